This is an optimization exercise on Yosys and OpenROAD, whose aim is small area, not a production implementation. At most, simulation tests tie the RTL to the original design; equivalence was not proved. Order is by start time. A run may have started before the one above it ended, and the first run may already hold edits. Some runs may be left out. An edit can pass the tests and still lose a function that they never use. Function not checked in runs 3 to 5: the RTL went through the layout flow alone. Power figures rest on the tool's default switching activity, not on a simulated workload.

**design.v**
```verilog
module sde_sine_rom (
    input  wire [11:0] index,
    output reg  [15:0] value
);
    reg [15:0] sine_value;
    always @(*) begin
        case (index[5:0])
            6'd0: sine_value = 16'd12800;
            6'd1: sine_value = 16'd15222;
            6'd2: sine_value = 16'd17557;
            6'd3: sine_value = 16'd19720;
            6'd4: sine_value = 16'd21633;
            6'd5: sine_value = 16'd23227;
            6'd6: sine_value = 16'd24443;
            6'd7: sine_value = 16'd25239;
            6'd8: sine_value = 16'd25586;
            6'd9: sine_value = 16'd25470;
            6'd10: sine_value = 16'd24896;
            6'd11: sine_value = 16'd23885;
            6'd12: sine_value = 16'd22474;
            6'd13: sine_value = 16'd20712;
            6'd14: sine_value = 16'd18665;
            6'd15: sine_value = 16'd16406;
            6'd16: sine_value = 16'd14017;
            6'd17: sine_value = 16'd11583;
            6'd18: sine_value = 16'd9194;
            6'd19: sine_value = 16'd6935;
            6'd20: sine_value = 16'd4888;
            6'd21: sine_value = 16'd3126;
            6'd22: sine_value = 16'd1715;
            6'd23: sine_value = 16'd704;
            6'd24: sine_value = 16'd130;
            6'd25: sine_value = 16'd14;
            6'd26: sine_value = 16'd361;
            6'd27: sine_value = 16'd1157;
            6'd28: sine_value = 16'd2373;
            6'd29: sine_value = 16'd3967;
            6'd30: sine_value = 16'd5880;
            6'd31: sine_value = 16'd8043;
            6'd32: sine_value = 16'd10378;
            default: sine_value = 16'd12800;
        endcase
        value = (index < 12'd33) ? sine_value : 16'd12800;
    end
endmodule
module sde_duty_law (
    input  wire [15:0] table_value,
    input  wire [15:0] scale,
    output wire [15:0] duty
);
    wire signed [16:0] dev     = $signed({1'b0, table_value}) - 17'sd12800;
    wire signed [16:0] scale_s = $signed({1'b0, scale});
    wire signed [33:0] product = dev * scale_s;
    wire signed [33:0] rounded = (product + 34'sd16384) >>> 15;
    wire signed [33:0] result  = rounded + 34'sd12800;
    assign duty = result[15:0];
endmodule
module sde_norm #(
    parameter ADC_BITS = 12
) (
    input  wire [ADC_BITS-1:0] raw,
    output wire [15:0]         scale
);
    localparam [31:0] ADC_MAX = (32'd1 << ADC_BITS) - 32'd1;
    wire [31:0] numerator = ({{(32-ADC_BITS){1'b0}}, raw} << 16) + ADC_MAX;
    wire [31:0] quotient  = numerator / (2 * ADC_MAX);
    assign scale = quotient[15:0];
endmodule
module sde_freq_law #(
    parameter MIN_FREQ = 40,
    parameter MAX_FREQ = 60,
    parameter N        = 33
) (
    input  wire [15:0] scale,
    output wire [31:0] elec_freq,
    output wire [31:0] carrier
);
    wire [47:0] span = (MAX_FREQ - MIN_FREQ) * {32'd0, scale};
    wire [47:0] elec = MIN_FREQ * 256 + ((span + 48'd64) >> 7);
    wire [47:0] carr = elec * N;
    assign elec_freq = elec[31:0];
    assign carrier   = carr[31:0];
endmodule
module sde_top (
    input  wire        clk,
    input  wire        rst,
    input  wire        bus_valid,
    input  wire        bus_write,
    input  wire [7:0]  bus_addr,
    input  wire [1:0]  bus_size,      
    input  wire [31:0] bus_wdata,
    output wire        bus_ready,
    output reg         bus_rvalid,
    output reg  [31:0] bus_rdata,
    input  wire [31:0] int_st,        
    output reg         pwm_valid,
    output reg  [3:0]  pwm_op,
    output reg  [1:0]  pwm_ph,
    output reg  [31:0] pwm_data,
    input  wire [11:0] adc_raw,
    output reg         adc_valid,
    output reg  [1:0]  adc_op,
    input  wire [63:0] now_us
);
    localparam [11:0] N                = 12'd33;
    localparam        ADC_BITS         = 12;
    localparam        MIN_FREQ         = 40;
    localparam        MAX_FREQ         = 60;
    localparam [63:0] SAMPLE_PERIOD_US = 64'd1000000;
    localparam [31:0] CARRIER_DEFAULT  = 32'h00067200;
    localparam [63:0] LAST_T_INIT      = 64'd0;
    localparam [31:0] IDENT_VALUE      = 32'h53505737;
    localparam [31:0] PARAM_VALUE      = (ADC_BITS << 16) | {20'd0, N};
    localparam [3:0] PWM_BIND_PIN      = 4'h1;
    localparam [3:0] PWM_CONFIGURE     = 4'h2;
    localparam [3:0] PWM_DEADTIME      = 4'h3;
    localparam [3:0] PWM_ENABLE_INT    = 4'h4;
    localparam [3:0] PWM_START         = 4'h5;
    localparam [3:0] PWM_REGISTER      = 4'h6;
    localparam [3:0] PWM_SET_FREQUENCY = 4'h7;
    localparam [3:0] PWM_SET_DUTY      = 4'h8;
    localparam [3:0] PWM_READ_STATUS   = 4'h9;
    localparam [3:0] PWM_CLEAR_STATUS  = 4'hA;
    localparam [1:0] ADC_CONF_RES      = 2'd1;
    localparam [1:0] ADC_CONF_RANGE    = 2'd2;
    localparam [1:0] ADC_READ_RAW      = 2'd3;
    localparam [3:0] OP_NOP            = 4'h0;
    localparam [3:0] OP_TBL_READ       = 4'h1;
    localparam [3:0] OP_PH_INIT        = 4'h2;
    localparam [3:0] OP_PH_APPLY       = 4'h3;
    localparam [3:0] OP_PH_SET_CARRIER = 4'h4;
    localparam [3:0] OP_INV_INIT       = 4'h5;
    localparam [3:0] OP_INV_UPDATE_FS  = 4'h6;
    localparam [3:0] OP_SCALER_CHECK   = 4'h7;
    localparam [3:0] OP_FG_ITER        = 4'h8;
    localparam [3:0] OP_ADC_INIT       = 4'h9;
    localparam E_ILLEGAL_OP   = 0;
    localparam E_RSV_FIELD    = 1;
    localparam E_BAD_PHASE    = 2;
    localparam E_BUSY         = 3;
    localparam E_NOT_INIT     = 4;
    localparam E_ALREADY_INIT = 5;
    localparam E_BAD_INDEX    = 6;
    localparam E_RANGE        = 7;
    localparam E_BUS          = 8;
    localparam [7:0] A_IDENT     = 8'h00;
    localparam [7:0] A_PARAM     = 8'h04;
    localparam [7:0] A_STATUS    = 8'h08;
    localparam [7:0] A_CTRL      = 8'h0C;
    localparam [7:0] A_CMD       = 8'h10;
    localparam [7:0] A_ARG       = 8'h14;
    localparam [7:0] A_RESULT    = 8'h18;
    localparam [7:0] A_ERR       = 8'h1C;
    localparam [7:0] A_SCALE     = 8'h20;
    localparam [7:0] A_ELEC_FREQ = 8'h24;
    localparam [7:0] A_CARRIER   = 8'h28;
    localparam [7:0] A_ISR_M     = 8'h2C;
    localparam [7:0] A_LAST_T_LO = 8'h30;
    localparam [7:0] A_LAST_T_HI = 8'h34;
    localparam [3:0] S_IDLE   = 4'd0;
    localparam [3:0] S_PHINIT = 4'd1;    
    localparam [3:0] S_REGH   = 4'd2;    
    localparam [3:0] S_APPLY  = 4'd3;    
    localparam [3:0] S_SETCAR = 4'd4;    
    localparam [3:0] S_UPD0   = 4'd5;    
    localparam [3:0] S_UPDF   = 4'd6;    
    localparam [3:0] S_SCHK   = 4'd7;    
    localparam [3:0] S_SREAD  = 4'd8;    
    localparam [3:0] S_ADC0   = 4'd9;    
    localparam [3:0] S_ADC1   = 4'd10;   
    localparam [3:0] S_ISR_E  = 4'd11;   
    localparam [3:0] S_ISR_A  = 4'd12;   
    localparam [2:0] J_CMD     = 3'd0;   
    localparam [2:0] J_INVINIT = 3'd1;   
    localparam [2:0] J_FGITER  = 3'd2;   
    localparam [2:0] J_SEQ     = 3'd3;   
    localparam [2:0] J_ISR     = 3'd4;   
    reg [11:0] cursor   [0:2];
    reg [2:0]  pending;
    reg [2:0]  ch_init;
    reg [15:0] duty     [0:2];
    reg [31:0] freq     [0:2];
    reg [15:0] scale;
    reg [31:0] elec_freq;
    reg [31:0] carrier;
    reg        handler_reg;
    reg [63:0] last_t;
    reg        isr_active;
    reg [31:0] isr_m;
    reg [3:0]  fg_todo;
    reg        run_req;
    reg [31:0] arg;
    reg [31:0] result;
    reg [8:0]  err;
    reg [3:0]  state;
    reg [2:0]  job;
    reg [1:0]  ph;
    reg [2:0]  sub;
    reg [15:0] scale_in;    
    wire init_done  = handler_reg & (&ch_init);
    wire irq        = handler_reg & (int_st != 32'd0);
    wire seq_active = run_req | (fg_todo != 4'd0);
    wire [15:0] apply_table;
    wire [15:0] apply_duty;
    wire [15:0] read_table;
    wire [15:0] norm_scale;
    wire [31:0] law_elec;
    wire [31:0] law_carrier;
    sde_sine_rom u_rom_apply (.index(cursor[ph]), .value(apply_table));
    sde_sine_rom u_rom_read  (.index(bus_wdata[11:0]), .value(read_table));
    sde_duty_law u_duty (
        .table_value (apply_table),
        .scale       (scale),
        .duty        (apply_duty)
    );
    sde_norm #(.ADC_BITS(ADC_BITS)) u_norm (
        .raw   (adc_raw),
        .scale (norm_scale)
    );
    sde_freq_law #(.MIN_FREQ(MIN_FREQ), .MAX_FREQ(MAX_FREQ), .N(N)) u_freq (
        .scale     (scale_in),
        .elec_freq (law_elec),
        .carrier   (law_carrier)
    );
    wire [63:0] elapsed       = now_us - last_t;
    wire        sample_due    = elapsed > SAMPLE_PERIOD_US;
    wire [11:0] cursor_next   = (cursor[ph] == N - 12'd1) ? 12'd0 : cursor[ph] + 12'd1;
    wire bus_legal   = (bus_size == 2'd2) && (bus_addr[1:0] == 2'b00);
    wire is_cmd_wr   = bus_valid && bus_write && bus_legal && (bus_addr == A_CMD);
    wire engine_free = (state == S_IDLE) && !irq;
    wire cmd_accept  = is_cmd_wr && engine_free;
    wire bus_fire    = bus_valid && bus_ready;
    assign bus_ready = !is_cmd_wr || engine_free;
    wire       ph_reg    = (bus_addr >= 8'h40) && (bus_addr < 8'h70);
    wire [1:0] ph_idx    = (bus_addr[7:4] == 4'h4) ? 2'd0 :
                           (bus_addr[7:4] == 4'h5) ? 2'd1 : 2'd2;
    reg [31:0] rd_value;
    reg        rd_mapped;
    always @(*) begin
        rd_value  = 32'd0;
        rd_mapped = 1'b1;
        if (ph_reg) begin
            case (bus_addr[3:2])
                2'd0: rd_value = {20'd0, cursor[ph_idx]};
                2'd1: rd_value = {16'd0, duty[ph_idx]};
                2'd2: rd_value = freq[ph_idx];
                default: rd_value = {29'd0, 1'b1, ch_init[ph_idx], pending[ph_idx]};
            endcase
        end else begin
            case (bus_addr)
                A_IDENT:     rd_value = IDENT_VALUE;
                A_PARAM:     rd_value = PARAM_VALUE;
                A_STATUS:    rd_value = {20'd0, fg_todo, 3'd0, irq, handler_reg,
                                         isr_active, seq_active, init_done};
                A_CTRL:      rd_value = {31'd0, run_req};
                A_ARG:       rd_value = arg;
                A_RESULT:    rd_value = result;
                A_ERR:       rd_value = {23'd0, err};
                A_SCALE:     rd_value = {16'd0, scale};
                A_ELEC_FREQ: rd_value = elec_freq;
                A_CARRIER:   rd_value = carrier;
                A_ISR_M:     rd_value = isr_m;
                A_LAST_T_LO: rd_value = last_t[31:0];
                A_LAST_T_HI: rd_value = last_t[63:32];
                default:     rd_mapped = 1'b0;    
            endcase
        end
    end
    wire wr_mapped = (bus_addr == A_CTRL) || (bus_addr == A_CMD) ||
                     (bus_addr == A_ARG)  || (bus_addr == A_ERR);
    wire [3:0]  c_op  = bus_wdata[31:28];
    wire [1:0]  c_ph  = bus_wdata[27:26];
    wire [11:0] c_idx = bus_wdata[11:0];
    wire [15:0] c_imm = bus_wdata[15:0];
    reg [31:0] c_mbz;
    reg        c_phase_form;
    always @(*) begin
        c_phase_form = 1'b0;
        case (c_op)
            OP_TBL_READ:       c_mbz = 32'h0FFFF000;
            OP_PH_INIT,
            OP_PH_APPLY,
            OP_PH_SET_CARRIER: begin c_mbz = 32'h03FFFFFF; c_phase_form = 1'b1; end
            OP_INV_UPDATE_FS:  c_mbz = 32'h0FFF0000;
            default:           c_mbz = 32'h0FFFFFFF;
        endcase
    end
    reg [8:0] c_err;         
    always @(*) begin
        c_err = 9'd0;
        if (c_op >= 4'hA)
            c_err[E_ILLEGAL_OP] = 1'b1;
        else if ((bus_wdata & c_mbz) != 32'd0)
            c_err[E_RSV_FIELD] = 1'b1;
        else if (c_phase_form && c_ph == 2'd3)
            c_err[E_BAD_PHASE] = 1'b1;
        else if (c_op != OP_NOP && c_op != OP_TBL_READ && seq_active)
            c_err[E_BUSY] = 1'b1;
        else begin
            case (c_op)
                OP_TBL_READ:
                    if (c_idx >= N) c_err[E_BAD_INDEX] = 1'b1;
                OP_PH_INIT:
                    if (ch_init[c_ph]) c_err[E_ALREADY_INIT] = 1'b1;
                OP_PH_APPLY, OP_PH_SET_CARRIER:
                    if (!ch_init[c_ph]) c_err[E_NOT_INIT] = 1'b1;
                OP_INV_INIT:
                    if (handler_reg || ch_init != 3'd0) c_err[E_ALREADY_INIT] = 1'b1;
                OP_INV_UPDATE_FS:
                    if (!init_done) c_err[E_NOT_INIT] = 1'b1;
                    else if (c_imm > 16'h8000) c_err[E_RANGE] = 1'b1;
                OP_SCALER_CHECK, OP_FG_ITER:
                    if (!init_done) c_err[E_NOT_INIT] = 1'b1;
                default: ;
            endcase
        end
    end
    always @(*) begin
        pwm_valid = 1'b0;
        pwm_op    = 4'd0;
        pwm_ph    = ph;
        pwm_data  = 32'd0;
        adc_valid = 1'b0;
        adc_op    = 2'd0;
        case (state)
            S_PHINIT: begin
                pwm_valid = 1'b1;
                case (sub)
                    3'd0: pwm_op = PWM_BIND_PIN;
                    3'd1: begin pwm_op = PWM_BIND_PIN; pwm_data = 32'd1; end
                    3'd2: begin pwm_op = PWM_CONFIGURE; pwm_data = CARRIER_DEFAULT; end
                    3'd3: pwm_op = PWM_DEADTIME;
                    3'd4: pwm_op = PWM_ENABLE_INT;
                    default: pwm_op = PWM_START;
                endcase
            end
            S_REGH: begin
                pwm_valid = 1'b1;
                pwm_op    = PWM_REGISTER;
                pwm_ph    = 2'd0;
            end
            S_APPLY: begin
                pwm_valid = pending[ph];
                pwm_op    = PWM_SET_DUTY;
                pwm_data  = {16'd0, apply_duty};
            end
            S_SETCAR: begin
                pwm_valid = 1'b1;
                pwm_op    = PWM_SET_FREQUENCY;
                pwm_data  = arg;
            end
            S_UPDF: begin
                pwm_valid = 1'b1;
                pwm_op    = PWM_SET_FREQUENCY;
                pwm_data  = carrier;
            end
            S_ISR_E: begin
                pwm_valid = 1'b1;
                pwm_op    = PWM_READ_STATUS;
                pwm_ph    = 2'd0;
                pwm_data  = int_st;
            end
            S_ISR_A: begin
                pwm_valid = 1'b1;
                pwm_op    = PWM_CLEAR_STATUS;
                pwm_ph    = 2'd0;
                pwm_data  = isr_m;
            end
            S_SREAD: begin
                adc_valid = 1'b1;
                adc_op    = ADC_READ_RAW;
            end
            S_ADC0: begin
                adc_valid = 1'b1;
                adc_op    = ADC_CONF_RES;
            end
            S_ADC1: begin
                adc_valid = 1'b1;
                adc_op    = ADC_CONF_RANGE;
            end
            default: ;
        endcase
    end
    integer k;
    always @(posedge clk) begin
        if (rst) begin
            cursor[0]   <= 12'd0;
            cursor[1]   <= N / 3;
            cursor[2]   <= (2 * N) / 3;
            for (k = 0; k < 3; k = k + 1) begin
                duty[k] <= 16'd0;
                freq[k] <= 32'd0;
            end
            pending     <= 3'd0;
            ch_init     <= 3'd0;
            scale       <= 16'd0;
            elec_freq   <= 32'd0;
            carrier     <= 32'd0;
            handler_reg <= 1'b0;
            last_t      <= LAST_T_INIT;
            isr_active  <= 1'b0;
            isr_m       <= 32'd0;
            fg_todo     <= 4'd0;
            run_req     <= 1'b0;
            arg         <= 32'd0;
            result      <= 32'd0;
            err         <= 9'd0;
            state       <= S_IDLE;
            job         <= J_CMD;
            ph          <= 2'd0;
            sub         <= 3'd0;
            scale_in    <= 16'd0;
            bus_rvalid  <= 1'b0;
            bus_rdata   <= 32'd0;
        end else begin
            bus_rvalid <= bus_fire && !bus_write;
            if (bus_fire) begin
                if (!bus_write) begin
                    if (bus_legal && rd_mapped)
                        bus_rdata <= rd_value;
                    else begin
                        bus_rdata  <= 32'd0;
                        err[E_BUS] <= 1'b1;
                    end
                end else if (!bus_legal || !wr_mapped) begin
                    err[E_BUS] <= 1'b1;
                end else begin
                    case (bus_addr)
                        A_CTRL:
                            if (bus_wdata[0]) begin
                                if (!init_done) err[E_NOT_INIT] <= 1'b1;
                                else            run_req <= 1'b1;
                            end else
                                run_req <= 1'b0;
                        A_ARG: arg <= bus_wdata;
                        A_ERR: err <= err & ~bus_wdata[8:0];
                        default: ;    
                    endcase
                end
            end
            case (state)
                S_IDLE: begin
                    if (irq) begin
                        state <= S_ISR_E;
                        job   <= J_ISR;
                    end else if (cmd_accept) begin
                        if (c_err != 9'd0) begin
                            err <= err | c_err;
                        end else begin
                            ph  <= c_ph;
                            sub <= 3'd0;
                            job <= J_CMD;
                            case (c_op)
                                OP_TBL_READ:       result <= {16'd0, read_table};
                                OP_PH_INIT:        state  <= S_PHINIT;
                                OP_PH_APPLY:       state  <= S_APPLY;
                                OP_PH_SET_CARRIER: state  <= S_SETCAR;
                                OP_INV_INIT: begin
                                    state <= S_PHINIT;
                                    job   <= J_INVINIT;
                                    ph    <= 2'd0;
                                end
                                OP_INV_UPDATE_FS: begin
                                    state    <= S_UPD0;
                                    scale_in <= c_imm;
                                end
                                OP_SCALER_CHECK:   state <= S_SCHK;
                                OP_FG_ITER: begin
                                    state <= S_SCHK;
                                    job   <= J_FGITER;
                                end
                                OP_ADC_INIT:       state <= S_ADC0;
                                default: ;          
                            endcase
                        end
                    end else begin
                        if (run_req && fg_todo == 4'd0) begin
                            fg_todo <= 4'b1111;                  
                        end else if (fg_todo[0]) begin
                            state <= S_SCHK;  job <= J_SEQ;
                        end else if (fg_todo[1]) begin
                            state <= S_APPLY; job <= J_SEQ; ph <= 2'd0;
                        end else if (fg_todo[2]) begin
                            state <= S_APPLY; job <= J_SEQ; ph <= 2'd1;
                        end else if (fg_todo[3]) begin
                            state <= S_APPLY; job <= J_SEQ; ph <= 2'd2;
                        end
                    end
                end
                S_ISR_E: begin
                    isr_m      <= int_st;
                    isr_active <= 1'b1;
                    state      <= S_ISR_A;
                end
                S_ISR_A: begin
                    for (k = 0; k < 3; k = k + 1)
                        if (isr_m[k]) pending[k] <= 1'b1;
                    isr_active <= 1'b0;
                    state      <= S_IDLE;
                end
                S_PHINIT: begin
                    if (sub == 3'd5) begin
                        ch_init[ph] <= 1'b1;
                        duty[ph]    <= 16'd0;
                        freq[ph]    <= CARRIER_DEFAULT;
                        sub         <= 3'd0;
                        if (job == J_INVINIT) begin
                            if (ph == 2'd2) state <= S_REGH;
                            else            ph    <= ph + 2'd1;
                        end else begin
                            state <= S_IDLE;
                        end
                    end else begin
                        sub <= sub + 3'd1;
                    end
                end
                S_REGH: begin
                    handler_reg <= 1'b1;
                    state       <= S_IDLE;
                end
                S_APPLY: begin
                    if (pending[ph]) begin
                        pending[ph] <= 1'b0;
                        duty[ph]    <= apply_duty;
                        cursor[ph]  <= cursor_next;
                    end
                    if (job == J_FGITER && ph != 2'd2) begin
                        ph <= ph + 2'd1;
                    end else begin
                        if (job == J_SEQ) fg_todo[ph + 2'd1] <= 1'b0;
                        state <= S_IDLE;
                    end
                end
                S_SETCAR: begin
                    freq[ph] <= arg;
                    state    <= S_IDLE;
                end
                S_UPD0: begin
                    scale     <= scale_in;
                    elec_freq <= law_elec;
                    carrier   <= law_carrier;
                    ph        <= 2'd0;
                    state     <= S_UPDF;
                end
                S_UPDF: begin
                    freq[ph] <= carrier;
                    if (ph != 2'd2) begin
                        ph <= ph + 2'd1;
                    end else if (job == J_FGITER) begin
                        ph    <= 2'd0;
                        state <= S_APPLY;
                    end else begin
                        if (job == J_SEQ) fg_todo[0] <= 1'b0;
                        state <= S_IDLE;
                    end
                end
                S_SCHK: begin
                    if (sample_due) begin
                        last_t <= now_us;
                        state  <= S_SREAD;
                    end else if (job == J_FGITER) begin
                        ph    <= 2'd0;
                        state <= S_APPLY;
                    end else begin
                        if (job == J_SEQ) fg_todo[0] <= 1'b0;
                        state <= S_IDLE;
                    end
                end
                S_SREAD: begin
                    scale_in <= norm_scale;
                    state    <= S_UPD0;
                end
                S_ADC0: state <= S_ADC1;
                S_ADC1: state <= S_IDLE;
                default: state <= S_IDLE;
            endcase
        end
    end
endmodule
```
**run.sh**
```bash
#!/bin/bash
# synth_recipe.tcl (not shown) runs the flow's synth.tcl, then flattens the netlist and writes it again
# the make line also repeats each setting of config.mk as NAME=value (left out here)
make -C /OpenROAD-flow-scripts/flow DESIGN_CONFIG=/design/flow/config.mk WORK_HOME=/design/flow/orfs CLKGATE_MAP_FILE= SYNTH_SCRIPT=/design/flow/synth_recipe.tcl finish
```
**config.mk**
```make
export PLATFORM = sky130hd
export DESIGN_NAME = sde_top
export DESIGN_NICKNAME = sde_top
export VERILOG_FILES = /design/flow/design.v
export SDC_FILE = /design/flow/constraint.sdc
export NUM_CORES = 4
export LEC_CHECK = 0
export CAP_MARGIN = 20
export CORE_MARGIN = 2
export CORE_UTILIZATION = 40
export SLEW_MARGIN = 20
```
**constraint.sdc**
```tcl
create_clock -name core_clock -period 24.0 [get_ports {clk}]
set_input_delay 4.8000 -clock core_clock [delete_from_list [all_inputs] [get_ports {clk}]]
set_output_delay 4.8000 -clock core_clock [all_outputs]
set_load 0.01 [all_outputs]
```
==> results.yml, run 1 <==
run_status:
  status: "timing/DRC/antenna clean"
cells_and_area:
  top_regs: "freq x96, last_t x64"
  area_growth_pct: 13.1
  fillers: 11700
  final_core_util_pct: 45.5
  largest_register_ffs: 96
  regMostFlops: "freq"
  final_net_count: 6741
  stdcell_count: 7663
  drive_gt1_share_pct: 7.45
detailed_routing:
  drc_errors: 0
  wirelength_um: 186000
  via_per_inst: 6.06
  drtAntennaViolNets: 0
  drt_iter0_markers: 5512
  wl_per_cell_um: 24.2
  via_count: 46400
  firstDrtPassIters: 7
cts:
  cts_tree: "done"
  path_clk_slew_ps: 60
  clock_latency_ps: 650
  clk_path_buf_depth: 3
  ctsHoldBuffers: 0
  cts_root_buf: "clkbuf_16"
  cts.sinks: 469
  cts_htree_levels: 2
  numCtsBuffers: 53
pwr:
  sequentialPowerShare_pct: 33.5
  pwr-share-comb_pct: 34.4
  p_leak_nw: 20.8
  swShare_pct: 38.0
  p_clk_share_pct: 32.1
  power.density_mw_per_mm2: 49.0
  intPower_mw: 1.62
  finalPower_mw: 2.62
  irDropWorstVdd_uv: 52.4
  p_switching_mw: 0.996
placed_design:
  portBuffers: 229
  dp.cells: 7546
  place_hpwl_um: 140000
  place_congestion: 1.03
  place_ws_ps: -308
timing:
  hold_viol: 0
  setup_viol: 0
  drv_slew: 0
  fin_tns_setup_ps: 0
  finClkSkew_ps: 29.1
  fmax_mhz: 44.2
  slew_headroom_pct: 18.5
  worstMarginPinSlew_ps: 1210
  fin_crit_ps: 22630
  timing.final.ws_setup_ps: 1370
  timing.final.crit_share_pct: 94.3
synthesis:
  synth_nets: 6624
  synthArstFlopShare_pct: 0
  synth_cell_types: 140
  synth_top_area_share_pct: 12.2
  synth.yosys.seq_area_share_pct: 23.9
  avgSynthCellArea_um2: 7.94
  netlist_instances: 5959
  yosys_warnings: 2
  synth_seq_cells: 469
  yosysTopAreaCell: "edfxtp_1"
  netlist_area_mm2: 0.0473
  synth_edf_count: 192
  dominantRegCellSynth: "dfxtp_1"
  yosys-top-cells-area: "edfxtp_1 12%, dfxtp_1 12%, fa_1 11%, ha_1 6.6%, nand2_1 6.2%"
critical_path:
  cp.arrival_ps: 23160
  critPathMaxFanout: 16
  cp_common_cell: "ha_1"
  max_stage_delay_ps: 600
  start_kind: "input port"
  critPathKind: "input port to flip-flop"
  critPathSlowestCell: "clkdlybuf4s50_1"
  crit_required_ps: 24530
  critPathCaptureType: "flip-flop"
floorplan:
  initial_core_util_pct: 40.2
  io_pins: 230
  core_region_area_mm2: 0.118
  die_w_um: 348
  fp-row-count: 126
  die_area_mm2: 0.121
  fp.dieH_um: 348
global_routing:
  grt_pass1_wl_um: 280000
  grt_pass1_vias: 44300
  grt_usage_pct: 30.0
  grt_overflow: 0
  antenna_found_initial: 14
  grt_max_degree: 166
worst_hold_path:
  hold_class: "flip-flop to flip-flop"
job:
  drv_cap: 0
## path summary, 6_finish.rpt
| path | from | slack (ps) | to | depth (start not counted) |
|---|---|---|---|---|
| max | adc_raw[6] | 1370 | scale_in[0] | 84 |
| min | scale[11] | 460 | scale[11] | 2 |
| max reg2reg | flip-flop | 10910 | duty[0][15] | 41 |
| min reg2reg | scale[11] | 460 | scale[11] | 2 |
## cell type report
| class | instances | area, um2 | share of cell area [%] |
|---|---|---|---|
| Clock inverter | 31 | 305 | 0.571 |
| Antenna cell | 7 | 17.5 | 0.0327 |
| Multi-Input combinational cell | 4653 | 33100 | 61.8 |
| Timing Repair Buffer | 390 | 3520 | 6.58 |
| Clock buffer | 68 | 1430 | 2.68 |
| Tap cell | 1536 | 1920 | 3.59 |
| Sequential cell | 469 | 11300 | 21.1 |
| Inverter | 509 | 1920 | 3.59 |
## power groups by stage
stage,combinational (mW),sequential (mW),clock [mW]
CTS,0.873,0.879,0.843
global route,0.974,0.882,0.874
floorplan,0.590,0.875,0
finish,0.901,0.879,0.840
detailed placement,0.868,0.896,0
global placement,0.870,0.896,0
## cells by family after synthesis
| kind of cell | after synthesis | share of synthesized area (%) |
|---|---|---|
| other | 1 | 0.00793 |
| adders and majority gates | 511 | 17.7 |
| muxes | 129 | 3.26 |
| and+or+nand+nor | 2365 | 24.1 |
| buffers and inverters | 837 | 6.78 |
| xor gates and xnor gates | 200 | 3.73 |
| DFF | 469 | 23.9 |
| AOI/OAI and AO/OA | 1447 | 20.6 |
## worst max-delay path, delay by kind of cell
| kind | cells | cell delay (ps) |
|---|---|---|
| and+or+nand+nor | 32 | 7430 |
| AOI/OAI and AO/OA | 23 | 5270 |
| buffers and inverters | 15 | 2460 |
| adders and majority gates | 8 | 1810 |
| muxes | 3 | 730 |
| xor gates and xnor gates | 3 | 620 |
## layout by cell type (no fill, tap or decap), types with 141 or more instances in the layout
master | Yosys | layout
inv_1 | 499 | 499
dfxtp_1 | 277 | 277
edfxtp_1 | 192 | 192
fa_1 | 261 | 261
ha_1 | 250 | 248
a21oi_1 | 471 | 468
nand2_1 | 784 | 783
nand3_1 | 143 | 141
clkdlybuf4s50_1 | 0 | 220
nor2_1 | 634 | 622
o21ai_0 | 191 | 187
and2_1 | 174 | 173
buf_4 | 5 | 161
## what timing repair did
action	in CTS	in global routing
setup endpoints to repair	0	2
gates resized for setup	0	46
setup buffers	0	10
## per-layer routing
metal / global-route usage, % / vias to the layer above / wire [um]
met3: 5.84 / 397 / 17100
met1: 39.2 / 22600 / 75400
met5: 0 / - / 89
li1: - / 21300 / -
met2: 47.8 / 2126 / 83400
met4: 13.8 / 14 / 9620
## through the flow
step / hold WS, ps / area [um2]
floorplan: 432 / 47300
global placement: 440 / 51500
detailed placement: 453 / 51500
CTS: 461 / 53200
global route: 483 / 53500
finish: 459 / 53500
## Yosys cell counts, types with 19 or more instances
master	instances
a211oi_1	83
a21boi_0	26
a21o_1	29
a21oi_1	471
a221oi_1	47
a222oi_1	30
a22oi_1	80
a31oi_1	83
and2_1	174
and3_1	72
buf_1	32
buf_2	20
clkbuf_1	268
dfxtp_1	277
edfxtp_1	192
fa_1	261
ha_1	250
inv_1	499
mux2i_1	92
nand2_1	784
nand2b_1	77
nand3_1	143
nand4_1	53
nor2_1	634
nor2b_1	46
nor3_1	128
nor4_1	45
o2111ai_1	27
o211ai_1	34
o21a_1	31
o21ai_0	191
o21bai_1	24
o22ai_1	39
o31a_1	19
o31ai_1	25
or2_2	23
or3_1	28
or4_1	21
xnor2_1	133
xor2_1	65
==> inputs of run 2 (changes only) <==
==> design.v (replaced) <==
module sde_sine_rom (
    input  wire [5:0]  index,
    output reg  [14:0] dev
);
    always @(*) begin
        case (index)
            6'd0: dev = 15'd0;
            6'd1: dev = 15'd2422;
            6'd2: dev = 15'd4757;
            6'd3: dev = 15'd6920;
            6'd4: dev = 15'd8833;
            6'd5: dev = 15'd10427;
            6'd6: dev = 15'd11643;
            6'd7: dev = 15'd12439;
            6'd8: dev = 15'd12786;
            6'd9: dev = 15'd12670;
            6'd10: dev = 15'd12096;
            6'd11: dev = 15'd11085;
            6'd12: dev = 15'd9674;
            6'd13: dev = 15'd7912;
            6'd14: dev = 15'd5865;
            6'd15: dev = 15'd3606;
            6'd16: dev = 15'd1217;
            6'd17: dev = -15'sd1217;
            6'd18: dev = -15'sd3606;
            6'd19: dev = -15'sd5865;
            6'd20: dev = -15'sd7912;
            6'd21: dev = -15'sd9674;
            6'd22: dev = -15'sd11085;
            6'd23: dev = -15'sd12096;
            6'd24: dev = -15'sd12670;
            6'd25: dev = -15'sd12786;
            6'd26: dev = -15'sd12439;
            6'd27: dev = -15'sd11643;
            6'd28: dev = -15'sd10427;
            6'd29: dev = -15'sd8833;
            6'd30: dev = -15'sd6920;
            6'd31: dev = -15'sd4757;
            6'd32: dev = -15'sd2422;
            default: dev = 15'd0;
        endcase
    end
endmodule
module sde_duty_law (
    input  wire [14:0] d,
    input  wire [15:0] s,
    output wire [14:0] duty
);
    wire t1 = ~(~(d[13] & s[0]) ^ ~(d[12] & s[1]));
    wire t2 = ~(d[13] & s[0]) | ~(d[12] & s[1]);
    wire t3, t4;
    sde_fa u_t3 (.a(~(d[13] & s[1])), .b(~(d[12] & s[2])), .c(~(d[11] & s[3])), .s(t3), .co(t4));
    wire t5, t6;
    sde_fa u_t5 (.a(~(d[10] & s[4])), .b(~(d[9] & s[5])), .c(~(d[8] & s[6])), .s(t5), .co(t6));
    wire t7 = ~(~(d[7] & s[7]) ^ ~(d[6] & s[8]));
    wire t8 = ~(d[7] & s[7]) | ~(d[6] & s[8]);
    wire t9, t10;
    sde_fa u_t9 (.a(~(d[13] & s[2])), .b(~(d[12] & s[3])), .c(~(d[11] & s[4])), .s(t9), .co(t10));
    wire t11, t12;
    sde_fa u_t11 (.a(~(d[10] & s[5])), .b(~(d[9] & s[6])), .c(~(d[8] & s[7])), .s(t11), .co(t12));
    wire t13, t14;
    sde_fa u_t13 (.a(~(d[13] & s[3])), .b(~(d[12] & s[4])), .c(~(d[11] & s[5])), .s(t13), .co(t14));
    wire t15 = ~(~(d[9] & s[0]) ^ ~(d[8] & s[1]));
    wire t16 = ~(d[9] & s[0]) | ~(d[8] & s[1]);
    wire t17, t18;
    sde_fa u_t17 (.a(~(d[10] & s[0])), .b(~(d[9] & s[1])), .c(~(d[8] & s[2])), .s(t17), .co(t18));
    wire t19 = ~(~(d[7] & s[3]) ^ ~(d[6] & s[4]));
    wire t20 = ~(d[7] & s[3]) | ~(d[6] & s[4]);
    wire t21, t22;
    sde_fa u_t21 (.a(~(d[11] & s[0])), .b(~(d[10] & s[1])), .c(~(d[9] & s[2])), .s(t21), .co(t22));
    wire t23, t24;
    sde_fa u_t23 (.a(~(d[8] & s[3])), .b(~(d[7] & s[4])), .c(~(d[6] & s[5])), .s(t23), .co(t24));
    wire t25 = ~(~(d[5] & s[6]) ^ ~(d[4] & s[7]));
    wire t26 = ~(d[5] & s[6]) | ~(d[4] & s[7]);
    wire t27, t28;
    sde_fa u_t27 (.a(~(d[12] & s[0])), .b(~(d[11] & s[1])), .c(~(d[10] & s[2])), .s(t27), .co(t28));
    wire t29, t30;
    sde_fa u_t29 (.a(~(d[9] & s[3])), .b(~(d[8] & s[4])), .c(~(d[7] & s[5])), .s(t29), .co(t30));
    wire t31, t32;
    sde_fa u_t31 (.a(~(d[6] & s[6])), .b(~(d[5] & s[7])), .c(~(d[4] & s[8])), .s(t31), .co(t32));
    wire t33 = ~(~(d[3] & s[9]) ^ ~(d[2] & s[10]));
    wire t34 = ~(d[3] & s[9]) | ~(d[2] & s[10]);
    wire t35, t36;
    sde_fa u_t35 (.a(~(d[11] & s[2])), .b(~(d[10] & s[3])), .c(~(d[9] & s[4])), .s(t35), .co(t36));
    wire t37, t38;
    sde_fa u_t37 (.a(~(d[8] & s[5])), .b(~(d[7] & s[6])), .c(~(d[6] & s[7])), .s(t37), .co(t38));
    wire t39, t40;
    sde_fa u_t39 (.a(~(d[5] & s[8])), .b(~(d[4] & s[9])), .c(~(d[3] & s[10])), .s(t39), .co(t40));
    wire t41, t42;
    sde_fa u_t41 (.a(~(d[2] & s[11])), .b(~(d[1] & s[12])), .c(~(d[0] & s[13])), .s(t41), .co(t42));
    wire t43, t44;
    sde_fa u_t43 (.a(~(d[5] & s[9])), .b(~(d[4] & s[10])), .c(~(d[3] & s[11])), .s(t43), .co(t44));
    wire t45, t46;
    sde_fa u_t45 (.a(~(d[2] & s[12])), .b(~(d[1] & s[13])), .c(~((d[0] & s[14]))), .s(t45), .co(t46));
    wire t47, t48;
    sde_ha u_t47 (.a(~(d[14] & ~s[0])), .b(~d[14]), .s(t47), .co(t48));
    wire t49, t50;
    sde_fa u_t49 (.a(t3), .b(t5), .c(t7), .s(t49), .co(t50));
    wire t51, t52;
    sde_fa u_t51 (.a(~(d[7] & s[8])), .b(~(d[6] & s[9])), .c(~(d[5] & s[10])), .s(t51), .co(t52));
    wire t53, t54;
    sde_fa u_t53 (.a(~(d[4] & s[11])), .b(~(d[3] & s[12])), .c(~(d[2] & s[13])), .s(t53), .co(t54));
    wire t55, t56;
    sde_fa u_t55 (.a(~((d[1] & s[14]) | (d[0] & s[15]))), .b(~(d[14] & ~s[1])), .c(t9), .s(t55), .co(t56));
    wire t57, t58;
    sde_fa u_t57 (.a(t11), .b(t4), .c(t6), .s(t57), .co(t58));
    wire t59, t60;
    sde_fa u_t59 (.a(~(d[10] & s[6])), .b(~(d[9] & s[7])), .c(~(d[8] & s[8])), .s(t59), .co(t60));
    wire t61, t62;
    sde_fa u_t61 (.a(~(d[7] & s[9])), .b(~(d[6] & s[10])), .c(~(d[5] & s[11])), .s(t61), .co(t62));
    wire t63, t64;
    sde_fa u_t63 (.a(~(d[4] & s[12])), .b(~(d[3] & s[13])), .c(~((d[2] & s[14]) | (d[1] & s[15]))), .s(t63), .co(t64));
    wire t65, t66;
    sde_fa u_t65 (.a(~(d[14] & ~s[2])), .b(t13), .c(t10), .s(t65), .co(t66));
    wire t67, t68;
    sde_fa u_t67 (.a(~(d[13] & s[4])), .b(~(d[12] & s[5])), .c(~(d[11] & s[6])), .s(t67), .co(t68));
    wire t69, t70;
    sde_fa u_t69 (.a(~(d[10] & s[7])), .b(~(d[9] & s[8])), .c(~(d[8] & s[9])), .s(t69), .co(t70));
    wire t71, t72;
    sde_fa u_t71 (.a(~(d[7] & s[10])), .b(~(d[6] & s[11])), .c(~(d[5] & s[12])), .s(t71), .co(t72));
    wire t73, t74;
    sde_fa u_t73 (.a(~(d[4] & s[13])), .b(~((d[3] & s[14]) | (d[2] & s[15]))), .c(~(d[14] & ~s[3])), .s(t73), .co(t74));
    wire t75, t76;
    sde_fa u_t75 (.a(~(d[13] & s[5])), .b(~(d[12] & s[6])), .c(~(d[11] & s[7])), .s(t75), .co(t76));
    wire t77, t78;
    sde_fa u_t77 (.a(~(d[10] & s[8])), .b(~(d[9] & s[9])), .c(~(d[8] & s[10])), .s(t77), .co(t78));
    wire t79, t80;
    sde_fa u_t79 (.a(~(d[7] & s[11])), .b(~(d[6] & s[12])), .c(~(d[5] & s[13])), .s(t79), .co(t80));
    wire t81, t82;
    sde_fa u_t81 (.a(~(d[13] & s[6])), .b(~(d[12] & s[7])), .c(~(d[11] & s[8])), .s(t81), .co(t82));
    wire t83, t84;
    sde_fa u_t83 (.a(~(d[10] & s[9])), .b(~(d[9] & s[10])), .c(~(d[8] & s[11])), .s(t83), .co(t84));
    wire t85, t86;
    sde_fa u_t85 (.a(~(d[13] & s[7])), .b(~(d[12] & s[8])), .c(~(d[11] & s[9])), .s(t85), .co(t86));
    wire t87 = ~(~(d[6] & s[0]) ^ ~(d[5] & s[1]));
    wire t88 = ~(d[6] & s[0]) | ~(d[5] & s[1]);
    wire t89, t90;
    sde_fa u_t89 (.a(~(d[7] & s[0])), .b(~(d[6] & s[1])), .c(~(d[5] & s[2])), .s(t89), .co(t90));
    wire t91 = ~(~(d[4] & s[3]) ^ ~(d[3] & s[4]));
    wire t92 = ~(d[4] & s[3]) | ~(d[3] & s[4]);
    wire t93, t94;
    sde_fa u_t93 (.a(~(d[8] & s[0])), .b(~(d[7] & s[1])), .c(~(d[6] & s[2])), .s(t93), .co(t94));
    wire t95, t96;
    sde_fa u_t95 (.a(~(d[5] & s[3])), .b(~(d[4] & s[4])), .c(~(d[3] & s[5])), .s(t95), .co(t96));
    wire t97 = ~(~(d[2] & s[6]) ^ ~(d[1] & s[7]));
    wire t98 = ~(d[2] & s[6]) | ~(d[1] & s[7]);
    wire t99, t100;
    sde_fa u_t99 (.a(~(d[7] & s[2])), .b(~(d[6] & s[3])), .c(~(d[5] & s[4])), .s(t99), .co(t100));
    wire t101, t102;
    sde_fa u_t101 (.a(~(d[4] & s[5])), .b(~(d[3] & s[6])), .c(~(d[2] & s[7])), .s(t101), .co(t102));
    wire t103, t104;
    sde_fa u_t103 (.a(~(d[1] & s[8])), .b(~(d[0] & s[9])), .c(t15), .s(t103), .co(t104));
    wire t105, t106;
    sde_fa u_t105 (.a(~(d[5] & s[5])), .b(~(d[4] & s[6])), .c(~(d[3] & s[7])), .s(t105), .co(t106));
    wire t107, t108;
    sde_fa u_t107 (.a(~(d[2] & s[8])), .b(~(d[1] & s[9])), .c(~(d[0] & s[10])), .s(t107), .co(t108));
    wire t109, t110;
    sde_fa u_t109 (.a(t17), .b(t19), .c(t16), .s(t109), .co(t110));
    wire t111, t112;
    sde_fa u_t111 (.a(~(d[3] & s[8])), .b(~(d[2] & s[9])), .c(~(d[1] & s[10])), .s(t111), .co(t112));
    wire t113, t114;
    sde_fa u_t113 (.a(~(d[0] & s[11])), .b(t21), .c(t23), .s(t113), .co(t114));
    wire t115, t116;
    sde_fa u_t115 (.a(t25), .b(t18), .c(t20), .s(t115), .co(t116));
    wire t117, t118;
    sde_fa u_t117 (.a(~(d[1] & s[11])), .b(~(d[0] & s[12])), .c(t27), .s(t117), .co(t118));
    wire t119, t120;
    sde_fa u_t119 (.a(t29), .b(t31), .c(t33), .s(t119), .co(t120));
    wire t121, t122;
    sde_fa u_t121 (.a(t22), .b(t24), .c(t26), .s(t121), .co(t122));
    wire t123, t124;
    sde_fa u_t123 (.a(t1), .b(t35), .c(t37), .s(t123), .co(t124));
    wire t125, t126;
    sde_fa u_t125 (.a(t39), .b(t41), .c(t28), .s(t125), .co(t126));
    wire t127, t128;
    sde_fa u_t127 (.a(t30), .b(t32), .c(t34), .s(t127), .co(t128));
    wire t129, t130;
    sde_fa u_t129 (.a(t2), .b(t43), .c(t45), .s(t129), .co(t130));
    wire t131, t132;
    sde_fa u_t131 (.a(t47), .b(t49), .c(t36), .s(t131), .co(t132));
    wire t133, t134;
    sde_fa u_t133 (.a(t38), .b(t40), .c(t42), .s(t133), .co(t134));
    wire t135, t136;
    sde_fa u_t135 (.a(t8), .b(t51), .c(t53), .s(t135), .co(t136));
    wire t137, t138;
    sde_fa u_t137 (.a(t55), .b(t57), .c(t44), .s(t137), .co(t138));
    wire t139, t140;
    sde_fa u_t139 (.a(t46), .b(t48), .c(t50), .s(t139), .co(t140));
    wire t141, t142;
    sde_fa u_t141 (.a(t12), .b(t59), .c(t61), .s(t141), .co(t142));
    wire t143, t144;
    sde_fa u_t143 (.a(t63), .b(t65), .c(t52), .s(t143), .co(t144));
    wire t145, t146;
    sde_fa u_t145 (.a(t54), .b(t56), .c(t58), .s(t145), .co(t146));
    wire t147, t148;
    sde_fa u_t147 (.a(t14), .b(t67), .c(t69), .s(t147), .co(t148));
    wire t149, t150;
    sde_fa u_t149 (.a(t71), .b(t73), .c(t60), .s(t149), .co(t150));
    wire t151, t152;
    sde_fa u_t151 (.a(t62), .b(t64), .c(t66), .s(t151), .co(t152));
    wire t153, t154;
    sde_fa u_t153 (.a(~((d[4] & s[14]) | (d[3] & s[15]))), .b(~(d[14] & ~s[4])), .c(t75), .s(t153), .co(t154));
    wire t155, t156;
    sde_fa u_t155 (.a(t77), .b(t79), .c(t68), .s(t155), .co(t156));
    wire t157, t158;
    sde_fa u_t157 (.a(t70), .b(t72), .c(t74), .s(t157), .co(t158));
    wire t159, t160;
    sde_fa u_t159 (.a(~(d[7] & s[12])), .b(~(d[6] & s[13])), .c(~((d[5] & s[14]) | (d[4] & s[15]))), .s(t159), .co(t160));
    wire t161, t162;
    sde_fa u_t161 (.a(~(d[14] & ~s[5])), .b(t81), .c(t83), .s(t161), .co(t162));
    wire t163, t164;
    sde_fa u_t163 (.a(t76), .b(t78), .c(t80), .s(t163), .co(t164));
    wire t165, t166;
    sde_fa u_t165 (.a(~(d[10] & s[10])), .b(~(d[9] & s[11])), .c(~(d[8] & s[12])), .s(t165), .co(t166));
    wire t167, t168;
    sde_fa u_t167 (.a(~(d[7] & s[13])), .b(~((d[6] & s[14]) | (d[5] & s[15]))), .c(~(d[14] & ~s[6])), .s(t167), .co(t168));
    wire t169, t170;
    sde_fa u_t169 (.a(t85), .b(t82), .c(t84), .s(t169), .co(t170));
    wire t171, t172;
    sde_fa u_t171 (.a(~(d[13] & s[8])), .b(~(d[12] & s[9])), .c(~(d[11] & s[10])), .s(t171), .co(t172));
    wire t173, t174;
    sde_fa u_t173 (.a(~(d[10] & s[11])), .b(~(d[9] & s[12])), .c(~(d[8] & s[13])), .s(t173), .co(t174));
    wire t175, t176;
    sde_fa u_t175 (.a(~((d[7] & s[14]) | (d[6] & s[15]))), .b(~(d[14] & ~s[7])), .c(t86), .s(t175), .co(t176));
    wire t177, t178;
    sde_fa u_t177 (.a(~(d[13] & s[9])), .b(~(d[12] & s[10])), .c(~(d[11] & s[11])), .s(t177), .co(t178));
    wire t179, t180;
    sde_fa u_t179 (.a(~(d[10] & s[12])), .b(~(d[9] & s[13])), .c(~((d[8] & s[14]) | (d[7] & s[15]))), .s(t179), .co(t180));
    wire t181, t182;
    sde_fa u_t181 (.a(~(d[13] & s[10])), .b(~(d[12] & s[11])), .c(~(d[11] & s[12])), .s(t181), .co(t182));
    wire t183 = ~(~(d[13] & s[11]) ^ ~(d[12] & s[12]));
    wire t184 = ~(d[13] & s[11]) | ~(d[12] & s[12]);
    wire t185 = ~(~(d[4] & s[0]) ^ ~(d[3] & s[1]));
    wire t186 = ~(d[4] & s[0]) | ~(d[3] & s[1]);
    wire t187, t188;
    sde_fa u_t187 (.a(~(d[5] & s[0])), .b(~(d[4] & s[1])), .c(~(d[3] & s[2])), .s(t187), .co(t188));
    wire t189 = ~(~(d[2] & s[3]) ^ ~(d[1] & s[4]));
    wire t190 = ~(d[2] & s[3]) | ~(d[1] & s[4]);
    wire t191, t192;
    sde_fa u_t191 (.a(~(d[4] & s[2])), .b(~(d[3] & s[3])), .c(~(d[2] & s[4])), .s(t191), .co(t192));
    wire t193, t194;
    sde_fa u_t193 (.a(~(d[1] & s[5])), .b(~(d[0] & s[6])), .c(t87), .s(t193), .co(t194));
    wire t195, t196;
    sde_fa u_t195 (.a(~(d[2] & s[5])), .b(~(d[1] & s[6])), .c(~(d[0] & s[7])), .s(t195), .co(t196));
    wire t197, t198;
    sde_fa u_t197 (.a(t89), .b(t91), .c(t88), .s(t197), .co(t198));
    wire t199, t200;
    sde_fa u_t199 (.a(~(d[0] & s[8])), .b(t93), .c(t95), .s(t199), .co(t200));
    wire t201, t202;
    sde_fa u_t201 (.a(t97), .b(t90), .c(t92), .s(t201), .co(t202));
    wire t203, t204;
    sde_fa u_t203 (.a(t99), .b(t101), .c(t103), .s(t203), .co(t204));
    wire t205, t206;
    sde_fa u_t205 (.a(t94), .b(t96), .c(t98), .s(t205), .co(t206));
    wire t207, t208;
    sde_fa u_t207 (.a(t105), .b(t107), .c(t109), .s(t207), .co(t208));
    wire t209, t210;
    sde_fa u_t209 (.a(t100), .b(t102), .c(t104), .s(t209), .co(t210));
    wire t211, t212;
    sde_fa u_t211 (.a(t111), .b(t113), .c(t115), .s(t211), .co(t212));
    wire t213, t214;
    sde_fa u_t213 (.a(t106), .b(t108), .c(t110), .s(t213), .co(t214));
    wire t215, t216;
    sde_fa u_t215 (.a(t117), .b(t119), .c(t121), .s(t215), .co(t216));
    wire t217, t218;
    sde_fa u_t217 (.a(t112), .b(t114), .c(t116), .s(t217), .co(t218));
    wire t219, t220;
    sde_fa u_t219 (.a(t123), .b(t125), .c(t127), .s(t219), .co(t220));
    wire t221, t222;
    sde_fa u_t221 (.a(t118), .b(t120), .c(t122), .s(t221), .co(t222));
    wire t223, t224;
    sde_fa u_t223 (.a(t129), .b(t131), .c(t133), .s(t223), .co(t224));
    wire t225, t226;
    sde_fa u_t225 (.a(t124), .b(t126), .c(t128), .s(t225), .co(t226));
    wire t227, t228;
    sde_fa u_t227 (.a(t135), .b(t137), .c(t139), .s(t227), .co(t228));
    wire t229, t230;
    sde_fa u_t229 (.a(t130), .b(t132), .c(t134), .s(t229), .co(t230));
    wire t231, t232;
    sde_fa u_t231 (.a(t141), .b(t143), .c(t145), .s(t231), .co(t232));
    wire t233, t234;
    sde_fa u_t233 (.a(t136), .b(t138), .c(t140), .s(t233), .co(t234));
    wire t235, t236;
    sde_fa u_t235 (.a(t147), .b(t149), .c(t151), .s(t235), .co(t236));
    wire t237, t238;
    sde_fa u_t237 (.a(t142), .b(t144), .c(t146), .s(t237), .co(t238));
    wire t239, t240;
    sde_fa u_t239 (.a(t153), .b(t155), .c(t157), .s(t239), .co(t240));
    wire t241, t242;
    sde_fa u_t241 (.a(t148), .b(t150), .c(t152), .s(t241), .co(t242));
    wire t243, t244;
    sde_fa u_t243 (.a(t159), .b(t161), .c(t163), .s(t243), .co(t244));
    wire t245, t246;
    sde_fa u_t245 (.a(t154), .b(t156), .c(t158), .s(t245), .co(t246));
    wire t247, t248;
    sde_fa u_t247 (.a(t165), .b(t167), .c(t169), .s(t247), .co(t248));
    wire t249, t250;
    sde_fa u_t249 (.a(t160), .b(t162), .c(t164), .s(t249), .co(t250));
    wire t251, t252;
    sde_fa u_t251 (.a(t171), .b(t173), .c(t175), .s(t251), .co(t252));
    wire t253, t254;
    sde_fa u_t253 (.a(t166), .b(t168), .c(t170), .s(t253), .co(t254));
    wire t255, t256;
    sde_fa u_t255 (.a(~(d[14] & ~s[8])), .b(t177), .c(t179), .s(t255), .co(t256));
    wire t257, t258;
    sde_fa u_t257 (.a(t172), .b(t174), .c(t176), .s(t257), .co(t258));
    wire t259, t260;
    sde_fa u_t259 (.a(~(d[10] & s[13])), .b(~((d[9] & s[14]) | (d[8] & s[15]))), .c(~(d[14] & ~s[9])), .s(t259), .co(t260));
    wire t261, t262;
    sde_fa u_t261 (.a(t181), .b(t178), .c(t180), .s(t261), .co(t262));
    wire t263, t264;
    sde_fa u_t263 (.a(~(d[11] & s[13])), .b(~((d[10] & s[14]) | (d[9] & s[15]))), .c(~(d[14] & ~s[10])), .s(t263), .co(t264));
    wire t265, t266;
    sde_ha u_t265 (.a(t183), .b(t182), .s(t265), .co(t266));
    wire t267, t268;
    sde_fa u_t267 (.a(~(d[13] & s[12])), .b(~(d[12] & s[13])), .c(~((d[11] & s[14]) | (d[10] & s[15]))), .s(t267), .co(t268));
    wire t269 = ~(~(d[14] & ~s[11]) ^ t184);
    wire t270 = ~(d[14] & ~s[11]) | t184;
    wire t271 = ~(~(d[13] & s[13]) ^ ~((d[12] & s[14]) | (d[11] & s[15])));
    wire t272 = ~(d[13] & s[13]) | ~((d[12] & s[14]) | (d[11] & s[15]));
    wire t273 = ~(~(d[3] & s[0]) ^ ~(d[2] & s[1]));
    wire t274 = ~(d[3] & s[0]) | ~(d[2] & s[1]);
    wire t275, t276;
    sde_fa u_t275 (.a(~(d[2] & s[2])), .b(~(d[1] & s[3])), .c(~(d[0] & s[4])), .s(t275), .co(t276));
    wire t277, t278;
    sde_fa u_t277 (.a(~(d[0] & s[5])), .b(t187), .c(t189), .s(t277), .co(t278));
    wire t279, t280;
    sde_fa u_t279 (.a(t191), .b(t193), .c(t188), .s(t279), .co(t280));
    wire t281, t282;
    sde_fa u_t281 (.a(t195), .b(t197), .c(t192), .s(t281), .co(t282));
    wire t283, t284;
    sde_fa u_t283 (.a(t199), .b(t201), .c(t196), .s(t283), .co(t284));
    wire t285, t286;
    sde_fa u_t285 (.a(t203), .b(t205), .c(t200), .s(t285), .co(t286));
    wire t287, t288;
    sde_fa u_t287 (.a(t207), .b(t209), .c(t204), .s(t287), .co(t288));
    wire t289, t290;
    sde_fa u_t289 (.a(t211), .b(t213), .c(t208), .s(t289), .co(t290));
    wire t291, t292;
    sde_fa u_t291 (.a(t215), .b(t217), .c(t212), .s(t291), .co(t292));
    wire t293, t294;
    sde_fa u_t293 (.a(t219), .b(t221), .c(t216), .s(t293), .co(t294));
    wire t295, t296;
    sde_fa u_t295 (.a(t223), .b(t225), .c(t220), .s(t295), .co(t296));
    wire t297, t298;
    sde_fa u_t297 (.a(t227), .b(t229), .c(t224), .s(t297), .co(t298));
    wire t299, t300;
    sde_fa u_t299 (.a(t231), .b(t233), .c(t228), .s(t299), .co(t300));
    wire t301, t302;
    sde_fa u_t301 (.a(t235), .b(t237), .c(t232), .s(t301), .co(t302));
    wire t303, t304;
    sde_fa u_t303 (.a(t239), .b(t241), .c(t236), .s(t303), .co(t304));
    wire t305, t306;
    sde_fa u_t305 (.a(t243), .b(t245), .c(t240), .s(t305), .co(t306));
    wire t307, t308;
    sde_fa u_t307 (.a(t247), .b(t249), .c(t244), .s(t307), .co(t308));
    wire t309, t310;
    sde_fa u_t309 (.a(t251), .b(t253), .c(t248), .s(t309), .co(t310));
    wire t311, t312;
    sde_fa u_t311 (.a(t255), .b(t257), .c(t252), .s(t311), .co(t312));
    wire t313, t314;
    sde_fa u_t313 (.a(t259), .b(t261), .c(t256), .s(t313), .co(t314));
    wire t315, t316;
    sde_fa u_t315 (.a(t263), .b(t265), .c(t260), .s(t315), .co(t316));
    wire t317, t318;
    sde_fa u_t317 (.a(t267), .b(t269), .c(t264), .s(t317), .co(t318));
    wire t319, t320;
    sde_fa u_t319 (.a(~(d[14] & ~s[12])), .b(t271), .c(t268), .s(t319), .co(t320));
    wire t321, t322;
    sde_ha u_t321 (.a(~((d[13] & s[14]) | (d[12] & s[15]))), .b(~(d[14] & ~s[13])), .s(t321), .co(t322));
    wire t323 = ~(~((d[13] & s[15])) ^ ~(d[14] & ~s[14]));
    wire t324 = ~((d[13] & s[15])) | ~(d[14] & ~s[14]);
    wire t325 = ~(~(d[2] & s[0]) ^ ~(d[1] & s[1]));
    wire t326 = ~(d[2] & s[0]) | ~(d[1] & s[1]);
    wire t327, t328;
    sde_fa u_t327 (.a(~(d[1] & s[2])), .b(~(d[0] & s[3])), .c(t273), .s(t327), .co(t328));
    wire t329, t330;
    sde_fa u_t329 (.a(t185), .b(t275), .c(t274), .s(t329), .co(t330));
    wire t331, t332;
    sde_fa u_t331 (.a(t186), .b(t277), .c(t276), .s(t331), .co(t332));
    wire t333, t334;
    sde_fa u_t333 (.a(t190), .b(t279), .c(t278), .s(t333), .co(t334));
    wire t335, t336;
    sde_fa u_t335 (.a(t194), .b(t281), .c(t280), .s(t335), .co(t336));
    wire t337, t338;
    sde_fa u_t337 (.a(t198), .b(t283), .c(t282), .s(t337), .co(t338));
    wire t339, t340;
    sde_fa u_t339 (.a(t202), .b(t285), .c(t284), .s(t339), .co(t340));
    wire t341, t342;
    sde_fa u_t341 (.a(t206), .b(t287), .c(t286), .s(t341), .co(t342));
    wire t343, t344;
    sde_fa u_t343 (.a(t210), .b(t289), .c(t288), .s(t343), .co(t344));
    wire t345, t346;
    sde_fa u_t345 (.a(t214), .b(t291), .c(t290), .s(t345), .co(t346));
    wire t347, t348;
    sde_fa u_t347 (.a(t218), .b(t293), .c(t292), .s(t347), .co(t348));
    wire t349, t350;
    sde_fa u_t349 (.a(t222), .b(t295), .c(t294), .s(t349), .co(t350));
    wire t351, t352;
    sde_fa u_t351 (.a(t226), .b(t297), .c(t296), .s(t351), .co(t352));
    wire t353, t354;
    sde_fa u_t353 (.a(t230), .b(t299), .c(t298), .s(t353), .co(t354));
    wire t355, t356;
    sde_fa u_t355 (.a(t234), .b(t301), .c(t300), .s(t355), .co(t356));
    wire t357, t358;
    sde_fa u_t357 (.a(t238), .b(t303), .c(t302), .s(t357), .co(t358));
    wire t359, t360;
    sde_fa u_t359 (.a(t242), .b(t305), .c(t304), .s(t359), .co(t360));
    wire t361, t362;
    sde_fa u_t361 (.a(t246), .b(t307), .c(t306), .s(t361), .co(t362));
    wire t363, t364;
    sde_fa u_t363 (.a(t250), .b(t309), .c(t308), .s(t363), .co(t364));
    wire t365, t366;
    sde_fa u_t365 (.a(t254), .b(t311), .c(t310), .s(t365), .co(t366));
    wire t367, t368;
    sde_fa u_t367 (.a(t258), .b(t313), .c(t312), .s(t367), .co(t368));
    wire t369, t370;
    sde_fa u_t369 (.a(t262), .b(t315), .c(t314), .s(t369), .co(t370));
    wire t371, t372;
    sde_fa u_t371 (.a(t266), .b(t317), .c(t316), .s(t371), .co(t372));
    wire t373, t374;
    sde_fa u_t373 (.a(t270), .b(t319), .c(t318), .s(t373), .co(t374));
    wire t375, t376;
    sde_fa u_t375 (.a(t272), .b(t321), .c(t320), .s(t375), .co(t376));
    wire t377, t378;
    sde_ha u_t377 (.a(t323), .b(t322), .s(t377), .co(t378));
    wire t379 = ~(~(d[14] & ~s[15]) ^ t324);
    wire t380 = ~(d[14] & ~s[15]) | t324;
    wire t381 = ~(d[1] & s[0]) | ~(d[0] & s[1]);
    wire t382 = (~(d[0] & s[2]) & t325) | (~(d[0] & s[2]) & t381) | (t325 & t381);
    wire t383 = (t327 & t326) | (t327 & t382) | (t326 & t382);
    wire t384 = (t329 & t328) | (t329 & t383) | (t328 & t383);
    wire t385 = (t331 & t330) | (t331 & t384) | (t330 & t384);
    wire t386 = (t333 & t332) | (t333 & t385) | (t332 & t385);
    wire t387 = (t335 & t334) | (t335 & t386) | (t334 & t386);
    wire t388 = (t337 & t336) | (t337 & t387) | (t336 & t387);
    wire t389 = (t339 & t338) | (t339 & t388) | (t338 & t388);
    wire t390 = (t341 & t340) | (t341 & t389) | (t340 & t389);
    wire t391 = (t343 & t342) | (t343 & t390) | (t342 & t390);
    wire t392 = (t345 & t344) | (t345 & t391) | (t344 & t391);
    wire t393 = (t347 & t346) | (t347 & t392) | (t346 & t392);
    wire t394 = (t349 & t348) | (t349 & t393) | (t348 & t393);
    wire t395, t396;
    sde_fa u_t395 (.a(t351), .b(t350), .c(t394), .s(t395), .co(t396));
    wire t397, t398;
    sde_fa u_t397 (.a(t353), .b(t352), .c(t396), .s(t397), .co(t398));
    wire t399, t400;
    sde_fa u_t399 (.a(t355), .b(t354), .c(t398), .s(t399), .co(t400));
    wire t401, t402;
    sde_fa u_t401 (.a(t357), .b(t356), .c(t400), .s(t401), .co(t402));
    wire t403, t404;
    sde_fa u_t403 (.a(t359), .b(t358), .c(t402), .s(t403), .co(t404));
    wire t405, t406;
    sde_fa u_t405 (.a(t361), .b(t360), .c(t404), .s(t405), .co(t406));
    wire t407, t408;
    sde_fa u_t407 (.a(t363), .b(t362), .c(t406), .s(t407), .co(t408));
    wire t409, t410;
    sde_fa u_t409 (.a(t365), .b(t364), .c(t408), .s(t409), .co(t410));
    wire t411, t412;
    sde_fa u_t411 (.a(t367), .b(t366), .c(t410), .s(t411), .co(t412));
    wire t413, t414;
    sde_fa u_t413 (.a(t369), .b(t368), .c(t412), .s(t413), .co(t414));
    wire t415, t416;
    sde_fa u_t415 (.a(t371), .b(t370), .c(t414), .s(t415), .co(t416));
    wire t417, t418;
    sde_fa u_t417 (.a(t373), .b(t372), .c(t416), .s(t417), .co(t418));
    wire t419, t420;
    sde_fa u_t419 (.a(t375), .b(t374), .c(t418), .s(t419), .co(t420));
    wire t421, t422;
    sde_fa u_t421 (.a(t377), .b(t376), .c(t420), .s(t421), .co(t422));
    wire t423 = t379 ^ t378 ^ t422;
    assign duty = ~{t423, t421, t419, t417, t415, t413, t411, t409, t407, t405, t403, t401, t399, t397, t395};
endmodule
module sde_freq_law (
    input  wire [15:0] s,
    output wire [13:0] elec_freq,
    output wire [18:0] carrier
);
    wire t1, t2;
    sde_ha u_t1 (.a(s[2]), .b(s[4]), .s(t1), .co(t2));
    wire t3, t4;
    sde_ha u_t3 (.a(s[3]), .b(s[5]), .s(t3), .co(t4));
    wire t5, t6;
    sde_ha u_t5 (.a(s[4]), .b(s[6]), .s(t5), .co(t6));
    wire t7, t8;
    sde_ha u_t7 (.a(s[5]), .b(s[7]), .s(t7), .co(t8));
    wire t9, t10;
    sde_ha u_t9 (.a(s[6]), .b(s[8]), .s(t9), .co(t10));
    wire t11, t12;
    sde_ha u_t11 (.a(s[7]), .b(s[9]), .s(t11), .co(t12));
    wire t13, t14;
    sde_ha u_t13 (.a(s[8]), .b(s[10]), .s(t13), .co(t14));
    wire t15, t16;
    sde_ha u_t15 (.a(s[9]), .b(s[11]), .s(t15), .co(t16));
    wire t17, t18;
    sde_ha u_t17 (.a(s[10]), .b(s[12]), .s(t17), .co(t18));
    wire t19, t20;
    sde_ha u_t19 (.a(s[11]), .b(s[13]), .s(t19), .co(t20));
    wire t21, t22;
    sde_ha u_t21 (.a(s[12]), .b(s[14]), .s(t21), .co(t22));
    wire t23, t24;
    sde_ha u_t23 (.a(s[13]), .b(s[15]), .s(t23), .co(t24));
    wire t25 = ~s[14];
    wire t26 = s[14];
    wire t27 = s[0] & s[2];
    wire t28 = (s[1] & s[3]) | (s[1] & t27) | (s[3] & t27);
    wire t29 = (1'b1 & t1) | (1'b1 & t28) | (t1 & t28);
    wire t30, t31;
    sde_fa u_t30 (.a(t3), .b(t2), .c(t29), .s(t30), .co(t31));
    wire t32, t33;
    sde_fa u_t32 (.a(t5), .b(t4), .c(t31), .s(t32), .co(t33));
    wire t34, t35;
    sde_fa u_t34 (.a(t7), .b(t6), .c(t33), .s(t34), .co(t35));
    wire t36, t37;
    sde_fa u_t36 (.a(t9), .b(t8), .c(t35), .s(t36), .co(t37));
    wire t38, t39;
    sde_fa u_t38 (.a(t11), .b(t10), .c(t37), .s(t38), .co(t39));
    wire t40, t41;
    sde_fa u_t40 (.a(t13), .b(t12), .c(t39), .s(t40), .co(t41));
    wire t42, t43;
    sde_fa u_t42 (.a(t15), .b(t14), .c(t41), .s(t42), .co(t43));
    wire t44, t45;
    sde_fa u_t44 (.a(t17), .b(t16), .c(t43), .s(t44), .co(t45));
    wire t46, t47;
    sde_fa u_t46 (.a(t19), .b(t18), .c(t45), .s(t46), .co(t47));
    wire t48, t49;
    sde_fa u_t48 (.a(t21), .b(t20), .c(t47), .s(t48), .co(t49));
    wire t50, t51;
    sde_fa u_t50 (.a(t23), .b(t22), .c(t49), .s(t50), .co(t51));
    wire t52, t53;
    sde_fa u_t52 (.a(t25), .b(t24), .c(t51), .s(t52), .co(t53));
    wire t54, t55;
    sde_fa u_t54 (.a(s[15]), .b(t26), .c(t53), .s(t54), .co(t55));
    wire t56 = 1'b1 ^ t55;
    wire t57, t58;
    sde_ha u_t57 (.a(t30), .b(t40), .s(t57), .co(t58));
    wire t59, t60;
    sde_fa u_t59 (.a(t32), .b(t42), .c(t58), .s(t59), .co(t60));
    wire t61, t62;
    sde_fa u_t61 (.a(t34), .b(t44), .c(t60), .s(t61), .co(t62));
    wire t63, t64;
    sde_fa u_t63 (.a(t36), .b(t46), .c(t62), .s(t63), .co(t64));
    wire t65, t66;
    sde_fa u_t65 (.a(t38), .b(t48), .c(t64), .s(t65), .co(t66));
    wire t67, t68;
    sde_fa u_t67 (.a(t40), .b(t50), .c(t66), .s(t67), .co(t68));
    wire t69, t70;
    sde_fa u_t69 (.a(t42), .b(t52), .c(t68), .s(t69), .co(t70));
    wire t71, t72;
    sde_fa u_t71 (.a(t44), .b(t54), .c(t70), .s(t71), .co(t72));
    wire t73, t74;
    sde_fa u_t73 (.a(t46), .b(t56), .c(t72), .s(t73), .co(t74));
    wire t75, t76;
    sde_ha u_t75 (.a(t48), .b(t74), .s(t75), .co(t76));
    wire t77, t78;
    sde_ha u_t77 (.a(t50), .b(t76), .s(t77), .co(t78));
    wire t79, t80;
    sde_ha u_t79 (.a(t52), .b(t78), .s(t79), .co(t80));
    wire t81, t82;
    sde_ha u_t81 (.a(t54), .b(t80), .s(t81), .co(t82));
    wire t83 = t56 ^ t82;
    assign elec_freq = {t56, t54, t52, t50, t48, t46, t44, t42, t40, t38, t36, t34, t32, t30};
    assign carrier = {t83, t81, t79, t77, t75, t73, t71, t69, t67, t65, t63, t61, t59, t57, t38, t36, t34, t32, t30};
endmodule
module sde_sample_due (
    input  wire [63:0] now,
    input  wire [63:0] nlast,
    output wire        due
);
    wire t1 = ~(now[0] ^ nlast[0]);
    wire t2 = now[0] | nlast[0];
    wire t3, t4;
    sde_fa u_t3 (.a(now[1]), .b(nlast[1]), .c(t2), .s(t3), .co(t4));
    wire t5, t6;
    sde_fa u_t5 (.a(now[2]), .b(nlast[2]), .c(t4), .s(t5), .co(t6));
    wire t7, t8;
    sde_fa u_t7 (.a(now[3]), .b(nlast[3]), .c(t6), .s(t7), .co(t8));
    wire t9, t10;
    sde_fa u_t9 (.a(now[4]), .b(nlast[4]), .c(t8), .s(t9), .co(t10));
    wire t11, t12;
    sde_fa u_t11 (.a(now[5]), .b(nlast[5]), .c(t10), .s(t11), .co(t12));
    wire t13, t14;
    sde_fa u_t13 (.a(now[6]), .b(nlast[6]), .c(t12), .s(t13), .co(t14));
    wire t15, t16;
    sde_fa u_t15 (.a(now[7]), .b(nlast[7]), .c(t14), .s(t15), .co(t16));
    wire t17, t18;
    sde_fa u_t17 (.a(now[8]), .b(nlast[8]), .c(t16), .s(t17), .co(t18));
    wire t19, t20;
    sde_fa u_t19 (.a(now[9]), .b(nlast[9]), .c(t18), .s(t19), .co(t20));
    wire t21, t22;
    sde_fa u_t21 (.a(now[10]), .b(nlast[10]), .c(t20), .s(t21), .co(t22));
    wire t23, t24;
    sde_fa u_t23 (.a(now[11]), .b(nlast[11]), .c(t22), .s(t23), .co(t24));
    wire t25, t26;
    sde_fa u_t25 (.a(now[12]), .b(nlast[12]), .c(t24), .s(t25), .co(t26));
    wire t27, t28;
    sde_fa u_t27 (.a(now[13]), .b(nlast[13]), .c(t26), .s(t27), .co(t28));
    wire t29, t30;
    sde_fa u_t29 (.a(now[14]), .b(nlast[14]), .c(t28), .s(t29), .co(t30));
    wire t31, t32;
    sde_fa u_t31 (.a(now[15]), .b(nlast[15]), .c(t30), .s(t31), .co(t32));
    wire t33, t34;
    sde_fa u_t33 (.a(now[16]), .b(nlast[16]), .c(t32), .s(t33), .co(t34));
    wire t35, t36;
    sde_fa u_t35 (.a(now[17]), .b(nlast[17]), .c(t34), .s(t35), .co(t36));
    wire t37, t38;
    sde_fa u_t37 (.a(now[18]), .b(nlast[18]), .c(t36), .s(t37), .co(t38));
    wire t39, t40;
    sde_fa u_t39 (.a(now[19]), .b(nlast[19]), .c(t38), .s(t39), .co(t40));
    wire [19:0] diff_lo = {t39, t37, t35, t33, t31, t29, t27, t25, t23, t21, t19, t17, t15, t13, t11, t9, t7, t5, t3, t1};
    wire [63:20] p = now[63:20] ^ nlast[63:20];
    wire [63:21] k = now[62:20] | nlast[62:20];
    wire hi_zero = (p[20] == t40) && ((p[63:21] ^ k[63:21]) == 43'd0);
    assign due = !(hi_zero && (diff_lo <= 20'd1000000));
endmodule
module sde_fa (input wire a, input wire b, input wire c, output wire s, output wire co);
    assign s  = a ^ b ^ c;
    assign co = (a & b) | (a & c) | (b & c);
endmodule
module sde_ha (input wire a, input wire b, output wire s, output wire co);
    assign s  = a ^ b;
    assign co = a & b;
endmodule
module sde_top (
    input  wire        clk,
    input  wire        rst,
    input  wire        bus_valid,
    input  wire        bus_write,
    input  wire [7:0]  bus_addr,
    input  wire [1:0]  bus_size,      
    input  wire [31:0] bus_wdata,
    output wire        bus_ready,
    output reg         bus_rvalid,
    output reg  [31:0] bus_rdata,
    input  wire [31:0] int_st,        
    output reg         pwm_valid,
    output reg  [3:0]  pwm_op,
    output wire [1:0]  pwm_ph,
    output reg  [31:0] pwm_data,
    input  wire [11:0] adc_raw,
    output reg         adc_valid,
    output reg  [1:0]  adc_op,
    input  wire [63:0] now_us
);
    localparam [31:0] CARRIER_DEFAULT  = 32'h00067200;
    localparam [3:0] S_IDLE   = 4'd0;
    localparam [3:0] S_PHINIT = 4'd1;    
    localparam [3:0] S_REGH   = 4'd2;    
    localparam [3:0] S_APPLY  = 4'd3;    
    localparam [3:0] S_SETCAR = 4'd4;    
    localparam [3:0] S_UPD0   = 4'd5;    
    localparam [3:0] S_UPDF   = 4'd6;    
    localparam [3:0] S_SCHK   = 4'd7;    
    localparam [3:0] S_SREAD  = 4'd8;    
    localparam [3:0] S_ADC0   = 4'd9;    
    localparam [3:0] S_ADC1   = 4'd10;   
    localparam [3:0] S_ISR_E  = 4'd11;   
    localparam [3:0] S_ISR_A  = 4'd12;   
    localparam E_ILLEGAL_OP   = 0;
    localparam E_RSV_FIELD    = 1;
    localparam E_BAD_PHASE    = 2;
    localparam E_BUSY         = 3;
    localparam E_NOT_INIT     = 4;
    localparam E_ALREADY_INIT = 5;
    localparam E_BAD_INDEX    = 6;
    localparam E_RANGE        = 7;
    localparam E_BUS          = 8;
    reg [5:0]  cursor0, cursor1, cursor2;
    reg [2:0]  pending;
    reg [2:0]  ch_init;
    reg [14:0] duty0, duty1, duty2;
    reg [31:0] freq0, freq1, freq2;
    reg [15:0] scale;
    reg        law_valid;    
    reg        handler_reg;  
    reg [63:0] nlast;        
    reg [31:0] isr_m;
    reg        isr_valid;
    reg [3:0]  fg_todo;
    reg        run_req;
    reg [31:0] arg;
    reg        arg_valid;
    reg [14:0] result;
    reg        result_valid;
    reg [8:0]  err;
    reg [3:0]  state;
    reg        chain;        
    reg        seq;          
    reg [1:0]  ph;
    reg [2:0]  sub;
    reg [15:0] scale_in;     
    wire st_idle    = (state == S_IDLE);
    wire st_apply   = (state == S_APPLY);
    wire st_phinit  = (state == S_PHINIT);
    wire st_setcar  = (state == S_SETCAR);
    wire st_updf    = (state == S_UPDF);
    wire init_done  = handler_reg;
    wire irq        = handler_reg & (int_st != 32'd0);
    wire seq_active = run_req | fg_todo[3];
    wire isr_active = (state == S_ISR_A);
    reg  [5:0] cursor_ph;
    always @(*) begin
        case (ph)
            2'd0:    cursor_ph = cursor0;
            2'd1:    cursor_ph = cursor1;
            default: cursor_ph = cursor2;
        endcase
    end
    wire pend_ph = pending[ph];
    wire [5:0]  tbl_index = st_idle ? bus_wdata[5:0] : cursor_ph;
    wire [14:0] tbl_dev;
    wire [14:0] law_duty;
    wire [13:0] law_elec;
    wire [18:0] law_carrier;
    wire        sample_due;
    sde_sine_rom u_rom (.index(tbl_index), .dev(tbl_dev));
    sde_duty_law u_duty (
        .d    (tbl_dev),
        .s    ({(scale[15] & law_valid) | st_idle, scale[14:0] & {15{law_valid & ~st_idle}}}),
        .duty (law_duty)
    );
    sde_freq_law u_freq (
        .s         (scale),
        .elec_freq (law_elec),
        .carrier   (law_carrier)
    );
    sde_sample_due u_due (
        .now   (now_us),
        .nlast (nlast),
        .due   (sample_due)
    );
    wire [5:0] cursor_next = (cursor_ph == 6'd32) ? 6'd0 : cursor_ph + 6'd1;
    wire bus_legal   = (bus_size == 2'd2) && (bus_addr[1:0] == 2'b00);
    wire is_cmd_wr   = bus_valid && bus_write && bus_legal && (bus_addr == 8'h10);
    wire engine_free = st_idle && !irq;
    wire cmd_accept  = is_cmd_wr && engine_free;
    wire bus_fire    = bus_valid && bus_ready;
    assign bus_ready = !is_cmd_wr || engine_free;
    wire       a_lo   = bus_legal && (bus_addr[7:6] == 2'b00);
    wire       a_ph   = bus_legal && (bus_addr[7:6] == 2'b01) && (bus_addr[5:4] != 2'b11);
    wire [2:0] a_k    = {bus_addr[5:4] == 2'd2, bus_addr[5:4] == 2'd1, bus_addr[5:4] == 2'd0};
    wire [15:0] a_reg = a_lo ? (16'd1 << bus_addr[5:2]) : 16'd0;    
    wire [3:0]  a_phr = a_ph ? (4'd1 << bus_addr[3:2]) : 4'd0;      
    wire [2:0]  k_ok  = a_k & ch_init;
    wire [31:0] rd_value =
          ({32{a_reg[0]}}  & 32'h53505737)
        | ({32{a_reg[1]}}  & 32'h000C0021)
        | ({32{a_reg[2]}}  & {20'd0, fg_todo, 3'd0, irq, handler_reg, isr_active, seq_active, init_done})
        | ({32{a_reg[3]}}  & {31'd0, run_req})
        | ({32{a_reg[5]  & arg_valid}}    & arg)
        | ({32{a_reg[6]  & result_valid}} & {17'd0, result})
        | ({32{a_reg[7]}}  & {23'd0, err})
        | ({32{a_reg[8]  & law_valid}}    & {16'd0, scale})
        | ({32{a_reg[9]  & law_valid}}    & {18'd0, law_elec})
        | ({32{a_reg[10] & law_valid}}    & {13'd0, law_carrier})
        | ({32{a_reg[11] & isr_valid}}    & isr_m)
        | ({32{a_reg[12]}} & ~nlast[31:0])
        | ({32{a_reg[13]}} & ~nlast[63:32])
        | ({32{a_phr[0] & a_k[0]}} & {26'd0, cursor0})
        | ({32{a_phr[0] & a_k[1]}} & {26'd0, cursor1})
        | ({32{a_phr[0] & a_k[2]}} & {26'd0, cursor2})
        | ({32{a_phr[1] & k_ok[0]}} & {17'd0, duty0})
        | ({32{a_phr[1] & k_ok[1]}} & {17'd0, duty1})
        | ({32{a_phr[1] & k_ok[2]}} & {17'd0, duty2})
        | ({32{a_phr[2] & k_ok[0]}} & freq0)
        | ({32{a_phr[2] & k_ok[1]}} & freq1)
        | ({32{a_phr[2] & k_ok[2]}} & freq2)
        | ({32{a_phr[3]}} & {29'd0, 1'b1, |(a_k & ch_init), |(a_k & pending)});
    wire rd_mapped = (a_lo && bus_addr[5:2] != 4'd4 && bus_addr[5:2] < 4'd14) || a_ph;
    wire wr_mapped = (bus_addr == 8'h0C) || (bus_addr == 8'h10) ||
                     (bus_addr == 8'h14) || (bus_addr == 8'h1C);
    wire [3:0]  c_op  = bus_wdata[31:28];
    wire [1:0]  c_ph  = bus_wdata[27:26];
    wire [11:0] c_idx = bus_wdata[11:0];
    wire [15:0] c_imm = bus_wdata[15:0];
    reg [31:0] c_mbz;
    reg        c_phase_form;
    always @(*) begin
        c_phase_form = 1'b0;
        case (c_op)
            4'h1:       c_mbz = 32'h0FFFF000;
            4'h2, 4'h3, 4'h4: begin c_mbz = 32'h03FFFFFF; c_phase_form = 1'b1; end
            4'h6:       c_mbz = 32'h0FFF0000;
            default:    c_mbz = 32'h0FFFFFFF;
        endcase
    end
    reg [8:0] c_err;
    always @(*) begin
        c_err = 9'd0;
        if (c_op >= 4'hA)
            c_err[E_ILLEGAL_OP] = 1'b1;
        else if ((bus_wdata & c_mbz) != 32'd0)
            c_err[E_RSV_FIELD] = 1'b1;
        else if (c_phase_form && c_ph == 2'd3)
            c_err[E_BAD_PHASE] = 1'b1;
        else if (c_op != 4'h0 && c_op != 4'h1 && seq_active)
            c_err[E_BUSY] = 1'b1;
        else begin
            case (c_op)
                4'h1: if (c_idx >= 12'd33) c_err[E_BAD_INDEX] = 1'b1;
                4'h2: if (ch_init[c_ph]) c_err[E_ALREADY_INIT] = 1'b1;
                4'h3, 4'h4: if (!ch_init[c_ph]) c_err[E_NOT_INIT] = 1'b1;
                4'h5: if (handler_reg || ch_init != 3'd0) c_err[E_ALREADY_INIT] = 1'b1;
                4'h6: if (!init_done) c_err[E_NOT_INIT] = 1'b1;
                      else if (c_imm > 16'h8000) c_err[E_RANGE] = 1'b1;
                4'h7, 4'h8: if (!init_done) c_err[E_NOT_INIT] = 1'b1;
                default: ;
            endcase
        end
    end
    wire        ph_cfg = st_phinit && (sub == 3'd2);
    wire        fq_we  = ph_cfg || st_setcar || st_updf;
    wire [31:0] fq_new = ({32{st_setcar & arg_valid}} & arg)
                       | ({32{st_updf}} & {13'd0, law_carrier})
                       | ({32{st_phinit}} & CARRIER_DEFAULT);
    wire        du_we  = ph_cfg || (st_apply && pend_ph);
    wire [14:0] du_new = {15{st_apply}} & law_duty;
    assign pwm_ph = ph;
    always @(*) begin
        pwm_valid = 1'b0;
        pwm_op    = 4'd0;
        pwm_data  = 32'd0;
        adc_valid = 1'b0;
        adc_op    = 2'd0;
        case (state)
            S_PHINIT: begin
                pwm_valid = 1'b1;
                case (sub)
                    3'd0: pwm_op = 4'h1;
                    3'd1: begin pwm_op = 4'h1; pwm_data = 32'd1; end
                    3'd2: begin pwm_op = 4'h2; pwm_data = fq_new; end
                    3'd3: pwm_op = 4'h3;
                    3'd4: pwm_op = 4'h4;
                    default: pwm_op = 4'h5;
                endcase
            end
            S_REGH:   begin pwm_valid = 1'b1; pwm_op = 4'h6; end
            S_APPLY:  begin pwm_valid = pend_ph; pwm_op = 4'h8; pwm_data = {17'd0, law_duty}; end
            S_SETCAR: begin pwm_valid = 1'b1; pwm_op = 4'h7; pwm_data = fq_new; end
            S_UPDF:   begin pwm_valid = 1'b1; pwm_op = 4'h7; pwm_data = fq_new; end
            S_ISR_E:  begin pwm_valid = 1'b1; pwm_op = 4'h9; pwm_data = int_st; end
            S_ISR_A:  begin pwm_valid = 1'b1; pwm_op = 4'hA; pwm_data = isr_m; end
            S_SREAD:  begin adc_valid = 1'b1; adc_op = 2'd3; end
            S_ADC0:   begin adc_valid = 1'b1; adc_op = 2'd1; end
            S_ADC1:   begin adc_valid = 1'b1; adc_op = 2'd2; end
            default: ;
        endcase
    end
    always @(posedge clk) begin
        bus_rvalid <= !rst && bus_fire && !bus_write;
        bus_rdata  <= rd_value;
    end
    always @(posedge clk) begin
        if (fq_we && ph == 2'd0) freq0 <= fq_new;
        if (fq_we && ph == 2'd1) freq1 <= fq_new;
        if (fq_we && ph == 2'd2) freq2 <= fq_new;
        if (du_we && ph == 2'd0) duty0 <= du_new;
        if (du_we && ph == 2'd1) duty1 <= du_new;
        if (du_we && ph == 2'd2) duty2 <= du_new;
        if (state == S_ISR_E) isr_m <= int_st;
        if (bus_fire && bus_write && bus_legal && bus_addr == 8'h14) arg <= bus_wdata;
        if (cmd_accept && c_op == 4'h1 && c_err == 9'd0) result <= law_duty;
        if (state == S_UPD0) scale <= scale_in;
        if (state == S_SREAD)
            scale_in <= {1'b0, adc_raw, 3'd0} + {11'd0, ({1'b0, adc_raw[11:8]} + 5'd1) >> 1};
        else if (st_idle)
            scale_in <= c_imm;
    end
    always @(posedge clk) begin
        if (rst) begin
            cursor0 <= 6'd0; cursor1 <= 6'd11; cursor2 <= 6'd22;
        end else if (st_apply && pend_ph) begin
            if (ph == 2'd0) cursor0 <= cursor_next;
            if (ph == 2'd1) cursor1 <= cursor_next;
            if (ph == 2'd2) cursor2 <= cursor_next;
        end
    end
    always @(posedge clk) begin
        if (rst)
            nlast <= 64'hFFFF_FFFF_FFFF_FFFF;
        else if (state == S_SCHK && sample_due)
            nlast <= ~now_us;
    end
    always @(posedge clk) begin
        if (rst) begin
            pending      <= 3'd0;
            ch_init      <= 3'd0;
            law_valid    <= 1'b0;
            handler_reg  <= 1'b0;
            fg_todo      <= 4'd0;
            run_req      <= 1'b0;
            arg_valid    <= 1'b0;
            result_valid <= 1'b0;
            isr_valid    <= 1'b0;
            err          <= 9'd0;
            state        <= S_IDLE;
        end else begin
            if (bus_fire) begin
                if (!bus_write) begin
                    if (!rd_mapped) err[E_BUS] <= 1'b1;
                end else if (!bus_legal || !wr_mapped) begin
                    err[E_BUS] <= 1'b1;
                end else begin
                    case (bus_addr)
                        8'h0C:
                            if (bus_wdata[0]) begin
                                if (!init_done) err[E_NOT_INIT] <= 1'b1;
                                else            run_req <= 1'b1;
                            end else
                                run_req <= 1'b0;
                        8'h14: arg_valid <= 1'b1;
                        8'h1C: err <= err & ~bus_wdata[8:0];
                        default: ;
                    endcase
                end
            end
            case (state)
                S_IDLE: begin
                    if (irq) begin
                        state <= S_ISR_E;
                        ph    <= 2'd0;
                    end else if (cmd_accept) begin
                        if (c_err != 9'd0) begin
                            err <= err | c_err;
                        end else begin
                            ph    <= c_ph;
                            sub   <= 3'd0;
                            chain <= 1'b0;
                            seq   <= 1'b0;
                            case (c_op)
                                4'h1: result_valid <= 1'b1;
                                4'h2: state  <= S_PHINIT;
                                4'h3: state  <= S_APPLY;
                                4'h4: state  <= S_SETCAR;
                                4'h5: begin
                                    state <= S_PHINIT;
                                    chain <= 1'b1;
                                    ph    <= 2'd0;
                                end
                                4'h6: state <= S_UPD0;
                                4'h7: state <= S_SCHK;
                                4'h8: begin
                                    state <= S_SCHK;
                                    chain <= 1'b1;
                                end
                                4'h9: state <= S_ADC0;
                                default: ;
                            endcase
                        end
                    end else begin
                        chain <= 1'b0;
                        seq   <= 1'b1;
                        if (run_req && !fg_todo[3]) begin
                            fg_todo <= 4'b1111;
                        end else if (fg_todo[0]) begin
                            state <= S_SCHK;
                        end else if (fg_todo[1]) begin
                            state <= S_APPLY; ph <= 2'd0;
                        end else if (fg_todo[2]) begin
                            state <= S_APPLY; ph <= 2'd1;
                        end else if (fg_todo[3]) begin
                            state <= S_APPLY; ph <= 2'd2;
                        end
                    end
                end
                S_ISR_E: begin
                    isr_valid <= 1'b1;
                    state     <= S_ISR_A;
                end
                S_ISR_A: begin
                    pending <= pending | isr_m[2:0];
                    state   <= S_IDLE;
                end
                S_PHINIT: begin
                    if (sub == 3'd5) begin
                        ch_init[ph] <= 1'b1;
                        sub         <= 3'd0;
                        if (chain) begin
                            if (ph == 2'd2) begin state <= S_REGH; ph <= 2'd0; end
                            else            ph    <= ph + 2'd1;
                        end else begin
                            state <= S_IDLE;
                        end
                    end else begin
                        sub <= sub + 3'd1;
                    end
                end
                S_REGH: begin
                    handler_reg <= 1'b1;
                    state       <= S_IDLE;
                end
                S_APPLY: begin
                    if (pend_ph) pending[ph] <= 1'b0;
                    if (chain && ph != 2'd2) begin
                        ph <= ph + 2'd1;
                    end else begin
                        if (seq) fg_todo[ph + 2'd1] <= 1'b0;
                        state <= S_IDLE;
                    end
                end
                S_SETCAR: state <= S_IDLE;
                S_UPD0: begin
                    law_valid <= 1'b1;
                    ph        <= 2'd0;
                    state     <= S_UPDF;
                end
                S_UPDF: begin
                    if (ph != 2'd2) begin
                        ph <= ph + 2'd1;
                    end else if (chain) begin
                        ph    <= 2'd0;
                        state <= S_APPLY;
                    end else begin
                        if (seq) fg_todo[0] <= 1'b0;
                        state <= S_IDLE;
                    end
                end
                S_SCHK: begin
                    if (sample_due) begin
                        state <= S_SREAD;
                    end else if (chain) begin
                        ph    <= 2'd0;
                        state <= S_APPLY;
                    end else begin
                        if (seq) fg_todo[0] <= 1'b0;
                        state <= S_IDLE;
                    end
                end
                S_SREAD: state <= S_UPD0;
                S_ADC0:  state <= S_ADC1;
                S_ADC1:  state <= S_IDLE;
                default: state <= S_IDLE;
            endcase
        end
    end
endmodule
--- a/config.mk
+++ b/config.mk
@@ -9,3 +9,4 @@
 export CORE_MARGIN = 2
 export CORE_UTILIZATION = 40
 export SLEW_MARGIN = 20
+export SYNTH_HIERARCHICAL = 1
==> run 2 against run 1 <==
Net effect:
- count of clock-buffer cells in the layout fell by 8
- cell count fell by 52%
- non-clock buffer count fell by 98
- area after synthesis fell by 43%
- via count fell by 51%
- routed wire length fell by 47%
- highest routed layer unchanged
==> results.yml, run 2 <==
synthesis:
  synth_nets: 3089
  yosysTopAreaCell: "edfxtp_1"
  synth_top_area_share_pct: 28.6
  netlist_instances: 2608
  synth_cell_types: 91
  yosys_warnings: 8
  avgSynthCellArea_um2: 10.4
  synth.yosys.seq_area_share_pct: 39.2
  synth_common_cells: "330 x nand2_1, 259 x edfxtp_1, 222 x fa_1"
  netlist_area_mm2: 0.0272
  dominantRegCellSynth: "edfxtp_1"
  synth_seq_cells: 403
  yosys-top-cells-area: "edfxtp_1 29%, fa_1 16%, dfxtp_1 11%, ha_1 4.8%, nand2_1 4.6%"
  synth_edf_count: 259
  synthArstFlopShare_pct: 0
  synth.most_common_cell: "nand2_1"
timing:
  fin_crit_ps: 23320
  worstMarginPinSlew_ps: 1140
  fmax_mhz: 42.9
  drv_slew: 0
  timing.final.crit_share_pct: 97.2
  setup_viol: 0
  finClkSkew_ps: 14.0
  hold_viol: 0
  rsz0062_at_grt: "false"
  slew_headroom_pct: 23.6
  timing.final.ws_setup_ps: 676
  fin_tns_setup_ps: 0
critical_path:
  critPathKind: "input port to output port"
  start_kind: "input port"
  critPathMaxFanout: 16
  crit_required_ps: 19200
  cp_common_cell: "fa_1"
  max_stage_delay_ps: 690
  critPathSlowestCell: "clkdlybuf4s50_1"
  critPathCaptureType: "output port"
  cp.arrival_ps: 18520
job:
  drv_cap: 0
cells_and_area:
  final_net_count: 3238
  stdcell_count: 3668
  final_cell_mix: "330 x nand2_1, 259 x edfxtp_1, 229 x clkdlybuf4s50_1"
  regMostFlops: "nlast"
  area_growth_pct: 17.0
  final_common_cell: "nand2_1"
  largest_register_ffs: 64
  drive_gt1_share_pct: 7.02
  fin_area_mm2: 0.0318
detailed_routing:
  firstDrtPassIters: 6
  via_count: 22500
  wirelength_um: 99000
  wl_per_cell_um: 27.0
  drt_iter0_markers: 2637
  drc_errors: 0
  drtAntennaViolNets: 0
  via_per_inst: 6.15
placed_design:
  place_hpwl_um: 73000
  place_area_mm2: 0.0303
  place_congestion: 0.928
  portBuffers: 229
  place_ws_ps: 779
  dp.cells: 3585
global_routing:
  grt_pass1_wl_um: 146000
  antenna_found_initial: 6
  grt_usage_pct: 27.8
  grt_overflow: 0
  grt_pass1_vias: 22000
  grt_max_degree: 85
cts:
  numCtsBuffers: 43
  cts_htree_levels: 2
  cts.sinks: 403
  clock_latency_ps: 590
  cts_tree: "done"
  cts_root_buf: "clkbuf_16"
  clk_path_buf_depth: 3
  path_clk_slew_ps: 60
pwr:
  p_leak_nw: 11.4
  irDropWorstVdd_uv: 82.9
  power.density_mw_per_mm2: 102
  finalPower_mw: 3.25
floorplan:
  fp.dieH_um: 265
  core_region_area_mm2: 0.0672
  initial_core_util_pct: 40.5
  io_pins: 230
  fp-row-count: 95
  die_area_mm2: 0.0700
  die_w_um: 265
worst_hold_path:
  hold_class: "flip-flop to flip-flop"
run_status:
  status: "timing/DRC/antenna clean"
-- run 2: changes by cell type after synthesis, moves of 70 or more --
cell,delta
a31oi_1,-73
a211oi_1,-70
o21ai_0,-132
xnor2_1,-122
inv_1,-323
ha_1,-145
nor2_1,-512
dfxtp_1,-133
nand2_1,-454
a21oi_1,-370
and2_1,-105
nor3_1,-95
clkbuf_1,-147
nand3_1,-76
-- run 2: layer usage --
layer / GRT usage, % / up-vias / wire length [um]
met5: 0 / - / 13
met4: 7.54 / 2 / 2740
met3: 6.30 / 170 / 10700
met2: 41.3 / 1360 / 42700
met1: 40.9 / 11400 / 42800
li1: - / 9659 / -
-- run 2: where the power goes --
group | internal (mW) | switching (mW) | total, mW | leakage, nW
Sequential | 0.822 | 0.0165 | 0.838 | 3.51
Clock | 0.405 | 0.293 | 0.698 | 0.699
Combinational | 0.604 | 1.11 | 1.72 | 7.23
-- run 2: cell families (layout without fill, tap and decap cells) --
| kind of cell | after synthesis | after routing | share of synthesized area, % |
|---|---|---|---|
| other | 0 | 4 | 0 |
| AOI/OAI and AO/OA | 552 | 552 | 14.6 |
| adders and majority gates | 329 | 329 | 21.3 |
| buffers and inverters | 367 | 550 | 5.71 |
| DFF | 403 | 403 | 39.2 |
| muxes | 38 | 38 | 1.46 |
| and+or+nand+nor | 855 | 855 | 15.7 |
| xor gates and xnor gates | 64 | 64 | 2.06 |
-- run 2: Yosys stat by module (local to each module, per instance) --
module / flip-flops and latches / times used / cells
sde_duty_law: 0 / 1 / 349
sde_fa: 0 / 222 / 1
sde_freq_law: 0 / 1 / 39
sde_ha: 0 / 21 / 1
sde_sample_due: 0 / 1 / 203
sde_sine_rom: 0 / 1 / 140
sde_top: 403 / 1 / 1634
-- run 2: stage by stage --
stage | utilization [%] | hold slack (ps)
6_report | 47.3 | 416
5_1_grt | 47.3 | 423
4_1_cts | 47.3 | 419
3_5_place_dp | 45.1 | 405
3_3_place_gp | 45.1 | 401
2_1_floorplan | - | 400
-- run 2: cell type report --
class	instances	area (um2)
clock inverters	19	241
well taps	873	1090
multi-input cells	1838	15100
clock buffers	60	1200
flip-flops and latches	403	10700
inverters	179	674
fillers	6108	35400
repair buffers	292	2770
diodes	4	10.0
-- run 2: timing repair --
item / 4_1_cts / 5_1_grt
endpoints found under the hold margin: 0 / 0
endpoints found under the setup margin: 0 / 1
gates resized for setup: 0 / 1
hold buffers: 0 / 0
setup buffers: 0 / 0
-- run 2: final timing paths --
check | end | cells past startpoint | slack (ps) | start
worst max-delay path | pwm_data[14] | 43 | 680 | bus_wdata[0]
worst min register to register | scale[5] | 0 | 420 | scale_in[5]
worst min-delay path | scale[5] | 0 | 420 | scale_in[5]
worst max register to register | duty2[14] | 40 | 9520 | ph[1]
-- run 2: critical path, delay by kind of cell --
kind                     cells  cell delay [ps]
XOR/XNOR                     3              520
buffers and inverters        5             1990
AO/OA/AOI/OAI                9             1530
AND/OR/NAND/NOR              5              650
adder cells (fa/ha/maj)     21             8980
==> inputs of run 3 (changes only) <==
==> design.v (replaced) <==
module sde_sine_rom (
    input  wire [5:0]  index,
    output reg  [14:0] dev
);
    always @(*) begin
        case (index)
            6'd0: dev = 15'd0;
            6'd1: dev = 15'd2422;
            6'd2: dev = 15'd4757;
            6'd3: dev = 15'd6920;
            6'd4: dev = 15'd8833;
            6'd5: dev = 15'd10427;
            6'd6: dev = 15'd11643;
            6'd7: dev = 15'd12439;
            6'd8: dev = 15'd12786;
            6'd9: dev = 15'd12670;
            6'd10: dev = 15'd12096;
            6'd11: dev = 15'd11085;
            6'd12: dev = 15'd9674;
            6'd13: dev = 15'd7912;
            6'd14: dev = 15'd5865;
            6'd15: dev = 15'd3606;
            6'd16: dev = 15'd1217;
            6'd17: dev = -15'sd1217;
            6'd18: dev = -15'sd3606;
            6'd19: dev = -15'sd5865;
            6'd20: dev = -15'sd7912;
            6'd21: dev = -15'sd9674;
            6'd22: dev = -15'sd11085;
            6'd23: dev = -15'sd12096;
            6'd24: dev = -15'sd12670;
            6'd25: dev = -15'sd12786;
            6'd26: dev = -15'sd12439;
            6'd27: dev = -15'sd11643;
            6'd28: dev = -15'sd10427;
            6'd29: dev = -15'sd8833;
            6'd30: dev = -15'sd6920;
            6'd31: dev = -15'sd4757;
            6'd32: dev = -15'sd2422;
            default: dev = 15'd0;
        endcase
    end
endmodule
module sde_duty_law (
    input  wire [14:0] d,
    input  wire [15:0] s,
    input  wire [16:0] t,
    output wire [14:0] duty
);
    wire d0_1 = ~d[1] &  d[0];
    wire d0_2 =  d[1] & ~d[0];
    wire d0_3 =  d[1] &  d[0];
    wire t1 = ~((d0_1 & s[0]) | (d0_3 & t[0]));
    wire t2;
    sde_pp3 u_t2 (.a(d0_1), .x(s[1]), .b(d0_2), .y(s[0]), .c(d0_3), .z(t[1]), .pn(t2));
    wire t3;
    sde_pp3 u_t3 (.a(d0_1), .x(s[2]), .b(d0_2), .y(s[1]), .c(d0_3), .z(t[2]), .pn(t3));
    wire t4;
    sde_pp3 u_t4 (.a(d0_1), .x(s[3]), .b(d0_2), .y(s[2]), .c(d0_3), .z(t[3]), .pn(t4));
    wire t5;
    sde_pp3 u_t5 (.a(d0_1), .x(s[4]), .b(d0_2), .y(s[3]), .c(d0_3), .z(t[4]), .pn(t5));
    wire t6;
    sde_pp3 u_t6 (.a(d0_1), .x(s[5]), .b(d0_2), .y(s[4]), .c(d0_3), .z(t[5]), .pn(t6));
    wire t7;
    sde_pp3 u_t7 (.a(d0_1), .x(s[6]), .b(d0_2), .y(s[5]), .c(d0_3), .z(t[6]), .pn(t7));
    wire t8;
    sde_pp3 u_t8 (.a(d0_1), .x(s[7]), .b(d0_2), .y(s[6]), .c(d0_3), .z(t[7]), .pn(t8));
    wire t9;
    sde_pp3 u_t9 (.a(d0_1), .x(s[8]), .b(d0_2), .y(s[7]), .c(d0_3), .z(t[8]), .pn(t9));
    wire t10;
    sde_pp3 u_t10 (.a(d0_1), .x(s[9]), .b(d0_2), .y(s[8]), .c(d0_3), .z(t[9]), .pn(t10));
    wire t11;
    sde_pp3 u_t11 (.a(d0_1), .x(s[10]), .b(d0_2), .y(s[9]), .c(d0_3), .z(t[10]), .pn(t11));
    wire t12;
    sde_pp3 u_t12 (.a(d0_1), .x(s[11]), .b(d0_2), .y(s[10]), .c(d0_3), .z(t[11]), .pn(t12));
    wire t13;
    sde_pp3 u_t13 (.a(d0_1), .x(s[12]), .b(d0_2), .y(s[11]), .c(d0_3), .z(t[12]), .pn(t13));
    wire t14;
    sde_pp3 u_t14 (.a(d0_1), .x(s[13]), .b(d0_2), .y(s[12]), .c(d0_3), .z(t[13]), .pn(t14));
    wire t15;
    sde_pp3 u_t15 (.a(d0_1), .x(s[14]), .b(d0_2), .y(s[13]), .c(d0_3), .z(t[14]), .pn(t15));
    wire t16;
    sde_pp3 u_t16 (.a(d0_1), .x(s[15]), .b(d0_2), .y(s[14]), .c(d0_3), .z(t[15]), .pn(t16));
    wire t17 = ~((d0_2 & s[15]) | (d0_3 & t[16]));
    wire d1_1 = ~d[3] &  d[2];
    wire d1_2 =  d[3] & ~d[2];
    wire d1_3 =  d[3] &  d[2];
    wire t18 = ~((d1_1 & s[0]) | (d1_3 & t[0]));
    wire t19;
    sde_pp3 u_t19 (.a(d1_1), .x(s[1]), .b(d1_2), .y(s[0]), .c(d1_3), .z(t[1]), .pn(t19));
    wire t20;
    sde_pp3 u_t20 (.a(d1_1), .x(s[2]), .b(d1_2), .y(s[1]), .c(d1_3), .z(t[2]), .pn(t20));
    wire t21;
    sde_pp3 u_t21 (.a(d1_1), .x(s[3]), .b(d1_2), .y(s[2]), .c(d1_3), .z(t[3]), .pn(t21));
    wire t22;
    sde_pp3 u_t22 (.a(d1_1), .x(s[4]), .b(d1_2), .y(s[3]), .c(d1_3), .z(t[4]), .pn(t22));
    wire t23;
    sde_pp3 u_t23 (.a(d1_1), .x(s[5]), .b(d1_2), .y(s[4]), .c(d1_3), .z(t[5]), .pn(t23));
    wire t24;
    sde_pp3 u_t24 (.a(d1_1), .x(s[6]), .b(d1_2), .y(s[5]), .c(d1_3), .z(t[6]), .pn(t24));
    wire t25;
    sde_pp3 u_t25 (.a(d1_1), .x(s[7]), .b(d1_2), .y(s[6]), .c(d1_3), .z(t[7]), .pn(t25));
    wire t26;
    sde_pp3 u_t26 (.a(d1_1), .x(s[8]), .b(d1_2), .y(s[7]), .c(d1_3), .z(t[8]), .pn(t26));
    wire t27;
    sde_pp3 u_t27 (.a(d1_1), .x(s[9]), .b(d1_2), .y(s[8]), .c(d1_3), .z(t[9]), .pn(t27));
    wire t28;
    sde_pp3 u_t28 (.a(d1_1), .x(s[10]), .b(d1_2), .y(s[9]), .c(d1_3), .z(t[10]), .pn(t28));
    wire t29;
    sde_pp3 u_t29 (.a(d1_1), .x(s[11]), .b(d1_2), .y(s[10]), .c(d1_3), .z(t[11]), .pn(t29));
    wire t30;
    sde_pp3 u_t30 (.a(d1_1), .x(s[12]), .b(d1_2), .y(s[11]), .c(d1_3), .z(t[12]), .pn(t30));
    wire t31;
    sde_pp3 u_t31 (.a(d1_1), .x(s[13]), .b(d1_2), .y(s[12]), .c(d1_3), .z(t[13]), .pn(t31));
    wire t32;
    sde_pp3 u_t32 (.a(d1_1), .x(s[14]), .b(d1_2), .y(s[13]), .c(d1_3), .z(t[14]), .pn(t32));
    wire t33;
    sde_pp3 u_t33 (.a(d1_1), .x(s[15]), .b(d1_2), .y(s[14]), .c(d1_3), .z(t[15]), .pn(t33));
    wire t34 = ~((d1_2 & s[15]) | (d1_3 & t[16]));
    wire d2_1 = ~d[5] &  d[4];
    wire d2_2 =  d[5] & ~d[4];
    wire d2_3 =  d[5] &  d[4];
    wire t35 = ~((d2_1 & s[0]) | (d2_3 & t[0]));
    wire t36;
    sde_pp3 u_t36 (.a(d2_1), .x(s[1]), .b(d2_2), .y(s[0]), .c(d2_3), .z(t[1]), .pn(t36));
    wire t37;
    sde_pp3 u_t37 (.a(d2_1), .x(s[2]), .b(d2_2), .y(s[1]), .c(d2_3), .z(t[2]), .pn(t37));
    wire t38;
    sde_pp3 u_t38 (.a(d2_1), .x(s[3]), .b(d2_2), .y(s[2]), .c(d2_3), .z(t[3]), .pn(t38));
    wire t39;
    sde_pp3 u_t39 (.a(d2_1), .x(s[4]), .b(d2_2), .y(s[3]), .c(d2_3), .z(t[4]), .pn(t39));
    wire t40;
    sde_pp3 u_t40 (.a(d2_1), .x(s[5]), .b(d2_2), .y(s[4]), .c(d2_3), .z(t[5]), .pn(t40));
    wire t41;
    sde_pp3 u_t41 (.a(d2_1), .x(s[6]), .b(d2_2), .y(s[5]), .c(d2_3), .z(t[6]), .pn(t41));
    wire t42;
    sde_pp3 u_t42 (.a(d2_1), .x(s[7]), .b(d2_2), .y(s[6]), .c(d2_3), .z(t[7]), .pn(t42));
    wire t43;
    sde_pp3 u_t43 (.a(d2_1), .x(s[8]), .b(d2_2), .y(s[7]), .c(d2_3), .z(t[8]), .pn(t43));
    wire t44;
    sde_pp3 u_t44 (.a(d2_1), .x(s[9]), .b(d2_2), .y(s[8]), .c(d2_3), .z(t[9]), .pn(t44));
    wire t45;
    sde_pp3 u_t45 (.a(d2_1), .x(s[10]), .b(d2_2), .y(s[9]), .c(d2_3), .z(t[10]), .pn(t45));
    wire t46;
    sde_pp3 u_t46 (.a(d2_1), .x(s[11]), .b(d2_2), .y(s[10]), .c(d2_3), .z(t[11]), .pn(t46));
    wire t47;
    sde_pp3 u_t47 (.a(d2_1), .x(s[12]), .b(d2_2), .y(s[11]), .c(d2_3), .z(t[12]), .pn(t47));
    wire t48;
    sde_pp3 u_t48 (.a(d2_1), .x(s[13]), .b(d2_2), .y(s[12]), .c(d2_3), .z(t[13]), .pn(t48));
    wire t49;
    sde_pp3 u_t49 (.a(d2_1), .x(s[14]), .b(d2_2), .y(s[13]), .c(d2_3), .z(t[14]), .pn(t49));
    wire t50;
    sde_pp3 u_t50 (.a(d2_1), .x(s[15]), .b(d2_2), .y(s[14]), .c(d2_3), .z(t[15]), .pn(t50));
    wire t51 = ~((d2_2 & s[15]) | (d2_3 & t[16]));
    wire d3_1 = ~d[7] &  d[6];
    wire d3_2 =  d[7] & ~d[6];
    wire d3_3 =  d[7] &  d[6];
    wire t52 = ~((d3_1 & s[0]) | (d3_3 & t[0]));
    wire t53;
    sde_pp3 u_t53 (.a(d3_1), .x(s[1]), .b(d3_2), .y(s[0]), .c(d3_3), .z(t[1]), .pn(t53));
    wire t54;
    sde_pp3 u_t54 (.a(d3_1), .x(s[2]), .b(d3_2), .y(s[1]), .c(d3_3), .z(t[2]), .pn(t54));
    wire t55;
    sde_pp3 u_t55 (.a(d3_1), .x(s[3]), .b(d3_2), .y(s[2]), .c(d3_3), .z(t[3]), .pn(t55));
    wire t56;
    sde_pp3 u_t56 (.a(d3_1), .x(s[4]), .b(d3_2), .y(s[3]), .c(d3_3), .z(t[4]), .pn(t56));
    wire t57;
    sde_pp3 u_t57 (.a(d3_1), .x(s[5]), .b(d3_2), .y(s[4]), .c(d3_3), .z(t[5]), .pn(t57));
    wire t58;
    sde_pp3 u_t58 (.a(d3_1), .x(s[6]), .b(d3_2), .y(s[5]), .c(d3_3), .z(t[6]), .pn(t58));
    wire t59;
    sde_pp3 u_t59 (.a(d3_1), .x(s[7]), .b(d3_2), .y(s[6]), .c(d3_3), .z(t[7]), .pn(t59));
    wire t60;
    sde_pp3 u_t60 (.a(d3_1), .x(s[8]), .b(d3_2), .y(s[7]), .c(d3_3), .z(t[8]), .pn(t60));
    wire t61;
    sde_pp3 u_t61 (.a(d3_1), .x(s[9]), .b(d3_2), .y(s[8]), .c(d3_3), .z(t[9]), .pn(t61));
    wire t62;
    sde_pp3 u_t62 (.a(d3_1), .x(s[10]), .b(d3_2), .y(s[9]), .c(d3_3), .z(t[10]), .pn(t62));
    wire t63;
    sde_pp3 u_t63 (.a(d3_1), .x(s[11]), .b(d3_2), .y(s[10]), .c(d3_3), .z(t[11]), .pn(t63));
    wire t64;
    sde_pp3 u_t64 (.a(d3_1), .x(s[12]), .b(d3_2), .y(s[11]), .c(d3_3), .z(t[12]), .pn(t64));
    wire t65;
    sde_pp3 u_t65 (.a(d3_1), .x(s[13]), .b(d3_2), .y(s[12]), .c(d3_3), .z(t[13]), .pn(t65));
    wire t66;
    sde_pp3 u_t66 (.a(d3_1), .x(s[14]), .b(d3_2), .y(s[13]), .c(d3_3), .z(t[14]), .pn(t66));
    wire t67;
    sde_pp3 u_t67 (.a(d3_1), .x(s[15]), .b(d3_2), .y(s[14]), .c(d3_3), .z(t[15]), .pn(t67));
    wire t68 = ~((d3_2 & s[15]) | (d3_3 & t[16]));
    wire d4_1 = ~d[9] &  d[8];
    wire d4_2 =  d[9] & ~d[8];
    wire d4_3 =  d[9] &  d[8];
    wire t69 = ~((d4_1 & s[0]) | (d4_3 & t[0]));
    wire t70;
    sde_pp3 u_t70 (.a(d4_1), .x(s[1]), .b(d4_2), .y(s[0]), .c(d4_3), .z(t[1]), .pn(t70));
    wire t71;
    sde_pp3 u_t71 (.a(d4_1), .x(s[2]), .b(d4_2), .y(s[1]), .c(d4_3), .z(t[2]), .pn(t71));
    wire t72;
    sde_pp3 u_t72 (.a(d4_1), .x(s[3]), .b(d4_2), .y(s[2]), .c(d4_3), .z(t[3]), .pn(t72));
    wire t73;
    sde_pp3 u_t73 (.a(d4_1), .x(s[4]), .b(d4_2), .y(s[3]), .c(d4_3), .z(t[4]), .pn(t73));
    wire t74;
    sde_pp3 u_t74 (.a(d4_1), .x(s[5]), .b(d4_2), .y(s[4]), .c(d4_3), .z(t[5]), .pn(t74));
    wire t75;
    sde_pp3 u_t75 (.a(d4_1), .x(s[6]), .b(d4_2), .y(s[5]), .c(d4_3), .z(t[6]), .pn(t75));
    wire t76;
    sde_pp3 u_t76 (.a(d4_1), .x(s[7]), .b(d4_2), .y(s[6]), .c(d4_3), .z(t[7]), .pn(t76));
    wire t77;
    sde_pp3 u_t77 (.a(d4_1), .x(s[8]), .b(d4_2), .y(s[7]), .c(d4_3), .z(t[8]), .pn(t77));
    wire t78;
    sde_pp3 u_t78 (.a(d4_1), .x(s[9]), .b(d4_2), .y(s[8]), .c(d4_3), .z(t[9]), .pn(t78));
    wire t79;
    sde_pp3 u_t79 (.a(d4_1), .x(s[10]), .b(d4_2), .y(s[9]), .c(d4_3), .z(t[10]), .pn(t79));
    wire t80;
    sde_pp3 u_t80 (.a(d4_1), .x(s[11]), .b(d4_2), .y(s[10]), .c(d4_3), .z(t[11]), .pn(t80));
    wire t81;
    sde_pp3 u_t81 (.a(d4_1), .x(s[12]), .b(d4_2), .y(s[11]), .c(d4_3), .z(t[12]), .pn(t81));
    wire t82;
    sde_pp3 u_t82 (.a(d4_1), .x(s[13]), .b(d4_2), .y(s[12]), .c(d4_3), .z(t[13]), .pn(t82));
    wire t83;
    sde_pp3 u_t83 (.a(d4_1), .x(s[14]), .b(d4_2), .y(s[13]), .c(d4_3), .z(t[14]), .pn(t83));
    wire t84;
    sde_pp3 u_t84 (.a(d4_1), .x(s[15]), .b(d4_2), .y(s[14]), .c(d4_3), .z(t[15]), .pn(t84));
    wire t85 = ~((d4_2 & s[15]) | (d4_3 & t[16]));
    wire d5_1 = ~d[11] &  d[10];
    wire d5_2 =  d[11] & ~d[10];
    wire d5_3 =  d[11] &  d[10];
    wire t86 = ~((d5_1 & s[0]) | (d5_3 & t[0]));
    wire t87;
    sde_pp3 u_t87 (.a(d5_1), .x(s[1]), .b(d5_2), .y(s[0]), .c(d5_3), .z(t[1]), .pn(t87));
    wire t88;
    sde_pp3 u_t88 (.a(d5_1), .x(s[2]), .b(d5_2), .y(s[1]), .c(d5_3), .z(t[2]), .pn(t88));
    wire t89;
    sde_pp3 u_t89 (.a(d5_1), .x(s[3]), .b(d5_2), .y(s[2]), .c(d5_3), .z(t[3]), .pn(t89));
    wire t90;
    sde_pp3 u_t90 (.a(d5_1), .x(s[4]), .b(d5_2), .y(s[3]), .c(d5_3), .z(t[4]), .pn(t90));
    wire t91;
    sde_pp3 u_t91 (.a(d5_1), .x(s[5]), .b(d5_2), .y(s[4]), .c(d5_3), .z(t[5]), .pn(t91));
    wire t92;
    sde_pp3 u_t92 (.a(d5_1), .x(s[6]), .b(d5_2), .y(s[5]), .c(d5_3), .z(t[6]), .pn(t92));
    wire t93;
    sde_pp3 u_t93 (.a(d5_1), .x(s[7]), .b(d5_2), .y(s[6]), .c(d5_3), .z(t[7]), .pn(t93));
    wire t94;
    sde_pp3 u_t94 (.a(d5_1), .x(s[8]), .b(d5_2), .y(s[7]), .c(d5_3), .z(t[8]), .pn(t94));
    wire t95;
    sde_pp3 u_t95 (.a(d5_1), .x(s[9]), .b(d5_2), .y(s[8]), .c(d5_3), .z(t[9]), .pn(t95));
    wire t96;
    sde_pp3 u_t96 (.a(d5_1), .x(s[10]), .b(d5_2), .y(s[9]), .c(d5_3), .z(t[10]), .pn(t96));
    wire t97;
    sde_pp3 u_t97 (.a(d5_1), .x(s[11]), .b(d5_2), .y(s[10]), .c(d5_3), .z(t[11]), .pn(t97));
    wire t98;
    sde_pp3 u_t98 (.a(d5_1), .x(s[12]), .b(d5_2), .y(s[11]), .c(d5_3), .z(t[12]), .pn(t98));
    wire t99;
    sde_pp3 u_t99 (.a(d5_1), .x(s[13]), .b(d5_2), .y(s[12]), .c(d5_3), .z(t[13]), .pn(t99));
    wire t100;
    sde_pp3 u_t100 (.a(d5_1), .x(s[14]), .b(d5_2), .y(s[13]), .c(d5_3), .z(t[14]), .pn(t100));
    wire t101;
    sde_pp3 u_t101 (.a(d5_1), .x(s[15]), .b(d5_2), .y(s[14]), .c(d5_3), .z(t[15]), .pn(t101));
    wire t102 = ~((d5_2 & s[15]) | (d5_3 & t[16]));
    wire d6_1 = ~d[13] &  d[12];
    wire d6_2 =  d[13] & ~d[12];
    wire d6_3 =  d[13] &  d[12];
    wire t103 = ~((d6_1 & s[0]) | (d6_3 & t[0]));
    wire t104;
    sde_pp3 u_t104 (.a(d6_1), .x(s[1]), .b(d6_2), .y(s[0]), .c(d6_3), .z(t[1]), .pn(t104));
    wire t105;
    sde_pp3 u_t105 (.a(d6_1), .x(s[2]), .b(d6_2), .y(s[1]), .c(d6_3), .z(t[2]), .pn(t105));
    wire t106;
    sde_pp3 u_t106 (.a(d6_1), .x(s[3]), .b(d6_2), .y(s[2]), .c(d6_3), .z(t[3]), .pn(t106));
    wire t107;
    sde_pp3 u_t107 (.a(d6_1), .x(s[4]), .b(d6_2), .y(s[3]), .c(d6_3), .z(t[4]), .pn(t107));
    wire t108;
    sde_pp3 u_t108 (.a(d6_1), .x(s[5]), .b(d6_2), .y(s[4]), .c(d6_3), .z(t[5]), .pn(t108));
    wire t109;
    sde_pp3 u_t109 (.a(d6_1), .x(s[6]), .b(d6_2), .y(s[5]), .c(d6_3), .z(t[6]), .pn(t109));
    wire t110;
    sde_pp3 u_t110 (.a(d6_1), .x(s[7]), .b(d6_2), .y(s[6]), .c(d6_3), .z(t[7]), .pn(t110));
    wire t111;
    sde_pp3 u_t111 (.a(d6_1), .x(s[8]), .b(d6_2), .y(s[7]), .c(d6_3), .z(t[8]), .pn(t111));
    wire t112;
    sde_pp3 u_t112 (.a(d6_1), .x(s[9]), .b(d6_2), .y(s[8]), .c(d6_3), .z(t[9]), .pn(t112));
    wire t113;
    sde_pp3 u_t113 (.a(d6_1), .x(s[10]), .b(d6_2), .y(s[9]), .c(d6_3), .z(t[10]), .pn(t113));
    wire t114;
    sde_pp3 u_t114 (.a(d6_1), .x(s[11]), .b(d6_2), .y(s[10]), .c(d6_3), .z(t[11]), .pn(t114));
    wire t115;
    sde_pp3 u_t115 (.a(d6_1), .x(s[12]), .b(d6_2), .y(s[11]), .c(d6_3), .z(t[12]), .pn(t115));
    wire t116;
    sde_pp3 u_t116 (.a(d6_1), .x(s[13]), .b(d6_2), .y(s[12]), .c(d6_3), .z(t[13]), .pn(t116));
    wire t117;
    sde_pp3 u_t117 (.a(d6_1), .x(s[14]), .b(d6_2), .y(s[13]), .c(d6_3), .z(t[14]), .pn(t117));
    wire t118;
    sde_pp3 u_t118 (.a(d6_1), .x(s[15]), .b(d6_2), .y(s[14]), .c(d6_3), .z(t[15]), .pn(t118));
    wire t119 = ~((d6_2 & s[15]) | (d6_3 & t[16]));
    wire t120 = ~(t15 ^ t30);
    wire t121 = t15 | t30;
    wire t122 = ~(t13 ^ t28);
    wire t123 = t13 | t28;
    wire t124, t125;
    sde_fa u_t124 (.a(t14), .b(t29), .c(t44), .s(t124), .co(t125));
    wire t126, t127;
    sde_fa u_t126 (.a(t45), .b(t60), .c(t75), .s(t126), .co(t127));
    wire t128, t129;
    sde_fa u_t128 (.a(t90), .b(t105), .c(~(d[14] & ~s[0])), .s(t128), .co(t129));
    wire t130, t131;
    sde_fa u_t130 (.a(t16), .b(t31), .c(t46), .s(t130), .co(t131));
    wire t132, t133;
    sde_fa u_t132 (.a(t61), .b(t76), .c(t91), .s(t132), .co(t133));
    wire t134 = ~(t106 ^ ~(d[14] & ~s[1]));
    wire t135 = t106 | ~(d[14] & ~s[1]);
    wire t136, t137;
    sde_fa u_t136 (.a(t17), .b(t32), .c(t47), .s(t136), .co(t137));
    wire t138, t139;
    sde_fa u_t138 (.a(t62), .b(t77), .c(t92), .s(t138), .co(t139));
    wire t140 = ~(t107 ^ ~(d[14] & ~s[2]));
    wire t141 = t107 | ~(d[14] & ~s[2]);
    wire t142, t143;
    sde_fa u_t142 (.a(t33), .b(t48), .c(t63), .s(t142), .co(t143));
    wire t144, t145;
    sde_fa u_t144 (.a(t78), .b(t93), .c(t108), .s(t144), .co(t145));
    wire t146, t147;
    sde_fa u_t146 (.a(t34), .b(t49), .c(t64), .s(t146), .co(t147));
    wire t148 = ~(t79 ^ t94);
    wire t149 = t79 | t94;
    wire t150, t151;
    sde_fa u_t150 (.a(t50), .b(t65), .c(t80), .s(t150), .co(t151));
    wire t152 = ~(t51 ^ t66);
    wire t153 = t51 | t66;
    wire t154 = ~(t9 ^ t24);
    wire t155 = t9 | t24;
    wire t156, t157;
    sde_fa u_t156 (.a(t10), .b(t25), .c(t40), .s(t156), .co(t157));
    wire t158, t159;
    sde_fa u_t158 (.a(t11), .b(t26), .c(t41), .s(t158), .co(t159));
    wire t160 = ~(t56 ^ t71);
    wire t161 = t56 | t71;
    wire t162, t163;
    sde_fa u_t162 (.a(t12), .b(t27), .c(t42), .s(t162), .co(t163));
    wire t164, t165;
    sde_fa u_t164 (.a(t57), .b(t72), .c(t87), .s(t164), .co(t165));
    wire t166, t167;
    sde_fa u_t166 (.a(t43), .b(t58), .c(t73), .s(t166), .co(t167));
    wire t168, t169;
    sde_fa u_t168 (.a(t88), .b(t103), .c(t122), .s(t168), .co(t169));
    wire t170, t171;
    sde_fa u_t170 (.a(t59), .b(t74), .c(t89), .s(t170), .co(t171));
    wire t172, t173;
    sde_fa u_t172 (.a(t104), .b(t124), .c(t123), .s(t172), .co(t173));
    wire t174, t175;
    sde_ha u_t174 (.a(~d[14]), .b(t120), .s(t174), .co(t175));
    wire t176, t177;
    sde_fa u_t176 (.a(t126), .b(t128), .c(t125), .s(t176), .co(t177));
    wire t178, t179;
    sde_fa u_t178 (.a(t121), .b(t130), .c(t132), .s(t178), .co(t179));
    wire t180, t181;
    sde_fa u_t180 (.a(t134), .b(t127), .c(t129), .s(t180), .co(t181));
    wire t182, t183;
    sde_fa u_t182 (.a(t136), .b(t138), .c(t140), .s(t182), .co(t183));
    wire t184, t185;
    sde_fa u_t184 (.a(t131), .b(t133), .c(t135), .s(t184), .co(t185));
    wire t186, t187;
    sde_fa u_t186 (.a(~(d[14] & ~s[3])), .b(t142), .c(t144), .s(t186), .co(t187));
    wire t188, t189;
    sde_fa u_t188 (.a(t137), .b(t139), .c(t141), .s(t188), .co(t189));
    wire t190, t191;
    sde_fa u_t190 (.a(t109), .b(~(d[14] & ~s[4])), .c(t146), .s(t190), .co(t191));
    wire t192, t193;
    sde_fa u_t192 (.a(t148), .b(t143), .c(t145), .s(t192), .co(t193));
    wire t194, t195;
    sde_fa u_t194 (.a(t95), .b(t110), .c(~(d[14] & ~s[5])), .s(t194), .co(t195));
    wire t196, t197;
    sde_fa u_t196 (.a(t150), .b(t147), .c(t149), .s(t196), .co(t197));
    wire t198, t199;
    sde_fa u_t198 (.a(t81), .b(t96), .c(t111), .s(t198), .co(t199));
    wire t200, t201;
    sde_fa u_t200 (.a(~(d[14] & ~s[6])), .b(t152), .c(t151), .s(t200), .co(t201));
    wire t202, t203;
    sde_fa u_t202 (.a(t67), .b(t82), .c(t97), .s(t202), .co(t203));
    wire t204, t205;
    sde_fa u_t204 (.a(t112), .b(~(d[14] & ~s[7])), .c(t153), .s(t204), .co(t205));
    wire t206, t207;
    sde_fa u_t206 (.a(t68), .b(t83), .c(t98), .s(t206), .co(t207));
    wire t208 = ~(t113 ^ ~(d[14] & ~s[8]));
    wire t209 = t113 | ~(d[14] & ~s[8]);
    wire t210, t211;
    sde_fa u_t210 (.a(t84), .b(t99), .c(t114), .s(t210), .co(t211));
    wire t212, t213;
    sde_fa u_t212 (.a(t85), .b(t100), .c(t115), .s(t212), .co(t213));
    wire t214 = ~(t7 ^ t22);
    wire t215 = t7 | t22;
    wire t216, t217;
    sde_fa u_t216 (.a(t8), .b(t23), .c(t38), .s(t216), .co(t217));
    wire t218, t219;
    sde_fa u_t218 (.a(t39), .b(t54), .c(t69), .s(t218), .co(t219));
    wire t220, t221;
    sde_fa u_t220 (.a(t55), .b(t70), .c(t156), .s(t220), .co(t221));
    wire t222, t223;
    sde_fa u_t222 (.a(t86), .b(t158), .c(t160), .s(t222), .co(t223));
    wire t224, t225;
    sde_fa u_t224 (.a(t162), .b(t164), .c(t159), .s(t224), .co(t225));
    wire t226, t227;
    sde_fa u_t226 (.a(t166), .b(t168), .c(t163), .s(t226), .co(t227));
    wire t228, t229;
    sde_fa u_t228 (.a(t170), .b(t172), .c(t167), .s(t228), .co(t229));
    wire t230, t231;
    sde_fa u_t230 (.a(t174), .b(t176), .c(t171), .s(t230), .co(t231));
    wire t232, t233;
    sde_fa u_t232 (.a(t178), .b(t180), .c(t175), .s(t232), .co(t233));
    wire t234, t235;
    sde_fa u_t234 (.a(t182), .b(t184), .c(t179), .s(t234), .co(t235));
    wire t236, t237;
    sde_fa u_t236 (.a(t186), .b(t188), .c(t183), .s(t236), .co(t237));
    wire t238, t239;
    sde_fa u_t238 (.a(t190), .b(t192), .c(t187), .s(t238), .co(t239));
    wire t240, t241;
    sde_fa u_t240 (.a(t194), .b(t196), .c(t191), .s(t240), .co(t241));
    wire t242, t243;
    sde_fa u_t242 (.a(t198), .b(t200), .c(t195), .s(t242), .co(t243));
    wire t244, t245;
    sde_fa u_t244 (.a(t202), .b(t204), .c(t199), .s(t244), .co(t245));
    wire t246, t247;
    sde_fa u_t246 (.a(t206), .b(t208), .c(t203), .s(t246), .co(t247));
    wire t248, t249;
    sde_fa u_t248 (.a(~(d[14] & ~s[9])), .b(t210), .c(t207), .s(t248), .co(t249));
    wire t250, t251;
    sde_ha u_t250 (.a(~(d[14] & ~s[10])), .b(t212), .s(t250), .co(t251));
    wire t252, t253;
    sde_fa u_t252 (.a(t101), .b(t116), .c(~(d[14] & ~s[11])), .s(t252), .co(t253));
    wire t254 = ~(t102 ^ t117);
    wire t255 = t102 | t117;
    wire t256 = ~(t118 ^ ~(d[14] & ~s[13]));
    wire t257 = t118 | ~(d[14] & ~s[13]);
    wire t258 = ~(t119 ^ ~(d[14] & ~s[14]));
    wire t259 = t119 | ~(d[14] & ~s[14]);
    wire t260 = ~(t5 ^ t20);
    wire t261 = t5 | t20;
    wire t262, t263;
    sde_fa u_t262 (.a(t6), .b(t21), .c(t36), .s(t262), .co(t263));
    wire t264, t265;
    sde_fa u_t264 (.a(t37), .b(t52), .c(t214), .s(t264), .co(t265));
    wire t266, t267;
    sde_fa u_t266 (.a(t53), .b(t216), .c(t215), .s(t266), .co(t267));
    wire t268, t269;
    sde_fa u_t268 (.a(t154), .b(t218), .c(t217), .s(t268), .co(t269));
    wire t270, t271;
    sde_fa u_t270 (.a(t155), .b(t220), .c(t219), .s(t270), .co(t271));
    wire t272, t273;
    sde_fa u_t272 (.a(t157), .b(t222), .c(t221), .s(t272), .co(t273));
    wire t274, t275;
    sde_fa u_t274 (.a(t161), .b(t224), .c(t223), .s(t274), .co(t275));
    wire t276, t277;
    sde_fa u_t276 (.a(t165), .b(t226), .c(t225), .s(t276), .co(t277));
    wire t278, t279;
    sde_fa u_t278 (.a(t169), .b(t228), .c(t227), .s(t278), .co(t279));
    wire t280, t281;
    sde_fa u_t280 (.a(t173), .b(t230), .c(t229), .s(t280), .co(t281));
    wire t282, t283;
    sde_fa u_t282 (.a(t177), .b(t232), .c(t231), .s(t282), .co(t283));
    wire t284, t285;
    sde_fa u_t284 (.a(t181), .b(t234), .c(t233), .s(t284), .co(t285));
    wire t286, t287;
    sde_fa u_t286 (.a(t185), .b(t236), .c(t235), .s(t286), .co(t287));
    wire t288, t289;
    sde_fa u_t288 (.a(t189), .b(t238), .c(t237), .s(t288), .co(t289));
    wire t290, t291;
    sde_fa u_t290 (.a(t193), .b(t240), .c(t239), .s(t290), .co(t291));
    wire t292, t293;
    sde_fa u_t292 (.a(t197), .b(t242), .c(t241), .s(t292), .co(t293));
    wire t294, t295;
    sde_fa u_t294 (.a(t201), .b(t244), .c(t243), .s(t294), .co(t295));
    wire t296, t297;
    sde_fa u_t296 (.a(t205), .b(t246), .c(t245), .s(t296), .co(t297));
    wire t298, t299;
    sde_fa u_t298 (.a(t209), .b(t248), .c(t247), .s(t298), .co(t299));
    wire t300, t301;
    sde_fa u_t300 (.a(t211), .b(t250), .c(t249), .s(t300), .co(t301));
    wire t302, t303;
    sde_fa u_t302 (.a(t213), .b(t252), .c(t251), .s(t302), .co(t303));
    wire t304, t305;
    sde_fa u_t304 (.a(~(d[14] & ~s[12])), .b(t254), .c(t253), .s(t304), .co(t305));
    wire t306, t307;
    sde_ha u_t306 (.a(t256), .b(t255), .s(t306), .co(t307));
    wire t308, t309;
    sde_ha u_t308 (.a(t258), .b(t257), .s(t308), .co(t309));
    wire t310 = ~(~(d[14] & ~s[15]) ^ t259);
    wire t311 = ~(d[14] & ~s[15]) | t259;
    wire t312 = t3 | t18;
    wire t313 = (t4 & t19) | (t4 & t312) | (t19 & t312);
    wire t314 = (t35 & t260) | (t35 & t313) | (t260 & t313);
    wire t315 = (t262 & t261) | (t262 & t314) | (t261 & t314);
    wire t316 = (t264 & t263) | (t264 & t315) | (t263 & t315);
    wire t317 = (t266 & t265) | (t266 & t316) | (t265 & t316);
    wire t318 = (t268 & t267) | (t268 & t317) | (t267 & t317);
    wire t319 = (t270 & t269) | (t270 & t318) | (t269 & t318);
    wire t320 = (t272 & t271) | (t272 & t319) | (t271 & t319);
    wire t321 = (t274 & t273) | (t274 & t320) | (t273 & t320);
    wire t322 = (t276 & t275) | (t276 & t321) | (t275 & t321);
    wire t323 = (t278 & t277) | (t278 & t322) | (t277 & t322);
    wire t324 = (t280 & t279) | (t280 & t323) | (t279 & t323);
    wire t325, t326;
    sde_fa u_t325 (.a(t282), .b(t281), .c(t324), .s(t325), .co(t326));
    wire t327, t328;
    sde_fa u_t327 (.a(t284), .b(t283), .c(t326), .s(t327), .co(t328));
    wire t329, t330;
    sde_fa u_t329 (.a(t286), .b(t285), .c(t328), .s(t329), .co(t330));
    wire t331, t332;
    sde_fa u_t331 (.a(t288), .b(t287), .c(t330), .s(t331), .co(t332));
    wire t333, t334;
    sde_fa u_t333 (.a(t290), .b(t289), .c(t332), .s(t333), .co(t334));
    wire t335, t336;
    sde_fa u_t335 (.a(t292), .b(t291), .c(t334), .s(t335), .co(t336));
    wire t337, t338;
    sde_fa u_t337 (.a(t294), .b(t293), .c(t336), .s(t337), .co(t338));
    wire t339, t340;
    sde_fa u_t339 (.a(t296), .b(t295), .c(t338), .s(t339), .co(t340));
    wire t341, t342;
    sde_fa u_t341 (.a(t298), .b(t297), .c(t340), .s(t341), .co(t342));
    wire t343, t344;
    sde_fa u_t343 (.a(t300), .b(t299), .c(t342), .s(t343), .co(t344));
    wire t345, t346;
    sde_fa u_t345 (.a(t302), .b(t301), .c(t344), .s(t345), .co(t346));
    wire t347, t348;
    sde_fa u_t347 (.a(t304), .b(t303), .c(t346), .s(t347), .co(t348));
    wire t349, t350;
    sde_fa u_t349 (.a(t306), .b(t305), .c(t348), .s(t349), .co(t350));
    wire t351, t352;
    sde_fa u_t351 (.a(t308), .b(t307), .c(t350), .s(t351), .co(t352));
    wire t353 = t310 ^ t309 ^ t352;
    assign duty = ~{t353, t351, t349, t347, t345, t343, t341, t339, t337, t335, t333, t331, t329, t327, t325};
endmodule
module sde_freq_law (
    input  wire [15:0] s,
    output wire [13:0] elec_freq,
    output wire [18:0] carrier,
    output wire [16:0] triple
);
    wire t1, t2;
    sde_ha u_t1 (.a(s[2]), .b(s[4]), .s(t1), .co(t2));
    wire t3, t4;
    sde_ha u_t3 (.a(s[3]), .b(s[5]), .s(t3), .co(t4));
    wire t5, t6;
    sde_ha u_t5 (.a(s[4]), .b(s[6]), .s(t5), .co(t6));
    wire t7, t8;
    sde_ha u_t7 (.a(s[5]), .b(s[7]), .s(t7), .co(t8));
    wire t9, t10;
    sde_ha u_t9 (.a(s[6]), .b(s[8]), .s(t9), .co(t10));
    wire t11, t12;
    sde_ha u_t11 (.a(s[7]), .b(s[9]), .s(t11), .co(t12));
    wire t13, t14;
    sde_ha u_t13 (.a(s[8]), .b(s[10]), .s(t13), .co(t14));
    wire t15, t16;
    sde_ha u_t15 (.a(s[9]), .b(s[11]), .s(t15), .co(t16));
    wire t17, t18;
    sde_ha u_t17 (.a(s[10]), .b(s[12]), .s(t17), .co(t18));
    wire t19, t20;
    sde_ha u_t19 (.a(s[11]), .b(s[13]), .s(t19), .co(t20));
    wire t21, t22;
    sde_ha u_t21 (.a(s[12]), .b(s[14]), .s(t21), .co(t22));
    wire t23, t24;
    sde_ha u_t23 (.a(s[13]), .b(s[15]), .s(t23), .co(t24));
    wire t25 = ~s[14];
    wire t26 = s[14];
    wire t27 = s[0] & s[2];
    wire t28 = (s[1] & s[3]) | (s[1] & t27) | (s[3] & t27);
    wire t29 = (1'b1 & t1) | (1'b1 & t28) | (t1 & t28);
    wire t30, t31;
    sde_fa u_t30 (.a(t3), .b(t2), .c(t29), .s(t30), .co(t31));
    wire t32, t33;
    sde_fa u_t32 (.a(t5), .b(t4), .c(t31), .s(t32), .co(t33));
    wire t34, t35;
    sde_fa u_t34 (.a(t7), .b(t6), .c(t33), .s(t34), .co(t35));
    wire t36, t37;
    sde_fa u_t36 (.a(t9), .b(t8), .c(t35), .s(t36), .co(t37));
    wire t38, t39;
    sde_fa u_t38 (.a(t11), .b(t10), .c(t37), .s(t38), .co(t39));
    wire t40, t41;
    sde_fa u_t40 (.a(t13), .b(t12), .c(t39), .s(t40), .co(t41));
    wire t42, t43;
    sde_fa u_t42 (.a(t15), .b(t14), .c(t41), .s(t42), .co(t43));
    wire t44, t45;
    sde_fa u_t44 (.a(t17), .b(t16), .c(t43), .s(t44), .co(t45));
    wire t46, t47;
    sde_fa u_t46 (.a(t19), .b(t18), .c(t45), .s(t46), .co(t47));
    wire t48, t49;
    sde_fa u_t48 (.a(t21), .b(t20), .c(t47), .s(t48), .co(t49));
    wire t50, t51;
    sde_fa u_t50 (.a(t23), .b(t22), .c(t49), .s(t50), .co(t51));
    wire t52, t53;
    sde_fa u_t52 (.a(t25), .b(t24), .c(t51), .s(t52), .co(t53));
    wire t54, t55;
    sde_fa u_t54 (.a(s[15]), .b(t26), .c(t53), .s(t54), .co(t55));
    wire t56 = 1'b1 ^ t55;
    wire t57, t58;
    sde_ha u_t57 (.a(t30), .b(t40), .s(t57), .co(t58));
    wire t59, t60;
    sde_fa u_t59 (.a(t32), .b(t42), .c(t58), .s(t59), .co(t60));
    wire t61, t62;
    sde_fa u_t61 (.a(t34), .b(t44), .c(t60), .s(t61), .co(t62));
    wire t63, t64;
    sde_fa u_t63 (.a(t36), .b(t46), .c(t62), .s(t63), .co(t64));
    wire t65, t66;
    sde_fa u_t65 (.a(t38), .b(t48), .c(t64), .s(t65), .co(t66));
    wire t67, t68;
    sde_fa u_t67 (.a(t40), .b(t50), .c(t66), .s(t67), .co(t68));
    wire t69, t70;
    sde_fa u_t69 (.a(t42), .b(t52), .c(t68), .s(t69), .co(t70));
    wire t71, t72;
    sde_fa u_t71 (.a(t44), .b(t54), .c(t70), .s(t71), .co(t72));
    wire t73, t74;
    sde_fa u_t73 (.a(t46), .b(t56), .c(t72), .s(t73), .co(t74));
    wire t75, t76;
    sde_ha u_t75 (.a(t48), .b(t74), .s(t75), .co(t76));
    wire t77, t78;
    sde_ha u_t77 (.a(t50), .b(t76), .s(t77), .co(t78));
    wire t79, t80;
    sde_ha u_t79 (.a(t52), .b(t78), .s(t79), .co(t80));
    wire t81, t82;
    sde_ha u_t81 (.a(t54), .b(t80), .s(t81), .co(t82));
    wire t83 = t56 ^ t82;
    wire t84, t85;
    sde_ha u_t84 (.a(s[0]), .b(s[1]), .s(t84), .co(t85));
    wire t86, t87;
    sde_fa u_t86 (.a(s[1]), .b(s[2]), .c(t85), .s(t86), .co(t87));
    wire t88, t89;
    sde_fa u_t88 (.a(s[2]), .b(s[3]), .c(t87), .s(t88), .co(t89));
    wire t90, t91;
    sde_fa u_t90 (.a(s[3]), .b(s[4]), .c(t89), .s(t90), .co(t91));
    wire t92, t93;
    sde_fa u_t92 (.a(s[4]), .b(s[5]), .c(t91), .s(t92), .co(t93));
    wire t94, t95;
    sde_fa u_t94 (.a(s[5]), .b(s[6]), .c(t93), .s(t94), .co(t95));
    wire t96, t97;
    sde_fa u_t96 (.a(s[6]), .b(s[7]), .c(t95), .s(t96), .co(t97));
    wire t98, t99;
    sde_fa u_t98 (.a(s[7]), .b(s[8]), .c(t97), .s(t98), .co(t99));
    wire t100, t101;
    sde_fa u_t100 (.a(s[8]), .b(s[9]), .c(t99), .s(t100), .co(t101));
    wire t102, t103;
    sde_fa u_t102 (.a(s[9]), .b(s[10]), .c(t101), .s(t102), .co(t103));
    wire t104, t105;
    sde_fa u_t104 (.a(s[10]), .b(s[11]), .c(t103), .s(t104), .co(t105));
    wire t106, t107;
    sde_fa u_t106 (.a(s[11]), .b(s[12]), .c(t105), .s(t106), .co(t107));
    wire t108, t109;
    sde_fa u_t108 (.a(s[12]), .b(s[13]), .c(t107), .s(t108), .co(t109));
    wire t110, t111;
    sde_fa u_t110 (.a(s[13]), .b(s[14]), .c(t109), .s(t110), .co(t111));
    wire t112, t113;
    sde_fa u_t112 (.a(s[14]), .b(s[15]), .c(t111), .s(t112), .co(t113));
    wire t114 = s[15] ^ t113;
    assign elec_freq = {t56, t54, t52, t50, t48, t46, t44, t42, t40, t38, t36, t34, t32, t30};
    assign carrier = {t83, t81, t79, t77, t75, t73, t71, t69, t67, t65, t63, t61, t59, t57, t38, t36, t34, t32, t30};
    assign triple = {t114, t112, t110, t108, t106, t104, t102, t100, t98, t96, t94, t92, t90, t88, t86, t84, s[0]};
endmodule
module sde_sample_due (
    input  wire [63:0] now,
    input  wire [63:0] nlast,
    output wire        due
);
    wire t1 = ~(now[0] ^ nlast[0]);
    wire t2 = now[0] | nlast[0];
    wire t3, t4;
    sde_fa u_t3 (.a(now[1]), .b(nlast[1]), .c(t2), .s(t3), .co(t4));
    wire t5, t6;
    sde_fa u_t5 (.a(now[2]), .b(nlast[2]), .c(t4), .s(t5), .co(t6));
    wire t7, t8;
    sde_fa u_t7 (.a(now[3]), .b(nlast[3]), .c(t6), .s(t7), .co(t8));
    wire t9, t10;
    sde_fa u_t9 (.a(now[4]), .b(nlast[4]), .c(t8), .s(t9), .co(t10));
    wire t11, t12;
    sde_fa u_t11 (.a(now[5]), .b(nlast[5]), .c(t10), .s(t11), .co(t12));
    wire t13, t14;
    sde_fa u_t13 (.a(now[6]), .b(nlast[6]), .c(t12), .s(t13), .co(t14));
    wire t15, t16;
    sde_fa u_t15 (.a(now[7]), .b(nlast[7]), .c(t14), .s(t15), .co(t16));
    wire t17, t18;
    sde_fa u_t17 (.a(now[8]), .b(nlast[8]), .c(t16), .s(t17), .co(t18));
    wire t19, t20;
    sde_fa u_t19 (.a(now[9]), .b(nlast[9]), .c(t18), .s(t19), .co(t20));
    wire t21, t22;
    sde_fa u_t21 (.a(now[10]), .b(nlast[10]), .c(t20), .s(t21), .co(t22));
    wire t23, t24;
    sde_fa u_t23 (.a(now[11]), .b(nlast[11]), .c(t22), .s(t23), .co(t24));
    wire t25, t26;
    sde_fa u_t25 (.a(now[12]), .b(nlast[12]), .c(t24), .s(t25), .co(t26));
    wire t27, t28;
    sde_fa u_t27 (.a(now[13]), .b(nlast[13]), .c(t26), .s(t27), .co(t28));
    wire t29, t30;
    sde_fa u_t29 (.a(now[14]), .b(nlast[14]), .c(t28), .s(t29), .co(t30));
    wire t31, t32;
    sde_fa u_t31 (.a(now[15]), .b(nlast[15]), .c(t30), .s(t31), .co(t32));
    wire t33, t34;
    sde_fa u_t33 (.a(now[16]), .b(nlast[16]), .c(t32), .s(t33), .co(t34));
    wire t35, t36;
    sde_fa u_t35 (.a(now[17]), .b(nlast[17]), .c(t34), .s(t35), .co(t36));
    wire t37, t38;
    sde_fa u_t37 (.a(now[18]), .b(nlast[18]), .c(t36), .s(t37), .co(t38));
    wire t39, t40;
    sde_fa u_t39 (.a(now[19]), .b(nlast[19]), .c(t38), .s(t39), .co(t40));
    wire [19:0] diff_lo = {t39, t37, t35, t33, t31, t29, t27, t25, t23, t21, t19, t17, t15, t13, t11, t9, t7, t5, t3, t1};
    wire [63:20] p = now[63:20] ^ nlast[63:20];
    wire [63:21] k = now[62:20] | nlast[62:20];
    wire hi_zero = (p[20] == t40) && ((p[63:21] ^ k[63:21]) == 43'd0);
    assign due = !(hi_zero && (diff_lo <= 20'd1000000));
endmodule
module sde_fa (input wire a, input wire b, input wire c, output wire s, output wire co);
    assign s  = a ^ b ^ c;
    assign co = (a & b) | (a & c) | (b & c);
endmodule
module sde_pp3 (input wire a, input wire x, input wire b, input wire y,
                input wire c, input wire z, output wire pn);
    assign pn = ~((a & x) | (b & y) | (c & z));
endmodule
module sde_ha (input wire a, input wire b, output wire s, output wire co);
    assign s  = a ^ b;
    assign co = a & b;
endmodule
module sde_top (
    input  wire        clk,
    input  wire        rst,
    input  wire        bus_valid,
    input  wire        bus_write,
    input  wire [7:0]  bus_addr,
    input  wire [1:0]  bus_size,      
    input  wire [31:0] bus_wdata,
    output wire        bus_ready,
    output reg         bus_rvalid,
    output reg  [31:0] bus_rdata,
    input  wire [31:0] int_st,        
    output reg         pwm_valid,
    output reg  [3:0]  pwm_op,
    output wire [1:0]  pwm_ph,
    output reg  [31:0] pwm_data,
    input  wire [11:0] adc_raw,
    output reg         adc_valid,
    output reg  [1:0]  adc_op,
    input  wire [63:0] now_us
);
    localparam [31:0] CARRIER_DEFAULT  = 32'h00067200;
    localparam [3:0] S_IDLE   = 4'd0;
    localparam [3:0] S_PHINIT = 4'd1;    
    localparam [3:0] S_REGH   = 4'd2;    
    localparam [3:0] S_APPLY  = 4'd3;    
    localparam [3:0] S_SETCAR = 4'd4;    
    localparam [3:0] S_UPD0   = 4'd5;    
    localparam [3:0] S_UPDF   = 4'd6;    
    localparam [3:0] S_SCHK   = 4'd7;    
    localparam [3:0] S_SREAD  = 4'd8;    
    localparam [3:0] S_ADC0   = 4'd9;    
    localparam [3:0] S_ADC1   = 4'd10;   
    localparam [3:0] S_ISR_E  = 4'd11;   
    localparam [3:0] S_ISR_A  = 4'd12;   
    localparam E_ILLEGAL_OP   = 0;
    localparam E_RSV_FIELD    = 1;
    localparam E_BAD_PHASE    = 2;
    localparam E_BUSY         = 3;
    localparam E_NOT_INIT     = 4;
    localparam E_ALREADY_INIT = 5;
    localparam E_BAD_INDEX    = 6;
    localparam E_RANGE        = 7;
    localparam E_BUS          = 8;
    reg [5:0]  cursor0, cursor1, cursor2;
    reg [2:0]  pending;
    reg [2:0]  ch_init;
    reg [14:0] duty0, duty1, duty2;
    reg [31:0] freq0, freq1, freq2;
    reg [15:0] scale;
    reg        law_valid;    
    reg        handler_reg;  
    reg [63:0] nlast;        
    reg [31:0] isr_m;
    reg        isr_valid;
    reg [3:0]  fg_todo;
    reg        run_req;
    reg [31:0] arg;
    reg        arg_valid;
    reg [14:0] result;
    reg        result_valid;
    reg [8:0]  err;
    reg [3:0]  state;
    reg        chain;        
    reg        seq;          
    reg [1:0]  ph;
    reg [2:0]  sub;
    reg [16:0] scale_in;     
    wire st_idle    = (state == S_IDLE);
    wire st_apply   = (state == S_APPLY);
    wire st_phinit  = (state == S_PHINIT);
    wire st_setcar  = (state == S_SETCAR);
    wire st_updf    = (state == S_UPDF);
    wire init_done  = handler_reg;
    wire irq        = handler_reg & (int_st != 32'd0);
    wire seq_active = run_req | fg_todo[3];
    wire isr_active = (state == S_ISR_A);
    reg  [5:0] cursor_ph;
    always @(*) begin
        case (ph)
            2'd0:    cursor_ph = cursor0;
            2'd1:    cursor_ph = cursor1;
            default: cursor_ph = cursor2;
        endcase
    end
    wire pend_ph = pending[ph];
    wire [5:0]  tbl_index = st_idle ? bus_wdata[5:0] : cursor_ph;
    wire [14:0] tbl_dev;
    wire [14:0] law_duty;
    wire [13:0] law_elec;
    wire [18:0] law_carrier;
    wire [16:0] law_triple;
    wire        sample_due;
    sde_sine_rom u_rom (.index(tbl_index), .dev(tbl_dev));
    sde_duty_law u_duty (
        .d    (tbl_dev),
        .s    ({(scale[15] & law_valid) | st_idle, scale[14:0] & {15{law_valid & ~st_idle}}}),
        .t    ({(scale_in[16:15] & {2{law_valid}}) | {2{st_idle}}, scale_in[14:0] & {15{law_valid & ~st_idle}}}),
        .duty (law_duty)
    );
    sde_freq_law u_freq (
        .s         (scale),
        .elec_freq (law_elec),
        .carrier   (law_carrier),
        .triple    (law_triple)
    );
    sde_sample_due u_due (
        .now   (now_us),
        .nlast (nlast),
        .due   (sample_due)
    );
    wire [5:0] cursor_next = (cursor_ph == 6'd32) ? 6'd0 : cursor_ph + 6'd1;
    wire bus_legal   = (bus_size == 2'd2) && (bus_addr[1:0] == 2'b00);
    wire is_cmd_wr   = bus_valid && bus_write && bus_legal && (bus_addr == 8'h10);
    wire engine_free = st_idle && !irq;
    wire cmd_accept  = is_cmd_wr && engine_free;
    wire bus_fire    = bus_valid && bus_ready;
    assign bus_ready = !is_cmd_wr || engine_free;
    wire       a_lo   = bus_legal && (bus_addr[7:6] == 2'b00);
    wire       a_ph   = bus_legal && (bus_addr[7:6] == 2'b01) && (bus_addr[5:4] != 2'b11);
    wire [2:0] a_k    = {bus_addr[5:4] == 2'd2, bus_addr[5:4] == 2'd1, bus_addr[5:4] == 2'd0};
    wire [15:0] a_reg = a_lo ? (16'd1 << bus_addr[5:2]) : 16'd0;    
    wire [3:0]  a_phr = a_ph ? (4'd1 << bus_addr[3:2]) : 4'd0;      
    wire [2:0]  k_ok  = a_k & ch_init;
    wire [31:0] rd_value =
          ({32{a_reg[0]}}  & 32'h53505737)
        | ({32{a_reg[1]}}  & 32'h000C0021)
        | ({32{a_reg[2]}}  & {20'd0, fg_todo, 3'd0, irq, handler_reg, isr_active, seq_active, init_done})
        | ({32{a_reg[3]}}  & {31'd0, run_req})
        | ({32{a_reg[5]  & arg_valid}}    & arg)
        | ({32{a_reg[6]  & result_valid}} & {17'd0, result})
        | ({32{a_reg[7]}}  & {23'd0, err})
        | ({32{a_reg[8]  & law_valid}}    & {16'd0, scale})
        | ({32{a_reg[9]  & law_valid}}    & {18'd0, law_elec})
        | ({32{a_reg[10] & law_valid}}    & {13'd0, law_carrier})
        | ({32{a_reg[11] & isr_valid}}    & isr_m)
        | ({32{a_reg[12]}} & ~nlast[31:0])
        | ({32{a_reg[13]}} & ~nlast[63:32])
        | ({32{a_phr[0] & a_k[0]}} & {26'd0, cursor0})
        | ({32{a_phr[0] & a_k[1]}} & {26'd0, cursor1})
        | ({32{a_phr[0] & a_k[2]}} & {26'd0, cursor2})
        | ({32{a_phr[1] & k_ok[0]}} & {17'd0, duty0})
        | ({32{a_phr[1] & k_ok[1]}} & {17'd0, duty1})
        | ({32{a_phr[1] & k_ok[2]}} & {17'd0, duty2})
        | ({32{a_phr[2] & k_ok[0]}} & freq0)
        | ({32{a_phr[2] & k_ok[1]}} & freq1)
        | ({32{a_phr[2] & k_ok[2]}} & freq2)
        | ({32{a_phr[3]}} & {29'd0, 1'b1, |(a_k & ch_init), |(a_k & pending)});
    wire rd_mapped = (a_lo && bus_addr[5:2] != 4'd4 && bus_addr[5:2] < 4'd14) || a_ph;
    wire wr_mapped = (bus_addr == 8'h0C) || (bus_addr == 8'h10) ||
                     (bus_addr == 8'h14) || (bus_addr == 8'h1C);
    wire [3:0]  c_op  = bus_wdata[31:28];
    wire [1:0]  c_ph  = bus_wdata[27:26];
    wire [11:0] c_idx = bus_wdata[11:0];
    wire [15:0] c_imm = bus_wdata[15:0];
    reg [31:0] c_mbz;
    reg        c_phase_form;
    always @(*) begin
        c_phase_form = 1'b0;
        case (c_op)
            4'h1:       c_mbz = 32'h0FFFF000;
            4'h2, 4'h3, 4'h4: begin c_mbz = 32'h03FFFFFF; c_phase_form = 1'b1; end
            4'h6:       c_mbz = 32'h0FFF0000;
            default:    c_mbz = 32'h0FFFFFFF;
        endcase
    end
    reg [8:0] c_err;
    always @(*) begin
        c_err = 9'd0;
        if (c_op >= 4'hA)
            c_err[E_ILLEGAL_OP] = 1'b1;
        else if ((bus_wdata & c_mbz) != 32'd0)
            c_err[E_RSV_FIELD] = 1'b1;
        else if (c_phase_form && c_ph == 2'd3)
            c_err[E_BAD_PHASE] = 1'b1;
        else if (c_op != 4'h0 && c_op != 4'h1 && seq_active)
            c_err[E_BUSY] = 1'b1;
        else begin
            case (c_op)
                4'h1: if (c_idx >= 12'd33) c_err[E_BAD_INDEX] = 1'b1;
                4'h2: if (ch_init[c_ph]) c_err[E_ALREADY_INIT] = 1'b1;
                4'h3, 4'h4: if (!ch_init[c_ph]) c_err[E_NOT_INIT] = 1'b1;
                4'h5: if (handler_reg || ch_init != 3'd0) c_err[E_ALREADY_INIT] = 1'b1;
                4'h6: if (!init_done) c_err[E_NOT_INIT] = 1'b1;
                      else if (c_imm > 16'h8000) c_err[E_RANGE] = 1'b1;
                4'h7, 4'h8: if (!init_done) c_err[E_NOT_INIT] = 1'b1;
                default: ;
            endcase
        end
    end
    wire        ph_cfg = st_phinit && (sub == 3'd2);
    wire        fq_we  = ph_cfg || st_setcar || st_updf;
    wire [31:0] fq_new = ({32{st_setcar & arg_valid}} & arg)
                       | ({32{st_updf}} & {13'd0, law_carrier})
                       | ({32{st_phinit}} & CARRIER_DEFAULT);
    wire        du_we  = ph_cfg || (st_apply && pend_ph);
    wire [14:0] du_new = {15{st_apply}} & law_duty;
    assign pwm_ph = ph;
    always @(*) begin
        pwm_valid = 1'b0;
        pwm_op    = 4'd0;
        pwm_data  = 32'd0;
        adc_valid = 1'b0;
        adc_op    = 2'd0;
        case (state)
            S_PHINIT: begin
                pwm_valid = 1'b1;
                case (sub)
                    3'd0: pwm_op = 4'h1;
                    3'd1: begin pwm_op = 4'h1; pwm_data = 32'd1; end
                    3'd2: begin pwm_op = 4'h2; pwm_data = fq_new; end
                    3'd3: pwm_op = 4'h3;
                    3'd4: pwm_op = 4'h4;
                    default: pwm_op = 4'h5;
                endcase
            end
            S_REGH:   begin pwm_valid = 1'b1; pwm_op = 4'h6; end
            S_APPLY:  begin pwm_valid = pend_ph; pwm_op = 4'h8; pwm_data = {17'd0, law_duty}; end
            S_SETCAR: begin pwm_valid = 1'b1; pwm_op = 4'h7; pwm_data = fq_new; end
            S_UPDF:   begin pwm_valid = 1'b1; pwm_op = 4'h7; pwm_data = fq_new; end
            S_ISR_E:  begin pwm_valid = 1'b1; pwm_op = 4'h9; pwm_data = int_st; end
            S_ISR_A:  begin pwm_valid = 1'b1; pwm_op = 4'hA; pwm_data = isr_m; end
            S_SREAD:  begin adc_valid = 1'b1; adc_op = 2'd3; end
            S_ADC0:   begin adc_valid = 1'b1; adc_op = 2'd1; end
            S_ADC1:   begin adc_valid = 1'b1; adc_op = 2'd2; end
            default: ;
        endcase
    end
    always @(posedge clk) begin
        bus_rvalid <= !rst && bus_fire && !bus_write;
        bus_rdata  <= rd_value;
    end
    always @(posedge clk) begin
        if (fq_we && ph == 2'd0) freq0 <= fq_new;
        if (fq_we && ph == 2'd1) freq1 <= fq_new;
        if (fq_we && ph == 2'd2) freq2 <= fq_new;
        if (du_we && ph == 2'd0) duty0 <= du_new;
        if (du_we && ph == 2'd1) duty1 <= du_new;
        if (du_we && ph == 2'd2) duty2 <= du_new;
        if (state == S_ISR_E) isr_m <= int_st;
        if (bus_fire && bus_write && bus_legal && bus_addr == 8'h14) arg <= bus_wdata;
        if (cmd_accept && c_op == 4'h1 && c_err == 9'd0) result <= law_duty;
        if (state == S_UPD0) scale <= scale_in[15:0];
        if (state == S_SREAD)
            scale_in <= {2'b0, adc_raw, 3'd0} + {12'd0, ({1'b0, adc_raw[11:8]} + 5'd1) >> 1};
        else if (cmd_accept && c_op == 4'h6 && c_err == 9'd0)
            scale_in <= {1'b0, c_imm};
        else if (st_updf)
            scale_in <= law_triple;
    end
    always @(posedge clk) begin
        if (rst) begin
            cursor0 <= 6'd0; cursor1 <= 6'd11; cursor2 <= 6'd22;
        end else if (st_apply && pend_ph) begin
            if (ph == 2'd0) cursor0 <= cursor_next;
            if (ph == 2'd1) cursor1 <= cursor_next;
            if (ph == 2'd2) cursor2 <= cursor_next;
        end
    end
    always @(posedge clk) begin
        if (rst)
            nlast <= 64'hFFFF_FFFF_FFFF_FFFF;
        else if (state == S_SCHK && sample_due)
            nlast <= ~now_us;
    end
    always @(posedge clk) begin
        if (rst) begin
            pending      <= 3'd0;
            ch_init      <= 3'd0;
            law_valid    <= 1'b0;
            handler_reg  <= 1'b0;
            fg_todo      <= 4'd0;
            run_req      <= 1'b0;
            arg_valid    <= 1'b0;
            result_valid <= 1'b0;
            isr_valid    <= 1'b0;
            err          <= 9'd0;
            state        <= S_IDLE;
        end else begin
            if (bus_fire) begin
                if (!bus_write) begin
                    if (!rd_mapped) err[E_BUS] <= 1'b1;
                end else if (!bus_legal || !wr_mapped) begin
                    err[E_BUS] <= 1'b1;
                end else begin
                    case (bus_addr)
                        8'h0C:
                            if (bus_wdata[0]) begin
                                if (!init_done) err[E_NOT_INIT] <= 1'b1;
                                else            run_req <= 1'b1;
                            end else
                                run_req <= 1'b0;
                        8'h14: arg_valid <= 1'b1;
                        8'h1C: err <= err & ~bus_wdata[8:0];
                        default: ;
                    endcase
                end
            end
            case (state)
                S_IDLE: begin
                    if (irq) begin
                        state <= S_ISR_E;
                        ph    <= 2'd0;
                    end else if (cmd_accept) begin
                        if (c_err != 9'd0) begin
                            err <= err | c_err;
                        end else begin
                            ph    <= c_ph;
                            sub   <= 3'd0;
                            chain <= 1'b0;
                            seq   <= 1'b0;
                            case (c_op)
                                4'h1: result_valid <= 1'b1;
                                4'h2: state  <= S_PHINIT;
                                4'h3: state  <= S_APPLY;
                                4'h4: state  <= S_SETCAR;
                                4'h5: begin
                                    state <= S_PHINIT;
                                    chain <= 1'b1;
                                    ph    <= 2'd0;
                                end
                                4'h6: state <= S_UPD0;
                                4'h7: state <= S_SCHK;
                                4'h8: begin
                                    state <= S_SCHK;
                                    chain <= 1'b1;
                                end
                                4'h9: state <= S_ADC0;
                                default: ;
                            endcase
                        end
                    end else begin
                        chain <= 1'b0;
                        seq   <= 1'b1;
                        if (run_req && !fg_todo[3]) begin
                            fg_todo <= 4'b1111;
                        end else if (fg_todo[0]) begin
                            state <= S_SCHK;
                        end else if (fg_todo[1]) begin
                            state <= S_APPLY; ph <= 2'd0;
                        end else if (fg_todo[2]) begin
                            state <= S_APPLY; ph <= 2'd1;
                        end else if (fg_todo[3]) begin
                            state <= S_APPLY; ph <= 2'd2;
                        end
                    end
                end
                S_ISR_E: begin
                    isr_valid <= 1'b1;
                    state     <= S_ISR_A;
                end
                S_ISR_A: begin
                    pending <= pending | isr_m[2:0];
                    state   <= S_IDLE;
                end
                S_PHINIT: begin
                    if (sub == 3'd5) begin
                        ch_init[ph] <= 1'b1;
                        sub         <= 3'd0;
                        if (chain) begin
                            if (ph == 2'd2) begin state <= S_REGH; ph <= 2'd0; end
                            else            ph    <= ph + 2'd1;
                        end else begin
                            state <= S_IDLE;
                        end
                    end else begin
                        sub <= sub + 3'd1;
                    end
                end
                S_REGH: begin
                    handler_reg <= 1'b1;
                    state       <= S_IDLE;
                end
                S_APPLY: begin
                    if (pend_ph) pending[ph] <= 1'b0;
                    if (chain && ph != 2'd2) begin
                        ph <= ph + 2'd1;
                    end else begin
                        if (seq) fg_todo[ph + 2'd1] <= 1'b0;
                        state <= S_IDLE;
                    end
                end
                S_SETCAR: state <= S_IDLE;
                S_UPD0: begin
                    law_valid <= 1'b1;
                    ph        <= 2'd0;
                    state     <= S_UPDF;
                end
                S_UPDF: begin
                    if (ph != 2'd2) begin
                        ph <= ph + 2'd1;
                    end else if (chain) begin
                        ph    <= 2'd0;
                        state <= S_APPLY;
                    end else begin
                        if (seq) fg_todo[0] <= 1'b0;
                        state <= S_IDLE;
                    end
                end
                S_SCHK: begin
                    if (sample_due) begin
                        state <= S_SREAD;
                    end else if (chain) begin
                        ph    <= 2'd0;
                        state <= S_APPLY;
                    end else begin
                        if (seq) fg_todo[0] <= 1'b0;
                        state <= S_IDLE;
                    end
                end
                S_SREAD: state <= S_UPD0;
                S_ADC0:  state <= S_ADC1;
                S_ADC1:  state <= S_IDLE;
                default: state <= S_IDLE;
            endcase
        end
    end
endmodule
==> run 3 against run 2 <==
Net effect:
- routed wire length grew 6.1%
- highest routed layer is now met4
- design area is 2.5% lower
- first-iteration DRC count rose by 41%
- count of clock-buffer cells in the layout is 8 higher
- via count increased by 1.5%
- critical path depth down 5
- die area down 2.9%
- synthesized cell count shrank 4.5%
- clock skew grew 5.4 ps
==> results.yml, run 3 <==
cts:
  cts-resized-gates: 0
  clock_latency_ps: 600
  postCtsSetupBuffers: 0
  path_clk_slew_ps: 60
  cts_tree: "done"
  numCtsBuffers: 46
  ctsHoldBuffers: 0
  clk_path_buf_depth: 3
  cts_htree_levels: 2
  cts_root_buf: "clkbuf_16"
  cts.sinks: 404
floorplan:
  core_region_area_mm2: 0.0655
  io_pins: 230
  fp-row-count: 94
  fp.dieH_um: 261
  die_area_mm2: 0.0680
  initial_core_util_pct: 40.2
  die_w_um: 261
critical_path:
  cp_common_cell: "fa_1"
  crit_required_ps: 19200
  critPathKind: "input port to output port"
  crit_family: "adder cells"
  critPathSlowestCell: "fa_1"
  critPathCaptureType: "output port"
  cp.buffers_inverters: 3
  max_stage_delay_ps: 630
  cp.arrival_ps: 18270
  start_kind: "input port"
  critPathMaxFanout: 18
synthesis:
  synth_edf_count: 260
  netlist_area_mm2: 0.0264
  synthArstFlopShare_pct: 0
  yosysTopAreaCell: "edfxtp_1"
  dominantRegCellSynth: "edfxtp_1"
  avgSynthCellArea_um2: 10.6
  yosys_warnings: 8
  yosys-top-cells-area: "edfxtp_1 30%, fa_1 11%, dfxtp_1 11%, ha_1 4.9%, a222oi_1 4.8%"
  synth_common_cells: "260 x edfxtp_1, 204 x nor2_1, 194 x inv_1"
  synth_nets: 2893
  synth_seq_cells: 404
  synth.most_common_cell: "edfxtp_1"
  synth_top_area_share_pct: 29.6
  synth.yosys.seq_area_share_pct: 40.5
  netlist_instances: 2491
  synth_cell_types: 94
cells_and_area:
  largest_register_ffs: 64
  area_growth_pct: 17.5
  final_common_cell: "edfxtp_1"
  n_antenna_cell: 0
  final_net_count: 3060
  drive_gt1_share_pct: 7.57
  fillers: 6038
  final_core_util_pct: 47.3
  final_cell_mix: "260 x edfxtp_1, 228 x clkdlybuf4s50_1, 203 x nor2_1"
  multi_input_area_mm2: 0.0142
  seqCellArea_mm2: 0.0107
  fin_area_mm2: 0.0310
  regMostFlops: "nlast"
timing:
  hold_viol: 0
  slew_headroom_pct: 23.0
  finClkSkew_ps: 19.4
  fmax_mhz: 43.3
  rsz0062_at_grt: "false"
  fin_crit_ps: 23070
  fin_tns_setup_ps: 0
  timing.final.crit_share_pct: 96.1
  worstMarginPinSlew_ps: 1150
  whs_ps: 450
  drv_slew: 0
  setup_viol: 0
detailed_routing:
  via_per_inst: 6.43
  wirelength_um: 105000
  firstDrtPassIters: 15
  drtAntennaViolNets: 0
  drc_errors: 0
  wl_per_cell_um: 29.5
  via_count: 22900
  drt_iter0_markers: 3712
global_routing:
  grt_usage_pct: 30.5
  grt_max_degree: 86
  grt_pass1_vias: 22300
  grt_pass1_wl_um: 153000
  antenna_found_initial: 0
  grt_overflow: 0
placed_design:
  portBuffers: 229
  place_area_mm2: 0.0295
  place_hpwl_um: 77900
  place_congestion: 0.971
pwr:
  power.density_mw_per_mm2: 93.8
  finalPower_mw: 2.90
  p_leak_nw: 11.3
  irDropWorstVdd_uv: 70.6
worst_hold_path:
  hold_class: "flip-flop to flip-flop"
job:
  drv_cap: 0
run_status:
  status: "timing/DRC/antenna clean"
run 3: cell types whose count changed in the layout (fill, tap and decap cells not counted), moves of 64 or more:
cell,change
nand2_1,-211
o211ai_1,-64
fa_1,-77
a222oi_1,+116
nor2_1,+83
a211o_1,+76
run 3: logic make-up after synthesis:
logic type,Yosys count,share of synthesized area (%)
AOI/OAI and AO/OA,655,19.5
xor gates and xnor gates,65,2.16
adders and majority gates,248,15.9
buffers and inverters,375,6.38
DFF,404,40.5
muxes,45,1.79
and+or+nand+nor,699,13.7
run 3: worst reg2reg max path: cells and delay by family (launching register included):
family                     cells  cell delay (ps)
adders and majority gates     20             8630
AOI/OAI and AO/OA              8             2640
buffers and inverters          2              390
and+or+nand+nor                5             1460
DFF                            1              550
xor gates and xnor gates       3              450
run 3: report_power, final:
part / total [mW] / switching (mW) / internal (mW)
logic: 1.39 / 0.894 / 0.496
registers: 0.804 / 0.0121 / 0.792
clock network: 0.711 / 0.306 / 0.405
total: 2.90 / 1.21 / 1.69
run 3: per-layer routing:
layer | part of all wire (%) | vias to the layer above | global-route usage [%]
met5 | 0 | - | 0
met2 | 45 | 1482 | 47.8
met1 | 40 | 11400 | 41.7
met3 | 11 | 251 | 5.51
li1 | - | 9780 | -
met4 | 4.4 | 0 | 12.3
run 3: per-module statistics from Yosys, one instance, submodules excluded:
module,times used,cells inside,flops+latches
sde_top,1,1651,404
sde_sample_due,1,203,0
sde_duty_law,1,169,0
sde_sine_rom,1,140,0
sde_freq_law,1,57,0
sde_fa,145,1,0
sde_ha,22,1,0
sde_pp3,104,1,0
run 3: final cells by class:
class	instances	area share (%)
clock inverter	17	0.618
timing repair buffer	298	9.06
tap	864	3.49
multi-input combinational	1712	45.8
sequential	404	34.5
inverter	196	2.38
clock buffer	68	4.14
run 3: metrics by stage:
stage | std cells | setup WS, ps
2_1_floorplan | 2491 | 2700
3_3_place_gp | 3474 | 811
3_5_place_dp | 3474 | 854
4_1_cts | 3559 | 791
5_1_grt | 3559 | 219
6_report | 3559 | 929
run 3: worst paths after layout:
| check | start | end | slack (ps) | cells after the start |
|---|---|---|---|---|
| max | bus_wdata[3] | pwm_data[14] | 930 | 38 |
| min | scale_in[8] | scale[8] | 450 | 0 |
| max reg2reg | ph[1] | duty0[14] | 9580 | 38 |
| min reg2reg | scale_in[8] | scale[8] | 450 | 0 |
==> inputs of run 4 (changes only) <==
--- a/config.mk
+++ b/config.mk
@@ -7,6 +7,9 @@
 export LEC_CHECK = 0
 export CAP_MARGIN = 20
 export CORE_MARGIN = 2
-export CORE_UTILIZATION = 40
+export CORE_UTILIZATION = 60
+export CTS_BUF_LIST = sky130_fd_sc_hd__clkbuf_8
+export CTS_CLUSTER_DIAMETER = 60
+export CTS_CLUSTER_SIZE = 18
 export SLEW_MARGIN = 20
 export SYNTH_HIERARCHICAL = 1
==> run 4 against run 3 <==
Net effect:
- still clean
- synthesized cell count unchanged
- area after synthesis did not move
- cell count shrank 8.4%
- total power fell by 9.8%
- worst setup slack lost 270 ps
- design area shrank 3.3%
- flip-flop and latch count unchanged
- worst hold slack improved by 2.2 ps
- sequential power barely moved
- via count rose by 0.99%
- non-clock buffer count down 4
- largest cell class unchanged
- largest power group unchanged
==> results.yml, run 4 <==
pwr:
  irDropWorstVdd_uv: 84.7
  power.density_mw_per_mm2: 87.5
  p_leak_nw: 10.9
  finalPower_mw: 2.62
global_routing:
  grt_pass1_vias: 22200
  grt_pass1_wl_um: 141000
  grt_max_degree: 121
  antenna_found_initial: 4
  grt_usage_pct: 42.2
  grt_overflow: 0
placed_design:
  place_congestion: 1.02
  portBuffers: 229
  place_hpwl_um: 71600
synthesis:
  dominantRegCellSynth: "edfxtp_1"
  synth_edf_count: 260
  synthArstFlopShare_pct: 0
  synth.most_common_cell: "edfxtp_1"
  netlist_instances: 2491
  avgSynthCellArea_um2: 10.6
  netlist_area_mm2: 0.0264
  synth.yosys.seq_area_share_pct: 40.5
  yosysTopAreaCell: "edfxtp_1"
  yosys_warnings: 8
  synth_common_cells: "260 x edfxtp_1, 204 x nor2_1, 194 x inv_1"
  synth_comb_area_leader: "compound AO/OA/AOI/OAI gates"
  synth_top_area_share_pct: 29.6
  synth_mux_area_share_pct: 1.79
  synth_compound_area_share_pct: 19.5
  synth_seq_cells: 404
  synthSimpleGateAreaFrac_pct: 13.7
  synth_xor_xnor_area_share_pct: 2.16
  synth_cell_types: 94
  yosys-top-cells-area: "edfxtp_1 30%, fa_1 11%, dfxtp_1 11%, ha_1 4.9%, a222oi_1 4.8%"
  synth_nets: 2893
  synth_adder_area_share_pct: 15.9
cells_and_area:
  area_growth_pct: 13.6
  fillers: 3277
  final_net_count: 3047
  seqCellArea_mm2: 0.0107
  drive_gt1_share_pct: 7.33
  regMostFlops: "nlast"
  largest_register_ffs: 64
  multi_input_area_mm2: 0.0142
  final_common_cell: "edfxtp_1"
  final_cell_mix: "260 x edfxtp_1, 228 x clkdlybuf4s50_1, 203 x nor2_1"
job:
  drv_cap: 0
run_status:
  status: "timing/DRC/antenna clean"
critical_path:
  crit_required_ps: 19200
  critPathCaptureType: "output port"
  cp_common_cell: "fa_1"
  cp.arrival_ps: 18540
  start_kind: "input port"
  crit-reg2reg-launch: "ph[1]"
  critPathMaxFanout: 15
  reg2reg_slack_ps: 9490
  r2r_end: "duty2[14]"
  max_stage_delay_ps: 830
  critPathKind: "input port to output port"
  reg2reg_depth: 38
  critPathSlowestCell: "nor2b_1"
timing:
  fmax_mhz: 42.8
  finClkSkew_ps: 72.8
  drv_slew: 0
  setup_viol: 0
  timing.final.crit_share_pct: 97.3
  rsz0062_at_grt: "false"
  slew_headroom_pct: 24.3
  hold_viol: 0
  worstMarginPinSlew_ps: 1130
  fin_tns_setup_ps: 0
  fin_crit_ps: 23340
cts:
  cts_tree: "done"
  cts-resized-gates: 0
  cts_root_buf: "clkbuf_8"
  cts.sinks: 404
  path_clk_slew_ps: 110
  ctsHoldBuffers: 0
  cts_htree_levels: 2
  numCtsBuffers: 37
  clk_path_buf_depth: 3
  postCtsSetupBuffers: 0
  clock_latency_ps: 650
detailed_routing:
  wl_per_cell_um: 29.6
  via_count: 23100
  via_per_inst: 7.09
  drc_errors: 0
  wirelength_um: 96500
  drt_iter0_markers: 4579
  drtAntennaViolNets: 0
  firstDrtPassIters: 13
worst_hold_path:
  min_to: "scale[0]"
  hold_class: "flip-flop to flip-flop"
  worstHoldStart: "scale_in[0]"
  min_path_cells: 0
floorplan:
  die_area_mm2: 0.0456
  fp.dieH_um: 214
  fp-row-count: 76
  die_w_um: 214
  core_region_area_mm2: 0.0433
  initial_core_util_pct: 60.9
  io_pins: 230
[run 4: metrics by stage]
step	area (um2)	util, %	hold slack, ps	setup WS (ps)	std cells
2_1_floorplan	26400	-	418	2700	2491
3_3_place_gp	29100	67.2	425	920	3190
3_5_place_dp	29100	67.2	424	705	3190
5_1_grt	29900	69.2	458	37.9	3258
6_report	29900	69.2	453	659	3259
4_1_cts	29900	69.1	450	670	3257
[run 4: routing by layer]
layer | routed length (um) | vias up | track usage (%)
met3 | 12600 | 373 | 11.0
met2 | 43300 | 1860 | 66.6
met1 | 34000 | 11100 | 52.6
li1 | - | 9729 | -
met5 | 27 | - | 0
met4 | 6590 | 4 | 25.1
[run 4: worst max path at each step]
| stage | slack (ps) | start | depth (start not counted) | endpoint |
|---|---|---|---|---|
| 6_report | 660 | bus_wdata[0] | 39 | pwm_data[14] |
| 5_1_grt | 40 | bus_wdata[0] | 39 | pwm_data[14] |
| 4_1_cts | 670 | bus_wdata[0] | 39 | pwm_data[14] |
| 3_5_place_dp | 710 | bus_wdata[0] | 39 | pwm_data[14] |
| 3_3_place_gp | 920 | bus_wdata[0] | 39 | pwm_data[14] |
| 2_1_floorplan | 2700 | bus_wdata[0] | 38 | pwm_data[14] |
[run 4: per-module statistics from Yosys (local to each module, per instance)]
module,cells inside,flops+latches,copies in the design
sde_sample_due,203,0,1
sde_fa,1,0,145
sde_duty_law,169,0,1
sde_pp3,1,0,104
sde_sine_rom,140,0,1
sde_freq_law,57,0,1
sde_ha,1,0,22
sde_top,1651,404,1
[run 4: layout make-up]
| cell class | count | area share, % |
|---|---|---|
| clock inverters | 29 | 0.957 |
| clock buffers | 38 | 1.75 |
| repair buffers | 294 | 9.35 |
| inverters | 196 | 2.47 |
| flip-flops and latches | 404 | 35.7 |
| multi-input cells | 1712 | 47.3 |
| diodes | 1 | 0.00836 |
| well taps | 585 | 2.44 |
[run 4: worst max-delay path, delay by kind of cell]
kind	cells	cell delay [ps]
buffers and inverters	3	1340
AO/OA/AOI/OAI	9	1970
XOR/XNOR	3	500
adder cells (fa/ha/maj)	19	8100
AND/OR/NAND/NOR	5	1830
[run 4: cells by family after synthesis]
group	after synthesis
AND/OR/NAND/NOR	699
multiplexers	45
XOR/XNOR	65
buffers and inverters	375
adder cells (fa/ha/maj)	248
flip-flops	404
AO/OA/AOI/OAI	655
[run 4: report_power, final]
part / switching [mW] / internal (mW) / total [mW]
clock: 0.278 / 0.177 / 0.455
combinational: 0.877 / 0.486 / 1.36
sequential: 0.0105 / 0.791 / 0.801
total: 1.17 / 1.45 / 2.62
==> inputs of run 5 (changes only) <==
==> flow/run.sh (new file) <==
#!/bin/bash
# The standard layout (standard.sh on ORFS), with the port buffers
# that global placement inserts on every input and output made the smallest
# buffer cell instead of ORFS's default choice. Everything else, including
# the standard synthesis, is unchanged.
set -euo pipefail
cat >> config.mk <<'MK'
export BUFFER_PORTS_ARGS = -buffer_cell sky130_fd_sc_hd__buf_1
MK
bash standard.sh > standard.log 2>&1
==> standard.sh (new file) <==
#!/bin/bash
# synth_recipe.tcl (not shown) runs the flow's synth.tcl, then flattens the netlist and writes it again
# the make line also repeats each setting of config.mk as NAME=value (left out here)
make -C /OpenROAD-flow-scripts/flow DESIGN_CONFIG=/design/flow/config.mk WORK_HOME=/design/flow/orfs CLKGATE_MAP_FILE= SYNTH_SCRIPT=/design/flow/synth_recipe.tcl "${@:-finish}"
--- a/config.mk
+++ b/config.mk
@@ -8,8 +8,9 @@
 export CAP_MARGIN = 20
 export CORE_MARGIN = 2
 export CORE_UTILIZATION = 60
-export CTS_BUF_LIST = sky130_fd_sc_hd__clkbuf_8
-export CTS_CLUSTER_DIAMETER = 60
-export CTS_CLUSTER_SIZE = 18
+export CTS_BUF_LIST = sky130_fd_sc_hd__clkbuf_4
+export CTS_CLUSTER_DIAMETER = 40
+export CTS_CLUSTER_SIZE = 10
 export SLEW_MARGIN = 20
 export SYNTH_HIERARCHICAL = 1
+export BUFFER_PORTS_ARGS = -buffer_cell sky130_fd_sc_hd__buf_1
removed: run.sh
==> run 5 against run 4 <==
Net effect:
- synthesized cell count unchanged
- total power up 0.35%
- clock skew up 50 ps
- global-route usage about the same
- area after synthesis unchanged
- still clean
- largest cell class unchanged
==> results.yml, run 5 <==
global_routing:
  grt_max_degree: 115
  grt_pass1_vias: 22200
  grt_pass1_wl_um: 141000
  grt_usage_pct: 42.3
  grt_overflow: 0
  antenna_found_initial: 5
cts:
  cts-resized-gates: 0
  numCtsBuffers: 59
  path_clk_slew_ps: 110
  cts_tree: "done"
  ctsHoldBuffers: 0
  postCtsSetupBuffers: 0
  clk_path_buf_depth: 3
  cts.sinks: 404
  cts_htree_levels: 2
  cts_root_buf: "clkbuf_4"
  clock_latency_ps: 910
critical_path:
  start_kind: "input port"
  setup.worst_path.start: "bus_wdata[2]"
  cp.arrival_ps: 17930
  max_stage_delay_ps: 850
  crit_required_ps: 19200
  critPathCaptureType: "output port"
  critPathKind: "input port to output port"
  cp_common_cell: "fa_1"
  critPathSlowestCell: "nor2b_1"
  critPathMaxFanout: 24
  crit-reg2reg-launch: "ph[1]"
pwr:
  power.density_mw_per_mm2: 91.8
  p_clk_share_pct: 19.0
  pwr-share-comb_pct: 50.4
  intPower_mw: 1.46
  finalPower_mw: 2.63
  irDropWorstVdd_uv: 83.7
  sequentialPowerShare_pct: 30.6
  swShare_pct: 44.3
  p_leak_nw: 10.4
  p_switching_mw: 1.17
synthesis:
  synth_xor_xnor_area_share_pct: 2.16
  yosys-top-cells-area: "edfxtp_1 30%, fa_1 11%, dfxtp_1 11%, ha_1 4.9%, a222oi_1 4.8%"
  netlist_area_mm2: 0.0264
  synth_cell_types: 94
  synth_compound_area_share_pct: 19.5
  synth_edf_count: 260
  synth_comb_area_leader: "compound AO/OA/AOI/OAI gates"
  yosys_warnings: 8
  netlist_instances: 2491
  synth_top_area_share_pct: 29.6
  synth_nets: 2893
  synth.most_common_cell: "edfxtp_1"
  yosysTopAreaCell: "edfxtp_1"
  synth_mux_area_share_pct: 1.79
  avgSynthCellArea_um2: 10.6
  synth_common_cells: "260 x edfxtp_1, 204 x nor2_1, 194 x inv_1"
  synthSimpleGateAreaFrac_pct: 13.7
  dominantRegCellSynth: "edfxtp_1"
  synth_seq_cells: 404
  synth.yosys.seq_area_share_pct: 40.5
  synthArstFlopShare_pct: 0
  synth_adder_area_share_pct: 15.9
placed_design:
  place_hpwl_um: 72200
  dp.cells: 3191
  place_area_mm2: 0.0277
  place_ws_ps: 1480
  place_congestion: 0.986
  portBuffers: 229
detailed_routing:
  via_per_inst: 7.00
  via_count: 23100
  drt_iter0_markers: 3953
  wirelength_um: 96400
  drc_errors: 0
  firstDrtPassIters: 14
  wl_per_cell_um: 29.2
  drtAntennaViolNets: 0
timing:
  timing.final.ws_setup_ps: 1270
  slew_headroom_pct: 19.0
  rsz0062_at_grt: "false"
  fin_crit_ps: 22730
  hold_viol: 0
  drv_slew: 0
  worstMarginPinSlew_ps: 1210
  fmax_mhz: 44.0
  fin_tns_setup_ps: 0
  setup_viol: 0
  timing.final.crit_share_pct: 94.7
  finClkSkew_ps: 123
worst_hold_path:
  worstHoldStart: "scale_in[14]"
  hold_class: "flip-flop to flip-flop"
cells_and_area:
  largest_register_ffs: 64
  final_net_count: 3069
  stdcell_count: 3306
  drive_gt1_share_pct: 8.79
  final_common_cell: "edfxtp_1"
  final_cell_mix: "260 x edfxtp_1, 228 x buf_1, 203 x nor2_1"
  fin_area_mm2: 0.0286
  regMostFlops: "nlast"
  area_growth_pct: 8.58
floorplan:
  die_area_mm2: 0.0456
  die_w_um: 214
  fp-row-count: 76
  initial_core_util_pct: 60.9
  io_pins: 230
  fp.dieH_um: 214
  core_region_area_mm2: 0.0433
job:
  drv_cap: 0
run_status:
  status: "timing/DRC/antenna clean"
run 5: layer usage:
metal	vias to the layer above	wire length [um]	GRT usage [%]
li1	9809	-	-
met1	11200	34300	53.3
met2	1746	42400	64.2
met3	372	12100	10.7
met4	6	7500	29.2
met5	-	37	0
run 5: area by class of cell:
cell class	instances	area, um2
Fill cell	3459	14600
Multi-Input combinational cell	1712	14200
Sequential cell	404	10700
Timing Repair Buffer	294	1350
Inverter	196	738
Tap cell	585	732
Clock buffer	77	578
Clock inverter	35	369
Antenna cell	3	7.51
run 5: cell families (layout without fill, tap and decap cells):
group           Yosys count  count (layout)
compound gates          655             655
simple gates            699             699
mux                      45              45
fa+ha+maj               248             248
other cells               0               3
flops                   404             404
buf+inv                 375             602
xor+xnor                 65              65
run 5: critical path: cells and delay by family:
family | cells | cell delay, ps
buffers and inverters | 4 | 860
adders and majority gates | 18 | 7740
xor gates and xnor gates | 3 | 460
AOI/OAI and AO/OA | 10 | 2740
and+or+nand+nor | 4 | 1290
run 5: Yosys stat by module (local to each module, per instance):
module	area, um2	copies in the design
sde_duty_law	1030	1
sde_fa	20.0	145
sde_freq_law	419	1
sde_ha	12.5	22
sde_pp3	10.0	104
sde_sample_due	1430	1
sde_sine_rom	878	1
sde_top	18400	1
run 5: through the flow:
stage / util (%) / hold slack (ps)
final: 66.2 / 404
after global routing: 66.2 / 447
after CTS: 66.1 / 404
after detailed placement: 64.0 / 428
after global placement: 64.0 / 424
after floorplan: - / 418
run 5: power by group through the flow:
| stage | registers (mW) | clock network (mW) | logic, mW |
|---|---|---|---|
| 2_1_floorplan | 0.812 | 0 | 0.874 |
| 6_report | 0.805 | 0.500 | 1.32 |
| 3_5_place_dp | 0.820 | 0 | 1.28 |
| 5_1_grt | 0.806 | 0.529 | 1.43 |
| 3_3_place_gp | 0.820 | 0 | 1.24 |
| 4_1_cts | 0.805 | 0.502 | 1.29 |
run 5: path summary, 6_finish.rpt:
kind | end | cells after the start | slack [ps]
worst max-delay path | pwm_data[14] | 39 | 1270
worst min-delay path | scale[14] | 0 | 400
worst min register to register | scale[14] | 0 | 400
worst max register to register | duty1[14] | 39 | 9340
==> inputs of run 6 (changes only) <==
--- a/design.v
+++ b/design.v
@@ -698,11 +698,17 @@
     wire t39, t40;
     sde_fa u_t39 (.a(now[19]), .b(nlast[19]), .c(t38), .s(t39), .co(t40));
     wire [19:0] diff_lo = {t39, t37, t35, t33, t31, t29, t27, t25, t23, t21, t19, t17, t15, t13, t11, t9, t7, t5, t3, t1};
-    wire [63:20] p = now[63:20] ^ nlast[63:20];
-    wire [63:21] k = now[62:20] | nlast[62:20];
-    wire hi_zero = (p[20] == t40) && ((p[63:21] ^ k[63:21]) == 43'd0);
+    wire [63:21] z;
+    genvar gi;
+    generate for (gi = 21; gi < 64; gi = gi + 1) begin : g_z
+        sde_zbit u_z (.a(now[gi]), .b(nlast[gi]), .pa(now[gi-1]), .pb(nlast[gi-1]), .z(z[gi]));
+    end endgenerate
+    wire hi_zero = ((now[20] ^ nlast[20]) == t40) && (z == 43'd0);
     assign due = !(hi_zero && (diff_lo <= 20'd1000000));
 endmodule
+module sde_zbit (input wire a, input wire b, input wire pa, input wire pb, output wire z);
+    assign z = (a ^ b) ^ (pa | pb);
+endmodule
 module sde_fa (input wire a, input wire b, input wire c, output wire s, output wire co);
     assign s  = a ^ b ^ c;
     assign co = (a & b) | (a & c) | (b & c);
==> flow/run.sh (replaced) <==
#!/bin/bash
# The standard layout (standard.sh on ORFS, standard synthesis
# unchanged) with two changes to how the layout is made:
#  - the buffers that global placement puts on every input and output port
#    are the smallest buffer cell instead of ORFS's default choice;
#  - clock tree synthesis uses small clock buffers with small sink clusters
#    and inserts no dummy loads.
# Each tool's full output goes to the ORFS logs under orfs/logs and to
# standard.log here.
set -euo pipefail
cat >> config.mk <<'MK'
export BUFFER_PORTS_ARGS = -buffer_cell sky130_fd_sc_hd__buf_1
export CTS_ARGS = -sink_clustering_enable -repair_clock_nets -sink_clustering_size 16 -sink_clustering_max_diameter 50 -buf_list sky130_fd_sc_hd__clkbuf_8 -dont_use_dummy_load
MK
bash standard.sh > standard.log 2>&1
==> config.mk (replaced) <==
export PLATFORM = sky130hd
export DESIGN_NAME = sde_top
export DESIGN_NICKNAME = sde_top
export VERILOG_FILES = /design/flow/design.v
export SDC_FILE = /design/flow/constraint.sdc
export NUM_CORES = 4
export LEC_CHECK = 0
export CAP_MARGIN = 10
export CORE_MARGIN = 2
export CORE_UTILIZATION = 60
export SLEW_MARGIN = 10
export SYNTH_HIERARCHICAL = 1
export BUFFER_PORTS_ARGS = -buffer_cell sky130_fd_sc_hd__buf_1
export CTS_ARGS = -sink_clustering_enable -repair_clock_nets -sink_clustering_size 16 -sink_clustering_max_diameter 50 -buf_list sky130_fd_sc_hd__clkbuf_8 -dont_use_dummy_load
==> run 6 against run 5 <==
Net effect:
- first-iteration DRC count up 3.9%
- fmax down 0.66%
- clock power down 23%
- clock skew down 17 ps
- core utilization down 1.4 points
- largest cell class unchanged
==> results.yml, run 6 <==
run_status:
  status: "timing/DRC/antenna clean"
synthesis:
  synth.most_common_cell: "edfxtp_1"
  synth_nets: 2814
  netlist_instances: 2455
  netlist_area_mm2: 0.0261
  synth.yosys.seq_area_share_pct: 41.0
  synth_top_area_share_pct: 30.0
  dominantRegCellSynth: "edfxtp_1"
  synth_cell_types: 104
  synth_edf_count: 260
  synth_seq_cells: 404
  synth_common_cells: "260 x edfxtp_1, 250 x nor2_1, 145 x fa_1"
  yosysTopAreaCell: "edfxtp_1"
  yosys_warnings: 8
  yosys-top-cells-area: "edfxtp_1 30%, fa_1 11%, dfxtp_1 11%, a222oi_1 4.8%, nor2_1 3.6%"
  avgSynthCellArea_um2: 10.6
  synthArstFlopShare_pct: 0
detailed_routing:
  via_count: 22800
  met2_length_um: 42000
  drc_errors: 0
  dr_wl_met3_um: 12300
  firstDrtPassIters: 13
  via_per_inst: 7.14
  wirelength_um: 96200
  drtAntennaViolNets: 0
  top_layer_used: "met5"
  drt_iter0_markers: 4106
  drt-met1-wl_um: 34500
  wl_per_cell_um: 30.1
cells_and_area:
  fillers: 3504
  fin_area_mm2: 0.0278
  stdcell_count: 3191
  final_cell_mix: "260 x edfxtp_1, 248 x nor2_1, 228 x buf_1"
  largest_register_ffs: 64
  regMostFlops: "nlast"
  area_growth_pct: 6.82
  final_net_count: 2965
  drive_gt1_share_pct: 6.07
  final_common_cell: "edfxtp_1"
  final_core_util_pct: 64.8
critical_path:
  reg2reg_depth: 39
  critPathSlowestCell: "nor2b_1"
  crit_required_ps: 19200
  max_stage_delay_ps: 790
  critPathKind: "input port to output port"
  cp.arrival_ps: 18080
  start_kind: "input port"
  critPathMaxFanout: 15
  cp_common_cell: "fa_1"
  critPathCaptureType: "output port"
pwr:
  finalPower_mw: 2.56
  irDropWorstVdd_uv: 114
  p_leak_nw: 9.28
  power.density_mw_per_mm2: 92.0
cts:
  ctsHoldBuffers: 0
  numCtsBuffers: 41
  clk_path_buf_depth: 3
  cts.sinks: 404
  cts_root_buf: "clkbuf_8"
  cts_tree: "done"
  cts-resized-gates: 0
  clock_latency_ps: 650
  path_clk_slew_ps: 100
  cts_htree_levels: 2
  postCtsSetupBuffers: 0
global_routing:
  grt_max_degree: 92
  grt_overflow: 0
  grt_pass1_wl_um: 140000
  grt_pass1_vias: 21500
  grt_usage_pct: 42.4
  antenna_found_initial: 6
floorplan:
  core_region_area_mm2: 0.0430
  fp.dieH_um: 212
  io_pins: 230
  fp-row-count: 76
  initial_core_util_pct: 60.6
  die_area_mm2: 0.0451
  die_w_um: 212
timing:
  timing.final.crit_share_pct: 95.3
  finClkSkew_ps: 106
  whs_ps: 408
  hold_viol: 0
  slew_headroom_pct: 16.8
  fin_crit_ps: 22880
  worstMarginPinSlew_ps: 1240
  fmax_mhz: 43.7
  rsz0062_at_grt: "false"
  drv_slew: 0
  timing.final.ws_setup_ps: 1120
  fin_tns_setup_ps: 0
  setup_viol: 0
placed_design:
  dp.cells: 3148
  place_ws_ps: 1460
  place_area_mm2: 0.0273
  place_hpwl_um: 71800
  portBuffers: 229
  place_congestion: 1.02
worst_hold_path:
  min_path_cells: 0
  hold_class: "flip-flop to flip-flop"
job:
  drv_cap: 0
## run 6: cell types whose count changed after synthesis, sizes merged, moves of 12 or more
cell / previous run / this run
inv: 196 / 109
a21oi: 108 / 94
ha: 103 / 60
a221oi: 56 / 68
nor2: 204 / 251
o21ai: 56 / 79
xnor2: 11 / 52
## run 6: per-module statistics from Yosys (local to each module, per instance), excerpt
module | times used | flops+latches | cell area [um2] | cells inside
sde_sine_rom | 1 | 0 | 878 | 140
sde_freq_law | 1 | 0 | 419 | 57
sde_sample_due | 1 | 0 | 205 | 30
sde_zbit | 43 | 0 | 21.3 | 3
sde_fa | 145 | 0 | 20.0 | 1
sde_ha | 22 | 0 | 12.5 | 1
sde_pp3 | 104 | 0 | 10.0 | 1
## run 6: kinds of logic (layout without fill, tap and decap cells)
family / Yosys count / in the layout / synth area share [%]
compound gates: 651 / 651 / 19.7
xor+xnor: 107 / 107 / 3.65
fa+ha+maj: 205 / 205 / 14.0
buf+inv: 292 / 441 / 5.35
flops: 404 / 404 / 41.0
mux: 44 / 44 / 1.78
other cells: 0 / 2 / 0
simple gates: 752 / 752 / 14.5
## run 6: critical path: cells and delay by family
kind	cells	cell delay [ps]
compound gates	10	2240
simple gates	4	1610
buf+inv	4	760
xor+xnor	3	600
fa+ha+maj	19	8020
## run 6: worst paths after layout
check,slack [ps],to,start
setup / recovery,1120,pwm_data[14],bus_wdata[0]
hold / removal,410,scale[11],scale_in[11]
setup reg to reg,9170,duty1[14],ph[0]
hold reg to reg,410,scale[11],scale_in[11]
## run 6: area by class of cell
cell class	instances	area (um2)	area share, %
diodes	2	5.00	0.0180
flip-flops and latches	404	10700	38.4
inverters	110	415	1.49
well taps	585	732	2.63
multi-input cells	1759	14100	50.7
repair buffers	290	1320	4.75
clock buffers	41	564	2.03
## run 6: routing by layer
metal,vias to the layer above,GRT usage (%)
li1,9609,-
met2,1726,64.3
met4,10,27.4
met3,374,10.1
met5,-,0
met1,11100,54.6
## run 6: report_power, final
part | switching (mW) | internal [mW]
logic | 0.918 | 0.462
clock network | 0.231 | 0.152
registers | 0.0111 | 0.789
==> inputs of run 7 (changes only) <==
--- a/flow/run.sh
+++ b/flow/run.sh
@@ -10,6 +10,6 @@
 set -euo pipefail
 cat >> config.mk <<'MK'
 export BUFFER_PORTS_ARGS = -buffer_cell sky130_fd_sc_hd__buf_1
-export CTS_ARGS = -sink_clustering_enable -repair_clock_nets -sink_clustering_size 16 -sink_clustering_max_diameter 50 -buf_list sky130_fd_sc_hd__clkbuf_8 -dont_use_dummy_load
+export CTS_ARGS = -sink_clustering_enable -repair_clock_nets -sink_clustering_size 10 -sink_clustering_max_diameter 40 -buf_list sky130_fd_sc_hd__clkbuf_4 -dont_use_dummy_load
 MK
 bash standard.sh > standard.log 2>&1
==> config.mk (replaced) <==
export PLATFORM = sky130hd
export DESIGN_NAME = sde_top
export DESIGN_NICKNAME = sde_top
export VERILOG_FILES = /design/flow/design.v
export SDC_FILE = /design/flow/constraint.sdc
export NUM_CORES = 4
export LEC_CHECK = 0
export CAP_MARGIN = 20
export CORE_MARGIN = 2
export CORE_UTILIZATION = 60
export SLEW_MARGIN = 20
export SYNTH_HIERARCHICAL = 1
export BUFFER_PORTS_ARGS = -buffer_cell sky130_fd_sc_hd__buf_1
export CTS_ARGS = -sink_clustering_enable -repair_clock_nets -sink_clustering_size 10 -sink_clustering_max_diameter 40 -buf_list sky130_fd_sc_hd__clkbuf_4 -dont_use_dummy_load
==> run 7 against run 6 <==
Net effect:
- count of clock-buffer cells in the layout grew 17
- area after synthesis is the same
- fmax grew 0.23%
- synthesized cell count is the same
- global-route usage grew 0.085 points
- sequential power is essentially flat
- clock power shrank 11%
- critical path depth is the same
- cell count grew 0.60%
- worst hold slack gained 6.7 ps
- first-iteration DRC count shrank 9.6%
==> results.yml, run 7 <==
synthesis:
  synth_mux_area_share_pct: 1.78
  yosys-top-cells-area: "edfxtp_1 30%, fa_1 11%, dfxtp_1 11%, a222oi_1 4.8%, nor2_1 3.6%"
  synth_common_cells: "260 x edfxtp_1, 250 x nor2_1, 145 x fa_1"
  synth_comb_area_leader: "compound AO/OA/AOI/OAI gates"
  synth.yosys.seq_area_share_pct: 41.0
  synthArstFlopShare_pct: 0
  netlist_instances: 2455
  yosysTopAreaCell: "edfxtp_1"
  synth_seq_cells: 404
  dominantRegCellSynth: "edfxtp_1"
  synth_top_area_share_pct: 30.0
  synth_nets: 2814
  avgSynthCellArea_um2: 10.6
  synthSimpleGateAreaFrac_pct: 14.5
  synth_adder_area_share_pct: 14.0
  synth_xor_xnor_area_share_pct: 3.65
  synth_compound_area_share_pct: 19.7
  synth_cell_types: 104
  synth_edf_count: 260
  synth.most_common_cell: "edfxtp_1"
  yosys_warnings: 8
  netlist_area_mm2: 0.0261
timing:
  worstMarginPinSlew_ps: 1200
  timing.final.crit_share_pct: 95.1
  setup_viol: 0
  slew_headroom_pct: 19.2
  fin_crit_ps: 22830
  rsz0062_at_grt: "false"
  finClkSkew_ps: 168
  fin_tns_setup_ps: 0
  hold_viol: 0
  drv_slew: 0
  fmax_mhz: 43.8
global_routing:
  grt_usage_pct: 42.5
  grt_pass1_wl_um: 140000
  grt_pass1_vias: 21600
  grt_overflow: 0
  grt_max_degree: 92
  antenna_found_initial: 4
floorplan:
  io_pins: 230
  die_w_um: 212
  fp-row-count: 76
  die_area_mm2: 0.0451
  core_region_area_mm2: 0.0430
  initial_core_util_pct: 60.6
  fp.dieH_um: 212
detailed_routing:
  drc_errors: 0
  via_count: 22900
  wl_per_cell_um: 30.0
  via_per_inst: 7.13
  firstDrtPassIters: 12
  drt_iter0_markers: 3711
  wirelength_um: 96200
  drtAntennaViolNets: 0
critical_path:
  reg2reg_slack_ps: 9170
  critPathKind: "input port to output port"
  critPathCaptureType: "output port"
  max_stage_delay_ps: 820
  cp.arrival_ps: 18030
  critPathSlowestCell: "nor2b_1"
  crit_required_ps: 19200
  cp_common_cell: "fa_1"
  critPathMaxFanout: 15
  start_kind: "input port"
pwr:
  power.density_mw_per_mm2: 90.4
  finalPower_mw: 2.51
  irDropWorstVdd_uv: 109
  p_leak_nw: 9.26
cells_and_area:
  drive_gt1_share_pct: 6.64
  regMostFlops: "nlast"
  area_growth_pct: 6.36
  final_cell_mix: "260 x edfxtp_1, 248 x nor2_1, 228 x buf_1"
  multi_input_area_mm2: 0.0141
  largest_register_ffs: 64
  fillers: 3590
  final_net_count: 2982
  final_common_cell: "edfxtp_1"
  seqCellArea_mm2: 0.0107
run_status:
  status: "timing/DRC/antenna clean"
cts:
  cts_htree_levels: 2
  ctsHoldBuffers: 0
  numCtsBuffers: 58
  path_clk_slew_ps: 100
  cts_tree: "done"
  postCtsSetupBuffers: 0
  cts.sinks: 404
  cts_root_buf: "clkbuf_4"
  clock_latency_ps: 890
  clk_path_buf_depth: 3
  cts-resized-gates: 0
placed_design:
  place_congestion: 1.02
  portBuffers: 229
  place_hpwl_um: 71700
job:
  drv_cap: 0
worst_hold_path:
  hold_class: "flip-flop to flip-flop"
run 7: cell counts after synthesis:
No cell type changed its count.
run 7: cells by family after synthesis:
logic type	after synthesis
AOI/OAI and AO/OA	651
buffers and inverters	292
DFF	404
adders and majority gates	205
and+or+nand+nor	752
muxes	44
xor gates and xnor gates	107
run 7: area by class of cell:
cell class                      instances  share of cell area, %
Timing Repair Buffer                  290                   4.77
Tap cell                              585                   2.64
Multi-Input combinational cell       1759                   50.9
Sequential cell                       404                   38.6
Antenna cell                            4                 0.0361
Clock buffer                           58                   1.57
Inverter                              110                   1.50
run 7: power by group:
| group | switching (mW) | internal, mW | leakage [nW] |
|---|---|---|---|
| clock | 0.231 | 0.110 | 0.267 |
| combinational | 0.906 | 0.460 | 5.38 |
| sequential | 0.0112 | 0.789 | 3.61 |
| total | 1.15 | 1.36 | 9.26 |
run 7: critical path: cells and delay by family:
kind                       cells  cell delay, ps
adders and majority gates     19            8030
xor gates and xnor gates       3             570
buffers and inverters          4             780
AOI/OAI and AO/OA             10            2200
and+or+nand+nor                4            1630
run 7: path summary, 6_finish.rpt:
kind           startpoint       endpoint  cells after the start
max          bus_wdata[0]   pwm_data[14]                     40
min             freq2[13]  bus_rdata[13]                      2
max reg2reg         ph[0]      duty0[14]                     39
min reg2reg     freq2[13]  bus_rdata[13]                      2
run 7: through the flow:
step	std cells	setup slack [ps]	util, %	hold WS, ps	area (um2)
floorplan	2455	2660	-	418	26100
global placement	3148	1690	63.4	429	27300
detailed placement	3148	1470	63.4	424	27300
CTS	3206	1460	64.5	412	27700
global route	3207	668	64.5	444	27700
finish	3210	1170	64.5	415	27700
run 7: metal layers:
metal	part of all wire (%)	track usage (%)	vias to the layer above	wire length (um)
met3	14	11.3	368	13100
met1	35	54.1	11000	33900
met5	0.032	0	-	31
met4	8.1	29.6	6	7830
met2	43	63.2	1826	41400
li1	-	-	9670	-
run 7: per-module statistics from Yosys, one instance, submodules excluded:
| module | flip-flops and latches | cells |
|---|---|---|
| sde_sine_rom | 0 | 140 |
| sde_zbit | 0 | 3 |
| sde_duty_law | 0 | 169 |
| sde_top | 404 | 1659 |
| sde_freq_law | 0 | 57 |
| sde_sample_due | 0 | 30 |
| sde_ha | 0 | 1 |
| sde_pp3 | 0 | 1 |
| sde_fa | 0 | 1 |
==> inputs of run 8 (changes only) <==
==> design.v (replaced) <==
module sde_fa (input wire a, input wire b, input wire c, output wire s, output wire co);
    assign s  = a ^ b ^ c;
    assign co = (a & b) | (a & c) | (b & c);
endmodule
module sde_ha (input wire a, input wire b, output wire s, output wire co);
    assign s  = a ^ b;
    assign co = a & b;
endmodule
module sde_pp3 (input wire a, input wire x, input wire b, input wire y,
                input wire c, input wire z, output wire pn);
    assign pn = ~((a & x) | (b & y) | (c & z));
endmodule
module sde_zbit (input wire a, input wire b, input wire pa, input wire pb, output wire z);
    assign z = (a ^ b) ^ (pa | pb);
endmodule
module sde_top (
    input  wire        clk,
    input  wire        rst,
    input  wire        bus_valid,
    input  wire        bus_write,
    input  wire [7:0]  bus_addr,
    input  wire [1:0]  bus_size,      
    input  wire [31:0] bus_wdata,
    output wire        bus_ready,
    output reg         bus_rvalid,
    output reg  [31:0] bus_rdata,
    input  wire [31:0] int_st,        
    output reg         pwm_valid,
    output reg  [3:0]  pwm_op,
    output wire [1:0]  pwm_ph,
    output reg  [31:0] pwm_data,
    input  wire [11:0] adc_raw,
    output reg         adc_valid,
    output reg  [1:0]  adc_op,
    input  wire [63:0] now_us
);
    localparam [31:0] CARRIER_DEFAULT  = 32'h00067200;
    localparam [3:0] S_IDLE   = 4'd0;
    localparam [3:0] S_PHINIT = 4'd1;    
    localparam [3:0] S_REGH   = 4'd2;    
    localparam [3:0] S_APPLY  = 4'd3;    
    localparam [3:0] S_SETCAR = 4'd4;    
    localparam [3:0] S_UPD0   = 4'd5;    
    localparam [3:0] S_UPDF   = 4'd6;    
    localparam [3:0] S_SCHK   = 4'd7;    
    localparam [3:0] S_SREAD  = 4'd8;    
    localparam [3:0] S_ADC0   = 4'd9;    
    localparam [3:0] S_ADC1   = 4'd10;   
    localparam [3:0] S_ISR_E  = 4'd11;   
    localparam [3:0] S_ISR_A  = 4'd12;   
    localparam E_ILLEGAL_OP   = 0;
    localparam E_RSV_FIELD    = 1;
    localparam E_BAD_PHASE    = 2;
    localparam E_BUSY         = 3;
    localparam E_NOT_INIT     = 4;
    localparam E_ALREADY_INIT = 5;
    localparam E_BAD_INDEX    = 6;
    localparam E_RANGE        = 7;
    localparam E_BUS          = 8;
    reg [5:0]  cursor0, cursor1, cursor2;
    reg [2:0]  pending;
    reg [2:0]  ch_init;
    reg [14:0] duty0, duty1, duty2;
    reg [31:0] freq0, freq1, freq2;
    reg [15:0] scale;
    reg        law_valid;    
    reg        handler_reg;  
    reg [63:0] nlast;        
    reg [31:0] isr_m;
    reg        isr_valid;
    reg [3:0]  fg_todo;
    reg        run_req;
    reg [31:0] arg;
    reg        arg_valid;
    reg [14:0] result;
    reg        result_valid;
    reg [8:0]  err;
    reg [3:0]  state;
    reg        chain;        
    reg        seq;          
    reg [1:0]  ph;
    reg [2:0]  sub;
    reg [16:0] scale_in;     
    wire st_idle    = (state == S_IDLE);
    wire st_apply   = (state == S_APPLY);
    wire st_phinit  = (state == S_PHINIT);
    wire st_setcar  = (state == S_SETCAR);
    wire st_updf    = (state == S_UPDF);
    wire init_done  = handler_reg;
    wire irq        = handler_reg & (int_st != 32'd0);
    wire seq_active = run_req | fg_todo[3];
    wire isr_active = (state == S_ISR_A);
    reg  [5:0] cursor_ph;
    always @(*) begin
        case (ph)
            2'd0:    cursor_ph = cursor0;
            2'd1:    cursor_ph = cursor1;
            default: cursor_ph = cursor2;
        endcase
    end
    wire pend_ph = pending[ph];
    wire [5:0]  tbl_index = st_idle ? bus_wdata[5:0] : cursor_ph;
    wire [15:0] duty_s = {(scale[15] & law_valid) | st_idle, scale[14:0] & {15{law_valid & ~st_idle}}};
    wire [16:0] duty_t = {(scale_in[16:15] & {2{law_valid}}) | {2{st_idle}}, scale_in[14:0] & {15{law_valid & ~st_idle}}};
    reg [14:0] tbl_dev;
    always @(*) begin
        case (tbl_index)
            6'd0: tbl_dev = 15'd0;
            6'd1: tbl_dev = 15'd2422;
            6'd2: tbl_dev = 15'd4757;
            6'd3: tbl_dev = 15'd6920;
            6'd4: tbl_dev = 15'd8833;
            6'd5: tbl_dev = 15'd10427;
            6'd6: tbl_dev = 15'd11643;
            6'd7: tbl_dev = 15'd12439;
            6'd8: tbl_dev = 15'd12786;
            6'd9: tbl_dev = 15'd12670;
            6'd10: tbl_dev = 15'd12096;
            6'd11: tbl_dev = 15'd11085;
            6'd12: tbl_dev = 15'd9674;
            6'd13: tbl_dev = 15'd7912;
            6'd14: tbl_dev = 15'd5865;
            6'd15: tbl_dev = 15'd3606;
            6'd16: tbl_dev = 15'd1217;
            6'd17: tbl_dev = -15'sd1217;
            6'd18: tbl_dev = -15'sd3606;
            6'd19: tbl_dev = -15'sd5865;
            6'd20: tbl_dev = -15'sd7912;
            6'd21: tbl_dev = -15'sd9674;
            6'd22: tbl_dev = -15'sd11085;
            6'd23: tbl_dev = -15'sd12096;
            6'd24: tbl_dev = -15'sd12670;
            6'd25: tbl_dev = -15'sd12786;
            6'd26: tbl_dev = -15'sd12439;
            6'd27: tbl_dev = -15'sd11643;
            6'd28: tbl_dev = -15'sd10427;
            6'd29: tbl_dev = -15'sd8833;
            6'd30: tbl_dev = -15'sd6920;
            6'd31: tbl_dev = -15'sd4757;
            6'd32: tbl_dev = -15'sd2422;
            default: tbl_dev = 15'd0;
        endcase
    end
    wire du_d0_1 = ~tbl_dev[1] &  tbl_dev[0];
    wire du_d0_2 =  tbl_dev[1] & ~tbl_dev[0];
    wire du_d0_3 =  tbl_dev[1] &  tbl_dev[0];
    wire du_1 = ~((du_d0_1 & duty_s[0]) | (du_d0_3 & duty_t[0]));
    wire du_2;
    sde_pp3 u_du_2 (.a(du_d0_1), .x(duty_s[1]), .b(du_d0_2), .y(duty_s[0]), .c(du_d0_3), .z(duty_t[1]), .pn(du_2));
    wire du_3;
    sde_pp3 u_du_3 (.a(du_d0_1), .x(duty_s[2]), .b(du_d0_2), .y(duty_s[1]), .c(du_d0_3), .z(duty_t[2]), .pn(du_3));
    wire du_4;
    sde_pp3 u_du_4 (.a(du_d0_1), .x(duty_s[3]), .b(du_d0_2), .y(duty_s[2]), .c(du_d0_3), .z(duty_t[3]), .pn(du_4));
    wire du_5;
    sde_pp3 u_du_5 (.a(du_d0_1), .x(duty_s[4]), .b(du_d0_2), .y(duty_s[3]), .c(du_d0_3), .z(duty_t[4]), .pn(du_5));
    wire du_6;
    sde_pp3 u_du_6 (.a(du_d0_1), .x(duty_s[5]), .b(du_d0_2), .y(duty_s[4]), .c(du_d0_3), .z(duty_t[5]), .pn(du_6));
    wire du_7;
    sde_pp3 u_du_7 (.a(du_d0_1), .x(duty_s[6]), .b(du_d0_2), .y(duty_s[5]), .c(du_d0_3), .z(duty_t[6]), .pn(du_7));
    wire du_8;
    sde_pp3 u_du_8 (.a(du_d0_1), .x(duty_s[7]), .b(du_d0_2), .y(duty_s[6]), .c(du_d0_3), .z(duty_t[7]), .pn(du_8));
    wire du_9;
    sde_pp3 u_du_9 (.a(du_d0_1), .x(duty_s[8]), .b(du_d0_2), .y(duty_s[7]), .c(du_d0_3), .z(duty_t[8]), .pn(du_9));
    wire du_10;
    sde_pp3 u_du_10 (.a(du_d0_1), .x(duty_s[9]), .b(du_d0_2), .y(duty_s[8]), .c(du_d0_3), .z(duty_t[9]), .pn(du_10));
    wire du_11;
    sde_pp3 u_du_11 (.a(du_d0_1), .x(duty_s[10]), .b(du_d0_2), .y(duty_s[9]), .c(du_d0_3), .z(duty_t[10]), .pn(du_11));
    wire du_12;
    sde_pp3 u_du_12 (.a(du_d0_1), .x(duty_s[11]), .b(du_d0_2), .y(duty_s[10]), .c(du_d0_3), .z(duty_t[11]), .pn(du_12));
    wire du_13;
    sde_pp3 u_du_13 (.a(du_d0_1), .x(duty_s[12]), .b(du_d0_2), .y(duty_s[11]), .c(du_d0_3), .z(duty_t[12]), .pn(du_13));
    wire du_14;
    sde_pp3 u_du_14 (.a(du_d0_1), .x(duty_s[13]), .b(du_d0_2), .y(duty_s[12]), .c(du_d0_3), .z(duty_t[13]), .pn(du_14));
    wire du_15;
    sde_pp3 u_du_15 (.a(du_d0_1), .x(duty_s[14]), .b(du_d0_2), .y(duty_s[13]), .c(du_d0_3), .z(duty_t[14]), .pn(du_15));
    wire du_16;
    sde_pp3 u_du_16 (.a(du_d0_1), .x(duty_s[15]), .b(du_d0_2), .y(duty_s[14]), .c(du_d0_3), .z(duty_t[15]), .pn(du_16));
    wire du_17 = ~((du_d0_2 & duty_s[15]) | (du_d0_3 & duty_t[16]));
    wire du_d1_1 = ~tbl_dev[3] &  tbl_dev[2];
    wire du_d1_2 =  tbl_dev[3] & ~tbl_dev[2];
    wire du_d1_3 =  tbl_dev[3] &  tbl_dev[2];
    wire du_18 = ~((du_d1_1 & duty_s[0]) | (du_d1_3 & duty_t[0]));
    wire du_19;
    sde_pp3 u_du_19 (.a(du_d1_1), .x(duty_s[1]), .b(du_d1_2), .y(duty_s[0]), .c(du_d1_3), .z(duty_t[1]), .pn(du_19));
    wire du_20;
    sde_pp3 u_du_20 (.a(du_d1_1), .x(duty_s[2]), .b(du_d1_2), .y(duty_s[1]), .c(du_d1_3), .z(duty_t[2]), .pn(du_20));
    wire du_21;
    sde_pp3 u_du_21 (.a(du_d1_1), .x(duty_s[3]), .b(du_d1_2), .y(duty_s[2]), .c(du_d1_3), .z(duty_t[3]), .pn(du_21));
    wire du_22;
    sde_pp3 u_du_22 (.a(du_d1_1), .x(duty_s[4]), .b(du_d1_2), .y(duty_s[3]), .c(du_d1_3), .z(duty_t[4]), .pn(du_22));
    wire du_23;
    sde_pp3 u_du_23 (.a(du_d1_1), .x(duty_s[5]), .b(du_d1_2), .y(duty_s[4]), .c(du_d1_3), .z(duty_t[5]), .pn(du_23));
    wire du_24;
    sde_pp3 u_du_24 (.a(du_d1_1), .x(duty_s[6]), .b(du_d1_2), .y(duty_s[5]), .c(du_d1_3), .z(duty_t[6]), .pn(du_24));
    wire du_25;
    sde_pp3 u_du_25 (.a(du_d1_1), .x(duty_s[7]), .b(du_d1_2), .y(duty_s[6]), .c(du_d1_3), .z(duty_t[7]), .pn(du_25));
    wire du_26;
    sde_pp3 u_du_26 (.a(du_d1_1), .x(duty_s[8]), .b(du_d1_2), .y(duty_s[7]), .c(du_d1_3), .z(duty_t[8]), .pn(du_26));
    wire du_27;
    sde_pp3 u_du_27 (.a(du_d1_1), .x(duty_s[9]), .b(du_d1_2), .y(duty_s[8]), .c(du_d1_3), .z(duty_t[9]), .pn(du_27));
    wire du_28;
    sde_pp3 u_du_28 (.a(du_d1_1), .x(duty_s[10]), .b(du_d1_2), .y(duty_s[9]), .c(du_d1_3), .z(duty_t[10]), .pn(du_28));
    wire du_29;
    sde_pp3 u_du_29 (.a(du_d1_1), .x(duty_s[11]), .b(du_d1_2), .y(duty_s[10]), .c(du_d1_3), .z(duty_t[11]), .pn(du_29));
    wire du_30;
    sde_pp3 u_du_30 (.a(du_d1_1), .x(duty_s[12]), .b(du_d1_2), .y(duty_s[11]), .c(du_d1_3), .z(duty_t[12]), .pn(du_30));
    wire du_31;
    sde_pp3 u_du_31 (.a(du_d1_1), .x(duty_s[13]), .b(du_d1_2), .y(duty_s[12]), .c(du_d1_3), .z(duty_t[13]), .pn(du_31));
    wire du_32;
    sde_pp3 u_du_32 (.a(du_d1_1), .x(duty_s[14]), .b(du_d1_2), .y(duty_s[13]), .c(du_d1_3), .z(duty_t[14]), .pn(du_32));
    wire du_33;
    sde_pp3 u_du_33 (.a(du_d1_1), .x(duty_s[15]), .b(du_d1_2), .y(duty_s[14]), .c(du_d1_3), .z(duty_t[15]), .pn(du_33));
    wire du_34 = ~((du_d1_2 & duty_s[15]) | (du_d1_3 & duty_t[16]));
    wire du_d2_1 = ~tbl_dev[5] &  tbl_dev[4];
    wire du_d2_2 =  tbl_dev[5] & ~tbl_dev[4];
    wire du_d2_3 =  tbl_dev[5] &  tbl_dev[4];
    wire du_35 = ~((du_d2_1 & duty_s[0]) | (du_d2_3 & duty_t[0]));
    wire du_36;
    sde_pp3 u_du_36 (.a(du_d2_1), .x(duty_s[1]), .b(du_d2_2), .y(duty_s[0]), .c(du_d2_3), .z(duty_t[1]), .pn(du_36));
    wire du_37;
    sde_pp3 u_du_37 (.a(du_d2_1), .x(duty_s[2]), .b(du_d2_2), .y(duty_s[1]), .c(du_d2_3), .z(duty_t[2]), .pn(du_37));
    wire du_38;
    sde_pp3 u_du_38 (.a(du_d2_1), .x(duty_s[3]), .b(du_d2_2), .y(duty_s[2]), .c(du_d2_3), .z(duty_t[3]), .pn(du_38));
    wire du_39;
    sde_pp3 u_du_39 (.a(du_d2_1), .x(duty_s[4]), .b(du_d2_2), .y(duty_s[3]), .c(du_d2_3), .z(duty_t[4]), .pn(du_39));
    wire du_40;
    sde_pp3 u_du_40 (.a(du_d2_1), .x(duty_s[5]), .b(du_d2_2), .y(duty_s[4]), .c(du_d2_3), .z(duty_t[5]), .pn(du_40));
    wire du_41;
    sde_pp3 u_du_41 (.a(du_d2_1), .x(duty_s[6]), .b(du_d2_2), .y(duty_s[5]), .c(du_d2_3), .z(duty_t[6]), .pn(du_41));
    wire du_42;
    sde_pp3 u_du_42 (.a(du_d2_1), .x(duty_s[7]), .b(du_d2_2), .y(duty_s[6]), .c(du_d2_3), .z(duty_t[7]), .pn(du_42));
    wire du_43;
    sde_pp3 u_du_43 (.a(du_d2_1), .x(duty_s[8]), .b(du_d2_2), .y(duty_s[7]), .c(du_d2_3), .z(duty_t[8]), .pn(du_43));
    wire du_44;
    sde_pp3 u_du_44 (.a(du_d2_1), .x(duty_s[9]), .b(du_d2_2), .y(duty_s[8]), .c(du_d2_3), .z(duty_t[9]), .pn(du_44));
    wire du_45;
    sde_pp3 u_du_45 (.a(du_d2_1), .x(duty_s[10]), .b(du_d2_2), .y(duty_s[9]), .c(du_d2_3), .z(duty_t[10]), .pn(du_45));
    wire du_46;
    sde_pp3 u_du_46 (.a(du_d2_1), .x(duty_s[11]), .b(du_d2_2), .y(duty_s[10]), .c(du_d2_3), .z(duty_t[11]), .pn(du_46));
    wire du_47;
    sde_pp3 u_du_47 (.a(du_d2_1), .x(duty_s[12]), .b(du_d2_2), .y(duty_s[11]), .c(du_d2_3), .z(duty_t[12]), .pn(du_47));
    wire du_48;
    sde_pp3 u_du_48 (.a(du_d2_1), .x(duty_s[13]), .b(du_d2_2), .y(duty_s[12]), .c(du_d2_3), .z(duty_t[13]), .pn(du_48));
    wire du_49;
    sde_pp3 u_du_49 (.a(du_d2_1), .x(duty_s[14]), .b(du_d2_2), .y(duty_s[13]), .c(du_d2_3), .z(duty_t[14]), .pn(du_49));
    wire du_50;
    sde_pp3 u_du_50 (.a(du_d2_1), .x(duty_s[15]), .b(du_d2_2), .y(duty_s[14]), .c(du_d2_3), .z(duty_t[15]), .pn(du_50));
    wire du_51 = ~((du_d2_2 & duty_s[15]) | (du_d2_3 & duty_t[16]));
    wire du_d3_1 = ~tbl_dev[7] &  tbl_dev[6];
    wire du_d3_2 =  tbl_dev[7] & ~tbl_dev[6];
    wire du_d3_3 =  tbl_dev[7] &  tbl_dev[6];
    wire du_52 = ~((du_d3_1 & duty_s[0]) | (du_d3_3 & duty_t[0]));
    wire du_53;
    sde_pp3 u_du_53 (.a(du_d3_1), .x(duty_s[1]), .b(du_d3_2), .y(duty_s[0]), .c(du_d3_3), .z(duty_t[1]), .pn(du_53));
    wire du_54;
    sde_pp3 u_du_54 (.a(du_d3_1), .x(duty_s[2]), .b(du_d3_2), .y(duty_s[1]), .c(du_d3_3), .z(duty_t[2]), .pn(du_54));
    wire du_55;
    sde_pp3 u_du_55 (.a(du_d3_1), .x(duty_s[3]), .b(du_d3_2), .y(duty_s[2]), .c(du_d3_3), .z(duty_t[3]), .pn(du_55));
    wire du_56;
    sde_pp3 u_du_56 (.a(du_d3_1), .x(duty_s[4]), .b(du_d3_2), .y(duty_s[3]), .c(du_d3_3), .z(duty_t[4]), .pn(du_56));
    wire du_57;
    sde_pp3 u_du_57 (.a(du_d3_1), .x(duty_s[5]), .b(du_d3_2), .y(duty_s[4]), .c(du_d3_3), .z(duty_t[5]), .pn(du_57));
    wire du_58;
    sde_pp3 u_du_58 (.a(du_d3_1), .x(duty_s[6]), .b(du_d3_2), .y(duty_s[5]), .c(du_d3_3), .z(duty_t[6]), .pn(du_58));
    wire du_59;
    sde_pp3 u_du_59 (.a(du_d3_1), .x(duty_s[7]), .b(du_d3_2), .y(duty_s[6]), .c(du_d3_3), .z(duty_t[7]), .pn(du_59));
    wire du_60;
    sde_pp3 u_du_60 (.a(du_d3_1), .x(duty_s[8]), .b(du_d3_2), .y(duty_s[7]), .c(du_d3_3), .z(duty_t[8]), .pn(du_60));
    wire du_61;
    sde_pp3 u_du_61 (.a(du_d3_1), .x(duty_s[9]), .b(du_d3_2), .y(duty_s[8]), .c(du_d3_3), .z(duty_t[9]), .pn(du_61));
    wire du_62;
    sde_pp3 u_du_62 (.a(du_d3_1), .x(duty_s[10]), .b(du_d3_2), .y(duty_s[9]), .c(du_d3_3), .z(duty_t[10]), .pn(du_62));
    wire du_63;
    sde_pp3 u_du_63 (.a(du_d3_1), .x(duty_s[11]), .b(du_d3_2), .y(duty_s[10]), .c(du_d3_3), .z(duty_t[11]), .pn(du_63));
    wire du_64;
    sde_pp3 u_du_64 (.a(du_d3_1), .x(duty_s[12]), .b(du_d3_2), .y(duty_s[11]), .c(du_d3_3), .z(duty_t[12]), .pn(du_64));
    wire du_65;
    sde_pp3 u_du_65 (.a(du_d3_1), .x(duty_s[13]), .b(du_d3_2), .y(duty_s[12]), .c(du_d3_3), .z(duty_t[13]), .pn(du_65));
    wire du_66;
    sde_pp3 u_du_66 (.a(du_d3_1), .x(duty_s[14]), .b(du_d3_2), .y(duty_s[13]), .c(du_d3_3), .z(duty_t[14]), .pn(du_66));
    wire du_67;
    sde_pp3 u_du_67 (.a(du_d3_1), .x(duty_s[15]), .b(du_d3_2), .y(duty_s[14]), .c(du_d3_3), .z(duty_t[15]), .pn(du_67));
    wire du_68 = ~((du_d3_2 & duty_s[15]) | (du_d3_3 & duty_t[16]));
    wire du_d4_1 = ~tbl_dev[9] &  tbl_dev[8];
    wire du_d4_2 =  tbl_dev[9] & ~tbl_dev[8];
    wire du_d4_3 =  tbl_dev[9] &  tbl_dev[8];
    wire du_69 = ~((du_d4_1 & duty_s[0]) | (du_d4_3 & duty_t[0]));
    wire du_70;
    sde_pp3 u_du_70 (.a(du_d4_1), .x(duty_s[1]), .b(du_d4_2), .y(duty_s[0]), .c(du_d4_3), .z(duty_t[1]), .pn(du_70));
    wire du_71;
    sde_pp3 u_du_71 (.a(du_d4_1), .x(duty_s[2]), .b(du_d4_2), .y(duty_s[1]), .c(du_d4_3), .z(duty_t[2]), .pn(du_71));
    wire du_72;
    sde_pp3 u_du_72 (.a(du_d4_1), .x(duty_s[3]), .b(du_d4_2), .y(duty_s[2]), .c(du_d4_3), .z(duty_t[3]), .pn(du_72));
    wire du_73;
    sde_pp3 u_du_73 (.a(du_d4_1), .x(duty_s[4]), .b(du_d4_2), .y(duty_s[3]), .c(du_d4_3), .z(duty_t[4]), .pn(du_73));
    wire du_74;
    sde_pp3 u_du_74 (.a(du_d4_1), .x(duty_s[5]), .b(du_d4_2), .y(duty_s[4]), .c(du_d4_3), .z(duty_t[5]), .pn(du_74));
    wire du_75;
    sde_pp3 u_du_75 (.a(du_d4_1), .x(duty_s[6]), .b(du_d4_2), .y(duty_s[5]), .c(du_d4_3), .z(duty_t[6]), .pn(du_75));
    wire du_76;
    sde_pp3 u_du_76 (.a(du_d4_1), .x(duty_s[7]), .b(du_d4_2), .y(duty_s[6]), .c(du_d4_3), .z(duty_t[7]), .pn(du_76));
    wire du_77;
    sde_pp3 u_du_77 (.a(du_d4_1), .x(duty_s[8]), .b(du_d4_2), .y(duty_s[7]), .c(du_d4_3), .z(duty_t[8]), .pn(du_77));
    wire du_78;
    sde_pp3 u_du_78 (.a(du_d4_1), .x(duty_s[9]), .b(du_d4_2), .y(duty_s[8]), .c(du_d4_3), .z(duty_t[9]), .pn(du_78));
    wire du_79;
    sde_pp3 u_du_79 (.a(du_d4_1), .x(duty_s[10]), .b(du_d4_2), .y(duty_s[9]), .c(du_d4_3), .z(duty_t[10]), .pn(du_79));
    wire du_80;
    sde_pp3 u_du_80 (.a(du_d4_1), .x(duty_s[11]), .b(du_d4_2), .y(duty_s[10]), .c(du_d4_3), .z(duty_t[11]), .pn(du_80));
    wire du_81;
    sde_pp3 u_du_81 (.a(du_d4_1), .x(duty_s[12]), .b(du_d4_2), .y(duty_s[11]), .c(du_d4_3), .z(duty_t[12]), .pn(du_81));
    wire du_82;
    sde_pp3 u_du_82 (.a(du_d4_1), .x(duty_s[13]), .b(du_d4_2), .y(duty_s[12]), .c(du_d4_3), .z(duty_t[13]), .pn(du_82));
    wire du_83;
    sde_pp3 u_du_83 (.a(du_d4_1), .x(duty_s[14]), .b(du_d4_2), .y(duty_s[13]), .c(du_d4_3), .z(duty_t[14]), .pn(du_83));
    wire du_84;
    sde_pp3 u_du_84 (.a(du_d4_1), .x(duty_s[15]), .b(du_d4_2), .y(duty_s[14]), .c(du_d4_3), .z(duty_t[15]), .pn(du_84));
    wire du_85 = ~((du_d4_2 & duty_s[15]) | (du_d4_3 & duty_t[16]));
    wire du_d5_1 = ~tbl_dev[11] &  tbl_dev[10];
    wire du_d5_2 =  tbl_dev[11] & ~tbl_dev[10];
    wire du_d5_3 =  tbl_dev[11] &  tbl_dev[10];
    wire du_86 = ~((du_d5_1 & duty_s[0]) | (du_d5_3 & duty_t[0]));
    wire du_87;
    sde_pp3 u_du_87 (.a(du_d5_1), .x(duty_s[1]), .b(du_d5_2), .y(duty_s[0]), .c(du_d5_3), .z(duty_t[1]), .pn(du_87));
    wire du_88;
    sde_pp3 u_du_88 (.a(du_d5_1), .x(duty_s[2]), .b(du_d5_2), .y(duty_s[1]), .c(du_d5_3), .z(duty_t[2]), .pn(du_88));
    wire du_89;
    sde_pp3 u_du_89 (.a(du_d5_1), .x(duty_s[3]), .b(du_d5_2), .y(duty_s[2]), .c(du_d5_3), .z(duty_t[3]), .pn(du_89));
    wire du_90;
    sde_pp3 u_du_90 (.a(du_d5_1), .x(duty_s[4]), .b(du_d5_2), .y(duty_s[3]), .c(du_d5_3), .z(duty_t[4]), .pn(du_90));
    wire du_91;
    sde_pp3 u_du_91 (.a(du_d5_1), .x(duty_s[5]), .b(du_d5_2), .y(duty_s[4]), .c(du_d5_3), .z(duty_t[5]), .pn(du_91));
    wire du_92;
    sde_pp3 u_du_92 (.a(du_d5_1), .x(duty_s[6]), .b(du_d5_2), .y(duty_s[5]), .c(du_d5_3), .z(duty_t[6]), .pn(du_92));
    wire du_93;
    sde_pp3 u_du_93 (.a(du_d5_1), .x(duty_s[7]), .b(du_d5_2), .y(duty_s[6]), .c(du_d5_3), .z(duty_t[7]), .pn(du_93));
    wire du_94;
    sde_pp3 u_du_94 (.a(du_d5_1), .x(duty_s[8]), .b(du_d5_2), .y(duty_s[7]), .c(du_d5_3), .z(duty_t[8]), .pn(du_94));
    wire du_95;
    sde_pp3 u_du_95 (.a(du_d5_1), .x(duty_s[9]), .b(du_d5_2), .y(duty_s[8]), .c(du_d5_3), .z(duty_t[9]), .pn(du_95));
    wire du_96;
    sde_pp3 u_du_96 (.a(du_d5_1), .x(duty_s[10]), .b(du_d5_2), .y(duty_s[9]), .c(du_d5_3), .z(duty_t[10]), .pn(du_96));
    wire du_97;
    sde_pp3 u_du_97 (.a(du_d5_1), .x(duty_s[11]), .b(du_d5_2), .y(duty_s[10]), .c(du_d5_3), .z(duty_t[11]), .pn(du_97));
    wire du_98;
    sde_pp3 u_du_98 (.a(du_d5_1), .x(duty_s[12]), .b(du_d5_2), .y(duty_s[11]), .c(du_d5_3), .z(duty_t[12]), .pn(du_98));
    wire du_99;
    sde_pp3 u_du_99 (.a(du_d5_1), .x(duty_s[13]), .b(du_d5_2), .y(duty_s[12]), .c(du_d5_3), .z(duty_t[13]), .pn(du_99));
    wire du_100;
    sde_pp3 u_du_100 (.a(du_d5_1), .x(duty_s[14]), .b(du_d5_2), .y(duty_s[13]), .c(du_d5_3), .z(duty_t[14]), .pn(du_100));
    wire du_101;
    sde_pp3 u_du_101 (.a(du_d5_1), .x(duty_s[15]), .b(du_d5_2), .y(duty_s[14]), .c(du_d5_3), .z(duty_t[15]), .pn(du_101));
    wire du_102 = ~((du_d5_2 & duty_s[15]) | (du_d5_3 & duty_t[16]));
    wire du_d6_1 = ~tbl_dev[13] &  tbl_dev[12];
    wire du_d6_2 =  tbl_dev[13] & ~tbl_dev[12];
    wire du_d6_3 =  tbl_dev[13] &  tbl_dev[12];
    wire du_103 = ~((du_d6_1 & duty_s[0]) | (du_d6_3 & duty_t[0]));
    wire du_104;
    sde_pp3 u_du_104 (.a(du_d6_1), .x(duty_s[1]), .b(du_d6_2), .y(duty_s[0]), .c(du_d6_3), .z(duty_t[1]), .pn(du_104));
    wire du_105;
    sde_pp3 u_du_105 (.a(du_d6_1), .x(duty_s[2]), .b(du_d6_2), .y(duty_s[1]), .c(du_d6_3), .z(duty_t[2]), .pn(du_105));
    wire du_106;
    sde_pp3 u_du_106 (.a(du_d6_1), .x(duty_s[3]), .b(du_d6_2), .y(duty_s[2]), .c(du_d6_3), .z(duty_t[3]), .pn(du_106));
    wire du_107;
    sde_pp3 u_du_107 (.a(du_d6_1), .x(duty_s[4]), .b(du_d6_2), .y(duty_s[3]), .c(du_d6_3), .z(duty_t[4]), .pn(du_107));
    wire du_108;
    sde_pp3 u_du_108 (.a(du_d6_1), .x(duty_s[5]), .b(du_d6_2), .y(duty_s[4]), .c(du_d6_3), .z(duty_t[5]), .pn(du_108));
    wire du_109;
    sde_pp3 u_du_109 (.a(du_d6_1), .x(duty_s[6]), .b(du_d6_2), .y(duty_s[5]), .c(du_d6_3), .z(duty_t[6]), .pn(du_109));
    wire du_110;
    sde_pp3 u_du_110 (.a(du_d6_1), .x(duty_s[7]), .b(du_d6_2), .y(duty_s[6]), .c(du_d6_3), .z(duty_t[7]), .pn(du_110));
    wire du_111;
    sde_pp3 u_du_111 (.a(du_d6_1), .x(duty_s[8]), .b(du_d6_2), .y(duty_s[7]), .c(du_d6_3), .z(duty_t[8]), .pn(du_111));
    wire du_112;
    sde_pp3 u_du_112 (.a(du_d6_1), .x(duty_s[9]), .b(du_d6_2), .y(duty_s[8]), .c(du_d6_3), .z(duty_t[9]), .pn(du_112));
    wire du_113;
    sde_pp3 u_du_113 (.a(du_d6_1), .x(duty_s[10]), .b(du_d6_2), .y(duty_s[9]), .c(du_d6_3), .z(duty_t[10]), .pn(du_113));
    wire du_114;
    sde_pp3 u_du_114 (.a(du_d6_1), .x(duty_s[11]), .b(du_d6_2), .y(duty_s[10]), .c(du_d6_3), .z(duty_t[11]), .pn(du_114));
    wire du_115;
    sde_pp3 u_du_115 (.a(du_d6_1), .x(duty_s[12]), .b(du_d6_2), .y(duty_s[11]), .c(du_d6_3), .z(duty_t[12]), .pn(du_115));
    wire du_116;
    sde_pp3 u_du_116 (.a(du_d6_1), .x(duty_s[13]), .b(du_d6_2), .y(duty_s[12]), .c(du_d6_3), .z(duty_t[13]), .pn(du_116));
    wire du_117;
    sde_pp3 u_du_117 (.a(du_d6_1), .x(duty_s[14]), .b(du_d6_2), .y(duty_s[13]), .c(du_d6_3), .z(duty_t[14]), .pn(du_117));
    wire du_118;
    sde_pp3 u_du_118 (.a(du_d6_1), .x(duty_s[15]), .b(du_d6_2), .y(duty_s[14]), .c(du_d6_3), .z(duty_t[15]), .pn(du_118));
    wire du_119 = ~((du_d6_2 & duty_s[15]) | (du_d6_3 & duty_t[16]));
    wire du_120 = ~(du_15 ^ du_30);
    wire du_121 = du_15 | du_30;
    wire du_122 = ~(du_13 ^ du_28);
    wire du_123 = du_13 | du_28;
    wire du_124, du_125;
    sde_fa u_du_124 (.a(du_14), .b(du_29), .c(du_44), .s(du_124), .co(du_125));
    wire du_126, du_127;
    sde_fa u_du_126 (.a(du_45), .b(du_60), .c(du_75), .s(du_126), .co(du_127));
    wire du_128, du_129;
    sde_fa u_du_128 (.a(du_90), .b(du_105), .c(~(tbl_dev[14] & ~duty_s[0])), .s(du_128), .co(du_129));
    wire du_130, du_131;
    sde_fa u_du_130 (.a(du_16), .b(du_31), .c(du_46), .s(du_130), .co(du_131));
    wire du_132, du_133;
    sde_fa u_du_132 (.a(du_61), .b(du_76), .c(du_91), .s(du_132), .co(du_133));
    wire du_134 = ~(du_106 ^ ~(tbl_dev[14] & ~duty_s[1]));
    wire du_135 = du_106 | ~(tbl_dev[14] & ~duty_s[1]);
    wire du_136, du_137;
    sde_fa u_du_136 (.a(du_17), .b(du_32), .c(du_47), .s(du_136), .co(du_137));
    wire du_138, du_139;
    sde_fa u_du_138 (.a(du_62), .b(du_77), .c(du_92), .s(du_138), .co(du_139));
    wire du_140 = ~(du_107 ^ ~(tbl_dev[14] & ~duty_s[2]));
    wire du_141 = du_107 | ~(tbl_dev[14] & ~duty_s[2]);
    wire du_142, du_143;
    sde_fa u_du_142 (.a(du_33), .b(du_48), .c(du_63), .s(du_142), .co(du_143));
    wire du_144, du_145;
    sde_fa u_du_144 (.a(du_78), .b(du_93), .c(du_108), .s(du_144), .co(du_145));
    wire du_146, du_147;
    sde_fa u_du_146 (.a(du_34), .b(du_49), .c(du_64), .s(du_146), .co(du_147));
    wire du_148 = ~(du_79 ^ du_94);
    wire du_149 = du_79 | du_94;
    wire du_150, du_151;
    sde_fa u_du_150 (.a(du_50), .b(du_65), .c(du_80), .s(du_150), .co(du_151));
    wire du_152 = ~(du_51 ^ du_66);
    wire du_153 = du_51 | du_66;
    wire du_154 = ~(du_9 ^ du_24);
    wire du_155 = du_9 | du_24;
    wire du_156, du_157;
    sde_fa u_du_156 (.a(du_10), .b(du_25), .c(du_40), .s(du_156), .co(du_157));
    wire du_158, du_159;
    sde_fa u_du_158 (.a(du_11), .b(du_26), .c(du_41), .s(du_158), .co(du_159));
    wire du_160 = ~(du_56 ^ du_71);
    wire du_161 = du_56 | du_71;
    wire du_162, du_163;
    sde_fa u_du_162 (.a(du_12), .b(du_27), .c(du_42), .s(du_162), .co(du_163));
    wire du_164, du_165;
    sde_fa u_du_164 (.a(du_57), .b(du_72), .c(du_87), .s(du_164), .co(du_165));
    wire du_166, du_167;
    sde_fa u_du_166 (.a(du_43), .b(du_58), .c(du_73), .s(du_166), .co(du_167));
    wire du_168, du_169;
    sde_fa u_du_168 (.a(du_88), .b(du_103), .c(du_122), .s(du_168), .co(du_169));
    wire du_170, du_171;
    sde_fa u_du_170 (.a(du_59), .b(du_74), .c(du_89), .s(du_170), .co(du_171));
    wire du_172, du_173;
    sde_fa u_du_172 (.a(du_104), .b(du_124), .c(du_123), .s(du_172), .co(du_173));
    wire du_174, du_175;
    sde_ha u_du_174 (.a(~tbl_dev[14]), .b(du_120), .s(du_174), .co(du_175));
    wire du_176, du_177;
    sde_fa u_du_176 (.a(du_126), .b(du_128), .c(du_125), .s(du_176), .co(du_177));
    wire du_178, du_179;
    sde_fa u_du_178 (.a(du_121), .b(du_130), .c(du_132), .s(du_178), .co(du_179));
    wire du_180, du_181;
    sde_fa u_du_180 (.a(du_134), .b(du_127), .c(du_129), .s(du_180), .co(du_181));
    wire du_182, du_183;
    sde_fa u_du_182 (.a(du_136), .b(du_138), .c(du_140), .s(du_182), .co(du_183));
    wire du_184, du_185;
    sde_fa u_du_184 (.a(du_131), .b(du_133), .c(du_135), .s(du_184), .co(du_185));
    wire du_186, du_187;
    sde_fa u_du_186 (.a(~(tbl_dev[14] & ~duty_s[3])), .b(du_142), .c(du_144), .s(du_186), .co(du_187));
    wire du_188, du_189;
    sde_fa u_du_188 (.a(du_137), .b(du_139), .c(du_141), .s(du_188), .co(du_189));
    wire du_190, du_191;
    sde_fa u_du_190 (.a(du_109), .b(~(tbl_dev[14] & ~duty_s[4])), .c(du_146), .s(du_190), .co(du_191));
    wire du_192, du_193;
    sde_fa u_du_192 (.a(du_148), .b(du_143), .c(du_145), .s(du_192), .co(du_193));
    wire du_194, du_195;
    sde_fa u_du_194 (.a(du_95), .b(du_110), .c(~(tbl_dev[14] & ~duty_s[5])), .s(du_194), .co(du_195));
    wire du_196, du_197;
    sde_fa u_du_196 (.a(du_150), .b(du_147), .c(du_149), .s(du_196), .co(du_197));
    wire du_198, du_199;
    sde_fa u_du_198 (.a(du_81), .b(du_96), .c(du_111), .s(du_198), .co(du_199));
    wire du_200, du_201;
    sde_fa u_du_200 (.a(~(tbl_dev[14] & ~duty_s[6])), .b(du_152), .c(du_151), .s(du_200), .co(du_201));
    wire du_202, du_203;
    sde_fa u_du_202 (.a(du_67), .b(du_82), .c(du_97), .s(du_202), .co(du_203));
    wire du_204, du_205;
    sde_fa u_du_204 (.a(du_112), .b(~(tbl_dev[14] & ~duty_s[7])), .c(du_153), .s(du_204), .co(du_205));
    wire du_206, du_207;
    sde_fa u_du_206 (.a(du_68), .b(du_83), .c(du_98), .s(du_206), .co(du_207));
    wire du_208 = ~(du_113 ^ ~(tbl_dev[14] & ~duty_s[8]));
    wire du_209 = du_113 | ~(tbl_dev[14] & ~duty_s[8]);
    wire du_210, du_211;
    sde_fa u_du_210 (.a(du_84), .b(du_99), .c(du_114), .s(du_210), .co(du_211));
    wire du_212, du_213;
    sde_fa u_du_212 (.a(du_85), .b(du_100), .c(du_115), .s(du_212), .co(du_213));
    wire du_214 = ~(du_7 ^ du_22);
    wire du_215 = du_7 | du_22;
    wire du_216, du_217;
    sde_fa u_du_216 (.a(du_8), .b(du_23), .c(du_38), .s(du_216), .co(du_217));
    wire du_218, du_219;
    sde_fa u_du_218 (.a(du_39), .b(du_54), .c(du_69), .s(du_218), .co(du_219));
    wire du_220, du_221;
    sde_fa u_du_220 (.a(du_55), .b(du_70), .c(du_156), .s(du_220), .co(du_221));
    wire du_222, du_223;
    sde_fa u_du_222 (.a(du_86), .b(du_158), .c(du_160), .s(du_222), .co(du_223));
    wire du_224, du_225;
    sde_fa u_du_224 (.a(du_162), .b(du_164), .c(du_159), .s(du_224), .co(du_225));
    wire du_226, du_227;
    sde_fa u_du_226 (.a(du_166), .b(du_168), .c(du_163), .s(du_226), .co(du_227));
    wire du_228, du_229;
    sde_fa u_du_228 (.a(du_170), .b(du_172), .c(du_167), .s(du_228), .co(du_229));
    wire du_230, du_231;
    sde_fa u_du_230 (.a(du_174), .b(du_176), .c(du_171), .s(du_230), .co(du_231));
    wire du_232, du_233;
    sde_fa u_du_232 (.a(du_178), .b(du_180), .c(du_175), .s(du_232), .co(du_233));
    wire du_234, du_235;
    sde_fa u_du_234 (.a(du_182), .b(du_184), .c(du_179), .s(du_234), .co(du_235));
    wire du_236, du_237;
    sde_fa u_du_236 (.a(du_186), .b(du_188), .c(du_183), .s(du_236), .co(du_237));
    wire du_238, du_239;
    sde_fa u_du_238 (.a(du_190), .b(du_192), .c(du_187), .s(du_238), .co(du_239));
    wire du_240, du_241;
    sde_fa u_du_240 (.a(du_194), .b(du_196), .c(du_191), .s(du_240), .co(du_241));
    wire du_242, du_243;
    sde_fa u_du_242 (.a(du_198), .b(du_200), .c(du_195), .s(du_242), .co(du_243));
    wire du_244, du_245;
    sde_fa u_du_244 (.a(du_202), .b(du_204), .c(du_199), .s(du_244), .co(du_245));
    wire du_246, du_247;
    sde_fa u_du_246 (.a(du_206), .b(du_208), .c(du_203), .s(du_246), .co(du_247));
    wire du_248, du_249;
    sde_fa u_du_248 (.a(~(tbl_dev[14] & ~duty_s[9])), .b(du_210), .c(du_207), .s(du_248), .co(du_249));
    wire du_250, du_251;
    sde_ha u_du_250 (.a(~(tbl_dev[14] & ~duty_s[10])), .b(du_212), .s(du_250), .co(du_251));
    wire du_252, du_253;
    sde_fa u_du_252 (.a(du_101), .b(du_116), .c(~(tbl_dev[14] & ~duty_s[11])), .s(du_252), .co(du_253));
    wire du_254 = ~(du_102 ^ du_117);
    wire du_255 = du_102 | du_117;
    wire du_256 = ~(du_118 ^ ~(tbl_dev[14] & ~duty_s[13]));
    wire du_257 = du_118 | ~(tbl_dev[14] & ~duty_s[13]);
    wire du_258 = ~(du_119 ^ ~(tbl_dev[14] & ~duty_s[14]));
    wire du_259 = du_119 | ~(tbl_dev[14] & ~duty_s[14]);
    wire du_260 = ~(du_5 ^ du_20);
    wire du_261 = du_5 | du_20;
    wire du_262, du_263;
    sde_fa u_du_262 (.a(du_6), .b(du_21), .c(du_36), .s(du_262), .co(du_263));
    wire du_264, du_265;
    sde_fa u_du_264 (.a(du_37), .b(du_52), .c(du_214), .s(du_264), .co(du_265));
    wire du_266, du_267;
    sde_fa u_du_266 (.a(du_53), .b(du_216), .c(du_215), .s(du_266), .co(du_267));
    wire du_268, du_269;
    sde_fa u_du_268 (.a(du_154), .b(du_218), .c(du_217), .s(du_268), .co(du_269));
    wire du_270, du_271;
    sde_fa u_du_270 (.a(du_155), .b(du_220), .c(du_219), .s(du_270), .co(du_271));
    wire du_272, du_273;
    sde_fa u_du_272 (.a(du_157), .b(du_222), .c(du_221), .s(du_272), .co(du_273));
    wire du_274, du_275;
    sde_fa u_du_274 (.a(du_161), .b(du_224), .c(du_223), .s(du_274), .co(du_275));
    wire du_276, du_277;
    sde_fa u_du_276 (.a(du_165), .b(du_226), .c(du_225), .s(du_276), .co(du_277));
    wire du_278, du_279;
    sde_fa u_du_278 (.a(du_169), .b(du_228), .c(du_227), .s(du_278), .co(du_279));
    wire du_280, du_281;
    sde_fa u_du_280 (.a(du_173), .b(du_230), .c(du_229), .s(du_280), .co(du_281));
    wire du_282, du_283;
    sde_fa u_du_282 (.a(du_177), .b(du_232), .c(du_231), .s(du_282), .co(du_283));
    wire du_284, du_285;
    sde_fa u_du_284 (.a(du_181), .b(du_234), .c(du_233), .s(du_284), .co(du_285));
    wire du_286, du_287;
    sde_fa u_du_286 (.a(du_185), .b(du_236), .c(du_235), .s(du_286), .co(du_287));
    wire du_288, du_289;
    sde_fa u_du_288 (.a(du_189), .b(du_238), .c(du_237), .s(du_288), .co(du_289));
    wire du_290, du_291;
    sde_fa u_du_290 (.a(du_193), .b(du_240), .c(du_239), .s(du_290), .co(du_291));
    wire du_292, du_293;
    sde_fa u_du_292 (.a(du_197), .b(du_242), .c(du_241), .s(du_292), .co(du_293));
    wire du_294, du_295;
    sde_fa u_du_294 (.a(du_201), .b(du_244), .c(du_243), .s(du_294), .co(du_295));
    wire du_296, du_297;
    sde_fa u_du_296 (.a(du_205), .b(du_246), .c(du_245), .s(du_296), .co(du_297));
    wire du_298, du_299;
    sde_fa u_du_298 (.a(du_209), .b(du_248), .c(du_247), .s(du_298), .co(du_299));
    wire du_300, du_301;
    sde_fa u_du_300 (.a(du_211), .b(du_250), .c(du_249), .s(du_300), .co(du_301));
    wire du_302, du_303;
    sde_fa u_du_302 (.a(du_213), .b(du_252), .c(du_251), .s(du_302), .co(du_303));
    wire du_304, du_305;
    sde_fa u_du_304 (.a(~(tbl_dev[14] & ~duty_s[12])), .b(du_254), .c(du_253), .s(du_304), .co(du_305));
    wire du_306, du_307;
    sde_ha u_du_306 (.a(du_256), .b(du_255), .s(du_306), .co(du_307));
    wire du_308, du_309;
    sde_ha u_du_308 (.a(du_258), .b(du_257), .s(du_308), .co(du_309));
    wire du_310 = ~(~(tbl_dev[14] & ~duty_s[15]) ^ du_259);
    wire du_311 = ~(tbl_dev[14] & ~duty_s[15]) | du_259;
    wire du_312 = du_3 | du_18;
    wire du_313 = (du_4 & du_19) | (du_4 & du_312) | (du_19 & du_312);
    wire du_314 = (du_35 & du_260) | (du_35 & du_313) | (du_260 & du_313);
    wire du_315 = (du_262 & du_261) | (du_262 & du_314) | (du_261 & du_314);
    wire du_316 = (du_264 & du_263) | (du_264 & du_315) | (du_263 & du_315);
    wire du_317 = (du_266 & du_265) | (du_266 & du_316) | (du_265 & du_316);
    wire du_318 = (du_268 & du_267) | (du_268 & du_317) | (du_267 & du_317);
    wire du_319 = (du_270 & du_269) | (du_270 & du_318) | (du_269 & du_318);
    wire du_320 = (du_272 & du_271) | (du_272 & du_319) | (du_271 & du_319);
    wire du_321 = (du_274 & du_273) | (du_274 & du_320) | (du_273 & du_320);
    wire du_322 = (du_276 & du_275) | (du_276 & du_321) | (du_275 & du_321);
    wire du_323 = (du_278 & du_277) | (du_278 & du_322) | (du_277 & du_322);
    wire du_324 = (du_280 & du_279) | (du_280 & du_323) | (du_279 & du_323);
    wire du_325, du_326;
    sde_fa u_du_325 (.a(du_282), .b(du_281), .c(du_324), .s(du_325), .co(du_326));
    wire du_327, du_328;
    sde_fa u_du_327 (.a(du_284), .b(du_283), .c(du_326), .s(du_327), .co(du_328));
    wire du_329, du_330;
    sde_fa u_du_329 (.a(du_286), .b(du_285), .c(du_328), .s(du_329), .co(du_330));
    wire du_331, du_332;
    sde_fa u_du_331 (.a(du_288), .b(du_287), .c(du_330), .s(du_331), .co(du_332));
    wire du_333, du_334;
    sde_fa u_du_333 (.a(du_290), .b(du_289), .c(du_332), .s(du_333), .co(du_334));
    wire du_335, du_336;
    sde_fa u_du_335 (.a(du_292), .b(du_291), .c(du_334), .s(du_335), .co(du_336));
    wire du_337, du_338;
    sde_fa u_du_337 (.a(du_294), .b(du_293), .c(du_336), .s(du_337), .co(du_338));
    wire du_339, du_340;
    sde_fa u_du_339 (.a(du_296), .b(du_295), .c(du_338), .s(du_339), .co(du_340));
    wire du_341, du_342;
    sde_fa u_du_341 (.a(du_298), .b(du_297), .c(du_340), .s(du_341), .co(du_342));
    wire du_343, du_344;
    sde_fa u_du_343 (.a(du_300), .b(du_299), .c(du_342), .s(du_343), .co(du_344));
    wire du_345, du_346;
    sde_fa u_du_345 (.a(du_302), .b(du_301), .c(du_344), .s(du_345), .co(du_346));
    wire du_347, du_348;
    sde_fa u_du_347 (.a(du_304), .b(du_303), .c(du_346), .s(du_347), .co(du_348));
    wire du_349, du_350;
    sde_fa u_du_349 (.a(du_306), .b(du_305), .c(du_348), .s(du_349), .co(du_350));
    wire du_351, du_352;
    sde_fa u_du_351 (.a(du_308), .b(du_307), .c(du_350), .s(du_351), .co(du_352));
    wire du_353 = du_310 ^ du_309 ^ du_352;
    wire [14:0] law_duty = ~{du_353, du_351, du_349, du_347, du_345, du_343, du_341, du_339, du_337, du_335, du_333, du_331, du_329, du_327, du_325};
    wire fl_1, fl_2;
    sde_ha u_fl_1 (.a(scale[2]), .b(scale[4]), .s(fl_1), .co(fl_2));
    wire fl_3, fl_4;
    sde_ha u_fl_3 (.a(scale[3]), .b(scale[5]), .s(fl_3), .co(fl_4));
    wire fl_5, fl_6;
    sde_ha u_fl_5 (.a(scale[4]), .b(scale[6]), .s(fl_5), .co(fl_6));
    wire fl_7, fl_8;
    sde_ha u_fl_7 (.a(scale[5]), .b(scale[7]), .s(fl_7), .co(fl_8));
    wire fl_9, fl_10;
    sde_ha u_fl_9 (.a(scale[6]), .b(scale[8]), .s(fl_9), .co(fl_10));
    wire fl_11, fl_12;
    sde_ha u_fl_11 (.a(scale[7]), .b(scale[9]), .s(fl_11), .co(fl_12));
    wire fl_13, fl_14;
    sde_ha u_fl_13 (.a(scale[8]), .b(scale[10]), .s(fl_13), .co(fl_14));
    wire fl_15, fl_16;
    sde_ha u_fl_15 (.a(scale[9]), .b(scale[11]), .s(fl_15), .co(fl_16));
    wire fl_17, fl_18;
    sde_ha u_fl_17 (.a(scale[10]), .b(scale[12]), .s(fl_17), .co(fl_18));
    wire fl_19, fl_20;
    sde_ha u_fl_19 (.a(scale[11]), .b(scale[13]), .s(fl_19), .co(fl_20));
    wire fl_21, fl_22;
    sde_ha u_fl_21 (.a(scale[12]), .b(scale[14]), .s(fl_21), .co(fl_22));
    wire fl_23, fl_24;
    sde_ha u_fl_23 (.a(scale[13]), .b(scale[15]), .s(fl_23), .co(fl_24));
    wire fl_25 = ~scale[14];
    wire fl_26 = scale[14];
    wire fl_27 = scale[0] & scale[2];
    wire fl_28 = (scale[1] & scale[3]) | (scale[1] & fl_27) | (scale[3] & fl_27);
    wire fl_29 = (1'b1 & fl_1) | (1'b1 & fl_28) | (fl_1 & fl_28);
    wire fl_30, fl_31;
    sde_fa u_fl_30 (.a(fl_3), .b(fl_2), .c(fl_29), .s(fl_30), .co(fl_31));
    wire fl_32, fl_33;
    sde_fa u_fl_32 (.a(fl_5), .b(fl_4), .c(fl_31), .s(fl_32), .co(fl_33));
    wire fl_34, fl_35;
    sde_fa u_fl_34 (.a(fl_7), .b(fl_6), .c(fl_33), .s(fl_34), .co(fl_35));
    wire fl_36, fl_37;
    sde_fa u_fl_36 (.a(fl_9), .b(fl_8), .c(fl_35), .s(fl_36), .co(fl_37));
    wire fl_38, fl_39;
    sde_fa u_fl_38 (.a(fl_11), .b(fl_10), .c(fl_37), .s(fl_38), .co(fl_39));
    wire fl_40, fl_41;
    sde_fa u_fl_40 (.a(fl_13), .b(fl_12), .c(fl_39), .s(fl_40), .co(fl_41));
    wire fl_42, fl_43;
    sde_fa u_fl_42 (.a(fl_15), .b(fl_14), .c(fl_41), .s(fl_42), .co(fl_43));
    wire fl_44, fl_45;
    sde_fa u_fl_44 (.a(fl_17), .b(fl_16), .c(fl_43), .s(fl_44), .co(fl_45));
    wire fl_46, fl_47;
    sde_fa u_fl_46 (.a(fl_19), .b(fl_18), .c(fl_45), .s(fl_46), .co(fl_47));
    wire fl_48, fl_49;
    sde_fa u_fl_48 (.a(fl_21), .b(fl_20), .c(fl_47), .s(fl_48), .co(fl_49));
    wire fl_50, fl_51;
    sde_fa u_fl_50 (.a(fl_23), .b(fl_22), .c(fl_49), .s(fl_50), .co(fl_51));
    wire fl_52, fl_53;
    sde_fa u_fl_52 (.a(fl_25), .b(fl_24), .c(fl_51), .s(fl_52), .co(fl_53));
    wire fl_54, fl_55;
    sde_fa u_fl_54 (.a(scale[15]), .b(fl_26), .c(fl_53), .s(fl_54), .co(fl_55));
    wire fl_56 = 1'b1 ^ fl_55;
    wire fl_57, fl_58;
    sde_ha u_fl_57 (.a(fl_30), .b(fl_40), .s(fl_57), .co(fl_58));
    wire fl_59, fl_60;
    sde_fa u_fl_59 (.a(fl_32), .b(fl_42), .c(fl_58), .s(fl_59), .co(fl_60));
    wire fl_61, fl_62;
    sde_fa u_fl_61 (.a(fl_34), .b(fl_44), .c(fl_60), .s(fl_61), .co(fl_62));
    wire fl_63, fl_64;
    sde_fa u_fl_63 (.a(fl_36), .b(fl_46), .c(fl_62), .s(fl_63), .co(fl_64));
    wire fl_65, fl_66;
    sde_fa u_fl_65 (.a(fl_38), .b(fl_48), .c(fl_64), .s(fl_65), .co(fl_66));
    wire fl_67, fl_68;
    sde_fa u_fl_67 (.a(fl_40), .b(fl_50), .c(fl_66), .s(fl_67), .co(fl_68));
    wire fl_69, fl_70;
    sde_fa u_fl_69 (.a(fl_42), .b(fl_52), .c(fl_68), .s(fl_69), .co(fl_70));
    wire fl_71, fl_72;
    sde_fa u_fl_71 (.a(fl_44), .b(fl_54), .c(fl_70), .s(fl_71), .co(fl_72));
    wire fl_73, fl_74;
    sde_fa u_fl_73 (.a(fl_46), .b(fl_56), .c(fl_72), .s(fl_73), .co(fl_74));
    wire fl_75, fl_76;
    sde_ha u_fl_75 (.a(fl_48), .b(fl_74), .s(fl_75), .co(fl_76));
    wire fl_77, fl_78;
    sde_ha u_fl_77 (.a(fl_50), .b(fl_76), .s(fl_77), .co(fl_78));
    wire fl_79, fl_80;
    sde_ha u_fl_79 (.a(fl_52), .b(fl_78), .s(fl_79), .co(fl_80));
    wire fl_81, fl_82;
    sde_ha u_fl_81 (.a(fl_54), .b(fl_80), .s(fl_81), .co(fl_82));
    wire fl_83 = fl_56 ^ fl_82;
    wire fl_84, fl_85;
    sde_ha u_fl_84 (.a(scale[0]), .b(scale[1]), .s(fl_84), .co(fl_85));
    wire fl_86, fl_87;
    sde_fa u_fl_86 (.a(scale[1]), .b(scale[2]), .c(fl_85), .s(fl_86), .co(fl_87));
    wire fl_88, fl_89;
    sde_fa u_fl_88 (.a(scale[2]), .b(scale[3]), .c(fl_87), .s(fl_88), .co(fl_89));
    wire fl_90, fl_91;
    sde_fa u_fl_90 (.a(scale[3]), .b(scale[4]), .c(fl_89), .s(fl_90), .co(fl_91));
    wire fl_92, fl_93;
    sde_fa u_fl_92 (.a(scale[4]), .b(scale[5]), .c(fl_91), .s(fl_92), .co(fl_93));
    wire fl_94, fl_95;
    sde_fa u_fl_94 (.a(scale[5]), .b(scale[6]), .c(fl_93), .s(fl_94), .co(fl_95));
    wire fl_96, fl_97;
    sde_fa u_fl_96 (.a(scale[6]), .b(scale[7]), .c(fl_95), .s(fl_96), .co(fl_97));
    wire fl_98, fl_99;
    sde_fa u_fl_98 (.a(scale[7]), .b(scale[8]), .c(fl_97), .s(fl_98), .co(fl_99));
    wire fl_100, fl_101;
    sde_fa u_fl_100 (.a(scale[8]), .b(scale[9]), .c(fl_99), .s(fl_100), .co(fl_101));
    wire fl_102, fl_103;
    sde_fa u_fl_102 (.a(scale[9]), .b(scale[10]), .c(fl_101), .s(fl_102), .co(fl_103));
    wire fl_104, fl_105;
    sde_fa u_fl_104 (.a(scale[10]), .b(scale[11]), .c(fl_103), .s(fl_104), .co(fl_105));
    wire fl_106, fl_107;
    sde_fa u_fl_106 (.a(scale[11]), .b(scale[12]), .c(fl_105), .s(fl_106), .co(fl_107));
    wire fl_108, fl_109;
    sde_fa u_fl_108 (.a(scale[12]), .b(scale[13]), .c(fl_107), .s(fl_108), .co(fl_109));
    wire fl_110, fl_111;
    sde_fa u_fl_110 (.a(scale[13]), .b(scale[14]), .c(fl_109), .s(fl_110), .co(fl_111));
    wire fl_112, fl_113;
    sde_fa u_fl_112 (.a(scale[14]), .b(scale[15]), .c(fl_111), .s(fl_112), .co(fl_113));
    wire fl_114 = scale[15] ^ fl_113;
    wire [13:0] law_elec = {fl_56, fl_54, fl_52, fl_50, fl_48, fl_46, fl_44, fl_42, fl_40, fl_38, fl_36, fl_34, fl_32, fl_30};
    wire [18:0] law_carrier = {fl_83, fl_81, fl_79, fl_77, fl_75, fl_73, fl_71, fl_69, fl_67, fl_65, fl_63, fl_61, fl_59, fl_57, fl_38, fl_36, fl_34, fl_32, fl_30};
    wire [16:0] law_triple = {fl_114, fl_112, fl_110, fl_108, fl_106, fl_104, fl_102, fl_100, fl_98, fl_96, fl_94, fl_92, fl_90, fl_88, fl_86, fl_84, scale[0]};
    wire sd_1 = ~(now_us[0] ^ nlast[0]);
    wire sd_2 = now_us[0] | nlast[0];
    wire sd_3, sd_4;
    sde_fa u_sd_3 (.a(now_us[1]), .b(nlast[1]), .c(sd_2), .s(sd_3), .co(sd_4));
    wire sd_5, sd_6;
    sde_fa u_sd_5 (.a(now_us[2]), .b(nlast[2]), .c(sd_4), .s(sd_5), .co(sd_6));
    wire sd_7, sd_8;
    sde_fa u_sd_7 (.a(now_us[3]), .b(nlast[3]), .c(sd_6), .s(sd_7), .co(sd_8));
    wire sd_9, sd_10;
    sde_fa u_sd_9 (.a(now_us[4]), .b(nlast[4]), .c(sd_8), .s(sd_9), .co(sd_10));
    wire sd_11, sd_12;
    sde_fa u_sd_11 (.a(now_us[5]), .b(nlast[5]), .c(sd_10), .s(sd_11), .co(sd_12));
    wire sd_13, sd_14;
    sde_fa u_sd_13 (.a(now_us[6]), .b(nlast[6]), .c(sd_12), .s(sd_13), .co(sd_14));
    wire sd_15, sd_16;
    sde_fa u_sd_15 (.a(now_us[7]), .b(nlast[7]), .c(sd_14), .s(sd_15), .co(sd_16));
    wire sd_17, sd_18;
    sde_fa u_sd_17 (.a(now_us[8]), .b(nlast[8]), .c(sd_16), .s(sd_17), .co(sd_18));
    wire sd_19, sd_20;
    sde_fa u_sd_19 (.a(now_us[9]), .b(nlast[9]), .c(sd_18), .s(sd_19), .co(sd_20));
    wire sd_21, sd_22;
    sde_fa u_sd_21 (.a(now_us[10]), .b(nlast[10]), .c(sd_20), .s(sd_21), .co(sd_22));
    wire sd_23, sd_24;
    sde_fa u_sd_23 (.a(now_us[11]), .b(nlast[11]), .c(sd_22), .s(sd_23), .co(sd_24));
    wire sd_25, sd_26;
    sde_fa u_sd_25 (.a(now_us[12]), .b(nlast[12]), .c(sd_24), .s(sd_25), .co(sd_26));
    wire sd_27, sd_28;
    sde_fa u_sd_27 (.a(now_us[13]), .b(nlast[13]), .c(sd_26), .s(sd_27), .co(sd_28));
    wire sd_29, sd_30;
    sde_fa u_sd_29 (.a(now_us[14]), .b(nlast[14]), .c(sd_28), .s(sd_29), .co(sd_30));
    wire sd_31, sd_32;
    sde_fa u_sd_31 (.a(now_us[15]), .b(nlast[15]), .c(sd_30), .s(sd_31), .co(sd_32));
    wire sd_33, sd_34;
    sde_fa u_sd_33 (.a(now_us[16]), .b(nlast[16]), .c(sd_32), .s(sd_33), .co(sd_34));
    wire sd_35, sd_36;
    sde_fa u_sd_35 (.a(now_us[17]), .b(nlast[17]), .c(sd_34), .s(sd_35), .co(sd_36));
    wire sd_37, sd_38;
    sde_fa u_sd_37 (.a(now_us[18]), .b(nlast[18]), .c(sd_36), .s(sd_37), .co(sd_38));
    wire sd_39, sd_40;
    sde_fa u_sd_39 (.a(now_us[19]), .b(nlast[19]), .c(sd_38), .s(sd_39), .co(sd_40));
    wire [19:0] sd_diff_lo = {sd_39, sd_37, sd_35, sd_33, sd_31, sd_29, sd_27, sd_25, sd_23, sd_21, sd_19, sd_17, sd_15, sd_13, sd_11, sd_9, sd_7, sd_5, sd_3, sd_1};
    wire [63:21] sd_z;
    genvar sd_i;
    generate for (sd_i = 21; sd_i < 64; sd_i = sd_i + 1) begin : g_sd_z
        sde_zbit u_z (.a(now_us[sd_i]), .b(nlast[sd_i]), .pa(now_us[sd_i-1]), .pb(nlast[sd_i-1]), .z(sd_z[sd_i]));
    end endgenerate
    wire sd_hi_zero  = ((now_us[20] ^ nlast[20]) == sd_40) && (sd_z == 43'd0);
    wire sample_due  = !(sd_hi_zero && (sd_diff_lo <= 20'd1000000));
    wire        norm_top = &adc_raw[11:8];
    wire [8:0]  norm_inc = {1'b0, adc_raw[7:0]} + 9'd1;
    wire [2:0]  norm_q   = adc_raw[11:9] + {2'b0, adc_raw[8]};
    wire [15:0] norm_scale = norm_top ? {norm_inc[8], {4{~norm_inc[8]}}, norm_inc[7:0], 3'b000}
                                      : {1'b0, adc_raw, norm_q};
    wire [5:0] cursor_next = (cursor_ph == 6'd32) ? 6'd0 : cursor_ph + 6'd1;
    wire bus_legal   = (bus_size == 2'd2) && (bus_addr[1:0] == 2'b00);
    wire is_cmd_wr   = bus_valid && bus_write && bus_legal && (bus_addr == 8'h10);
    wire engine_free = st_idle && !irq;
    wire cmd_accept  = is_cmd_wr && engine_free;
    wire bus_fire    = bus_valid && bus_ready;
    assign bus_ready = !is_cmd_wr || engine_free;
    wire       a_lo   = bus_legal && (bus_addr[7:6] == 2'b00);
    wire       a_ph   = bus_legal && (bus_addr[7:6] == 2'b01) && (bus_addr[5:4] != 2'b11);
    wire [2:0] a_k    = {bus_addr[5:4] == 2'd2, bus_addr[5:4] == 2'd1, bus_addr[5:4] == 2'd0};
    wire [15:0] a_reg = a_lo ? (16'd1 << bus_addr[5:2]) : 16'd0;    
    wire [3:0]  a_phr = a_ph ? (4'd1 << bus_addr[3:2]) : 4'd0;      
    wire [2:0]  k_ok  = a_k & ch_init;
    wire [31:0] rd_value =
          ({32{a_reg[0]}}  & 32'h53505737)
        | ({32{a_reg[1]}}  & 32'h000C0021)
        | ({32{a_reg[2]}}  & {20'd0, fg_todo, 3'd0, irq, handler_reg, isr_active, seq_active, init_done})
        | ({32{a_reg[3]}}  & {31'd0, run_req})
        | ({32{a_reg[5]  & arg_valid}}    & arg)
        | ({32{a_reg[6]  & result_valid}} & {17'd0, result})
        | ({32{a_reg[7]}}  & {23'd0, err})
        | ({32{a_reg[8]  & law_valid}}    & {16'd0, scale})
        | ({32{a_reg[9]  & law_valid}}    & {18'd0, law_elec})
        | ({32{a_reg[10] & law_valid}}    & {13'd0, law_carrier})
        | ({32{a_reg[11] & isr_valid}}    & isr_m)
        | ({32{a_reg[12]}} & ~nlast[31:0])
        | ({32{a_reg[13]}} & ~nlast[63:32])
        | ({32{a_phr[0] & a_k[0]}} & {26'd0, cursor0})
        | ({32{a_phr[0] & a_k[1]}} & {26'd0, cursor1})
        | ({32{a_phr[0] & a_k[2]}} & {26'd0, cursor2})
        | ({32{a_phr[1] & k_ok[0]}} & {17'd0, duty0})
        | ({32{a_phr[1] & k_ok[1]}} & {17'd0, duty1})
        | ({32{a_phr[1] & k_ok[2]}} & {17'd0, duty2})
        | ({32{a_phr[2] & k_ok[0]}} & freq0)
        | ({32{a_phr[2] & k_ok[1]}} & freq1)
        | ({32{a_phr[2] & k_ok[2]}} & freq2)
        | ({32{a_phr[3]}} & {29'd0, 1'b1, |(a_k & ch_init), |(a_k & pending)});
    wire rd_mapped = (a_lo && bus_addr[5:2] != 4'd4 && bus_addr[5:2] < 4'd14) || a_ph;
    wire wr_mapped = (bus_addr == 8'h0C) || (bus_addr == 8'h10) ||
                     (bus_addr == 8'h14) || (bus_addr == 8'h1C);
    wire [3:0]  c_op  = bus_wdata[31:28];
    wire [1:0]  c_ph  = bus_wdata[27:26];
    wire [11:0] c_idx = bus_wdata[11:0];
    wire [15:0] c_imm = bus_wdata[15:0];
    reg [31:0] c_mbz;
    reg        c_phase_form;
    always @(*) begin
        c_phase_form = 1'b0;
        case (c_op)
            4'h1:       c_mbz = 32'h0FFFF000;
            4'h2, 4'h3, 4'h4: begin c_mbz = 32'h03FFFFFF; c_phase_form = 1'b1; end
            4'h6:       c_mbz = 32'h0FFF0000;
            default:    c_mbz = 32'h0FFFFFFF;
        endcase
    end
    reg [8:0] c_err;
    always @(*) begin
        c_err = 9'd0;
        if (c_op >= 4'hA)
            c_err[E_ILLEGAL_OP] = 1'b1;
        else if ((bus_wdata & c_mbz) != 32'd0)
            c_err[E_RSV_FIELD] = 1'b1;
        else if (c_phase_form && c_ph == 2'd3)
            c_err[E_BAD_PHASE] = 1'b1;
        else if (c_op != 4'h0 && c_op != 4'h1 && seq_active)
            c_err[E_BUSY] = 1'b1;
        else begin
            case (c_op)
                4'h1: if (c_idx >= 12'd33) c_err[E_BAD_INDEX] = 1'b1;
                4'h2: if (ch_init[c_ph]) c_err[E_ALREADY_INIT] = 1'b1;
                4'h3, 4'h4: if (!ch_init[c_ph]) c_err[E_NOT_INIT] = 1'b1;
                4'h5: if (handler_reg || ch_init != 3'd0) c_err[E_ALREADY_INIT] = 1'b1;
                4'h6: if (!init_done) c_err[E_NOT_INIT] = 1'b1;
                      else if (c_imm > 16'h8000) c_err[E_RANGE] = 1'b1;
                4'h7, 4'h8: if (!init_done) c_err[E_NOT_INIT] = 1'b1;
                default: ;
            endcase
        end
    end
    wire        ph_cfg = st_phinit && (sub == 3'd2);
    wire        fq_we  = ph_cfg || st_setcar || st_updf;
    wire [31:0] fq_new = ({32{st_setcar & arg_valid}} & arg)
                       | ({32{st_updf}} & {13'd0, law_carrier})
                       | ({32{st_phinit}} & CARRIER_DEFAULT);
    wire        du_we  = ph_cfg || (st_apply && pend_ph);
    wire [14:0] du_new = {15{st_apply}} & law_duty;
    assign pwm_ph = ph;
    always @(*) begin
        pwm_valid = 1'b0;
        pwm_op    = 4'd0;
        pwm_data  = 32'd0;
        adc_valid = 1'b0;
        adc_op    = 2'd0;
        case (state)
            S_PHINIT: begin
                pwm_valid = 1'b1;
                case (sub)
                    3'd0: pwm_op = 4'h1;
                    3'd1: begin pwm_op = 4'h1; pwm_data = 32'd1; end
                    3'd2: begin pwm_op = 4'h2; pwm_data = fq_new; end
                    3'd3: pwm_op = 4'h3;
                    3'd4: pwm_op = 4'h4;
                    default: pwm_op = 4'h5;
                endcase
            end
            S_REGH:   begin pwm_valid = 1'b1; pwm_op = 4'h6; end
            S_APPLY:  begin pwm_valid = pend_ph; pwm_op = 4'h8; pwm_data = {17'd0, law_duty}; end
            S_SETCAR: begin pwm_valid = 1'b1; pwm_op = 4'h7; pwm_data = fq_new; end
            S_UPDF:   begin pwm_valid = 1'b1; pwm_op = 4'h7; pwm_data = fq_new; end
            S_ISR_E:  begin pwm_valid = 1'b1; pwm_op = 4'h9; pwm_data = int_st; end
            S_ISR_A:  begin pwm_valid = 1'b1; pwm_op = 4'hA; pwm_data = isr_m; end
            S_SREAD:  begin adc_valid = 1'b1; adc_op = 2'd3; end
            S_ADC0:   begin adc_valid = 1'b1; adc_op = 2'd1; end
            S_ADC1:   begin adc_valid = 1'b1; adc_op = 2'd2; end
            default: ;
        endcase
    end
    always @(posedge clk) begin
        bus_rvalid <= !rst && bus_fire && !bus_write;
        bus_rdata  <= rd_value;
    end
    always @(posedge clk) begin
        if (fq_we && ph == 2'd0) freq0 <= fq_new;
        if (fq_we && ph == 2'd1) freq1 <= fq_new;
        if (fq_we && ph == 2'd2) freq2 <= fq_new;
        if (du_we && ph == 2'd0) duty0 <= du_new;
        if (du_we && ph == 2'd1) duty1 <= du_new;
        if (du_we && ph == 2'd2) duty2 <= du_new;
        if (state == S_ISR_E) isr_m <= int_st;
        if (bus_fire && bus_write && bus_legal && bus_addr == 8'h14) arg <= bus_wdata;
        if (cmd_accept && c_op == 4'h1 && c_err == 9'd0) result <= law_duty;
        if (state == S_UPD0) scale <= scale_in[15:0];
        if (state == S_SREAD)
            scale_in <= {1'b0, norm_scale};
        else if (cmd_accept && c_op == 4'h6 && c_err == 9'd0)
            scale_in <= {1'b0, c_imm};
        else if (st_updf)
            scale_in <= law_triple;
    end
    always @(posedge clk) begin
        if (rst) begin
            cursor0 <= 6'd0; cursor1 <= 6'd11; cursor2 <= 6'd22;
        end else if (st_apply && pend_ph) begin
            if (ph == 2'd0) cursor0 <= cursor_next;
            if (ph == 2'd1) cursor1 <= cursor_next;
            if (ph == 2'd2) cursor2 <= cursor_next;
        end
    end
    always @(posedge clk) begin
        if (rst)
            nlast <= 64'hFFFF_FFFF_FFFF_FFFF;
        else if (state == S_SCHK && sample_due)
            nlast <= ~now_us;
    end
    always @(posedge clk) begin
        if (rst) begin
            pending      <= 3'd0;
            ch_init      <= 3'd0;
            law_valid    <= 1'b0;
            handler_reg  <= 1'b0;
            fg_todo      <= 4'd0;
            run_req      <= 1'b0;
            arg_valid    <= 1'b0;
            result_valid <= 1'b0;
            isr_valid    <= 1'b0;
            err          <= 9'd0;
            state        <= S_IDLE;
        end else begin
            if (bus_fire) begin
                if (!bus_write) begin
                    if (!rd_mapped) err[E_BUS] <= 1'b1;
                end else if (!bus_legal || !wr_mapped) begin
                    err[E_BUS] <= 1'b1;
                end else begin
                    case (bus_addr)
                        8'h0C:
                            if (bus_wdata[0]) begin
                                if (!init_done) err[E_NOT_INIT] <= 1'b1;
                                else            run_req <= 1'b1;
                            end else
                                run_req <= 1'b0;
                        8'h14: arg_valid <= 1'b1;
                        8'h1C: err <= err & ~bus_wdata[8:0];
                        default: ;
                    endcase
                end
            end
            case (state)
                S_IDLE: begin
                    if (irq) begin
                        state <= S_ISR_E;
                        ph    <= 2'd0;
                    end else if (cmd_accept) begin
                        if (c_err != 9'd0) begin
                            err <= err | c_err;
                        end else begin
                            ph    <= c_ph;
                            sub   <= 3'd0;
                            chain <= 1'b0;
                            seq   <= 1'b0;
                            case (c_op)
                                4'h1: result_valid <= 1'b1;
                                4'h2: state  <= S_PHINIT;
                                4'h3: state  <= S_APPLY;
                                4'h4: state  <= S_SETCAR;
                                4'h5: begin
                                    state <= S_PHINIT;
                                    chain <= 1'b1;
                                    ph    <= 2'd0;
                                end
                                4'h6: state <= S_UPD0;
                                4'h7: state <= S_SCHK;
                                4'h8: begin
                                    state <= S_SCHK;
                                    chain <= 1'b1;
                                end
                                4'h9: state <= S_ADC0;
                                default: ;
                            endcase
                        end
                    end else begin
                        chain <= 1'b0;
                        seq   <= 1'b1;
                        if (run_req && !fg_todo[3]) begin
                            fg_todo <= 4'b1111;
                        end else if (fg_todo[0]) begin
                            state <= S_SCHK;
                        end else if (fg_todo[1]) begin
                            state <= S_APPLY; ph <= 2'd0;
                        end else if (fg_todo[2]) begin
                            state <= S_APPLY; ph <= 2'd1;
                        end else if (fg_todo[3]) begin
                            state <= S_APPLY; ph <= 2'd2;
                        end
                    end
                end
                S_ISR_E: begin
                    isr_valid <= 1'b1;
                    state     <= S_ISR_A;
                end
                S_ISR_A: begin
                    pending <= pending | isr_m[2:0];
                    state   <= S_IDLE;
                end
                S_PHINIT: begin
                    if (sub == 3'd5) begin
                        ch_init[ph] <= 1'b1;
                        sub         <= 3'd0;
                        if (chain) begin
                            if (ph == 2'd2) begin state <= S_REGH; ph <= 2'd0; end
                            else            ph    <= ph + 2'd1;
                        end else begin
                            state <= S_IDLE;
                        end
                    end else begin
                        sub <= sub + 3'd1;
                    end
                end
                S_REGH: begin
                    handler_reg <= 1'b1;
                    state       <= S_IDLE;
                end
                S_APPLY: begin
                    if (pend_ph) pending[ph] <= 1'b0;
                    if (chain && ph != 2'd2) begin
                        ph <= ph + 2'd1;
                    end else begin
                        if (seq) fg_todo[ph + 2'd1] <= 1'b0;
                        state <= S_IDLE;
                    end
                end
                S_SETCAR: state <= S_IDLE;
                S_UPD0: begin
                    law_valid <= 1'b1;
                    ph        <= 2'd0;
                    state     <= S_UPDF;
                end
                S_UPDF: begin
                    if (ph != 2'd2) begin
                        ph <= ph + 2'd1;
                    end else if (chain) begin
                        ph    <= 2'd0;
                        state <= S_APPLY;
                    end else begin
                        if (seq) fg_todo[0] <= 1'b0;
                        state <= S_IDLE;
                    end
                end
                S_SCHK: begin
                    if (sample_due) begin
                        state <= S_SREAD;
                    end else if (chain) begin
                        ph    <= 2'd0;
                        state <= S_APPLY;
                    end else begin
                        if (seq) fg_todo[0] <= 1'b0;
                        state <= S_IDLE;
                    end
                end
                S_SREAD: state <= S_UPD0;
                S_ADC0:  state <= S_ADC1;
                S_ADC1:  state <= S_IDLE;
                default: state <= S_IDLE;
            endcase
        end
    end
endmodule
==> run 8 against run 7 <==
Net effect:
- non-clock buffer count shrank 4
- critical path depth is the same
- critical path type unchanged
- die area fell by 1.9%
- total power is 7.8% higher
- register-to-register slack worse by 70 ps
- flip-flop and latch count unchanged
- sequential power rose by 1%
- first-iteration DRC count up 25%
==> results.yml, run 8 <==
run_status:
  status: "timing/DRC/antenna clean"
synthesis:
  synth_nets: 2782
  synth_cell_types: 99
  avgSynthCellArea_um2: 10.5
  synth_common_cells: "297 x nor2_1, 259 x edfxtp_1, 154 x nand2_1"
  synth.most_common_cell: "nor2_1"
  synth_top_area_share_pct: 30.4
  synth.yosys.seq_area_share_pct: 41.8
  yosys-top-cells-area: "edfxtp_1 30%, dfxtp_1 11%, fa_1 11%, a222oi_1 4.9%, nor2_1 4.4%"
  yosysTopAreaCell: "edfxtp_1"
  yosys_warnings: 7
  netlist_instances: 2425
  netlist_area_mm2: 0.0256
  synthArstFlopShare_pct: 0
  synth_seq_cells: 404
  synth_edf_count: 259
  dominantRegCellSynth: "edfxtp_1"
job:
  drv_cap: 0
cells_and_area:
  fillers: 3380
  regMostFlops: "nlast"
  area_growth_pct: 7.79
  seqCellArea_mm2: 0.0107
  final_cell_mix: "290 x nor2_1, 259 x edfxtp_1, 227 x buf_1"
  final_net_count: 3003
  stdcell_count: 3186
  multi_input_area_mm2: 0.0140
  final_common_cell: "nor2_1"
  drive_gt1_share_pct: 6.77
  largest_register_ffs: 64
cts:
  numCtsBuffers: 60
  clk_path_buf_depth: 3
  clock_latency_ps: 870
  cts_htree_levels: 2
  path_clk_slew_ps: 110
  cts_tree: "done"
  cts-resized-gates: 0
  cts_root_buf: "clkbuf_4"
  postCtsSetupBuffers: 0
  cts.sinks: 404
  ctsHoldBuffers: 0
detailed_routing:
  firstDrtPassIters: 16
  drt_iter0_markers: 4631
  drtAntennaViolNets: 0
  wl_per_cell_um: 29.9
  via_per_inst: 7.22
  via_count: 23000
  drc_errors: 0
  wirelength_um: 95100
timing:
  timing.final.crit_share_pct: 94.0
  finClkSkew_ps: 203
  worstMarginPinSlew_ps: 1180
  slew_headroom_pct: 20.8
  drv_slew: 0
  fmax_mhz: 44.3
  fin_tns_setup_ps: 0
  fin_crit_ps: 22550
  hold_viol: 0
  setup_viol: 0
  rsz0062_at_grt: "false"
global_routing:
  grt_overflow: 0
  grt_pass1_vias: 22000
  antenna_found_initial: 3
  grt_max_degree: 87
  grt_pass1_wl_um: 139000
  grt_usage_pct: 42.3
floorplan:
  fp.dieH_um: 210
  die_w_um: 210
  die_area_mm2: 0.0443
  io_pins: 230
  core_region_area_mm2: 0.0420
  initial_core_util_pct: 60.8
  fp-row-count: 75
critical_path:
  cp_common_cell: "fa_1"
  critPathMaxFanout: 15
  critPathSlowestCell: "nor2_1"
  critPathCaptureType: "output port"
  cp.buffers_inverters: 2
  crit_family: "adder cells"
  cp.arrival_ps: 17750
  max_stage_delay_ps: 760
  crit_required_ps: 19200
  start_kind: "input port"
  critPathKind: "input port to output port"
worst_hold_path:
  hold_class: "flip-flop to flip-flop"
placed_design:
  place_congestion: 1.01
  dp.cells: 3123
  place_hpwl_um: 70200
  portBuffers: 229
pwr:
  p_leak_nw: 9.30
  power.density_mw_per_mm2: 98.1
  irDropWorstVdd_uv: 106
[run 8: cell count changes after synthesis, moves of 10 or more]
cell and delta:
buf_4 -49, nor2_1 +47, nand2_1 +25, a221oi_1 -16, and2_1 -16, nor2b_1 -13
a22oi_1 -10, mux2i_1 +10, nand2b_1 -10, nand3_1 -10, nand4_1 -10
[run 8: final cells by class]
type / instances / area share (%)
multi-input combinational: 1787 / 51.0
sequential: 404 / 38.8
timing repair buffer: 286 / 4.69
tap: 539 / 2.45
clock buffer: 60 / 1.63
inverter: 107 / 1.46
antenna: 3 / 0.0272
[run 8: per-stage QoR]
stage	worst slack, ps	power (mW)	cell area, um2	hold slack (ps)	utilization [%]
final	1450	2.70	27600	436	65.5
after global routing	965	2.82	27600	475	65.5
after CTS	1720	2.64	27500	432	65.5
after detailed placement	1730	2.31	27100	434	64.4
after global placement	1940	2.27	27100	432	64.4
after floorplan	3230	1.79	25600	418	-
[run 8: final timing paths]
check                           slack, ps  depth (start not counted)           end          from
worst min register to register        440                          2  bus_rdata[6]      freq1[6]
worst min-delay path                  440                          2  bus_rdata[6]      freq1[6]
worst max register to register       9100                         41     duty1[14]         ph[1]
worst max-delay path                 1450                         40  pwm_data[13]  bus_wdata[1]
[run 8: routing by layer]
layer  global-route usage [%]  vias to the layer above  wire length (um)
met3                     10.1                      420             11800
met4                     30.2                        2              8330
li1                         -                     9748                 -
met2                     66.0                     1824             42100
met1                     52.0                    11000             32800
met5                        0                        -                10
[run 8: modules after synthesis, one instance, submodules excluded]
module	cell area [um2]	flip-flops and latches	cells
sde_fa	20.0	0	1
sde_ha	12.5	0	1
sde_pp3	10.0	0	1
sde_top	20400	404	2025
sde_zbit	21.3	0	3
[run 8: cells by family (layout without fill, tap and decap cells)]
group	after synthesis	count (layout)	synth area share [%]
buffers and inverters	234	453	3.59
other	0	3	0
multiplexers	46	46	1.81
AND/OR/NAND/NOR	756	756	14.1
XOR/XNOR	105	105	3.60
adder cells (fa/ha/maj)	208	208	14.4
flip-flops	404	404	41.8
AO/OA/AOI/OAI	672	672	20.7
[run 8: where the power goes]
group	leakage (nW)	internal (mW)	total, mW	switching (mW)
clock	0.276	0.113	0.345	0.231
sequential	3.68	0.793	0.812	0.0190
combinational	5.34	0.507	1.55	1.04
[run 8: worst reg2reg max path, delay by kind of cell (launching register included)]
family,cells,cell delay (ps)
flops,1,540
simple gates,9,1930
buf+inv,1,180
compound gates,7,2230
fa+ha+maj,21,8970
xor+xnor,3,670
==> inputs of run 9 (changes only) <==
==> design.v (replaced) <==
module sde_sine_rom (
    input  wire [5:0]  index,
    output reg  [14:0] dev
);
    always @(*) begin
        case (index)
            6'd0: dev = 15'd0;
            6'd1: dev = 15'd2422;
            6'd2: dev = 15'd4757;
            6'd3: dev = 15'd6920;
            6'd4: dev = 15'd8833;
            6'd5: dev = 15'd10427;
            6'd6: dev = 15'd11643;
            6'd7: dev = 15'd12439;
            6'd8: dev = 15'd12786;
            6'd9: dev = 15'd12670;
            6'd10: dev = 15'd12096;
            6'd11: dev = 15'd11085;
            6'd12: dev = 15'd9674;
            6'd13: dev = 15'd7912;
            6'd14: dev = 15'd5865;
            6'd15: dev = 15'd3606;
            6'd16: dev = 15'd1217;
            6'd17: dev = -15'sd1217;
            6'd18: dev = -15'sd3606;
            6'd19: dev = -15'sd5865;
            6'd20: dev = -15'sd7912;
            6'd21: dev = -15'sd9674;
            6'd22: dev = -15'sd11085;
            6'd23: dev = -15'sd12096;
            6'd24: dev = -15'sd12670;
            6'd25: dev = -15'sd12786;
            6'd26: dev = -15'sd12439;
            6'd27: dev = -15'sd11643;
            6'd28: dev = -15'sd10427;
            6'd29: dev = -15'sd8833;
            6'd30: dev = -15'sd6920;
            6'd31: dev = -15'sd4757;
            6'd32: dev = -15'sd2422;
            default: dev = 15'd0;
        endcase
    end
endmodule
module sde_duty_law (
    input  wire [14:0] d,
    input  wire [15:0] s,
    input  wire [16:0] t,
    output wire [14:0] duty
);
    wire d0_1 = ~d[1] &  d[0];
    wire d0_2 =  d[1] & ~d[0];
    wire d0_3 =  d[1] &  d[0];
    wire t1 = ~((d0_1 & s[0]) | (d0_3 & t[0]));
    wire t2;
    sde_pp3 u_t2 (.a(d0_1), .x(s[1]), .b(d0_2), .y(s[0]), .c(d0_3), .z(t[1]), .pn(t2));
    wire t3;
    sde_pp3 u_t3 (.a(d0_1), .x(s[2]), .b(d0_2), .y(s[1]), .c(d0_3), .z(t[2]), .pn(t3));
    wire t4;
    sde_pp3 u_t4 (.a(d0_1), .x(s[3]), .b(d0_2), .y(s[2]), .c(d0_3), .z(t[3]), .pn(t4));
    wire t5;
    sde_pp3 u_t5 (.a(d0_1), .x(s[4]), .b(d0_2), .y(s[3]), .c(d0_3), .z(t[4]), .pn(t5));
    wire t6;
    sde_pp3 u_t6 (.a(d0_1), .x(s[5]), .b(d0_2), .y(s[4]), .c(d0_3), .z(t[5]), .pn(t6));
    wire t7;
    sde_pp3 u_t7 (.a(d0_1), .x(s[6]), .b(d0_2), .y(s[5]), .c(d0_3), .z(t[6]), .pn(t7));
    wire t8;
    sde_pp3 u_t8 (.a(d0_1), .x(s[7]), .b(d0_2), .y(s[6]), .c(d0_3), .z(t[7]), .pn(t8));
    wire t9;
    sde_pp3 u_t9 (.a(d0_1), .x(s[8]), .b(d0_2), .y(s[7]), .c(d0_3), .z(t[8]), .pn(t9));
    wire t10;
    sde_pp3 u_t10 (.a(d0_1), .x(s[9]), .b(d0_2), .y(s[8]), .c(d0_3), .z(t[9]), .pn(t10));
    wire t11;
    sde_pp3 u_t11 (.a(d0_1), .x(s[10]), .b(d0_2), .y(s[9]), .c(d0_3), .z(t[10]), .pn(t11));
    wire t12;
    sde_pp3 u_t12 (.a(d0_1), .x(s[11]), .b(d0_2), .y(s[10]), .c(d0_3), .z(t[11]), .pn(t12));
    wire t13;
    sde_pp3 u_t13 (.a(d0_1), .x(s[12]), .b(d0_2), .y(s[11]), .c(d0_3), .z(t[12]), .pn(t13));
    wire t14;
    sde_pp3 u_t14 (.a(d0_1), .x(s[13]), .b(d0_2), .y(s[12]), .c(d0_3), .z(t[13]), .pn(t14));
    wire t15;
    sde_pp3 u_t15 (.a(d0_1), .x(s[14]), .b(d0_2), .y(s[13]), .c(d0_3), .z(t[14]), .pn(t15));
    wire t16;
    sde_pp3 u_t16 (.a(d0_1), .x(s[15]), .b(d0_2), .y(s[14]), .c(d0_3), .z(t[15]), .pn(t16));
    wire t17 = ~((d0_2 & s[15]) | (d0_3 & t[16]));
    wire d1_1 = ~d[3] &  d[2];
    wire d1_2 =  d[3] & ~d[2];
    wire d1_3 =  d[3] &  d[2];
    wire t18 = ~((d1_1 & s[0]) | (d1_3 & t[0]));
    wire t19;
    sde_pp3 u_t19 (.a(d1_1), .x(s[1]), .b(d1_2), .y(s[0]), .c(d1_3), .z(t[1]), .pn(t19));
    wire t20;
    sde_pp3 u_t20 (.a(d1_1), .x(s[2]), .b(d1_2), .y(s[1]), .c(d1_3), .z(t[2]), .pn(t20));
    wire t21;
    sde_pp3 u_t21 (.a(d1_1), .x(s[3]), .b(d1_2), .y(s[2]), .c(d1_3), .z(t[3]), .pn(t21));
    wire t22;
    sde_pp3 u_t22 (.a(d1_1), .x(s[4]), .b(d1_2), .y(s[3]), .c(d1_3), .z(t[4]), .pn(t22));
    wire t23;
    sde_pp3 u_t23 (.a(d1_1), .x(s[5]), .b(d1_2), .y(s[4]), .c(d1_3), .z(t[5]), .pn(t23));
    wire t24;
    sde_pp3 u_t24 (.a(d1_1), .x(s[6]), .b(d1_2), .y(s[5]), .c(d1_3), .z(t[6]), .pn(t24));
    wire t25;
    sde_pp3 u_t25 (.a(d1_1), .x(s[7]), .b(d1_2), .y(s[6]), .c(d1_3), .z(t[7]), .pn(t25));
    wire t26;
    sde_pp3 u_t26 (.a(d1_1), .x(s[8]), .b(d1_2), .y(s[7]), .c(d1_3), .z(t[8]), .pn(t26));
    wire t27;
    sde_pp3 u_t27 (.a(d1_1), .x(s[9]), .b(d1_2), .y(s[8]), .c(d1_3), .z(t[9]), .pn(t27));
    wire t28;
    sde_pp3 u_t28 (.a(d1_1), .x(s[10]), .b(d1_2), .y(s[9]), .c(d1_3), .z(t[10]), .pn(t28));
    wire t29;
    sde_pp3 u_t29 (.a(d1_1), .x(s[11]), .b(d1_2), .y(s[10]), .c(d1_3), .z(t[11]), .pn(t29));
    wire t30;
    sde_pp3 u_t30 (.a(d1_1), .x(s[12]), .b(d1_2), .y(s[11]), .c(d1_3), .z(t[12]), .pn(t30));
    wire t31;
    sde_pp3 u_t31 (.a(d1_1), .x(s[13]), .b(d1_2), .y(s[12]), .c(d1_3), .z(t[13]), .pn(t31));
    wire t32;
    sde_pp3 u_t32 (.a(d1_1), .x(s[14]), .b(d1_2), .y(s[13]), .c(d1_3), .z(t[14]), .pn(t32));
    wire t33;
    sde_pp3 u_t33 (.a(d1_1), .x(s[15]), .b(d1_2), .y(s[14]), .c(d1_3), .z(t[15]), .pn(t33));
    wire t34 = ~((d1_2 & s[15]) | (d1_3 & t[16]));
    wire d2_1 = ~d[5] &  d[4];
    wire d2_2 =  d[5] & ~d[4];
    wire d2_3 =  d[5] &  d[4];
    wire t35 = ~((d2_1 & s[0]) | (d2_3 & t[0]));
    wire t36;
    sde_pp3 u_t36 (.a(d2_1), .x(s[1]), .b(d2_2), .y(s[0]), .c(d2_3), .z(t[1]), .pn(t36));
    wire t37;
    sde_pp3 u_t37 (.a(d2_1), .x(s[2]), .b(d2_2), .y(s[1]), .c(d2_3), .z(t[2]), .pn(t37));
    wire t38;
    sde_pp3 u_t38 (.a(d2_1), .x(s[3]), .b(d2_2), .y(s[2]), .c(d2_3), .z(t[3]), .pn(t38));
    wire t39;
    sde_pp3 u_t39 (.a(d2_1), .x(s[4]), .b(d2_2), .y(s[3]), .c(d2_3), .z(t[4]), .pn(t39));
    wire t40;
    sde_pp3 u_t40 (.a(d2_1), .x(s[5]), .b(d2_2), .y(s[4]), .c(d2_3), .z(t[5]), .pn(t40));
    wire t41;
    sde_pp3 u_t41 (.a(d2_1), .x(s[6]), .b(d2_2), .y(s[5]), .c(d2_3), .z(t[6]), .pn(t41));
    wire t42;
    sde_pp3 u_t42 (.a(d2_1), .x(s[7]), .b(d2_2), .y(s[6]), .c(d2_3), .z(t[7]), .pn(t42));
    wire t43;
    sde_pp3 u_t43 (.a(d2_1), .x(s[8]), .b(d2_2), .y(s[7]), .c(d2_3), .z(t[8]), .pn(t43));
    wire t44;
    sde_pp3 u_t44 (.a(d2_1), .x(s[9]), .b(d2_2), .y(s[8]), .c(d2_3), .z(t[9]), .pn(t44));
    wire t45;
    sde_pp3 u_t45 (.a(d2_1), .x(s[10]), .b(d2_2), .y(s[9]), .c(d2_3), .z(t[10]), .pn(t45));
    wire t46;
    sde_pp3 u_t46 (.a(d2_1), .x(s[11]), .b(d2_2), .y(s[10]), .c(d2_3), .z(t[11]), .pn(t46));
    wire t47;
    sde_pp3 u_t47 (.a(d2_1), .x(s[12]), .b(d2_2), .y(s[11]), .c(d2_3), .z(t[12]), .pn(t47));
    wire t48;
    sde_pp3 u_t48 (.a(d2_1), .x(s[13]), .b(d2_2), .y(s[12]), .c(d2_3), .z(t[13]), .pn(t48));
    wire t49;
    sde_pp3 u_t49 (.a(d2_1), .x(s[14]), .b(d2_2), .y(s[13]), .c(d2_3), .z(t[14]), .pn(t49));
    wire t50;
    sde_pp3 u_t50 (.a(d2_1), .x(s[15]), .b(d2_2), .y(s[14]), .c(d2_3), .z(t[15]), .pn(t50));
    wire t51 = ~((d2_2 & s[15]) | (d2_3 & t[16]));
    wire d3_1 = ~d[7] &  d[6];
    wire d3_2 =  d[7] & ~d[6];
    wire d3_3 =  d[7] &  d[6];
    wire t52 = ~((d3_1 & s[0]) | (d3_3 & t[0]));
    wire t53;
    sde_pp3 u_t53 (.a(d3_1), .x(s[1]), .b(d3_2), .y(s[0]), .c(d3_3), .z(t[1]), .pn(t53));
    wire t54;
    sde_pp3 u_t54 (.a(d3_1), .x(s[2]), .b(d3_2), .y(s[1]), .c(d3_3), .z(t[2]), .pn(t54));
    wire t55;
    sde_pp3 u_t55 (.a(d3_1), .x(s[3]), .b(d3_2), .y(s[2]), .c(d3_3), .z(t[3]), .pn(t55));
    wire t56;
    sde_pp3 u_t56 (.a(d3_1), .x(s[4]), .b(d3_2), .y(s[3]), .c(d3_3), .z(t[4]), .pn(t56));
    wire t57;
    sde_pp3 u_t57 (.a(d3_1), .x(s[5]), .b(d3_2), .y(s[4]), .c(d3_3), .z(t[5]), .pn(t57));
    wire t58;
    sde_pp3 u_t58 (.a(d3_1), .x(s[6]), .b(d3_2), .y(s[5]), .c(d3_3), .z(t[6]), .pn(t58));
    wire t59;
    sde_pp3 u_t59 (.a(d3_1), .x(s[7]), .b(d3_2), .y(s[6]), .c(d3_3), .z(t[7]), .pn(t59));
    wire t60;
    sde_pp3 u_t60 (.a(d3_1), .x(s[8]), .b(d3_2), .y(s[7]), .c(d3_3), .z(t[8]), .pn(t60));
    wire t61;
    sde_pp3 u_t61 (.a(d3_1), .x(s[9]), .b(d3_2), .y(s[8]), .c(d3_3), .z(t[9]), .pn(t61));
    wire t62;
    sde_pp3 u_t62 (.a(d3_1), .x(s[10]), .b(d3_2), .y(s[9]), .c(d3_3), .z(t[10]), .pn(t62));
    wire t63;
    sde_pp3 u_t63 (.a(d3_1), .x(s[11]), .b(d3_2), .y(s[10]), .c(d3_3), .z(t[11]), .pn(t63));
    wire t64;
    sde_pp3 u_t64 (.a(d3_1), .x(s[12]), .b(d3_2), .y(s[11]), .c(d3_3), .z(t[12]), .pn(t64));
    wire t65;
    sde_pp3 u_t65 (.a(d3_1), .x(s[13]), .b(d3_2), .y(s[12]), .c(d3_3), .z(t[13]), .pn(t65));
    wire t66;
    sde_pp3 u_t66 (.a(d3_1), .x(s[14]), .b(d3_2), .y(s[13]), .c(d3_3), .z(t[14]), .pn(t66));
    wire t67;
    sde_pp3 u_t67 (.a(d3_1), .x(s[15]), .b(d3_2), .y(s[14]), .c(d3_3), .z(t[15]), .pn(t67));
    wire t68 = ~((d3_2 & s[15]) | (d3_3 & t[16]));
    wire d4_1 = ~d[9] &  d[8];
    wire d4_2 =  d[9] & ~d[8];
    wire d4_3 =  d[9] &  d[8];
    wire t69 = ~((d4_1 & s[0]) | (d4_3 & t[0]));
    wire t70;
    sde_pp3 u_t70 (.a(d4_1), .x(s[1]), .b(d4_2), .y(s[0]), .c(d4_3), .z(t[1]), .pn(t70));
    wire t71;
    sde_pp3 u_t71 (.a(d4_1), .x(s[2]), .b(d4_2), .y(s[1]), .c(d4_3), .z(t[2]), .pn(t71));
    wire t72;
    sde_pp3 u_t72 (.a(d4_1), .x(s[3]), .b(d4_2), .y(s[2]), .c(d4_3), .z(t[3]), .pn(t72));
    wire t73;
    sde_pp3 u_t73 (.a(d4_1), .x(s[4]), .b(d4_2), .y(s[3]), .c(d4_3), .z(t[4]), .pn(t73));
    wire t74;
    sde_pp3 u_t74 (.a(d4_1), .x(s[5]), .b(d4_2), .y(s[4]), .c(d4_3), .z(t[5]), .pn(t74));
    wire t75;
    sde_pp3 u_t75 (.a(d4_1), .x(s[6]), .b(d4_2), .y(s[5]), .c(d4_3), .z(t[6]), .pn(t75));
    wire t76;
    sde_pp3 u_t76 (.a(d4_1), .x(s[7]), .b(d4_2), .y(s[6]), .c(d4_3), .z(t[7]), .pn(t76));
    wire t77;
    sde_pp3 u_t77 (.a(d4_1), .x(s[8]), .b(d4_2), .y(s[7]), .c(d4_3), .z(t[8]), .pn(t77));
    wire t78;
    sde_pp3 u_t78 (.a(d4_1), .x(s[9]), .b(d4_2), .y(s[8]), .c(d4_3), .z(t[9]), .pn(t78));
    wire t79;
    sde_pp3 u_t79 (.a(d4_1), .x(s[10]), .b(d4_2), .y(s[9]), .c(d4_3), .z(t[10]), .pn(t79));
    wire t80;
    sde_pp3 u_t80 (.a(d4_1), .x(s[11]), .b(d4_2), .y(s[10]), .c(d4_3), .z(t[11]), .pn(t80));
    wire t81;
    sde_pp3 u_t81 (.a(d4_1), .x(s[12]), .b(d4_2), .y(s[11]), .c(d4_3), .z(t[12]), .pn(t81));
    wire t82;
    sde_pp3 u_t82 (.a(d4_1), .x(s[13]), .b(d4_2), .y(s[12]), .c(d4_3), .z(t[13]), .pn(t82));
    wire t83;
    sde_pp3 u_t83 (.a(d4_1), .x(s[14]), .b(d4_2), .y(s[13]), .c(d4_3), .z(t[14]), .pn(t83));
    wire t84;
    sde_pp3 u_t84 (.a(d4_1), .x(s[15]), .b(d4_2), .y(s[14]), .c(d4_3), .z(t[15]), .pn(t84));
    wire t85 = ~((d4_2 & s[15]) | (d4_3 & t[16]));
    wire d5_1 = ~d[11] &  d[10];
    wire d5_2 =  d[11] & ~d[10];
    wire d5_3 =  d[11] &  d[10];
    wire t86 = ~((d5_1 & s[0]) | (d5_3 & t[0]));
    wire t87;
    sde_pp3 u_t87 (.a(d5_1), .x(s[1]), .b(d5_2), .y(s[0]), .c(d5_3), .z(t[1]), .pn(t87));
    wire t88;
    sde_pp3 u_t88 (.a(d5_1), .x(s[2]), .b(d5_2), .y(s[1]), .c(d5_3), .z(t[2]), .pn(t88));
    wire t89;
    sde_pp3 u_t89 (.a(d5_1), .x(s[3]), .b(d5_2), .y(s[2]), .c(d5_3), .z(t[3]), .pn(t89));
    wire t90;
    sde_pp3 u_t90 (.a(d5_1), .x(s[4]), .b(d5_2), .y(s[3]), .c(d5_3), .z(t[4]), .pn(t90));
    wire t91;
    sde_pp3 u_t91 (.a(d5_1), .x(s[5]), .b(d5_2), .y(s[4]), .c(d5_3), .z(t[5]), .pn(t91));
    wire t92;
    sde_pp3 u_t92 (.a(d5_1), .x(s[6]), .b(d5_2), .y(s[5]), .c(d5_3), .z(t[6]), .pn(t92));
    wire t93;
    sde_pp3 u_t93 (.a(d5_1), .x(s[7]), .b(d5_2), .y(s[6]), .c(d5_3), .z(t[7]), .pn(t93));
    wire t94;
    sde_pp3 u_t94 (.a(d5_1), .x(s[8]), .b(d5_2), .y(s[7]), .c(d5_3), .z(t[8]), .pn(t94));
    wire t95;
    sde_pp3 u_t95 (.a(d5_1), .x(s[9]), .b(d5_2), .y(s[8]), .c(d5_3), .z(t[9]), .pn(t95));
    wire t96;
    sde_pp3 u_t96 (.a(d5_1), .x(s[10]), .b(d5_2), .y(s[9]), .c(d5_3), .z(t[10]), .pn(t96));
    wire t97;
    sde_pp3 u_t97 (.a(d5_1), .x(s[11]), .b(d5_2), .y(s[10]), .c(d5_3), .z(t[11]), .pn(t97));
    wire t98;
    sde_pp3 u_t98 (.a(d5_1), .x(s[12]), .b(d5_2), .y(s[11]), .c(d5_3), .z(t[12]), .pn(t98));
    wire t99;
    sde_pp3 u_t99 (.a(d5_1), .x(s[13]), .b(d5_2), .y(s[12]), .c(d5_3), .z(t[13]), .pn(t99));
    wire t100;
    sde_pp3 u_t100 (.a(d5_1), .x(s[14]), .b(d5_2), .y(s[13]), .c(d5_3), .z(t[14]), .pn(t100));
    wire t101;
    sde_pp3 u_t101 (.a(d5_1), .x(s[15]), .b(d5_2), .y(s[14]), .c(d5_3), .z(t[15]), .pn(t101));
    wire t102 = ~((d5_2 & s[15]) | (d5_3 & t[16]));
    wire d6_1 = ~d[13] &  d[12];
    wire d6_2 =  d[13] & ~d[12];
    wire d6_3 =  d[13] &  d[12];
    wire t103 = ~((d6_1 & s[0]) | (d6_3 & t[0]));
    wire t104;
    sde_pp3 u_t104 (.a(d6_1), .x(s[1]), .b(d6_2), .y(s[0]), .c(d6_3), .z(t[1]), .pn(t104));
    wire t105;
    sde_pp3 u_t105 (.a(d6_1), .x(s[2]), .b(d6_2), .y(s[1]), .c(d6_3), .z(t[2]), .pn(t105));
    wire t106;
    sde_pp3 u_t106 (.a(d6_1), .x(s[3]), .b(d6_2), .y(s[2]), .c(d6_3), .z(t[3]), .pn(t106));
    wire t107;
    sde_pp3 u_t107 (.a(d6_1), .x(s[4]), .b(d6_2), .y(s[3]), .c(d6_3), .z(t[4]), .pn(t107));
    wire t108;
    sde_pp3 u_t108 (.a(d6_1), .x(s[5]), .b(d6_2), .y(s[4]), .c(d6_3), .z(t[5]), .pn(t108));
    wire t109;
    sde_pp3 u_t109 (.a(d6_1), .x(s[6]), .b(d6_2), .y(s[5]), .c(d6_3), .z(t[6]), .pn(t109));
    wire t110;
    sde_pp3 u_t110 (.a(d6_1), .x(s[7]), .b(d6_2), .y(s[6]), .c(d6_3), .z(t[7]), .pn(t110));
    wire t111;
    sde_pp3 u_t111 (.a(d6_1), .x(s[8]), .b(d6_2), .y(s[7]), .c(d6_3), .z(t[8]), .pn(t111));
    wire t112;
    sde_pp3 u_t112 (.a(d6_1), .x(s[9]), .b(d6_2), .y(s[8]), .c(d6_3), .z(t[9]), .pn(t112));
    wire t113;
    sde_pp3 u_t113 (.a(d6_1), .x(s[10]), .b(d6_2), .y(s[9]), .c(d6_3), .z(t[10]), .pn(t113));
    wire t114;
    sde_pp3 u_t114 (.a(d6_1), .x(s[11]), .b(d6_2), .y(s[10]), .c(d6_3), .z(t[11]), .pn(t114));
    wire t115;
    sde_pp3 u_t115 (.a(d6_1), .x(s[12]), .b(d6_2), .y(s[11]), .c(d6_3), .z(t[12]), .pn(t115));
    wire t116;
    sde_pp3 u_t116 (.a(d6_1), .x(s[13]), .b(d6_2), .y(s[12]), .c(d6_3), .z(t[13]), .pn(t116));
    wire t117;
    sde_pp3 u_t117 (.a(d6_1), .x(s[14]), .b(d6_2), .y(s[13]), .c(d6_3), .z(t[14]), .pn(t117));
    wire t118;
    sde_pp3 u_t118 (.a(d6_1), .x(s[15]), .b(d6_2), .y(s[14]), .c(d6_3), .z(t[15]), .pn(t118));
    wire t119 = ~((d6_2 & s[15]) | (d6_3 & t[16]));
    wire t120 = ~(t15 ^ t30);
    wire t121 = t15 | t30;
    wire t122 = ~(t13 ^ t28);
    wire t123 = t13 | t28;
    wire t124, t125;
    sde_fa u_t124 (.a(t14), .b(t29), .c(t44), .s(t124), .co(t125));
    wire t126, t127;
    sde_fa u_t126 (.a(t45), .b(t60), .c(t75), .s(t126), .co(t127));
    wire t128, t129;
    sde_fa u_t128 (.a(t90), .b(t105), .c(~(d[14] & ~s[0])), .s(t128), .co(t129));
    wire t130, t131;
    sde_fa u_t130 (.a(t16), .b(t31), .c(t46), .s(t130), .co(t131));
    wire t132, t133;
    sde_fa u_t132 (.a(t61), .b(t76), .c(t91), .s(t132), .co(t133));
    wire t134 = ~(t106 ^ ~(d[14] & ~s[1]));
    wire t135 = t106 | ~(d[14] & ~s[1]);
    wire t136, t137;
    sde_fa u_t136 (.a(t17), .b(t32), .c(t47), .s(t136), .co(t137));
    wire t138, t139;
    sde_fa u_t138 (.a(t62), .b(t77), .c(t92), .s(t138), .co(t139));
    wire t140 = ~(t107 ^ ~(d[14] & ~s[2]));
    wire t141 = t107 | ~(d[14] & ~s[2]);
    wire t142, t143;
    sde_fa u_t142 (.a(t33), .b(t48), .c(t63), .s(t142), .co(t143));
    wire t144, t145;
    sde_fa u_t144 (.a(t78), .b(t93), .c(t108), .s(t144), .co(t145));
    wire t146, t147;
    sde_fa u_t146 (.a(t34), .b(t49), .c(t64), .s(t146), .co(t147));
    wire t148 = ~(t79 ^ t94);
    wire t149 = t79 | t94;
    wire t150, t151;
    sde_fa u_t150 (.a(t50), .b(t65), .c(t80), .s(t150), .co(t151));
    wire t152 = ~(t51 ^ t66);
    wire t153 = t51 | t66;
    wire t154 = ~(t9 ^ t24);
    wire t155 = t9 | t24;
    wire t156, t157;
    sde_fa u_t156 (.a(t10), .b(t25), .c(t40), .s(t156), .co(t157));
    wire t158, t159;
    sde_fa u_t158 (.a(t11), .b(t26), .c(t41), .s(t158), .co(t159));
    wire t160 = ~(t56 ^ t71);
    wire t161 = t56 | t71;
    wire t162, t163;
    sde_fa u_t162 (.a(t12), .b(t27), .c(t42), .s(t162), .co(t163));
    wire t164, t165;
    sde_fa u_t164 (.a(t57), .b(t72), .c(t87), .s(t164), .co(t165));
    wire t166, t167;
    sde_fa u_t166 (.a(t43), .b(t58), .c(t73), .s(t166), .co(t167));
    wire t168, t169;
    sde_fa u_t168 (.a(t88), .b(t103), .c(t122), .s(t168), .co(t169));
    wire t170, t171;
    sde_fa u_t170 (.a(t59), .b(t74), .c(t89), .s(t170), .co(t171));
    wire t172, t173;
    sde_fa u_t172 (.a(t104), .b(t124), .c(t123), .s(t172), .co(t173));
    wire t174, t175;
    sde_ha u_t174 (.a(~d[14]), .b(t120), .s(t174), .co(t175));
    wire t176, t177;
    sde_fa u_t176 (.a(t126), .b(t128), .c(t125), .s(t176), .co(t177));
    wire t178, t179;
    sde_fa u_t178 (.a(t121), .b(t130), .c(t132), .s(t178), .co(t179));
    wire t180, t181;
    sde_fa u_t180 (.a(t134), .b(t127), .c(t129), .s(t180), .co(t181));
    wire t182, t183;
    sde_fa u_t182 (.a(t136), .b(t138), .c(t140), .s(t182), .co(t183));
    wire t184, t185;
    sde_fa u_t184 (.a(t131), .b(t133), .c(t135), .s(t184), .co(t185));
    wire t186, t187;
    sde_fa u_t186 (.a(~(d[14] & ~s[3])), .b(t142), .c(t144), .s(t186), .co(t187));
    wire t188, t189;
    sde_fa u_t188 (.a(t137), .b(t139), .c(t141), .s(t188), .co(t189));
    wire t190, t191;
    sde_fa u_t190 (.a(t109), .b(~(d[14] & ~s[4])), .c(t146), .s(t190), .co(t191));
    wire t192, t193;
    sde_fa u_t192 (.a(t148), .b(t143), .c(t145), .s(t192), .co(t193));
    wire t194, t195;
    sde_fa u_t194 (.a(t95), .b(t110), .c(~(d[14] & ~s[5])), .s(t194), .co(t195));
    wire t196, t197;
    sde_fa u_t196 (.a(t150), .b(t147), .c(t149), .s(t196), .co(t197));
    wire t198, t199;
    sde_fa u_t198 (.a(t81), .b(t96), .c(t111), .s(t198), .co(t199));
    wire t200, t201;
    sde_fa u_t200 (.a(~(d[14] & ~s[6])), .b(t152), .c(t151), .s(t200), .co(t201));
    wire t202, t203;
    sde_fa u_t202 (.a(t67), .b(t82), .c(t97), .s(t202), .co(t203));
    wire t204, t205;
    sde_fa u_t204 (.a(t112), .b(~(d[14] & ~s[7])), .c(t153), .s(t204), .co(t205));
    wire t206, t207;
    sde_fa u_t206 (.a(t68), .b(t83), .c(t98), .s(t206), .co(t207));
    wire t208 = ~(t113 ^ ~(d[14] & ~s[8]));
    wire t209 = t113 | ~(d[14] & ~s[8]);
    wire t210, t211;
    sde_fa u_t210 (.a(t84), .b(t99), .c(t114), .s(t210), .co(t211));
    wire t212, t213;
    sde_fa u_t212 (.a(t85), .b(t100), .c(t115), .s(t212), .co(t213));
    wire t214 = ~(t7 ^ t22);
    wire t215 = t7 | t22;
    wire t216, t217;
    sde_fa u_t216 (.a(t8), .b(t23), .c(t38), .s(t216), .co(t217));
    wire t218, t219;
    sde_fa u_t218 (.a(t39), .b(t54), .c(t69), .s(t218), .co(t219));
    wire t220, t221;
    sde_fa u_t220 (.a(t55), .b(t70), .c(t156), .s(t220), .co(t221));
    wire t222, t223;
    sde_fa u_t222 (.a(t86), .b(t158), .c(t160), .s(t222), .co(t223));
    wire t224, t225;
    sde_fa u_t224 (.a(t162), .b(t164), .c(t159), .s(t224), .co(t225));
    wire t226, t227;
    sde_fa u_t226 (.a(t166), .b(t168), .c(t163), .s(t226), .co(t227));
    wire t228, t229;
    sde_fa u_t228 (.a(t170), .b(t172), .c(t167), .s(t228), .co(t229));
    wire t230, t231;
    sde_fa u_t230 (.a(t174), .b(t176), .c(t171), .s(t230), .co(t231));
    wire t232, t233;
    sde_fa u_t232 (.a(t178), .b(t180), .c(t175), .s(t232), .co(t233));
    wire t234, t235;
    sde_fa u_t234 (.a(t182), .b(t184), .c(t179), .s(t234), .co(t235));
    wire t236, t237;
    sde_fa u_t236 (.a(t186), .b(t188), .c(t183), .s(t236), .co(t237));
    wire t238, t239;
    sde_fa u_t238 (.a(t190), .b(t192), .c(t187), .s(t238), .co(t239));
    wire t240, t241;
    sde_fa u_t240 (.a(t194), .b(t196), .c(t191), .s(t240), .co(t241));
    wire t242, t243;
    sde_fa u_t242 (.a(t198), .b(t200), .c(t195), .s(t242), .co(t243));
    wire t244, t245;
    sde_fa u_t244 (.a(t202), .b(t204), .c(t199), .s(t244), .co(t245));
    wire t246, t247;
    sde_fa u_t246 (.a(t206), .b(t208), .c(t203), .s(t246), .co(t247));
    wire t248, t249;
    sde_fa u_t248 (.a(~(d[14] & ~s[9])), .b(t210), .c(t207), .s(t248), .co(t249));
    wire t250, t251;
    sde_ha u_t250 (.a(~(d[14] & ~s[10])), .b(t212), .s(t250), .co(t251));
    wire t252, t253;
    sde_fa u_t252 (.a(t101), .b(t116), .c(~(d[14] & ~s[11])), .s(t252), .co(t253));
    wire t254 = ~(t102 ^ t117);
    wire t255 = t102 | t117;
    wire t256 = ~(t118 ^ ~(d[14] & ~s[13]));
    wire t257 = t118 | ~(d[14] & ~s[13]);
    wire t258 = ~(t119 ^ ~(d[14] & ~s[14]));
    wire t259 = t119 | ~(d[14] & ~s[14]);
    wire t260 = ~(t5 ^ t20);
    wire t261 = t5 | t20;
    wire t262, t263;
    sde_fa u_t262 (.a(t6), .b(t21), .c(t36), .s(t262), .co(t263));
    wire t264, t265;
    sde_fa u_t264 (.a(t37), .b(t52), .c(t214), .s(t264), .co(t265));
    wire t266, t267;
    sde_fa u_t266 (.a(t53), .b(t216), .c(t215), .s(t266), .co(t267));
    wire t268, t269;
    sde_fa u_t268 (.a(t154), .b(t218), .c(t217), .s(t268), .co(t269));
    wire t270, t271;
    sde_fa u_t270 (.a(t155), .b(t220), .c(t219), .s(t270), .co(t271));
    wire t272, t273;
    sde_fa u_t272 (.a(t157), .b(t222), .c(t221), .s(t272), .co(t273));
    wire t274, t275;
    sde_fa u_t274 (.a(t161), .b(t224), .c(t223), .s(t274), .co(t275));
    wire t276, t277;
    sde_fa u_t276 (.a(t165), .b(t226), .c(t225), .s(t276), .co(t277));
    wire t278, t279;
    sde_fa u_t278 (.a(t169), .b(t228), .c(t227), .s(t278), .co(t279));
    wire t280, t281;
    sde_fa u_t280 (.a(t173), .b(t230), .c(t229), .s(t280), .co(t281));
    wire t282, t283;
    sde_fa u_t282 (.a(t177), .b(t232), .c(t231), .s(t282), .co(t283));
    wire t284, t285;
    sde_fa u_t284 (.a(t181), .b(t234), .c(t233), .s(t284), .co(t285));
    wire t286, t287;
    sde_fa u_t286 (.a(t185), .b(t236), .c(t235), .s(t286), .co(t287));
    wire t288, t289;
    sde_fa u_t288 (.a(t189), .b(t238), .c(t237), .s(t288), .co(t289));
    wire t290, t291;
    sde_fa u_t290 (.a(t193), .b(t240), .c(t239), .s(t290), .co(t291));
    wire t292, t293;
    sde_fa u_t292 (.a(t197), .b(t242), .c(t241), .s(t292), .co(t293));
    wire t294, t295;
    sde_fa u_t294 (.a(t201), .b(t244), .c(t243), .s(t294), .co(t295));
    wire t296, t297;
    sde_fa u_t296 (.a(t205), .b(t246), .c(t245), .s(t296), .co(t297));
    wire t298, t299;
    sde_fa u_t298 (.a(t209), .b(t248), .c(t247), .s(t298), .co(t299));
    wire t300, t301;
    sde_fa u_t300 (.a(t211), .b(t250), .c(t249), .s(t300), .co(t301));
    wire t302, t303;
    sde_fa u_t302 (.a(t213), .b(t252), .c(t251), .s(t302), .co(t303));
    wire t304, t305;
    sde_fa u_t304 (.a(~(d[14] & ~s[12])), .b(t254), .c(t253), .s(t304), .co(t305));
    wire t306, t307;
    sde_ha u_t306 (.a(t256), .b(t255), .s(t306), .co(t307));
    wire t308, t309;
    sde_ha u_t308 (.a(t258), .b(t257), .s(t308), .co(t309));
    wire t310 = ~(~(d[14] & ~s[15]) ^ t259);
    wire t311 = ~(d[14] & ~s[15]) | t259;
    wire t312 = t3 | t18;
    wire t313 = (t4 & t19) | (t4 & t312) | (t19 & t312);
    wire t314 = (t35 & t260) | (t35 & t313) | (t260 & t313);
    wire t315 = (t262 & t261) | (t262 & t314) | (t261 & t314);
    wire t316 = (t264 & t263) | (t264 & t315) | (t263 & t315);
    wire t317 = (t266 & t265) | (t266 & t316) | (t265 & t316);
    wire t318 = (t268 & t267) | (t268 & t317) | (t267 & t317);
    wire t319 = (t270 & t269) | (t270 & t318) | (t269 & t318);
    wire t320 = (t272 & t271) | (t272 & t319) | (t271 & t319);
    wire t321 = (t274 & t273) | (t274 & t320) | (t273 & t320);
    wire t322 = (t276 & t275) | (t276 & t321) | (t275 & t321);
    wire t323 = (t278 & t277) | (t278 & t322) | (t277 & t322);
    wire t324 = (t280 & t279) | (t280 & t323) | (t279 & t323);
    wire t325, t326;
    sde_fa u_t325 (.a(t282), .b(t281), .c(t324), .s(t325), .co(t326));
    wire t327, t328;
    sde_fa u_t327 (.a(t284), .b(t283), .c(t326), .s(t327), .co(t328));
    wire t329, t330;
    sde_fa u_t329 (.a(t286), .b(t285), .c(t328), .s(t329), .co(t330));
    wire t331, t332;
    sde_fa u_t331 (.a(t288), .b(t287), .c(t330), .s(t331), .co(t332));
    wire t333, t334;
    sde_fa u_t333 (.a(t290), .b(t289), .c(t332), .s(t333), .co(t334));
    wire t335, t336;
    sde_fa u_t335 (.a(t292), .b(t291), .c(t334), .s(t335), .co(t336));
    wire t337, t338;
    sde_fa u_t337 (.a(t294), .b(t293), .c(t336), .s(t337), .co(t338));
    wire t339, t340;
    sde_fa u_t339 (.a(t296), .b(t295), .c(t338), .s(t339), .co(t340));
    wire t341, t342;
    sde_fa u_t341 (.a(t298), .b(t297), .c(t340), .s(t341), .co(t342));
    wire t343, t344;
    sde_fa u_t343 (.a(t300), .b(t299), .c(t342), .s(t343), .co(t344));
    wire t345, t346;
    sde_fa u_t345 (.a(t302), .b(t301), .c(t344), .s(t345), .co(t346));
    wire t347, t348;
    sde_fa u_t347 (.a(t304), .b(t303), .c(t346), .s(t347), .co(t348));
    wire t349, t350;
    sde_fa u_t349 (.a(t306), .b(t305), .c(t348), .s(t349), .co(t350));
    wire t351, t352;
    sde_fa u_t351 (.a(t308), .b(t307), .c(t350), .s(t351), .co(t352));
    wire t353 = t310 ^ t309 ^ t352;
    assign duty = ~{t353, t351, t349, t347, t345, t343, t341, t339, t337, t335, t333, t331, t329, t327, t325};
endmodule
module sde_freq_law (
    input  wire [15:0] s,
    output wire [13:0] elec_freq,
    output wire [18:0] carrier,
    output wire [16:0] triple
);
    wire t1, t2;
    sde_ha u_t1 (.a(s[2]), .b(s[4]), .s(t1), .co(t2));
    wire t3, t4;
    sde_ha u_t3 (.a(s[3]), .b(s[5]), .s(t3), .co(t4));
    wire t5, t6;
    sde_ha u_t5 (.a(s[4]), .b(s[6]), .s(t5), .co(t6));
    wire t7, t8;
    sde_ha u_t7 (.a(s[5]), .b(s[7]), .s(t7), .co(t8));
    wire t9, t10;
    sde_ha u_t9 (.a(s[6]), .b(s[8]), .s(t9), .co(t10));
    wire t11, t12;
    sde_ha u_t11 (.a(s[7]), .b(s[9]), .s(t11), .co(t12));
    wire t13, t14;
    sde_ha u_t13 (.a(s[8]), .b(s[10]), .s(t13), .co(t14));
    wire t15, t16;
    sde_ha u_t15 (.a(s[9]), .b(s[11]), .s(t15), .co(t16));
    wire t17, t18;
    sde_ha u_t17 (.a(s[10]), .b(s[12]), .s(t17), .co(t18));
    wire t19, t20;
    sde_ha u_t19 (.a(s[11]), .b(s[13]), .s(t19), .co(t20));
    wire t21, t22;
    sde_ha u_t21 (.a(s[12]), .b(s[14]), .s(t21), .co(t22));
    wire t23, t24;
    sde_ha u_t23 (.a(s[13]), .b(s[15]), .s(t23), .co(t24));
    wire t25 = ~s[14];
    wire t26 = s[14];
    wire t27 = s[0] & s[2];
    wire t28 = (s[1] & s[3]) | (s[1] & t27) | (s[3] & t27);
    wire t29 = (1'b1 & t1) | (1'b1 & t28) | (t1 & t28);
    wire t30, t31;
    sde_fa u_t30 (.a(t3), .b(t2), .c(t29), .s(t30), .co(t31));
    wire t32, t33;
    sde_fa u_t32 (.a(t5), .b(t4), .c(t31), .s(t32), .co(t33));
    wire t34, t35;
    sde_fa u_t34 (.a(t7), .b(t6), .c(t33), .s(t34), .co(t35));
    wire t36, t37;
    sde_fa u_t36 (.a(t9), .b(t8), .c(t35), .s(t36), .co(t37));
    wire t38, t39;
    sde_fa u_t38 (.a(t11), .b(t10), .c(t37), .s(t38), .co(t39));
    wire t40, t41;
    sde_fa u_t40 (.a(t13), .b(t12), .c(t39), .s(t40), .co(t41));
    wire t42, t43;
    sde_fa u_t42 (.a(t15), .b(t14), .c(t41), .s(t42), .co(t43));
    wire t44, t45;
    sde_fa u_t44 (.a(t17), .b(t16), .c(t43), .s(t44), .co(t45));
    wire t46, t47;
    sde_fa u_t46 (.a(t19), .b(t18), .c(t45), .s(t46), .co(t47));
    wire t48, t49;
    sde_fa u_t48 (.a(t21), .b(t20), .c(t47), .s(t48), .co(t49));
    wire t50, t51;
    sde_fa u_t50 (.a(t23), .b(t22), .c(t49), .s(t50), .co(t51));
    wire t52, t53;
    sde_fa u_t52 (.a(t25), .b(t24), .c(t51), .s(t52), .co(t53));
    wire t54, t55;
    sde_fa u_t54 (.a(s[15]), .b(t26), .c(t53), .s(t54), .co(t55));
    wire t56 = 1'b1 ^ t55;
    wire t57, t58;
    sde_ha u_t57 (.a(t30), .b(t40), .s(t57), .co(t58));
    wire t59, t60;
    sde_fa u_t59 (.a(t32), .b(t42), .c(t58), .s(t59), .co(t60));
    wire t61, t62;
    sde_fa u_t61 (.a(t34), .b(t44), .c(t60), .s(t61), .co(t62));
    wire t63, t64;
    sde_fa u_t63 (.a(t36), .b(t46), .c(t62), .s(t63), .co(t64));
    wire t65, t66;
    sde_fa u_t65 (.a(t38), .b(t48), .c(t64), .s(t65), .co(t66));
    wire t67, t68;
    sde_fa u_t67 (.a(t40), .b(t50), .c(t66), .s(t67), .co(t68));
    wire t69, t70;
    sde_fa u_t69 (.a(t42), .b(t52), .c(t68), .s(t69), .co(t70));
    wire t71, t72;
    sde_fa u_t71 (.a(t44), .b(t54), .c(t70), .s(t71), .co(t72));
    wire t73, t74;
    sde_fa u_t73 (.a(t46), .b(t56), .c(t72), .s(t73), .co(t74));
    wire t75, t76;
    sde_ha u_t75 (.a(t48), .b(t74), .s(t75), .co(t76));
    wire t77, t78;
    sde_ha u_t77 (.a(t50), .b(t76), .s(t77), .co(t78));
    wire t79, t80;
    sde_ha u_t79 (.a(t52), .b(t78), .s(t79), .co(t80));
    wire t81, t82;
    sde_ha u_t81 (.a(t54), .b(t80), .s(t81), .co(t82));
    wire t83 = t56 ^ t82;
    wire t84, t85;
    sde_ha u_t84 (.a(s[0]), .b(s[1]), .s(t84), .co(t85));
    wire t86, t87;
    sde_fa u_t86 (.a(s[1]), .b(s[2]), .c(t85), .s(t86), .co(t87));
    wire t88, t89;
    sde_fa u_t88 (.a(s[2]), .b(s[3]), .c(t87), .s(t88), .co(t89));
    wire t90, t91;
    sde_fa u_t90 (.a(s[3]), .b(s[4]), .c(t89), .s(t90), .co(t91));
    wire t92, t93;
    sde_fa u_t92 (.a(s[4]), .b(s[5]), .c(t91), .s(t92), .co(t93));
    wire t94, t95;
    sde_fa u_t94 (.a(s[5]), .b(s[6]), .c(t93), .s(t94), .co(t95));
    wire t96, t97;
    sde_fa u_t96 (.a(s[6]), .b(s[7]), .c(t95), .s(t96), .co(t97));
    wire t98, t99;
    sde_fa u_t98 (.a(s[7]), .b(s[8]), .c(t97), .s(t98), .co(t99));
    wire t100, t101;
    sde_fa u_t100 (.a(s[8]), .b(s[9]), .c(t99), .s(t100), .co(t101));
    wire t102, t103;
    sde_fa u_t102 (.a(s[9]), .b(s[10]), .c(t101), .s(t102), .co(t103));
    wire t104, t105;
    sde_fa u_t104 (.a(s[10]), .b(s[11]), .c(t103), .s(t104), .co(t105));
    wire t106, t107;
    sde_fa u_t106 (.a(s[11]), .b(s[12]), .c(t105), .s(t106), .co(t107));
    wire t108, t109;
    sde_fa u_t108 (.a(s[12]), .b(s[13]), .c(t107), .s(t108), .co(t109));
    wire t110, t111;
    sde_fa u_t110 (.a(s[13]), .b(s[14]), .c(t109), .s(t110), .co(t111));
    wire t112, t113;
    sde_fa u_t112 (.a(s[14]), .b(s[15]), .c(t111), .s(t112), .co(t113));
    wire t114 = s[15] ^ t113;
    assign elec_freq = {t56, t54, t52, t50, t48, t46, t44, t42, t40, t38, t36, t34, t32, t30};
    assign carrier = {t83, t81, t79, t77, t75, t73, t71, t69, t67, t65, t63, t61, t59, t57, t38, t36, t34, t32, t30};
    assign triple = {t114, t112, t110, t108, t106, t104, t102, t100, t98, t96, t94, t92, t90, t88, t86, t84, s[0]};
endmodule
module sde_sample_due (
    input  wire [63:0] now,
    input  wire [63:0] nlast,
    output wire        due
);
    wire t1 = ~(now[0] ^ nlast[0]);
    wire t2 = now[0] | nlast[0];
    wire t3, t4;
    sde_fa u_t3 (.a(now[1]), .b(nlast[1]), .c(t2), .s(t3), .co(t4));
    wire t5, t6;
    sde_fa u_t5 (.a(now[2]), .b(nlast[2]), .c(t4), .s(t5), .co(t6));
    wire t7, t8;
    sde_fa u_t7 (.a(now[3]), .b(nlast[3]), .c(t6), .s(t7), .co(t8));
    wire t9, t10;
    sde_fa u_t9 (.a(now[4]), .b(nlast[4]), .c(t8), .s(t9), .co(t10));
    wire t11, t12;
    sde_fa u_t11 (.a(now[5]), .b(nlast[5]), .c(t10), .s(t11), .co(t12));
    wire t13, t14;
    sde_fa u_t13 (.a(now[6]), .b(nlast[6]), .c(t12), .s(t13), .co(t14));
    wire t15, t16;
    sde_fa u_t15 (.a(now[7]), .b(nlast[7]), .c(t14), .s(t15), .co(t16));
    wire t17, t18;
    sde_fa u_t17 (.a(now[8]), .b(nlast[8]), .c(t16), .s(t17), .co(t18));
    wire t19, t20;
    sde_fa u_t19 (.a(now[9]), .b(nlast[9]), .c(t18), .s(t19), .co(t20));
    wire t21, t22;
    sde_fa u_t21 (.a(now[10]), .b(nlast[10]), .c(t20), .s(t21), .co(t22));
    wire t23, t24;
    sde_fa u_t23 (.a(now[11]), .b(nlast[11]), .c(t22), .s(t23), .co(t24));
    wire t25, t26;
    sde_fa u_t25 (.a(now[12]), .b(nlast[12]), .c(t24), .s(t25), .co(t26));
    wire t27, t28;
    sde_fa u_t27 (.a(now[13]), .b(nlast[13]), .c(t26), .s(t27), .co(t28));
    wire t29, t30;
    sde_fa u_t29 (.a(now[14]), .b(nlast[14]), .c(t28), .s(t29), .co(t30));
    wire t31, t32;
    sde_fa u_t31 (.a(now[15]), .b(nlast[15]), .c(t30), .s(t31), .co(t32));
    wire t33, t34;
    sde_fa u_t33 (.a(now[16]), .b(nlast[16]), .c(t32), .s(t33), .co(t34));
    wire t35, t36;
    sde_fa u_t35 (.a(now[17]), .b(nlast[17]), .c(t34), .s(t35), .co(t36));
    wire t37, t38;
    sde_fa u_t37 (.a(now[18]), .b(nlast[18]), .c(t36), .s(t37), .co(t38));
    wire t39, t40;
    sde_fa u_t39 (.a(now[19]), .b(nlast[19]), .c(t38), .s(t39), .co(t40));
    wire [19:0] diff_lo = {t39, t37, t35, t33, t31, t29, t27, t25, t23, t21, t19, t17, t15, t13, t11, t9, t7, t5, t3, t1};
    wire [63:21] z;
    genvar gi;
    generate for (gi = 21; gi < 64; gi = gi + 1) begin : g_z
        sde_zbit u_z (.a(now[gi]), .b(nlast[gi]), .pa(now[gi-1]), .pb(nlast[gi-1]), .z(z[gi]));
    end endgenerate
    wire hi_zero = ((now[20] ^ nlast[20]) == t40) && (z == 43'd0);
    assign due = !(hi_zero && (diff_lo <= 20'd1000000));
endmodule
module sde_zbit (input wire a, input wire b, input wire pa, input wire pb, output wire z);
    assign z = (a ^ b) ^ (pa | pb);
endmodule
module sde_fa (input wire a, input wire b, input wire c, output wire s, output wire co);
    assign s  = a ^ b ^ c;
    assign co = (a & b) | (a & c) | (b & c);
endmodule
module sde_pp3 (input wire a, input wire x, input wire b, input wire y,
                input wire c, input wire z, output wire pn);
    assign pn = ~((a & x) | (b & y) | (c & z));
endmodule
module sde_ha (input wire a, input wire b, output wire s, output wire co);
    assign s  = a ^ b;
    assign co = a & b;
endmodule
module sde_top (
    input  wire        clk,
    input  wire        rst,
    input  wire        bus_valid,
    input  wire        bus_write,
    input  wire [7:0]  bus_addr,
    input  wire [1:0]  bus_size,      
    input  wire [31:0] bus_wdata,
    output wire        bus_ready,
    output reg         bus_rvalid,
    output reg  [31:0] bus_rdata,
    input  wire [31:0] int_st,        
    output reg         pwm_valid,
    output reg  [3:0]  pwm_op,
    output wire [1:0]  pwm_ph,
    output reg  [31:0] pwm_data,
    input  wire [11:0] adc_raw,
    output reg         adc_valid,
    output reg  [1:0]  adc_op,
    input  wire [63:0] now_us
);
    localparam [31:0] CARRIER_DEFAULT  = 32'h00067200;
    localparam [3:0] S_IDLE   = 4'd0;
    localparam [3:0] S_PHINIT = 4'd1;    
    localparam [3:0] S_REGH   = 4'd2;    
    localparam [3:0] S_APPLY  = 4'd3;    
    localparam [3:0] S_SETCAR = 4'd4;    
    localparam [3:0] S_UPD0   = 4'd5;    
    localparam [3:0] S_UPDF   = 4'd6;    
    localparam [3:0] S_SCHK   = 4'd7;    
    localparam [3:0] S_SREAD  = 4'd8;    
    localparam [3:0] S_ADC0   = 4'd9;    
    localparam [3:0] S_ADC1   = 4'd10;   
    localparam [3:0] S_ISR_E  = 4'd11;   
    localparam [3:0] S_ISR_A  = 4'd12;   
    localparam E_ILLEGAL_OP   = 0;
    localparam E_RSV_FIELD    = 1;
    localparam E_BAD_PHASE    = 2;
    localparam E_BUSY         = 3;
    localparam E_NOT_INIT     = 4;
    localparam E_ALREADY_INIT = 5;
    localparam E_BAD_INDEX    = 6;
    localparam E_RANGE        = 7;
    localparam E_BUS          = 8;
    reg [5:0]  cursor0, cursor1, cursor2;
    reg [2:0]  pending;
    reg [2:0]  ch_init;
    reg [14:0] duty0, duty1, duty2;
    reg [31:0] freq0, freq1, freq2;
    reg [15:0] scale;
    reg        law_valid;    
    reg        handler_reg;  
    reg [63:0] nlast;        
    reg [31:0] isr_m;
    reg        isr_valid;
    reg [3:0]  fg_todo;
    reg        run_req;
    reg [31:0] arg;
    reg        arg_valid;
    reg [14:0] result;
    reg        result_valid;
    reg [8:0]  err;
    reg [3:0]  state;
    reg        chain;        
    reg        seq;          
    reg [1:0]  ph;
    reg [2:0]  sub;
    reg [16:0] scale_in;     
    wire st_idle    = (state == S_IDLE);
    wire st_apply   = (state == S_APPLY);
    wire st_phinit  = (state == S_PHINIT);
    wire st_setcar  = (state == S_SETCAR);
    wire st_updf    = (state == S_UPDF);
    wire init_done  = handler_reg;
    wire irq        = handler_reg & (int_st != 32'd0);
    wire seq_active = run_req | fg_todo[3];
    wire isr_active = (state == S_ISR_A);
    reg  [5:0] cursor_ph;
    always @(*) begin
        case (ph)
            2'd0:    cursor_ph = cursor0;
            2'd1:    cursor_ph = cursor1;
            default: cursor_ph = cursor2;
        endcase
    end
    wire pend_ph = pending[ph];
    wire [5:0]  tbl_index = st_idle ? bus_wdata[5:0] : cursor_ph;
    wire [14:0] tbl_dev;
    wire [14:0] law_duty;
    wire [13:0] law_elec;
    wire [18:0] law_carrier;
    wire [16:0] law_triple;
    wire        sample_due;
    sde_sine_rom u_rom (.index(tbl_index), .dev(tbl_dev));
    sde_duty_law u_duty (
        .d    (tbl_dev),
        .s    ({(scale[15] & law_valid) | st_idle, scale[14:0] & {15{law_valid & ~st_idle}}}),
        .t    ({(scale_in[16:15] & {2{law_valid}}) | {2{st_idle}}, scale_in[14:0] & {15{law_valid & ~st_idle}}}),
        .duty (law_duty)
    );
    sde_freq_law u_freq (
        .s         (scale),
        .elec_freq (law_elec),
        .carrier   (law_carrier),
        .triple    (law_triple)
    );
    sde_sample_due u_due (
        .now   (now_us),
        .nlast (nlast),
        .due   (sample_due)
    );
    wire       norm_top = &adc_raw[11:8];
    wire [8:0] norm_inc = {1'b0, adc_raw[7:0]} + 9'd1;
    wire [2:0] norm_q   = adc_raw[11:9] + {2'b0, adc_raw[8]};
    wire [15:0] norm_scale = norm_top ? {norm_inc[8], {4{~norm_inc[8]}}, norm_inc[7:0], 3'b000}
                                      : {1'b0, adc_raw, norm_q};
    wire [5:0] cursor_next = (cursor_ph == 6'd32) ? 6'd0 : cursor_ph + 6'd1;
    wire bus_legal   = (bus_size == 2'd2) && (bus_addr[1:0] == 2'b00);
    wire is_cmd_wr   = bus_valid && bus_write && bus_legal && (bus_addr == 8'h10);
    wire engine_free = st_idle && !irq;
    wire cmd_accept  = is_cmd_wr && engine_free;
    wire bus_fire    = bus_valid && bus_ready;
    assign bus_ready = !is_cmd_wr || engine_free;
    wire       a_lo   = bus_legal && (bus_addr[7:6] == 2'b00);
    wire       a_ph   = bus_legal && (bus_addr[7:6] == 2'b01) && (bus_addr[5:4] != 2'b11);
    wire [2:0] a_k    = {bus_addr[5:4] == 2'd2, bus_addr[5:4] == 2'd1, bus_addr[5:4] == 2'd0};
    wire [15:0] a_reg = a_lo ? (16'd1 << bus_addr[5:2]) : 16'd0;    
    wire [3:0]  a_phr = a_ph ? (4'd1 << bus_addr[3:2]) : 4'd0;      
    wire [2:0]  k_ok  = a_k & ch_init;
    wire [31:0] rd_value =
          ({32{a_reg[0]}}  & 32'h53505737)
        | ({32{a_reg[1]}}  & 32'h000C0021)
        | ({32{a_reg[2]}}  & {20'd0, fg_todo, 3'd0, irq, handler_reg, isr_active, seq_active, init_done})
        | ({32{a_reg[3]}}  & {31'd0, run_req})
        | ({32{a_reg[5]  & arg_valid}}    & arg)
        | ({32{a_reg[6]  & result_valid}} & {17'd0, result})
        | ({32{a_reg[7]}}  & {23'd0, err})
        | ({32{a_reg[8]  & law_valid}}    & {16'd0, scale})
        | ({32{a_reg[9]  & law_valid}}    & {18'd0, law_elec})
        | ({32{a_reg[10] & law_valid}}    & {13'd0, law_carrier})
        | ({32{a_reg[11] & isr_valid}}    & isr_m)
        | ({32{a_reg[12]}} & ~nlast[31:0])
        | ({32{a_reg[13]}} & ~nlast[63:32])
        | ({32{a_phr[0] & a_k[0]}} & {26'd0, cursor0})
        | ({32{a_phr[0] & a_k[1]}} & {26'd0, cursor1})
        | ({32{a_phr[0] & a_k[2]}} & {26'd0, cursor2})
        | ({32{a_phr[1] & k_ok[0]}} & {17'd0, duty0})
        | ({32{a_phr[1] & k_ok[1]}} & {17'd0, duty1})
        | ({32{a_phr[1] & k_ok[2]}} & {17'd0, duty2})
        | ({32{a_phr[2] & k_ok[0]}} & freq0)
        | ({32{a_phr[2] & k_ok[1]}} & freq1)
        | ({32{a_phr[2] & k_ok[2]}} & freq2)
        | ({32{a_phr[3]}} & {29'd0, 1'b1, |(a_k & ch_init), |(a_k & pending)});
    wire rd_mapped = (a_lo && bus_addr[5:2] != 4'd4 && bus_addr[5:2] < 4'd14) || a_ph;
    wire wr_mapped = (bus_addr == 8'h0C) || (bus_addr == 8'h10) ||
                     (bus_addr == 8'h14) || (bus_addr == 8'h1C);
    wire [3:0]  c_op  = bus_wdata[31:28];
    wire [1:0]  c_ph  = bus_wdata[27:26];
    wire [11:0] c_idx = bus_wdata[11:0];
    wire [15:0] c_imm = bus_wdata[15:0];
    reg [31:0] c_mbz;
    reg        c_phase_form;
    always @(*) begin
        c_phase_form = 1'b0;
        case (c_op)
            4'h1:       c_mbz = 32'h0FFFF000;
            4'h2, 4'h3, 4'h4: begin c_mbz = 32'h03FFFFFF; c_phase_form = 1'b1; end
            4'h6:       c_mbz = 32'h0FFF0000;
            default:    c_mbz = 32'h0FFFFFFF;
        endcase
    end
    reg [8:0] c_err;
    always @(*) begin
        c_err = 9'd0;
        if (c_op >= 4'hA)
            c_err[E_ILLEGAL_OP] = 1'b1;
        else if ((bus_wdata & c_mbz) != 32'd0)
            c_err[E_RSV_FIELD] = 1'b1;
        else if (c_phase_form && c_ph == 2'd3)
            c_err[E_BAD_PHASE] = 1'b1;
        else if (c_op != 4'h0 && c_op != 4'h1 && seq_active)
            c_err[E_BUSY] = 1'b1;
        else begin
            case (c_op)
                4'h1: if (c_idx >= 12'd33) c_err[E_BAD_INDEX] = 1'b1;
                4'h2: if (ch_init[c_ph]) c_err[E_ALREADY_INIT] = 1'b1;
                4'h3, 4'h4: if (!ch_init[c_ph]) c_err[E_NOT_INIT] = 1'b1;
                4'h5: if (handler_reg || ch_init != 3'd0) c_err[E_ALREADY_INIT] = 1'b1;
                4'h6: if (!init_done) c_err[E_NOT_INIT] = 1'b1;
                      else if (c_imm > 16'h8000) c_err[E_RANGE] = 1'b1;
                4'h7, 4'h8: if (!init_done) c_err[E_NOT_INIT] = 1'b1;
                default: ;
            endcase
        end
    end
    wire        ph_cfg = st_phinit && (sub == 3'd2);
    wire        fq_we  = ph_cfg || st_setcar || st_updf;
    wire [31:0] fq_new = ({32{st_setcar & arg_valid}} & arg)
                       | ({32{st_updf}} & {13'd0, law_carrier})
                       | ({32{st_phinit}} & CARRIER_DEFAULT);
    wire        du_we  = ph_cfg || (st_apply && pend_ph);
    wire [14:0] du_new = {15{st_apply}} & law_duty;
    assign pwm_ph = ph;
    always @(*) begin
        pwm_valid = 1'b0;
        pwm_op    = 4'd0;
        pwm_data  = 32'd0;
        adc_valid = 1'b0;
        adc_op    = 2'd0;
        case (state)
            S_PHINIT: begin
                pwm_valid = 1'b1;
                case (sub)
                    3'd0: pwm_op = 4'h1;
                    3'd1: begin pwm_op = 4'h1; pwm_data = 32'd1; end
                    3'd2: begin pwm_op = 4'h2; pwm_data = fq_new; end
                    3'd3: pwm_op = 4'h3;
                    3'd4: pwm_op = 4'h4;
                    default: pwm_op = 4'h5;
                endcase
            end
            S_REGH:   begin pwm_valid = 1'b1; pwm_op = 4'h6; end
            S_APPLY:  begin pwm_valid = pend_ph; pwm_op = 4'h8; pwm_data = {17'd0, law_duty}; end
            S_SETCAR: begin pwm_valid = 1'b1; pwm_op = 4'h7; pwm_data = fq_new; end
            S_UPDF:   begin pwm_valid = 1'b1; pwm_op = 4'h7; pwm_data = fq_new; end
            S_ISR_E:  begin pwm_valid = 1'b1; pwm_op = 4'h9; pwm_data = int_st; end
            S_ISR_A:  begin pwm_valid = 1'b1; pwm_op = 4'hA; pwm_data = isr_m; end
            S_SREAD:  begin adc_valid = 1'b1; adc_op = 2'd3; end
            S_ADC0:   begin adc_valid = 1'b1; adc_op = 2'd1; end
            S_ADC1:   begin adc_valid = 1'b1; adc_op = 2'd2; end
            default: ;
        endcase
    end
    always @(posedge clk) begin
        bus_rvalid <= !rst && bus_fire && !bus_write;
        bus_rdata  <= rd_value;
    end
    always @(posedge clk) begin
        if (fq_we && ph == 2'd0) freq0 <= fq_new;
        if (fq_we && ph == 2'd1) freq1 <= fq_new;
        if (fq_we && ph == 2'd2) freq2 <= fq_new;
        if (du_we && ph == 2'd0) duty0 <= du_new;
        if (du_we && ph == 2'd1) duty1 <= du_new;
        if (du_we && ph == 2'd2) duty2 <= du_new;
        if (state == S_ISR_E) isr_m <= int_st;
        if (bus_fire && bus_write && bus_legal && bus_addr == 8'h14) arg <= bus_wdata;
        if (cmd_accept && c_op == 4'h1 && c_err == 9'd0) result <= law_duty;
        if (state == S_UPD0) scale <= scale_in[15:0];
        if (state == S_SREAD)
            scale_in <= {1'b0, norm_scale};
        else if (cmd_accept && c_op == 4'h6 && c_err == 9'd0)
            scale_in <= {1'b0, c_imm};
        else if (st_updf)
            scale_in <= law_triple;
    end
    always @(posedge clk) begin
        if (rst) begin
            cursor0 <= 6'd0; cursor1 <= 6'd11; cursor2 <= 6'd22;
        end else if (st_apply && pend_ph) begin
            if (ph == 2'd0) cursor0 <= cursor_next;
            if (ph == 2'd1) cursor1 <= cursor_next;
            if (ph == 2'd2) cursor2 <= cursor_next;
        end
    end
    always @(posedge clk) begin
        if (rst)
            nlast <= 64'hFFFF_FFFF_FFFF_FFFF;
        else if (state == S_SCHK && sample_due)
            nlast <= ~now_us;
    end
    always @(posedge clk) begin
        if (rst) begin
            pending      <= 3'd0;
            ch_init      <= 3'd0;
            law_valid    <= 1'b0;
            handler_reg  <= 1'b0;
            fg_todo      <= 4'd0;
            run_req      <= 1'b0;
            arg_valid    <= 1'b0;
            result_valid <= 1'b0;
            isr_valid    <= 1'b0;
            err          <= 9'd0;
            state        <= S_IDLE;
        end else begin
            if (bus_fire) begin
                if (!bus_write) begin
                    if (!rd_mapped) err[E_BUS] <= 1'b1;
                end else if (!bus_legal || !wr_mapped) begin
                    err[E_BUS] <= 1'b1;
                end else begin
                    case (bus_addr)
                        8'h0C:
                            if (bus_wdata[0]) begin
                                if (!init_done) err[E_NOT_INIT] <= 1'b1;
                                else            run_req <= 1'b1;
                            end else
                                run_req <= 1'b0;
                        8'h14: arg_valid <= 1'b1;
                        8'h1C: err <= err & ~bus_wdata[8:0];
                        default: ;
                    endcase
                end
            end
            case (state)
                S_IDLE: begin
                    if (irq) begin
                        state <= S_ISR_E;
                        ph    <= 2'd0;
                    end else if (cmd_accept) begin
                        if (c_err != 9'd0) begin
                            err <= err | c_err;
                        end else begin
                            ph    <= c_ph;
                            sub   <= 3'd0;
                            chain <= 1'b0;
                            seq   <= 1'b0;
                            case (c_op)
                                4'h1: result_valid <= 1'b1;
                                4'h2: state  <= S_PHINIT;
                                4'h3: state  <= S_APPLY;
                                4'h4: state  <= S_SETCAR;
                                4'h5: begin
                                    state <= S_PHINIT;
                                    chain <= 1'b1;
                                    ph    <= 2'd0;
                                end
                                4'h6: state <= S_UPD0;
                                4'h7: state <= S_SCHK;
                                4'h8: begin
                                    state <= S_SCHK;
                                    chain <= 1'b1;
                                end
                                4'h9: state <= S_ADC0;
                                default: ;
                            endcase
                        end
                    end else begin
                        chain <= 1'b0;
                        seq   <= 1'b1;
                        if (run_req && !fg_todo[3]) begin
                            fg_todo <= 4'b1111;
                        end else if (fg_todo[0]) begin
                            state <= S_SCHK;
                        end else if (fg_todo[1]) begin
                            state <= S_APPLY; ph <= 2'd0;
                        end else if (fg_todo[2]) begin
                            state <= S_APPLY; ph <= 2'd1;
                        end else if (fg_todo[3]) begin
                            state <= S_APPLY; ph <= 2'd2;
                        end
                    end
                end
                S_ISR_E: begin
                    isr_valid <= 1'b1;
                    state     <= S_ISR_A;
                end
                S_ISR_A: begin
                    pending <= pending | isr_m[2:0];
                    state   <= S_IDLE;
                end
                S_PHINIT: begin
                    if (sub == 3'd5) begin
                        ch_init[ph] <= 1'b1;
                        sub         <= 3'd0;
                        if (chain) begin
                            if (ph == 2'd2) begin state <= S_REGH; ph <= 2'd0; end
                            else            ph    <= ph + 2'd1;
                        end else begin
                            state <= S_IDLE;
                        end
                    end else begin
                        sub <= sub + 3'd1;
                    end
                end
                S_REGH: begin
                    handler_reg <= 1'b1;
                    state       <= S_IDLE;
                end
                S_APPLY: begin
                    if (pend_ph) pending[ph] <= 1'b0;
                    if (chain && ph != 2'd2) begin
                        ph <= ph + 2'd1;
                    end else begin
                        if (seq) fg_todo[ph + 2'd1] <= 1'b0;
                        state <= S_IDLE;
                    end
                end
                S_SETCAR: state <= S_IDLE;
                S_UPD0: begin
                    law_valid <= 1'b1;
                    ph        <= 2'd0;
                    state     <= S_UPDF;
                end
                S_UPDF: begin
                    if (ph != 2'd2) begin
                        ph <= ph + 2'd1;
                    end else if (chain) begin
                        ph    <= 2'd0;
                        state <= S_APPLY;
                    end else begin
                        if (seq) fg_todo[0] <= 1'b0;
                        state <= S_IDLE;
                    end
                end
                S_SCHK: begin
                    if (sample_due) begin
                        state <= S_SREAD;
                    end else if (chain) begin
                        ph    <= 2'd0;
                        state <= S_APPLY;
                    end else begin
                        if (seq) fg_todo[0] <= 1'b0;
                        state <= S_IDLE;
                    end
                end
                S_SREAD: state <= S_UPD0;
                S_ADC0:  state <= S_ADC1;
                S_ADC1:  state <= S_IDLE;
                default: state <= S_IDLE;
            endcase
        end
    end
endmodule
==> run 9 against run 8 <==
Net effect:
- still clean on timing, DRC and antenna
- global-route usage is 0.47 points lower
- core utilization is 1.3 points lower
- cell count down 0.63%
- via count down 0.99%
- design area is 0.27% lower
- sequential power is 0.9% higher
- worst hold slack got worse by 71 ps
- clock skew shrank 43 ps
- critical path depth rose by 1
- sequential share of layout area up 0.10 points
- first-iteration DRC count shrank 16%
- fmax shrank 1.5%
- critical path type unchanged
- critical endpoint is now pwm_data[14]
==> results.yml, run 9 <==
cells_and_area:
  final_cell_mix: "259 x edfxtp_1, 237 x nor2_1, 228 x buf_1"
  regMostFlops: "nlast"
  largest_register_ffs: 64
  fin_area_mm2: 0.0275
  final_common_cell: "edfxtp_1"
  fillers: 3556
  drive_gt1_share_pct: 6.34
  multi_input_area_mm2: 0.0140
  seqCellArea_mm2: 0.0107
  final_net_count: 2980
  area_growth_pct: 6.35
cts:
  numCtsBuffers: 68
  postCtsSetupBuffers: 0
  clk_path_buf_depth: 3
  cts_htree_levels: 3
  cts.sinks: 404
  path_clk_slew_ps: 80
  cts_tree: "done"
  ctsHoldBuffers: 0
  cts-resized-gates: 0
  cts_root_buf: "clkbuf_4"
  clock_latency_ps: 870
timing:
  drv_slew: 0
  slew_headroom_pct: 20.8
  fin_crit_ps: 22900
  setup_viol: 0
  rsz0062_at_grt: "false"
  hold_viol: 0
  finClkSkew_ps: 160
  timing.final.ws_setup_ps: 1100
  worstMarginPinSlew_ps: 1180
  fin_tns_setup_ps: 0
  whs_ps: 365
  fmax_mhz: 43.7
  timing.final.crit_share_pct: 95.4
worst_hold_path:
  worstHoldStart: "scale_in[7]"
  min_path_cells: 0
  hold_class: "flip-flop to flip-flop"
placed_design:
  place_area_mm2: 0.0270
  portBuffers: 229
  place_congestion: 1.04
  place_hpwl_um: 68900
  place_ws_ps: 1350
synthesis:
  yosys_warnings: 8
  synth_common_cells: "259 x edfxtp_1, 243 x nor2_1, 145 x dfxtp_1, 145 x fa_1, 133 x nand2_1"
  yosys-top-cells-area: "edfxtp_1 30%, dfxtp_1 11%, fa_1 11%, a222oi_1 4.7%, nor2_1 3.5%"
  dominantRegCellSynth: "edfxtp_1"
  yosysTopAreaCell: "edfxtp_1"
  netlist_instances: 2448
  synthArstFlopShare_pct: 0
  synth_nets: 2807
  avgSynthCellArea_um2: 10.6
  synth_top_area_share_pct: 30.1
  netlist_area_mm2: 0.0258
  synth.yosys.seq_area_share_pct: 41.3
  synth_cell_types: 88
  synth_edf_count: 259
  synth.most_common_cell: "edfxtp_1"
  synth_seq_cells: 404
critical_path:
  setup.worst_path.start: "bus_wdata[0]"
  crit_required_ps: 19200
  crit-reg2reg-launch: "ph[1]"
  critPathKind: "input port to output port"
  start_kind: "input port"
  critPathSlowestCell: "nor2b_1"
  critPathCaptureType: "output port"
  critPathMaxFanout: 15
  max_stage_delay_ps: 780
  cp.arrival_ps: 18100
  cp_common_cell: "fa_1"
  reg2reg_depth: 39
global_routing:
  grt_usage_pct: 41.9
  grt_max_degree: 76
  antenna_found_initial: 2
  grt_pass1_vias: 21500
  grt_pass1_wl_um: 137000
  grt_overflow: 0
pwr:
  p_leak_nw: 9.03
  finalPower_mw: 2.72
  irDropWorstVdd_uv: 91.2
  power.density_mw_per_mm2: 99.0
run_status:
  status: "timing/DRC/antenna clean"
detailed_routing:
  firstDrtPassIters: 19
  via_count: 22800
  wirelength_um: 94200
  wl_per_cell_um: 29.8
  drt_iter0_markers: 3911
  drc_errors: 0
  drtAntennaViolNets: 0
  via_per_inst: 7.20
floorplan:
  initial_core_util_pct: 60.4
  io_pins: 230
  die_area_mm2: 0.0447
  fp.dieH_um: 212
  core_region_area_mm2: 0.0428
  die_w_um: 212
  fp-row-count: 76
job:
  drv_cap: 0
## run 9: layout make-up
class                           count  area share (%)
Clock buffer                       68            1.86
Multi-Input combinational cell   1762            50.8
Inverter                          103            1.42
Antenna cell                        1         0.00911
Tap cell                          546            2.49
Timing Repair Buffer              282            4.59
Sequential cell                   404            38.9
## run 9: per-stage QoR
step / util (%) / std cells
floorplan: - / 2448
global placement: 63.0 / 3097
detailed placement: 63.0 / 3097
CTS: 64.2 / 3165
global route: 64.2 / 3166
finish: 64.2 / 3166
## run 9: critical path: cells and delay by family
| family | cells | cell delay, ps |
|---|---|---|
| AO/OA/AOI/OAI | 10 | 2260 |
| AND/OR/NAND/NOR | 5 | 1460 |
| XOR/XNOR | 3 | 560 |
| adder cells (fa/ha/maj) | 19 | 8130 |
| buffers and inverters | 4 | 830 |
## run 9: per-layer routing
| layer | wire length (um) | vias to the layer above | GRT usage (%) | part of all wire, % |
|---|---|---|---|---|
| li1 | - | 9630 | - | - |
| met1 | 33700 | 10900 | 53.7 | 36 |
| met2 | 40600 | 1837 | 62.0 | 43 |
| met3 | 12400 | 373 | 11.7 | 13 |
| met4 | 7520 | 0 | 28.4 | 8.0 |
| met5 | 0 | - | 0 | 0 |
## run 9: final timing paths
| check | end | slack, ps |
|---|---|---|
| hold reg to reg | scale[7] | 370 |
| setup reg to reg | duty2[14] | 9340 |
| setup / recovery | pwm_data[14] | 1100 |
| hold / removal | scale[7] | 370 |
## run 9: cell families after synthesis
group	count (synthesis)	share of synthesized area (%)
and+or+nand+nor	760	14.6
AOI/OAI and AO/OA	648	19.4
DFF	404	41.3
buffers and inverters	282	5.08
adders and majority gates	205	14.1
xor gates and xnor gates	104	3.58
muxes	45	1.83
## run 9: per-module statistics from Yosys, one instance, submodules excluded, excerpt
module	area [um2]	flops+latches	cells inside
sde_duty_law	1030	0	169
sde_sine_rom	878	0	140
sde_freq_law	419	0	57
sde_pp3	10.0	0	1
sde_fa	20.0	0	1
sde_zbit	21.3	0	3
sde_top	18200	404	1652
sde_ha	12.5	0	1
## run 9: power by group
group	internal [mW]	leakage, nW	switching, mW
registers	0.804	3.45	0.0151
logic	0.507	5.27	1.02
clock network	0.130	0.313	0.243
total	1.44	9.03	1.28
==> inputs of run 10 (changes only) <==
--- a/flow/run.sh
+++ b/flow/run.sh
@@ -10,6 +10,6 @@
 set -euo pipefail
 cat >> config.mk <<'MK'
 export BUFFER_PORTS_ARGS = -buffer_cell sky130_fd_sc_hd__buf_1
-export CTS_ARGS = -sink_clustering_enable -repair_clock_nets -sink_clustering_size 10 -sink_clustering_max_diameter 40 -buf_list sky130_fd_sc_hd__clkbuf_4 -dont_use_dummy_load
+export CTS_ARGS = -sink_clustering_enable -repair_clock_nets -sink_clustering_size 9 -sink_clustering_max_diameter 40 -buf_list sky130_fd_sc_hd__clkbuf_4 -dont_use_dummy_load
 MK
 bash standard.sh > standard.log 2>&1
--- a/config.mk
+++ b/config.mk
@@ -11,4 +11,4 @@
 export SLEW_MARGIN = 20
 export SYNTH_HIERARCHICAL = 1
 export BUFFER_PORTS_ARGS = -buffer_cell sky130_fd_sc_hd__buf_1
-export CTS_ARGS = -sink_clustering_enable -repair_clock_nets -sink_clustering_size 10 -sink_clustering_max_diameter 40 -buf_list sky130_fd_sc_hd__clkbuf_4 -dont_use_dummy_load
+export CTS_ARGS = -sink_clustering_enable -repair_clock_nets -sink_clustering_size 9 -sink_clustering_max_diameter 40 -buf_list sky130_fd_sc_hd__clkbuf_4 -dont_use_dummy_load
==> run 10 against run 9 <==
Net effect:
- still clean
- design area about the same
- sequential power barely moved
- via count barely moved
- area after synthesis unchanged
- total power is 0.22% higher
- combinational power hardly changed
- fmax is essentially flat
- register-to-register slack worse by 20 ps
- largest power group unchanged
- highest routed layer unchanged
==> results.yml, run 10 <==
cells_and_area:
  regMostFlops: "nlast"
  final_net_count: 2981
  drive_gt1_share_pct: 6.37
  area_growth_pct: 6.39
  largest_register_ffs: 64
  fillers: 3553
  final_cell_mix: "259 x edfxtp_1, 237 x nor2_1, 228 x buf_1"
  final_common_cell: "edfxtp_1"
global_routing:
  antenna_found_initial: 3
  grt_max_degree: 76
  grt_pass1_vias: 21500
  grt_pass1_wl_um: 137000
  grt_overflow: 0
  grt_usage_pct: 41.8
critical_path:
  setup.worst_path.start: "bus_wdata[0]"
  crit-reg2reg-launch: "ph[1]"
  cp.arrival_ps: 18120
  critical_path.endpoint: "pwm_data[14]"
  r2r_end: "duty2[14]"
  cp_common_cell: "fa_1"
  critPathCaptureType: "output port"
  reg2reg_depth: 39
  critPathKind: "input port to output port"
  start_kind: "input port"
  max_stage_delay_ps: 800
  critPathSlowestCell: "nor2b_1"
  reg2reg_slack_ps: 9320
  crit_required_ps: 19200
  critPathMaxFanout: 15
synthesis:
  synth_common_cells: "259 x edfxtp_1, 243 x nor2_1, 145 x dfxtp_1, 145 x fa_1, 133 x nand2_1"
  netlist_instances: 2448
  yosysTopAreaCell: "edfxtp_1"
  yosys-top-cells-area: "edfxtp_1 30%, dfxtp_1 11%, fa_1 11%, a222oi_1 4.7%, nor2_1 3.5%"
  synth_seq_cells: 404
  avgSynthCellArea_um2: 10.6
  synth_cell_types: 88
  synth_edf_count: 259
  synth_nets: 2807
  synthArstFlopShare_pct: 0
  yosys_warnings: 8
  dominantRegCellSynth: "edfxtp_1"
  synth.yosys.seq_area_share_pct: 41.3
  synth_top_area_share_pct: 30.1
  netlist_area_mm2: 0.0258
  synth.most_common_cell: "edfxtp_1"
cts:
  cts.sinks: 404
  cts_root_buf: "clkbuf_4"
  numCtsBuffers: 69
  cts_htree_levels: 3
  ctsHoldBuffers: 0
  clock_latency_ps: 850
  cts-resized-gates: 0
  cts_tree: "done"
  clk_path_buf_depth: 3
  postCtsSetupBuffers: 0
  path_clk_slew_ps: 80
detailed_routing:
  via_per_inst: 7.19
  firstDrtPassIters: 13
  wirelength_um: 94200
  via_count: 22800
  wl_per_cell_um: 29.7
  drtAntennaViolNets: 0
  drc_errors: 0
  drt_iter0_markers: 3982
placed_design:
  place_congestion: 1.04
  portBuffers: 229
  place_hpwl_um: 68900
worst_hold_path:
  hold_class: "flip-flop to flip-flop"
pwr:
  irDropWorstVdd_uv: 89.8
  power.density_mw_per_mm2: 99.2
  p_leak_nw: 9.04
timing:
  rsz0062_at_grt: "false"
  hold_viol: 0
  worstMarginPinSlew_ps: 1160
  timing.final.crit_share_pct: 95.5
  fmax_mhz: 43.6
  fin_tns_setup_ps: 0
  fin_crit_ps: 22920
  whs_ps: 382
  setup_viol: 0
  slew_headroom_pct: 21.8
  finClkSkew_ps: 139
  drv_slew: 0
run_status:
  status: "timing/DRC/antenna clean"
floorplan:
  initial_core_util_pct: 60.4
  fp-row-count: 76
  fp.dieH_um: 212
  io_pins: 230
  die_w_um: 212
  core_region_area_mm2: 0.0428
  die_area_mm2: 0.0447
job:
  drv_cap: 0
-- run 10: cell counts after synthesis --
No cell type changed its count.
-- run 10: through the flow --
stage | instance area [um2] | std cells | util, % | total power [mW] | setup slack (ps)
global route | 27500 | 3168 | 64.2 | 2.87 | 419
global placement | 27000 | 3097 | 63.0 | 2.27 | 1480
finish | 27500 | 3168 | 64.2 | 2.73 | 1080
detailed placement | 27000 | 3097 | 63.0 | 2.31 | 1350
CTS | 27500 | 3166 | 64.2 | 2.68 | 1280
floorplan | 25800 | 2448 | - | 1.83 | 2670
-- run 10: kinds of logic (layout without fill, tap and decap cells) --
group / Yosys count / in the layout / share of synthesized area, %
xor+xnor: 104 / 104 / 3.58
buf+inv: 282 / 454 / 5.08
compound gates: 648 / 648 / 19.4
simple gates: 760 / 760 / 14.6
flops: 404 / 404 / 41.3
fa+ha+maj: 205 / 205 / 14.1
other cells: 0 / 2 / 0
mux: 45 / 45 / 1.83
-- run 10: critical path: cells and delay by family --
family          cells  cell delay (ps)
buf+inv             4              870
fa+ha+maj          19             8110
xor+xnor            3              570
compound gates     10             2240
simple gates        5             1490
-- run 10: cell type report --
| cell class | count | area (um2) | area share, % |
|---|---|---|---|
| diodes | 2 | 5.00 | 0.0182 |
| clock buffers | 69 | 518 | 1.88 |
| inverters | 103 | 389 | 1.42 |
| multi-input cells | 1762 | 14000 | 50.8 |
| flip-flops and latches | 404 | 10700 | 38.8 |
| well taps | 546 | 683 | 2.48 |
| repair buffers | 282 | 1260 | 4.59 |
-- run 10: how the worst min path moves through the flow --
stage	startpoint	to	slack [ps]	cells past startpoint
4_1_cts	scale_in[7]	scale[7]	380	0
6_report	scale_in[7]	scale[7]	380	0
3_3_place_gp	scale_in[6]	scale[6]	420	0
5_1_grt	scale_in[7]	scale[7]	410	0
2_1_floorplan	scale_in[0]	scale[0]	420	0
3_5_place_dp	scale_in[2]	scale[2]	430	0
-- run 10: where the power goes --
part | internal [mW] | switching [mW]
registers | 0.804 | 0.0152
clock network | 0.132 | 0.247
logic | 0.507 | 1.02
total | 1.44 | 1.29
-- run 10: per-module statistics from Yosys (local to each module, per instance) --
module / flip-flops and latches / cells / copies in the design
sde_sine_rom: 0 / 140 / 1
sde_fa: 0 / 1 / 145
sde_pp3: 0 / 1 / 104
sde_sample_due: 0 / 30 / 1
sde_top: 404 / 1652 / 1
sde_zbit: 0 / 3 / 43
sde_ha: 0 / 1 / 22
sde_duty_law: 0 / 169 / 1
sde_freq_law: 0 / 57 / 1
-- run 10: metal layers --
| metal | vias to the layer above | GRT usage [%] | share of wire (%) |
|---|---|---|---|
| li1 | 9635 | - | - |
| met1 | 10900 | 53.5 | 36 |
| met2 | 1857 | 62.4 | 43 |
| met3 | 413 | 11.7 | 13 |
| met4 | 0 | 27.8 | 8.0 |
| met5 | - | 0 | 0 |

re-timing with driven ports:
No port has a modelled driver above. Below, the same layouts with a new extraction and two added sets of constraints. Step 1, drivers: a clkbuf_16 drives clk and a buf_2 each remaining input, both assumed. Step 2 times the ports against the registers' clock, not the clock port: input delays grow and output delays shrink by t, the midpoint of the rising clock arrivals with the driver on. Slacks: ideal / step 1 / step 2; pairs: ideal / step 1.
run	t (ns)	setup slack, ns	hold WS [ns]	worst setup path after step 2
run 1	0.712	1.368 / 1.417 / 0.705	0.459 / 0.459 / 0.459	input to register
run 2	0.647	0.676 / 0.648 / 0.648	0.416 / 0.416 / 0.416	input to output
run 3	0.648	0.929 / 0.905 / 0.905	0.450 / 0.450 / 0.450	input to output
run 4	0.680	0.659 / 0.639 / 0.639	0.453 / 0.453 / 0.453	input to output
run 5	0.901	1.270 / 1.194 / 1.194	0.404 / 0.404 / 0.404	input to output
run 6	0.654	1.118 / 1.096 / 1.096	0.408 / 0.408 / 0.408	input to output
run 7	0.863	1.171 / 1.148 / 1.148	0.415 / 0.415 / 0.415	input to output
run 8	0.826	1.446 / 1.397 / 1.397	0.436 / 0.436 / 0.436	input to output
run 9	0.836	1.099 / 1.073 / 1.073	0.365 / 0.365 / 0.365	input to output
run 10	0.836	1.076 / 1.051 / 1.051	0.382 / 0.382 / 0.382	input to output
After both steps setup and hold are still met in every run listed. The setup slack of run 1, which loses most, moves by +0.049 ns with the drivers and by -0.663 ns with both steps.
